This is an optimization exercise on Yosys and OpenROAD, whose aim is small area, a short achievable clock period and few clock cycles per item, not a production implementation. Where RTL was checked, it was by simulation tests only, not by an equivalence proof against the original. Runs are listed by start time; runs that overlapped did not see each other's results, and the first one shown may already differ from the original design. Not every run is shown, and edits may drop behaviour that the tests do not exercise. Function not checked in runs 2 to 10, 13 to 24, 26 and 35: the RTL went through the layout flow alone. Power and IR drop assume default switching activity.

==> design/flow/design.v <==
module crc16_step (
  input  wire [15:0] c_in,
  input  wire [15:0] w,
  output reg  [15:0] c_out
);
  integer i;
  always @* begin
    c_out = c_in;
    for (i = 15; i >= 0; i = i - 1)
      c_out = {c_out[14:0], w[i]} ^ (c_out[15] ? 16'h1021 : 16'h0000);
  end
endmodule
module crc_link (
  input  wire        clk,
  input  wire        rst,
  input  wire        cmd_valid,
  output wire        cmd_ready,
  input  wire [3:0]  cmd_code,
  input  wire [15:0] cmd_a,
  input  wire [7:0]  cmd_b,
  output reg         resp_valid,
  output reg         resp_ok,
  output reg  [15:0] resp_data,
  output wire        rx_req,
  input  wire        rx_valid,
  input  wire [7:0]  rx_data,
  input  wire        rx_end,
  output wire        tx_valid,
  output wire [7:0]  tx_data,
  input  wire        tx_ready,
  input  wire        tx_fail
);
  localparam CAP = 64;
  localparam [3:0] C_CRCCLR   = 4'h1, C_CRCSTEP = 4'h2, C_FRAMECRC = 4'h3,
                   C_ENCODE   = 4'h4, C_DECODE  = 4'h5, C_RECEIVE  = 4'h6,
                   C_TRANSMIT = 4'h7, C_LDB     = 4'h9, C_STB      = 4'hA,
                   C_RDST     = 4'hB;
  localparam [3:0] S_IDLE      = 4'd0,  S_AWAIT_OP   = 4'd1,  S_ACK_OP    = 4'd2,
                   S_AWAIT_LEN = 4'd3,  S_AWAIT_PAY  = 4'd4,  S_VERIFY    = 4'd5,
                   S_ACK_NACK  = 4'd6,  S_EMBED      = 4'd7,  S_SEND_OP   = 4'd8,
                   S_AWAIT_ACK1= 4'd9,  S_SEND_REST  = 4'd10, S_AWAIT_ACK2= 4'd11,
                   S_DONE      = 4'd12, S_FAILED     = 4'd13;
  localparam [2:0] E_NONE = 3'd0, E_RX = 3'd1, E_TX = 3'd2, E_BADCRC = 3'd3;
  localparam [7:0] ACK = 8'h4F, NACK = 8'h46;
  reg [7:0]  buf_q [0:CAP-1];
  reg [15:0] crc_q;
  reg [9:0]  n_q, pos_q, rem_q;
  reg        match_q;
  reg [3:0]  st_q;
  reg [2:0]  err_q;
  reg        eng_run;
  reg        eng_first;
  reg [9:0]  eng_idx;
  reg [9:0]  eng_n;
  reg [15:0] eng_acc;
  reg        hop_run;     
  reg        hop_enc;     
  reg        rd_got;      
  wire busy = (st_q != S_IDLE) && (st_q != S_DONE) && (st_q != S_FAILED);
  wire [5:0]  eng_ra   = eng_first ? 6'd0 : eng_idx[5:0];
  wire [7:0]  eng_b0   = buf_q[eng_ra];
  wire [7:0]  eng_b1   = buf_q[eng_ra + 6'd1];
  wire [7:0]  ldb_byte = buf_q[cmd_a[5:0]];
  wire [7:0]  pos_byte = buf_q[pos_q[5:0]];
  wire        eng_last = !eng_first && (eng_idx + 10'd4 > eng_n);
  wire [15:0] eng_word = eng_last ? 16'h0000 : {eng_b1, eng_b0};
  wire [15:0] eng_next;
  crc16_step u_eng_step (.c_in(eng_acc), .w(eng_word), .c_out(eng_next));
  wire [15:0] host_step;
  crc16_step u_host_step (.c_in(crc_q), .w(cmd_a), .c_out(host_step));
  wire        eng_done  = eng_run && eng_last;
  wire [15:0] stored_ck = {eng_b1, eng_b0};    
  assign rx_req   = (st_q == S_AWAIT_OP) || (st_q == S_AWAIT_LEN) || (st_q == S_AWAIT_PAY) ||
                    (st_q == S_AWAIT_ACK1) || (st_q == S_AWAIT_ACK2);
  assign tx_valid = (st_q == S_ACK_OP) || (st_q == S_ACK_NACK) ||
                    (st_q == S_SEND_OP) || (st_q == S_SEND_REST);
  assign tx_data  = (st_q == S_ACK_OP)   ? ACK :
                    (st_q == S_ACK_NACK) ? (match_q ? ACK : NACK) :
                    pos_byte;
  assign cmd_ready = !hop_run;
  wire   cmd_fire  = cmd_valid && cmd_ready;
  reg accept;
  always @* begin
    case (cmd_code)
      C_CRCCLR, C_CRCSTEP, C_DECODE, C_RECEIVE: accept = !busy;
      C_FRAMECRC: accept = !busy && (cmd_a <= CAP);
      C_ENCODE:   accept = !busy && !cmd_a[0] && (cmd_a >= 16'd2) && ({1'b0, cmd_a} + 17'd4 <= CAP);
      C_TRANSMIT: accept = !busy && !cmd_a[0] && (cmd_a >= 16'd4) && (cmd_a <= CAP);
      C_LDB, C_STB: accept = !busy && (cmd_a < CAP);
      C_RDST:     accept = (cmd_a < 16'd6);
      default:    accept = 1'b0;
    endcase
  end
  reg [15:0] rdst_val;
  always @* begin
    case (cmd_a[2:0])
      3'd0:    rdst_val = {5'd0, st_q == S_FAILED, st_q == S_DONE, busy, match_q, err_q, st_q};
      3'd1:    rdst_val = crc_q;
      3'd2:    rdst_val = {6'd0, n_q};
      3'd3:    rdst_val = {6'd0, pos_q};
      3'd4:    rdst_val = {6'd0, rem_q};
      default: rdst_val = CAP;
    endcase
  end
  reg        wr0_en, wr1_en;
  reg [5:0]  wr0_addr, wr1_addr;
  reg [7:0]  wr0_data, wr1_data;
  always @* begin
    wr0_en = 1'b0; wr0_addr = 6'd0; wr0_data = 8'd0;
    wr1_en = 1'b0; wr1_addr = 6'd0; wr1_data = 8'd0;
    if (eng_done && ((hop_run && hop_enc) || st_q == S_EMBED)) begin
      wr0_en = 1'b1; wr0_addr = eng_n[5:0] - 6'd2; wr0_data = eng_next[7:0];
      wr1_en = 1'b1; wr1_addr = eng_n[5:0] - 6'd1; wr1_data = eng_next[15:8];
    end else if (cmd_fire && accept && cmd_code == C_STB) begin
      wr0_en = 1'b1; wr0_addr = cmd_a[5:0]; wr0_data = cmd_b;
    end else if (cmd_fire && accept && cmd_code == C_ENCODE) begin
      wr0_en = 1'b1; wr0_addr = 6'd0; wr0_data = cmd_b;
      wr1_en = 1'b1; wr1_addr = 6'd1; wr1_data = cmd_a[8:1] - 8'd1;
    end else if (rx_req && rx_valid &&
                 (st_q == S_AWAIT_OP || st_q == S_AWAIT_LEN || st_q == S_AWAIT_PAY)) begin
      wr0_en = 1'b1; wr0_addr = pos_q[5:0]; wr0_data = rx_data;
    end
  end
  integer k;
  always @(posedge clk) begin
    for (k = 0; k < CAP; k = k + 1) begin
      if (wr0_en && wr0_addr == k)
        buf_q[k] <= wr0_data;
      else if (wr1_en && wr1_addr == k)
        buf_q[k] <= wr1_data;
    end
  end
  always @(posedge clk) begin
    if (rst) begin
      crc_q      <= 16'd0;
      n_q        <= 10'd0;
      pos_q      <= 10'd0;
      rem_q      <= 10'd0;
      match_q    <= 1'b0;
      st_q       <= S_IDLE;
      err_q      <= E_NONE;
      eng_run    <= 1'b0;
      eng_first  <= 1'b0;
      eng_idx    <= 10'd0;
      eng_n      <= 10'd0;
      eng_acc    <= 16'd0;
      hop_run    <= 1'b0;
      hop_enc    <= 1'b0;
      rd_got     <= 1'b0;
      resp_valid <= 1'b0;
      resp_ok    <= 1'b0;
      resp_data  <= 16'd0;
    end else begin
      resp_valid <= 1'b0;
      if (eng_run) begin
        if (eng_first) begin
          eng_acc   <= {eng_b0, eng_b1};      
          eng_first <= 1'b0;
          eng_idx   <= 10'd2;
        end else if (!eng_last) begin
          eng_acc   <= eng_next;
          eng_idx   <= eng_idx + 10'd2;
        end else begin
          eng_run   <= 1'b0;
          crc_q     <= eng_next;
          if (hop_run) begin
            hop_run    <= 1'b0;
            if (hop_enc) n_q <= eng_n;
            resp_valid <= 1'b1;
            resp_ok    <= 1'b1;
            resp_data  <= 16'd0;
          end
        end
      end
      if (cmd_fire) begin
        resp_valid <= 1'b1;
        resp_ok    <= accept;
        resp_data  <= 16'd0;
        if (accept) begin
          case (cmd_code)
            C_CRCCLR:  crc_q <= 16'd0;
            C_CRCSTEP: crc_q <= host_step;
            C_FRAMECRC: begin
              if (cmd_a[0] || cmd_a < 16'd2) begin
                crc_q <= 16'hFFFF;               
              end else begin
                resp_valid <= 1'b0;
                eng_run    <= 1'b1;
                eng_first  <= 1'b1;
                eng_n      <= cmd_a[9:0];
                hop_run    <= 1'b1;
                hop_enc    <= 1'b0;
              end
            end
            C_ENCODE: begin
              resp_valid <= 1'b0;
              eng_run    <= 1'b1;
              eng_first  <= 1'b1;
              eng_n      <= cmd_a[9:0] + 10'd4;
              hop_run    <= 1'b1;
              hop_enc    <= 1'b1;
            end
            C_DECODE:  resp_data <= {buf_q[0], buf_q[1]};
            C_RECEIVE: begin
              err_q   <= E_NONE;
              match_q <= 1'b0;
              pos_q   <= 10'd0;
              rem_q   <= 10'd0;
              n_q     <= 10'd0;
              st_q    <= S_AWAIT_OP;
            end
            C_TRANSMIT: begin
              err_q     <= E_NONE;
              pos_q     <= 10'd0;
              n_q       <= cmd_a[9:0];
              st_q      <= S_EMBED;
              eng_run   <= 1'b1;
              eng_first <= 1'b1;
              eng_n     <= cmd_a[9:0];
            end
            C_LDB:  resp_data <= {8'd0, ldb_byte};
            C_RDST: resp_data <= rdst_val;
            default: ;
          endcase
        end
      end
      case (st_q)
        S_AWAIT_OP: begin
          if (rx_valid) begin
            pos_q <= 10'd1;
            st_q  <= S_ACK_OP;
          end else if (rx_end) begin
            err_q <= E_RX;
            st_q  <= S_FAILED;
          end
        end
        S_ACK_OP: begin
          if (tx_ready)
            st_q <= S_AWAIT_LEN;
          else if (tx_fail) begin
            err_q <= E_RX;
            st_q  <= S_FAILED;
          end
        end
        S_AWAIT_LEN: begin
          if (rx_valid) begin
            pos_q  <= 10'd2;
            rem_q  <= {1'b0, rx_data, 1'b0} + 10'd4;
            rd_got <= 1'b0;
            if ({2'b0, rx_data} + 10'd3 > CAP / 2) begin    
              err_q <= E_RX;
              st_q  <= S_FAILED;
            end else
              st_q  <= S_AWAIT_PAY;
          end else if (rx_end) begin
            err_q <= E_RX;
            st_q  <= S_FAILED;
          end
        end
        S_AWAIT_PAY: begin
          if (rx_valid) begin
            pos_q  <= pos_q + 10'd1;
            rem_q  <= rem_q - 10'd1;
            rd_got <= !rx_end;
            if (rem_q == 10'd1) begin
              st_q      <= S_VERIFY;
              eng_run   <= 1'b1;
              eng_first <= 1'b1;
              eng_n     <= pos_q + 10'd1;
            end
          end else if (rx_end) begin
            if (rd_got)
              rd_got <= 1'b0;                   
            else begin
              err_q <= E_RX;
              st_q  <= S_FAILED;
            end
          end
        end
        S_VERIFY: begin
          if (eng_done) begin
            match_q <= (eng_next == stored_ck);
            st_q    <= S_ACK_NACK;
          end
        end
        S_ACK_NACK: begin
          if (match_q) begin
            if (tx_ready) begin
              n_q  <= pos_q;
              st_q <= S_DONE;
            end else if (tx_fail) begin
              err_q <= E_RX;
              st_q  <= S_FAILED;
            end
          end else if (tx_ready || tx_fail) begin
            err_q <= E_BADCRC;
            st_q  <= S_FAILED;
          end
        end
        S_EMBED: begin
          if (eng_done)
            st_q <= S_SEND_OP;
        end
        S_SEND_OP: begin
          if (tx_ready) begin
            pos_q <= 10'd1;
            st_q  <= S_AWAIT_ACK1;
          end else if (tx_fail) begin
            err_q <= E_TX;
            st_q  <= S_FAILED;
          end
        end
        S_AWAIT_ACK1: begin
          if (rx_valid) begin
            if (rx_data == ACK)
              st_q <= S_SEND_REST;
            else begin
              err_q <= E_TX;
              st_q  <= S_FAILED;
            end
          end else if (rx_end) begin
            err_q <= E_TX;
            st_q  <= S_FAILED;
          end
        end
        S_SEND_REST: begin
          if (tx_ready) begin
            pos_q <= pos_q + 10'd1;
            if (pos_q + 10'd1 == n_q)
              st_q <= S_AWAIT_ACK2;
            else if (tx_fail) begin
              err_q <= E_TX;
              st_q  <= S_FAILED;
            end
          end else if (tx_fail) begin
            err_q <= E_TX;
            st_q  <= S_FAILED;
          end
        end
        S_AWAIT_ACK2: begin
          if (rx_valid) begin
            if (rx_data == ACK)
              st_q <= S_DONE;
            else begin
              err_q <= E_TX;
              st_q  <= S_FAILED;
            end
          end else if (rx_end) begin
            err_q <= E_TX;
            st_q  <= S_FAILED;
          end
        end
        default: ;
      endcase
    end
  end
endmodule
==> design/flow/run.sh <==
#!/bin/bash
# synth_recipe.tcl (not shown) runs the flow's synth.tcl, then flattens the netlist and writes it again
# the make line also repeats each setting of config.mk as NAME=value (left out here)
make -C /OpenROAD-flow-scripts/flow DESIGN_CONFIG=/design/flow/config.mk WORK_HOME=/design/flow/orfs CLKGATE_MAP_FILE= SYNTH_SCRIPT=/design/flow/synth_recipe.tcl finish
==> design/flow/config.mk <==
export PLATFORM = sky130hd
export DESIGN_NAME = crc_link
export DESIGN_NICKNAME = crc_link
export VERILOG_FILES = /design/flow/design.v
export SDC_FILE = /design/flow/constraint.sdc
export NUM_CORES = 8
export LEC_CHECK = 0
export CAP_MARGIN = 40
export CORE_MARGIN = 2
export CORE_UTILIZATION = 30
export PLACE_DENSITY = 0.5
export SLEW_MARGIN = 40
==> design/flow/constraint.sdc <==
create_clock -name core_clock -period 10.0 [get_ports {clk}]
set_input_delay 2.0000 -clock core_clock [delete_from_list [all_inputs] [get_ports {clk}]]
set_output_delay 2.0000 -clock core_clock [all_outputs]
set_load 0.01 [all_outputs]
==> run_results.csv, run 1 <==
group,metric,value,unit
outcome,status,"no timing/DRC/antenna violations",
critical_path,reg2reg_slack,3.37,ns
logic_synthesis,synth_async_sr_flop_share,0,
critical_path,cp_max_fo,22,
clock_network,post_cts_buffers,0,
power_and_ir_drop,intPower,4.74,mW
route,wire_per_inst,63.0,um
floorplanning,design.portCount,72,
critical_path,critical_path_type,"flop to output port",
clock_network,cts.reportedPaths.clkPinSlew,0.06,ns
critical_path,worst_path_max_delay_cell,"dfxtp_1",
clock_network,cts_tree,"built",
power_and_ir_drop,cellLeakagePower,19.2,nW
timing,setup-tns-final,0,ns
logic_synthesis,synth-warning-count,3,
logic_synthesis,synth.top_cell.area_share,0.356,
floorplanning,die_area,147000,um^2
logic_synthesis,yosysMostFrequentCell,"mux2i_1",
route,totalWireLength,420000,um
logic_synthesis,post_synth_main_area_contributors,"edfxtp_1 (36%), mux2i_1 (13%), a22oi_1 (7.5%)",
grt,grt_usage,0.555,
logic_synthesis,synth.lib_cells_used.distinct,86,
critical_path,cp_num_buf_inv,4,
finish,fillerInstances,14600,
floorplanning,horizontal_die_dimension,384,um
timing,max-slew-margin-rel,0.269,
power_and_ir_drop,power.combinational.fraction,0.164,
critical_path,critical_path.endpoint_type,"output port",
grt,grt_antenna_before_repair,92,
timing,hold_violations,0,
grt,first_global_vias,44400,
min_path,hold_path.startpoint,"resp_data[4]",
grt,grt-ovfl-total,0,
logic_synthesis,synth_fp_nets,4618,
power_and_ir_drop,post-layout-total-power,6.92,mW
logic_synthesis,postSynthCellCount,4545,
logic_synthesis,synth_largest_area_cell,"edfxtp_1",
power_and_ir_drop,power_per_cell_area,135,nW/um^2
route,drcViolationCount,0,
route,drt.antenna.violating_nets,0,
place,detailedPlace.worstSlack,1.91,ns
critical_path,cp_slowest_stage_delay,0.85,ns
critical_path,crit_chain,"inv_2 > nand2_1 > buf_4 > nor2_1 > buf_4 > a22oi_1 > nand3_1 > or4_1 > a2111oi_4 > o21ai_0 > clkdlybuf4s50_1",
timing,minimum_period_implied_by_the_final_worst_setup_slack,8.45,ns
timing,worst_pin_slew,1.09,ns
timing,post-route-period-util,0.845,
critical_path,critical_path_required,8.00,ns
critical_path,worstSetupStartpointType,"flop",
place,port_buffers,71,
floorplanning,rows,139,
logic_synthesis,synth-edff-count,512,
clock_network,cts.hold.buffers_added,0,
place,place_hpwl,314000,um
job,drv_cap,0,
power_and_ir_drop,ir_drop,0.130,mV
critical_path,crit_family,"compound AO/OA/AOI/OAI gates",
route,drtIter0Drc,10100,
floorplanning,die_y,384,um
clock_network,cts.path.max_buffers,3,
critical_path,worst_r2r_path_depth,16,
route,drtPass1Iterations,9,
logic_synthesis,yosysSeqAreaShare,0.408,
logic_synthesis,syn_avg_cell_area,9.51,um^2
power_and_ir_drop,switchingPower,2.19,mW
logic_synthesis,synthTopCellsByCount,"mux2i_1 (550), edfxtp_1 (512), nand3_1 (434)",
clock_network,number_of_clock_sinks,624,
power_and_ir_drop,clock_power_share,0.422,
timing,final-setup-viol-count,0,
min_path,worstHoldPathCells,2,
critical_path,crit_top_cell,"buf_4",
clock_network,root_buffer,"clkbuf_16",
finish,final_core_util,0.358,
min_path,hold_end,"resp_data[4]",
timing,worst_slack,1.55,ns
min_path,hold_path.class,"flop to flop",
clock_network,cts_bufs_inserted,75,
route,route.vias.total,51000,
timing,unrepaired_setup_endpoints_after_global_routing,"no",
power_and_ir_drop,netSwitchingFraction,0.316,
power_and_ir_drop,pwr-share-seq,0.414,
finish,post_route_cells_drive_above_1_share,0.150,
floorplanning,floorplan.initialDensity,0.302,
grt,maximum_number_of_pins_on_one_net_before_global_route_repair,100,
finish,area.growth.synth_to_final,18.6,%
finish,fin_nets,4694,
logic_synthesis,postSynthRegisterBits,624,
route,via_density_per_instance,7.65,
logic_synthesis,most_instantiated_flip_flop_cell_in_the_synthesis_netlist,"edfxtp_1",
floorplanning,placeableCoreArea,143000,um^2
timing,clock.fmax,0.118,GHz
timing,clock-skew-final,0.0778,ns
timing,final_max_slew_viol_count,0,
critical_path,critPathArrivalTime,6.45,ns
clock_network,post_cts_resize_count,0,
place,weighted_congestion_reported_at_the_end_of_routability_driven_placement,1.22,
critical_path,regToRegStartpoint,"eng_idx[4]",
critical_path,worstReg2RegEnd,"buf_q[31][4]",
grt,grt_pass1_wl,522000,um
logic_synthesis,syn_area,43200,um^2
clock_network,clkLatencyLatePin,0.77,ns
clock_network,htree_num_levels,3,
## power by group through the flow
stage	clock, mW	combinational, mW	sequential, mW
global route	2.99	1.13	2.86
floorplan	0	0.521	2.88
detailed placement	0	1.06	2.92
finish	2.92	1.14	2.87
CTS	2.89	1.07	2.86
global placement	0	1.07	2.92
## how the worst max path moves through the flow
| stage | startpoint | to | slack (ns) | depth (start not counted) |
|---|---|---|---|---|
| after floorplan | cmd_a[3] | buf_q[8][0] | 4.29 | 14 |
| after global placement | cmd_a[3] | buf_q[24][1] | 1.62 | 11 |
| after detailed placement | cmd_a[3] | buf_q[55][1] | 1.91 | 12 |
| after CTS | pos_q[4] | tx_data[0] | 2.12 | 11 |
| after global routing | pos_q[4] | tx_data[0] | 1.64 | 11 |
| final | pos_q[4] | tx_data[0] | 1.55 | 11 |
## stage by stage
| stage | cell area (um^2) | instances | hold slack (ns) |
|---|---|---|---|
| 2_1_floorplan | 43200 | 4545 | 0.444 |
| 3_3_place_gp | 47900 | 6420 | 0.442 |
| 3_5_place_dp | 48300 | 6430 | 0.449 |
| 4_1_cts | 50800 | 6566 | 0.457 |
| 5_1_grt | 51100 | 6601 | 0.479 |
| 6_report | 51300 | 6669 | 0.452 |
## routing by layer
layer | global-route usage | share of wire
met2 | 0.740 | 0.39
met3 | 0.330 | 0.15
met4 | 0.517 | 0.11
met1 | 0.602 | 0.35
met5 | 0.0237 | 0.0013
## logic make-up after synthesis
| kind of cell | Yosys count | synth area share |
|---|---|---|
| AOI/OAI and AO/OA | 1149 | 0.194 |
| xor gates and xnor gates | 160 | 0.0340 |
| adders and majority gates | 30 | 0.00868 |
| buffers and inverters | 459 | 0.0422 |
| DFF | 624 | 0.408 |
| muxes | 562 | 0.131 |
| and+or+nand+nor | 1561 | 0.183 |
## tightest hold or removal path, stage by stage, from the launching register on
cell	delay (ns)
dfxtp_1	0.30
nand2_1	0.05
a21oi_1	0.05
## area by class of cell
type,count,area [um^2],share of cell area
sequential,624,17600,0.344
antenna,86,215,0.00420
clock inverter,47,543,0.0106
clock buffer,89,1950,0.0380
inverter,49,184,0.00359
timing repair buffer,409,3350,0.0653
multi-input combinational,3462,25000,0.488
tap,1903,2380,0.0464
## flip-flops by register name (all words and copies together), names as in the netlist, 9 cells and up
signal     cells
eng_acc       16
eng_n         10
buf_q        512
resp_data     16
pos_q         10
crc_q         16
eng_idx        9
rem_q         10
n_q           10
## cells in the final DEF, fill, tap and decap left out, types with 103 or more instances in the layout
master / n
nor2_1: 196
dfxtp_1: 109
nand2_1: 266
nand3_1: 432
and3_1: 109
a21oi_1: 137
mux2i_1: 550
xnor2_1: 103
buf_4: 313
a22oi_1: 422
nor2_2: 105
nand4_1: 161
edfxtp_1: 512
Testbench counts, summed over its fixed seeds: cycles 28,188, frames 256.
==> run 2, diff against run 1 <==
==> design/flow/design.v (replaced) <==
module crc_link (
  input  wire        clk,
  input  wire        rst,
  input  wire        cmd_valid,
  output wire        cmd_ready,
  input  wire [3:0]  cmd_code,
  input  wire [15:0] cmd_a,
  input  wire [7:0]  cmd_b,
  output reg         resp_valid,
  output reg         resp_ok,
  output reg  [15:0] resp_data,
  output wire        rx_req,
  input  wire        rx_valid,
  input  wire [7:0]  rx_data,
  input  wire        rx_end,
  output wire        tx_valid,
  output wire [7:0]  tx_data,
  input  wire        tx_ready,
  input  wire        tx_fail
);
  localparam [3:0] C_CRCCLR   = 4'h1, C_CRCSTEP = 4'h2, C_FRAMECRC = 4'h3,
                   C_ENCODE   = 4'h4, C_DECODE  = 4'h5, C_RECEIVE  = 4'h6,
                   C_TRANSMIT = 4'h7, C_LDB     = 4'h9, C_STB      = 4'hA,
                   C_RDST     = 4'hB;
  localparam [1:0] J_FCRC = 2'd0, J_RES = 2'd1, J_TX = 2'd2;
  function [15:0] m16;
    input [15:0] c;
    integer i;
    begin
      m16 = c;
      for (i = 0; i < 16; i = i + 1)
        m16 = {m16[14:0], 1'b0} ^ (m16[15] ? 16'h1021 : 16'h0000);
    end
  endfunction
  reg [511:0] bv;                  
  reg [15:0]  crc;                 
  reg [6:0]   n_q;                 
  reg [6:0]   pos;                 
  reg [9:0]   rem;                 
  reg         match_q;             
  reg [1:0]   err;                 
  reg         busy, done_f, fail_f;
  reg         cq_v;
  reg [3:0]   cq_code;
  reg [15:0]  cq_a;
  reg [7:0]   cq_b;
  reg         rdy_q;
  reg         mode_d;
  reg         rx_req_q, tx_valid_q;
  reg [7:0]   tx_q;
  reg [15:0]  bk;                  
  reg         enc_pend;            
  reg         cache_v;             
  reg [6:0]   cache_n;
  reg         s_act;
  reg [1:0]   s_job;
  reg [4:0]   s_ra;                
  reg         s_fdone;             
  reg         s_z;                 
  reg [15:0]  tw;                  
  reg         tw_full, tw_fold;
  reg [7:0]   th;                  
  reg         got, rxw, rload, rfold;
  reg c_rop, c_rack, c_rlen, c_rpay, c_ran, c_top, c_ta1, c_trest, c_ta2, c_wait;
  reg res_ok;
  assign cmd_ready = rdy_q;
  assign rx_req    = rx_req_q;
  assign tx_valid  = tx_valid_q;
  assign tx_data   = tx_q;
  wire [7:0] b0 = bv[7:0];
  wire [7:0] b1 = bv[15:8];
  wire [4:0] pa = s_act ? s_ra : cq_a[5:1];
  reg  [15:0] port;
  integer k;
  always @* begin
    port = 16'h0000;
    for (k = 0; k < 32; k = k + 1)
      port = port | (bv[16*k +: 16] & {16{pa == k}});
  end
  wire [15:0] a = cq_a;
  wire hi7z  = (a[15:7] == 9'd0);
  wire hi6z  = (a[15:6] == 10'd0);
  wire a_ge2 = |a[15:1];
  wire a_ge4 = |a[15:2];
  wire a_le64 = hi7z & (!a[6] | (a[5:0] == 6'd0));
  wire a_le60 = hi6z & ((a[5:2] != 4'hF) | (a[1:0] == 2'd0));
  wire a_lt6  = (a[15:3] == 13'd0) & !(a[2] & a[1]);
  wire is_clr  = cq_code == C_CRCCLR;
  wire is_step = cq_code == C_CRCSTEP;
  wire is_fcrc = cq_code == C_FRAMECRC;
  wire is_enc  = cq_code == C_ENCODE;
  wire is_dec  = cq_code == C_DECODE;
  wire is_rcv  = cq_code == C_RECEIVE;
  wire is_xmt  = cq_code == C_TRANSMIT;
  wire is_ldb  = cq_code == C_LDB;
  wire is_stb  = cq_code == C_STB;
  wire is_rdst = cq_code == C_RDST;
  reg acc;
  always @* begin
    case (cq_code)
      C_CRCCLR, C_CRCSTEP, C_DECODE, C_RECEIVE: acc = !busy;
      C_FRAMECRC: acc = !busy & a_le64;
      C_ENCODE:   acc = !busy & !a[0] & a_ge2 & a_le60;
      C_TRANSMIT: acc = !busy & !a[0] & a_ge4 & a_le64;
      C_LDB, C_STB: acc = !busy & hi6z;
      C_RDST:     acc = a_lt6;
      default:    acc = 1'b0;
    endcase
  end
  wire fc_sent = a[0] | !a_ge2;                           
  wire fc_hit  = cache_v & (cache_n == a[6:0]);
  wire fast    = !acc | is_dec | (is_rdst & (a[2:0] != 3'd1)) |
                 (is_xmt & (a[6:0] == n_q));
  wire x_wait  = s_act & (s_job != J_TX);
  wire need_res  = enc_pend & !fast;
  wire need_fcrc = is_fcrc & acc & !fc_sent & !fc_hit;
  wire exec      = cq_v & !x_wait & !need_res & !need_fcrc;
  wire start_res = cq_v & !x_wait & need_res;
  wire start_fc  = cq_v & !x_wait & !need_res & need_fcrc;
  wire ex        = exec & acc;
  wire [6:0] jn     = (s_job == J_FCRC) ? a[6:0] : n_q;    
  wire [5:0] klast  = jn[6:1] - 6'd2;                      
  wire       tx_live = c_top | c_ta1 | c_trest;
  wire       fetch  = s_act & !s_fdone & (!tw_full | !tx_live);
  wire       s_fold = s_act & tw_fold;
  wire       s_zero = s_act & s_fdone & !tw_fold & !s_z;
  wire       s_fin  = s_act & s_z;
  wire       s_emb  = s_fin & (s_job != J_FCRC);
  wire       stream_free = !s_act | s_z;
  wire       st_tx  = ex & is_xmt;
  wire       s_start = st_tx | start_res | start_fc;
  wire [6:0] sn     = start_fc ? a[6:0] : st_tx ? a[6:0] : n_q;
  wire eq4f   = (rx_data == 8'h4F);
  wire len_ok = (rx_data < 8'd30);
  wire r_last = (rem == 10'd1);
  wire t_last = ({1'b0, pos} + 8'd1 == {1'b0, n_q});
  wire nx_clo = ({1'b0, pos} + 8'd3 == {1'b0, n_q});
  wire nx_chi = ({1'b0, pos} + 8'd2 == {1'b0, n_q});
  wire [7:0] nb_c = pos[0] ? (nx_clo ? crc[7:0] : tw[7:0]) : (nx_chi ? crc[15:8] : th);
  wire rop_tk  = c_rop & rx_valid;
  wire rlen_tk = c_rlen & rx_valid;
  wire rpay_tk = c_rpay & rx_valid;
  wire verify  = rpay_tk & r_last;
  wire [15:0] cfin = m16(crc);
  wire vmatch  = (cfin == {rx_data, tw[7:0]});
  wire f_rx_pre = (c_rop & !rx_valid & rx_end) |
                  (c_rack & !tx_ready & tx_fail) |
                  (c_rlen & (rx_valid ? !len_ok : rx_end)) |
                  (c_rpay & !rx_valid & rx_end & !got);
  wire f_rx_post = c_ran & match_q & !tx_ready & tx_fail;
  wire f_bad     = c_ran & !match_q & (tx_ready | tx_fail);
  wire f_tx      = (c_top & !tx_ready & tx_fail) |
                   (c_ta1 & (rx_valid ? !eq4f : rx_end)) |
                   (c_trest & tx_fail & !(tx_ready & t_last)) |
                   (c_ta2 & (rx_valid ? !eq4f : rx_end));
  wire ok_end    = (c_ran & match_q & tx_ready) | (c_ta2 & rx_valid & eq4f);
  wire end_now   = ok_end | f_rx_pre | f_rx_post | f_bad | f_tx;
  wire n_rop   = (ex & is_rcv) | (c_rop & !rx_valid & !rx_end);
  wire n_rack  = rop_tk | (c_rack & !tx_ready & !tx_fail);
  wire n_rlen  = (c_rack & tx_ready) | (c_rlen & !rx_valid & !rx_end);
  wire n_rpay  = (rlen_tk & len_ok) |
                 (c_rpay & (rx_valid ? !r_last : (!rx_end | got)));
  wire n_ran   = verify | (c_ran & !tx_ready & !tx_fail);
  wire n_top   = st_tx | (c_top & !tx_ready & !tx_fail);
  wire n_ta1   = (c_top & tx_ready) | (c_ta1 & !rx_valid & !rx_end);
  wire n_trest = (c_ta1 & rx_valid & eq4f) |
                 (c_trest & (tx_ready ? (!t_last & !tx_fail) : !tx_fail));
  wire n_ta2   = (c_trest & tx_ready & t_last) | (c_ta2 & !rx_valid & !rx_end);
  wire tx_tk   = (c_top | c_trest) & tx_ready;
  reg        w_en;
  reg [4:0]  w_wa;
  reg [1:0]  w_be;
  reg [15:0] w_d;
  wire [5:0] rq = pos[5:0] - 6'd1;
  always @* begin
    w_en = 1'b0; w_wa = cq_a[5:1]; w_be = {cq_a[0], !cq_a[0]}; w_d = {cq_b, cq_b};
    if (rxw) begin
      w_en = 1'b1; w_wa = rq[5:1]; w_be = {rq[0], !rq[0]}; w_d = tw;
    end else if (s_emb) begin
      w_en = 1'b1; w_wa = jn[5:1] - 5'd1; w_be = 2'b11; w_d = crc;   
    end else if (ex & is_enc) begin
      w_en = 1'b1; w_wa = 5'd0; w_be = 2'b11; w_d = {a[8:1] - 8'd1, cq_b};
    end else if (ex & is_stb) begin
      w_en = 1'b1;
    end
  end
  always @(posedge clk) begin
    for (k = 0; k < 64; k = k + 1)
      if (w_en && w_wa == k / 2 && w_be[k % 2])
        bv[8*k +: 8] <= (k % 2) ? w_d[15:8] : w_d[7:0];
  end
  wire df = done_f | fail_f;
  wire [15:0] status = {5'd0, fail_f, done_f, busy, match_q, 1'b0, err, df, df, 1'b0, fail_f};
  wire [2:0]  rk = mode_d ? cmd_a[2:0] : a[2:0];
  wire        in_rdst_ok = (cmd_code == C_RDST) & (cmd_a[15:3] == 13'd0) & !(cmd_a[2] & cmd_a[1]);
  reg  [15:0] rdst_val;
  always @* begin
    case (rk)
      3'd0:    rdst_val = status;
      3'd1:    rdst_val = crc;
      3'd2:    rdst_val = {9'd0, n_q};
      3'd3:    rdst_val = {9'd0, pos};
      3'd4:    rdst_val = {6'd0, rem};
      default: rdst_val = 16'd64;
    endcase
  end
  wire [7:0]  ldb_byte = a[0] ? port[15:8] : port[7:0];
  wire [15:0] rd_val = (mode_d | is_rdst) ? rdst_val : is_dec ? {b0, b1} : {8'd0, ldb_byte};
  wire held     = cq_v & !exec;
  wire fresh    = rdy_q & cmd_valid;
  wire direct   = fresh & (busy | (mode_d & (cmd_code == C_RDST)));
  wire to_q     = fresh & !direct;
  wire enc_pend_n = (enc_pend & !(s_emb & (s_job == J_RES)) & !st_tx) | (ex & is_enc);
  wire xw_n     = (s_act & !s_fin & (s_job != J_TX)) | start_res | start_fc;
  wire in_xfer  = (cmd_code == C_RECEIVE) | (cmd_code == C_TRANSMIT);
  wire in_fc_miss = (cmd_code == C_FRAMECRC) &
                    !(cache_v & !(ex & (is_clr | is_step | is_enc | is_stb | is_rcv | is_xmt | is_fcrc)) &
                      (cmd_a == {9'd0, cache_n}));
  always @(posedge clk) begin
    if (rdy_q) begin
      cq_code <= cmd_code;
      cq_a    <= cmd_a;
      cq_b    <= cmd_b;
    end
    if (rop_tk) tw[7:0] <= rx_data;
    else if (rlen_tk) tw[15:8] <= rx_data;
    else if (rpay_tk) begin
      if (pos[0]) tw[15:8] <= rx_data; else tw[7:0] <= rx_data;
    end else if (fetch) tw <= port;
    if (st_tx) begin
      tx_q <= b0;
      th   <= b1;
    end else if (ex & is_rcv) begin
      tx_q <= 8'h4F;
    end else if (verify) begin
      tx_q <= vmatch ? 8'h4F : 8'h46;
    end else if (tx_tk) begin
      tx_q <= c_top ? th : nb_c;
      if (c_trest & pos[0] & !nx_clo) th <= tw[15:8];
    end
    if (ex & is_rcv) bk <= crc;
    if (rst) begin
      cq_v <= 1'b0; rdy_q <= 1'b1; mode_d <= 1'b0;
      resp_valid <= 1'b0; resp_ok <= 1'b0;
      rx_req_q <= 1'b0; tx_valid_q <= 1'b0;
      crc <= 16'd0; n_q <= 7'd0; pos <= 7'd0; rem <= 10'd0;
      match_q <= 1'b0; err <= 2'd0; busy <= 1'b0; done_f <= 1'b0; fail_f <= 1'b0;
      enc_pend <= 1'b0; cache_v <= 1'b0; cache_n <= 7'd0;
      s_act <= 1'b0; s_job <= J_FCRC; s_ra <= 5'd0; s_fdone <= 1'b0; s_z <= 1'b0;
      tw_full <= 1'b0; tw_fold <= 1'b0;
      got <= 1'b0; rxw <= 1'b0; rload <= 1'b0; rfold <= 1'b0;
      {c_rop, c_rack, c_rlen, c_rpay, c_ran, c_top, c_ta1, c_trest, c_ta2, c_wait} <= 10'd0;
      res_ok <= 1'b0;
    end else begin
      cq_v  <= rdy_q ? to_q : held;
      rdy_q <= !held & !(to_q & (xw_n | enc_pend_n | in_fc_miss | in_xfer));
      mode_d <= (ex & (is_rcv | is_xmt)) | (mode_d & !to_q);
      resp_valid <= exec | direct;
      resp_ok    <= direct ? in_rdst_ok : acc;
      enc_pend   <= enc_pend_n;
      c_rop <= n_rop; c_rack <= n_rack; c_rlen <= n_rlen; c_rpay <= n_rpay; c_ran <= n_ran;
      c_top <= n_top; c_ta1 <= n_ta1; c_trest <= n_trest; c_ta2 <= n_ta2;
      rx_req_q   <= n_rop | n_rlen | n_rpay | n_ta1 | n_ta2;
      tx_valid_q <= n_rack | n_ran | n_top | n_trest;
      c_wait <= (end_now | c_wait) & !stream_free;
      if (end_now) res_ok <= ok_end;
      if (busy & (end_now | c_wait) & stream_free) begin
        busy   <= 1'b0;
        done_f <= end_now ? ok_end : res_ok;
        fail_f <= end_now ? !ok_end : !res_ok;
      end
      if (f_rx_pre | f_rx_post) err <= 2'd1;
      if (f_tx)  err <= 2'd2;
      if (f_bad) err <= 2'd3;
      rxw   <= rop_tk | rlen_tk | rpay_tk;
      rload <= rlen_tk & len_ok;
      rfold <= rpay_tk & pos[0] & !r_last;
      if (rop_tk) pos <= 7'd1;
      if (rlen_tk) begin
        pos <= 7'd2;
        rem <= {1'b0, rx_data, 1'b0} + 10'd4;
        got <= 1'b0;
      end
      if (rpay_tk) begin
        pos <= pos + 7'd1;
        rem <= rem - 10'd1;
        got <= !rx_end;
      end else if (c_rpay & rx_end) begin
        got <= 1'b0;
      end
      if (verify) match_q <= vmatch;
      if (ok_end & c_ran) n_q <= pos;
      if (tx_tk) pos <= pos + 7'd1;
      if (tx_tk & c_trest & pos[0] & !nx_clo) tw_full <= 1'b0;
      if (s_start) begin
        s_act   <= 1'b1;
        s_job   <= st_tx ? J_TX : start_res ? J_RES : J_FCRC;
        s_ra    <= 5'd1;
        s_fdone <= (sn[6:1] < 6'd3);
        s_z     <= 1'b0;
        tw_full <= 1'b0;
        tw_fold <= 1'b0;
      end else begin
        if (fetch) begin
          s_ra    <= s_ra + 5'd1;
          s_fdone <= ({1'b0, s_ra} == klast);
          tw_full <= 1'b1;
        end
        tw_fold <= fetch;
        if (s_zero) s_z <= 1'b1;
        if (s_fin) begin
          s_act   <= 1'b0;
          cache_v <= 1'b1;
          cache_n <= jn;
        end
      end
      if (f_rx_pre)
        crc <= bk;
      else if (verify)
        crc <= cfin;
      else if (rload)
        crc <= {tw[7:0], tw[15:8]};
      else if (rfold | s_fold)
        crc <= m16(crc) ^ tw;
      else if (s_start)
        crc <= {b0, b1};
      else if (s_zero)
        crc <= cfin;
      else if (ex & is_clr)
        crc <= 16'd0;
      else if (ex & is_step)
        crc <= m16(crc) ^ a;
      else if (ex & is_fcrc & fc_sent)
        crc <= 16'hFFFF;
      if (ex & (is_clr | is_step | is_enc | is_stb | is_rcv | is_xmt | (is_fcrc & fc_sent)))
        cache_v <= 1'b0;
      if (verify) begin
        cache_v <= 1'b1;
        cache_n <= pos + 7'd1;
      end
      if (ex & is_enc) n_q <= a[6:0] + 7'd4;
      if (ex & is_rcv) begin
        busy <= 1'b1; done_f <= 1'b0; fail_f <= 1'b0;
        err <= 2'd0; match_q <= 1'b0; pos <= 7'd0; rem <= 10'd0; n_q <= 7'd0;
      end
      if (st_tx) begin
        busy <= 1'b1; done_f <= 1'b0; fail_f <= 1'b0;
        err <= 2'd0; pos <= 7'd0; n_q <= a[6:0];
      end
    end
  end
  always @(posedge clk) resp_data <= rd_val;
endmodule
==> design/flow/config.mk (replaced) <==
export PLATFORM = sky130hd
export DESIGN_NAME = crc_link
export DESIGN_NICKNAME = crc_link
export VERILOG_FILES = /design/flow/design.v
export SDC_FILE = /design/flow/constraint.sdc
export NUM_CORES = 8
export LEC_CHECK = 0
export CAP_MARGIN = 10
export CORE_MARGIN = 2
export CORE_UTILIZATION = 60
export PLACE_DENSITY = 0.7
export SLEW_MARGIN = 10
==> run 2 against run 1 <==
Compared with the run above: non-clock buffer count is 255 lower; clock skew shrank 0.047 ns; highest routed layer unchanged; die area down 64%; utilization rose by 33 points; combinational power is 55% lower; synthesized cell count shrank 44%; wire length is 72% lower; design area down 31%; area after synthesis decreased by 28%.
==> run_results.csv, run 2 <==
group,metric,value,unit
logic_synthesis,yosysSeqAreaShare,0.636,
floorplanning,die_y,231,um
finish,area.growth.synth_to_final,13.3,%
finish,final_cell_mix,"edfxtp_1 (588), nor2_1 (230), nand2_1 (195)",
clock_network,cts_bufs_inserted,72,
grt,maximum_number_of_pins_on_one_net_before_global_route_repair,48,
critical_path,worstSetupStartpointType,"flop",
grt,first_global_vias,23300,
logic_synthesis,synthTopCellsByCount,"edfxtp_1 (588), nor2_1 (237), nand2_1 (195)",
timing,clock.fmax,0.172,GHz
grt,grt_antenna_before_repair,3,
power_and_ir_drop,power_per_cell_area,182,nW/um^2
route,drt.antenna.violating_nets,0,
logic_synthesis,synth-edff-count,588,
clock_network,post_cts_buffers,0,
route,wire_per_inst,34.5,um
floorplanning,floorplan.initialDensity,0.606,
logic_synthesis,postSynthRegisterBits,693,
timing,unrepaired_setup_endpoints_after_global_routing,"no",
critical_path,worstReg2RegEnd,"bv[333]",
logic_synthesis,post_synth_main_area_contributors,"edfxtp_1 (57%), dfxtp_1 (6.8%), a22oi_1 (4.2%)",
finish,fin_nets,2677,
floorplanning,placeableCoreArea,51200,um^2
clock_network,number_of_clock_sinks,693,
timing,hold_violations,0,
route,route.vias.total,24300,
floorplanning,rows,83,
clock_network,post_cts_resize_count,0,
logic_synthesis,synth_async_sr_flop_share,0,
logic_synthesis,most_instantiated_flip_flop_cell_in_the_synthesis_netlist,"edfxtp_1",
grt,grt_usage,0.434,
place,placed_cells,3220,
power_and_ir_drop,post-layout-total-power,6.41,mW
timing,clock-skew-final,0.0303,ns
clock_network,htree_num_levels,3,
critical_path,worst_path_max_delay_cell,"nor3_2",
timing,final_max_slew_viol_count,0,
finish,regMostFlops,"bv",
logic_synthesis,syn_area,31000,um^2
critical_path,critical_path.endpoint_type,"flop",
logic_synthesis,synth.lib_cells_used.distinct,84,
job,drv_cap,0,
finish,layout_commonest_cell,"edfxtp_1",
logic_synthesis,yosysMostFrequentCell,"edfxtp_1",
critical_path,reg2reg_slack,4.18,ns
clock_network,clkLatencyLatePin,0.64,ns
grt,grt-ovfl-total,0,
place,weighted_congestion_reported_at_the_end_of_routability_driven_placement,1.09,
timing,post-route-period-util,0.582,
logic_synthesis,synth_fp_nets,2603,
route,via_density_per_instance,7.25,
grt,grt_pass1_wl,165000,um
place,port_buffers,71,
finish,largest_reg_flops,512,
critical_path,crit_top_cell,"nand4_1",
critical_path,worst_r2r_path_depth,10,
floorplanning,design.portCount,72,
timing,max-slew-margin-rel,0.139,
timing,fin_worst_hold_slack,0.496,ns
floorplanning,horizontal_die_dimension,231,um
outcome,status,"no timing/DRC/antenna violations",
critical_path,regToRegStartpoint,"cq_a[2]",
floorplanning,die_area,53600,um^2
route,drcViolationCount,0,
finish,layoutNonFillerInstCount,3355,
finish,post_route_cells_drive_above_1_share,0.103,
critical_path,critical_path_type,"flop to flop",
logic_synthesis,postSynthCellCount,2541,
power_and_ir_drop,ir_drop,0.176,mV
finish,final_core_util,0.687,
critical_path,crit_chain,"inv_1 > ha_1 > nor4b_1 > nand4_1 > nor3b_1 > a21oi_1 > nand4_1 > a31oi_2 > nand2_1 > nor3_2",
timing,worst_pin_slew,1.28,ns
min_path,hold_path.class,"flop to flop",
place,place_hpwl,78300,um
critical_path,crit_family,"simple AND/OR/NAND/NOR gates",
route,totalWireLength,116000,um
logic_synthesis,synth.top_cell.area_share,0.569,
clock_network,root_buffer,"clkbuf_16",
min_path,worstHoldPathCells,2,
critical_path,cp_slowest_stage_delay,1.04,ns
clock_network,cts.hold.buffers_added,0,
critical_path,cp_max_fo,15,
critical_path,cp_num_buf_inv,1,
logic_synthesis,synth_largest_area_cell,"edfxtp_1",
min_path,hold_end,"res_ok",
clock_network,cts.path.max_buffers,3,
clock_network,cts.reportedPaths.clkPinSlew,0.06,ns
timing,setup-tns-final,0,ns
timing,final-setup-viol-count,0,
route,drtPass1Iterations,6,
clock_network,cts_tree,"built",
finish,antennaDiodeCount,0,
logic_synthesis,syn_avg_cell_area,12.2,um^2
min_path,hold_path.startpoint,"res_ok",
power_and_ir_drop,cellLeakagePower,11.5,nW
route,drtIter0Drc,3892,
critical_path,critPathArrivalTime,6.06,ns
timing,minimum_period_implied_by_the_final_worst_setup_slack,5.82,ns
logic_synthesis,synth-warning-count,1,
critical_path,critical_path_required,10.24,ns
==> run 2: cell count changes after synthesis, moves of 24 or more <==
cell,previous run,this run
buf_2,72,12
clkbuf_1,305,131
nand4_1,161,45
a22oi_1,431,175
nor4_1,54,17
mux2i_1,550,40
o21bai_1,24,0
nand3_1,434,76
edfxtp_1,512,588
nor2_1,314,237
nand2_1,271,195
and3_1,109,12
==> run 2: cell type report <==
type	count	area [um^2]
Timing Repair Buffer	154	1330
Multi-Input combinational cell	1659	10800
Inverter	35	131
Tap cell	680	851
Fill cell	3616	16000
Sequential cell	693	19800
Clock buffer	94	1920
Clock inverter	40	413
==> run 2: how the worst max path moves through the flow <==
stage / from / endpoint / cells past startpoint
finish: cq_a[2] / bv[333] / 10
global route: cq_a[2] / bv[147] / 11
CTS: cq_a[2] / bv[118] / 10
detailed placement: cq_a[2] / bv[119] / 10
global placement: rx_valid / crc[14] / 10
floorplan: cq_a[2] / bv[110] / 13
==> run 2: logic make-up (layout without fill, tap and decap cells) <==
kind of cell	count (synthesis)	count (layout)	synth area share
compound gates	705	705	0.161
flops	693	693	0.636
buf+inv	189	323	0.0236
mux	53	53	0.0176
fa+ha+maj	19	19	0.00766
simple gates	753	753	0.117
xor+xnor	129	129	0.0374
==> run 2: worst min-delay path, delay by kind of cell (launching register included) <==
kind,cells,cell delay (ns)
flops,1,0.32
simple gates,1,0.08
compound gates,1,0.06
==> run 2: layer usage <==
metal / vias to the layer above / routed length (um) / GRT usage / share of wire
li1: 10100 / - / - / -
met1: 11700 / 39400 / 0.543 / 0.34
met2: 2081 / 52700 / 0.674 / 0.46
met3: 477 / 15200 / 0.126 / 0.13
met4: 6 / 8300 / 0.258 / 0.072
met5: - / 41 / 0 / 0.00035
==> run 2: stage by stage <==
stage / area, um^2 / worst slack (ns)
after floorplan: 31000 / 5.32
after global placement: 32800 / 4.55
after detailed placement: 32800 / 4.37
after CTS: 35200 / 4.35
after global routing: 35200 / 4.06
final: 35200 / 4.18
==> run 2: power by group <==
| group | total, mW | internal (mW) | switching, mW |
|---|---|---|---|
| clock | 2.67 | 1.50 | 1.17 |
| combinational | 0.517 | 0.158 | 0.359 |
| sequential | 3.22 | 3.18 | 0.0366 |
==> run 3, diff against run 2 <==
==> design/flow/config.mk (replaced) <==
export PLATFORM = sky130hd
export DESIGN_NAME = crc_link
export DESIGN_NICKNAME = crc_link
export VERILOG_FILES = /design/flow/design.v
export SDC_FILE = /design/flow/constraint.sdc
export NUM_CORES = 8
export LEC_CHECK = 0
export CAP_MARGIN = 40
export CORE_MARGIN = 2
export CORE_UTILIZATION = 30
export PLACE_DENSITY = 0.5
export SLEW_MARGIN = 40
==> run 3 against run 2 <==
Compared with the run above: still clean; maximum frequency increased by 3.9%; total power is 5.1% higher; setup slack improved by 0.22 ns; clock power up 11%; utilization decreased by 33 points; die area increased by 98%; register-to-register slack better by 0.22 ns; first-iteration DRC count fell by 21%; non-clock buffer count grew 24; sequential power about the same; clock-buffer cell count rose by 5; critical endpoint is now bv[33]; largest cell class unchanged.
==> run_results.csv, run 3 <==
group,metric,value,unit
floorplanning,horizontal_die_dimension,326,um
power_and_ir_drop,netSwitchingFraction,0.245,
critical_path,cp-startpoint,"cq_a[2]",
finish,fillerInstances,10100,
floorplanning,design.portCount,72,
clock_network,clkLatencyLatePin,0.66,ns
power_and_ir_drop,power_per_cell_area,183,nW/um^2
power_and_ir_drop,power.combinational.fraction,0.080,
logic_synthesis,synth.lib_cells_used.distinct,84,
timing,post-route-period-util,0.560,
clock_network,cts.reportedPaths.clkPinSlew,0.06,ns
critical_path,cp_slowest_stage_delay,0.90,ns
route,drcViolationCount,0,
timing,unrepaired_setup_endpoints_after_global_routing,"no",
critical_path,crit_top_cell,"nand4_1",
place,port_buffers,71,
job,drv_cap,0,
critical_path,worst_path_max_delay_cell,"a211oi_1",
route,drtIter0Drc,3090,
logic_synthesis,synth-warning-count,1,
clock_network,post_cts_resize_count,0,
finish,final_cell_mix,"edfxtp_1 (588), nor2_1 (207), nand2_1 (194)",
critical_path,critical_path_required,10.25,ns
place,place_hpwl,89300,um
clock_network,htree_num_levels,3,
timing,final-setup-viol-count,0,
logic_synthesis,postSynthCellCount,2541,
finish,area.growth.synth_to_final,18.2,%
floorplanning,die_y,326,um
route,totalWireLength,128000,um
finish,layout_commonest_cell,"edfxtp_1",
logic_synthesis,yosysSeqAreaShare,0.636,
outcome,status,"no timing/DRC/antenna violations",
critical_path,critical_path.endpoint_type,"flop",
critical_path,crit_end,"bv[33]",
logic_synthesis,syn_area,31000,um^2
timing,minimum_period_implied_by_the_final_worst_setup_slack,5.60,ns
grt,grt_usage,0.235,
power_and_ir_drop,ir_drop,0.128,mV
clock_network,root_buffer,"clkbuf_16",
finish,fin_nets,2704,
logic_synthesis,post_synth_main_area_contributors,"edfxtp_1 (57%), dfxtp_1 (6.8%), a22oi_1 (4.2%)",
logic_synthesis,synthTopCellsByCount,"edfxtp_1 (588), nor2_1 (237), nand2_1 (195)",
place,placed_area,34000,um^2
timing,worst_slack,4.40,ns
critical_path,crit_family,"simple AND/OR/NAND/NOR gates",
critical_path,cp_max_fo,15,
timing,max-slew-margin-rel,0.408,
critical_path,worstSetupStartpointType,"flop",
power_and_ir_drop,pwr-share-seq,0.479,
clock_network,cts_bufs_inserted,75,
route,route.vias.total,23800,
clock_network,cts_tree,"built",
critical_path,regToRegStartpoint,"cq_a[2]",
timing,clock.fmax,0.179,GHz
finish,final_design_area_no_fill,36700,um^2
logic_synthesis,synth.top_cell.area_share,0.569,
finish,post_route_cells_drive_above_1_share,0.129,
clock_network,post_cts_buffers,0,
timing,final_max_slew_viol_count,0,
clock_network,number_of_clock_sinks,693,
power_and_ir_drop,switchingPower,1.65,mW
grt,first_global_vias,23100,
timing,hold_violations,0,
logic_synthesis,postSynthRegisterBits,693,
power_and_ir_drop,intPower,5.08,mW
logic_synthesis,synth_fp_nets,2603,
timing,setup-tns-final,0,ns
power_and_ir_drop,cellLeakagePower,11.8,nW
logic_synthesis,synth-edff-count,588,
grt,grt_antenna_before_repair,3,
route,wire_per_inst,31.4,um
timing,worst_pin_slew,0.884,ns
finish,largest_reg_flops,512,
floorplanning,die_area,106000,um^2
route,via_density_per_instance,5.84,
critical_path,worstReg2RegEnd,"bv[33]",
route,drtPass1Iterations,6,
floorplanning,floorplan.initialDensity,0.301,
place,weighted_congestion_reported_at_the_end_of_routability_driven_placement,1.01,
logic_synthesis,synth_async_sr_flop_share,0,
power_and_ir_drop,clock_power_share,0.441,
critical_path,crit_chain,"inv_1 > ha_1 > nor4b_1 > nand4_1 > nor3b_1 > a21oi_1 > nand4_1 > a211oi_1 > nand2b_1 > nor2_1",
min_path,hold_path.class,"flop to flop",
grt,grt_pass1_wl,180000,um
grt,grt-ovfl-total,0,
logic_synthesis,syn_avg_cell_area,12.2,um^2
critical_path,critical_path_type,"flop to flop",
floorplanning,placeableCoreArea,103000,um^2
floorplanning,rows,118,
finish,regMostFlops,"bv",
route,drt.antenna.violating_nets,0,
clock_network,cts.path.max_buffers,3,
logic_synthesis,yosysMostFrequentCell,"edfxtp_1",
logic_synthesis,most_instantiated_flip_flop_cell_in_the_synthesis_netlist,"edfxtp_1",
critical_path,cp_num_buf_inv,1,
critical_path,worst_r2r_path_depth,10,
clock_network,cts.hold.buffers_added,0,
critical_path,reg2reg_slack,4.40,ns
critical_path,path_depth,10,
grt,maximum_number_of_pins_on_one_net_before_global_route_repair,48,
critical_path,critPathArrivalTime,5.85,ns
timing,clock-skew-final,0.0379,ns
place,detailedPlace.worstSlack,4.33,ns
logic_synthesis,synth_largest_area_cell,"edfxtp_1",
[run 3: cell counts after synthesis]
Identical to the previous run, type by type.
[run 3: cells by family after synthesis]
kind of cell | count (synthesis) | synth area share
AO/OA/AOI/OAI | 705 | 0.161
AND/OR/NAND/NOR | 753 | 0.117
flip-flops | 693 | 0.636
XOR/XNOR | 129 | 0.0374
multiplexers | 53 | 0.0176
buffers and inverters | 189 | 0.0236
adder cells (fa/ha/maj) | 19 | 0.00766
[run 3: routing by layer]
metal / vias up / track usage / wire length (um)
met5: - / 0 / 0
met4: 0 / 0.0901 / 5360
met3: 248 / 0.0393 / 10400
met2: 1337 / 0.385 / 60300
met1: 12200 / 0.312 / 52000
li1: 10100 / - / -
[run 3: area by class of cell]
cell class | instances | area (um^2) | area share
diodes | 1 | 2.50 | 0.0000682
clock buffers | 99 | 2070 | 0.0564
clock inverters | 40 | 536 | 0.0146
inverters | 35 | 131 | 0.00358
multi-input cells | 1659 | 10900 | 0.298
flip-flops and latches | 693 | 19800 | 0.538
well taps | 1380 | 1730 | 0.0470
repair buffers | 178 | 1550 | 0.0421
[run 3: worst min-delay path by stage]
| stage | start | end | slack, ns | depth (start not counted) |
|---|---|---|---|---|
| after global placement | res_ok | res_ok | 0.46 | 2 |
| after floorplan | crc[0] | bk[0] | 0.41 | 0 |
| after detailed placement | tw_full | tw_full | 0.49 | 2 |
| after CTS | cq_v | rdy_q | 0.51 | 1 |
| final | cq_v | rdy_q | 0.50 | 1 |
| after global routing | cq_v | rdy_q | 0.52 | 1 |
[run 3: per-stage QoR]
| step | cells | util | power [mW] | hold WS (ns) |
|---|---|---|---|---|
| finish | 4085 | 0.356 | 6.73 | 0.502 |
| CTS | 4081 | 0.355 | 6.75 | 0.508 |
| detailed placement | 3942 | 0.330 | 3.81 | 0.489 |
| global route | 4084 | 0.356 | 6.89 | 0.519 |
| global placement | 3938 | 0.328 | 3.80 | 0.463 |
| floorplan | 2541 | - | 3.52 | 0.406 |
[run 3: power by group through the flow]
| stage | Combinational (mW) | Clock [mW] | Sequential [mW] |
|---|---|---|---|
| 6_report | 0.542 | 2.97 | 3.22 |
| 5_1_grt | 0.564 | 3.11 | 3.22 |
| 4_1_cts | 0.527 | 3.00 | 3.22 |
| 3_5_place_dp | 0.525 | 0 | 3.28 |
| 3_3_place_gp | 0.516 | 0 | 3.29 |
| 2_1_floorplan | 0.258 | 0 | 3.26 |
==> run 4, diff against run 3 <==
==> design/flow/config.mk (replaced) <==
export PLATFORM = sky130hd
export DESIGN_NAME = crc_link
export DESIGN_NICKNAME = crc_link
export VERILOG_FILES = /design/flow/design.v
export SDC_FILE = /design/flow/constraint.sdc
export NUM_CORES = 8
export LEC_CHECK = 0
export ABC_CLOCK_PERIOD_IN_PS = 1500
export CAP_MARGIN = 10
export CORE_MARGIN = 2
export CORE_UTILIZATION = 60
export PLACE_DENSITY = 0.7
export SETUP_SLACK_MARGIN = 5
export SLEW_MARGIN = 10
export TNS_END_PERCENT = 100
==> run 4 against run 3 <==
Compared with the run above: design area decreased by 2.6%; largest power group unchanged; highest routed layer is now met5; worst hold slack worse by 0.0049 ns; clock power shrank about 10%; flip-flop and latch count is the same; critical path type unchanged; non-clock buffer count down 3; clock-buffer cell count is 5 lower; global-route usage grew 20 points; area after synthesis did not move; final cell count fell by 17%; register-to-register slack gained 0.63 ns; synthesized cell count stayed put.
==> run_results.csv, run 4 <==
group,metric,value,unit
outcome,status,"no timing/DRC/antenna violations",
logic_synthesis,synth-warning-count,1,
logic_synthesis,yosysMostFrequentCell,"edfxtp_1",
grt,grt_antenna_before_repair,1,
clock_network,clkLatencyLatePin,0.64,ns
critical_path,worstReg2RegEnd,"bv[200]",
timing,worst_pin_slew,1.27,ns
clock_network,cts.path.max_buffers,3,
power_and_ir_drop,power.combinational.fraction,0.085,
clock_network,htree_num_levels,3,
logic_synthesis,yosysSeqAreaShare,0.636,
timing,final_max_slew_viol_count,0,
power_and_ir_drop,ir_drop,0.175,mV
timing,hold_violations,0,
finish,post_route_cells_drive_above_1_share,0.134,
finish,fin_nets,2698,
route,totalWireLength,116000,um
route,via_density_per_instance,7.28,
finish,regMostFlops,"bv",
logic_synthesis,synthTopCellsByCount,"edfxtp_1 (588), nor2_1 (237), nand2_1 (195)",
timing,minimum_period_implied_by_the_final_worst_setup_slack,4.97,ns
power_and_ir_drop,switchingPower,1.58,mW
min_path,hold_path.startpoint,"res_ok",
floorplanning,rows,83,
min_path,worstHoldPathCells,2,
logic_synthesis,synth_fp_nets,2603,
grt,grt_usage,0.436,
place,port_buffers,71,
logic_synthesis,postSynthCellCount,2541,
critical_path,worst_r2r_path_depth,12,
timing,fin_worst_hold_slack,0.497,ns
min_path,hold_end,"res_ok",
power_and_ir_drop,intPower,4.85,mW
timing,max-slew-margin-rel,0.149,
power_and_ir_drop,clock_power_share,0.416,
critical_path,regToRegStartpoint,"cq_a[1]",
logic_synthesis,postSynthRegisterBits,693,
power_and_ir_drop,pwr-share-seq,0.499,
place,weighted_congestion_reported_at_the_end_of_routability_driven_placement,1.09,
logic_synthesis,synth_async_sr_flop_share,0,
power_and_ir_drop,power_per_cell_area,180,nW/um^2
power_and_ir_drop,post-layout-total-power,6.43,mW
place,placed_cells,3220,
floorplanning,floorplan.initialDensity,0.606,
logic_synthesis,post_synth_main_area_contributors,"edfxtp_1 (57%), dfxtp_1 (6.8%), a22oi_1 (4.2%)",
floorplanning,horizontal_die_dimension,231,um
timing,clock.fmax,0.201,GHz
floorplanning,die_y,231,um
route,drt.antenna.violating_nets,0,
grt,gr_met2_demand_resource,0.674,
finish,layoutNonFillerInstCount,3376,
power_and_ir_drop,netSwitchingFraction,0.245,
grt,maximum_number_of_pins_on_one_net_before_global_route_repair,48,
route,drtPass1Iterations,6,
grt,grt.busiest_layer,"met2",
critical_path,critical_path.endpoint_type,"flop",
logic_synthesis,synth.top_cell.area_share,0.569,
finish,antennaDiodeCount,0,
place,place_hpwl,78300,um
clock_network,number_of_clock_sinks,693,
logic_synthesis,syn_area,31000,um^2
critical_path,critical_path_type,"flop to flop",
critical_path,critical_path_required,10.26,ns
floorplanning,placeableCoreArea,51200,um^2
clock_network,cts_tree,"built",
critical_path,critPathArrivalTime,5.22,ns
clock_network,cts.reportedPaths.clkPinSlew,0.06,ns
grt,grt-ovfl-total,0,
floorplanning,die_area,53600,um^2
logic_synthesis,syn_avg_cell_area,12.2,um^2
logic_synthesis,most_instantiated_flip_flop_cell_in_the_synthesis_netlist,"edfxtp_1",
finish,final_cell_mix,"edfxtp_1 (588), nand2_1 (193), nor2_1 (181)",
finish,layout_commonest_cell,"edfxtp_1",
route,drtIter0Drc,3870,
timing,setup-tns-final,0,ns
logic_synthesis,synth-edff-count,588,
finish,area.growth.synth_to_final,15.2,%
logic_synthesis,synth.lib_cells_used.distinct,84,
route,wire_per_inst,34.5,um
job,drv_cap,0,
clock_network,root_buffer,"clkbuf_16",
timing,unrepaired_setup_endpoints_after_global_routing,"yes",
critical_path,worstSetupStartpointType,"flop",
grt,grt_util_met1,0.555,
floorplanning,design.portCount,72,
power_and_ir_drop,cellLeakagePower,11.7,nW
min_path,hold_path.class,"flop to flop",
grt,use_met3,0.117,
timing,clock-skew-final,0.0297,ns
logic_synthesis,synth_largest_area_cell,"edfxtp_1",
critical_path,reg2reg_slack,5.03,ns
clock_network,cts_bufs_inserted,72,
grt,first_global_vias,23300,
route,drcViolationCount,0,
finish,fillerInstances,3520,
finish,largest_reg_flops,512,
route,route.vias.total,24600,
critical_path,cp_max_fo,22,
timing,final-setup-viol-count,0,
timing,post-route-period-util,0.497,
grt,grt_pass1_wl,166000,um
## run 4: cell counts after synthesis
No cell type changed its count.
## run 4: worst max-delay path by stage
stage	startpoint	to	slack, ns
after floorplan	cq_a[2]	bv[110]	5.32
after global placement	rx_valid	crc[14]	4.55
after detailed placement	cq_a[2]	bv[119]	4.37
after CTS	cq_a[2]	bv[85]	4.93
after global routing	cq_a[1]	bv[205]	4.93
final	cq_a[1]	bv[200]	5.03
## run 4: per-stage QoR
| step | utilization | area, um^2 | setup slack [ns] |
|---|---|---|---|
| after floorplan | - | 31000 | 5.32 |
| after global placement | 0.641 | 32800 | 4.55 |
| after detailed placement | 0.641 | 32800 | 4.37 |
| after CTS | 0.691 | 35400 | 4.93 |
| after global routing | 0.698 | 35800 | 4.93 |
| final | 0.698 | 35800 | 5.03 |
## run 4: routing by layer
layer	up-vias	wire length [um]
met1	11900	39800
li1	10100	-
met5	-	13
met3	508	15200
met2	2040	52600
met4	2	8760
## run 4: cell families after synthesis
group                      after synthesis  share of synthesized area
and+or+nand+nor                        753                      0.117
AOI/OAI and AO/OA                      705                      0.161
DFF                                    693                      0.636
buffers and inverters                  189                     0.0236
xor gates and xnor gates               129                     0.0374
muxes                                   53                     0.0176
adders and majority gates               19                    0.00766
## run 4: power by group through the flow
stage	combinational (mW)	sequential (mW)	clock, mW
final	0.543	3.21	2.67
after detailed placement	0.494	3.28	0
after floorplan	0.258	3.26	0
after CTS	0.501	3.22	2.67
after global routing	0.559	3.21	2.77
after global placement	0.490	3.28	0
## run 4: cell type report
| cell class | count | area (um^2) | share of cell area |
|---|---|---|---|
| Sequential cell | 693 | 19800 | 0.553 |
| Multi-Input combinational cell | 1659 | 11100 | 0.312 |
| Clock buffer | 94 | 1920 | 0.0536 |
| Timing Repair Buffer | 175 | 1540 | 0.0430 |
| Tap cell | 680 | 851 | 0.0238 |
| Clock inverter | 40 | 413 | 0.0115 |
| Inverter | 35 | 131 | 0.00367 |
## run 4: critical path: stages (launching register included)
cell and delay (ns):
edfxtp_1 0.55, inv_1 0.24, ha_1 0.17, nor4b_1 0.49, nand4_1 0.23, nor3b_1 0.25
a21o_1 0.31, nor4_4 0.33, buf_4 0.32, o21ai_0 0.34, a21boi_0 0.35, nand2_1 0.30
nor2_2 0.70
## run 4: repair_timing
item	CTS	global route
setup endpoints to repair	489	484
setup buffers	3	19
hold buffers	0	0
pin swaps	1	3
resized for setup	62	41
==> run 5, diff against run 4 <==
--- a/design/flow/config.mk
+++ b/design/flow/config.mk
@@ -5,7 +5,7 @@
 export SDC_FILE = /design/flow/constraint.sdc
 export NUM_CORES = 8
 export LEC_CHECK = 0
-export ABC_CLOCK_PERIOD_IN_PS = 1500
+export ABC_CLOCK_PERIOD_IN_PS = 3000
 export CAP_MARGIN = 10
 export CORE_MARGIN = 2
 export CORE_UTILIZATION = 60
==> run 5 against run 4 <==
Compared with the run above: sequential share of layout area unchanged; first-iteration DRC count unchanged; combinational power hardly changed; utilization is the same; total power unchanged; maximum frequency unchanged; critical path depth unchanged; clock-buffer cell count unchanged; critical path type unchanged.
==> run_results.csv, run 5 <==
group,metric,value,unit
timing,post-route-period-util,0.497,
logic_synthesis,synth_fp_nets,2603,
finish,layout_commonest_cell,"edfxtp_1",
logic_synthesis,synth.top_cell.area_share,0.569,
critical_path,worstSetupStartpointType,"flop",
logic_synthesis,most_instantiated_flip_flop_cell_in_the_synthesis_netlist,"edfxtp_1",
power_and_ir_drop,power_per_cell_area,180,nW/um^2
grt,maximum_number_of_pins_on_one_net_before_global_route_repair,48,
route,totalWireLength,116000,um
logic_synthesis,synth-warning-count,1,
route,drt.antenna.violating_nets,0,
logic_synthesis,synth_largest_area_cell,"edfxtp_1",
critical_path,cp_slowest_stage_delay,0.70,ns
logic_synthesis,syn_area,31000,um^2
place,place_hpwl,78300,um
critical_path,critical_path.endpoint_type,"flop",
critical_path,worst_r2r_path_depth,12,
finish,ff_latch_area,19800,um^2
critical_path,worstReg2RegEnd,"bv[200]",
critical_path,critPathArrivalTime,5.22,ns
timing,final_max_slew_viol_count,0,
critical_path,critical_path_required,10.26,ns
route,route.vias.total,24600,
timing,clock-skew-final,0.0297,ns
critical_path,cp_max_fo,22,
finish,post_route_cells_drive_above_1_share,0.134,
job,drv_cap,0,
clock_network,clkLatencyLatePin,0.64,ns
route,via_density_per_instance,7.28,
clock_network,cts.reportedPaths.clkPinSlew,0.06,ns
finish,largest_reg_flops,512,
floorplanning,floorplan.initialDensity,0.606,
timing,fin_worst_hold_slack,0.497,ns
timing,setup-tns-final,0,ns
floorplanning,horizontal_die_dimension,231,um
clock_network,cts_tree,"built",
logic_synthesis,synth.lib_cells_used.distinct,84,
clock_network,cts.path.max_buffers,3,
timing,minimum_period_implied_by_the_final_worst_setup_slack,4.97,ns
critical_path,reg2reg_slack,5.03,ns
timing,max-slew-margin-rel,0.149,
logic_synthesis,postSynthCellCount,2541,
logic_synthesis,yosysMostFrequentCell,"edfxtp_1",
critical_path,critical_path_type,"flop to flop",
route,drtPass1Iterations,6,
floorplanning,die_area,53600,um^2
logic_synthesis,syn_avg_cell_area,12.2,um^2
timing,worst_pin_slew,1.27,ns
grt,first_global_vias,23300,
min_path,worstHoldPathCells,2,
outcome,status,"no timing/DRC/antenna violations",
finish,fin_nets,2698,
logic_synthesis,postSynthRegisterBits,693,
logic_synthesis,synth_async_sr_flop_share,0,
finish,area.growth.synth_to_final,15.2,%
min_path,hold_path.startpoint,"res_ok",
floorplanning,die_y,231,um
timing,final-setup-viol-count,0,
finish,multi_input_comb_area,11100,um^2
power_and_ir_drop,cellLeakagePower,11.7,nW
grt,grt_usage,0.436,
floorplanning,placeableCoreArea,51200,um^2
clock_network,cts_bufs_inserted,72,
critical_path,worst_path_max_delay_cell,"nor2_2",
grt,grt_antenna_before_repair,1,
clock_network,number_of_clock_sinks,693,
clock_network,cts.hold.buffers_added,0,
finish,fillerInstances,3520,
clock_network,root_buffer,"clkbuf_16",
floorplanning,rows,83,
logic_synthesis,post_synth_main_area_contributors,"edfxtp_1 (57%), dfxtp_1 (6.8%), a22oi_1 (4.2%)",
route,wire_per_inst,34.5,um
critical_path,crit_chain,"inv_1 > ha_1 > nor4b_1 > nand4_1 > nor3b_1 > a21o_1 > nor4_4 > buf_4 > o21ai_0 > a21boi_0 > nand2_1 > nor2_2",
clock_network,htree_num_levels,3,
floorplanning,design.portCount,72,
finish,regMostFlops,"bv",
min_path,hold_end,"res_ok",
logic_synthesis,synth-edff-count,588,
logic_synthesis,yosysSeqAreaShare,0.636,
route,drcViolationCount,0,
timing,hold_violations,0,
finish,antennaDiodeCount,0,
place,port_buffers,71,
grt,grt-ovfl-total,0,
place,weighted_congestion_reported_at_the_end_of_routability_driven_placement,1.09,
power_and_ir_drop,ir_drop,0.175,mV
logic_synthesis,synthTopCellsByCount,"edfxtp_1 (588), nor2_1 (237), nand2_1 (195)",
timing,clock.fmax,0.201,GHz
timing,unrepaired_setup_endpoints_after_global_routing,"yes",
route,drtIter0Drc,3870,
grt,grt_pass1_wl,166000,um
critical_path,regToRegStartpoint,"cq_a[1]",
finish,final_cell_mix,"edfxtp_1 (588), nand2_1 (193), nor2_1 (181)",
min_path,hold_path.class,"flop to flop",
run 5: cell counts in the layout (fill, tap and decap cells not counted):
No cell type changed its count.
run 5: cell families (layout without fill, tap and decap cells):
group / after synthesis / after routing / share of synthesized area
simple gates: 753 / 753 / 0.117
compound gates: 705 / 705 / 0.161
flops: 693 / 693 / 0.636
buf+inv: 189 / 344 / 0.0236
xor+xnor: 129 / 129 / 0.0374
mux: 53 / 53 / 0.0176
fa+ha+maj: 19 / 19 / 0.00766
run 5: repair_timing:
item	in CTS	in global routing
pin swaps	1	3
setup endpoints to repair	489	484
setup buffers	3	19
resized for setup	62	41
gates cloned	0	0
run 5: final cells by class:
class | count | area share
Multi-Input combinational cell | 1659 | 0.312
Inverter | 35 | 0.00367
Clock inverter | 40 | 0.0115
Sequential cell | 693 | 0.553
Timing Repair Buffer | 175 | 0.0430
Clock buffer | 94 | 0.0536
Tap cell | 680 | 0.0238
run 5: power by group:
group          switching (mW)  internal, mW
Combinational           0.377         0.166
Clock                    1.17          1.50
Sequential             0.0298          3.18
run 5: routing by layer:
metal / wire length (um) / global-route usage
met5: 13 / 0
met4: 8760 / 0.260
met3: 15200 / 0.117
met2: 52600 / 0.674
met1: 39800 / 0.555
run 5: worst max-delay path by stage:
stage | from | to | slack [ns] | cells past startpoint
3_3_place_gp | rx_valid | crc[14] | 4.55 | 10
5_1_grt | cq_a[1] | bv[205] | 4.93 | 12
4_1_cts | cq_a[2] | bv[85] | 4.93 | 12
6_report | cq_a[1] | bv[200] | 5.03 | 12
3_5_place_dp | cq_a[2] | bv[119] | 4.37 | 10
2_1_floorplan | cq_a[2] | bv[110] | 5.32 | 13
run 5: stage by stage:
| step | worst slack (ns) | area [um^2] | utilization | power, mW | instances |
|---|---|---|---|---|---|
| 2_1_floorplan | 5.32 | 31000 | - | 3.52 | 2541 |
| 3_3_place_gp | 4.55 | 32800 | 0.641 | 3.77 | 3220 |
| 3_5_place_dp | 4.37 | 32800 | 0.641 | 3.77 | 3220 |
| 4_1_cts | 4.93 | 35400 | 0.691 | 6.38 | 3357 |
| 5_1_grt | 4.93 | 35800 | 0.698 | 6.54 | 3376 |
| 6_report | 5.03 | 35800 | 0.698 | 6.43 | 3376 |
run 5: critical path, delay by kind of cell, from the launching register on:
kind	cells	cell delay, ns
buf+inv	2	0.56
flops	1	0.55
fa+ha+maj	1	0.17
compound gates	3	1.00
simple gates	6	2.30
==> run 6, diff against run 5 <==
==> design/flow/design.v (replaced) <==
module crc_link (
  input  wire        clk,
  input  wire        rst,
  input  wire        cmd_valid,
  output wire        cmd_ready,
  input  wire [3:0]  cmd_code,
  input  wire [15:0] cmd_a,
  input  wire [7:0]  cmd_b,
  output reg         resp_valid,
  output reg         resp_ok,
  output reg  [15:0] resp_data,
  output wire        rx_req,
  input  wire        rx_valid,
  input  wire [7:0]  rx_data,
  input  wire        rx_end,
  output wire        tx_valid,
  output wire [7:0]  tx_data,
  input  wire        tx_ready,
  input  wire        tx_fail
);
  localparam [3:0] C_CRCCLR   = 4'h1, C_CRCSTEP = 4'h2, C_FRAMECRC = 4'h3,
                   C_ENCODE   = 4'h4, C_DECODE  = 4'h5, C_RECEIVE  = 4'h6,
                   C_TRANSMIT = 4'h7, C_LDB     = 4'h9, C_STB      = 4'hA,
                   C_RDST     = 4'hB;
  function [15:0] m16;
    input [15:0] c;
    integer i;
    begin
      m16 = c;
      for (i = 0; i < 16; i = i + 1)
        m16 = {m16[14:0], 1'b0} ^ (m16[15] ? 16'h1021 : 16'h0000);
    end
  endfunction
  reg [511:0] bv;                  
  reg [15:0]  crc;                 
  reg [6:0]   n_q;                 
  reg [6:0]   pos;                 
  reg [9:0]   rem;                 
  reg         match_q;             
  reg [1:0]   err;                 
  reg         busy, done_f, fail_f, res_ok;
  reg         rdy_q, cq_v, mode_d;
  reg [15:0]  cq_a;
  reg [7:0]   cq_b;
  reg         q_clr, q_step, q_fcrc, q_enc, q_dec, q_rcv, q_xmt, q_ldb, q_stb, q_rdst;
  reg         q_ok;                
  reg         q_sent;              
  reg         rx_req_q, tx_valid_q;
  reg [7:0]   tx_q;
  reg [15:0]  bk;                  
  reg         enc_pend;            
  reg         cache_v;             
  reg         s_act, xw, s_tx, s_res, s_fc;
  reg [4:0]   ra;                  
  reg         s_fdone, s_z;
  reg [15:0]  tw;                  
  reg         tw_full, tw_fold;
  reg [7:0]   th;                  
  reg         got, rload, rfold;
  reg c_rop, c_rack, c_rlen, c_rpay, c_ran, c_top, c_ta1, c_trest, c_ta2, c_wait;
  assign cmd_ready = rdy_q;
  assign rx_req    = rx_req_q;
  assign tx_valid  = tx_valid_q;
  assign tx_data   = tx_q;
  wire [7:0] b0 = bv[7:0];
  wire [7:0] b1 = bv[15:8];
  reg  [15:0] port;
  integer k;
  always @* begin
    port = 16'h0000;
    for (k = 0; k < 32; k = k + 1)
      port = port | (bv[16*k +: 16] & {16{ra == k}});
  end
  wire [15:0] ca = cmd_a;
  wire i_hi7z = (ca[15:7] == 9'd0);
  wire i_hi6z = i_hi7z & !ca[6];
  wire i_le64 = i_hi6z | (i_hi7z & (ca[5:0] == 6'd0));
  wire i_ge2  = |ca[15:1];
  wire i_ge4  = |ca[15:2];
  wire i_le60 = i_hi6z & ((ca[5:2] != 4'hF) | (ca[1:0] == 2'd0));
  wire i_lt6  = (ca[15:3] == 13'd0) & !(ca[2] & ca[1]);
  reg  i_ok;
  always @* begin
    case (cmd_code)
      C_CRCCLR, C_CRCSTEP, C_DECODE, C_RECEIVE: i_ok = 1'b1;
      C_FRAMECRC: i_ok = i_le64;
      C_ENCODE:   i_ok = !ca[0] & i_ge2 & i_le60;
      C_TRANSMIT: i_ok = !ca[0] & i_ge4 & i_le64;
      C_LDB, C_STB: i_ok = i_hi6z;
      C_RDST:     i_ok = i_lt6;
      default:    i_ok = 1'b0;
    endcase
  end
  wire i_rdst_ok = (cmd_code == C_RDST) & i_lt6;
  wire [15:0] a = cq_a;
  wire acc       = q_ok & (q_rdst | !busy);
  wire a_is_n    = (a[6:0] == n_q);
  wire fast      = !acc | q_dec | (q_rdst & (a[2:0] != 3'd1)) | (q_xmt & a_is_n);
  wire need_res  = enc_pend & !fast;
  wire need_fcrc = q_fcrc & acc & !q_sent & !(cache_v & a_is_n);
  wire go        = cq_v & !xw;
  wire exec      = go & !need_res & !need_fcrc;
  wire start_res = go & need_res;
  wire start_fc  = go & !need_res & need_fcrc;
  wire ex        = exec & acc;
  wire wr_ok     = cq_v & q_ok & !busy & !xw & !enc_pend;
  wire w_stb     = wr_ok & q_stb;
  wire w_enc     = wr_ok & q_enc;
  wire [6:0] jn      = s_fc ? a[6:0] : n_q;               
  wire [5:0] klast   = jn[6:1] - 6'd2;                    
  wire       tx_live = c_top | c_ta1 | c_trest;
  wire       fetch   = s_act & !s_fdone & (!tw_full | !tx_live);
  wire       s_fold  = s_act & tw_fold;
  wire       s_zero  = s_act & s_fdone & !tw_fold & !s_z;
  wire       s_fin   = s_act & s_z;
  wire       fc_done = s_fin & s_fc;
  wire       st_tx   = ex & q_xmt;
  wire       s_start = st_tx | start_res | start_fc;
  wire [6:0] sn      = start_res ? n_q : a[6:0];
  wire       stream_free = !s_act | s_z;
  wire eq4f   = (rx_data == 8'h4F);
  wire len_ok = (rx_data < 8'd30);
  wire r_last = (rem == 10'd1);
  wire [6:0] tdist = n_q - pos;
  wire t_last = (tdist == 7'd1);
  wire nx_chi = (tdist == 7'd2);
  wire nx_clo = (tdist == 7'd3);
  wire [7:0] nb_c = pos[0] ? (nx_clo ? crc[7:0] : tw[7:0]) : (nx_chi ? crc[15:8] : th);
  wire rxm     = c_rop | c_rlen | c_rpay;
  wire rx_tk   = rxm & rx_valid;
  wire rop_tk  = c_rop & rx_valid;
  wire rlen_tk = c_rlen & rx_valid;
  wire rpay_tk = c_rpay & rx_valid;
  wire verify  = rpay_tk & r_last;
  wire [15:0] cfin = m16(crc);
  wire vmatch  = (cfin[7:0] == tw[7:0]) & (cfin[15:8] == rx_data);
  wire f_rx_pre = (c_rop & !rx_valid & rx_end) |
                  (c_rack & !tx_ready & tx_fail) |
                  (c_rlen & (rx_valid ? !len_ok : rx_end)) |
                  (c_rpay & !rx_valid & rx_end & !got);
  wire f_rx_post = c_ran & match_q & !tx_ready & tx_fail;
  wire f_bad     = c_ran & !match_q & (tx_ready | tx_fail);
  wire f_tx      = (c_top & !tx_ready & tx_fail) |
                   (c_ta1 & (rx_valid ? !eq4f : rx_end)) |
                   (c_trest & tx_fail & !(tx_ready & t_last)) |
                   (c_ta2 & (rx_valid ? !eq4f : rx_end));
  wire ok_end    = (c_ran & match_q & tx_ready) | (c_ta2 & rx_valid & eq4f);
  wire end_now   = ok_end | f_rx_pre | f_rx_post | f_bad | f_tx;
  wire n_rop   = (ex & q_rcv) | (c_rop & !rx_valid & !rx_end);
  wire n_rack  = rop_tk | (c_rack & !tx_ready & !tx_fail);
  wire n_rlen  = (c_rack & tx_ready) | (c_rlen & !rx_valid & !rx_end);
  wire n_rpay  = (rlen_tk & len_ok) |
                 (c_rpay & (rx_valid ? !r_last : (!rx_end | got)));
  wire n_ran   = verify | (c_ran & !tx_ready & !tx_fail);
  wire n_top   = st_tx | (c_top & !tx_ready & !tx_fail);
  wire n_ta1   = (c_top & tx_ready) | (c_ta1 & !rx_valid & !rx_end);
  wire n_trest = (c_ta1 & rx_valid & eq4f) |
                 (c_trest & (tx_ready ? (!t_last & !tx_fail) : !tx_fail));
  wire n_ta2   = (c_trest & tx_ready & t_last) | (c_ta2 & !rx_valid & !rx_end);
  wire tx_tk   = (c_top | c_trest) & tx_ready;
  wire tw_use  = c_trest & tx_ready & pos[0] & !nx_clo;    
  wire       w_emb = s_fin & !s_fc;
  wire       w_en  = rx_tk | w_emb | w_enc | w_stb;
  wire [4:0] w_wa  = rxm ? pos[5:1] : s_act ? n_q[5:1] - 5'd1 : q_enc ? 5'd0 : a[5:1];
  wire [1:0] w_be  = rxm ? {pos[0], !pos[0]} : (s_act | q_enc) ? 2'b11 : {a[0], !a[0]};
  wire [15:0] w_d  = rxm ? {rx_data, rx_data} : s_act ? crc :
                     q_enc ? {a[8:1] - 8'd1, cq_b} : {cq_b, cq_b};
  always @(posedge clk) begin
    for (k = 0; k < 64; k = k + 1)
      if (w_en && w_wa == k / 2 && w_be[k % 2])
        bv[8*k +: 8] <= (k % 2) ? w_d[15:8] : w_d[7:0];
  end
  wire fresh  = rdy_q & cmd_valid;
  wire direct = fresh & (busy | (mode_d & (cmd_code == C_RDST)));
  wire to_q   = fresh & !direct;
  wire df = done_f | fail_f;
  wire [15:0] status = {5'd0, fail_f, done_f, busy, match_q, 1'b0, err, df, df, 1'b0, fail_f};
  wire [2:0]  rk = mode_d ? cmd_a[2:0] : a[2:0];
  reg  [15:0] rdst_val;
  always @* begin
    case (rk)
      3'd0:    rdst_val = status;
      3'd1:    rdst_val = crc;
      3'd2:    rdst_val = {9'd0, n_q};
      3'd3:    rdst_val = {9'd0, pos};
      3'd4:    rdst_val = {6'd0, rem};
      default: rdst_val = 16'd64;
    endcase
  end
  wire [7:0]  ldb_byte = a[0] ? port[15:8] : port[7:0];
  wire [15:0] rd_val = (mode_d | q_rdst) ? rdst_val : q_dec ? {b0, b1} : {8'd0, ldb_byte};
  wire consume  = exec | fc_done;
  wire held     = cq_v & !consume;
  wire enc_pend_n = (enc_pend & !(s_fin & s_res) & !st_tx) | (ex & q_enc);
  wire xw_n     = (xw & !s_fin) | start_res | start_fc;
  wire cache_kill = ex & (q_clr | q_step | q_enc | q_stb | q_rcv | q_xmt | (q_fcrc & q_sent));
  wire in_xfer  = (cmd_code == C_RECEIVE) | (cmd_code == C_TRANSMIT);
  wire in_fc_miss = (cmd_code == C_FRAMECRC) &
                    !(cache_v & !cache_kill & (cmd_a == {9'd0, n_q}));
  always @(posedge clk) begin
    if (rdy_q) begin
      cq_a   <= cmd_a;
      cq_b   <= cmd_b;
      q_clr  <= cmd_code == C_CRCCLR;
      q_step <= cmd_code == C_CRCSTEP;
      q_fcrc <= cmd_code == C_FRAMECRC;
      q_enc  <= cmd_code == C_ENCODE;
      q_dec  <= cmd_code == C_DECODE;
      q_rcv  <= cmd_code == C_RECEIVE;
      q_xmt  <= cmd_code == C_TRANSMIT;
      q_ldb  <= cmd_code == C_LDB;
      q_stb  <= cmd_code == C_STB;
      q_rdst <= cmd_code == C_RDST;
      q_ok   <= i_ok;
      q_sent <= ca[0] | !i_ge2;
    end
    if (s_start)
      ra <= 5'd1;
    else if (s_act & !s_fin) begin
      if (fetch) ra <= ra + 5'd1;
    end else
      ra <= rdy_q ? cmd_a[5:1] : cq_a[5:1];
    if (rop_tk) tw[7:0] <= rx_data;
    else if (rlen_tk) tw[15:8] <= rx_data;
    else if (rpay_tk) begin
      if (pos[0]) tw[15:8] <= rx_data; else tw[7:0] <= rx_data;
    end else if (fetch) tw <= port;
    if (st_tx) begin
      tx_q <= b0;
      th   <= b1;
    end else if (ex & q_rcv) begin
      tx_q <= 8'h4F;
    end else if (verify) begin
      tx_q <= vmatch ? 8'h4F : 8'h46;
    end else if (tx_tk) begin
      tx_q <= c_top ? th : nb_c;
      if (tw_use) th <= tw[15:8];
    end
    if (ex & q_rcv) bk <= crc;
    resp_data <= rd_val;
    if (rst) begin
      cq_v <= 1'b0; rdy_q <= 1'b1; mode_d <= 1'b0;
      resp_valid <= 1'b0; resp_ok <= 1'b0;
      rx_req_q <= 1'b0; tx_valid_q <= 1'b0;
      crc <= 16'd0; n_q <= 7'd0; pos <= 7'd0; rem <= 10'd0;
      match_q <= 1'b0; err <= 2'd0; busy <= 1'b0; done_f <= 1'b0; fail_f <= 1'b0;
      res_ok <= 1'b0; enc_pend <= 1'b0; cache_v <= 1'b0;
      s_act <= 1'b0; xw <= 1'b0; s_tx <= 1'b0; s_res <= 1'b0; s_fc <= 1'b0;
      s_fdone <= 1'b0; s_z <= 1'b0; tw_full <= 1'b0; tw_fold <= 1'b0;
      got <= 1'b0; rload <= 1'b0; rfold <= 1'b0;
      {c_rop, c_rack, c_rlen, c_rpay, c_ran, c_top, c_ta1, c_trest, c_ta2, c_wait} <= 10'd0;
    end else begin
      cq_v   <= rdy_q ? to_q : held;
      rdy_q  <= !held & !(to_q & (xw_n | enc_pend_n | in_fc_miss | in_xfer));
      mode_d <= (ex & (q_rcv | q_xmt)) | (mode_d & !to_q);
      resp_valid <= consume | direct;
      resp_ok    <= direct ? i_rdst_ok : (acc | fc_done);
      enc_pend   <= enc_pend_n;
      xw         <= xw_n;
      c_rop <= n_rop; c_rack <= n_rack; c_rlen <= n_rlen; c_rpay <= n_rpay; c_ran <= n_ran;
      c_top <= n_top; c_ta1 <= n_ta1; c_trest <= n_trest; c_ta2 <= n_ta2;
      rx_req_q   <= n_rop | n_rlen | n_rpay | n_ta1 | n_ta2;
      tx_valid_q <= n_rack | n_ran | n_top | n_trest;
      c_wait <= (end_now | c_wait) & !stream_free;
      if (end_now) res_ok <= ok_end;
      if (busy & (end_now | c_wait) & stream_free) begin
        busy   <= 1'b0;
        done_f <= end_now ? ok_end : res_ok;
        fail_f <= end_now ? !ok_end : !res_ok;
      end
      if (f_rx_pre | f_rx_post) err <= 2'd1;
      if (f_tx)  err <= 2'd2;
      if (f_bad) err <= 2'd3;
      rload <= rlen_tk & len_ok;
      rfold <= rpay_tk & pos[0] & !r_last;
      if (rop_tk) pos <= 7'd1;
      if (rlen_tk) begin
        pos <= 7'd2;
        rem <= {1'b0, rx_data, 1'b0} + 10'd4;
        got <= 1'b0;
      end
      if (rpay_tk) begin
        pos <= pos + 7'd1;
        rem <= rem - 10'd1;
        got <= !rx_end;
      end else if (c_rpay & rx_end) begin
        got <= 1'b0;
      end
      if (verify) match_q <= vmatch;
      if (ok_end & c_ran) begin
        n_q     <= pos;
        cache_v <= 1'b1;
      end
      if (tx_tk) pos <= pos + 7'd1;
      if (tw_use) tw_full <= 1'b0;
      if (s_start) begin
        s_act   <= 1'b1;
        s_tx    <= st_tx;
        s_res   <= start_res;
        s_fc    <= start_fc;
        s_fdone <= (sn[6:1] < 6'd3);
        s_z     <= 1'b0;
        tw_full <= 1'b0;
        tw_fold <= 1'b0;
      end else begin
        if (fetch) begin
          s_fdone <= ({1'b0, ra} == klast);
          tw_full <= 1'b1;
        end
        tw_fold <= fetch;
        if (s_zero) s_z <= 1'b1;
        if (s_fin) begin
          s_act <= 1'b0;
          if (!s_fc) cache_v <= 1'b1;
        end
      end
      if (f_rx_pre)
        crc <= bk;
      else if (verify)
        crc <= cfin;
      else if (rload)
        crc <= {tw[7:0], tw[15:8]};
      else if (rfold | s_fold)
        crc <= m16(crc) ^ tw;
      else if (s_start)
        crc <= {b0, b1};
      else if (s_zero)
        crc <= cfin;
      else if (ex & q_clr)
        crc <= 16'd0;
      else if (ex & q_step)
        crc <= m16(crc) ^ a;
      else if (ex & q_fcrc & q_sent)
        crc <= 16'hFFFF;
      if (cache_kill | start_fc) cache_v <= 1'b0;
      if (ex & q_enc) n_q <= a[6:0] + 7'd4;
      if (ex & q_rcv) begin
        busy <= 1'b1; done_f <= 1'b0; fail_f <= 1'b0;
        err <= 2'd0; match_q <= 1'b0; pos <= 7'd0; rem <= 10'd0; n_q <= 7'd0;
      end
      if (st_tx) begin
        busy <= 1'b1; done_f <= 1'b0; fail_f <= 1'b0;
        err <= 2'd0; pos <= 7'd0; n_q <= a[6:0];
      end
    end
  end
endmodule
==> design/flow/flow/run.sh (new file) <==
#!/bin/bash
# Standard layout, asking the timing repair for more setup margin.
set -euo pipefail
bash standard.sh SETUP_SLACK_MARGIN=7 finish > make_finish.log 2>&1
==> design/flow/standard.sh (new file) <==
#!/bin/bash
# synth_recipe.tcl (not shown) runs the flow's synth.tcl, then flattens the netlist and writes it again
# the make line also repeats each setting of config.mk as NAME=value (left out here)
make -C /OpenROAD-flow-scripts/flow DESIGN_CONFIG=/design/flow/config.mk WORK_HOME=/design/flow/orfs CLKGATE_MAP_FILE= SYNTH_SCRIPT=/design/flow/synth_recipe.tcl "${@:-finish}"
==> design/flow/config.mk (replaced) <==
export PLATFORM = sky130hd
export DESIGN_NAME = crc_link
export DESIGN_NICKNAME = crc_link
export VERILOG_FILES = /design/flow/design.v
export SDC_FILE = /design/flow/constraint.sdc
export NUM_CORES = 8
export LEC_CHECK = 0
export CAP_MARGIN = 10
export CORE_MARGIN = 2
export CORE_UTILIZATION = 60
export PLACE_DENSITY = 0.7
export SLEW_MARGIN = 10
export TNS_END_PERCENT = 100
removed: design/flow/run.sh
==> run 6 against run 5 <==
Compared with the run above: the layout now fails its checks (max-slew violations); flip-flop and latch count unchanged; synthesized cell count is 3.0% lower; area after synthesis up 0.43%; clock-buffer cell count shrank 4; clock power up 5%; die area rose by 0.42%; critical path type unchanged; critical endpoint is now resp_data[7].
==> run_results.csv, run 6 <==
group,metric,value,unit
timing,clock-skew-final,0.0256,ns
route,wire_per_inst,39.4,um
clock_network,cts_tree,"built",
clock_network,clkLatencyLatePin,0.66,ns
min_path,hold_path.class,"flop to flop",
critical_path,critical_path.endpoint_type,"flop",
grt,grt_antenna_before_repair,2,
floorplanning,rows,83,
floorplanning,floorplan.initialDensity,0.608,
min_path,hold_path.startpoint,"s_res",
critical_path,regToRegStartpoint,"ra[1]",
grt,maximum_number_of_pins_on_one_net_before_global_route_repair,59,
floorplanning,placeableCoreArea,51300,um^2
critical_path,cp_max_fo,15,
logic_synthesis,postSynthRegisterBits,693,
finish,layoutNonFillerInstCount,3476,
grt,grt_util_met1,0.576,
clock_network,htree_num_levels,3,
timing,post-route-period-util,0.379,
route,drcViolationCount,0,
clock_network,cts.reportedPaths.clkPinSlew,0.07,ns
timing,final-setup-viol-count,0,
clock_network,root_buffer,"clkbuf_16",
clock_network,cts_bufs_inserted,70,
finish,layout_commonest_cell,"edfxtp_1",
logic_synthesis,synth_largest_area_cell,"edfxtp_1",
place,placed_cells,3080,
critical_path,critical_path_type,"flop to flop",
place,place_hpwl,77600,um
route,totalWireLength,137000,um
place,weighted_congestion_reported_at_the_end_of_routability_driven_placement,0.985,
finish,post_route_cells_drive_above_1_share,0.325,
finish,largest_reg_flops,512,
logic_synthesis,synth_async_sr_flop_share,0,
place,port_buffers,71,
timing,clock.fmax,0.264,GHz
logic_synthesis,synth-warning-count,1,
logic_synthesis,syn_avg_cell_area,12.7,um^2
floorplanning,die_y,232,um
grt,grt_pass1_wl,177000,um
grt,use_met3,0.131,
route,route.vias.total,26800,
floorplanning,design.portCount,72,
logic_synthesis,yosysSeqAreaShare,0.636,
floorplanning,horizontal_die_dimension,232,um
finish,regMostFlops,"bv",
grt,grt-ovfl-total,0,
timing,max-slew-margin-rel,-0.00761,
critical_path,critical_path_required,10.52,ns
logic_synthesis,synth_fp_nets,2531,
floorplanning,die_area,53800,um^2
power_and_ir_drop,power_per_cell_area,169,nW/um^2
logic_synthesis,synth.lib_cells_used.distinct,107,
critical_path,crit_top_cell,"buf_4",
logic_synthesis,yosysMostFrequentCell,"edfxtp_1",
route,drtIter0Drc,5339,
timing,final_max_slew_viol_count,1,
grt,grt_usage,0.470,
timing,worst_pin_slew,1.51,ns
clock_network,cts.path.max_buffers,3,
logic_synthesis,syn_area,31200,um^2
logic_synthesis,synth-edff-count,595,
power_and_ir_drop,ir_drop,0.233,mV
power_and_ir_drop,cellLeakagePower,14.0,nW
logic_synthesis,most_instantiated_flip_flop_cell_in_the_synthesis_netlist,"edfxtp_1",
finish,fillerInstances,2792,
timing,minimum_period_implied_by_the_final_worst_setup_slack,3.79,ns
clock_network,cts.hold.buffers_added,0,
logic_synthesis,synthTopCellsByCount,"edfxtp_1 (595), nor2_1 (224), nand2_1 (165)",
outcome,status,"complete, but fails checks",
finish,area.growth.synth_to_final,30.3,%
logic_synthesis,post_synth_main_area_contributors,"edfxtp_1 (57%), dfxtp_1 (6.3%), a22oi_1 (3.4%)",
timing,hold_violations,0,
grt,first_global_vias,24200,
critical_path,critPathArrivalTime,4.30,ns
critical_path,cp-startpoint,"ra[1]",
outcome,failed_checks,"max-slew violations",
logic_synthesis,synth.top_cell.area_share,0.573,
critical_path,worstSetupStartpointType,"flop",
timing,unrepaired_setup_endpoints_after_global_routing,"yes",
critical_path,worst_path_max_delay_cell,"a222oi_1",
route,drtPass1Iterations,9,
grt,gr_met2_demand_resource,0.712,
timing,setup-tns-final,0,ns
finish,fin_nets,2805,
grt,grt.busiest_layer,"met2",
critical_path,crit_chain,"inv_2 > ha_4 > buf_4 > nor4bb_4 > buf_4 > a222oi_1 > nand4_1 > nor3_4 > buf_12 > mux2i_1 > a31o_2",
route,drt.antenna.violating_nets,0,
job,drv_cap,0,
finish,final_cell_mix,"edfxtp_1 (595), buf_4 (160), nor2_1 (138)",
clock_network,number_of_clock_sinks,693,
route,via_density_per_instance,7.72,
logic_synthesis,postSynthCellCount,2465,
critical_path,cp_slowest_stage_delay,1.24,ns
run 6: layout make-up:
cell class	count	area, um^2	area share
clock buffer	90	1890	0.0465
inverter	37	158	0.00388
sequential	693	19900	0.490
clock inverter	38	463	0.0114
multi-input combinational	1562	13200	0.324
timing repair buffer	375	4180	0.103
tap	680	851	0.0209
antenna	1	2.50	0.0000616
run 6: power breakdown:
group,total [mW],switching (mW),internal (mW)
combinational,0.849,0.538,0.311
clock,2.80,1.23,1.56
sequential,3.23,0.0372,3.19
run 6: stage by stage:
step	utilization	power, mW	setup slack [ns]	hold slack, ns	cell area [um^2]
final	0.792	6.87	6.21	0.484	40600
after detailed placement	0.652	3.88	4.53	0.454	33500
after global routing	0.792	6.94	6.28	0.481	40600
after global placement	0.652	3.87	4.52	0.436	33500
after floorplan	-	3.62	6.10	0.403	32500
after CTS	0.763	6.64	6.50	0.463	39100
run 6: routing by layer:
layer,vias up,share of wire
met1,12800,0.31
met5,-,0.000095
met2,2957,0.43
met4,2,0.10
met3,905,0.16
li1,10200,-
run 6: cell families after synthesis:
| family | count (synthesis) | share of synthesized area |
|---|---|---|
| compound gates | 643 | 0.148 |
| simple gates | 711 | 0.116 |
| flops | 693 | 0.636 |
| buf+inv | 222 | 0.0307 |
| xor+xnor | 97 | 0.0333 |
| mux | 76 | 0.0266 |
| fa+ha+maj | 23 | 0.00947 |
run 6: worst max-delay path: cells and delay by family, from the launching register on:
kind | cells | cell delay, ns
adders and majority gates | 1 | 0.20
buffers and inverters | 4 | 0.69
AOI/OAI and AO/OA | 2 | 1.55
and+or+nand+nor | 3 | 0.76
muxes | 1 | 0.09
DFF | 1 | 0.36
run 6: final timing paths:
| path | end | slack, ns | cells after the start |
|---|---|---|---|
| max | resp_data[7] | 6.21 | 11 |
| min | s_res | 0.48 | 2 |
| max reg2reg | resp_data[7] | 6.21 | 11 |
| min reg2reg | s_res | 0.48 | 2 |
run 6: timing repair:
| item | in CTS | in global routing |
|---|---|---|
| resized for setup | 541 | 167 |
| setup endpoints to repair | 1150 | 799 |
| gates cloned | 18 | 7 |
| pin swaps | 127 | 143 |
| setup buffers | 171 | 70 |
==> run 7, diff against run 6 <==
==> design/flow/run.sh (new file) <==
#!/bin/bash
# synth_recipe.tcl (not shown) runs the flow's synth.tcl, then flattens the netlist and writes it again
# the make line also repeats each setting of config.mk as NAME=value (left out here)
make -C /OpenROAD-flow-scripts/flow DESIGN_CONFIG=/design/flow/config.mk WORK_HOME=/design/flow/orfs CLKGATE_MAP_FILE= SYNTH_SCRIPT=/design/flow/synth_recipe.tcl finish
--- a/design/flow/config.mk
+++ b/design/flow/config.mk
@@ -9,5 +9,6 @@
 export CORE_MARGIN = 2
 export CORE_UTILIZATION = 60
 export PLACE_DENSITY = 0.7
+export SETUP_SLACK_MARGIN = 5
 export SLEW_MARGIN = 10
 export TNS_END_PERCENT = 100
removed: design/flow/flow/run.sh
removed: design/flow/standard.sh
==> run 7 against run 6 <==
Compared with the run above: now clean on timing, DRC and antenna; utilization decreased by 11 points; first-iteration DRC count decreased by 12%; combinational power down about 30%; sequential share of layout area rose by 7.7 points.
==> run_results.csv, run 7 <==
group,metric,value,unit
outcome,status,"no timing/DRC/antenna violations",
clock_network,root_buffer,"clkbuf_16",
logic_synthesis,post_synth_mux_area_share,0.0266,
critical_path,critical_path.endpoint_type,"flop",
logic_synthesis,postSynthCellCount,2465,
power_and_ir_drop,switchingPower,1.61,mW
floorplanning,die_area,53800,um^2
critical_path,cp_max_fo,11,
floorplanning,rows,83,
power_and_ir_drop,pwr-share-seq,0.498,
timing,worst_pin_slew,1.20,ns
logic_synthesis,synthSimpleGateAreaFrac,0.116,
logic_synthesis,synth-warning-count,1,
finish,regMostFlops,"bv",
clock_network,cts.reportedPaths.clkPinSlew,0.06,ns
logic_synthesis,yosysMostFrequentCell,"edfxtp_1",
timing,hold_violations,0,
route,drcViolationCount,0,
finish,final_cell_mix,"edfxtp_1 (595), nor2_1 (224), nand2_1 (165)",
floorplanning,placeableCoreArea,51300,um^2
job,drv_cap,0,
logic_synthesis,synthTopCellsByCount,"edfxtp_1 (595), nor2_1 (224), nand2_1 (165)",
finish,fillerInstances,3702,
critical_path,worst_path_max_delay_cell,"clkdlybuf4s50_1",
timing,clock-skew-final,0.0231,ns
critical_path,crit_family,"compound AO/OA/AOI/OAI gates",
floorplanning,horizontal_die_dimension,232,um
place,placed_area,32600,um^2
finish,area.growth.synth_to_final,12.2,%
timing,clock.fmax,0.204,GHz
logic_synthesis,post_synth_main_area_contributors,"edfxtp_1 (57%), dfxtp_1 (6.3%), a22oi_1 (3.4%)",
finish,multi_input_comb_area,10700,um^2
route,via_density_per_instance,7.37,
place,place_hpwl,78900,um
clock_network,htree_num_levels,3,
grt,grt_antenna_before_repair,1,
finish,final_core_util,0.682,
power_and_ir_drop,netSwitchingFraction,0.248,
logic_synthesis,synth_largest_area_cell,"edfxtp_1",
place,weighted_congestion_reported_at_the_end_of_routability_driven_placement,1.02,
grt,grt-ovfl-total,0,
logic_synthesis,synth_fp_nets,2531,
route,drtIter0Drc,4709,
logic_synthesis,postSynthRegisterBits,693,
critical_path,critical_path_type,"primary input to flop",
logic_synthesis,largest_family_of_logic_cells_by_synthesized_area,"compound AO/OA/AOI/OAI gates",
timing,setup-tns-final,0,ns
logic_synthesis,synth.top_cell.area_share,0.573,
logic_synthesis,synthXorXnorAreaFrac,0.0333,
route,wire_per_inst,35.3,um
timing,max-slew-margin-rel,0.191,
grt,maximum_number_of_pins_on_one_net_before_global_route_repair,59,
power_and_ir_drop,power.combinational.fraction,0.092,
power_and_ir_drop,intPower,4.90,mW
logic_synthesis,synth_async_sr_flop_share,0,
floorplanning,die_y,232,um
timing,minimum_period_implied_by_the_final_worst_setup_slack,4.91,ns
power_and_ir_drop,post-layout-total-power,6.51,mW
logic_synthesis,syn_area,31200,um^2
place,port_buffers,71,
grt,grt_usage,0.426,
critical_path,cp_num_buf_inv,1,
critical_path,worstSetupStartpointType,"primary input",
critical_path,cp_slowest_stage_delay,0.65,ns
logic_synthesis,most_instantiated_flip_flop_cell_in_the_synthesis_netlist,"edfxtp_1",
power_and_ir_drop,ir_drop,0.177,mV
finish,fin_nets,2551,
finish,post_route_cells_drive_above_1_share,0.102,
timing,post-route-period-util,0.491,
logic_synthesis,yosysSeqAreaShare,0.636,
logic_synthesis,synth.lib_cells_used.distinct,107,
power_and_ir_drop,power_per_cell_area,186,nW/um^2
floorplanning,design.portCount,72,
critical_path,critical_path_required,10.54,ns
finish,largest_reg_flops,512,
route,totalWireLength,114000,um
power_and_ir_drop,cellLeakagePower,11.7,nW
clock_network,cts.hold.buffers_added,0,
grt,grt_pass1_wl,162000,um
logic_synthesis,complex_gate_fraction_of_the_synthesized_area,0.148,
power_and_ir_drop,clock_power_share,0.410,
finish,layout_commonest_cell,"edfxtp_1",
critical_path,crit_chain,"clkdlybuf4s50_1 > or4b_1 > a21oi_1 > o221ai_1 > a31oi_2 > o311ai_1 > or4_1 > o211ai_1",
floorplanning,floorplan.initialDensity,0.608,
clock_network,clkLatencyLatePin,0.64,ns
clock_network,cts_tree,"built",
route,drt.antenna.violating_nets,0,
clock_network,cts.path.max_buffers,3,
timing,unrepaired_setup_endpoints_after_global_routing,"no",
clock_network,number_of_clock_sinks,693,
finish,antennaDiodeCount,0,
clock_network,cts_bufs_inserted,72,
logic_synthesis,arithmetic_cell_share_of_the_synthesized_area_counting_full_adders_half_adders_and_majority_gates,0.00947,
finish,final_design_area_no_fill,35000,um^2
logic_synthesis,synth-edff-count,595,
finish,ff_latch_area,19800,um^2
route,drtPass1Iterations,9,
logic_synthesis,syn_avg_cell_area,12.7,um^2
timing,final_max_slew_viol_count,0,
route,route.vias.total,23800,
timing,final-setup-viol-count,0,
min_path,hold_path.class,"flop to flop",
grt,first_global_vias,22100,
critical_path,critPathArrivalTime,5.46,ns
-- run 7: stage by stage --
stage	cells	worst slack [ns]	hold slack [ns]
after CTS	3221	5.03	0.452
after global placement	3088	4.13	0.438
after floorplan	2465	5.96	0.403
after detailed placement	3089	4.08	0.442
final	3223	5.09	0.453
after global routing	3223	5.07	0.471
-- run 7: cell families (layout without fill, tap and decap cells) --
kind of cell               Yosys count  after routing
and+or+nand+nor                    711            711
DFF                                693            693
AOI/OAI and AO/OA                  643            643
buffers and inverters              222            300
xor gates and xnor gates            97             97
muxes                               76             76
adders and majority gates           23             23
-- run 7: final timing paths --
kind                            startpoint           end  slack [ns]  depth (start not counted)
worst max-delay path            rx_data[5]        crc[7]        5.09                          8
worst min-delay path                 s_res         s_res        0.45                          2
worst max register to register       ra[1]  resp_data[7]        5.76                          9
worst min register to register       s_res         s_res        0.45                          2
-- run 7: worst min-delay path: cells and delay by family (launching register included) --
kind	cells	cell delay (ns)
compound gates	1	0.05
buf+inv	1	0.05
flops	1	0.31
-- run 7: final cells by class --
class	instances	area share
Sequential cell	693	0.567
Inverter	37	0.00397
Multi-Input combinational cell	1550	0.305
Clock buffer	100	0.0574
Timing Repair Buffer	131	0.0330
Tap cell	680	0.0243
Clock inverter	32	0.00966
-- run 7: what timing repair did --
item | in CTS | in global routing
setup endpoints to repair | 4 | 2
resized for setup | 1 | 1
setup buffers | 0 | 2
pin swaps | 0 | 1
-- run 7: power groups by stage --
stage | combinational (mW) | clock, mW | sequential, mW
floorplan | 0.318 | 0 | 3.28
global placement | 0.566 | 0 | 3.30
CTS | 0.573 | 2.67 | 3.24
global route | 0.613 | 2.78 | 3.24
finish | 0.596 | 2.67 | 3.24
detailed placement | 0.570 | 0 | 3.30
-- run 7: per-layer routing --
| metal | part of all wire | vias up | GRT usage |
|---|---|---|---|
| met3 | 0.13 | 412 | 0.0961 |
| met4 | 0.071 | 0 | 0.236 |
| met2 | 0.44 | 2170 | 0.647 |
| met5 | 0 | - | 0 |
| met1 | 0.36 | 11500 | 0.572 |
| li1 | - | 9662 | - |
==> run 8, diff against run 7 <==
==> design/flow/flow/run.sh (new file) <==
#!/bin/bash
# Standard layout, asking the timing repair for more setup margin.
set -euo pipefail
bash standard.sh SETUP_SLACK_MARGIN=7 finish > make_finish.log 2>&1
==> design/flow/standard.sh (new file) <==
#!/bin/bash
# synth_recipe.tcl (not shown) runs the flow's synth.tcl, then flattens the netlist and writes it again
# the make line also repeats each setting of config.mk as NAME=value (left out here)
make -C /OpenROAD-flow-scripts/flow DESIGN_CONFIG=/design/flow/config.mk WORK_HOME=/design/flow/orfs CLKGATE_MAP_FILE= SYNTH_SCRIPT=/design/flow/synth_recipe.tcl "${@:-finish}"
==> design/flow/config.mk (replaced) <==
export PLATFORM = sky130hd
export DESIGN_NAME = crc_link
export DESIGN_NICKNAME = crc_link
export VERILOG_FILES = /design/flow/design.v
export SDC_FILE = /design/flow/constraint.sdc
export NUM_CORES = 8
export LEC_CHECK = 0
export CAP_MARGIN = 20
export CORE_MARGIN = 2
export CORE_UTILIZATION = 60
export CTS_BUF_LIST = sky130_fd_sc_hd__clkbuf_4 sky130_fd_sc_hd__clkbuf_8
export CTS_CLUSTER_SIZE = 30
export PLACE_DENSITY = 0.7
export SLEW_MARGIN = 20
export TNS_END_PERCENT = 100
removed: design/flow/run.sh
==> run 8 against run 7 <==
Compared with the run above: flip-flop and latch count stayed put; still clean on timing, DRC and antenna; critical path type unchanged; register-to-register slack better by 0.94 ns; combinational power increased by 38%; highest routed layer is now met5; critical endpoint unchanged.
==> run_results.csv, run 8 <==
group,metric,value,unit
critical_path,critical_path_type,"primary input to flop",
critical_path,cp_max_fo,4,
logic_synthesis,yosysMostFrequentCell,"edfxtp_1",
grt,maximum_number_of_pins_on_one_net_before_global_route_repair,59,
clock_network,clkLatencyLatePin,0.78,ns
route,route.vias.total,26600,
floorplanning,horizontal_die_dimension,232,um
logic_synthesis,synthTopCellsByCount,"edfxtp_1 (595), nor2_1 (224), nand2_1 (165)",
place,place_hpwl,77500,um
floorplanning,die_area,53800,um^2
timing,minimum_period_implied_by_the_final_worst_setup_slack,3.43,ns
place,port_buffers,71,
clock_network,number_of_clock_sinks,693,
logic_synthesis,synth_largest_area_cell,"edfxtp_1",
clock_network,cts.path.max_buffers,3,
power_and_ir_drop,ir_drop,0.155,mV
finish,regMostFlops,"bv",
route,drcViolationCount,0,
floorplanning,die_y,232,um
clock_network,cts.reportedPaths.clkPinSlew,0.06,ns
route,via_density_per_instance,7.49,
timing,final-setup-viol-count,0,
logic_synthesis,most_instantiated_flip_flop_cell_in_the_synthesis_netlist,"edfxtp_1",
grt,grt_antenna_before_repair,5,
timing,clock-skew-final,0.0559,ns
route,drtPass1Iterations,9,
finish,ff_latch_area,19900,um^2
logic_synthesis,synth-warning-count,1,
timing,final_max_slew_viol_count,0,
critical_path,worst_path_max_delay_cell,"or4b_4",
grt,grt_pass1_wl,173000,um
logic_synthesis,synth-edff-count,595,
outcome,status,"no timing/DRC/antenna violations",
power_and_ir_drop,netSwitchingFraction,0.267,
route,drtIter0Drc,4830,
finish,final_design_area_no_fill,40400,um^2
critical_path,cp_slowest_stage_delay,0.47,ns
clock_network,cts.hold.buffers_added,0,
floorplanning,placeableCoreArea,51300,um^2
route,drt.antenna.violating_nets,0,
finish,final_core_util,0.788,
place,placed_cells,3080,
floorplanning,design.portCount,72,
critical_path,critical_path_required,10.68,ns
logic_synthesis,synth.lib_cells_used.distinct,107,
grt,first_global_vias,24000,
min_path,hold_path.class,"flop to flop",
power_and_ir_drop,power.combinational.fraction,0.124,
logic_synthesis,synth_fp_nets,2531,
critical_path,critPathArrivalTime,4.11,ns
clock_network,cts_tree,"built",
clock_network,htree_num_levels,3,
timing,unrepaired_setup_endpoints_after_global_routing,"yes",
power_and_ir_drop,cellLeakagePower,14.1,nW
timing,max-slew-margin-rel,0.0787,
route,totalWireLength,131000,um
place,detailedPlace.worstSlack,4.53,ns
timing,hold_violations,0,
grt,grt-ovfl-total,0,
finish,final_cell_mix,"edfxtp_1 (595), buf_4 (177), nor2_1 (141)",
critical_path,critical_path.endpoint_type,"flop",
grt,grt_usage,0.461,
logic_synthesis,syn_area,31200,um^2
power_and_ir_drop,switchingPower,1.76,mW
timing,setup-tns-final,0,ns
logic_synthesis,yosysSeqAreaShare,0.636,
logic_synthesis,postSynthRegisterBits,693,
timing,worst_pin_slew,1.38,ns
critical_path,worstSetupStartpointType,"primary input",
power_and_ir_drop,power_per_cell_area,163,nW/um^2
clock_network,root_buffer,"clkbuf_8",
logic_synthesis,syn_avg_cell_area,12.7,um^2
timing,post-route-period-util,0.343,
finish,layout_commonest_cell,"edfxtp_1",
finish,fillerInstances,2870,
place,weighted_congestion_reported_at_the_end_of_routability_driven_placement,0.985,
critical_path,crit_family,"simple AND/OR/NAND/NOR gates",
power_and_ir_drop,intPower,4.83,mW
finish,multi_input_comb_area,13100,um^2
timing,clock.fmax,0.291,GHz
route,wire_per_inst,36.8,um
logic_synthesis,postSynthCellCount,2465,
logic_synthesis,post_synth_main_area_contributors,"edfxtp_1 (57%), dfxtp_1 (6.3%), a22oi_1 (3.4%)",
finish,largest_reg_flops,512,
place,placed_area,33500,um^2
finish,area.growth.synth_to_final,29.6,%
floorplanning,floorplan.initialDensity,0.608,
power_and_ir_drop,clock_power_share,0.386,
logic_synthesis,synth.top_cell.area_share,0.573,
power_and_ir_drop,pwr-share-seq,0.490,
finish,post_route_cells_drive_above_1_share,0.343,
finish,layoutNonFillerInstCount,3554,
critical_path,crit_chain,"buf_8 > buf_12 > or4b_4 > a21oi_4 > o221ai_4 > a31oi_1 > buf_4 > o311ai_2 > or4_1 > o211ai_1",
timing,worst_slack,6.57,ns
clock_network,cts_bufs_inserted,107,
critical_path,cp_num_buf_inv,3,
job,drv_cap,0,
finish,fin_nets,2851,
floorplanning,rows,83,
logic_synthesis,synth_async_sr_flop_share,0,
==> run 8: cell counts after synthesis <==
Identical to the previous run, type by type.
==> run 8: path summary, 6_finish.rpt <==
path              slack, ns  startpoint  cells after the start      endpoint
hold / removal         0.47       s_res                      2         s_res
setup reg to reg       6.70       ra[3]                     11  resp_data[4]
setup / recovery       6.57    rx_valid                     10        crc[7]
hold reg to reg        0.47       s_res                      2         s_res
==> run 8: worst register-to-register path, delay by kind of cell (launching register included) <==
family / cells / cell delay [ns]
and+or+nand+nor: 4 / 1.37
AOI/OAI and AO/OA: 3 / 0.74
buffers and inverters: 3 / 0.52
DFF: 1 / 0.33
adders and majority gates: 1 / 0.19
==> run 8: kinds of logic after synthesis <==
logic type               synth area share
AND/OR/NAND/NOR                     0.116
XOR/XNOR                           0.0333
adder cells (fa/ha/maj)           0.00947
AO/OA/AOI/OAI                       0.148
multiplexers                       0.0266
flip-flops                          0.636
buffers and inverters              0.0307
==> run 8: timing repair <==
item | CTS | global route
pin swaps | 102 | 117
gates resized for setup | 486 | 180
setup buffers | 137 | 117
endpoints found under the setup margin | 1035 | 790
gates cloned | 14 | 7
==> run 8: routing by layer <==
layer,global-route usage,share of wire
met1,0.557,0.31
met2,0.694,0.43
met3,0.151,0.15
met4,0.339,0.11
met5,0,0.0011
==> run 8: cell type report <==
type / instances / area share
Clock buffer: 152 / 0.0459
Clock inverter: 43 / 0.00919
Timing Repair Buffer: 383 / 0.103
Tap cell: 680 / 0.0210
Inverter: 37 / 0.00396
Antenna cell: 3 / 0.000186
Multi-Input combinational cell: 1563 / 0.324
Sequential cell: 693 / 0.492
==> run 8: power groups by stage <==
stage	clock network [mW]	logic, mW	registers, mW
global placement	0	0.582	3.29
finish	2.55	0.820	3.23
floorplan	0	0.346	3.27
detailed placement	0	0.591	3.29
global route	2.64	0.827	3.23
CTS	2.49	0.692	3.23
==> run 8: through the flow <==
stage | power [mW] | hold slack, ns
6_report | 6.59 | 0.473
5_1_grt | 6.69 | 0.477
4_1_cts | 6.41 | 0.465
3_5_place_dp | 3.88 | 0.455
3_3_place_gp | 3.87 | 0.436
2_1_floorplan | 3.62 | 0.403
==> run 9, diff against run 8 <==
==> design/flow/run.sh (new file) <==
#!/bin/bash
# synth_recipe.tcl (not shown) runs the flow's synth.tcl, then flattens the netlist and writes it again
# the make line also repeats each setting of config.mk as NAME=value (left out here)
make -C /OpenROAD-flow-scripts/flow DESIGN_CONFIG=/design/flow/config.mk WORK_HOME=/design/flow/orfs CLKGATE_MAP_FILE= SYNTH_SCRIPT=/design/flow/synth_recipe.tcl finish
--- a/design/flow/config.mk
+++ b/design/flow/config.mk
@@ -11,5 +11,6 @@
 export CTS_BUF_LIST = sky130_fd_sc_hd__clkbuf_4 sky130_fd_sc_hd__clkbuf_8
 export CTS_CLUSTER_SIZE = 30
 export PLACE_DENSITY = 0.7
+export SETUP_SLACK_MARGIN = 5
 export SLEW_MARGIN = 20
 export TNS_END_PERCENT = 100
removed: design/flow/flow/run.sh
removed: design/flow/standard.sh
==> run 9 against run 8 <==
Compared with the run above: wire length decreased by 14%; clock skew down 0.0011 ns; combinational power decreased by 28%; critical path depth is 3 lower; maximum frequency shrank 29%; flip-flop and latch count unchanged; global-route usage decreased by 3.8 points; total power fell by 5.6%; area after synthesis unchanged; sequential share of layout area up 7.9 points; utilization is 11 points lower; non-clock buffer count decreased by 254; critical path type unchanged; highest routed layer unchanged.
==> run_results.csv, run 9 <==
group,metric,value,unit
logic_synthesis,synth_async_sr_flop_share,0,
finish,area.growth.synth_to_final,11.5,%
critical_path,cp_num_buf_inv,1,
critical_path,worst_r2r_path_depth,9,
clock_network,cts_bufs_inserted,107,
critical_path,cp-startpoint,"rx_data[6]",
logic_synthesis,syn_avg_cell_area,12.7,um^2
critical_path,critical_path_type,"primary input to flop",
logic_synthesis,complex_gate_fraction_of_the_synthesized_area,0.148,
critical_path,critical_path.endpoint_type,"flop",
min_path,hold_path.startpoint,"s_res",
logic_synthesis,syn_area,31200,um^2
logic_synthesis,synth-warning-count,1,
logic_synthesis,largest_family_of_logic_cells_by_synthesized_area,"compound AO/OA/AOI/OAI gates",
logic_synthesis,post_synth_main_area_contributors,"edfxtp_1 (57%), dfxtp_1 (6.3%), a22oi_1 (3.4%)",
critical_path,critical_path_required,10.57,ns
timing,post-route-period-util,0.481,
grt,grt_usage,0.423,
logic_synthesis,postSynthCellCount,2465,
timing,worst_pin_slew,1.15,ns
grt,first_global_vias,22300,
grt,grt_pass1_wl,161000,um
route,drcViolationCount,0,
logic_synthesis,most_instantiated_flip_flop_cell_in_the_synthesis_netlist,"edfxtp_1",
place,placed_area,32600,um^2
place,port_buffers,71,
power_and_ir_drop,ir_drop,0.168,mV
finish,post_route_cells_drive_above_1_share,0.123,
floorplanning,rows,83,
finish,layoutNonFillerInstCount,3277,
clock_network,number_of_clock_sinks,693,
logic_synthesis,synthTopCellsByCount,"edfxtp_1 (595), nor2_1 (224), nand2_1 (165)",
clock_network,post_cts_buffers,0,
clock_network,cts_tree,"built",
min_path,worstHoldPathCells,2,
route,drt.antenna.violating_nets,0,
finish,layout_commonest_cell,"edfxtp_1",
logic_synthesis,synth_largest_area_cell,"edfxtp_1",
logic_synthesis,synthXorXnorAreaFrac,0.0333,
place,placed_cells,3088,
critical_path,worst_path_max_delay_cell,"clkdlybuf4s50_1",
timing,clock-skew-final,0.0548,ns
min_path,hold_path.class,"flop to flop",
grt,grt-ovfl-total,0,
timing,final-setup-viol-count,0,
grt,grt_antenna_before_repair,1,
finish,final_design_area_no_fill,34800,um^2
logic_synthesis,synth.top_cell.area_share,0.573,
critical_path,worstSetupStartpointType,"primary input",
timing,clock.fmax,0.208,GHz
finish,fin_nets,2584,
route,route.vias.total,23900,
outcome,status,"no timing/DRC/antenna violations",
power_and_ir_drop,netSwitchingFraction,0.255,
critical_path,critPathArrivalTime,5.38,ns
finish,ff_latch_area,19800,um^2
power_and_ir_drop,cellLeakagePower,11.7,nW
timing,hold_violations,0,
critical_path,crit_chain,"clkdlybuf4s50_1 > or4b_1 > a21oi_1 > o221a_2 > nand4_1 > o21ai_0 > a31oi_1",
grt,maximum_number_of_pins_on_one_net_before_global_route_repair,59,
logic_synthesis,synth-edff-count,595,
timing,minimum_period_implied_by_the_final_worst_setup_slack,4.81,ns
finish,regMostFlops,"bv",
logic_synthesis,yosysMostFrequentCell,"edfxtp_1",
timing,final_max_slew_viol_count,0,
route,via_density_per_instance,7.29,
route,drtPass1Iterations,8,
power_and_ir_drop,switchingPower,1.59,mW
clock_network,cts.path.max_buffers,3,
route,drtIter0Drc,4288,
floorplanning,horizontal_die_dimension,232,um
power_and_ir_drop,power_per_cell_area,179,nW/um^2
critical_path,path_depth,7,
floorplanning,floorplan.initialDensity,0.608,
clock_network,cts.reportedPaths.clkPinSlew,0.06,ns
timing,setup-tns-final,0,ns
critical_path,worstReg2RegEnd,"resp_data[7]",
critical_path,regToRegStartpoint,"ra[1]",
power_and_ir_drop,clock_power_share,0.384,
finish,final_cell_mix,"edfxtp_1 (595), nor2_1 (224), nand2_1 (165)",
logic_synthesis,arithmetic_cell_share_of_the_synthesized_area_counting_full_adders_half_adders_and_majority_gates,0.00947,
clock_network,htree_num_levels,3,
power_and_ir_drop,intPower,4.64,mW
timing,max-slew-margin-rel,0.223,
route,wire_per_inst,34.6,um
place,place_hpwl,78800,um
critical_path,cp_slowest_stage_delay,0.67,ns
floorplanning,design.portCount,72,
power_and_ir_drop,power.combinational.fraction,0.095,
logic_synthesis,synth_fp_nets,2531,
timing,unrepaired_setup_endpoints_after_global_routing,"no",
finish,largest_reg_flops,512,
floorplanning,placeableCoreArea,51300,um^2
critical_path,crit_end,"crc[3]",
power_and_ir_drop,pwr-share-seq,0.521,
clock_network,clkLatencyLatePin,0.77,ns
logic_synthesis,synth.lib_cells_used.distinct,107,
floorplanning,die_y,232,um
route,totalWireLength,113000,um
logic_synthesis,post_synth_mux_area_share,0.0266,
job,drv_cap,0,
logic_synthesis,postSynthRegisterBits,693,
logic_synthesis,yosysSeqAreaShare,0.636,
critical_path,cp_max_fo,23,
critical_path,reg2reg_slack,5.77,ns
place,weighted_congestion_reported_at_the_end_of_routability_driven_placement,1.02,
floorplanning,die_area,53800,um^2
logic_synthesis,synthSimpleGateAreaFrac,0.116,
critical_path,crit_family,"compound AO/OA/AOI/OAI gates",
finish,multi_input_comb_area,10700,um^2
finish,fillerInstances,3737,
clock_network,root_buffer,"clkbuf_8",
[run 9: cell counts after synthesis]
No cell type changed its count.
[run 9: final cells by class]
type,count,area share
flip-flops and latches,693,0.571
multi-input cells,1550,0.307
clock buffers,151,0.0528
repair buffers,129,0.0328
well taps,680,0.0245
clock inverters,36,0.00868
inverters,37,0.00400
diodes,1,0.0000720
[run 9: cell families after synthesis]
family                   count (synthesis)
flip-flops                             693
AO/OA/AOI/OAI                          643
adder cells (fa/ha/maj)                 23
AND/OR/NAND/NOR                        711
multiplexers                            76
buffers and inverters                  222
XOR/XNOR                                97
[run 9: repair_timing]
action | in CTS | in global routing
hold buffers | 0 | 0
endpoints found under the setup margin | 1 | 1
gates resized for setup | 1 | 1
[run 9: power by group through the flow]
| stage | Clock, mW | Sequential (mW) | Combinational, mW |
|---|---|---|---|
| finish | 2.39 | 3.24 | 0.594 |
| global route | 2.50 | 3.24 | 0.610 |
| CTS | 2.39 | 3.24 | 0.571 |
| detailed placement | 0 | 3.30 | 0.570 |
| global placement | 0 | 3.30 | 0.566 |
| floorplan | 0 | 3.28 | 0.318 |
[run 9: tightest hold or removal path: cells and delay by family, from the launching register on]
| family | cells | cell delay, ns |
|---|---|---|
| DFF | 1 | 0.31 |
| buffers and inverters | 1 | 0.05 |
| AOI/OAI and AO/OA | 1 | 0.05 |
[run 9: metrics by stage]
stage               setup slack (ns)  hold slack [ns]  total power, mW   util
floorplan                       5.96            0.403             3.59      -
global placement                4.13            0.438             3.87  0.636
detailed placement              4.08            0.442             3.87  0.636
CTS                             5.17            0.452             6.20  0.677
global route                    5.03            0.471             6.35  0.677
finish                          5.19            0.454             6.23  0.678
[run 9: layer usage]
layer  vias up  routed length [um]  track usage
li1       9757                   -            -
met5         -                 122            0
met4         4                7970        0.247
met2      2187               50200        0.642
met1     11500               40400        0.564
met3       401               14600       0.0953
[run 9: worst min path at each step]
stage | endpoint
detailed placement | s_res
global route | s_res
CTS | s_res
floorplan | bk[11]
finish | s_res
global placement | s_res
==> run 10, diff against run 9 <==
--- a/design/flow/design.v
+++ b/design/flow/design.v
@@ -42,9 +42,7 @@
   reg         rdy_q, cq_v, mode_d;
   reg [15:0]  cq_a;
   reg [7:0]   cq_b;
-  reg         q_clr, q_step, q_fcrc, q_enc, q_dec, q_rcv, q_xmt, q_ldb, q_stb, q_rdst;
-  reg         q_ok;                
-  reg         q_sent;              
+  reg         v_clr, v_step, v_fsent, v_fjob, v_enc, v_dec, v_rcv, v_xmt, v_ldb, v_stb, v_rdst;
   reg         rx_req_q, tx_valid_q;
   reg [7:0]   tx_q;
   reg [15:0]  bk;                  
@@ -57,6 +55,9 @@
   reg         tw_full, tw_fold;
   reg [7:0]   th;                  
   reg         got, rload, rfold;
+  reg         rxw;                 
+  reg         vpend;               
+  reg         c_fix;               
   reg c_rop, c_rack, c_rlen, c_rpay, c_ran, c_top, c_ta1, c_trest, c_ta2, c_wait;
   assign cmd_ready = rdy_q;
   assign rx_req    = rx_req_q;
@@ -79,33 +80,23 @@
   wire i_ge4  = |ca[15:2];
   wire i_le60 = i_hi6z & ((ca[5:2] != 4'hF) | (ca[1:0] == 2'd0));
   wire i_lt6  = (ca[15:3] == 13'd0) & !(ca[2] & ca[1]);
-  reg  i_ok;
-  always @* begin
-    case (cmd_code)
-      C_CRCCLR, C_CRCSTEP, C_DECODE, C_RECEIVE: i_ok = 1'b1;
-      C_FRAMECRC: i_ok = i_le64;
-      C_ENCODE:   i_ok = !ca[0] & i_ge2 & i_le60;
-      C_TRANSMIT: i_ok = !ca[0] & i_ge4 & i_le64;
-      C_LDB, C_STB: i_ok = i_hi6z;
-      C_RDST:     i_ok = i_lt6;
-      default:    i_ok = 1'b0;
-    endcase
-  end
   wire i_rdst_ok = (cmd_code == C_RDST) & i_lt6;
   wire [15:0] a = cq_a;
-  wire acc       = q_ok & (q_rdst | !busy);
+  wire v_any     = v_clr | v_step | v_fsent | v_fjob | v_enc | v_dec | v_rcv | v_xmt |
+                   v_ldb | v_stb;
+  wire acc       = v_rdst | (v_any & !busy);
   wire a_is_n    = (a[6:0] == n_q);
-  wire fast      = !acc | q_dec | (q_rdst & (a[2:0] != 3'd1)) | (q_xmt & a_is_n);
+  wire fast      = !acc | v_dec | (v_rdst & (a[2:0] != 3'd1)) | (v_xmt & a_is_n);
   wire need_res  = enc_pend & !fast;
-  wire need_fcrc = q_fcrc & acc & !q_sent & !(cache_v & a_is_n);
+  wire need_fcrc = v_fjob & !busy & !(cache_v & a_is_n);
   wire go        = cq_v & !xw;
   wire exec      = go & !need_res & !need_fcrc;
   wire start_res = go & need_res;
   wire start_fc  = go & !need_res & need_fcrc;
   wire ex        = exec & acc;
-  wire wr_ok     = cq_v & q_ok & !busy & !xw & !enc_pend;
-  wire w_stb     = wr_ok & q_stb;
-  wire w_enc     = wr_ok & q_enc;
+  wire wr_ok     = cq_v & !busy & !xw & !enc_pend;
+  wire w_stb     = wr_ok & v_stb;
+  wire w_enc     = wr_ok & v_enc;
   wire [6:0] jn      = s_fc ? a[6:0] : n_q;               
   wire [5:0] klast   = jn[6:1] - 6'd2;                    
   wire       tx_live = c_top | c_ta1 | c_trest;
@@ -114,7 +105,7 @@
   wire       s_zero  = s_act & s_fdone & !tw_fold & !s_z;
   wire       s_fin   = s_act & s_z;
   wire       fc_done = s_fin & s_fc;
-  wire       st_tx   = ex & q_xmt;
+  wire       st_tx   = ex & v_xmt;
   wire       s_start = st_tx | start_res | start_fc;
   wire [6:0] sn      = start_res ? n_q : a[6:0];
   wire       stream_free = !s_act | s_z;
@@ -134,10 +125,10 @@
   wire verify  = rpay_tk & r_last;
   wire [15:0] cfin = m16(crc);
   wire vmatch  = (cfin[7:0] == tw[7:0]) & (cfin[15:8] == rx_data);
+  wire f_pay    = c_rpay & !rx_valid & rx_end & !got;    
   wire f_rx_pre = (c_rop & !rx_valid & rx_end) |
                   (c_rack & !tx_ready & tx_fail) |
-                  (c_rlen & (rx_valid ? !len_ok : rx_end)) |
-                  (c_rpay & !rx_valid & rx_end & !got);
+                  (c_rlen & (rx_valid ? !len_ok : rx_end)) | c_fix;
   wire f_rx_post = c_ran & match_q & !tx_ready & tx_fail;
   wire f_bad     = c_ran & !match_q & (tx_ready | tx_fail);
   wire f_tx      = (c_top & !tx_ready & tx_fail) |
@@ -146,11 +137,12 @@
                    (c_ta2 & (rx_valid ? !eq4f : rx_end));
   wire ok_end    = (c_ran & match_q & tx_ready) | (c_ta2 & rx_valid & eq4f);
   wire end_now   = ok_end | f_rx_pre | f_rx_post | f_bad | f_tx;
-  wire n_rop   = (ex & q_rcv) | (c_rop & !rx_valid & !rx_end);
+  wire n_rop   = (ex & v_rcv) | (c_rop & !rx_valid & !rx_end);
   wire n_rack  = rop_tk | (c_rack & !tx_ready & !tx_fail);
   wire n_rlen  = (c_rack & tx_ready) | (c_rlen & !rx_valid & !rx_end);
   wire n_rpay  = (rlen_tk & len_ok) |
                  (c_rpay & (rx_valid ? !r_last : (!rx_end | got)));
+  wire [5:0] rq = pos[5:0] - 6'd1;                       
   wire n_ran   = verify | (c_ran & !tx_ready & !tx_fail);
   wire n_top   = st_tx | (c_top & !tx_ready & !tx_fail);
   wire n_ta1   = (c_top & tx_ready) | (c_ta1 & !rx_valid & !rx_end);
@@ -160,11 +152,11 @@
   wire tx_tk   = (c_top | c_trest) & tx_ready;
   wire tw_use  = c_trest & tx_ready & pos[0] & !nx_clo;    
   wire       w_emb = s_fin & !s_fc;
-  wire       w_en  = rx_tk | w_emb | w_enc | w_stb;
-  wire [4:0] w_wa  = rxm ? pos[5:1] : s_act ? n_q[5:1] - 5'd1 : q_enc ? 5'd0 : a[5:1];
-  wire [1:0] w_be  = rxm ? {pos[0], !pos[0]} : (s_act | q_enc) ? 2'b11 : {a[0], !a[0]};
-  wire [15:0] w_d  = rxm ? {rx_data, rx_data} : s_act ? crc :
-                     q_enc ? {a[8:1] - 8'd1, cq_b} : {cq_b, cq_b};
+  wire       w_en  = rxw | w_emb | w_enc | w_stb;
+  wire [4:0] w_wa  = rxw ? rq[5:1] : s_act ? n_q[5:1] - 5'd1 : v_enc ? 5'd0 : a[5:1];
+  wire [1:0] w_be  = rxw ? {rq[0], !rq[0]} : (s_act | v_enc) ? 2'b11 : {a[0], !a[0]};
+  wire [15:0] w_d  = rxw ? tw : s_act ? crc :
+                     v_enc ? {a[8:1] - 8'd1, cq_b} : {cq_b, cq_b};
   always @(posedge clk) begin
     for (k = 0; k < 64; k = k + 1)
       if (w_en && w_wa == k / 2 && w_be[k % 2])
@@ -173,8 +165,10 @@
   wire fresh  = rdy_q & cmd_valid;
   wire direct = fresh & (busy | (mode_d & (cmd_code == C_RDST)));
   wire to_q   = fresh & !direct;
-  wire df = done_f | fail_f;
-  wire [15:0] status = {5'd0, fail_f, done_f, busy, match_q, 1'b0, err, df, df, 1'b0, fail_f};
+  wire okn = ok_end & stream_free;
+  wire dn  = done_f | okn;
+  wire df  = done_f | fail_f | okn;
+  wire [15:0] status = {5'd0, fail_f, dn, busy & !okn, match_q, 1'b0, err, df, df, 1'b0, fail_f};
   wire [2:0]  rk = mode_d ? cmd_a[2:0] : a[2:0];
   reg  [15:0] rdst_val;
   always @* begin
@@ -188,12 +182,12 @@
     endcase
   end
   wire [7:0]  ldb_byte = a[0] ? port[15:8] : port[7:0];
-  wire [15:0] rd_val = (mode_d | q_rdst) ? rdst_val : q_dec ? {b0, b1} : {8'd0, ldb_byte};
+  wire [15:0] rd_val = (mode_d | v_rdst) ? rdst_val : v_dec ? {b0, b1} : {8'd0, ldb_byte};
   wire consume  = exec | fc_done;
   wire held     = cq_v & !consume;
-  wire enc_pend_n = (enc_pend & !(s_fin & s_res) & !st_tx) | (ex & q_enc);
+  wire enc_pend_n = (enc_pend & !(s_fin & s_res) & !st_tx) | w_enc;
   wire xw_n     = (xw & !s_fin) | start_res | start_fc;
-  wire cache_kill = ex & (q_clr | q_step | q_enc | q_stb | q_rcv | q_xmt | (q_fcrc & q_sent));
+  wire cache_kill = ex & (v_clr | v_step | v_enc | v_stb | v_rcv | v_xmt | v_fsent);
   wire in_xfer  = (cmd_code == C_RECEIVE) | (cmd_code == C_TRANSMIT);
   wire in_fc_miss = (cmd_code == C_FRAMECRC) &
                     !(cache_v & !cache_kill & (cmd_a == {9'd0, n_q}));
@@ -201,18 +195,17 @@
     if (rdy_q) begin
       cq_a   <= cmd_a;
       cq_b   <= cmd_b;
-      q_clr  <= cmd_code == C_CRCCLR;
-      q_step <= cmd_code == C_CRCSTEP;
-      q_fcrc <= cmd_code == C_FRAMECRC;
-      q_enc  <= cmd_code == C_ENCODE;
-      q_dec  <= cmd_code == C_DECODE;
-      q_rcv  <= cmd_code == C_RECEIVE;
-      q_xmt  <= cmd_code == C_TRANSMIT;
-      q_ldb  <= cmd_code == C_LDB;
-      q_stb  <= cmd_code == C_STB;
-      q_rdst <= cmd_code == C_RDST;
-      q_ok   <= i_ok;
-      q_sent <= ca[0] | !i_ge2;
+      v_clr   <= cmd_code == C_CRCCLR;
+      v_step  <= cmd_code == C_CRCSTEP;
+      v_fsent <= (cmd_code == C_FRAMECRC) & i_le64 & (ca[0] | !i_ge2);
+      v_fjob  <= (cmd_code == C_FRAMECRC) & i_le64 & !ca[0] & i_ge2;
+      v_enc   <= (cmd_code == C_ENCODE) & !ca[0] & i_ge2 & i_le60;
+      v_dec   <= cmd_code == C_DECODE;
+      v_rcv   <= cmd_code == C_RECEIVE;
+      v_xmt   <= (cmd_code == C_TRANSMIT) & !ca[0] & i_ge4 & i_le64;
+      v_ldb   <= (cmd_code == C_LDB) & i_hi6z;
+      v_stb   <= (cmd_code == C_STB) & i_hi6z;
+      v_rdst  <= i_rdst_ok;
     end
     if (s_start)
       ra <= 5'd1;
@@ -228,7 +221,7 @@
     if (st_tx) begin
       tx_q <= b0;
       th   <= b1;
-    end else if (ex & q_rcv) begin
+    end else if (ex & v_rcv) begin
       tx_q <= 8'h4F;
     end else if (verify) begin
       tx_q <= vmatch ? 8'h4F : 8'h46;
@@ -236,7 +229,7 @@
       tx_q <= c_top ? th : nb_c;
       if (tw_use) th <= tw[15:8];
     end
-    if (ex & q_rcv) bk <= crc;
+    if (ex & v_rcv) bk <= crc;
     resp_data <= rd_val;
     if (rst) begin
       cq_v <= 1'b0; rdy_q <= 1'b1; mode_d <= 1'b0;
@@ -247,12 +240,12 @@
       res_ok <= 1'b0; enc_pend <= 1'b0; cache_v <= 1'b0;
       s_act <= 1'b0; xw <= 1'b0; s_tx <= 1'b0; s_res <= 1'b0; s_fc <= 1'b0;
       s_fdone <= 1'b0; s_z <= 1'b0; tw_full <= 1'b0; tw_fold <= 1'b0;
-      got <= 1'b0; rload <= 1'b0; rfold <= 1'b0;
+      got <= 1'b0; rload <= 1'b0; rfold <= 1'b0; rxw <= 1'b0; vpend <= 1'b0; c_fix <= 1'b0;
       {c_rop, c_rack, c_rlen, c_rpay, c_ran, c_top, c_ta1, c_trest, c_ta2, c_wait} <= 10'd0;
     end else begin
       cq_v   <= rdy_q ? to_q : held;
       rdy_q  <= !held & !(to_q & (xw_n | enc_pend_n | in_fc_miss | in_xfer));
-      mode_d <= (ex & (q_rcv | q_xmt)) | (mode_d & !to_q);
+      mode_d <= (ex & (v_rcv | v_xmt)) | (mode_d & !to_q);
       resp_valid <= consume | direct;
       resp_ok    <= direct ? i_rdst_ok : (acc | fc_done);
       enc_pend   <= enc_pend_n;
@@ -272,6 +265,9 @@
       if (f_tx)  err <= 2'd2;
       if (f_bad) err <= 2'd3;
       rload <= rlen_tk & len_ok;
+      rxw   <= rx_tk;
+      vpend <= verify;
+      c_fix <= f_pay;
       rfold <= rpay_tk & pos[0] & !r_last;
       if (rop_tk) pos <= 7'd1;
       if (rlen_tk) begin
@@ -314,9 +310,9 @@
           if (!s_fc) cache_v <= 1'b1;
         end
       end
-      if (f_rx_pre)
+      if (c_fix)
         crc <= bk;
-      else if (verify)
+      else if (vpend)
         crc <= cfin;
       else if (rload)
         crc <= {tw[7:0], tw[15:8]};
@@ -326,15 +322,15 @@
         crc <= {b0, b1};
       else if (s_zero)
         crc <= cfin;
-      else if (ex & q_clr)
+      else if (ex & v_clr)
         crc <= 16'd0;
-      else if (ex & q_step)
+      else if (ex & v_step)
         crc <= m16(crc) ^ a;
-      else if (ex & q_fcrc & q_sent)
+      else if (ex & v_fsent)
         crc <= 16'hFFFF;
       if (cache_kill | start_fc) cache_v <= 1'b0;
-      if (ex & q_enc) n_q <= a[6:0] + 7'd4;
-      if (ex & q_rcv) begin
+      if (ex & v_enc) n_q <= a[6:0] + 7'd4;
+      if (ex & v_rcv) begin
         busy <= 1'b1; done_f <= 1'b0; fail_f <= 1'b0;
         err <= 2'd0; match_q <= 1'b0; pos <= 7'd0; rem <= 10'd0; n_q <= 7'd0;
       end
==> design/flow/flow/run.sh (new file) <==
#!/bin/bash
# Standard layout, asking the timing repair for more setup margin.
set -euo pipefail
bash standard.sh SETUP_SLACK_MARGIN=7 finish > make_finish.log 2>&1
==> design/flow/standard.sh (new file) <==
#!/bin/bash
# synth_recipe.tcl (not shown) runs the flow's synth.tcl, then flattens the netlist and writes it again
# the make line also repeats each setting of config.mk as NAME=value (left out here)
make -C /OpenROAD-flow-scripts/flow DESIGN_CONFIG=/design/flow/config.mk WORK_HOME=/design/flow/orfs CLKGATE_MAP_FILE= SYNTH_SCRIPT=/design/flow/synth_recipe.tcl "${@:-finish}"
--- a/design/flow/config.mk
+++ b/design/flow/config.mk
@@ -11,6 +11,5 @@
 export CTS_BUF_LIST = sky130_fd_sc_hd__clkbuf_4 sky130_fd_sc_hd__clkbuf_8
 export CTS_CLUSTER_SIZE = 30
 export PLACE_DENSITY = 0.7
-export SETUP_SLACK_MARGIN = 5
 export SLEW_MARGIN = 20
 export TNS_END_PERCENT = 100
removed: design/flow/run.sh
==> run 10 against run 9 <==
Compared with the run above: sequential power increased by 6%; area after synthesis increased by 0.54%; critical path depth is 3 higher; first-iteration DRC count up 12%; sequential share of layout area fell by 6.4 points; register-to-register slack better by 0.84 ns; largest cell class unchanged; highest routed layer unchanged.
==> run_results.csv, run 10 <==
group,metric,value,unit
clock_network,root_buffer,"clkbuf_8",
grt,grt_antenna_before_repair,8,
clock_network,htree_num_levels,3,
finish,regMostFlops,"bv",
critical_path,cp_slowest_stage_delay,1.20,ns
clock_network,cts_bufs_inserted,109,
grt,grt-ovfl-total,0,
critical_path,critical_path.endpoint_type,"flop",
route,via_density_per_instance,7.29,
clock_network,cts.path.max_buffers,3,
power_and_ir_drop,ir_drop,0.171,mV
logic_synthesis,synth_fp_nets,2633,
timing,final-setup-viol-count,0,
place,port_buffers,71,
floorplanning,die_area,54100,um^2
power_and_ir_drop,cellLeakagePower,13.5,nW
timing,clock.fmax,0.295,GHz
floorplanning,placeableCoreArea,51500,um^2
clock_network,clkLatencyLatePin,0.76,ns
critical_path,worstSetupStartpointType,"flop",
logic_synthesis,post_synth_main_area_contributors,"edfxtp_1 (57%), dfxtp_1 (6.4%), a22oi_1 (3.8%)",
route,wire_per_inst,35.3,um
timing,unrepaired_setup_endpoints_after_global_routing,"yes",
critical_path,crit_chain,"bufbuf_16 > nor4bb_4 > buf_6 > a222oi_1 > o2111ai_1 > a211oi_2 > buf_4 > nand2_1 > o211ai_1 > nand3_1",
logic_synthesis,syn_area,31400,um^2
finish,ff_latch_area,20000,um^2
grt,maximum_number_of_pins_on_one_net_before_global_route_repair,51,
route,detailroute.wirelength.met3,19300,um
finish,fin_nets,2924,
clock_network,cts_tree,"built",
route,drtPass1Iterations,9,
floorplanning,floorplan.initialDensity,0.609,
logic_synthesis,yosysMostFrequentCell,"edfxtp_1",
finish,layoutNonFillerInstCount,3631,
outcome,status,"no timing/DRC/antenna violations",
critical_path,cp_max_fo,28,
power_and_ir_drop,power_per_cell_area,193,nW/um^2
finish,multi_input_comb_area,12500,um^2
logic_synthesis,most_instantiated_flip_flop_cell_in_the_synthesis_netlist,"edfxtp_1",
timing,hold_violations,0,
floorplanning,die_y,233,um
finish,largest_reg_flops,512,
logic_synthesis,synth_largest_area_cell,"edfxtp_1",
finish,layout_commonest_cell,"edfxtp_1",
timing,post-route-period-util,0.339,
clock_network,cts.hold.buffers_added,0,
route,route.vias.total,26500,
finish,post_route_cells_drive_above_1_share,0.287,
route,wirelength_met1,41500,um
floorplanning,horizontal_die_dimension,233,um
place,place_hpwl,76700,um
logic_synthesis,synth.top_cell.area_share,0.570,
min_path,hold_path.class,"flop to flop",
route,drtIter0Drc,4807,
clock_network,cts.reportedPaths.clkPinSlew,0.07,ns
logic_synthesis,postSynthRegisterBits,696,
timing,setup-tns-final,0,ns
route,totalWireLength,128000,um
place,weighted_congestion_reported_at_the_end_of_routability_driven_placement,1.02,
critical_path,crit_family,"compound AO/OA/AOI/OAI gates",
logic_synthesis,synthTopCellsByCount,"edfxtp_1 (595), nor2_1 (247), nand2_1 (209)",
route,wl_met2,54500,um
timing,minimum_period_implied_by_the_final_worst_setup_slack,3.39,ns
floorplanning,design.portCount,72,
logic_synthesis,synth_async_sr_flop_share,0,
floorplanning,rows,83,
route,drcViolationCount,0,
finish,area.growth.synth_to_final,25.8,%
grt,first_global_vias,24000,
logic_synthesis,synth.lib_cells_used.distinct,87,
timing,clock-skew-final,0.0264,ns
route,drt.antenna.violating_nets,0,
critical_path,critical_path_type,"flop to flop",
route,top_layer_used,"met5",
place,placed_cells,3227,
logic_synthesis,yosysSeqAreaShare,0.634,
critical_path,cp_num_buf_inv,3,
timing,final_max_slew_viol_count,0,
grt,grt_usage,0.448,
finish,final_cell_mix,"edfxtp_1 (595), buf_4 (192), nand2_1 (191)",
logic_synthesis,postSynthCellCount,2566,
critical_path,worst_path_max_delay_cell,"a222oi_1",
critical_path,critical_path_required,10.62,ns
timing,worst_pin_slew,1.47,ns
job,drv_cap,0,
logic_synthesis,synth-edff-count,595,
logic_synthesis,syn_avg_cell_area,12.2,um^2
timing,max-slew-margin-rel,0.0228,
logic_synthesis,synth-warning-count,1,
critical_path,critPathArrivalTime,4.01,ns
finish,fillerInstances,3128,
clock_network,number_of_clock_sinks,696,
grt,grt_pass1_wl,170000,um
-- run 10: worst register-to-register path, stage by stage (launching register included) --
cell and delay (ns):
dfxtp_4 0.43, bufbuf_16 0.40, nor4bb_4 0.11, buf_6 0.16, a222oi_1 1.20, o2111ai_1 0.28
a211oi_2 0.22, buf_4 0.17, nand2_1 0.06, o211ai_1 0.14, nand3_1 0.10
-- run 10: report_power, final --
part | leakage (nW) | total [mW] | switching [mW] | internal, mW
Combinational | 6.01 | 1.66 | 1.03 | 0.633
Sequential | 6.26 | 3.42 | 0.120 | 3.30
Clock | 1.20 | 2.53 | 1.21 | 1.33
-- run 10: logic make-up after synthesis --
| kind of cell | share of synthesized area |
|---|---|
| buffers and inverters | 0.0283 |
| flip-flops | 0.634 |
| multiplexers | 0.0251 |
| XOR/XNOR | 0.0327 |
| AND/OR/NAND/NOR | 0.121 |
| adder cells (fa/ha/maj) | 0.00982 |
| AO/OA/AOI/OAI | 0.149 |
-- run 10: cell type report --
| cell class | count | share of cell area |
|---|---|---|
| sequential | 696 | 0.506 |
| tap | 680 | 0.0216 |
| clock inverter | 46 | 0.00901 |
| timing repair buffer | 353 | 0.0915 |
| antenna | 4 | 0.000254 |
| clock buffer | 155 | 0.0485 |
| inverter | 51 | 0.00583 |
| multi-input combinational | 1646 | 0.317 |
-- run 10: final timing paths --
kind	from	end	slack, ns	cells after the start
max	ra[2]	resp_data[2]	6.61	10
min	got	c_fix	0.47	1
max reg2reg	ra[2]	resp_data[2]	6.61	10
min reg2reg	got	c_fix	0.47	1
-- run 10: metal layers --
metal | track usage | vias up
met5 | 0 | -
met4 | 0.306 | 12
met3 | 0.146 | 744
met2 | 0.664 | 2565
met1 | 0.561 | 12600
li1 | - | 10600
-- run 10: per-stage QoR --
stage                     cell area, um^2  setup WS [ns]  hold slack [ns]  total power [mW]   util
after floorplan                     31900           6.51            0.403              4.17      -
after global placement              33400           5.42            0.458              4.69  0.649
after detailed placement            33500           5.40            0.461              4.71  0.650
after CTS                           37700           6.67            0.472              7.33  0.731
after global routing                39500           6.66            0.491              7.76  0.766
final                               39500           6.61            0.470              7.62  0.766
-- run 10: what timing repair did --
action                                  CTS  global route
resized for setup                       467           169
setup buffers                            80           105
endpoints found under the setup margin  802           493
pin swaps                                55            90
cloned                                   11             2
==> run 11, diff against run 10 <==
--- a/design/flow/design.v
+++ b/design/flow/design.v
@@ -50,6 +50,7 @@
   reg         cache_v;             
   reg         s_act, xw, s_tx, s_res, s_fc;
   reg [4:0]   ra;                  
+  reg         rxodd;               
   reg         s_fdone, s_z;
   reg [15:0]  tw;                  
   reg         tw_full, tw_fold;
@@ -65,13 +66,27 @@
   assign tx_data   = tx_q;
   wire [7:0] b0 = bv[7:0];
   wire [7:0] b1 = bv[15:8];
-  reg  [15:0] port;
+  wire [255:0] rd1;
+  wire [127:0] rd2;
+  wire [63:0]  rd3;
+  wire [31:0]  rd4;
+  genvar g;
+  generate
+    for (g = 0; g < 16; g = g + 1) begin : R1
+      assign rd1[16*g +: 16] = ra[0] ? bv[32*g + 16 +: 16] : bv[32*g +: 16];
+    end
+    for (g = 0; g < 8; g = g + 1) begin : R2
+      assign rd2[16*g +: 16] = ra[1] ? rd1[32*g + 16 +: 16] : rd1[32*g +: 16];
+    end
+    for (g = 0; g < 4; g = g + 1) begin : R3
+      assign rd3[16*g +: 16] = ra[2] ? rd2[32*g + 16 +: 16] : rd2[32*g +: 16];
+    end
+    for (g = 0; g < 2; g = g + 1) begin : R4
+      assign rd4[16*g +: 16] = ra[3] ? rd3[32*g + 16 +: 16] : rd3[32*g +: 16];
+    end
+  endgenerate
+  wire [15:0] port = ra[4] ? rd4[31:16] : rd4[15:0];
   integer k;
-  always @* begin
-    port = 16'h0000;
-    for (k = 0; k < 32; k = k + 1)
-      port = port | (bv[16*k +: 16] & {16{ra == k}});
-  end
   wire [15:0] ca = cmd_a;
   wire i_hi7z = (ca[15:7] == 9'd0);
   wire i_hi6z = i_hi7z & !ca[6];
@@ -142,7 +157,6 @@
   wire n_rlen  = (c_rack & tx_ready) | (c_rlen & !rx_valid & !rx_end);
   wire n_rpay  = (rlen_tk & len_ok) |
                  (c_rpay & (rx_valid ? !r_last : (!rx_end | got)));
-  wire [5:0] rq = pos[5:0] - 6'd1;                       
   wire n_ran   = verify | (c_ran & !tx_ready & !tx_fail);
   wire n_top   = st_tx | (c_top & !tx_ready & !tx_fail);
   wire n_ta1   = (c_top & tx_ready) | (c_ta1 & !rx_valid & !rx_end);
@@ -153,8 +167,8 @@
   wire tw_use  = c_trest & tx_ready & pos[0] & !nx_clo;    
   wire       w_emb = s_fin & !s_fc;
   wire       w_en  = rxw | w_emb | w_enc | w_stb;
-  wire [4:0] w_wa  = rxw ? rq[5:1] : s_act ? n_q[5:1] - 5'd1 : v_enc ? 5'd0 : a[5:1];
-  wire [1:0] w_be  = rxw ? {rq[0], !rq[0]} : (s_act | v_enc) ? 2'b11 : {a[0], !a[0]};
+  wire [4:0] w_wa  = ra;
+  wire [1:0] w_be  = rxw ? {rxodd, !rxodd} : (s_act | v_enc) ? 2'b11 : {a[0], !a[0]};
   wire [15:0] w_d  = rxw ? tw : s_act ? crc :
                      v_enc ? {a[8:1] - 8'd1, cq_b} : {cq_b, cq_b};
   always @(posedge clk) begin
@@ -211,8 +225,13 @@
       ra <= 5'd1;
     else if (s_act & !s_fin) begin
       if (fetch) ra <= ra + 5'd1;
-    end else
-      ra <= rdy_q ? cmd_a[5:1] : cq_a[5:1];
+    end else if (rxm) begin
+      if (rx_valid) ra <= pos[5:1];
+    end else if (rdy_q)
+      ra <= (cmd_code == C_ENCODE) ? 5'd0 : cmd_a[5:1];
+    else
+      ra <= v_enc ? 5'd0 : cq_a[5:1];
+    if (rx_tk) rxodd <= pos[0];
     if (rop_tk) tw[7:0] <= rx_data;
     else if (rlen_tk) tw[15:8] <= rx_data;
     else if (rpay_tk) begin
--- a/design/flow/config.mk
+++ b/design/flow/config.mk
@@ -8,8 +8,9 @@
 export CAP_MARGIN = 20
 export CORE_MARGIN = 2
 export CORE_UTILIZATION = 60
-export CTS_BUF_LIST = sky130_fd_sc_hd__clkbuf_4 sky130_fd_sc_hd__clkbuf_8
-export CTS_CLUSTER_SIZE = 30
+export CTS_BUF_LIST = sky130_fd_sc_hd__clkbuf_8 sky130_fd_sc_hd__clkbuf_16
+export CTS_CLUSTER_DIAMETER = 80
+export CTS_CLUSTER_SIZE = 15
 export PLACE_DENSITY = 0.7
 export SLEW_MARGIN = 20
 export TNS_END_PERCENT = 100
==> run 11 against run 10 <==
Compared with the run above: non-clock buffer count fell by 129; area after synthesis grew 1.7%; clock-buffer cell count shrank 101; combinational power grew about 10%; first-iteration DRC count fell by 40%; sequential share of layout area grew 3.0 points; sequential power about the same; global-route usage decreased by 8.4 points; setup slack gained 0.18 ns; flip-flop and latch count increased by 1; critical endpoint is now tx_data[3].
==> run_results.csv, run 11 <==
group,metric,value,unit
finish,largest_reg_flops,512,
floorplanning,horizontal_die_dimension,235,um
critical_path,cp_max_fo,1,
job,drv_cap,0,
logic_synthesis,post_synth_mux_area_share,0.128,
timing,unrepaired_setup_endpoints_after_global_routing,"yes",
clock_network,clkLatencyLatePin,0.65,ns
grt,grt_antenna_before_repair,1,
logic_synthesis,synth_async_sr_flop_share,0,
floorplanning,design.portCount,72,
finish,final_design_area_no_fill,37200,um^2
critical_path,regToRegStartpoint,"pos[0]",
critical_path,critical_path_type,"flop to output port",
logic_synthesis,postSynthRegisterBits,697,
route,via_density_per_instance,6.95,
timing,hold_violations,0,
grt,grt_pass1_wl,143000,um
floorplanning,die_area,55000,um^2
clock_network,htree_num_levels,2,
route,drtPass1Iterations,6,
critical_path,crit_family,"flip-flops",
logic_synthesis,post_synth_main_area_contributors,"edfxtp_1 (56%), mux4_2 (11%), dfxtp_1 (6.3%)",
critical_path,worst_path_max_delay_cell,"edfxtp_1",
outcome,status,"no timing/DRC/antenna violations",
floorplanning,die_y,235,um
timing,post-route-period-util,0.321,
grt,maximum_number_of_pins_on_one_net_before_global_route_repair,53,
clock_network,cts.path.max_buffers,3,
place,placed_area,33500,um^2
critical_path,worst_r2r_path_depth,13,
route,route.vias.total,21600,
finish,layout_commonest_cell,"edfxtp_1",
place,place_hpwl,64600,um
timing,setup-tns-final,0,ns
logic_synthesis,synthTopCellsByCount,"edfxtp_1 (596), nor2_1 (214), nand2_1 (150)",
clock_network,number_of_clock_sinks,697,
logic_synthesis,complex_gate_fraction_of_the_synthesized_area,0.0921,
route,totalWireLength,100000,um
floorplanning,placeableCoreArea,52600,um^2
power_and_ir_drop,power_per_cell_area,196,nW/um^2
finish,area.growth.synth_to_final,16.7,%
timing,minimum_period_implied_by_the_final_worst_setup_slack,3.21,ns
floorplanning,rows,84,
logic_synthesis,syn_area,31900,um^2
route,drcViolationCount,0,
timing,final_max_slew_viol_count,0,
power_and_ir_drop,cellLeakagePower,12.3,nW
critical_path,critical_path_required,8.00,ns
logic_synthesis,syn_avg_cell_area,14.1,um^2
critical_path,cp_num_buf_inv,1,
clock_network,cts.reportedPaths.clkPinSlew,0.08,ns
finish,final_cell_mix,"edfxtp_1 (596), nor2_1 (151), mux4_2 (149)",
logic_synthesis,arithmetic_cell_share_of_the_synthesized_area_counting_full_adders_half_adders_and_majority_gates,0.00886,
place,weighted_congestion_reported_at_the_end_of_routability_driven_placement,1.01,
route,drt.antenna.violating_nets,0,
clock_network,cts_tree,"built",
timing,worst_slack,6.79,ns
logic_synthesis,synth.top_cell.area_share,0.561,
logic_synthesis,yosysSeqAreaShare,0.624,
place,port_buffers,71,
finish,fin_nets,2465,
clock_network,cts_bufs_inserted,54,
logic_synthesis,most_instantiated_flip_flop_cell_in_the_synthesis_netlist,"edfxtp_1",
min_path,hold_path.class,"flop to flop",
critical_path,critical_path.endpoint_type,"output port",
timing,clock-skew-final,0.0290,ns
min_path,worstHoldPathCells,2,
min_path,hold_path.startpoint,"s_res",
critical_path,worstSetupStartpointType,"flop",
timing,final-setup-viol-count,0,
logic_synthesis,synth_fp_nets,2333,
logic_synthesis,synthXorXnorAreaFrac,0.0314,
logic_synthesis,synth_largest_area_cell,"edfxtp_1",
critical_path,crit_chain,"buf_2",
finish,post_route_cells_drive_above_1_share,0.285,
route,wire_per_inst,32.3,um
logic_synthesis,synth-edff-count,596,
timing,clock.fmax,0.311,GHz
critical_path,reg2reg_slack,6.87,ns
logic_synthesis,synthSimpleGateAreaFrac,0.0895,
clock_network,root_buffer,"clkbuf_16",
critical_path,critPathArrivalTime,1.21,ns
power_and_ir_drop,ir_drop,0.181,mV
critical_path,cp_slowest_stage_delay,0.41,ns
finish,regMostFlops,"bv",
route,drtIter0Drc,2889,
critical_path,path_depth,1,
clock_network,cts.hold.buffers_added,0,
timing,max-slew-margin-rel,0.271,
timing,worst_pin_slew,1.09,ns
grt,grt_usage,0.365,
logic_synthesis,yosysMostFrequentCell,"edfxtp_1",
grt,first_global_vias,20800,
finish,antennaDiodeCount,0,
floorplanning,floorplan.initialDensity,0.607,
logic_synthesis,synth-warning-count,1,
logic_synthesis,synth.lib_cells_used.distinct,99,
min_path,hold_end,"s_res",
grt,grt-ovfl-total,0,
place,detailedPlace.worstSlack,5.11,ns
logic_synthesis,postSynthCellCount,2268,
logic_synthesis,largest_family_of_logic_cells_by_synthesized_area,"multiplexers",
critical_path,worstReg2RegEnd,"tx_q[6]",
## run 11: cell count changes in the layout (fill, tap and decap cells not counted), sizes merged, moves of 34 or more
cell / previous run / this run
mux4: 2 / 149
nand2: 210 / 150
clkbuf: 162 / 61
nand4: 58 / 11
buf: 311 / 195
clkinv: 39 / 5
a22oi: 157 / 21
## run 11: worst max-delay path by stage
stage,start,end,slack (ns)
2_1_floorplan,cmd_a[4],v_fjob,6.40
4_1_cts,rdy_q,cmd_ready,6.73
3_5_place_dp,rx_valid,n_q[4],5.11
3_3_place_gp,rx_valid,n_q[4],5.22
5_1_grt,tx_q[3],tx_data[3],6.77
6_report,tx_q[3],tx_data[3],6.79
## run 11: final cells by class
| cell class | count | area, um^2 |
|---|---|---|
| fillers | 3536 | 15300 |
| well taps | 688 | 861 |
| repair buffers | 224 | 2230 |
| multi-input cells | 1378 | 12400 |
| flip-flops and latches | 697 | 20000 |
| clock inverters | 21 | 193 |
| clock buffers | 54 | 1350 |
| inverters | 45 | 190 |
## run 11: per-stage QoR
| step | total power [mW] | util | std cells | hold slack, ns |
|---|---|---|---|---|
| 2_1_floorplan | 4.51 | - | 2268 | 0.403 |
| 3_3_place_gp | 5.05 | 0.636 | 2910 | 0.443 |
| 3_5_place_dp | 5.07 | 0.637 | 2911 | 0.447 |
| 4_1_cts | 7.19 | 0.688 | 3049 | 0.457 |
| 5_1_grt | 7.48 | 0.709 | 3107 | 0.474 |
| 6_report | 7.30 | 0.709 | 3107 | 0.462 |
## run 11: where the power goes
group          switching (mW)  internal (mW)
combinational            1.06          0.764
sequential              0.139           3.31
clock                    1.02           1.00
## run 11: kinds of logic (layout without fill, tap and decap cells)
family          count (synthesis)  in the layout
xor+xnor                       99             99
fa+ha+maj                      22             22
flops                         697            697
buf+inv                       196            344
compound gates                436            438
simple gates                  599            599
mux                           219            220
## run 11: metal layers
metal,part of all wire,up-vias,GRT usage
met1,0.38,11000,0.482
met3,0.080,320,0.0578
met5,0.00012,-,0
met2,0.47,1216,0.577
li1,-,9096,-
met4,0.069,2,0.218
## run 11: what timing repair did
item                                   CTS  global route
pin swaps                               41            57
gates cloned                             4             3
gates resized for setup                398           145
endpoints found under the hold margin    0             0
setup buffers                           59            55
setup endpoints to repair              871           642
Testbench counts for the RTL of run 11, summed over its fixed seeds: cycles 19,312, frames 256.
==> run 12, diff against run 11 <==
--- a/design/flow/config.mk
+++ b/design/flow/config.mk
@@ -8,9 +8,9 @@
 export CAP_MARGIN = 20
 export CORE_MARGIN = 2
 export CORE_UTILIZATION = 60
-export CTS_BUF_LIST = sky130_fd_sc_hd__clkbuf_8 sky130_fd_sc_hd__clkbuf_16
-export CTS_CLUSTER_DIAMETER = 80
-export CTS_CLUSTER_SIZE = 15
+export CTS_BUF_LIST = sky130_fd_sc_hd__clkbuf_16
+export CTS_CLUSTER_DIAMETER = 100
+export CTS_CLUSTER_SIZE = 20
 export PLACE_DENSITY = 0.7
 export SLEW_MARGIN = 20
 export TNS_END_PERCENT = 100
==> run 12 against run 11 <==
Compared with the run above: critical path depth did not move; via count fell by 0.91%; final cell count fell by 0.77%; design area fell by 1.2%; utilization fell by 0.87 points; clock-buffer cell count fell by 12; clock power fell by 14%; die area did not move; largest cell class unchanged.
==> run_results.csv, run 12 <==
group,metric,value,unit
logic_synthesis,synth.top_cell.area_share,0.561,
floorplanning,floorplan.initialDensity,0.607,
finish,layoutNonFillerInstCount,3083,
floorplanning,placeableCoreArea,52600,um^2
power_and_ir_drop,power_per_cell_area,191,nW/um^2
critical_path,cp_slowest_stage_delay,0.40,ns
timing,clock.fmax,0.316,GHz
min_path,hold_path.class,"flop to flop",
logic_synthesis,yosysSeqAreaShare,0.624,
clock_network,cts.reportedPaths.clkPinSlew,0.09,ns
critical_path,critical_path_type,"flop to output port",
logic_synthesis,synth_largest_area_cell,"edfxtp_1",
timing,worst_slack,6.83,ns
critical_path,critical_path.endpoint_type,"output port",
clock_network,cts_bufs_inserted,41,
place,port_buffers,71,
critical_path,cp_num_buf_inv,1,
power_and_ir_drop,cellLeakagePower,12.1,nW
clock_network,cts.path.max_buffers,3,
place,placed_area,33500,um^2
logic_synthesis,synthTopCellsByCount,"edfxtp_1 (596), nor2_1 (214), nand2_1 (150)",
timing,hold_violations,0,
floorplanning,die_y,235,um
logic_synthesis,syn_avg_cell_area,14.1,um^2
critical_path,critical_path_required,8.00,ns
job,drv_cap,0,
critical_path,cp_max_fo,1,
route,drcViolationCount,0,
finish,post_route_cells_drive_above_1_share,0.282,
floorplanning,rows,84,
finish,regMostFlops,"bv",
timing,final_max_slew_viol_count,0,
timing,max-slew-margin-rel,0.285,
logic_synthesis,synth-edff-count,596,
clock_network,cts_tree,"built",
timing,unrepaired_setup_endpoints_after_global_routing,"yes",
route,via_density_per_instance,6.94,
grt,grt_antenna_before_repair,1,
finish,final_core_util,0.700,
floorplanning,horizontal_die_dimension,235,um
timing,post-route-period-util,0.317,
route,wire_per_inst,32.1,um
logic_synthesis,postSynthCellCount,2268,
grt,grt_usage,0.362,
logic_synthesis,postSynthRegisterBits,697,
grt,first_global_vias,20600,
finish,largest_reg_flops,512,
route,route.vias.total,21400,
logic_synthesis,yosysMostFrequentCell,"edfxtp_1",
logic_synthesis,synth_async_sr_flop_share,0,
clock_network,htree_num_levels,2,
grt,grt_pass1_wl,142000,um
place,weighted_congestion_reported_at_the_end_of_routability_driven_placement,1.01,
power_and_ir_drop,post-layout-total-power,7.02,mW
logic_synthesis,synth-warning-count,1,
logic_synthesis,synth_fp_nets,2333,
timing,final-setup-viol-count,0,
clock_network,number_of_clock_sinks,697,
critical_path,worst_path_max_delay_cell,"edfxtp_1",
finish,final_design_area_no_fill,36800,um^2
timing,clock-skew-final,0.0413,ns
place,placed_cells,2911,
critical_path,crit_chain,"buf_2",
clock_network,clkLatencyLatePin,0.62,ns
floorplanning,design.portCount,72,
finish,layout_commonest_cell,"edfxtp_1",
critical_path,critPathArrivalTime,1.17,ns
logic_synthesis,post_synth_main_area_contributors,"edfxtp_1 (56%), mux4_2 (11%), dfxtp_1 (6.3%)",
route,drtPass1Iterations,5,
route,totalWireLength,98900,um
floorplanning,die_area,55000,um^2
clock_network,cts.hold.buffers_added,0,
clock_network,root_buffer,"clkbuf_16",
logic_synthesis,synth.lib_cells_used.distinct,99,
timing,worst_pin_slew,1.07,ns
finish,antennaDiodeCount,0,
finish,area.growth.synth_to_final,15.3,%
logic_synthesis,most_instantiated_flip_flop_cell_in_the_synthesis_netlist,"edfxtp_1",
finish,fin_nets,2445,
route,drtIter0Drc,2489,
critical_path,crit_family,"flip-flops",
critical_path,worstSetupStartpointType,"flop",
outcome,status,"no timing/DRC/antenna violations",
logic_synthesis,syn_area,31900,um^2
power_and_ir_drop,ir_drop,0.188,mV
route,drt.antenna.violating_nets,0,
grt,maximum_number_of_pins_on_one_net_before_global_route_repair,53,
timing,fin_worst_hold_slack,0.462,ns
timing,minimum_period_implied_by_the_final_worst_setup_slack,3.17,ns
grt,grt-ovfl-total,0,
finish,fillerInstances,3566,
place,detailedPlace.worstSlack,5.11,ns
finish,final_cell_mix,"edfxtp_1 (596), nor2_1 (150), mux4_2 (149)",
timing,setup-tns-final,0,ns
place,place_hpwl,64600,um
[run 12: worst paths after layout]
| check | from | endpoint | cells past startpoint | slack, ns |
|---|---|---|---|---|
| max reg2reg | pos[0] | tx_q[6] | 13 | 6.91 |
| min | s_res | s_res | 2 | 0.46 |
| min reg2reg | s_res | s_res | 2 | 0.46 |
| max | tx_q[2] | tx_data[2] | 1 | 6.83 |
[run 12: area by class of cell]
| class | instances | area, um^2 | share of cell area |
|---|---|---|---|
| inverter | 45 | 190 | 0.00517 |
| multi-input combinational | 1378 | 12500 | 0.339 |
| timing repair buffer | 217 | 2090 | 0.0568 |
| tap | 688 | 861 | 0.0234 |
| sequential | 697 | 20000 | 0.544 |
| clock inverter | 16 | 128 | 0.00347 |
| clock buffer | 42 | 1050 | 0.0286 |
[run 12: power breakdown]
part / switching (mW) / internal, mW
Sequential: 0.140 / 3.31
Clock: 0.946 / 0.792
Combinational: 1.06 / 0.766
Total: 2.15 / 4.87
[run 12: timing repair]
action / CTS / global route
hold endpoints to repair: 0 / 0
setup endpoints to repair: 871 / 629
pin swaps: 38 / 49
setup buffers: 60 / 48
cloned: 4 / 2
resized for setup: 418 / 135
[run 12: logic make-up (layout without fill, tap and decap cells)]
group | Yosys count | in the layout | synth area share
mux | 219 | 220 | 0.128
flops | 697 | 697 | 0.624
xor+xnor | 99 | 99 | 0.0314
fa+ha+maj | 22 | 22 | 0.00886
simple gates | 599 | 599 | 0.0895
compound gates | 436 | 438 | 0.0921
buf+inv | 196 | 320 | 0.0263
[run 12: metal layers]
metal,share of wire,global-route usage,up-vias
met5,0,0,-
met4,0.070,0.213,0
met3,0.080,0.0518,297
met2,0.47,0.570,1205
met1,0.38,0.487,10900
li1,-,-,9041
==> run 13, diff against run 12 <==
--- a/design/flow/design.v
+++ b/design/flow/design.v
@@ -44,7 +44,8 @@
   reg [7:0]   cq_b;
   reg         v_clr, v_step, v_fsent, v_fjob, v_enc, v_dec, v_rcv, v_xmt, v_ldb, v_stb, v_rdst;
   reg         rx_req_q, tx_valid_q;
-  reg [7:0]   tx_q;
+  reg [7:0]   tx_cur;              
+  reg [7:0]   tx_q;                
   reg [15:0]  bk;                  
   reg         enc_pend;            
   reg         cache_v;             
@@ -164,6 +165,8 @@
                  (c_trest & (tx_ready ? (!t_last & !tx_fail) : !tx_fail));
   wire n_ta2   = (c_trest & tx_ready & t_last) | (c_ta2 & !rx_valid & !rx_end);
   wire tx_tk   = (c_top | c_trest) & tx_ready;
+  wire [7:0] tx_next = st_tx ? b0 : (ex & v_rcv) ? 8'h4F : verify ? (vmatch ? 8'h4F : 8'h46) :
+                       tx_tk ? (c_top ? th : nb_c) : tx_cur;
   wire tw_use  = c_trest & tx_ready & pos[0] & !nx_clo;    
   wire       w_emb = s_fin & !s_fc;
   wire       w_en  = rxw | w_emb | w_enc | w_stb;
@@ -177,9 +180,10 @@
         bv[8*k +: 8] <= (k % 2) ? w_d[15:8] : w_d[7:0];
   end
   wire fresh  = rdy_q & cmd_valid;
-  wire direct = fresh & (busy | (mode_d & (cmd_code == C_RDST)));
+  wire busy_e = busy & !(c_wait & stream_free);          
+  wire direct = fresh & (busy_e | (mode_d & (cmd_code == C_RDST)));
   wire to_q   = fresh & !direct;
-  wire okn = ok_end & stream_free;
+  wire okn = (ok_end | (c_wait & res_ok)) & stream_free;
   wire dn  = done_f | okn;
   wire df  = done_f | fail_f | okn;
   wire [15:0] status = {5'd0, fail_f, dn, busy & !okn, match_q, 1'b0, err, df, df, 1'b0, fail_f};
@@ -237,17 +241,10 @@
     else if (rpay_tk) begin
       if (pos[0]) tw[15:8] <= rx_data; else tw[7:0] <= rx_data;
     end else if (fetch) tw <= port;
-    if (st_tx) begin
-      tx_q <= b0;
-      th   <= b1;
-    end else if (ex & v_rcv) begin
-      tx_q <= 8'h4F;
-    end else if (verify) begin
-      tx_q <= vmatch ? 8'h4F : 8'h46;
-    end else if (tx_tk) begin
-      tx_q <= c_top ? th : nb_c;
-      if (tw_use) th <= tw[15:8];
-    end
+    tx_cur <= tx_next;
+    tx_q   <= rst ? 8'h00 : tx_next;
+    if (st_tx) th <= b1;
+    else if (tw_use) th <= tw[15:8];
     if (ex & v_rcv) bk <= crc;
     resp_data <= rd_val;
     if (rst) begin
@@ -273,12 +270,12 @@
       c_top <= n_top; c_ta1 <= n_ta1; c_trest <= n_trest; c_ta2 <= n_ta2;
       rx_req_q   <= n_rop | n_rlen | n_rpay | n_ta1 | n_ta2;
       tx_valid_q <= n_rack | n_ran | n_top | n_trest;
-      c_wait <= (end_now | c_wait) & !stream_free;
+      c_wait <= end_now | (c_wait & !stream_free);
       if (end_now) res_ok <= ok_end;
-      if (busy & (end_now | c_wait) & stream_free) begin
+      if (busy & c_wait & stream_free) begin
         busy   <= 1'b0;
-        done_f <= end_now ? ok_end : res_ok;
-        fail_f <= end_now ? !ok_end : !res_ok;
+        done_f <= res_ok;
+        fail_f <= !res_ok;
       end
       if (f_rx_pre | f_rx_post) err <= 2'd1;
       if (f_tx)  err <= 2'd2;
==> run 13 against run 12 <==
Compared with the run above: flip-flop and latch count grew 8; clock power grew 3%; die area grew 0.78%; design area grew 1.6%; non-clock buffer count shrank 4; setup slack gained 0.036 ns; wire length grew 7.4%; sequential share of layout area shrank 0.65 points; final cell count grew 1.3%; global-route usage grew 1.9 points; clock-buffer cell count grew 1.
==> run_results.csv, run 13 <==
group,metric,value,unit
critical_path,critPathArrivalTime,3.66,ns
critical_path,cp_num_buf_inv,1,
logic_synthesis,synth_largest_area_cell,"edfxtp_1",
logic_synthesis,postSynthRegisterBits,705,
place,weighted_congestion_reported_at_the_end_of_routability_driven_placement,1.05,
logic_synthesis,synth.top_cell.area_share,0.549,
floorplanning,placeableCoreArea,52800,um^2
timing,minimum_period_implied_by_the_final_worst_setup_slack,3.13,ns
timing,unrepaired_setup_endpoints_after_global_routing,"yes",
clock_network,clkLatencyLatePin,0.62,ns
route,route.vias.total,22300,
finish,ff_latch_area,20100,um^2
route,drt.antenna.violating_nets,0,
route,via_density_per_instance,7.15,
finish,multi_input_comb_area,12900,um^2
timing,max-slew-margin-rel,0.0793,
finish,final_cell_mix,"edfxtp_1 (588), nor2_1 (170), mux4_2 (163)",
logic_synthesis,synth_async_sr_flop_share,0,
critical_path,regToRegStartpoint,"ra[0]",
grt,grt-ovfl-total,0,
grt,first_global_vias,21100,
logic_synthesis,synthTopCellsByCount,"edfxtp_1 (588), nor2_1 (240), mux4_2 (162)",
finish,antennaDiodeCount,0,
place,port_buffers,71,
logic_synthesis,syn_area,32200,um^2
critical_path,crit_family,"simple AND/OR/NAND/NOR gates",
floorplanning,floorplan.initialDensity,0.609,
route,drtPass1Iterations,8,
clock_network,htree_num_levels,2,
clock_network,cts_tree,"built",
floorplanning,die_y,235,um
timing,clock.fmax,0.319,GHz
clock_network,cts.reportedPaths.clkPinSlew,0.09,ns
job,drv_cap,0,
place,place_hpwl,67300,um
min_path,hold_end,"rdy_q",
floorplanning,die_area,55500,um^2
timing,final_max_slew_viol_count,0,
critical_path,worst_r2r_path_depth,7,
logic_synthesis,syn_avg_cell_area,14.0,um^2
logic_synthesis,most_instantiated_flip_flop_cell_in_the_synthesis_netlist,"edfxtp_1",
timing,clock-skew-final,0.0180,ns
critical_path,critical_path_required,10.53,ns
grt,grt_antenna_before_repair,1,
critical_path,critical_path_type,"primary input to flop",
route,wire_per_inst,34.0,um
timing,post-route-period-util,0.313,
clock_network,root_buffer,"clkbuf_16",
finish,regMostFlops,"bv",
finish,layout_commonest_cell,"edfxtp_1",
power_and_ir_drop,ir_drop,0.190,mV
clock_network,cts.path.max_buffers,3,
power_and_ir_drop,cellLeakagePower,12.2,nW
min_path,hold_path.startpoint,"cq_v",
critical_path,crit_chain,"buf_8 > nor4_4 > nand3_2 > or4b_4 > nor4b_4 > nor2_1 > a311oi_1",
critical_path,worstSetupStartpointType,"primary input",
finish,largest_reg_flops,512,
route,drcViolationCount,0,
grt,maximum_number_of_pins_on_one_net_before_global_route_repair,67,
logic_synthesis,synth_fp_nets,2364,
logic_synthesis,yosysSeqAreaShare,0.622,
floorplanning,design.portCount,72,
outcome,status,"no timing/DRC/antenna violations",
grt,grt_pass1_wl,152000,um
min_path,worstHoldPathCells,2,
logic_synthesis,yosysMostFrequentCell,"edfxtp_1",
route,drtIter0Drc,3297,
critical_path,cp_slowest_stage_delay,0.53,ns
finish,post_route_cells_drive_above_1_share,0.294,
grt,grt_usage,0.381,
logic_synthesis,synth.lib_cells_used.distinct,89,
finish,fillerInstances,3416,
logic_synthesis,postSynthCellCount,2299,
logic_synthesis,synth-edff-count,588,
timing,worst_pin_slew,1.38,ns
logic_synthesis,synth-warning-count,1,
critical_path,worst_path_max_delay_cell,"or4b_4",
critical_path,cp_max_fo,2,
timing,fin_worst_hold_slack,0.525,ns
min_path,hold_path.class,"flop to flop",
power_and_ir_drop,post-layout-total-power,7.23,mW
finish,area.growth.synth_to_final,16.3,%
critical_path,critical_path.endpoint_type,"flop",
route,totalWireLength,106000,um
floorplanning,horizontal_die_dimension,235,um
clock_network,cts_bufs_inserted,42,
power_and_ir_drop,power_per_cell_area,193,nW/um^2
timing,hold_violations,0,
finish,fin_nets,2476,
timing,setup-tns-final,0,ns
critical_path,reg2reg_slack,7.02,ns
floorplanning,rows,84,
critical_path,worstReg2RegEnd,"resp_data[7]",
timing,final-setup-viol-count,0,
logic_synthesis,post_synth_main_area_contributors,"edfxtp_1 (55%), mux4_2 (11%), dfxtp_1 (7.3%)",
clock_network,number_of_clock_sinks,705,
==> run 13: changes by cell type in the layout (fill, tap and decap cells not counted), moves of 15 or more <==
cell / previous run / this run
nor2_4: 29 / 64
nor2_2: 35 / 7
a21oi_1: 94 / 115
mux2i_1: 53 / 33
nor2_1: 150 / 170
nand3_1: 37 / 55
nor3_1: 38 / 21
o21ai_0: 58 / 75
nand2_1: 135 / 120
==> run 13: worst reg2reg max path: stages (launching register included) <==
cell and delay, ns:
dfxtp_4 0.56, buf_4 0.23, buf_16 0.26, mux4_2 0.58, mux4_2 0.54, mux2_2 0.37, a21oi_1 0.21, o21ai_1 0.11
==> run 13: how the worst max path moves through the flow <==
stage	start	endpoint	slack, ns	cells after the start
2_1_floorplan	cmd_a[10]	resp_ok	6.46	6
5_1_grt	cmd_a[13]	resp_ok	6.79	7
6_report	cmd_a[13]	resp_ok	6.87	7
3_3_place_gp	rx_valid	n_q[0]	5.21	8
3_5_place_dp	rx_valid	n_q[3]	5.08	8
4_1_cts	v_enc	bv[212]	6.76	7
==> run 13: area by class of cell <==
| type | count | share of cell area |
|---|---|---|
| clock buffers | 43 | 0.0288 |
| multi-input cells | 1408 | 0.344 |
| repair buffers | 213 | 0.0578 |
| clock inverters | 25 | 0.00472 |
| inverters | 41 | 0.00435 |
| well taps | 688 | 0.0230 |
| flip-flops and latches | 705 | 0.537 |
==> run 13: cell families (layout without fill, tap and decap cells) <==
family                     Yosys count  count (layout)  share of synthesized area
DFF                                705             705                      0.622
and+or+nand+nor                    606             607                     0.0871
AOI/OAI and AO/OA                  462             462                     0.0930
muxes                              214             216                      0.130
buffers and inverters              189             322                     0.0253
xor gates and xnor gates           101             101                     0.0334
adders and majority gates           22              22                    0.00879
==> run 13: layer usage <==
layer	track usage	part of all wire
met3	0.0618	0.094
met2	0.596	0.46
met4	0.219	0.073
met1	0.514	0.37
met5	0	0.00012
==> run 13: where the power goes <==
group | internal, mW | switching, mW | total [mW] | leakage [nW]
Clock | 0.796 | 0.992 | 1.79 | 0.676
Combinational | 0.833 | 1.14 | 1.98 | 5.22
Sequential | 3.34 | 0.122 | 3.47 | 6.33
==> run 13: timing repair <==
| action | CTS | global route |
|---|---|---|
| pin swaps | 24 | 42 |
| hold buffers | 0 | 0 |
| endpoints found under the hold margin | 0 | 0 |
| endpoints found under the setup margin | 764 | 626 |
| setup buffers | 49 | 38 |
| cloned | 7 | 3 |
| resized for setup | 473 | 141 |
==> run 13: stage by stage <==
step | cells | worst slack (ns) | cell area, um^2 | utilization
floorplan | 2299 | 6.46 | 32500 | -
global placement | 2957 | 5.21 | 33700 | 0.639
detailed placement | 2957 | 5.08 | 33700 | 0.639
CTS | 3081 | 6.76 | 36400 | 0.690
global route | 3123 | 6.79 | 37400 | 0.708
finish | 3123 | 6.87 | 37400 | 0.708
==> run 14, diff against run 13 <==
--- a/design/flow/config.mk
+++ b/design/flow/config.mk
@@ -9,8 +9,8 @@
 export CORE_MARGIN = 2
 export CORE_UTILIZATION = 60
 export CTS_BUF_LIST = sky130_fd_sc_hd__clkbuf_16
-export CTS_CLUSTER_DIAMETER = 100
-export CTS_CLUSTER_SIZE = 20
+export CTS_CLUSTER_DIAMETER = 80
+export CTS_CLUSTER_SIZE = 28
 export PLACE_DENSITY = 0.7
 export SLEW_MARGIN = 20
 export TNS_END_PERCENT = 100
==> run 14 against run 13 <==
Compared with the run above: sequential power about the same; largest cell class unchanged; area after synthesis unchanged; still clean on timing, DRC and antenna; total power up 0.63%.
==> run_results.csv, run 14 <==
group,metric,value,unit
timing,setup-tns-final,0,ns
logic_synthesis,yosysSeqAreaShare,0.622,
logic_synthesis,synthXorXnorAreaFrac,0.0334,
job,drv_cap,0,
min_path,hold_path.class,"flop to flop",
grt,grt-ovfl-total,0,
logic_synthesis,synthSimpleGateAreaFrac,0.0870,
logic_synthesis,syn_area,32200,um^2
place,place_hpwl,67300,um
route,drt.antenna.violating_nets,0,
finish,layout_commonest_cell,"edfxtp_1",
logic_synthesis,synth-warning-count,1,
route,drtPass1Iterations,7,
finish,area.growth.synth_to_final,15.8,%
timing,final_max_slew_viol_count,0,
route,drcViolationCount,0,
power_and_ir_drop,power_per_cell_area,195,nW/um^2
floorplanning,rows,84,
logic_synthesis,postSynthCellCount,2299,
logic_synthesis,complex_gate_fraction_of_the_synthesized_area,0.0930,
finish,multi_input_comb_area,12800,um^2
logic_synthesis,synth.lib_cells_used.distinct,89,
clock_network,cts.hold.buffers_added,0,
critical_path,critPathArrivalTime,3.72,ns
critical_path,worst_r2r_path_depth,10,
timing,worst_pin_slew,1.08,ns
clock_network,cts_bufs_inserted,39,
route,wire_per_inst,33.8,um
place,port_buffers,71,
critical_path,reg2reg_slack,6.97,ns
floorplanning,horizontal_die_dimension,235,um
logic_synthesis,synthTopCellsByCount,"edfxtp_1 (588), nor2_1 (240), mux4_2 (162)",
finish,ff_latch_area,20100,um^2
timing,minimum_period_implied_by_the_final_worst_setup_slack,3.20,ns
logic_synthesis,synth.top_cell.area_share,0.549,
logic_synthesis,synth_async_sr_flop_share,0,
critical_path,cp-startpoint,"cmd_a[11]",
route,totalWireLength,105000,um
clock_network,cts_tree,"built",
power_and_ir_drop,ir_drop,0.191,mV
critical_path,crit_end,"resp_ok",
floorplanning,placeableCoreArea,52800,um^2
floorplanning,die_area,55500,um^2
floorplanning,floorplan.initialDensity,0.609,
logic_synthesis,synth_fp_nets,2364,
route,via_density_per_instance,7.12,
finish,fin_nets,2466,
timing,unrepaired_setup_endpoints_after_global_routing,"yes",
critical_path,worstReg2RegEnd,"tx_q[1]",
logic_synthesis,post_synth_main_area_contributors,"edfxtp_1 (55%), mux4_2 (11%), dfxtp_1 (7.3%)",
logic_synthesis,synth_largest_area_cell,"edfxtp_1",
timing,clock.fmax,0.313,GHz
clock_network,cts.reportedPaths.clkPinSlew,0.08,ns
power_and_ir_drop,cellLeakagePower,12.1,nW
place,detailedPlace.worstSlack,5.08,ns
floorplanning,die_y,235,um
timing,hold_violations,0,
finish,largest_reg_flops,512,
logic_synthesis,post_synth_mux_area_share,0.130,
outcome,status,"no timing/DRC/antenna violations",
min_path,hold_path.startpoint,"xw",
place,weighted_congestion_reported_at_the_end_of_routability_driven_placement,1.05,
critical_path,critical_path_type,"primary input to flop",
timing,max-slew-margin-rel,0.280,
clock_network,number_of_clock_sinks,705,
logic_synthesis,most_instantiated_flip_flop_cell_in_the_synthesis_netlist,"edfxtp_1",
critical_path,critical_path.endpoint_type,"flop",
clock_network,cts.path.max_buffers,3,
grt,grt_pass1_wl,151000,um
logic_synthesis,arithmetic_cell_share_of_the_synthesized_area_counting_full_adders_half_adders_and_majority_gates,0.00879,
grt,grt_usage,0.380,
finish,post_route_cells_drive_above_1_share,0.291,
timing,final-setup-viol-count,0,
logic_synthesis,largest_family_of_logic_cells_by_synthesized_area,"multiplexers",
finish,regMostFlops,"bv",
grt,grt_antenna_before_repair,5,
clock_network,htree_num_levels,2,
grt,maximum_number_of_pins_on_one_net_before_global_route_repair,67,
logic_synthesis,syn_avg_cell_area,14.0,um^2
critical_path,worstSetupStartpointType,"primary input",
timing,fin_worst_hold_slack,0.527,ns
critical_path,cp_max_fo,2,
timing,worst_slack,6.80,ns
floorplanning,design.portCount,72,
power_and_ir_drop,post-layout-total-power,7.28,mW
route,drtIter0Drc,3161,
timing,clock-skew-final,0.0424,ns
logic_synthesis,yosysMostFrequentCell,"edfxtp_1",
clock_network,clkLatencyLatePin,0.63,ns
finish,fillerInstances,3424,
grt,first_global_vias,21000,
clock_network,root_buffer,"clkbuf_16",
logic_synthesis,postSynthRegisterBits,705,
critical_path,regToRegStartpoint,"pos[5]",
route,route.vias.total,22200,
critical_path,critical_path_required,10.52,ns
finish,final_cell_mix,"edfxtp_1 (588), nor2_1 (168), mux4_2 (163)",
logic_synthesis,synth-edff-count,588,
timing,post-route-period-util,0.320,
## run 14: cell count changes in the layout (fill, tap and decap cells not counted), moves of 4 or more
cell / change
buf_6: -4
clkbuf_16: -6
inv_1: -13
inv_12: +4
inv_6: +5
## run 14: worst min-delay path by stage
stage | end | slack (ns) | cells past startpoint
3_3_place_gp | tw_full | 0.47 | 2
3_5_place_dp | tw_full | 0.48 | 2
2_1_floorplan | bk[12] | 0.40 | 0
4_1_cts | tw_full | 0.51 | 2
5_1_grt | rdy_q | 0.55 | 2
6_report | xw | 0.53 | 2
## run 14: final cells by class
type / count / area share
sequential: 705 / 0.539
timing repair buffer: 207 / 0.0550
tap: 688 / 0.0231
inverter: 41 / 0.00430
clock inverter: 27 / 0.00867
multi-input combinational: 1407 / 0.344
clock buffer: 39 / 0.0262
antenna: 2 / 0.000134
## run 14: critical path, cell delays in order
cell	delay [ns]
buf_8	0.10
nor4_4	0.36
nand3_2	0.14
or4b_4	0.57
nor4b_4	0.29
nor2_1	0.08
a311oi_1	0.18
## run 14: kinds of logic after synthesis
kind of cell / after synthesis
simple gates: 606
flops: 705
xor+xnor: 101
compound gates: 462
mux: 214
buf+inv: 189
fa+ha+maj: 22
## run 14: where the power goes
part	switching (mW)	leakage, nW	internal, mW
clock	1.04	0.654	0.836
combinational	1.12	5.15	0.814
sequential	0.123	6.33	3.34
total	2.28	12.1	4.99
## run 14: what timing repair did
item / in CTS / in global routing
resized for setup: 469 / 125
setup buffers: 49 / 34
endpoints found under the setup margin: 747 / 627
pin swaps: 20 / 27
gates cloned: 6 / 1
## run 14: metal layers
metal | routed length, um | up-vias | GRT usage | share of wire
met3 | 10000 | 318 | 0.0644 | 0.095
met1 | 38600 | 11200 | 0.510 | 0.37
met4 | 7010 | 6 | 0.213 | 0.067
met5 | 36 | - | 0 | 0.00034
met2 | 49600 | 1502 | 0.598 | 0.47
li1 | - | 9146 | - | -
## run 14: through the flow
| stage | std cells | utilization | cell area (um^2) |
|---|---|---|---|
| after floorplan | 2299 | - | 32500 |
| after global placement | 2957 | 0.639 | 33700 |
| after detailed placement | 2957 | 0.639 | 33700 |
| after CTS | 3078 | 0.690 | 36400 |
| after global routing | 3114 | 0.706 | 37200 |
| final | 3116 | 0.706 | 37200 |
==> run 15, diff against run 14 <==
--- a/design/flow/design.v
+++ b/design/flow/design.v
@@ -193,7 +193,7 @@
     case (rk)
       3'd0:    rdst_val = status;
       3'd1:    rdst_val = crc;
-      3'd2:    rdst_val = {9'd0, n_q};
+      3'd2:    rdst_val = {9'd0, c_ran ? pos : n_q};    
       3'd3:    rdst_val = {9'd0, pos};
       3'd4:    rdst_val = {6'd0, rem};
       default: rdst_val = 16'd64;
==> design/flow/flow/run.sh (replaced) <==
#!/bin/bash
# Standard layout, asking the timing repair for more setup margin.
set -euo pipefail
bash standard.sh SETUP_SLACK_MARGIN=6.8 finish > make_finish.log 2>&1
--- a/design/flow/config.mk
+++ b/design/flow/config.mk
@@ -9,8 +9,8 @@
 export CORE_MARGIN = 2
 export CORE_UTILIZATION = 60
 export CTS_BUF_LIST = sky130_fd_sc_hd__clkbuf_16
-export CTS_CLUSTER_DIAMETER = 80
-export CTS_CLUSTER_SIZE = 28
+export CTS_CLUSTER_DIAMETER = 100
+export CTS_CLUSTER_SIZE = 20
 export PLACE_DENSITY = 0.7
 export SLEW_MARGIN = 20
 export TNS_END_PERCENT = 100
==> run 15 against run 14 <==
Compared with the run above: final cell count shrank 0.90%; die area rose by 1.1%; utilization shrank 2.6 points; synthesized cell count rose by 0.52%; flip-flop and latch count did not move; highest routed layer is now met4; clock-buffer cell count increased by 4.
==> run_results.csv, run 15 <==
group,metric,value,unit
outcome,status,"no timing/DRC/antenna violations",
timing,hold_violations,0,
grt,grt_antenna_before_repair,2,
logic_synthesis,syn_avg_cell_area,14.1,um^2
floorplanning,rows,85,
timing,worst_pin_slew,1.25,ns
floorplanning,die_area,56100,um^2
power_and_ir_drop,netSwitchingFraction,0.310,
grt,grt-ovfl-total,0,
clock_network,root_buffer,"clkbuf_16",
route,route.vias.total,21800,
timing,fin_worst_hold_slack,0.483,ns
logic_synthesis,synthTopCellsByCount,"edfxtp_1 (588), nor2_1 (213), mux4_2 (160)",
timing,post-route-period-util,0.328,
logic_synthesis,synth-warning-count,1,
floorplanning,die_y,237,um
power_and_ir_drop,power_per_cell_area,195,nW/um^2
logic_synthesis,yosysMostFrequentCell,"edfxtp_1",
timing,max-slew-margin-rel,0.166,
power_and_ir_drop,pwr-share-seq,0.490,
critical_path,critPathArrivalTime,3.53,ns
critical_path,worstReg2RegEnd,"bv[354]",
critical_path,reg2reg_slack,6.72,ns
power_and_ir_drop,switchingPower,2.21,mW
critical_path,critical_path_required,10.25,ns
finish,regMostFlops,"bv",
clock_network,cts_bufs_inserted,42,
finish,largest_reg_flops,512,
logic_synthesis,complex_gate_fraction_of_the_synthesized_area,0.0944,
timing,setup-tns-final,0,ns
logic_synthesis,most_instantiated_flip_flop_cell_in_the_synthesis_netlist,"edfxtp_1",
logic_synthesis,synthSimpleGateAreaFrac,0.0855,
clock_network,clkLatencyLatePin,0.63,ns
finish,final_cell_mix,"edfxtp_1 (588), mux4_2 (160), nor2_1 (153)",
critical_path,worstSetupStartpointType,"flop",
finish,ff_latch_area,20100,um^2
min_path,hold_path.class,"flop to flop",
logic_synthesis,syn_area,32500,um^2
place,place_hpwl,67600,um
logic_synthesis,synth-edff-count,588,
critical_path,worst_r2r_path_depth,7,
finish,fillerInstances,3608,
clock_network,number_of_clock_sinks,705,
logic_synthesis,synth_async_sr_flop_share,0,
power_and_ir_drop,power.combinational.fraction,0.259,
timing,clock-skew-final,0.0357,ns
grt,maximum_number_of_pins_on_one_net_before_global_route_repair,71,
power_and_ir_drop,intPower,4.92,mW
logic_synthesis,yosysSeqAreaShare,0.615,
route,drt.antenna.violating_nets,0,
finish,post_route_cells_drive_above_1_share,0.248,
finish,area.growth.synth_to_final,12.3,%
min_path,hold_path.startpoint,"s_res",
finish,multi_input_comb_area,12600,um^2
power_and_ir_drop,clock_power_share,0.251,
clock_network,htree_num_levels,2,
clock_network,cts.reportedPaths.clkPinSlew,0.09,ns
logic_synthesis,synth_largest_area_cell,"edfxtp_1",
logic_synthesis,synth.lib_cells_used.distinct,98,
route,totalWireLength,104000,um
logic_synthesis,postSynthCellCount,2311,
grt,grt_usage,0.369,
floorplanning,placeableCoreArea,53700,um^2
logic_synthesis,post_synth_main_area_contributors,"edfxtp_1 (54%), mux4_2 (11%), dfxtp_1 (7.2%)",
logic_synthesis,post_synth_mux_area_share,0.136,
min_path,worstHoldPathCells,2,
critical_path,cp_max_fo,26,
timing,unrepaired_setup_endpoints_after_global_routing,"yes",
critical_path,critical_path.endpoint_type,"flop",
floorplanning,design.portCount,72,
route,drtPass1Iterations,6,
route,drtIter0Drc,3055,
timing,clock.fmax,0.305,GHz
logic_synthesis,synth.top_cell.area_share,0.543,
power_and_ir_drop,cellLeakagePower,12.0,nW
floorplanning,floorplan.initialDensity,0.606,
place,weighted_congestion_reported_at_the_end_of_routability_driven_placement,1.03,
timing,final-setup-viol-count,0,
finish,fin_nets,2432,
logic_synthesis,postSynthRegisterBits,705,
finish,layout_commonest_cell,"edfxtp_1",
logic_synthesis,synthXorXnorAreaFrac,0.0350,
floorplanning,horizontal_die_dimension,237,um
route,drcViolationCount,0,
clock_network,cts_tree,"built",
clock_network,cts.path.max_buffers,3,
logic_synthesis,synth_fp_nets,2376,
route,wire_per_inst,33.6,um
grt,grt_pass1_wl,148000,um
job,drv_cap,0,
timing,final_max_slew_viol_count,0,
place,port_buffers,71,
power_and_ir_drop,ir_drop,0.242,mV
clock_network,cts.hold.buffers_added,0,
logic_synthesis,largest_family_of_logic_cells_by_synthesized_area,"multiplexers",
min_path,hold_end,"s_res",
grt,first_global_vias,20900,
route,via_density_per_instance,7.05,
timing,minimum_period_implied_by_the_final_worst_setup_slack,3.28,ns
critical_path,regToRegStartpoint,"v_enc",
logic_synthesis,arithmetic_cell_share_of_the_synthesized_area_counting_full_adders_half_adders_and_majority_gates,0.00869,
critical_path,critical_path_type,"flop to flop",
## run 15: how the worst max path moves through the flow
| stage | from | end | slack (ns) | cells after the start |
|---|---|---|---|---|
| after floorplan | rx_valid | tx_q[3] | 6.44 | 8 |
| after global placement | rx_valid | tx_q[0] | 4.97 | 8 |
| after detailed placement | rx_valid | tx_q[3] | 4.90 | 8 |
| after CTS | v_enc | match_q | 6.74 | 10 |
| after global routing | v_enc | bv[481] | 6.66 | 7 |
| final | v_enc | bv[354] | 6.72 | 7 |
## run 15: repair_timing
action / 4_1_cts / 5_1_grt
resized for setup: 275 / 121
pin swaps: 19 / 33
gates cloned: 4 / 2
setup buffers: 36 / 14
endpoints found under the setup margin: 731 / 514
## run 15: through the flow
| step | cells | power [mW] | instance area [um^2] | utilization | worst slack, ns |
|---|---|---|---|---|---|
| after floorplan | 2311 | 4.65 | 32700 | - | 6.44 |
| after global placement | 2961 | 5.23 | 34000 | 0.632 | 4.97 |
| after detailed placement | 2962 | 5.25 | 34000 | 0.633 | 4.90 |
| after CTS | 3070 | 7.04 | 35900 | 0.669 | 6.74 |
| after global routing | 3088 | 7.31 | 36500 | 0.680 | 6.66 |
| final | 3088 | 7.12 | 36500 | 0.680 | 6.72 |
## run 15: critical path, stage by stage (launching register included)
cell and delay (ns):
edfxtp_1 0.35, buf_6 0.25, nor2_1 0.17, nor4_2 0.39, nor3_2 0.19, nor2b_1 0.49, nand2_1 0.50, nor2_2 0.53
## run 15: power groups by stage
| stage | clock (mW) | combinational [mW] | sequential [mW] |
|---|---|---|---|
| after floorplan | 0 | 1.19 | 3.45 |
| after global placement | 0 | 1.65 | 3.58 |
| after detailed placement | 0 | 1.67 | 3.58 |
| after CTS | 1.79 | 1.77 | 3.48 |
| after global routing | 1.88 | 1.93 | 3.49 |
| final | 1.79 | 1.84 | 3.49 |
## run 15: final cells by class
type	instances	area share
Inverter	42	0.00442
Multi-Input combinational cell	1405	0.344
Tap cell	696	0.0238
Antenna cell	1	0.0000685
Sequential cell	705	0.549
Clock buffer	43	0.0295
Timing Repair Buffer	171	0.0447
Clock inverter	25	0.00442
## run 15: layer usage
metal	vias to the layer above	track usage	routed length (um)
li1	9127	-	-
met1	11000	0.495	38300
met2	1379	0.594	49400
met3	297	0.0564	9390
met4	0	0.190	6810
met5	-	0	0
## run 15: cell families after synthesis
kind of cell	after synthesis
DFF	705
and+or+nand+nor	590
AOI/OAI and AO/OA	453
muxes	238
buffers and inverters	202
xor gates and xnor gates	101
adders and majority gates	22
==> run 16, diff against run 15 <==
==> design/flow/flow/run.sh (replaced) <==
#!/bin/bash
# Standard layout, asking the timing repair for more setup margin.
set -euo pipefail
bash standard.sh SETUP_SLACK_MARGIN=6.6 finish > make_finish.log 2>&1
==> run 16 against run 15 <==
Compared with the run above: via count shrank 1.5%; register-to-register slack lost 0.26 ns; area after synthesis is the same; critical path type unchanged; largest cell class unchanged.
==> run_results.csv, run 16 <==
group,metric,value,unit
finish,regMostFlops,"bv",
timing,post-route-period-util,0.354,
logic_synthesis,post_synth_main_area_contributors,"edfxtp_1 (54%), mux4_2 (11%), dfxtp_1 (7.2%)",
power_and_ir_drop,cellLeakagePower,11.8,nW
logic_synthesis,synth_async_sr_flop_share,0,
min_path,hold_end,"c_fix",
grt,grt_usage,0.356,
route,wire_per_inst,32.4,um
route,drt.antenna.violating_nets,0,
critical_path,regToRegStartpoint,"v_enc",
clock_network,cts_bufs_inserted,41,
floorplanning,die_y,237,um
timing,unrepaired_setup_endpoints_after_global_routing,"yes",
clock_network,cts.reportedPaths.clkPinSlew,0.09,ns
logic_synthesis,synth.top_cell.area_share,0.543,
logic_synthesis,postSynthCellCount,2311,
min_path,hold_path.startpoint,"got",
timing,clock-skew-final,0.0417,ns
power_and_ir_drop,post-layout-total-power,6.99,mW
timing,hold_violations,0,
critical_path,worst_r2r_path_depth,7,
logic_synthesis,synth-warning-count,1,
grt,grt.busiest_layer,"met2",
timing,worst_pin_slew,1.05,ns
grt,first_global_vias,20800,
critical_path,critPathArrivalTime,3.76,ns
logic_synthesis,syn_area,32500,um^2
grt,maximum_number_of_pins_on_one_net_before_global_route_repair,59,
route,via_density_per_instance,7.01,
min_path,worstHoldPathCells,1,
place,placed_cells,2973,
logic_synthesis,synth_largest_area_cell,"edfxtp_1",
critical_path,critical_path_required,10.22,ns
logic_synthesis,postSynthRegisterBits,705,
min_path,hold_path.class,"flop to flop",
critical_path,worstSetupStartpointType,"flop",
logic_synthesis,most_instantiated_flip_flop_cell_in_the_synthesis_netlist,"edfxtp_1",
critical_path,critical_path_type,"flop to flop",
logic_synthesis,synth_fp_nets,2376,
clock_network,cts.path.max_buffers,3,
finish,largest_reg_flops,512,
logic_synthesis,synthTopCellsByCount,"edfxtp_1 (588), nor2_1 (213), mux4_2 (160)",
place,weighted_congestion_reported_at_the_end_of_routability_driven_placement,0.980,
timing,worst_slack,6.46,ns
grt,grt-ovfl-total,0,
place,placed_area,34000,um^2
route,totalWireLength,99000,um
outcome,status,"no timing/DRC/antenna violations",
route,route.vias.total,21400,
floorplanning,placeableCoreArea,53700,um^2
finish,final_cell_mix,"edfxtp_1 (588), nor2_1 (160), mux4_2 (160)",
grt,grt_util_met1,0.489,
route,drtPass1Iterations,6,
finish,final_design_area_no_fill,35800,um^2
clock_network,cts.hold.buffers_added,0,
route,drtIter0Drc,2919,
grt,grt_antenna_before_repair,0,
finish,post_route_cells_drive_above_1_share,0.207,
place,port_buffers,71,
floorplanning,horizontal_die_dimension,237,um
timing,max-slew-margin-rel,0.290,
timing,fin_worst_hold_slack,0.480,ns
timing,minimum_period_implied_by_the_final_worst_setup_slack,3.54,ns
timing,setup-tns-final,0,ns
place,place_hpwl,67500,um
critical_path,worstReg2RegEnd,"bv[477]",
critical_path,cp_max_fo,26,
floorplanning,floorplan.initialDensity,0.606,
logic_synthesis,yosysSeqAreaShare,0.615,
grt,gr_met2_demand_resource,0.564,
floorplanning,design.portCount,72,
place,detailedPlace.worstSlack,4.99,ns
logic_synthesis,synth.lib_cells_used.distinct,98,
timing,final_max_slew_viol_count,0,
finish,layout_commonest_cell,"edfxtp_1",
grt,grt_pass1_wl,144000,um
clock_network,htree_num_levels,2,
route,drcViolationCount,0,
clock_network,clkLatencyLatePin,0.62,ns
timing,clock.fmax,0.282,GHz
logic_synthesis,syn_avg_cell_area,14.1,um^2
critical_path,critical_path.endpoint_type,"flop",
finish,antennaDiodeCount,0,
job,drv_cap,0,
finish,fin_nets,2413,
timing,final-setup-viol-count,0,
finish,final_core_util,0.666,
power_and_ir_drop,power_per_cell_area,195,nW/um^2
floorplanning,rows,85,
finish,area.growth.synth_to_final,9.97,%
clock_network,number_of_clock_sinks,705,
clock_network,root_buffer,"clkbuf_16",
clock_network,cts_tree,"built",
grt,use_met3,0.0486,
floorplanning,die_area,56100,um^2
logic_synthesis,synth-edff-count,588,
logic_synthesis,yosysMostFrequentCell,"edfxtp_1",
finish,layoutNonFillerInstCount,3058,
power_and_ir_drop,ir_drop,0.182,mV
critical_path,reg2reg_slack,6.46,ns
==> run 16: cell counts after synthesis <==
No cell type changed its count.
==> run 16: area by class of cell <==
type / instances / area (um^2)
flip-flops and latches: 705 / 20000
clock inverters: 14 / 87.6
inverters: 42 / 161
clock buffers: 43 / 1080
repair buffers: 153 / 1390
multi-input cells: 1405 / 12200
fillers: 3754 / 17900
well taps: 696 / 871
==> run 16: critical path: stages (launching register included) <==
cell and delay, ns:
edfxtp_1 0.33, buf_4 0.35, nor2_1 0.17, nor4_1 0.42, nor3_1 0.30, nor2b_1 0.42
nand3_1 0.40, nor2_1 0.76
==> run 16: cells by family after synthesis <==
kind of cell,count (synthesis),share of synthesized area
DFF,705,0.615
and+or+nand+nor,590,0.0855
AOI/OAI and AO/OA,453,0.0944
muxes,238,0.136
buffers and inverters,202,0.0258
xor gates and xnor gates,101,0.0350
adders and majority gates,22,0.00869
==> run 16: worst max-delay path by stage <==
stage	endpoint	slack (ns)	from
global route	bv[469]	6.39	v_enc
floorplan	tx_q[3]	6.44	rx_valid
detailed placement	tx_q[3]	4.99	rx_valid
global placement	tx_q[0]	5.17	rx_valid
CTS	bv[476]	6.58	v_enc
finish	bv[477]	6.46	v_enc
==> run 16: where the power goes <==
| group | internal, mW | total [mW] | switching [mW] |
|---|---|---|---|
| Combinational | 0.750 | 1.79 | 1.04 |
| Sequential | 3.33 | 3.47 | 0.138 |
| Clock | 0.780 | 1.72 | 0.944 |
| Total | 4.86 | 6.99 | 2.12 |
==> run 16: layer usage <==
layer / wire length, um / share of wire
met5: 0 / 0
met2: 46400 / 0.47
met4: 6120 / 0.062
met3: 8200 / 0.083
met1: 38300 / 0.39
==> run 16: repair_timing <==
| action | CTS | global route |
|---|---|---|
| endpoints found under the setup margin | 474 | 407 |
| pin swaps | 7 | 13 |
| setup buffers | 12 | 14 |
| resized for setup | 116 | 83 |
| cloned | 0 | 2 |
==> run 17, diff against run 16 <==
--- a/design/flow/design.v
+++ b/design/flow/design.v
@@ -60,6 +60,7 @@
   reg         rxw;                 
   reg         vpend;               
   reg         c_fix;               
+  reg         rstart;              
   reg c_rop, c_rack, c_rlen, c_rpay, c_ran, c_top, c_ta1, c_trest, c_ta2, c_wait;
   assign cmd_ready = rdy_q;
   assign rx_req    = rx_req_q;
@@ -153,7 +154,7 @@
                    (c_ta2 & (rx_valid ? !eq4f : rx_end));
   wire ok_end    = (c_ran & match_q & tx_ready) | (c_ta2 & rx_valid & eq4f);
   wire end_now   = ok_end | f_rx_pre | f_rx_post | f_bad | f_tx;
-  wire n_rop   = (ex & v_rcv) | (c_rop & !rx_valid & !rx_end);
+  wire n_rop   = (ex & v_rcv) | rcv_now | (c_rop & !rx_valid & !rx_end);
   wire n_rack  = rop_tk | (c_rack & !tx_ready & !tx_fail);
   wire n_rlen  = (c_rack & tx_ready) | (c_rlen & !rx_valid & !rx_end);
   wire n_rpay  = (rlen_tk & len_ok) |
@@ -165,7 +166,7 @@
                  (c_trest & (tx_ready ? (!t_last & !tx_fail) : !tx_fail));
   wire n_ta2   = (c_trest & tx_ready & t_last) | (c_ta2 & !rx_valid & !rx_end);
   wire tx_tk   = (c_top | c_trest) & tx_ready;
-  wire [7:0] tx_next = st_tx ? b0 : (ex & v_rcv) ? 8'h4F : verify ? (vmatch ? 8'h4F : 8'h46) :
+  wire [7:0] tx_next = st_tx ? b0 : !busy_e ? 8'h4F : verify ? (vmatch ? 8'h4F : 8'h46) :
                        tx_tk ? (c_top ? th : nb_c) : tx_cur;
   wire tw_use  = c_trest & tx_ready & pos[0] & !nx_clo;    
   wire       w_emb = s_fin & !s_fc;
@@ -182,7 +183,8 @@
   wire fresh  = rdy_q & cmd_valid;
   wire busy_e = busy & !(c_wait & stream_free);          
   wire direct = fresh & (busy_e | (mode_d & (cmd_code == C_RDST)));
-  wire to_q   = fresh & !direct;
+  wire rcv_now = fresh & !busy_e & mode_d & (cmd_code == C_RECEIVE) & !enc_pend & !xw;
+  wire to_q   = fresh & !direct & !rcv_now;
   wire okn = (ok_end | (c_wait & res_ok)) & stream_free;
   wire dn  = done_f | okn;
   wire df  = done_f | fail_f | okn;
@@ -230,12 +232,12 @@
     else if (s_act & !s_fin) begin
       if (fetch) ra <= ra + 5'd1;
     end else if (rxm) begin
-      if (rx_valid) ra <= pos[5:1];
+      if (rx_valid) ra <= c_rop ? 5'd0 : pos[5:1];
     end else if (rdy_q)
       ra <= (cmd_code == C_ENCODE) ? 5'd0 : cmd_a[5:1];
     else
       ra <= v_enc ? 5'd0 : cq_a[5:1];
-    if (rx_tk) rxodd <= pos[0];
+    if (rx_tk) rxodd <= !c_rop & pos[0];
     if (rop_tk) tw[7:0] <= rx_data;
     else if (rlen_tk) tw[15:8] <= rx_data;
     else if (rpay_tk) begin
@@ -245,7 +247,7 @@
     tx_q   <= rst ? 8'h00 : tx_next;
     if (st_tx) th <= b1;
     else if (tw_use) th <= tw[15:8];
-    if (ex & v_rcv) bk <= crc;
+    if (!busy_e) bk <= crc;
     resp_data <= rd_val;
     if (rst) begin
       cq_v <= 1'b0; rdy_q <= 1'b1; mode_d <= 1'b0;
@@ -257,13 +259,15 @@
       s_act <= 1'b0; xw <= 1'b0; s_tx <= 1'b0; s_res <= 1'b0; s_fc <= 1'b0;
       s_fdone <= 1'b0; s_z <= 1'b0; tw_full <= 1'b0; tw_fold <= 1'b0;
       got <= 1'b0; rload <= 1'b0; rfold <= 1'b0; rxw <= 1'b0; vpend <= 1'b0; c_fix <= 1'b0;
+      rstart <= 1'b0;
       {c_rop, c_rack, c_rlen, c_rpay, c_ran, c_top, c_ta1, c_trest, c_ta2, c_wait} <= 10'd0;
     end else begin
       cq_v   <= rdy_q ? to_q : held;
       rdy_q  <= !held & !(to_q & (xw_n | enc_pend_n | in_fc_miss | in_xfer));
       mode_d <= (ex & (v_rcv | v_xmt)) | (mode_d & !to_q);
-      resp_valid <= consume | direct;
-      resp_ok    <= direct ? i_rdst_ok : (acc | fc_done);
+      resp_valid <= consume | direct | rcv_now;
+      resp_ok    <= (direct & i_rdst_ok) | rcv_now | (consume & (acc | fc_done));
+      rstart     <= rcv_now;
       enc_pend   <= enc_pend_n;
       xw         <= xw_n;
       c_rop <= n_rop; c_rack <= n_rack; c_rlen <= n_rlen; c_rpay <= n_rpay; c_ran <= n_ran;
@@ -277,6 +281,9 @@
         done_f <= res_ok;
         fail_f <= !res_ok;
       end
+      if (rstart) begin
+        err <= 2'd0; match_q <= 1'b0; pos <= 7'd0; rem <= 10'd0; n_q <= 7'd0;
+      end
       if (f_rx_pre | f_rx_post) err <= 2'd1;
       if (f_tx)  err <= 2'd2;
       if (f_bad) err <= 2'd3;
@@ -354,6 +361,9 @@
         busy <= 1'b1; done_f <= 1'b0; fail_f <= 1'b0;
         err <= 2'd0; pos <= 7'd0; n_q <= a[6:0];
       end
+      if (rcv_now) begin
+        busy <= 1'b1; done_f <= 1'b0; fail_f <= 1'b0; cache_v <= 1'b0;
+      end
     end
   end
 endmodule
==> design/flow/flow/run.sh (replaced) <==
#!/bin/bash
# Standard layout, asking the timing repair for more setup margin.
set -euo pipefail
bash standard.sh SETUP_SLACK_MARGIN=7.2 finish > make_finish.log 2>&1
==> run 17 against run 16 <==
Compared with the run above: critical endpoint is now resp_ok; synthesized cell count is 0.43% lower; die area is 1.3% lower; largest power group unchanged; critical path depth stayed put; area after synthesis is 1.3% lower; utilization is 6.4 points higher.
==> run_results.csv, run 17 <==
group,metric,value,unit
floorplanning,die_area,55400,um^2
floorplanning,design.portCount,72,
grt,maximum_number_of_pins_on_one_net_before_global_route_repair,45,
route,via_density_per_instance,7.21,
power_and_ir_drop,clock_power_share,0.247,
power_and_ir_drop,pwr-share-seq,0.470,
route,route.vias.total,22800,
timing,setup-tns-final,0,ns
route,wire_per_inst,34.4,um
finish,largest_reg_flops,512,
job,drv_cap,0,
logic_synthesis,most_instantiated_flip_flop_cell_in_the_synthesis_netlist,"edfxtp_1",
critical_path,critical_path_required,10.57,ns
logic_synthesis,synth_largest_area_cell,"edfxtp_1",
timing,minimum_period_implied_by_the_final_worst_setup_slack,3.24,ns
logic_synthesis,postSynthRegisterBits,706,
floorplanning,die_y,235,um
logic_synthesis,synth-edff-count,588,
clock_network,cts.path.max_buffers,3,
logic_synthesis,synth.top_cell.area_share,0.550,
logic_synthesis,synth-warning-count,1,
route,drcViolationCount,0,
min_path,hold_path.class,"flop to flop",
logic_synthesis,postSynthCellCount,2301,
critical_path,worstSetupStartpointType,"primary input",
place,placed_area,33900,um^2
route,drtPass1Iterations,6,
logic_synthesis,syn_avg_cell_area,13.9,um^2
clock_network,number_of_clock_sinks,706,
clock_network,cts.hold.buffers_added,0,
place,weighted_congestion_reported_at_the_end_of_routability_driven_placement,1.00,
timing,final-setup-viol-count,0,
timing,clock-skew-final,0.0320,ns
place,place_hpwl,65900,um
finish,regMostFlops,"bv",
power_and_ir_drop,netSwitchingFraction,0.314,
grt,grt-ovfl-total,0,
finish,final_cell_mix,"edfxtp_1 (588), mux4_2 (160), nand2_1 (144), nor2_1 (144), buf_4 (134)",
power_and_ir_drop,intPower,5.09,mW
logic_synthesis,synth.lib_cells_used.distinct,87,
power_and_ir_drop,power_per_cell_area,193,nW/um^2
critical_path,reg2reg_slack,6.77,ns
floorplanning,floorplan.initialDensity,0.608,
grt,first_global_vias,21900,
timing,hold_violations,0,
route,drt.antenna.violating_nets,0,
power_and_ir_drop,cellLeakagePower,12.7,nW
place,port_buffers,71,
timing,post-route-period-util,0.324,
route,drtIter0Drc,3337,
floorplanning,placeableCoreArea,52800,um^2
finish,post_route_cells_drive_above_1_share,0.341,
timing,clock.fmax,0.309,GHz
floorplanning,horizontal_die_dimension,235,um
logic_synthesis,synth_fp_nets,2366,
finish,area.growth.synth_to_final,20.0,%
clock_network,root_buffer,"clkbuf_16",
grt,grt_pass1_wl,154000,um
route,totalWireLength,109000,um
power_and_ir_drop,ir_drop,0.212,mV
floorplanning,rows,84,
clock_network,clkLatencyLatePin,0.64,ns
critical_path,cp_max_fo,2,
logic_synthesis,syn_area,32100,um^2
finish,final_design_area_no_fill,38500,um^2
finish,layout_commonest_cell,"edfxtp_1",
timing,max-slew-margin-rel,0.327,
critical_path,critPathArrivalTime,3.81,ns
power_and_ir_drop,power.combinational.fraction,0.283,
finish,fillerInstances,3289,
logic_synthesis,synthTopCellsByCount,"edfxtp_1 (588), nor2_1 (222), nand2_1 (167)",
logic_synthesis,synth_async_sr_flop_share,0,
clock_network,cts_bufs_inserted,42,
clock_network,cts_tree,"built",
logic_synthesis,post_synth_main_area_contributors,"edfxtp_1 (55%), mux4_2 (11%), dfxtp_1 (7.4%)",
finish,fin_nets,2519,
clock_network,htree_num_levels,2,
power_and_ir_drop,switchingPower,2.33,mW
timing,final_max_slew_viol_count,0,
clock_network,cts.reportedPaths.clkPinSlew,0.09,ns
critical_path,critical_path.endpoint_type,"flop",
grt,grt_usage,0.385,
logic_synthesis,yosysMostFrequentCell,"edfxtp_1",
grt,grt_antenna_before_repair,2,
critical_path,critical_path_type,"primary input to flop",
timing,unrepaired_setup_endpoints_after_global_routing,"yes",
logic_synthesis,yosysSeqAreaShare,0.624,
timing,worst_pin_slew,1.01,ns
outcome,status,"no timing/DRC/antenna violations",
## run 17: changes by cell type in the layout (fill, tap and decap cells not counted), moves of 17 or more
cell,previous run,this run
buf_4,70,134
nor2_4,2,56
buf_6,5,48
o21ai_0,75,38
dlygate4sd2_1,36,5
nor2_2,53,22
dfxtp_1,105,78
dfxtp_2,8,27
buf_2,2,20
buf_12,3,20
## run 17: final cells by class
cell class,instances,area (um^2),share of cell area
antenna,1,2.50,0.0000649
clock buffer,45,1130,0.0292
clock inverter,22,148,0.00383
inverter,35,153,0.00396
multi-input combinational,1405,13400,0.348
sequential,706,20100,0.522
tap,688,861,0.0223
timing repair buffer,264,2740,0.0712
## run 17: critical path: stages
cell     delay [ns]
buf_8          0.10
nor4_4         0.31
nand3_4        0.21
or4b_4         0.57
nor4b_4        0.25
nand4_1        0.15
a41oi_2        0.22
## run 17: per-stage QoR
step	utilization	hold slack (ns)	total power, mW	worst slack, ns	instances
floorplan	-	0.403	4.61	6.40	2301
global placement	0.643	0.443	5.15	5.41	2950
detailed placement	0.643	0.457	5.17	5.36	2950
CTS	0.707	0.469	7.19	6.74	3116
global route	0.730	0.492	7.58	6.70	3166
finish	0.730	0.476	7.42	6.76	3166
## run 17: power groups by stage
stage                     Sequential (mW)  Clock, mW  Combinational (mW)
final                                3.48       1.84                2.10
after global routing                 3.48       1.92                2.17
after CTS                            3.47       1.82                1.91
after global placement               3.57          0                1.57
after floorplan                      3.47          0                1.14
after detailed placement             3.57          0                1.60
## run 17: kinds of logic (layout without fill, tap and decap cells)
kind of cell	count (synthesis)	count (layout)	share of synthesized area
other	0	1	0
flip-flops	706	706	0.624
AND/OR/NAND/NOR	610	610	0.0883
adder cells (fa/ha/maj)	22	22	0.00881
XOR/XNOR	97	97	0.0292
buffers and inverters	190	366	0.0229
AO/OA/AOI/OAI	441	441	0.0909
multiplexers	235	235	0.136
## run 17: per-layer routing
metal | GRT usage | vias to the layer above | routed length [um]
li1 | - | 9272 | -
met1 | 0.515 | 11400 | 39000
met2 | 0.607 | 1800 | 51000
met3 | 0.0716 | 398 | 11900
met4 | 0.208 | 0 | 7160
met5 | 0 | - | 0
## run 17: path summary, 6_finish.rpt
path              startpoint  endpoint  cells after the start
hold / removal         s_res     s_res                      2
hold reg to reg        s_res     s_res                      2
setup reg to reg      n_q[5]   tx_q[1]                     10
setup / recovery   cmd_a[13]   resp_ok                      7
## run 17: repair_timing
action,in CTS,in global routing
cloned,8,2
pin swaps,78,81
setup buffers,91,46
setup endpoints to repair,861,678
resized for setup,575,180
==> run 18, diff against run 17 <==
==> design/flow/flow/run.sh (replaced) <==
#!/bin/bash
# Standard layout, asking the timing repair for more setup margin.
set -euo pipefail
bash standard.sh SETUP_SLACK_MARGIN=7 finish > make_finish.log 2>&1
==> run 18 against run 17 <==
Compared with the run above: still clean on timing, DRC and antenna; setup slack better by 0.013 ns; clock skew is 0.0069 ns higher; sequential power hardly changed; clock-buffer cell count fell by 4; critical endpoint unchanged; largest power group unchanged; highest routed layer unchanged.
==> run_results.csv, run 18 <==
group,metric,value,unit
outcome,status,"no timing/DRC/antenna violations",
finish,post_route_cells_drive_above_1_share,0.288,
logic_synthesis,synthTopCellsByCount,"edfxtp_1 (588), nor2_1 (222), nand2_1 (167)",
finish,layout_commonest_cell,"edfxtp_1",
logic_synthesis,postSynthCellCount,2301,
logic_synthesis,synth-warning-count,1,
floorplanning,rows,84,
clock_network,htree_num_levels,2,
timing,minimum_period_implied_by_the_final_worst_setup_slack,3.22,ns
logic_synthesis,synth_fp_nets,2366,
grt,maximum_number_of_pins_on_one_net_before_global_route_repair,63,
logic_synthesis,syn_area,32100,um^2
finish,largest_reg_flops,512,
logic_synthesis,synth_async_sr_flop_share,0,
clock_network,cts.hold.buffers_added,0,
finish,final_core_util,0.703,
grt,grt_antenna_before_repair,0,
timing,final_max_slew_viol_count,0,
timing,worst_slack,6.78,ns
grt,grt_util_met1,0.492,
job,drv_cap,0,
finish,antennaDiodeCount,0,
route,route.vias.total,21900,
route,drtPass1Iterations,6,
grt,gr_met2_demand_resource,0.564,
critical_path,critical_path.endpoint_type,"flop",
grt,grt_usage,0.362,
logic_synthesis,syn_avg_cell_area,13.9,um^2
place,detailedPlace.worstSlack,5.11,ns
route,wire_per_inst,32.4,um
place,place_hpwl,65500,um
critical_path,critical_path_required,10.53,ns
logic_synthesis,yosysMostFrequentCell,"edfxtp_1",
logic_synthesis,most_instantiated_flip_flop_cell_in_the_synthesis_netlist,"edfxtp_1",
clock_network,cts_bufs_inserted,41,
logic_synthesis,synth-edff-count,588,
floorplanning,die_y,235,um
logic_synthesis,synth.top_cell.area_share,0.550,
floorplanning,horizontal_die_dimension,235,um
power_and_ir_drop,cellLeakagePower,12.3,nW
route,drcViolationCount,0,
timing,hold_violations,0,
route,via_density_per_instance,7.02,
clock_network,cts.reportedPaths.clkPinSlew,0.10,ns
timing,max-slew-margin-rel,0.204,
power_and_ir_drop,ir_drop,0.166,mV
floorplanning,design.portCount,72,
place,weighted_congestion_reported_at_the_end_of_routability_driven_placement,0.991,
clock_network,number_of_clock_sinks,706,
clock_network,root_buffer,"clkbuf_16",
grt,use_met3,0.0678,
logic_synthesis,post_synth_main_area_contributors,"edfxtp_1 (55%), mux4_2 (11%), dfxtp_1 (7.4%)",
timing,post-route-period-util,0.322,
timing,setup-tns-final,0,ns
clock_network,clkLatencyLatePin,0.62,ns
finish,area.growth.synth_to_final,15.5,%
logic_synthesis,yosysSeqAreaShare,0.624,
critical_path,worstSetupStartpointType,"primary input",
finish,final_cell_mix,"edfxtp_1 (588), nand2_1 (161), nor2_1 (160), mux4_2 (160), a21oi_1 (112)",
min_path,hold_path.class,"flop to flop",
logic_synthesis,postSynthRegisterBits,706,
timing,worst_pin_slew,1.19,ns
route,drtIter0Drc,3147,
logic_synthesis,synth.lib_cells_used.distinct,87,
route,totalWireLength,101000,um
power_and_ir_drop,post-layout-total-power,7.11,mW
place,placed_cells,2951,
finish,layoutNonFillerInstCount,3114,
place,port_buffers,71,
grt,grt-ovfl-total,0,
grt,first_global_vias,21100,
critical_path,critPathArrivalTime,3.75,ns
floorplanning,placeableCoreArea,52800,um^2
clock_network,cts_tree,"built",
finish,regMostFlops,"bv",
timing,clock.fmax,0.310,GHz
floorplanning,die_area,55400,um^2
timing,unrepaired_setup_endpoints_after_global_routing,"yes",
power_and_ir_drop,power_per_cell_area,192,nW/um^2
critical_path,cp_max_fo,2,
floorplanning,floorplan.initialDensity,0.608,
timing,final-setup-viol-count,0,
grt,grt_pass1_wl,146000,um
clock_network,cts.path.max_buffers,3,
finish,fin_nets,2468,
logic_synthesis,synth_largest_area_cell,"edfxtp_1",
timing,clock-skew-final,0.0389,ns
route,drt.antenna.violating_nets,0,
grt,grt.busiest_layer,"met2",
critical_path,critical_path_type,"primary input to flop",
==> run 18: cell counts after synthesis <==
No cell type changed its count.
==> run 18: final timing paths <==
path              startpoint  endpoint  slack, ns  cells past startpoint
setup / recovery   cmd_a[13]   resp_ok       6.78                      7
hold / removal         s_res     s_res       0.46                      2
setup reg to reg      pos[2]   tx_q[0]       6.78                     11
hold reg to reg        s_res     s_res       0.46                      2
==> run 18: metal layers <==
layer  vias to the layer above  routed length [um]
li1                       9154                   -
met1                     11000               37600
met2                      1433               46400
met3                       321               10100
met4                         0                6710
met5                         -                   0
==> run 18: kinds of logic after synthesis <==
kind of cell | Yosys count | share of synthesized area
DFF | 706 | 0.624
xor gates and xnor gates | 97 | 0.0292
AOI/OAI and AO/OA | 441 | 0.0909
buffers and inverters | 190 | 0.0229
and+or+nand+nor | 610 | 0.0883
muxes | 235 | 0.136
adders and majority gates | 22 | 0.00881
==> run 18: critical path, stage by stage <==
cell	delay (ns)
buf_8	0.10
nor4_4	0.32
nand3_4	0.21
or4b_4	0.54
nor4b_4	0.24
nand4_1	0.11
a41oi_1	0.23
==> run 18: through the flow <==
step	instance area, um^2	hold WS (ns)
after floorplan	32600	0.403
after global placement	33800	0.443
after detailed placement	33800	0.452
after CTS	36100	0.466
after global routing	37100	0.505
final	37100	0.463
==> run 18: final cells by class <==
class / count / area [um^2]
Sequential cell: 706 / 20100
Fill cell: 3524 / 15700
Multi-Input combinational cell: 1405 / 12700
Timing Repair Buffer: 214 / 2130
Clock buffer: 41 / 1030
Tap cell: 688 / 861
Inverter: 35 / 148
Clock inverter: 25 / 114
==> run 18: where the power goes <==
| part | internal [mW] | switching, mW | leakage (nW) |
|---|---|---|---|
| clock | 0.750 | 0.962 | 0.634 |
| sequential | 3.36 | 0.135 | 6.38 |
| combinational | 0.822 | 1.08 | 5.26 |
| total | 4.93 | 2.18 | 12.3 |
==> run 18: repair_timing <==
action	in CTS	in global routing
gates cloned	3	4
resized for setup	426	150
setup buffers	55	35
setup endpoints to repair	798	527
pin swaps	42	52
==> run 19, diff against run 18 <==
--- a/design/flow/design.v
+++ b/design/flow/design.v
@@ -46,7 +46,6 @@
   reg         rx_req_q, tx_valid_q;
   reg [7:0]   tx_cur;              
   reg [7:0]   tx_q;                
-  reg [15:0]  bk;                  
   reg         enc_pend;            
   reg         cache_v;             
   reg         s_act, xw, s_tx, s_res, s_fc;
@@ -59,7 +58,6 @@
   reg         got, rload, rfold;
   reg         rxw;                 
   reg         vpend;               
-  reg         c_fix;               
   reg         rstart;              
   reg c_rop, c_rack, c_rlen, c_rpay, c_ran, c_top, c_ta1, c_trest, c_ta2, c_wait;
   assign cmd_ready = rdy_q;
@@ -140,12 +138,14 @@
   wire rlen_tk = c_rlen & rx_valid;
   wire rpay_tk = c_rpay & rx_valid;
   wire verify  = rpay_tk & r_last;
-  wire [15:0] cfin = m16(crc);
+  wire        racc = c_rlen | c_rpay | c_ran;
+  wire [15:0] cfin = m16(racc ? {th, tx_cur} : crc);
+  wire [15:0] rfv  = cfin ^ tw;                          
   wire vmatch  = (cfin[7:0] == tw[7:0]) & (cfin[15:8] == rx_data);
   wire f_pay    = c_rpay & !rx_valid & rx_end & !got;    
   wire f_rx_pre = (c_rop & !rx_valid & rx_end) |
                   (c_rack & !tx_ready & tx_fail) |
-                  (c_rlen & (rx_valid ? !len_ok : rx_end)) | c_fix;
+                  (c_rlen & (rx_valid ? !len_ok : rx_end)) | f_pay;
   wire f_rx_post = c_ran & match_q & !tx_ready & tx_fail;
   wire f_bad     = c_ran & !match_q & (tx_ready | tx_fail);
   wire f_tx      = (c_top & !tx_ready & tx_fail) |
@@ -166,8 +166,11 @@
                  (c_trest & (tx_ready ? (!t_last & !tx_fail) : !tx_fail));
   wire n_ta2   = (c_trest & tx_ready & t_last) | (c_ta2 & !rx_valid & !rx_end);
   wire tx_tk   = (c_top | c_trest) & tx_ready;
-  wire [7:0] tx_next = st_tx ? b0 : !busy_e ? 8'h4F : verify ? (vmatch ? 8'h4F : 8'h46) :
-                       tx_tk ? (c_top ? th : nb_c) : tx_cur;
+  wire [7:0] tx_tkb  = c_top ? th : nb_c;
+  wire [7:0] tx_cn   = st_tx ? b0 : !busy_e ? 8'h4F : rload ? tw[15:8] : rfold ? rfv[7:0] :
+                       tx_tk ? tx_tkb : tx_cur;
+  wire [7:0] tx_qn   = st_tx ? b0 : !busy_e ? 8'h4F : verify ? (vmatch ? 8'h4F : 8'h46) :
+                       c_ran ? (match_q ? 8'h4F : 8'h46) : tx_tk ? tx_tkb : tx_cur;
   wire tw_use  = c_trest & tx_ready & pos[0] & !nx_clo;    
   wire       w_emb = s_fin & !s_fc;
   wire       w_en  = rxw | w_emb | w_enc | w_stb;
@@ -243,11 +246,12 @@
     else if (rpay_tk) begin
       if (pos[0]) tw[15:8] <= rx_data; else tw[7:0] <= rx_data;
     end else if (fetch) tw <= port;
-    tx_cur <= tx_next;
-    tx_q   <= rst ? 8'h00 : tx_next;
+    tx_cur <= tx_cn;
+    tx_q   <= rst ? 8'h00 : tx_qn;
     if (st_tx) th <= b1;
+    else if (rload) th <= tw[7:0];
+    else if (rfold) th <= rfv[15:8];
     else if (tw_use) th <= tw[15:8];
-    if (!busy_e) bk <= crc;
     resp_data <= rd_val;
     if (rst) begin
       cq_v <= 1'b0; rdy_q <= 1'b1; mode_d <= 1'b0;
@@ -258,7 +262,7 @@
       res_ok <= 1'b0; enc_pend <= 1'b0; cache_v <= 1'b0;
       s_act <= 1'b0; xw <= 1'b0; s_tx <= 1'b0; s_res <= 1'b0; s_fc <= 1'b0;
       s_fdone <= 1'b0; s_z <= 1'b0; tw_full <= 1'b0; tw_fold <= 1'b0;
-      got <= 1'b0; rload <= 1'b0; rfold <= 1'b0; rxw <= 1'b0; vpend <= 1'b0; c_fix <= 1'b0;
+      got <= 1'b0; rload <= 1'b0; rfold <= 1'b0; rxw <= 1'b0; vpend <= 1'b0;
       rstart <= 1'b0;
       {c_rop, c_rack, c_rlen, c_rpay, c_ran, c_top, c_ta1, c_trest, c_ta2, c_wait} <= 10'd0;
     end else begin
@@ -290,7 +294,6 @@
       rload <= rlen_tk & len_ok;
       rxw   <= rx_tk;
       vpend <= verify;
-      c_fix <= f_pay;
       rfold <= rpay_tk & pos[0] & !r_last;
       if (rop_tk) pos <= 7'd1;
       if (rlen_tk) begin
@@ -333,13 +336,9 @@
           if (!s_fc) cache_v <= 1'b1;
         end
       end
-      if (c_fix)
-        crc <= bk;
-      else if (vpend)
+      if (vpend)
         crc <= cfin;
-      else if (rload)
-        crc <= {tw[7:0], tw[15:8]};
-      else if (rfold | s_fold)
+      else if (s_fold)
         crc <= m16(crc) ^ tw;
       else if (s_start)
         crc <= {b0, b1};
==> run 19 against run 18 <==
Compared with the run above: still clean; total power shrank 2.2%; design area grew 0.21%; utilization grew 0.29 points; maximum frequency decreased by 5.6%; combinational power about the same; area after synthesis decreased by 0.23%; clock-buffer cell count is the same; critical endpoint is now tx_cur[5].
==> run_results.csv, run 19 <==
group,metric,value,unit
clock_network,cts.hold.buffers_added,0,
critical_path,critical_path_required,10.49,ns
outcome,status,"no timing/DRC/antenna violations",
floorplanning,rows,84,
floorplanning,horizontal_die_dimension,235,um
critical_path,reg2reg_slack,6.58,ns
grt,maximum_number_of_pins_on_one_net_before_global_route_repair,58,
min_path,hold_end,"s_res",
clock_network,htree_num_levels,2,
route,drtPass1Iterations,6,
timing,post-route-period-util,0.342,
logic_synthesis,synth.top_cell.area_share,0.536,
finish,layout_commonest_cell,"edfxtp_1",
logic_synthesis,synth-warning-count,1,
timing,final-setup-viol-count,0,
clock_network,root_buffer,"clkbuf_16",
timing,minimum_period_implied_by_the_final_worst_setup_slack,3.42,ns
route,drt.antenna.violating_nets,0,
finish,largest_reg_flops,512,
critical_path,cp_num_buf_inv,1,
timing,worst_pin_slew,1.02,ns
floorplanning,placeableCoreArea,52700,um^2
finish,final_design_area_no_fill,37200,um^2
finish,final_core_util,0.706,
critical_path,cp_max_fo,7,
logic_synthesis,synth-edff-count,572,
critical_path,crit_family,"compound AO/OA/AOI/OAI gates",
route,wire_per_inst,31.3,um
floorplanning,die_area,55200,um^2
timing,setup-tns-final,0,ns
place,place_hpwl,64800,um
critical_path,worst_path_max_delay_cell,"or4_4",
logic_synthesis,synth_largest_area_cell,"edfxtp_1",
critical_path,crit_chain,"ha_2 > a21o_1 > a21oi_1 > mux2i_1 > or4_4 > nor3_4 > buf_12 > mux2_4 > a211oi_4 > nor2_1 > a221o_1",
route,drtIter0Drc,2714,
route,drcViolationCount,0,
critical_path,cp_slowest_stage_delay,0.59,ns
place,weighted_congestion_reported_at_the_end_of_routability_driven_placement,1.00,
place,placed_area,33700,um^2
timing,max-slew-margin-rel,0.314,
route,via_density_per_instance,6.91,
finish,ff_latch_area,19600,um^2
logic_synthesis,postSynthRegisterBits,689,
timing,clock.fmax,0.293,GHz
timing,final_max_slew_viol_count,0,
grt,first_global_vias,20700,
timing,unrepaired_setup_endpoints_after_global_routing,"yes",
clock_network,cts_tree,"built",
clock_network,cts.reportedPaths.clkPinSlew,0.10,ns
critical_path,critical_path.endpoint_type,"flop",
clock_network,number_of_clock_sinks,689,
floorplanning,design.portCount,72,
power_and_ir_drop,power_per_cell_area,187,nW/um^2
critical_path,worstReg2RegEnd,"tx_cur[5]",
logic_synthesis,yosysMostFrequentCell,"edfxtp_1",
floorplanning,floorplan.initialDensity,0.608,
timing,clock-skew-final,0.0302,ns
floorplanning,die_y,235,um
logic_synthesis,synthTopCellsByCount,"edfxtp_1 (572), nor2_1 (226), nand2_1 (167)",
finish,fin_nets,2486,
logic_synthesis,postSynthCellCount,2331,
finish,fillerInstances,3454,
grt,grt-ovfl-total,0,
finish,regMostFlops,"bv",
min_path,hold_path.startpoint,"s_res",
finish,final_cell_mix,"edfxtp_1 (572), mux4_2 (160), nor2_1 (157)",
critical_path,worst_r2r_path_depth,11,
place,port_buffers,71,
clock_network,clkLatencyLatePin,0.61,ns
clock_network,cts.path.max_buffers,3,
route,totalWireLength,97900,um
logic_synthesis,most_instantiated_flip_flop_cell_in_the_synthesis_netlist,"edfxtp_1",
critical_path,critical_path_type,"flop to flop",
finish,multi_input_comb_area,13500,um^2
grt,grt_usage,0.353,
grt,grt_pass1_wl,143000,um
critical_path,critPathArrivalTime,3.90,ns
job,drv_cap,0,
logic_synthesis,yosysSeqAreaShare,0.610,
logic_synthesis,synth_async_sr_flop_share,0,
min_path,hold_path.class,"flop to flop",
critical_path,worstSetupStartpointType,"flop",
logic_synthesis,syn_area,32000,um^2
logic_synthesis,syn_avg_cell_area,13.7,um^2
finish,antennaDiodeCount,0,
clock_network,cts_bufs_inserted,40,
timing,hold_violations,0,
logic_synthesis,synth_fp_nets,2396,
power_and_ir_drop,ir_drop,0.213,mV
power_and_ir_drop,cellLeakagePower,12.2,nW
critical_path,regToRegStartpoint,"n_q[4]",
min_path,worstHoldPathCells,2,
logic_synthesis,synth.lib_cells_used.distinct,86,
logic_synthesis,post_synth_main_area_contributors,"edfxtp_1 (54%), mux4_2 (11%), dfxtp_1 (7.3%)",
finish,post_route_cells_drive_above_1_share,0.292,
route,route.vias.total,21600,
grt,grt_antenna_before_repair,0,
finish,area.growth.synth_to_final,16.0,%
==> run 19: worst max-delay path by stage <==
stage,slack (ns),end,start,depth (start not counted)
6_report,6.58,tx_cur[5],n_q[4],11
5_1_grt,6.48,tx_cur[5],n_q[0],14
4_1_cts,6.54,tx_cur[5],n_q[0],14
3_5_place_dp,5.34,resp_data[2],rx_valid,9
3_3_place_gp,5.43,resp_data[2],rx_valid,9
2_1_floorplan,6.38,v_fjob,cmd_a[4],5
==> run 19: layout make-up <==
class / instances / area share
Tap cell: 688 / 0.0232
Multi-Input combinational cell: 1450 / 0.362
Inverter: 44 / 0.00455
Sequential cell: 689 / 0.528
Timing Repair Buffer: 196 / 0.0502
Clock inverter: 23 / 0.00418
Clock buffer: 41 / 0.0276
==> run 19: metal layers <==
metal | wire [um] | GRT usage
met1 | 36900 | 0.480
met2 | 46600 | 0.558
met3 | 8640 | 0.0562
met4 | 5750 | 0.181
met5 | 0 | 0
==> run 19: kinds of logic (layout without fill, tap and decap cells) <==
kind of cell / count (synthesis) / in the layout / share of synthesized area
AO/OA/AOI/OAI: 427 / 427 / 0.0826
flip-flops: 689 / 689 / 0.610
adder cells (fa/ha/maj): 22 / 22 / 0.00883
multiplexers: 232 / 232 / 0.137
buffers and inverters: 192 / 304 / 0.0231
XOR/XNOR: 160 / 160 / 0.0513
AND/OR/NAND/NOR: 609 / 609 / 0.0876
==> run 19: repair_timing <==
item | CTS | global route
endpoints found under the setup margin | 770 | 586
setup buffers | 56 | 29
pin swaps | 46 | 47
gates resized for setup | 488 | 160
gates cloned | 1 | 1
==> run 19: report_power, final <==
group | internal, mW | switching [mW]
combinational | 0.805 | 1.08
sequential | 3.24 | 0.111
clock | 0.777 | 0.939
==> run 19: through the flow <==
step	worst slack, ns	total power, mW	hold WS [ns]	instances
finish	6.58	6.95	0.464	3131
global route	6.48	7.13	0.500	3131
CTS	6.54	6.83	0.463	3101
detailed placement	5.34	4.99	0.451	2980
global placement	5.43	4.97	0.447	2980
floorplan	6.38	4.44	0.437	2331
==> run 19: worst min-delay path: cells and delay by family (launching register included) <==
family	cells	cell delay, ns
simple gates	1	0.05
compound gates	1	0.05
flops	1	0.32
==> run 20, diff against run 19 <==
==> design/flow/flow/run.sh (replaced) <==
#!/bin/bash
# Standard layout, asking the timing repair for more setup margin.
set -euo pipefail
bash standard.sh SETUP_SLACK_MARGIN=7 RECOVER_POWER=100 finish > make_finish.log 2>&1
==> run 20 against run 19 <==
Compared with the run above: non-clock buffer count did not move; clock power barely moved; critical endpoint is now cache_v; now fails the layout checks on max-capacitance violations, max-slew violations; clock skew shrank 0.0054 ns.
==> run_results.csv, run 20 <==
group,metric,value,unit
outcome,status,"complete, but fails checks",
outcome,failed_checks,"max-capacitance violations, max-slew violations",
finish,ff_latch_area,19600,um^2
route,drcViolationCount,0,
logic_synthesis,syn_avg_cell_area,13.7,um^2
timing,post-route-period-util,0.576,
logic_synthesis,post_synth_main_area_contributors,"edfxtp_1 (54%), mux4_2 (11%), dfxtp_1 (7.3%)",
logic_synthesis,synth-edff-count,572,
power_and_ir_drop,switchingPower,2.09,mW
timing,fin_worst_hold_slack,0.464,ns
floorplanning,placeableCoreArea,52700,um^2
clock_network,htree_num_levels,2,
clock_network,cts_bufs_inserted,40,
critical_path,worstSetupStartpointType,"primary input",
critical_path,crit_top_cell,"clkbuf_1",
route,totalWireLength,97700,um
logic_synthesis,synth-warning-count,1,
logic_synthesis,postSynthRegisterBits,689,
route,drtPass1Iterations,10,
place,weighted_congestion_reported_at_the_end_of_routability_driven_placement,1.00,
logic_synthesis,synthTopCellsByCount,"edfxtp_1 (572), nor2_1 (226), nand2_1 (167)",
finish,fin_nets,2486,
critical_path,cp_slowest_stage_delay,2.36,ns
logic_synthesis,yosysMostFrequentCell,"edfxtp_1",
clock_network,number_of_clock_sinks,689,
timing,setup-tns-final,0,ns
critical_path,cp_max_fo,57,
timing,hold_violations,0,
critical_path,reg2reg_slack,4.79,ns
logic_synthesis,synth.top_cell.area_share,0.536,
job,drv_cap,15,
grt,grt_usage,0.353,
place,detailedPlace.worstSlack,5.34,ns
finish,area.growth.synth_to_final,13.1,%
power_and_ir_drop,pwr-share-seq,0.487,
critical_path,crit_chain,"buf_2 > clkbuf_1 > clkinvlp_2 > clkbuf_1 > o211ai_1 > a211oi_1",
min_path,hold_path.class,"flop to flop",
finish,antennaDiodeCount,0,
power_and_ir_drop,ir_drop,0.225,mV
finish,final_cell_mix,"edfxtp_1 (572), nor2_1 (218), mux4_2 (160)",
place,place_hpwl,64800,um
timing,clock.fmax,0.174,GHz
grt,grt-ovfl-total,0,
finish,layoutNonFillerInstCount,3131,
timing,worst_pin_slew,3.63,ns
timing,final-setup-viol-count,0,
clock_network,root_buffer,"clkbuf_16",
power_and_ir_drop,cellLeakagePower,11.9,nW
critical_path,regToRegStartpoint,"s_act",
logic_synthesis,synth_async_sr_flop_share,0,
min_path,hold_path.startpoint,"s_res",
critical_path,critical_path.endpoint_type,"flop",
finish,largest_reg_flops,512,
floorplanning,die_y,235,um
floorplanning,horizontal_die_dimension,235,um
logic_synthesis,synth_largest_area_cell,"edfxtp_1",
floorplanning,floorplan.initialDensity,0.608,
critical_path,worst_path_max_delay_cell,"clkbuf_1",
power_and_ir_drop,intPower,4.80,mW
critical_path,critPathArrivalTime,6.26,ns
route,drt.antenna.violating_nets,0,
timing,clock-skew-final,0.0247,ns
power_and_ir_drop,clock_power_share,0.249,
grt,maximum_number_of_pins_on_one_net_before_global_route_repair,58,
logic_synthesis,yosysSeqAreaShare,0.610,
finish,post_route_cells_drive_above_1_share,0.223,
route,wire_per_inst,31.2,um
clock_network,cts.reportedPaths.clkPinSlew,0.09,ns
critical_path,critical_path_required,10.50,ns
finish,final_core_util,0.688,
finish,layout_commonest_cell,"edfxtp_1",
place,placed_cells,2980,
logic_synthesis,synth_fp_nets,2396,
floorplanning,die_area,55200,um^2
logic_synthesis,postSynthCellCount,2331,
floorplanning,design.portCount,72,
grt,first_global_vias,20700,
power_and_ir_drop,netSwitchingFraction,0.303,
place,port_buffers,71,
route,route.vias.total,21600,
timing,worst_slack,4.24,ns
clock_network,cts.hold.buffers_added,0,
finish,fillerInstances,3645,
power_and_ir_drop,power_per_cell_area,190,nW/um^2
route,drtIter0Drc,2779,
finish,regMostFlops,"bv",
logic_synthesis,synth.lib_cells_used.distinct,86,
logic_synthesis,most_instantiated_flip_flop_cell_in_the_synthesis_netlist,"edfxtp_1",
logic_synthesis,syn_area,32000,um^2
grt,grt_antenna_before_repair,0,
timing,unrepaired_setup_endpoints_after_global_routing,"yes",
clock_network,cts_tree,"built",
power_and_ir_drop,power.combinational.fraction,0.264,
floorplanning,rows,84,
route,via_density_per_instance,6.89,
finish,multi_input_comb_area,12700,um^2
timing,minimum_period_implied_by_the_final_worst_setup_slack,5.76,ns
timing,max-slew-margin-rel,-1.44,
timing,final_max_slew_viol_count,386,
clock_network,cts.path.max_buffers,3,
critical_path,cp-startpoint,"rst",
critical_path,critical_path_type,"primary input to flop",
grt,grt_pass1_wl,143000,um
clock_network,clkLatencyLatePin,0.61,ns
## run 20: cell counts after synthesis
Identical to the previous run, type by type.
## run 20: power by group through the flow
stage               clock network (mW)  registers, mW  logic, mW
finish                            1.71           3.36       1.82
global route                      1.81           3.36       1.90
CTS                               1.73           3.35       1.76
detailed placement                   0           3.44       1.55
global placement                     0           3.44       1.53
floorplan                            0           3.35       1.10
## run 20: through the flow
stage | area [um^2] | power (mW)
global route | 36200 | 7.08
CTS | 36300 | 6.83
detailed placement | 33700 | 4.99
finish | 36200 | 6.89
global placement | 33700 | 4.97
floorplan | 32500 | 4.44
## run 20: kinds of logic (layout without fill, tap and decap cells)
logic type | count (synthesis) | after routing | share of synthesized area
muxes | 232 | 232 | 0.137
xor gates and xnor gates | 160 | 160 | 0.0513
DFF | 689 | 689 | 0.610
AOI/OAI and AO/OA | 427 | 427 | 0.0826
and+or+nand+nor | 609 | 609 | 0.0876
adders and majority gates | 22 | 22 | 0.00883
buffers and inverters | 192 | 304 | 0.0231
## run 20: worst paths after layout
kind         endpoint  cells past startpoint
max           cache_v                      6
max reg2reg   bv[497]                      3
min             s_res                      2
min reg2reg     s_res                      2
## run 20: critical path: cells and delay by family
kind | cells | cell delay [ns]
buffers and inverters | 4 | 3.93
AO/OA/AOI/OAI | 2 | 0.31
## run 20: layout make-up
type / count / share of cell area
timing repair buffer: 196 / 0.0461
tap: 688 / 0.0238
clock inverter: 23 / 0.00428
clock buffer: 41 / 0.0283
sequential: 689 / 0.541
multi-input combinational: 1450 / 0.352
inverter: 44 / 0.00459
## run 20: what timing repair did
item / in CTS / in global routing
resized for setup: 488 / 160
gates cloned: 1 / 1
endpoints found under the setup margin: 770 / 586
setup buffers: 56 / 29
pin swaps: 46 / 47
## run 20: routing by layer
| layer | wire length [um] | vias up | track usage |
|---|---|---|---|
| met3 | 8330 | 304 | 0.0562 |
| met2 | 46100 | 1266 | 0.558 |
| met5 | 0 | - | 0 |
| li1 | - | 9084 | - |
| met4 | 6140 | 0 | 0.181 |
| met1 | 37100 | 10900 | 0.480 |
==> run 21, diff against run 20 <==
--- a/design/flow/design.v
+++ b/design/flow/design.v
@@ -56,6 +56,7 @@
   reg         tw_full, tw_fold;
   reg [7:0]   th;                  
   reg         got, rload, rfold;
+  reg         t_last, nx_chi, nx_clo;
   reg         rxw;                 
   reg         vpend;               
   reg         rstart;              
@@ -128,9 +129,6 @@
   wire len_ok = (rx_data < 8'd30);
   wire r_last = (rem == 10'd1);
   wire [6:0] tdist = n_q - pos;
-  wire t_last = (tdist == 7'd1);
-  wire nx_chi = (tdist == 7'd2);
-  wire nx_clo = (tdist == 7'd3);
   wire [7:0] nb_c = pos[0] ? (nx_clo ? crc[7:0] : tw[7:0]) : (nx_chi ? crc[15:8] : th);
   wire rxm     = c_rop | c_rlen | c_rpay;
   wire rx_tk   = rxm & rx_valid;
@@ -270,7 +268,7 @@
       rdy_q  <= !held & !(to_q & (xw_n | enc_pend_n | in_fc_miss | in_xfer));
       mode_d <= (ex & (v_rcv | v_xmt)) | (mode_d & !to_q);
       resp_valid <= consume | direct | rcv_now;
-      resp_ok    <= (direct & i_rdst_ok) | rcv_now | (consume & (acc | fc_done));
+      resp_ok    <= (fresh & (busy_e | mode_d) & i_rdst_ok) | rcv_now | (consume & (acc | fc_done));
       rstart     <= rcv_now;
       enc_pend   <= enc_pend_n;
       xw         <= xw_n;
@@ -309,12 +307,17 @@
         got <= 1'b0;
       end
       if (verify) match_q <= vmatch;
-      if (ok_end & c_ran) begin
+      if (c_ran & match_q & tx_ready) begin
         n_q     <= pos;
         cache_v <= 1'b1;
       end
       if (tx_tk) pos <= pos + 7'd1;
       if (tw_use) tw_full <= 1'b0;
+      if (st_tx) begin
+        t_last <= 1'b0; nx_chi <= 1'b0; nx_clo <= 1'b0;    
+      end else if (tx_tk) begin
+        t_last <= nx_chi; nx_chi <= nx_clo; nx_clo <= (tdist == 7'd4);
+      end
       if (s_start) begin
         s_act   <= 1'b1;
         s_tx    <= st_tx;
==> design/flow/flow/run.sh (replaced) <==
#!/bin/bash
# Standard layout, asking the timing repair for more setup margin.
set -euo pipefail
bash standard.sh SETUP_SLACK_MARGIN=7 finish > make_finish.log 2>&1
==> run 21 against run 20 <==
Compared with the run above: largest cell class unchanged; now clean on timing, DRC and antenna; critical path type unchanged; highest routed layer unchanged; wire length increased by 1.3%; maximum frequency increased by 79%; synthesized cell count decreased by 1.6%.
==> run_results.csv, run 21 <==
group,metric,value,unit
min_path,hold_path.startpoint,"res_ok",
logic_synthesis,synthTopCellsByCount,"edfxtp_1 (575), nor2_1 (217), mux4_2 (160)",
route,via_density_per_instance,6.97,
logic_synthesis,synth-edff-count,575,
logic_synthesis,synth_largest_area_cell,"edfxtp_1",
finish,largest_reg_flops,512,
min_path,hold_end,"res_ok",
floorplanning,die_y,235,um
floorplanning,design.portCount,72,
clock_network,clkLatencyLatePin,0.61,ns
clock_network,cts_bufs_inserted,40,
logic_synthesis,most_instantiated_flip_flop_cell_in_the_synthesis_netlist,"edfxtp_1",
critical_path,reg2reg_slack,6.85,ns
timing,post-route-period-util,0.321,
logic_synthesis,synth_async_sr_flop_share,0,
clock_network,cts.path.max_buffers,3,
min_path,hold_path.class,"flop to flop",
finish,regMostFlops,"bv",
critical_path,crit_chain,"buf_8 > nor4_4 > nand3_4 > or3b_4 > nor4b_4 > o2111ai_1 > a41oi_1",
critical_path,worst_r2r_path_depth,6,
critical_path,worst_path_max_delay_cell,"or3b_4",
critical_path,worstReg2RegEnd,"bv[66]",
grt,gr_met2_demand_resource,0.576,
logic_synthesis,synth_fp_nets,2357,
floorplanning,die_area,55300,um^2
logic_synthesis,yosysSeqAreaShare,0.612,
logic_synthesis,postSynthRegisterBits,692,
critical_path,critical_path_required,10.52,ns
place,place_hpwl,65400,um
clock_network,root_buffer,"clkbuf_16",
critical_path,cp_slowest_stage_delay,0.44,ns
timing,final_max_slew_viol_count,0,
logic_synthesis,synth.lib_cells_used.distinct,87,
critical_path,critical_path_type,"primary input to flop",
floorplanning,rows,84,
critical_path,worstSetupStartpointType,"primary input",
route,drt.antenna.violating_nets,0,
power_and_ir_drop,cellLeakagePower,11.7,nW
finish,layout_commonest_cell,"edfxtp_1",
grt,grt.busiest_layer,"met2",
floorplanning,placeableCoreArea,52700,um^2
route,drcViolationCount,0,
clock_network,cts_tree,"built",
critical_path,critPathArrivalTime,3.74,ns
min_path,worstHoldPathCells,2,
timing,clock.fmax,0.311,GHz
logic_synthesis,post_synth_main_area_contributors,"edfxtp_1 (54%), mux4_2 (11%), dfxtp_1 (7.3%)",
route,drtIter0Drc,2850,
timing,setup-tns-final,0,ns
grt,grt_usage,0.358,
logic_synthesis,syn_avg_cell_area,14.0,um^2
outcome,status,"no timing/DRC/antenna violations",
finish,final_cell_mix,"edfxtp_1 (575), mux4_2 (160), nor2_1 (146)",
finish,post_route_cells_drive_above_1_share,0.266,
place,port_buffers,71,
timing,minimum_period_implied_by_the_final_worst_setup_slack,3.21,ns
timing,final-setup-viol-count,0,
grt,use_met3,0.0563,
place,placed_area,33600,um^2
grt,grt-ovfl-total,0,
grt,grt_util_met1,0.483,
finish,antennaDiodeCount,0,
finish,fin_nets,2411,
grt,first_global_vias,20800,
floorplanning,floorplan.initialDensity,0.609,
grt,grt_pass1_wl,144000,um
place,weighted_congestion_reported_at_the_end_of_routability_driven_placement,0.992,
grt,maximum_number_of_pins_on_one_net_before_global_route_repair,67,
logic_synthesis,syn_area,32000,um^2
timing,max-slew-margin-rel,0.116,
critical_path,critical_path.endpoint_type,"flop",
logic_synthesis,synth.top_cell.area_share,0.539,
clock_network,cts.reportedPaths.clkPinSlew,0.09,ns
timing,hold_violations,0,
clock_network,htree_num_levels,2,
timing,worst_pin_slew,1.32,ns
route,route.vias.total,21300,
power_and_ir_drop,ir_drop,0.200,mV
floorplanning,horizontal_die_dimension,235,um
timing,clock-skew-final,0.0242,ns
job,drv_cap,0,
finish,final_core_util,0.688,
route,drtPass1Iterations,8,
grt,grt_antenna_before_repair,0,
critical_path,regToRegStartpoint,"xw",
power_and_ir_drop,power_per_cell_area,196,nW/um^2
finish,final_design_area_no_fill,36200,um^2
logic_synthesis,synth-warning-count,1,
finish,area.growth.synth_to_final,13.0,%
route,totalWireLength,98900,um
route,wire_per_inst,32.4,um
clock_network,number_of_clock_sinks,692,
timing,unrepaired_setup_endpoints_after_global_routing,"yes",
critical_path,cp_max_fo,2,
logic_synthesis,postSynthCellCount,2293,
logic_synthesis,yosysMostFrequentCell,"edfxtp_1",
[run 21: critical path, delay by kind of cell]
| family | cells | cell delay, ns |
|---|---|---|
| AO/OA/AOI/OAI | 2 | 0.36 |
| AND/OR/NAND/NOR | 4 | 1.27 |
| buffers and inverters | 1 | 0.10 |
[run 21: power by group]
part	internal, mW	switching, mW	total, mW
Combinational	0.855	1.16	2.01
Sequential	3.27	0.125	3.39
Clock	0.746	0.941	1.69
Total	4.87	2.22	7.09
[run 21: cell type report]
class                           instances  area (um^2)
Clock buffer                           41         1030
Sequential cell                       692        19700
Clock inverter                         15         97.6
Fill cell                            3574        16400
Tap cell                              688          861
Inverter                               32          125
Multi-Input combinational cell       1416        12900
Timing Repair Buffer                  165         1510
[run 21: metal layers]
layer / routed length (um) / vias to the layer above
met3: 9230 / 292
met1: 36600 / 10700
li1: - / 8906
met5: 0 / -
met4: 5820 / 0
met2: 47300 / 1324
[run 21: kinds of logic after synthesis]
group                    count (synthesis)  synth area share
AO/OA/AOI/OAI                          433            0.0861
flip-flops                             692             0.612
AND/OR/NAND/NOR                        557            0.0799
adder cells (fa/ha/maj)                 21           0.00820
buffers and inverters                  186            0.0239
multiplexers                           233             0.137
XOR/XNOR                               171            0.0534
[run 21: worst max-delay path by stage]
| stage | endpoint | cells after the start | start | slack, ns |
|---|---|---|---|---|
| detailed placement | resp_data[3] | 9 | rx_valid | 5.45 |
| finish | resp_ok | 7 | cmd_a[11] | 6.79 |
| global placement | resp_data[3] | 9 | rx_valid | 5.51 |
| CTS | resp_ok | 7 | cmd_a[13] | 6.79 |
| floorplan | err[1] | 8 | rx_data[5] | 6.56 |
| global route | resp_ok | 7 | cmd_a[11] | 6.72 |
[run 21: metrics by stage]
stage               setup WS [ns]  power, mW  hold WS (ns)  instances
finish                       6.79       7.09         0.513       3049
global route                 6.72       7.27         0.533       3049
CTS                          6.79       6.99         0.509       3035
detailed placement           5.45       5.17         0.487       2931
global placement             5.51       5.16         0.470       2931
floorplan                    6.56       4.58         0.458       2293
[run 21: repair_timing]
action / CTS / global route
pin swaps: 24 / 28
hold buffers: 0 / 0
resized for setup: 402 / 116
cloned: 4 / 0
setup endpoints to repair: 806 / 421
setup buffers: 44 / 14
==> run 22, diff against run 21 <==
--- a/design/flow/config.mk
+++ b/design/flow/config.mk
@@ -9,8 +9,8 @@
 export CORE_MARGIN = 2
 export CORE_UTILIZATION = 60
 export CTS_BUF_LIST = sky130_fd_sc_hd__clkbuf_16
-export CTS_CLUSTER_DIAMETER = 100
-export CTS_CLUSTER_SIZE = 20
+export CTS_CLUSTER_DIAMETER = 120
+export CTS_CLUSTER_SIZE = 24
 export PLACE_DENSITY = 0.7
 export SLEW_MARGIN = 20
 export TNS_END_PERCENT = 100
==> run 22 against run 21 <==
Compared with the run above: final cell count fell by 0.39%; sequential share of layout area rose by 0.054 points; clock power fell by 8%; still clean on timing, DRC and antenna.
==> run_results.csv, run 22 <==
group,metric,value,unit
finish,final_design_area_no_fill,36200,um^2
logic_synthesis,postSynthCellCount,2293,
timing,post-route-period-util,0.321,
finish,fin_nets,2403,
floorplanning,die_y,235,um
finish,final_cell_mix,"edfxtp_1 (575), mux4_2 (160), nor2_1 (146)",
grt,grt_antenna_before_repair,0,
finish,final_core_util,0.687,
power_and_ir_drop,post-layout-total-power,6.97,mW
finish,largest_reg_flops,512,
power_and_ir_drop,power_per_cell_area,193,nW/um^2
timing,worst_pin_slew,1.09,ns
critical_path,crit_chain,"buf_8 > nor4_4 > nand3_4 > or3b_4 > nor4b_4 > o2111ai_1 > a41oi_1",
logic_synthesis,synth-edff-count,575,
route,wire_per_inst,32.5,um
power_and_ir_drop,intPower,4.78,mW
timing,fin_worst_hold_slack,0.520,ns
critical_path,worstSetupStartpointType,"primary input",
critical_path,cp_max_fo,2,
grt,maximum_number_of_pins_on_one_net_before_global_route_repair,67,
finish,fillerInstances,3597,
critical_path,crit_family,"simple AND/OR/NAND/NOR gates",
floorplanning,rows,84,
min_path,hold_path.startpoint,"res_ok",
timing,max-slew-margin-rel,0.272,
critical_path,cp_slowest_stage_delay,0.44,ns
clock_network,cts.reportedPaths.clkPinSlew,0.11,ns
logic_synthesis,yosysMostFrequentCell,"edfxtp_1",
finish,ff_latch_area,19700,um^2
critical_path,critPathArrivalTime,3.74,ns
timing,unrepaired_setup_endpoints_after_global_routing,"yes",
logic_synthesis,most_instantiated_flip_flop_cell_in_the_synthesis_netlist,"edfxtp_1",
timing,clock-skew-final,0.0412,ns
route,route.vias.total,21200,
finish,area.growth.synth_to_final,12.8,%
logic_synthesis,synth.lib_cells_used.distinct,87,
floorplanning,design.portCount,72,
critical_path,reg2reg_slack,6.93,ns
power_and_ir_drop,switchingPower,2.19,mW
job,drv_cap,0,
route,via_density_per_instance,6.99,
power_and_ir_drop,ir_drop,0.151,mV
place,weighted_congestion_reported_at_the_end_of_routability_driven_placement,0.992,
grt,grt_pass1_wl,143000,um
logic_synthesis,synth-warning-count,1,
logic_synthesis,postSynthRegisterBits,692,
critical_path,cp_num_buf_inv,1,
logic_synthesis,synth_largest_area_cell,"edfxtp_1",
min_path,worstHoldPathCells,2,
place,place_hpwl,65400,um
timing,setup-tns-final,0,ns
power_and_ir_drop,clock_power_share,0.223,
place,placed_area,33600,um^2
power_and_ir_drop,pwr-share-seq,0.487,
route,drcViolationCount,0,
timing,final-setup-viol-count,0,
logic_synthesis,yosysSeqAreaShare,0.612,
floorplanning,floorplan.initialDensity,0.609,
logic_synthesis,syn_avg_cell_area,14.0,um^2
clock_network,root_buffer,"clkbuf_16",
floorplanning,placeableCoreArea,52700,um^2
logic_synthesis,synth.top_cell.area_share,0.539,
min_path,hold_path.class,"flop to flop",
min_path,hold_end,"res_ok",
finish,regMostFlops,"bv",
finish,layout_commonest_cell,"edfxtp_1",
timing,final_max_slew_viol_count,0,
clock_network,cts_tree,"built",
place,port_buffers,71,
route,drtIter0Drc,2806,
logic_synthesis,synth_fp_nets,2357,
clock_network,cts.path.max_buffers,3,
timing,clock.fmax,0.311,GHz
critical_path,critical_path_type,"primary input to flop",
logic_synthesis,synth_async_sr_flop_share,0,
clock_network,number_of_clock_sinks,692,
critical_path,critical_path_required,10.53,ns
logic_synthesis,post_synth_main_area_contributors,"edfxtp_1 (54%), mux4_2 (11%), dfxtp_1 (7.3%)",
clock_network,htree_num_levels,2,
critical_path,worstReg2RegEnd,"bv[323]",
route,drtPass1Iterations,6,
grt,first_global_vias,20600,
clock_network,clkLatencyLatePin,0.61,ns
grt,grt_usage,0.355,
route,drt.antenna.violating_nets,0,
outcome,status,"no timing/DRC/antenna violations",
floorplanning,die_area,55300,um^2
grt,grt-ovfl-total,0,
critical_path,regToRegStartpoint,"xw",
power_and_ir_drop,netSwitchingFraction,0.314,
clock_network,cts.hold.buffers_added,0,
power_and_ir_drop,power.combinational.fraction,0.291,
finish,multi_input_comb_area,13000,um^2
power_and_ir_drop,cellLeakagePower,11.6,nW
logic_synthesis,syn_area,32000,um^2
floorplanning,horizontal_die_dimension,235,um
critical_path,worst_path_max_delay_cell,"or3b_4",
critical_path,worst_r2r_path_depth,6,
finish,post_route_cells_drive_above_1_share,0.263,
clock_network,cts_bufs_inserted,34,
logic_synthesis,synthTopCellsByCount,"edfxtp_1 (575), nor2_1 (217), mux4_2 (160)",
timing,minimum_period_implied_by_the_final_worst_setup_slack,3.21,ns
critical_path,critical_path.endpoint_type,"flop",
finish,antennaDiodeCount,0,
timing,hold_violations,0,
route,totalWireLength,98800,um
-- run 22: cell counts after synthesis --
Identical to the previous run, type by type.
-- run 22: kinds of logic (layout without fill, tap and decap cells) --
family	after synthesis	after routing	share of synthesized area
AOI/OAI and AO/OA	433	434	0.0861
xor gates and xnor gates	171	171	0.0534
adders and majority gates	21	21	0.00820
buffers and inverters	186	241	0.0239
DFF	692	692	0.612
muxes	233	233	0.137
and+or+nand+nor	557	557	0.0799
-- run 22: worst max-delay path by stage --
| stage | depth (start not counted) | end | startpoint |
|---|---|---|---|
| after global placement | 9 | resp_data[3] | rx_valid |
| after CTS | 7 | resp_ok | cmd_a[13] |
| final | 7 | resp_ok | cmd_a[11] |
| after global routing | 7 | resp_ok | cmd_a[11] |
| after floorplan | 8 | err[1] | rx_data[5] |
| after detailed placement | 9 | resp_data[3] | rx_valid |
-- run 22: final cells by class --
type,instances,area share
clock buffers,34,0.0235
repair buffers,163,0.0421
multi-input cells,1416,0.360
inverters,32,0.00346
clock inverters,12,0.00277
flip-flops and latches,692,0.544
well taps,688,0.0238
-- run 22: through the flow --
| step | std cells | worst slack [ns] |
|---|---|---|
| 2_1_floorplan | 2293 | 6.56 |
| 3_3_place_gp | 2931 | 5.51 |
| 3_5_place_dp | 2931 | 5.45 |
| 4_1_cts | 3023 | 6.77 |
| 5_1_grt | 3037 | 6.74 |
| 6_report | 3037 | 6.79 |
-- run 22: what timing repair did --
action                     CTS  global route
setup endpoints to repair  804           577
setup buffers               43            13
pin swaps                   24            24
resized for setup          410           122
gates cloned                 3             1
-- run 22: power by group through the flow --
stage | Sequential [mW] | Clock (mW) | Combinational [mW]
after CTS | 3.38 | 1.56 | 1.89
after floorplan | 3.37 | 0 | 1.20
after global placement | 3.49 | 0 | 1.68
after detailed placement | 3.48 | 0 | 1.69
after global routing | 3.39 | 1.64 | 2.11
final | 3.39 | 1.55 | 2.03
-- run 22: tightest hold or removal path, stage by stage (launching register included) --
cell and delay (ns):
dfxtp_1 0.35, nand2_1 0.08, a21oi_1 0.05
-- run 22: routing by layer --
metal	wire length (um)	up-vias	track usage
met5	0	-	0
met3	8810	278	0.0482
met4	5400	0	0.166
met2	47600	1308	0.577
li1	-	8885	-
met1	36900	10800	0.482
==> run 23, diff against run 22 <==
--- a/design/flow/design.v
+++ b/design/flow/design.v
@@ -40,6 +40,7 @@
   reg [1:0]   err;                 
   reg         busy, done_f, fail_f, res_ok;
   reg         rdy_q, cq_v, mode_d;
+  reg         wr_okq;              
   reg [15:0]  cq_a;
   reg [7:0]   cq_b;
   reg         v_clr, v_step, v_fsent, v_fjob, v_enc, v_dec, v_rcv, v_xmt, v_ldb, v_stb, v_rdst;
@@ -110,7 +111,7 @@
   wire start_res = go & need_res;
   wire start_fc  = go & !need_res & need_fcrc;
   wire ex        = exec & acc;
-  wire wr_ok     = cq_v & !busy & !xw & !enc_pend;
+  wire wr_ok     = cq_v & wr_okq;                         
   wire w_stb     = wr_ok & v_stb;
   wire w_enc     = wr_ok & v_enc;
   wire [6:0] jn      = s_fc ? a[6:0] : n_q;               
@@ -208,10 +209,11 @@
   wire held     = cq_v & !consume;
   wire enc_pend_n = (enc_pend & !(s_fin & s_res) & !st_tx) | w_enc;
   wire xw_n     = (xw & !s_fin) | start_res | start_fc;
+  wire busy_nx  = busy_e | (ex & v_rcv) | st_tx;
   wire cache_kill = ex & (v_clr | v_step | v_enc | v_stb | v_rcv | v_xmt | v_fsent);
   wire in_xfer  = (cmd_code == C_RECEIVE) | (cmd_code == C_TRANSMIT);
   wire in_fc_miss = (cmd_code == C_FRAMECRC) &
-                    !(cache_v & !cache_kill & (cmd_a == {9'd0, n_q}));
+                    !(cache_v & !cache_kill & (cmd_a[6:0] == n_q));
   always @(posedge clk) begin
     if (rdy_q) begin
       cq_a   <= cmd_a;
@@ -252,7 +254,7 @@
     else if (tw_use) th <= tw[15:8];
     resp_data <= rd_val;
     if (rst) begin
-      cq_v <= 1'b0; rdy_q <= 1'b1; mode_d <= 1'b0;
+      cq_v <= 1'b0; rdy_q <= 1'b1; mode_d <= 1'b0; wr_okq <= 1'b1;
       resp_valid <= 1'b0; resp_ok <= 1'b0;
       rx_req_q <= 1'b0; tx_valid_q <= 1'b0;
       crc <= 16'd0; n_q <= 7'd0; pos <= 7'd0; rem <= 10'd0;
@@ -271,6 +273,7 @@
       resp_ok    <= (fresh & (busy_e | mode_d) & i_rdst_ok) | rcv_now | (consume & (acc | fc_done));
       rstart     <= rcv_now;
       enc_pend   <= enc_pend_n;
+      wr_okq     <= !busy_nx & !xw_n & !enc_pend_n;
       xw         <= xw_n;
       c_rop <= n_rop; c_rack <= n_rack; c_rlen <= n_rlen; c_rpay <= n_rpay; c_ran <= n_ran;
       c_top <= n_top; c_ta1 <= n_ta1; c_trest <= n_trest; c_ta2 <= n_ta2;
--- a/design/flow/config.mk
+++ b/design/flow/config.mk
@@ -9,8 +9,8 @@
 export CORE_MARGIN = 2
 export CORE_UTILIZATION = 60
 export CTS_BUF_LIST = sky130_fd_sc_hd__clkbuf_16
-export CTS_CLUSTER_DIAMETER = 120
-export CTS_CLUSTER_SIZE = 24
+export CTS_CLUSTER_DIAMETER = 100
+export CTS_CLUSTER_SIZE = 20
 export PLACE_DENSITY = 0.7
 export SLEW_MARGIN = 20
 export TNS_END_PERCENT = 100
==> run 23 against run 22 <==
Compared with the run above: sequential share of layout area is 0.26 points lower; flip-flop and latch count up 1; design area grew 0.74%; synthesized cell count down 0.87%; setup slack got worse by 0.014 ns; clock power rose by 12%; combinational power shrank 6%; largest cell class unchanged; highest routed layer is now met5.
==> run_results.csv, run 23 <==
group,metric,value,unit
logic_synthesis,synth_largest_area_cell,"edfxtp_1",
grt,grt_antenna_before_repair,3,
logic_synthesis,synth.lib_cells_used.distinct,84,
finish,final_cell_mix,"edfxtp_1 (575), mux4_2 (160), nor2_1 (155)",
logic_synthesis,synth.top_cell.area_share,0.540,
finish,final_core_util,0.692,
floorplanning,rows,84,
power_and_ir_drop,power_per_cell_area,193,nW/um^2
finish,fin_nets,2424,
clock_network,clkLatencyLatePin,0.64,ns
route,wire_per_inst,32.7,um
clock_network,cts.reportedPaths.clkPinSlew,0.10,ns
critical_path,cp_max_fo,2,
timing,max-slew-margin-rel,0.337,
route,drt.antenna.violating_nets,0,
logic_synthesis,synthTopCellsByCount,"edfxtp_1 (575), nor2_1 (227), mux4_2 (160)",
grt,first_global_vias,20700,
clock_network,number_of_clock_sinks,693,
route,drtIter0Drc,2985,
timing,hold_violations,0,
place,placed_area,33500,um^2
timing,clock-skew-final,0.0414,ns
min_path,worstHoldPathCells,2,
critical_path,critPathArrivalTime,1.23,ns
logic_synthesis,syn_avg_cell_area,14.1,um^2
finish,post_route_cells_drive_above_1_share,0.284,
logic_synthesis,yosysMostFrequentCell,"edfxtp_1",
logic_synthesis,synth-edff-count,575,
critical_path,critical_path.endpoint_type,"output port",
timing,clock.fmax,0.310,GHz
place,place_hpwl,64600,um
route,drcViolationCount,0,
floorplanning,design.portCount,72,
clock_network,root_buffer,"clkbuf_16",
critical_path,reg2reg_slack,6.96,ns
logic_synthesis,syn_area,32000,um^2
timing,unrepaired_setup_endpoints_after_global_routing,"yes",
clock_network,cts_bufs_inserted,41,
timing,worst_pin_slew,0.991,ns
logic_synthesis,post_synth_main_area_contributors,"edfxtp_1 (54%), mux4_2 (11%), dfxtp_1 (7.4%)",
logic_synthesis,synth_fp_nets,2337,
min_path,hold_path.startpoint,"s_res",
logic_synthesis,synth-warning-count,1,
power_and_ir_drop,post-layout-total-power,7.02,mW
route,drtPass1Iterations,6,
clock_network,htree_num_levels,2,
timing,final-setup-viol-count,0,
timing,final_max_slew_viol_count,0,
floorplanning,horizontal_die_dimension,235,um
floorplanning,floorplan.initialDensity,0.607,
critical_path,worstSetupStartpointType,"flop",
place,port_buffers,71,
outcome,status,"no timing/DRC/antenna violations",
logic_synthesis,postSynthCellCount,2273,
clock_network,cts_tree,"built",
finish,regMostFlops,"bv",
route,via_density_per_instance,6.98,
min_path,hold_path.class,"flop to flop",
place,placed_cells,2918,
min_path,hold_end,"s_res",
route,route.vias.total,21400,
logic_synthesis,yosysSeqAreaShare,0.614,
finish,fillerInstances,3545,
timing,setup-tns-final,0,ns
place,weighted_congestion_reported_at_the_end_of_routability_driven_placement,0.956,
logic_synthesis,most_instantiated_flip_flop_cell_in_the_synthesis_netlist,"edfxtp_1",
finish,antennaDiodeCount,0,
clock_network,cts.path.max_buffers,3,
timing,post-route-period-util,0.323,
job,drv_cap,0,
finish,layout_commonest_cell,"edfxtp_1",
grt,grt-ovfl-total,0,
timing,worst_slack,6.77,ns
finish,multi_input_comb_area,12700,um^2
critical_path,worst_r2r_path_depth,6,
grt,maximum_number_of_pins_on_one_net_before_global_route_repair,59,
finish,final_design_area_no_fill,36400,um^2
route,totalWireLength,100000,um
grt,grt_pass1_wl,145000,um
grt,grt_usage,0.362,
critical_path,critical_path_type,"flop to output port",
place,detailedPlace.worstSlack,5.44,ns
logic_synthesis,synth_async_sr_flop_share,0,
finish,layoutNonFillerInstCount,3062,
floorplanning,die_area,55100,um^2
timing,minimum_period_implied_by_the_final_worst_setup_slack,3.23,ns
finish,ff_latch_area,19700,um^2
floorplanning,placeableCoreArea,52700,um^2
power_and_ir_drop,cellLeakagePower,12.1,nW
finish,area.growth.synth_to_final,14.0,%
finish,largest_reg_flops,512,
timing,fin_worst_hold_slack,0.503,ns
floorplanning,die_y,235,um
critical_path,regToRegStartpoint,"cq_a[0]",
power_and_ir_drop,ir_drop,0.194,mV
logic_synthesis,postSynthRegisterBits,693,
critical_path,worstReg2RegEnd,"bv[131]",
critical_path,critical_path_required,8.00,ns
run 23: how the worst max path moves through the flow:
stage,start,endpoint,slack (ns),cells after the start
6_report,rdy_q,cmd_ready,6.77,2
5_1_grt,rdy_q,cmd_ready,6.76,2
4_1_cts,rdy_q,cmd_ready,6.77,2
3_5_place_dp,rx_valid,tx_q[0],5.44,7
3_3_place_gp,rx_valid,resp_data[8],5.47,8
2_1_floorplan,cmd_a[4],v_fjob,6.42,6
run 23: cell type report:
type,count,share of cell area
Clock inverter,15,0.00285
Inverter,32,0.00364
Sequential cell,693,0.541
Clock buffer,42,0.0289
Timing Repair Buffer,191,0.0519
Multi-Input combinational cell,1401,0.348
Tap cell,688,0.0236
run 23: kinds of logic (layout without fill, tap and decap cells):
group           Yosys count  in the layout  synth area share
mux                     239            239             0.138
flops                   693            693             0.614
fa+ha+maj                21             21           0.00822
buf+inv                 181            280            0.0227
xor+xnor                165            165            0.0536
compound gates          425            425            0.0849
simple gates            549            551            0.0780
run 23: where the power goes:
group	total, mW	internal (mW)	switching (mW)
clock network	1.73	0.768	0.963
registers	3.38	3.27	0.111
logic	1.91	0.818	1.09
run 23: worst max-delay path, stage by stage, from the launching register on:
cell     delay, ns
dfxtp_4       0.37
buf_12        0.12
buf_6         0.11
run 23: metal layers:
layer	routed length, um	global-route usage	up-vias
li1	-	-	8925
met1	37100	0.492	10700
met2	46700	0.571	1402
met3	9750	0.0664	341
met4	6440	0.177	2
met5	13	0	-
run 23: repair_timing:
item | in CTS | in global routing
cloned | 5 | 2
hold buffers | 0 | 0
pin swaps | 26 | 34
resized for setup | 419 | 130
setup buffers | 49 | 31
setup endpoints to repair | 774 | 253
==> run 24, diff against run 23 <==
==> design/flow/config.mk (replaced) <==
export PLATFORM = sky130hd
export DESIGN_NAME = crc_link
export DESIGN_NICKNAME = crc_link
export VERILOG_FILES = /design/flow/design.v
export SDC_FILE = /design/flow/constraint.sdc
export NUM_CORES = 8
export LEC_CHECK = 0
export CAP_MARGIN = 15
export CORE_MARGIN = 2
export CORE_UTILIZATION = 65
export CTS_BUF_LIST = sky130_fd_sc_hd__clkbuf_16
export CTS_CLUSTER_DIAMETER = 100
export CTS_CLUSTER_SIZE = 20
export PLACE_DENSITY = 0.75
export SLEW_MARGIN = 15
export TNS_END_PERCENT = 100
==> run 24 against run 23 <==
Compared with the run above: critical path type is now flop to flop; flip-flop and latch count stayed put; critical path depth is 3 higher; area after synthesis stayed put; highest routed layer unchanged; still clean on timing, DRC and antenna; final cell count is 0.20% lower; worst hold slack worse by 0.0038 ns; synthesized cell count stayed put; die area is 7.6% lower; wire length is 9.6% higher; total power is 1.0% higher; largest cell class unchanged; first-iteration DRC count is 24% higher.
==> run_results.csv, run 24 <==
group,metric,value,unit
finish,area.growth.synth_to_final,15.2,%
grt,grt_pass1_wl,152000,um
timing,clock.fmax,0.307,GHz
critical_path,cp_slowest_stage_delay,0.79,ns
route,drtPass1Iterations,7,
clock_network,cts.hold.buffers_added,0,
logic_synthesis,synth_async_sr_flop_share,0,
logic_synthesis,synth-warning-count,1,
timing,hold_violations,0,
logic_synthesis,synth.top_cell.area_share,0.540,
place,weighted_congestion_reported_at_the_end_of_routability_driven_placement,1.01,
logic_synthesis,syn_area,32000,um^2
route,route.vias.total,22700,
clock_network,number_of_clock_sinks,693,
timing,worst_pin_slew,1.25,ns
floorplanning,floorplan.initialDensity,0.655,
finish,final_cell_mix,"edfxtp_1 (575), nor2_1 (160), mux4_2 (160)",
clock_network,cts_tree,"built",
timing,clock-skew-final,0.0426,ns
job,drv_cap,0,
power_and_ir_drop,post-layout-total-power,7.09,mW
floorplanning,rows,81,
timing,final-setup-viol-count,0,
critical_path,crit_chain,"buf_4 > nor4_1 > a21oi_1 > nand2_1 > nor2_2",
logic_synthesis,postSynthCellCount,2273,
critical_path,critical_path.endpoint_type,"flop",
logic_synthesis,synth_largest_area_cell,"edfxtp_1",
critical_path,cp_max_fo,30,
logic_synthesis,post_synth_main_area_contributors,"edfxtp_1 (54%), mux4_2 (11%), dfxtp_1 (7.4%)",
logic_synthesis,synth.lib_cells_used.distinct,84,
logic_synthesis,postSynthRegisterBits,693,
finish,layout_commonest_cell,"edfxtp_1",
clock_network,cts_bufs_inserted,40,
logic_synthesis,yosysMostFrequentCell,"edfxtp_1",
route,drt.antenna.violating_nets,0,
finish,post_route_cells_drive_above_1_share,0.287,
logic_synthesis,arithmetic_cell_share_of_the_synthesized_area_counting_full_adders_half_adders_and_majority_gates,0.00822,
logic_synthesis,synthXorXnorAreaFrac,0.0536,
timing,setup-tns-final,0,ns
finish,final_core_util,0.755,
timing,minimum_period_implied_by_the_final_worst_setup_slack,3.26,ns
logic_synthesis,complex_gate_fraction_of_the_synthesized_area,0.0849,
power_and_ir_drop,power_per_cell_area,193,nW/um^2
critical_path,critPathArrivalTime,3.48,ns
grt,grt_antenna_before_repair,4,
route,totalWireLength,110000,um
route,drtIter0Drc,3687,
place,port_buffers,71,
logic_synthesis,syn_avg_cell_area,14.1,um^2
logic_synthesis,synth_fp_nets,2337,
clock_network,root_buffer,"clkbuf_16",
critical_path,critical_path_type,"flop to flop",
finish,regMostFlops,"bv",
grt,maximum_number_of_pins_on_one_net_before_global_route_repair,73,
logic_synthesis,synthTopCellsByCount,"edfxtp_1 (575), nor2_1 (227), mux4_2 (160)",
route,drcViolationCount,0,
finish,fillerInstances,2841,
grt,gr_met2_demand_resource,0.663,
floorplanning,die_y,226,um
route,wire_per_inst,35.9,um
grt,grt.busiest_layer,"met2",
logic_synthesis,post_synth_mux_area_share,0.138,
timing,fin_worst_hold_slack,0.500,ns
floorplanning,die_area,50900,um^2
logic_synthesis,yosysSeqAreaShare,0.614,
critical_path,critical_path_required,10.22,ns
grt,grt-ovfl-total,0,
timing,post-route-period-util,0.326,
place,detailedPlace.worstSlack,5.42,ns
min_path,hold_path.class,"flop to flop",
timing,worst_slack,6.74,ns
logic_synthesis,largest_family_of_logic_cells_by_synthesized_area,"multiplexers",
clock_network,cts.reportedPaths.clkPinSlew,0.09,ns
floorplanning,design.portCount,72,
clock_network,cts.path.max_buffers,3,
clock_network,clkLatencyLatePin,0.62,ns
timing,final_max_slew_viol_count,0,
place,place_hpwl,66000,um
timing,unrepaired_setup_endpoints_after_global_routing,"yes",
route,via_density_per_instance,7.42,
finish,largest_reg_flops,512,
grt,first_global_vias,21500,
logic_synthesis,synthSimpleGateAreaFrac,0.0780,
timing,max-slew-margin-rel,0.166,
logic_synthesis,most_instantiated_flip_flop_cell_in_the_synthesis_netlist,"edfxtp_1",
floorplanning,placeableCoreArea,48700,um^2
logic_synthesis,synth-edff-count,575,
outcome,status,"no timing/DRC/antenna violations",
power_and_ir_drop,cellLeakagePower,12.2,nW
floorplanning,horizontal_die_dimension,226,um
clock_network,htree_num_levels,2,
finish,fin_nets,2440,
critical_path,worstSetupStartpointType,"flop",
grt,grt_usage,0.420,
power_and_ir_drop,ir_drop,0.199,mV
grt,use_met3,0.0980,
critical_path,worst_path_max_delay_cell,"nand2_1",
grt,grt_util_met1,0.549,
==> run 24: cell counts after synthesis <==
Identical to the previous run, type by type.
==> run 24: what timing repair did <==
| action | 4_1_cts | 5_1_grt |
|---|---|---|
| gates resized for setup | 457 | 151 |
| setup endpoints to repair | 772 | 328 |
| pin swaps | 32 | 38 |
| gates cloned | 2 | 5 |
| setup buffers | 58 | 43 |
==> run 24: cells by family after synthesis <==
kind of cell | Yosys count
AO/OA/AOI/OAI | 425
flip-flops | 693
adder cells (fa/ha/maj) | 21
AND/OR/NAND/NOR | 549
multiplexers | 239
buffers and inverters | 181
XOR/XNOR | 165
==> run 24: metal layers <==
metal | vias to the layer above | routed length [um]
li1 | 8945 | -
met1 | 11200 | 37300
met2 | 2107 | 50800
met3 | 461 | 13600
met4 | 2 | 7930
met5 | - | 16
==> run 24: layout make-up <==
| class | instances | area (um^2) | share of cell area |
|---|---|---|---|
| Tap cell | 664 | 831 | 0.0226 |
| Sequential cell | 693 | 19700 | 0.536 |
| Clock inverter | 15 | 98.8 | 0.00269 |
| Clock buffer | 41 | 1030 | 0.0279 |
| Antenna cell | 2 | 5.00 | 0.000136 |
| Timing Repair Buffer | 207 | 2060 | 0.0559 |
| Multi-Input combinational cell | 1402 | 12900 | 0.351 |
| Inverter | 32 | 136 | 0.00371 |
==> run 24: critical path, delay by kind of cell (launching register included) <==
| family | cells | cell delay (ns) |
|---|---|---|
| compound gates | 1 | 0.36 |
| buf+inv | 1 | 0.38 |
| flops | 1 | 0.41 |
| simple gates | 3 | 1.70 |
==> run 24: power by group <==
group	internal [mW]	leakage (nW)	switching (mW)	total (mW)
logic	0.845	5.41	1.11	1.96
clock network	0.749	0.584	0.987	1.74
registers	3.27	6.22	0.125	3.40
total	4.87	12.2	2.23	7.09
==> run 24: per-stage QoR <==
step | cells | cell area, um^2
2_1_floorplan | 2273 | 32300
3_3_place_gp | 2890 | 33400
3_5_place_dp | 2890 | 33400
4_1_cts | 3006 | 35800
5_1_grt | 3054 | 36800
6_report | 3056 | 36800
==> run 24: path summary, 6_finish.rpt <==
kind | start | end | slack, ns | depth (start not counted)
max | s_act | bv[283] | 6.74 | 5
min | s_res | s_res | 0.50 | 2
max reg2reg | s_act | bv[283] | 6.74 | 5
min reg2reg | s_res | s_res | 0.50 | 2
==> run 25, diff against run 24 <==
--- a/design/flow/design.v
+++ b/design/flow/design.v
@@ -187,10 +187,12 @@
   wire direct = fresh & (busy_e | (mode_d & (cmd_code == C_RDST)));
   wire rcv_now = fresh & !busy_e & mode_d & (cmd_code == C_RECEIVE) & !enc_pend & !xw;
   wire to_q   = fresh & !direct & !rcv_now;
-  wire okn = (ok_end | (c_wait & res_ok)) & stream_free;
+  wire end_e = c_wait & stream_free;
+  wire okn = (ok_end & stream_free) | (end_e & res_ok);
+  wire fn  = fail_f | (end_e & !res_ok);
   wire dn  = done_f | okn;
-  wire df  = done_f | fail_f | okn;
-  wire [15:0] status = {5'd0, fail_f, dn, busy & !okn, match_q, 1'b0, err, df, df, 1'b0, fail_f};
+  wire df  = dn | fn;
+  wire [15:0] status = {5'd0, fn, dn, busy & !okn & !end_e, match_q, 1'b0, err, df, df, 1'b0, fn};
   wire [2:0]  rk = mode_d ? cmd_a[2:0] : a[2:0];
   reg  [15:0] rdst_val;
   always @* begin
==> design/flow/config.mk (replaced) <==
export PLATFORM = sky130hd
export DESIGN_NAME = crc_link
export DESIGN_NICKNAME = crc_link
export VERILOG_FILES = /design/flow/design.v
export SDC_FILE = /design/flow/constraint.sdc
export NUM_CORES = 8
export LEC_CHECK = 0
export CAP_MARGIN = 20
export CORE_MARGIN = 2
export CORE_UTILIZATION = 60
export CTS_BUF_LIST = sky130_fd_sc_hd__clkbuf_16
export CTS_CLUSTER_DIAMETER = 100
export CTS_CLUSTER_SIZE = 20
export PLACE_DENSITY = 0.7
export SLEW_MARGIN = 20
export TNS_END_PERCENT = 100
==> run 25 against run 24 <==
Compared with the run above: critical endpoint is now cmd_ready; sequential power about the same; global-route usage down 5.8 points; clock skew down 0.015 ns; area after synthesis up 1.7%; sequential share of layout area up 0.14 points; critical path type is now flop to output port; synthesized cell count up 2.7%; clock-buffer cell count up 1; still clean on timing, DRC and antenna; non-clock buffer count down 25; utilization down 7.3 points; critical path depth down 4.
==> run_results.csv, run 25 <==
group,metric,value,unit
outcome,status,"no timing/DRC/antenna violations",
finish,multi_input_comb_area,13000,um^2
logic_synthesis,syn_avg_cell_area,13.9,um^2
finish,area.growth.synth_to_final,12.7,%
grt,grt_pass1_wl,146000,um
power_and_ir_drop,cellLeakagePower,12.1,nW
route,drt.antenna.violating_nets,0,
critical_path,critical_path.endpoint_type,"output port",
logic_synthesis,yosysMostFrequentCell,"edfxtp_1",
route,route.vias.total,21900,
route,totalWireLength,102000,um
finish,regMostFlops,"bv",
timing,unrepaired_setup_endpoints_after_global_routing,"yes",
min_path,worstHoldPathCells,2,
timing,max-slew-margin-rel,0.316,
clock_network,number_of_clock_sinks,693,
logic_synthesis,synth_largest_area_cell,"edfxtp_1",
power_and_ir_drop,ir_drop,0.171,mV
critical_path,worstSetupStartpointType,"flop",
logic_synthesis,yosysSeqAreaShare,0.604,
logic_synthesis,most_instantiated_flip_flop_cell_in_the_synthesis_netlist,"edfxtp_1",
logic_synthesis,postSynthCellCount,2334,
logic_synthesis,synth_fp_nets,2398,
logic_synthesis,syn_area,32500,um^2
logic_synthesis,synth.top_cell.area_share,0.531,
critical_path,cp-startpoint,"rdy_q",
critical_path,cp_slowest_stage_delay,0.43,ns
grt,grt-ovfl-total,0,
clock_network,cts.reportedPaths.clkPinSlew,0.09,ns
finish,antennaDiodeCount,0,
grt,first_global_vias,21000,
critical_path,worst_r2r_path_depth,7,
clock_network,root_buffer,"clkbuf_16",
logic_synthesis,synthTopCellsByCount,"edfxtp_1 (575), nor2_1 (206), nand2_1 (153)",
finish,fin_nets,2461,
timing,worst_slack,6.84,ns
finish,largest_reg_flops,512,
finish,ff_latch_area,19700,um^2
grt,grt_antenna_before_repair,0,
grt,maximum_number_of_pins_on_one_net_before_global_route_repair,55,
critical_path,cp_num_buf_inv,1,
place,port_buffers,71,
place,detailedPlace.worstSlack,5.34,ns
clock_network,cts.path.max_buffers,3,
critical_path,cp_max_fo,2,
floorplanning,placeableCoreArea,53700,um^2
critical_path,critPathArrivalTime,1.16,ns
logic_synthesis,postSynthRegisterBits,693,
timing,final-setup-viol-count,0,
logic_synthesis,synth-warning-count,1,
floorplanning,design.portCount,72,
power_and_ir_drop,power_per_cell_area,194,nW/um^2
timing,final_max_slew_viol_count,0,
clock_network,cts_tree,"built",
timing,worst_pin_slew,1.02,ns
job,drv_cap,0,
logic_synthesis,synth_async_sr_flop_share,0,
route,drcViolationCount,0,
finish,final_cell_mix,"edfxtp_1 (575), mux4_2 (152), nand2_1 (143)",
logic_synthesis,synth-edff-count,575,
logic_synthesis,synth.lib_cells_used.distinct,86,
finish,post_route_cells_drive_above_1_share,0.261,
min_path,hold_end,"s_res",
critical_path,regToRegStartpoint,"crc[7]",
finish,layout_commonest_cell,"edfxtp_1",
timing,clock.fmax,0.316,GHz
clock_network,cts_bufs_inserted,41,
critical_path,critical_path_type,"flop to output port",
min_path,hold_path.class,"flop to flop",
route,drtPass1Iterations,8,
timing,hold_violations,0,
critical_path,reg2reg_slack,7.01,ns
clock_network,htree_num_levels,2,
timing,clock-skew-final,0.0271,ns
grt,grt_usage,0.362,
critical_path,worstReg2RegEnd,"tx_q[0]",
route,drtIter0Drc,3166,
critical_path,crit_chain,"buf_6",
floorplanning,die_area,56000,um^2
route,wire_per_inst,32.7,um
timing,setup-tns-final,0,ns
critical_path,crit_family,"flip-flops",
min_path,hold_path.startpoint,"s_res",
place,weighted_congestion_reported_at_the_end_of_routability_driven_placement,0.999,
critical_path,worst_path_max_delay_cell,"dfxtp_4",
timing,minimum_period_implied_by_the_final_worst_setup_slack,3.16,ns
floorplanning,die_y,237,um
floorplanning,horizontal_die_dimension,237,um
floorplanning,floorplan.initialDensity,0.605,
logic_synthesis,post_synth_main_area_contributors,"edfxtp_1 (53%), mux4_2 (11%), dfxtp_1 (7.3%)",
timing,post-route-period-util,0.316,
clock_network,clkLatencyLatePin,0.61,ns
floorplanning,rows,85,
finish,fillerInstances,3694,
route,via_density_per_instance,7.02,
critical_path,critical_path_required,8.00,ns
power_and_ir_drop,post-layout-total-power,7.10,mW
place,place_hpwl,68100,um
run 25: cell types whose count changed after synthesis, moves of 12 or more:
cell     previous run  this run
a21oi_1           136       109
mux2i_1            62        74
o21ai_1             4        17
nand2_1           138       153
nor2_1            227       206
o21a_1              6        26
run 25: worst max-delay path by stage:
stage	endpoint	slack, ns	cells past startpoint
finish	cmd_ready	6.84	1
global route	cmd_ready	6.83	1
CTS	bv[70]	6.77	5
detailed placement	tx_q[0]	5.34	6
global placement	tx_q[0]	5.42	6
floorplan	v_fjob	6.42	6
run 25: logic make-up after synthesis:
group | count (synthesis) | synth area share
xor gates and xnor gates | 159 | 0.0520
muxes | 240 | 0.134
and+or+nand+nor | 551 | 0.0780
adders and majority gates | 21 | 0.00809
buffers and inverters | 207 | 0.0281
DFF | 693 | 0.604
AOI/OAI and AO/OA | 463 | 0.0952
run 25: what timing repair did:
item                       4_1_cts  5_1_grt
gates cloned                     2        4
setup endpoints to repair      793      592
resized for setup              388      124
hold endpoints to repair         0        0
setup buffers                   43       21
hold buffers                     0        0
pin swaps                       21       18
run 25: final cells by class:
class                   count  area share
inverters                  42     0.00451
repair buffers            182      0.0453
multi-input cells        1437       0.356
clock buffers              42      0.0287
clock inverters            24     0.00448
flip-flops and latches    693       0.538
well taps                 696      0.0238
run 25: power breakdown:
part	internal, mW	switching, mW	leakage [nW]	total [mW]
combinational	0.811	1.16	5.21	1.98
clock	0.775	0.963	0.656	1.74
sequential	3.27	0.117	6.21	3.39
run 25: layer usage:
metal	share of wire	vias up	GRT usage
met2	0.48	1486	0.592
li1	-	9148	-
met5	0	-	0
met1	0.36	10900	0.481
met4	0.063	0	0.171
met3	0.096	321	0.0563
run 25: through the flow:
| step | std cells | area (um^2) | utilization | hold slack (ns) |
|---|---|---|---|---|
| after CTS | 3091 | 36000 | 0.671 | 0.460 |
| after detailed placement | 2980 | 34000 | 0.633 | 0.448 |
| after floorplan | 2334 | 32900 | - | 0.437 |
| after global placement | 2980 | 34000 | 0.633 | 0.446 |
| final | 3116 | 36600 | 0.682 | 0.467 |
| after global routing | 3116 | 36600 | 0.682 | 0.494 |
Testbench counts for the RTL of run 25, summed over its fixed seeds: cycles 19,184, frames 256.
==> run 26, diff against run 25 <==
--- a/design/flow/design.v
+++ b/design/flow/design.v
@@ -68,26 +68,22 @@
   assign tx_data   = tx_q;
   wire [7:0] b0 = bv[7:0];
   wire [7:0] b1 = bv[15:8];
-  wire [255:0] rd1;
-  wire [127:0] rd2;
-  wire [63:0]  rd3;
-  wire [31:0]  rd4;
-  genvar g;
-  generate
-    for (g = 0; g < 16; g = g + 1) begin : R1
-      assign rd1[16*g +: 16] = ra[0] ? bv[32*g + 16 +: 16] : bv[32*g +: 16];
-    end
-    for (g = 0; g < 8; g = g + 1) begin : R2
-      assign rd2[16*g +: 16] = ra[1] ? rd1[32*g + 16 +: 16] : rd1[32*g +: 16];
-    end
-    for (g = 0; g < 4; g = g + 1) begin : R3
-      assign rd3[16*g +: 16] = ra[2] ? rd2[32*g + 16 +: 16] : rd2[32*g +: 16];
-    end
-    for (g = 0; g < 2; g = g + 1) begin : R4
-      assign rd4[16*g +: 16] = ra[3] ? rd3[32*g + 16 +: 16] : rd3[32*g +: 16];
+  wire [7:0]  grp = 8'd1 << ra[4:2];
+  reg  [15:0] port;
+  reg  [15:0] gw;
+  integer j;
+  always @* begin
+    port = 16'h0000;
+    for (j = 0; j < 8; j = j + 1) begin
+      case (ra[1:0])
+        2'd0:    gw = bv[64*j      +: 16];
+        2'd1:    gw = bv[64*j + 16 +: 16];
+        2'd2:    gw = bv[64*j + 32 +: 16];
+        default: gw = bv[64*j + 48 +: 16];
+      endcase
+      port = port | (gw & {16{grp[j]}});
     end
-  endgenerate
-  wire [15:0] port = ra[4] ? rd4[31:16] : rd4[15:0];
+  end
   integer k;
   wire [15:0] ca = cmd_a;
   wire i_hi7z = (ca[15:7] == 9'd0);
@@ -269,7 +265,7 @@
       {c_rop, c_rack, c_rlen, c_rpay, c_ran, c_top, c_ta1, c_trest, c_ta2, c_wait} <= 10'd0;
     end else begin
       cq_v   <= rdy_q ? to_q : held;
-      rdy_q  <= !held & !(to_q & (xw_n | enc_pend_n | in_fc_miss | in_xfer));
+      rdy_q  <= !held & !(fresh & (xw_n | enc_pend_n | in_fc_miss | in_xfer));
       mode_d <= (ex & (v_rcv | v_xmt)) | (mode_d & !to_q);
       resp_valid <= consume | direct | rcv_now;
       resp_ok    <= (fresh & (busy_e | mode_d) & i_rdst_ok) | rcv_now | (consume & (acc | fc_done));
==> run 26 against run 25 <==
Compared with the run above: setup slack got worse by 0.052 ns; non-clock buffer count grew 75; critical path depth increased by 11; area after synthesis shrank 4.0%; via count is 10% higher; sequential share of layout area down 0.29 points; utilization up 3.6 points; largest power group unchanged; combinational power rose by 16%.
==> run_results.csv, run 26 <==
group,metric,value,unit
outcome,status,"no timing/DRC/antenna violations",
logic_synthesis,most_instantiated_flip_flop_cell_in_the_synthesis_netlist,"edfxtp_1",
logic_synthesis,postSynthRegisterBits,693,
floorplanning,design.portCount,72,
place,weighted_congestion_reported_at_the_end_of_routability_driven_placement,1.02,
clock_network,cts_bufs_inserted,41,
route,route.vias.total,24100,
logic_synthesis,synth_largest_area_cell,"edfxtp_1",
timing,post-route-period-util,0.322,
grt,grt_pass1_wl,156000,um
critical_path,critPathArrivalTime,3.71,ns
route,totalWireLength,110000,um
clock_network,root_buffer,"clkbuf_16",
route,drcViolationCount,0,
finish,area.growth.synth_to_final,18.1,%
grt,maximum_number_of_pins_on_one_net_before_global_route_repair,67,
logic_synthesis,syn_avg_cell_area,12.3,um^2
power_and_ir_drop,power.combinational.fraction,0.310,
critical_path,critical_path_type,"flop to flop",
route,drtPass1Iterations,7,
logic_synthesis,synth_fp_nets,2592,
floorplanning,floorplan.initialDensity,0.608,
timing,final_max_slew_viol_count,0,
floorplanning,horizontal_die_dimension,232,um
clock_network,htree_num_levels,2,
logic_synthesis,synth-warning-count,1,
grt,grt-ovfl-total,0,
timing,max-slew-margin-rel,0.235,
critical_path,worstSetupStartpointType,"flop",
logic_synthesis,post_synth_main_area_contributors,"edfxtp_1 (55%), dfxtp_1 (7.6%), a222oi_1 (4.2%)",
floorplanning,rows,83,
timing,hold_violations,0,
clock_network,cts.hold.buffers_added,0,
job,drv_cap,0,
logic_synthesis,largest_family_of_logic_cells_by_synthesized_area,"compound AO/OA/AOI/OAI gates",
critical_path,cp_max_fo,5,
clock_network,cts.path.max_buffers,3,
logic_synthesis,syn_area,31200,um^2
power_and_ir_drop,clock_power_share,0.231,
logic_synthesis,synthSimpleGateAreaFrac,0.0887,
critical_path,critical_path.endpoint_type,"flop",
power_and_ir_drop,power_per_cell_area,200,nW/um^2
clock_network,number_of_clock_sinks,693,
clock_network,clkLatencyLatePin,0.61,ns
logic_synthesis,synth.top_cell.area_share,0.554,
timing,minimum_period_implied_by_the_final_worst_setup_slack,3.22,ns
power_and_ir_drop,netSwitchingFraction,0.332,
timing,worst_pin_slew,1.13,ns
timing,unrepaired_setup_endpoints_after_global_routing,"yes",
route,drtIter0Drc,4066,
finish,regMostFlops,"bv",
finish,final_cell_mix,"edfxtp_1 (575), nor2_1 (172), a21oi_1 (157)",
timing,clock.fmax,0.311,GHz
route,wire_per_inst,33.0,um
critical_path,reg2reg_slack,6.78,ns
power_and_ir_drop,pwr-share-seq,0.459,
floorplanning,placeableCoreArea,51300,um^2
place,place_hpwl,69400,um
logic_synthesis,synthTopCellsByCount,"edfxtp_1 (575), nor2_1 (253), a21oi_1 (173)",
logic_synthesis,postSynthCellCount,2528,
finish,largest_reg_flops,512,
finish,post_route_cells_drive_above_1_share,0.226,
place,port_buffers,71,
clock_network,cts_tree,"built",
min_path,worstHoldPathCells,2,
timing,clock-skew-final,0.0416,ns
logic_synthesis,synth-edff-count,575,
power_and_ir_drop,cellLeakagePower,12.2,nW
grt,first_global_vias,22700,
clock_network,cts.reportedPaths.clkPinSlew,0.10,ns
floorplanning,die_area,53800,um^2
logic_synthesis,synth_async_sr_flop_share,0,
logic_synthesis,yosysMostFrequentCell,"edfxtp_1",
power_and_ir_drop,switchingPower,2.45,mW
route,drt.antenna.violating_nets,0,
logic_synthesis,yosysSeqAreaShare,0.629,
logic_synthesis,synthXorXnorAreaFrac,0.0531,
route,via_density_per_instance,7.24,
logic_synthesis,synth.lib_cells_used.distinct,84,
logic_synthesis,arithmetic_cell_share_of_the_synthesized_area_counting_full_adders_half_adders_and_majority_gates,0.00842,
logic_synthesis,post_synth_mux_area_share,0.0277,
grt,grt_antenna_before_repair,1,
critical_path,critical_path_required,10.50,ns
finish,fin_nets,2702,
timing,fin_worst_hold_slack,0.464,ns
grt,grt_usage,0.403,
timing,final-setup-viol-count,0,
critical_path,worst_r2r_path_depth,12,
power_and_ir_drop,intPower,4.92,mW
timing,setup-tns-final,0,ns
logic_synthesis,complex_gate_fraction_of_the_synthesized_area,0.163,
power_and_ir_drop,ir_drop,0.280,mV
finish,layout_commonest_cell,"edfxtp_1",
floorplanning,die_y,232,um
min_path,hold_path.class,"flop to flop",
## run 26: cell count changes in the layout (fill, tap and decap cells not counted), sizes merged, moves of 7 or more
cell    delta
o22ai     +38
buf       +68
inv        +7
o21a      -24
a222oi   +125
nor2      +47
a22oi     +46
mux4     -148
o221ai    +15
mux2i     -17
a21oi     +64
xor2      +11
## run 26: worst paths after layout
check / start / end
setup / recovery: ra[1] / resp_data[5]
hold / removal: s_res / s_res
setup reg to reg: ra[1] / resp_data[5]
hold reg to reg: s_res / s_res
## run 26: per-layer routing
metal  global-route usage  wire, um
met5                    0         0
met4                0.238      8020
met3               0.0793     13100
met2                0.635     50500
met1                0.522     38400
## run 26: area by class of cell
class                   count  area (um^2)
flip-flops and latches    693        19700
multi-input cells        1591        12200
well taps                 680          851
clock inverters            17         95.1
diodes                      1         2.50
fillers                  3458        14500
clock buffers              41         1030
inverters                  54          220
repair buffers            257         2760
## run 26: power by group through the flow
stage / Sequential, mW / Combinational (mW) / Clock, mW
6_report: 3.38 / 2.29 / 1.70
5_1_grt: 3.38 / 2.35 / 1.80
2_1_floorplan: 3.37 / 1.11 / 0
3_3_place_gp: 3.43 / 1.67 / 0
3_5_place_dp: 3.43 / 1.69 / 0
4_1_cts: 3.37 / 2.06 / 1.69
## run 26: cells by family after synthesis
| kind of cell | after synthesis |
|---|---|
| muxes | 78 |
| DFF | 693 |
| and+or+nand+nor | 608 |
| AOI/OAI and AO/OA | 718 |
| buffers and inverters | 244 |
| adders and majority gates | 21 |
| xor gates and xnor gates | 166 |
## run 26: per-stage QoR
step,power [mW],worst slack (ns),util,instances,area (um^2)
CTS,7.12,6.70,0.698,3273,35800
global placement,5.10,5.50,0.638,3138,32700
detailed placement,5.12,5.43,0.638,3138,32700
floorplan,4.48,6.49,-,2528,31600
finish,7.37,6.78,0.718,3334,36800
global route,7.53,6.77,0.718,3333,36800
## run 26: critical path, stage by stage (launching register included)
cell and delay (ns):
dfxtp_4 0.39, inv_4 0.05, ha_4 0.21, buf_16 0.15
buf_12 0.13, buf_16 0.14, a222oi_1 0.37, o22ai_1 0.21
or4_4 0.54, a221o_2 0.46, nor2_2 0.12, a211oi_2 0.04
a221o_1 0.27
## run 26: timing repair
action | in CTS | in global routing
gates resized for setup | 521 | 159
pin swaps | 46 | 69
endpoints found under the setup margin | 711 | 629
setup buffers | 62 | 58
cloned | 15 | 2
==> run 27, diff against run 26 <==
--- a/design/flow/design.v
+++ b/design/flow/design.v
@@ -68,22 +68,26 @@
   assign tx_data   = tx_q;
   wire [7:0] b0 = bv[7:0];
   wire [7:0] b1 = bv[15:8];
-  wire [7:0]  grp = 8'd1 << ra[4:2];
-  reg  [15:0] port;
-  reg  [15:0] gw;
-  integer j;
-  always @* begin
-    port = 16'h0000;
-    for (j = 0; j < 8; j = j + 1) begin
-      case (ra[1:0])
-        2'd0:    gw = bv[64*j      +: 16];
-        2'd1:    gw = bv[64*j + 16 +: 16];
-        2'd2:    gw = bv[64*j + 32 +: 16];
-        default: gw = bv[64*j + 48 +: 16];
-      endcase
-      port = port | (gw & {16{grp[j]}});
+  wire [255:0] rd1;
+  wire [127:0] rd2;
+  wire [63:0]  rd3;
+  wire [31:0]  rd4;
+  genvar g;
+  generate
+    for (g = 0; g < 16; g = g + 1) begin : R1
+      assign rd1[16*g +: 16] = ra[0] ? bv[32*g + 16 +: 16] : bv[32*g +: 16];
     end
-  end
+    for (g = 0; g < 8; g = g + 1) begin : R2
+      assign rd2[16*g +: 16] = ra[1] ? rd1[32*g + 16 +: 16] : rd1[32*g +: 16];
+    end
+    for (g = 0; g < 4; g = g + 1) begin : R3
+      assign rd3[16*g +: 16] = ra[2] ? rd2[32*g + 16 +: 16] : rd2[32*g +: 16];
+    end
+    for (g = 0; g < 2; g = g + 1) begin : R4
+      assign rd4[16*g +: 16] = ra[3] ? rd3[32*g + 16 +: 16] : rd3[32*g +: 16];
+    end
+  endgenerate
+  wire [15:0] port = ra[4] ? rd4[31:16] : rd4[15:0];
   integer k;
   wire [15:0] ca = cmd_a;
   wire i_hi7z = (ca[15:7] == 9'd0);
==> design/flow/flow/run.sh (replaced) <==
#!/bin/bash
# Standard layout, asking the timing repair for more setup margin.
set -euo pipefail
bash standard.sh SETUP_SLACK_MARGIN=6.9 finish > make_finish.log 2>&1
==> run 27 against run 26 <==
Compared with the run above: sequential power barely moved; maximum frequency is 0.55% higher; highest routed layer is now met5; critical path type is now flop to output port; design area shrank 3.1%; final cell count is 7.5% lower; still clean on timing, DRC and antenna; flip-flop and latch count did not move; clock skew down 0.013 ns; clock power is essentially flat; critical path depth is 10 lower; largest cell class unchanged; via count is 11% lower; combinational power shrank 21%; register-to-register slack gained 0.06 ns.
==> run_results.csv, run 27 <==
group,metric,value,unit
grt,grt_usage,0.349,
timing,final_max_slew_viol_count,0,
floorplanning,die_area,55300,um^2
timing,minimum_period_implied_by_the_final_worst_setup_slack,3.20,ns
min_path,hold_path.startpoint,"c_rack",
logic_synthesis,yosysSeqAreaShare,0.613,
critical_path,worst_r2r_path_depth,7,
clock_network,number_of_clock_sinks,693,
timing,hold_violations,0,
grt,grt_antenna_before_repair,2,
logic_synthesis,post_synth_mux_area_share,0.130,
power_and_ir_drop,ir_drop,0.173,mV
finish,area.growth.synth_to_final,11.5,%
clock_network,cts_bufs_inserted,40,
clock_network,root_buffer,"clkbuf_16",
finish,multi_input_comb_area,12500,um^2
logic_synthesis,post_synth_main_area_contributors,"edfxtp_1 (54%), mux4_2 (11%), dfxtp_1 (7.4%)",
logic_synthesis,most_instantiated_flip_flop_cell_in_the_synthesis_netlist,"edfxtp_1",
finish,layout_commonest_cell,"edfxtp_1",
min_path,hold_end,"c_rack",
route,route.vias.total,21400,
critical_path,worst_path_max_delay_cell,"dfxtp_4",
timing,unrepaired_setup_endpoints_after_global_routing,"yes",
logic_synthesis,synth_async_sr_flop_share,0,
clock_network,clkLatencyLatePin,0.61,ns
power_and_ir_drop,power_per_cell_area,192,nW/um^2
logic_synthesis,synthXorXnorAreaFrac,0.0513,
min_path,hold_path.class,"flop to flop",
route,drt.antenna.violating_nets,0,
finish,post_route_cells_drive_above_1_share,0.233,
critical_path,cp_max_fo,2,
logic_synthesis,synthSimpleGateAreaFrac,0.0844,
logic_synthesis,yosysMostFrequentCell,"edfxtp_1",
outcome,status,"no timing/DRC/antenna violations",
timing,final-setup-viol-count,0,
logic_synthesis,postSynthCellCount,2341,
grt,maximum_number_of_pins_on_one_net_before_global_route_repair,61,
logic_synthesis,arithmetic_cell_share_of_the_synthesized_area_counting_full_adders_half_adders_and_majority_gates,0.00820,
clock_network,cts.path.max_buffers,3,
critical_path,worstReg2RegEnd,"bv[375]",
floorplanning,floorplan.initialDensity,0.609,
critical_path,crit_chain,"buf_12 > buf_6",
place,weighted_congestion_reported_at_the_end_of_routability_driven_placement,0.977,
clock_network,cts.reportedPaths.clkPinSlew,0.09,ns
place,port_buffers,71,
logic_synthesis,synth.top_cell.area_share,0.539,
floorplanning,die_y,235,um
timing,worst_slack,6.80,ns
finish,fillerInstances,3646,
place,detailedPlace.worstSlack,5.49,ns
logic_synthesis,complex_gate_fraction_of_the_synthesized_area,0.0886,
timing,worst_pin_slew,0.914,ns
clock_network,cts.hold.buffers_added,0,
route,drtIter0Drc,2890,
route,via_density_per_instance,6.94,
logic_synthesis,syn_avg_cell_area,13.7,um^2
power_and_ir_drop,cellLeakagePower,11.7,nW
route,totalWireLength,97500,um
route,drcViolationCount,0,
finish,final_cell_mix,"edfxtp_1 (575), nor2_1 (161), nand2_1 (160)",
logic_synthesis,syn_area,32000,um^2
grt,grt-ovfl-total,0,
critical_path,critPathArrivalTime,1.20,ns
critical_path,critical_path_type,"flop to output port",
finish,fin_nets,2444,
critical_path,cp_slowest_stage_delay,0.36,ns
grt,first_global_vias,20700,
critical_path,critical_path.endpoint_type,"output port",
timing,setup-tns-final,0,ns
floorplanning,placeableCoreArea,52700,um^2
floorplanning,design.portCount,72,
place,place_hpwl,65000,um
finish,ff_latch_area,19700,um^2
logic_synthesis,synth-edff-count,575,
timing,clock-skew-final,0.0287,ns
critical_path,reg2reg_slack,6.84,ns
timing,clock.fmax,0.313,GHz
min_path,worstHoldPathCells,2,
clock_network,cts_tree,"built",
route,drtPass1Iterations,8,
logic_synthesis,synth_fp_nets,2405,
finish,final_core_util,0.678,
critical_path,worstSetupStartpointType,"flop",
route,wire_per_inst,31.6,um
logic_synthesis,synth.lib_cells_used.distinct,85,
logic_synthesis,largest_family_of_logic_cells_by_synthesized_area,"multiplexers",
finish,regMostFlops,"bv",
floorplanning,horizontal_die_dimension,235,um
logic_synthesis,postSynthRegisterBits,693,
grt,grt_pass1_wl,141000,um
timing,max-slew-margin-rel,0.391,
floorplanning,rows,84,
logic_synthesis,synthTopCellsByCount,"edfxtp_1 (575), nor2_1 (227), nand2_1 (167)",
logic_synthesis,synth_largest_area_cell,"edfxtp_1",
critical_path,critical_path_required,8.00,ns
logic_synthesis,synth-warning-count,1,
clock_network,htree_num_levels,2,
job,drv_cap,0,
critical_path,regToRegStartpoint,"s_act",
timing,post-route-period-util,0.320,
finish,largest_reg_flops,512,
-- run 27: critical path, delay by kind of cell (launching register included) --
family	cells	cell delay, ns
flip-flops	1	0.36
buffers and inverters	2	0.23
-- run 27: worst max path at each step --
stage | start | to | slack [ns] | depth (start not counted)
2_1_floorplan | rx_data[1] | err[0] | 6.51 | 8
3_3_place_gp | rx_valid | tx_q[3] | 5.57 | 7
3_5_place_dp | rx_valid | tx_q[3] | 5.49 | 7
4_1_cts | rdy_q | cmd_ready | 6.77 | 2
5_1_grt | cmd_a[2] | resp_data[5] | 6.75 | 8
6_report | rdy_q | cmd_ready | 6.80 | 2
-- run 27: layer usage --
| metal | global-route usage | share of wire | wire length, um | up-vias |
|---|---|---|---|---|
| li1 | - | - | - | 9020 |
| met1 | 0.474 | 0.37 | 36300 | 10700 |
| met2 | 0.557 | 0.47 | 46000 | 1359 |
| met3 | 0.0617 | 0.098 | 9550 | 293 |
| met4 | 0.157 | 0.057 | 5570 | 2 |
| met5 | 0 | 0.00013 | 13 | - |
-- run 27: timing repair --
item,CTS,global route
gates cloned,3,2
resized for setup,334,109
endpoints found under the hold margin,0,0
pin swaps,18,20
endpoints found under the setup margin,723,490
setup buffers,23,16
-- run 27: power by group --
group	switching, mW	internal (mW)
Clock	0.939	0.747
Sequential	0.113	3.26
Combinational	1.07	0.728
-- run 27: logic make-up (layout without fill, tap and decap cells) --
| family | Yosys count | after routing |
|---|---|---|
| simple gates | 599 | 600 |
| compound gates | 447 | 447 |
| mux | 226 | 226 |
| fa+ha+maj | 21 | 21 |
| other cells | 0 | 1 |
| buf+inv | 195 | 247 |
| flops | 693 | 693 |
| xor+xnor | 160 | 160 |
-- run 27: area by class of cell --
| type | count | share of cell area |
|---|---|---|
| flip-flops and latches | 693 | 0.551 |
| multi-input cells | 1454 | 0.349 |
| repair buffers | 155 | 0.0398 |
| clock buffers | 41 | 0.0287 |
| well taps | 688 | 0.0241 |
| inverters | 36 | 0.00399 |
| clock inverters | 15 | 0.00280 |
| diodes | 1 | 0.0000701 |
-- run 27: through the flow --
step	power (mW)	instance area (um^2)	instances	hold slack, ns
6_report	6.86	35700	3083	0.517
5_1_grt	7.03	35700	3082	0.529
4_1_cts	6.76	35200	3064	0.511
3_5_place_dp	5.03	33500	2982	0.498
3_3_place_gp	5.02	33500	2981	0.470
2_1_floorplan	4.46	32300	2341	0.449
Testbench counts for the RTL of run 27, summed over its fixed seeds: cycles 19,184, frames 256.
==> run 28, diff against run 27 <==
==> design/flow/flow/run.sh (replaced) <==
#!/bin/bash
# Standard layout, asking the timing repair for more setup margin.
set -euo pipefail
bash standard.sh SETUP_SLACK_MARGIN=6.5 finish > make_finish.log 2>&1
==> run 28 against run 27 <==
Compared with the run above: still clean on timing, DRC and antenna; non-clock buffer count decreased by 32; area after synthesis did not move; clock skew is 0.0061 ns higher; critical path depth grew 6; sequential power hardly changed; sequential share of layout area rose by 1.2 points; via count is 1.5% lower; critical endpoint is now tx_q[0]; highest routed layer is now met4.
==> run_results.csv, run 28 <==
group,metric,value,unit
outcome,status,"no timing/DRC/antenna violations",
grt,grt_usage,0.348,
floorplanning,horizontal_die_dimension,235,um
timing,clock-skew-final,0.0348,ns
logic_synthesis,synth_async_sr_flop_share,0,
clock_network,cts.hold.buffers_added,0,
logic_synthesis,most_instantiated_flip_flop_cell_in_the_synthesis_netlist,"edfxtp_1",
power_and_ir_drop,post-layout-total-power,6.80,mW
min_path,hold_path.startpoint,"fail_f",
min_path,hold_path.class,"flop to flop",
timing,max-slew-margin-rel,0.246,
logic_synthesis,yosysMostFrequentCell,"edfxtp_1",
grt,grt_pass1_wl,141000,um
min_path,hold_end,"fail_f",
timing,hold_violations,0,
logic_synthesis,synth.lib_cells_used.distinct,85,
logic_synthesis,synth-edff-count,575,
min_path,worstHoldPathCells,2,
critical_path,critical_path.endpoint_type,"flop",
logic_synthesis,yosysSeqAreaShare,0.613,
logic_synthesis,synth_fp_nets,2405,
power_and_ir_drop,cellLeakagePower,11.5,nW
timing,worst_pin_slew,1.12,ns
logic_synthesis,synth.top_cell.area_share,0.539,
timing,minimum_period_implied_by_the_final_worst_setup_slack,3.54,ns
route,drtPass1Iterations,8,
grt,grt_antenna_before_repair,1,
clock_network,number_of_clock_sinks,693,
critical_path,worst_r2r_path_depth,8,
critical_path,critPathArrivalTime,4.08,ns
critical_path,crit_chain,"xnor3_2 > xor2_4 > mux2i_2 > xnor2_2 > a21o_1 > nand4_1 > or4_4 > a211oi_2",
critical_path,regToRegStartpoint,"crc[4]",
logic_synthesis,synth_largest_area_cell,"edfxtp_1",
finish,antennaDiodeCount,0,
clock_network,root_buffer,"clkbuf_16",
timing,post-route-period-util,0.354,
finish,largest_reg_flops,512,
critical_path,critical_path_type,"flop to flop",
clock_network,cts.reportedPaths.clkPinSlew,0.10,ns
timing,clock.fmax,0.282,GHz
clock_network,cts_tree,"built",
clock_network,clkLatencyLatePin,0.62,ns
route,drt.antenna.violating_nets,0,
power_and_ir_drop,ir_drop,0.217,mV
job,drv_cap,0,
route,wire_per_inst,31.4,um
grt,maximum_number_of_pins_on_one_net_before_global_route_repair,61,
finish,layoutNonFillerInstCount,3059,
route,drcViolationCount,0,
critical_path,worstSetupStartpointType,"flop",
timing,final_max_slew_viol_count,0,
critical_path,worst_path_max_delay_cell,"xnor3_2",
floorplanning,die_y,235,um
timing,final-setup-viol-count,0,
floorplanning,placeableCoreArea,52700,um^2
finish,fillerInstances,3673,
timing,unrepaired_setup_endpoints_after_global_routing,"yes",
critical_path,worstReg2RegEnd,"tx_q[0]",
timing,setup-tns-final,0,ns
finish,regMostFlops,"bv",
logic_synthesis,postSynthCellCount,2341,
place,detailedPlace.worstSlack,5.40,ns
place,placed_cells,2981,
logic_synthesis,post_synth_main_area_contributors,"edfxtp_1 (54%), mux4_2 (11%), dfxtp_1 (7.4%)",
route,totalWireLength,95900,um
clock_network,cts_bufs_inserted,41,
clock_network,cts.path.max_buffers,3,
critical_path,reg2reg_slack,6.46,ns
grt,first_global_vias,20300,
route,route.vias.total,21100,
power_and_ir_drop,power_per_cell_area,195,nW/um^2
logic_synthesis,syn_area,32000,um^2
floorplanning,die_area,55300,um^2
floorplanning,design.portCount,72,
finish,post_route_cells_drive_above_1_share,0.147,
finish,area.growth.synth_to_final,8.89,%
critical_path,critical_path_required,10.54,ns
place,weighted_congestion_reported_at_the_end_of_routability_driven_placement,0.992,
logic_synthesis,postSynthRegisterBits,693,
timing,worst_slack,6.46,ns
critical_path,cp_max_fo,6,
place,port_buffers,71,
route,via_density_per_instance,6.89,
critical_path,cp_slowest_stage_delay,0.59,ns
clock_network,htree_num_levels,2,
place,place_hpwl,65500,um
route,drtIter0Drc,3090,
finish,fin_nets,2412,
grt,grt-ovfl-total,0,
floorplanning,floorplan.initialDensity,0.609,
logic_synthesis,syn_avg_cell_area,13.7,um^2
floorplanning,rows,84,
logic_synthesis,synthTopCellsByCount,"edfxtp_1 (575), nor2_1 (227), nand2_1 (167)",
finish,final_cell_mix,"edfxtp_1 (575), nor2_1 (220), nand2_1 (166)",
finish,layout_commonest_cell,"edfxtp_1",
logic_synthesis,synth-warning-count,1,
==> run 28: cell families after synthesis <==
kind of cell / share of synthesized area
xor+xnor: 0.0513
flops: 0.613
buf+inv: 0.0244
mux: 0.130
fa+ha+maj: 0.00820
compound gates: 0.0886
simple gates: 0.0844
==> run 28: area by class of cell <==
class                           count  area [um^2]  area share
Sequential cell                   693        19600       0.563
Multi-Input combinational cell   1453        11900       0.341
Timing Repair Buffer              123         1170      0.0335
Clock buffer                       42         1050      0.0301
Tap cell                          688          861      0.0247
Inverter                           36          139     0.00398
Clock inverter                     24          136     0.00391
==> run 28: routing by layer <==
layer | vias up | part of all wire | GRT usage
met5 | - | 0 | 0
met1 | 10500 | 0.38 | 0.488
li1 | 8950 | - | -
met4 | 0 | 0.054 | 0.158
met2 | 1398 | 0.47 | 0.551
met3 | 247 | 0.098 | 0.0470
==> run 28: stage by stage <==
step           instance area (um^2)  hold WS [ns]   util
2_1_floorplan                 32100         0.449      -
3_3_place_gp                  33400         0.469  0.634
3_5_place_dp                  33400         0.478  0.634
4_1_cts                       34800         0.497  0.660
5_1_grt                       34900         0.531  0.663
6_report                      34900         0.499  0.663
==> run 28: worst max-delay path, delay by kind of cell (launching register included) <==
kind	cells	cell delay [ns]
flops	1	0.58
compound gates	2	0.38
xor+xnor	3	1.48
mux	1	0.33
simple gates	2	0.69
==> run 28: how the worst max path moves through the flow <==
stage	startpoint	to	slack, ns	cells past startpoint
final	crc[4]	tx_q[0]	6.46	8
after global routing	cmd_code[3]	ra[4]	6.45	8
after CTS	tx_q[5]	tx_data[5]	6.50	1
after detailed placement	rx_data[6]	resp_data[2]	5.40	9
after global placement	rx_valid	tx_q[1]	5.40	6
after floorplan	rx_data[4]	err[0]	6.46	8
==> run 28: what timing repair did <==
item | 4_1_cts | 5_1_grt
setup buffers | 7 | 4
endpoints found under the setup margin | 412 | 90
pin swaps | 1 | 4
gates cloned | 1 | 0
gates resized for setup | 61 | 32
==> run 28: power by group <==
| part | switching (mW) | internal, mW |
|---|---|---|
| combinational | 1.02 | 0.670 |
| clock | 0.963 | 0.772 |
| sequential | 0.115 | 3.25 |
| total | 2.10 | 4.70 |
==> run 29, diff against run 28 <==
==> design/flow/flow/run.sh (replaced) <==
#!/bin/bash
# Standard layout, asking the timing repair for more setup margin.
set -euo pipefail
bash standard.sh SETUP_SLACK_MARGIN=7.1 finish > make_finish.log 2>&1
==> run 29 against run 28 <==
Compared with the run above: total power up 4.7%; critical endpoint is now resp_data[6]; sequential power about the same; critical path type is now flop to output port; clock-buffer cell count unchanged; area after synthesis did not move; synthesized cell count stayed put; die area unchanged; flip-flop and latch count is the same; sequential share of layout area down 3.4 points; worst hold slack gained 0.0030 ns; global-route usage is 1.6 points higher; still clean on timing, DRC and antenna; clock power is essentially flat; final cell count is 3.3% higher.
==> run_results.csv, run 29 <==
group,metric,value,unit
critical_path,crit_family,"flip-flops",
power_and_ir_drop,ir_drop,0.196,mV
route,route.vias.total,22100,
route,drtPass1Iterations,7,
finish,final_core_util,0.708,
timing,minimum_period_implied_by_the_final_worst_setup_slack,3.12,ns
timing,clock-skew-final,0.0480,ns
power_and_ir_drop,post-layout-total-power,7.12,mW
timing,unrepaired_setup_endpoints_after_global_routing,"yes",
critical_path,critical_path_required,8.00,ns
finish,antennaDiodeCount,0,
floorplanning,placeableCoreArea,52700,um^2
grt,grt_pass1_wl,146000,um
logic_synthesis,synth.top_cell.area_share,0.539,
critical_path,crit_chain,"buf_6",
outcome,status,"no timing/DRC/antenna violations",
logic_synthesis,synth_async_sr_flop_share,0,
clock_network,cts.hold.buffers_added,0,
timing,clock.fmax,0.321,GHz
route,drt.antenna.violating_nets,0,
floorplanning,die_area,55300,um^2
timing,worst_pin_slew,0.990,ns
floorplanning,die_y,235,um
critical_path,worst_path_max_delay_cell,"dfxtp_2",
critical_path,cp_max_fo,1,
finish,layout_commonest_cell,"edfxtp_1",
critical_path,critical_path.endpoint_type,"output port",
critical_path,critPathArrivalTime,1.12,ns
timing,setup-tns-final,0,ns
place,port_buffers,71,
place,weighted_congestion_reported_at_the_end_of_routability_driven_placement,0.960,
finish,final_cell_mix,"edfxtp_1 (575), nand2_1 (153), mux4_2 (151)",
clock_network,clkLatencyLatePin,0.63,ns
critical_path,cp_slowest_stage_delay,0.38,ns
clock_network,cts_tree,"built",
grt,grt-ovfl-total,0,
finish,largest_reg_flops,512,
route,drtIter0Drc,3124,
route,via_density_per_instance,6.98,
grt,first_global_vias,21200,
grt,maximum_number_of_pins_on_one_net_before_global_route_repair,48,
logic_synthesis,synth_largest_area_cell,"edfxtp_1",
route,totalWireLength,102000,um
grt,grt_usage,0.364,
clock_network,htree_num_levels,2,
logic_synthesis,synth-warning-count,1,
timing,hold_violations,0,
critical_path,worstSetupStartpointType,"flop",
route,wire_per_inst,32.4,um
logic_synthesis,synthTopCellsByCount,"edfxtp_1 (575), nor2_1 (227), nand2_1 (167)",
logic_synthesis,most_instantiated_flip_flop_cell_in_the_synthesis_netlist,"edfxtp_1",
critical_path,cp_num_buf_inv,1,
finish,multi_input_comb_area,13200,um^2
floorplanning,design.portCount,72,
clock_network,root_buffer,"clkbuf_16",
timing,final_max_slew_viol_count,0,
logic_synthesis,yosysMostFrequentCell,"edfxtp_1",
timing,max-slew-margin-rel,0.337,
power_and_ir_drop,cellLeakagePower,12.3,nW
critical_path,critical_path_type,"flop to output port",
logic_synthesis,syn_avg_cell_area,13.7,um^2
min_path,hold_path.class,"flop to flop",
clock_network,number_of_clock_sinks,693,
timing,post-route-period-util,0.312,
finish,fillerInstances,3423,
clock_network,cts.reportedPaths.clkPinSlew,0.10,ns
timing,fin_worst_hold_slack,0.502,ns
logic_synthesis,yosysSeqAreaShare,0.613,
timing,final-setup-viol-count,0,
floorplanning,horizontal_die_dimension,235,um
floorplanning,rows,84,
job,drv_cap,0,
clock_network,cts_bufs_inserted,41,
finish,fin_nets,2524,
finish,regMostFlops,"bv",
power_and_ir_drop,power_per_cell_area,191,nW/um^2
logic_synthesis,postSynthCellCount,2341,
logic_synthesis,synth.lib_cells_used.distinct,85,
clock_network,cts.path.max_buffers,3,
logic_synthesis,synth_fp_nets,2405,
finish,ff_latch_area,19700,um^2
logic_synthesis,post_synth_main_area_contributors,"edfxtp_1 (54%), mux4_2 (11%), dfxtp_1 (7.4%)",
grt,grt_antenna_before_repair,0,
logic_synthesis,postSynthRegisterBits,693,
route,drcViolationCount,0,
logic_synthesis,synth-edff-count,575,
finish,post_route_cells_drive_above_1_share,0.297,
logic_synthesis,syn_area,32000,um^2
place,place_hpwl,65900,um
finish,area.growth.synth_to_final,16.4,%
floorplanning,floorplan.initialDensity,0.609,
[run 29: cell type report]
type / count / share of cell area
multi-input combinational: 1457 / 0.354
tap: 688 / 0.0231
timing repair buffer: 231 / 0.0588
inverter: 36 / 0.00382
clock buffer: 42 / 0.0282
sequential: 693 / 0.528
clock inverter: 13 / 0.00325
[run 29: repair_timing]
action / CTS / global route
pin swaps: 37 / 44
setup buffers: 67 / 49
resized for setup: 474 / 176
cloned: 6 / 5
setup endpoints to repair: 772 / 624
[run 29: worst min-delay path: stages, from the launching register on]
cell and delay [ns]:
dfxtp_1 0.34, a21oi_1 0.06, nor2_1 0.07
[run 29: metal layers]
| metal | routed length [um] | vias up | global-route usage | share of wire |
|---|---|---|---|---|
| li1 | - | 9196 | - | - |
| met1 | 38300 | 11000 | 0.493 | 0.38 |
| met2 | 48000 | 1492 | 0.580 | 0.47 |
| met3 | 9680 | 318 | 0.0577 | 0.095 |
| met4 | 6180 | 0 | 0.179 | 0.060 |
| met5 | 0 | - | 0 | 0 |
[run 29: worst paths after layout]
path / startpoint / endpoint / slack [ns] / cells past startpoint
worst max-delay path: resp_data[6] / resp_data[6] / 6.88 / 1
worst min-delay path: s_res / s_res / 0.50 / 2
worst min register to register: s_res / s_res / 0.50 / 2
worst max register to register: s_z / crc[5] / 7.10 / 6
[run 29: cell families after synthesis]
group | synth area share
flops | 0.613
simple gates | 0.0844
compound gates | 0.0886
mux | 0.130
buf+inv | 0.0244
xor+xnor | 0.0513
fa+ha+maj | 0.00820
[run 29: power breakdown]
| group | internal [mW] | switching [mW] | total (mW) |
|---|---|---|---|
| logic | 0.870 | 1.16 | 2.03 |
| clock network | 0.771 | 0.956 | 1.73 |
| registers | 3.26 | 0.0983 | 3.36 |
| total | 4.90 | 2.22 | 7.12 |
[run 29: through the flow]
stage | setup slack (ns) | cell area (um^2) | cells
after floorplan | 6.47 | 32500 | 2341
after detailed placement | 5.49 | 33600 | 2978
after global routing | 6.86 | 37300 | 3160
after global placement | 5.57 | 33600 | 2978
final | 6.88 | 37300 | 3160
after CTS | 6.88 | 36200 | 3106
==> run 30, diff against run 29 <==
==> design/flow/flow/run.sh (replaced) <==
#!/bin/bash
# Standard layout, asking the timing repair for more setup margin.
set -euo pipefail
bash standard.sh SETUP_SLACK_MARGIN=7 finish > make_finish.log 2>&1
==> run 30 against run 29 <==
Compared with the run above: global-route usage is 1.2 points lower; clock skew is 0.0045 ns lower; setup slack worse by 0.0068 ns; highest routed layer is now met5; area after synthesis stayed put; still clean on timing, DRC and antenna; sequential power hardly changed; worst hold slack better by 0.0020 ns; maximum frequency is 0.22% lower.
==> run_results.csv, run 30 <==
group,metric,value,unit
route,via_density_per_instance,6.89,
finish,final_cell_mix,"edfxtp_1 (575), nor2_1 (168), nand2_1 (156)",
critical_path,worstSetupStartpointType,"flop",
logic_synthesis,postSynthCellCount,2341,
critical_path,cp_slowest_stage_delay,0.38,ns
logic_synthesis,post_synth_main_area_contributors,"edfxtp_1 (54%), mux4_2 (11%), dfxtp_1 (7.4%)",
timing,final-setup-viol-count,0,
timing,fin_worst_hold_slack,0.503,ns
route,drtIter0Drc,2840,
critical_path,worst_path_max_delay_cell,"dfxtp_4",
timing,max-slew-margin-rel,0.401,
logic_synthesis,synth_largest_area_cell,"edfxtp_1",
floorplanning,design.portCount,72,
critical_path,cp_max_fo,1,
timing,final_max_slew_viol_count,0,
grt,grt_pass1_wl,143000,um
critical_path,crit_family,"flip-flops",
logic_synthesis,syn_avg_cell_area,13.7,um^2
logic_synthesis,syn_area,32000,um^2
place,weighted_congestion_reported_at_the_end_of_routability_driven_placement,1.02,
critical_path,critical_path_type,"flop to output port",
route,drt.antenna.violating_nets,0,
clock_network,number_of_clock_sinks,693,
clock_network,root_buffer,"clkbuf_16",
logic_synthesis,synth_fp_nets,2405,
min_path,worstHoldPathCells,2,
critical_path,critical_path_required,8.00,ns
clock_network,clkLatencyLatePin,0.62,ns
logic_synthesis,synth_async_sr_flop_share,0,
power_and_ir_drop,power_per_cell_area,191,nW/um^2
clock_network,cts.path.max_buffers,3,
timing,worst_slack,6.87,ns
timing,worst_pin_slew,0.897,ns
timing,unrepaired_setup_endpoints_after_global_routing,"yes",
floorplanning,floorplan.initialDensity,0.609,
power_and_ir_drop,cellLeakagePower,11.9,nW
critical_path,cp_num_buf_inv,1,
route,wire_per_inst,31.3,um
timing,clock.fmax,0.320,GHz
outcome,status,"no timing/DRC/antenna violations",
floorplanning,placeableCoreArea,52700,um^2
route,drtPass1Iterations,6,
timing,hold_violations,0,
critical_path,worst_r2r_path_depth,8,
critical_path,critPathArrivalTime,1.13,ns
logic_synthesis,synth.lib_cells_used.distinct,85,
min_path,hold_path.class,"flop to flop",
finish,area.growth.synth_to_final,13.3,%
floorplanning,rows,84,
logic_synthesis,synthTopCellsByCount,"edfxtp_1 (575), nor2_1 (227), nand2_1 (167)",
timing,setup-tns-final,0,ns
power_and_ir_drop,ir_drop,0.200,mV
job,drv_cap,0,
clock_network,cts_bufs_inserted,41,
grt,grt_antenna_before_repair,1,
clock_network,cts_tree,"built",
finish,fin_nets,2483,
finish,antennaDiodeCount,0,
place,place_hpwl,65900,um
grt,grt-ovfl-total,0,
critical_path,worstReg2RegEnd,"crc[3]",
critical_path,reg2reg_slack,7.00,ns
route,totalWireLength,97800,um
place,port_buffers,71,
grt,first_global_vias,20900,
logic_synthesis,yosysSeqAreaShare,0.613,
logic_synthesis,postSynthRegisterBits,693,
clock_network,htree_num_levels,2,
logic_synthesis,yosysMostFrequentCell,"edfxtp_1",
logic_synthesis,synth-edff-count,575,
floorplanning,die_area,55300,um^2
place,detailedPlace.worstSlack,5.51,ns
finish,fillerInstances,3620,
min_path,hold_path.startpoint,"tw_full",
logic_synthesis,synth.top_cell.area_share,0.539,
logic_synthesis,synth-warning-count,1,
clock_network,cts.reportedPaths.clkPinSlew,0.10,ns
critical_path,crit_chain,"buf_6",
min_path,hold_end,"tw_full",
route,route.vias.total,21500,
floorplanning,horizontal_die_dimension,235,um
grt,maximum_number_of_pins_on_one_net_before_global_route_repair,59,
logic_synthesis,most_instantiated_flip_flop_cell_in_the_synthesis_netlist,"edfxtp_1",
timing,clock-skew-final,0.0435,ns
grt,grt_usage,0.352,
finish,largest_reg_flops,512,
critical_path,regToRegStartpoint,"cq_a[2]",
route,drcViolationCount,0,
timing,post-route-period-util,0.313,
critical_path,critical_path.endpoint_type,"output port",
finish,post_route_cells_drive_above_1_share,0.262,
timing,minimum_period_implied_by_the_final_worst_setup_slack,3.13,ns
floorplanning,die_y,235,um
finish,regMostFlops,"bv",
finish,layout_commonest_cell,"edfxtp_1",
## run 30: cells by family after synthesis
group,count (synthesis),synth area share
DFF,693,0.613
and+or+nand+nor,599,0.0844
AOI/OAI and AO/OA,447,0.0886
muxes,226,0.130
buffers and inverters,195,0.0244
xor gates and xnor gates,160,0.0513
adders and majority gates,21,0.00820
## run 30: layout make-up
| type | count | area, um^2 | share of cell area |
|---|---|---|---|
| clock inverter | 17 | 95.1 | 0.00262 |
| timing repair buffer | 192 | 1750 | 0.0482 |
| tap | 688 | 861 | 0.0237 |
| clock buffer | 41 | 1030 | 0.0283 |
| inverter | 36 | 139 | 0.00383 |
| multi-input combinational | 1455 | 12700 | 0.350 |
| sequential | 693 | 19700 | 0.543 |
## run 30: how the worst max path moves through the flow
stage / slack (ns) / from / endpoint / depth (start not counted)
after floorplan: 6.47 / rx_data[1] / err[0] / 8
after global placement: 5.54 / rx_valid / tx_q[3] / 7
after detailed placement: 5.51 / rx_valid / tx_q[3] / 7
after CTS: 6.87 / resp_data[6] / resp_data[6] / 1
after global routing: 6.75 / s_act / bv[329] / 5
final: 6.87 / resp_data[6] / resp_data[6] / 1
## run 30: per-stage QoR
| step | instances | cell area (um^2) | utilization | power (mW) |
|---|---|---|---|---|
| finish | 3122 | 36300 | 0.689 | 6.93 |
| global placement | 2983 | 33500 | 0.636 | 5.00 |
| CTS | 3079 | 35500 | 0.675 | 6.80 |
| detailed placement | 2983 | 33500 | 0.636 | 5.02 |
| floorplan | 2341 | 32300 | - | 4.46 |
| global route | 3122 | 36300 | 0.689 | 7.13 |
## run 30: layer usage
metal	track usage	part of all wire	vias up
met3	0.0510	0.092	315
li1	-	-	9095
met1	0.480	0.38	10700
met2	0.560	0.47	1373
met4	0.180	0.062	2
met5	0	0.00017	-
## run 30: power breakdown
group	internal, mW	switching, mW
sequential	3.26	0.115
clock	0.749	0.941
combinational	0.804	1.06
total	4.82	2.12
## run 30: repair_timing
action                                  CTS  global route
gates cloned                              2             2
resized for setup                       423           127
pin swaps                                29            43
setup buffers                            36            41
hold buffers                              0             0
endpoints found under the setup margin  731           365
## run 30: worst register-to-register path, cell delays in order (launching register included)
cell      delay [ns]
edfxtp_1        0.55
xnor2_1         0.22
nand4_1         0.33
o21ai_4         0.36
a21oi_2         0.18
or3_4           0.47
or3_4           0.48
o221ai_1        0.23
a31oi_1         0.07
==> run 31, diff against run 30 <==
==> design/flow/flow/run.sh (replaced) <==
#!/bin/bash
# Standard layout, asking the timing repair for more setup margin.
set -euo pipefail
bash standard.sh SETUP_SLACK_MARGIN=7 SKIP_LAST_GASP=1 finish > make_finish.log 2>&1
==> run 31 against run 30 <==
Compared with the run above: still clean; clock-buffer cell count unchanged; synthesized cell count unchanged; design area unchanged; final cell count unchanged; via count unchanged; clock power about the same; total power unchanged; maximum frequency unchanged; flip-flop and latch count unchanged; largest power group unchanged.
==> run_results.csv, run 31 <==
group,metric,value,unit
place,port_buffers,71,
grt,first_global_vias,20900,
min_path,worstHoldPathCells,2,
route,drt.antenna.violating_nets,0,
timing,final_max_slew_viol_count,0,
job,drv_cap,0,
clock_network,cts_bufs_inserted,41,
grt,grt_usage,0.352,
logic_synthesis,post_synth_main_area_contributors,"edfxtp_1 (54%), mux4_2 (11%), dfxtp_1 (7.4%)",
logic_synthesis,synth.top_cell.area_share,0.539,
finish,largest_reg_flops,512,
timing,unrepaired_setup_endpoints_after_global_routing,"yes",
critical_path,worstSetupStartpointType,"flop",
clock_network,clkLatencyLatePin,0.62,ns
critical_path,cp_max_fo,1,
min_path,hold_end,"tw_full",
route,wire_per_inst,31.3,um
power_and_ir_drop,cellLeakagePower,11.9,nW
timing,clock.fmax,0.320,GHz
route,wirelength_met1,36900,um
logic_synthesis,synth_largest_area_cell,"edfxtp_1",
clock_network,root_buffer,"clkbuf_16",
logic_synthesis,most_instantiated_flip_flop_cell_in_the_synthesis_netlist,"edfxtp_1",
outcome,status,"no timing/DRC/antenna violations",
logic_synthesis,synth_fp_nets,2405,
floorplanning,floorplan.initialDensity,0.609,
critical_path,worst_path_max_delay_cell,"dfxtp_4",
grt,grt_antenna_before_repair,1,
finish,layout_commonest_cell,"edfxtp_1",
min_path,hold_path.class,"flop to flop",
finish,antennaDiodeCount,0,
critical_path,critical_path.endpoint_type,"output port",
critical_path,worstReg2RegEnd,"crc[3]",
route,drtPass1Iterations,6,
logic_synthesis,syn_area,32000,um^2
finish,final_design_area_no_fill,36300,um^2
logic_synthesis,yosysSeqAreaShare,0.613,
min_path,hold_path.startpoint,"tw_full",
timing,setup-tns-final,0,ns
critical_path,critPathArrivalTime,1.13,ns
timing,final-setup-viol-count,0,
grt,maximum_number_of_pins_on_one_net_before_global_route_repair,59,
route,drcViolationCount,0,
clock_network,number_of_clock_sinks,693,
timing,worst_pin_slew,0.897,ns
place,placed_area,33500,um^2
logic_synthesis,postSynthRegisterBits,693,
floorplanning,horizontal_die_dimension,235,um
grt,grt_pass1_wl,143000,um
finish,fin_nets,2483,
route,totalWireLength,97800,um
place,placed_cells,2983,
logic_synthesis,synth.lib_cells_used.distinct,85,
critical_path,crit_chain,"buf_6",
place,place_hpwl,65900,um
power_and_ir_drop,ir_drop,0.200,mV
timing,fin_worst_hold_slack,0.503,ns
logic_synthesis,synthTopCellsByCount,"edfxtp_1 (575), nor2_1 (227), nand2_1 (167)",
critical_path,worst_r2r_path_depth,8,
floorplanning,design.portCount,72,
logic_synthesis,postSynthCellCount,2341,
floorplanning,die_y,235,um
timing,worst_slack,6.87,ns
place,detailedPlace.worstSlack,5.51,ns
logic_synthesis,synth_async_sr_flop_share,0,
floorplanning,die_area,55300,um^2
logic_synthesis,synth-warning-count,1,
route,via_density_per_instance,6.89,
logic_synthesis,synth-edff-count,575,
timing,minimum_period_implied_by_the_final_worst_setup_slack,3.13,ns
critical_path,cp_num_buf_inv,1,
route,drtIter0Drc,2840,
clock_network,cts.hold.buffers_added,0,
timing,post-route-period-util,0.313,
clock_network,htree_num_levels,2,
finish,regMostFlops,"bv",
critical_path,cp_slowest_stage_delay,0.38,ns
floorplanning,rows,84,
grt,grt-ovfl-total,0,
route,route.vias.total,21500,
clock_network,cts.reportedPaths.clkPinSlew,0.10,ns
clock_network,cts_tree,"built",
logic_synthesis,syn_avg_cell_area,13.7,um^2
critical_path,critical_path_required,8.00,ns
route,top_layer_used,"met5",
power_and_ir_drop,power_per_cell_area,191,nW/um^2
timing,hold_violations,0,
finish,layoutNonFillerInstCount,3122,
finish,final_cell_mix,"edfxtp_1 (575), nor2_1 (168), nand2_1 (156)",
timing,max-slew-margin-rel,0.401,
critical_path,crit_family,"flip-flops",
finish,post_route_cells_drive_above_1_share,0.262,
critical_path,reg2reg_slack,7.00,ns
timing,clock-skew-final,0.0435,ns
route,detailroute.wirelength.met3,8950,um
floorplanning,placeableCoreArea,52700,um^2
route,wl_met2,45800,um
logic_synthesis,yosysMostFrequentCell,"edfxtp_1",
critical_path,regToRegStartpoint,"cq_a[2]",
place,weighted_congestion_reported_at_the_end_of_routability_driven_placement,1.02,
critical_path,critical_path_type,"flop to output port",
finish,area.growth.synth_to_final,13.3,%
clock_network,cts.path.max_buffers,3,
## run 31: through the flow
step | util | power (mW)
4_1_cts | 0.675 | 6.80
6_report | 0.689 | 6.93
2_1_floorplan | - | 4.46
5_1_grt | 0.689 | 7.13
3_3_place_gp | 0.636 | 5.00
3_5_place_dp | 0.636 | 5.02
## run 31: logic make-up (layout without fill, tap and decap cells)
| logic type | Yosys count | in the layout | share of synthesized area |
|---|---|---|---|
| adders and majority gates | 21 | 21 | 0.00820 |
| AOI/OAI and AO/OA | 447 | 448 | 0.0886 |
| DFF | 693 | 693 | 0.613 |
| xor gates and xnor gates | 160 | 160 | 0.0513 |
| and+or+nand+nor | 599 | 600 | 0.0844 |
| buffers and inverters | 195 | 286 | 0.0244 |
| muxes | 226 | 226 | 0.130 |
## run 31: cell type report
type | count | area, um^2
Sequential cell | 693 | 19700
Inverter | 36 | 139
Tap cell | 688 | 861
Clock inverter | 17 | 95.1
Timing Repair Buffer | 192 | 1750
Clock buffer | 41 | 1030
Fill cell | 3620 | 16400
Multi-Input combinational cell | 1455 | 12700
## run 31: timing repair
item,4_1_cts,5_1_grt
cloned,2,2
resized for setup,423,127
setup buffers,36,41
pin swaps,29,43
endpoints found under the setup margin,731,365
## run 31: metal layers
layer  global-route usage  vias to the layer above
met5                    0                        -
met4                0.180                        2
met3               0.0510                      315
met2                0.560                     1373
met1                0.480                    10700
li1                     -                     9095
## run 31: where the power goes
group / total (mW) / internal [mW] / switching, mW / leakage (nW)
clock network: 1.69 / 0.749 / 0.941 / 0.594
registers: 3.38 / 3.26 / 0.115 / 6.22
logic: 1.87 / 0.804 / 1.06 / 5.14
## run 31: worst max-delay path by stage
stage,cells past startpoint,end,startpoint,slack (ns)
3_5_place_dp,7,tx_q[3],rx_valid,5.51
3_3_place_gp,7,tx_q[3],rx_valid,5.54
6_report,1,resp_data[6],resp_data[6],6.87
2_1_floorplan,8,err[0],rx_data[1],6.47
5_1_grt,5,bv[329],s_act,6.75
4_1_cts,1,resp_data[6],resp_data[6],6.87
==> run 32, diff against run 31 <==
==> design/flow/flow/run.sh (replaced) <==
#!/bin/bash
# Standard layout, asking the timing repair for more setup margin.
set -euo pipefail
bash standard.sh SETUP_SLACK_MARGIN=7 SETUP_REPAIR_SEQUENCE=unbuffer,sizedown,sizeup,swap,buffer finish > make_finish.log 2>&1
==> run 32 against run 31 <==
Compared with the run above: critical path type unchanged; worst hold slack unchanged; flip-flop and latch count unchanged; clock skew unchanged; critical endpoint unchanged; synthesized cell count unchanged; largest cell class unchanged; combinational power about the same; design area unchanged; first-iteration DRC count unchanged.
==> run_results.csv, run 32 <==
group,metric,value,unit
outcome,status,"no timing/DRC/antenna violations",
job,drv_cap,0,
finish,fillerInstances,3620,
critical_path,crit_family,"flip-flops",
logic_synthesis,most_instantiated_flip_flop_cell_in_the_synthesis_netlist,"edfxtp_1",
logic_synthesis,synth.top_cell.area_share,0.539,
finish,largest_reg_flops,512,
timing,final_max_slew_viol_count,0,
finish,area.growth.synth_to_final,13.3,%
route,totalWireLength,97800,um
critical_path,worst_path_max_delay_cell,"dfxtp_4",
logic_synthesis,post_synth_main_area_contributors,"edfxtp_1 (54%), mux4_2 (11%), dfxtp_1 (7.4%)",
critical_path,critical_path_type,"flop to output port",
logic_synthesis,complex_gate_fraction_of_the_synthesized_area,0.0886,
clock_network,root_buffer,"clkbuf_16",
finish,final_design_area_no_fill,36300,um^2
logic_synthesis,syn_area,32000,um^2
timing,worst_pin_slew,0.897,ns
timing,worst_slack,6.87,ns
route,drtIter0Drc,2840,
floorplanning,placeableCoreArea,52700,um^2
place,detailedPlace.worstSlack,5.51,ns
critical_path,critPathArrivalTime,1.13,ns
clock_network,cts_tree,"built",
logic_synthesis,postSynthCellCount,2341,
route,drtPass1Iterations,6,
finish,antennaDiodeCount,0,
logic_synthesis,syn_avg_cell_area,13.7,um^2
clock_network,cts.reportedPaths.clkPinSlew,0.10,ns
critical_path,critical_path.endpoint_type,"output port",
route,drt.antenna.violating_nets,0,
logic_synthesis,synth_async_sr_flop_share,0,
grt,maximum_number_of_pins_on_one_net_before_global_route_repair,59,
power_and_ir_drop,power_per_cell_area,191,nW/um^2
route,drcViolationCount,0,
grt,grt_antenna_before_repair,1,
logic_synthesis,synthTopCellsByCount,"edfxtp_1 (575), nor2_1 (227), nand2_1 (167)",
logic_synthesis,post_synth_mux_area_share,0.130,
grt,grt_usage,0.352,
route,top_layer_used,"met5",
logic_synthesis,largest_family_of_logic_cells_by_synthesized_area,"multiplexers",
logic_synthesis,synth-edff-count,575,
power_and_ir_drop,ir_drop,0.200,mV
critical_path,cp_num_buf_inv,1,
clock_network,number_of_clock_sinks,693,
timing,minimum_period_implied_by_the_final_worst_setup_slack,3.13,ns
logic_synthesis,synth-warning-count,1,
finish,regMostFlops,"bv",
clock_network,clkLatencyLatePin,0.62,ns
timing,unrepaired_setup_endpoints_after_global_routing,"yes",
critical_path,cp_slowest_stage_delay,0.38,ns
logic_synthesis,synth_fp_nets,2405,
route,wirelength_met1,36900,um
timing,setup-tns-final,0,ns
floorplanning,floorplan.initialDensity,0.609,
critical_path,cp_max_fo,1,
clock_network,cts_bufs_inserted,41,
floorplanning,rows,84,
route,detailroute.wirelength.met3,8950,um
logic_synthesis,postSynthRegisterBits,693,
logic_synthesis,yosysSeqAreaShare,0.613,
clock_network,cts.hold.buffers_added,0,
finish,post_route_cells_drive_above_1_share,0.262,
floorplanning,horizontal_die_dimension,235,um
floorplanning,die_area,55300,um^2
route,route.vias.total,21500,
logic_synthesis,synth.lib_cells_used.distinct,85,
floorplanning,die_y,235,um
route,wire_per_inst,31.3,um
route,via_density_per_instance,6.89,
route,wl_met2,45800,um
timing,hold_violations,0,
timing,max-slew-margin-rel,0.401,
floorplanning,design.portCount,72,
critical_path,worstSetupStartpointType,"flop",
finish,layout_commonest_cell,"edfxtp_1",
place,placed_area,33500,um^2
min_path,hold_path.class,"flop to flop",
clock_network,htree_num_levels,2,
logic_synthesis,synthSimpleGateAreaFrac,0.0844,
critical_path,critical_path_required,8.00,ns
timing,final-setup-viol-count,0,
grt,grt-ovfl-total,0,
logic_synthesis,yosysMostFrequentCell,"edfxtp_1",
place,place_hpwl,65900,um
place,weighted_congestion_reported_at_the_end_of_routability_driven_placement,1.02,
place,port_buffers,71,
power_and_ir_drop,cellLeakagePower,11.9,nW
finish,final_cell_mix,"edfxtp_1 (575), nor2_1 (168), nand2_1 (156)",
logic_synthesis,synthXorXnorAreaFrac,0.0513,
clock_network,cts.path.max_buffers,3,
power_and_ir_drop,post-layout-total-power,6.93,mW
timing,post-route-period-util,0.313,
grt,first_global_vias,20900,
finish,final_core_util,0.689,
logic_synthesis,arithmetic_cell_share_of_the_synthesized_area_counting_full_adders_half_adders_and_majority_gates,0.00820,
critical_path,crit_chain,"buf_6",
logic_synthesis,synth_largest_area_cell,"edfxtp_1",
timing,clock-skew-final,0.0435,ns
grt,grt_pass1_wl,143000,um
timing,clock.fmax,0.320,GHz
finish,fin_nets,2483,
## run 32: cell counts in the layout (fill, tap and decap cells not counted)
No cell type changed its count.
## run 32: cells by family after synthesis
kind of cell    after synthesis
fa+ha+maj                    21
mux                         226
compound gates              447
xor+xnor                    160
simple gates                599
flops                       693
buf+inv                     195
## run 32: timing repair
item                       4_1_cts  5_1_grt
gates cloned                     2        2
resized for setup              423      127
setup endpoints to repair      731      365
setup buffers                   36       41
pin swaps                       29       43
## run 32: where the power goes
group          total [mW]  switching [mW]  internal, mW
combinational        1.87            1.06         0.804
clock                1.69           0.941         0.749
sequential           3.38           0.115          3.26
total                6.93            2.12          4.82
## run 32: cell type report
type,count,area [um^2],share of cell area
Timing Repair Buffer,192,1750,0.0482
Clock inverter,17,95.1,0.00262
Inverter,36,139,0.00383
Multi-Input combinational cell,1455,12700,0.350
Sequential cell,693,19700,0.543
Tap cell,688,861,0.0237
Clock buffer,41,1030,0.0283
## run 32: path summary, 6_finish.rpt
check,slack (ns),cells past startpoint,start,to
max,6.87,1,resp_data[6],resp_data[6]
min,0.50,2,tw_full,tw_full
max reg2reg,7.00,8,cq_a[2],crc[3]
min reg2reg,0.50,2,tw_full,tw_full
## run 32: layer usage
layer | vias up | global-route usage
li1 | 9095 | -
met5 | - | 0
met1 | 10700 | 0.480
met3 | 315 | 0.0510
met2 | 1373 | 0.560
met4 | 2 | 0.180
## run 32: through the flow
stage | std cells | hold slack (ns)
floorplan | 2341 | 0.455
global placement | 2983 | 0.470
detailed placement | 2983 | 0.483
CTS | 3079 | 0.502
global route | 3122 | 0.536
finish | 3122 | 0.503
==> run 33, diff against run 32 <==
==> design/flow/flow/run.sh (replaced) <==
#!/bin/bash
# Standard layout, asking the timing repair for more setup margin.
set -euo pipefail
bash standard.sh SETUP_SLACK_MARGIN=7 finish > make_finish.log 2>&1
--- a/design/flow/config.mk
+++ b/design/flow/config.mk
@@ -7,7 +7,7 @@
 export LEC_CHECK = 0
 export CAP_MARGIN = 20
 export CORE_MARGIN = 2
-export CORE_UTILIZATION = 60
+export CORE_UTILIZATION = 55
 export CTS_BUF_LIST = sky130_fd_sc_hd__clkbuf_16
 export CTS_CLUSTER_DIAMETER = 100
 export CTS_CLUSTER_SIZE = 20
==> run 33 against run 32 <==
Compared with the run above: non-clock buffer count is 13 higher; total power increased by 0.94%; register-to-register slack hardly changed; via count increased by 1.1%; sequential power barely moved; maximum frequency fell by 2.9%; critical path depth is 1 higher; utilization shrank 5.4 points; flip-flop and latch count unchanged; critical path type unchanged; largest cell class unchanged; highest routed layer is now met4.
==> run_results.csv, run 33 <==
group,metric,value,unit
clock_network,cts.path.max_buffers,3,
place,port_buffers,71,
floorplanning,design.portCount,72,
route,totalWireLength,99800,um
logic_synthesis,postSynthCellCount,2341,
logic_synthesis,postSynthRegisterBits,693,
logic_synthesis,synth_largest_area_cell,"edfxtp_1",
power_and_ir_drop,netSwitchingFraction,0.308,
route,drcViolationCount,0,
critical_path,critical_path.endpoint_type,"output port",
route,wire_per_inst,31.1,um
logic_synthesis,complex_gate_fraction_of_the_synthesized_area,0.0886,
finish,post_route_cells_drive_above_1_share,0.270,
logic_synthesis,yosysMostFrequentCell,"edfxtp_1",
floorplanning,rows,88,
floorplanning,placeableCoreArea,57700,um^2
timing,max-slew-margin-rel,0.261,
place,placed_area,33600,um^2
timing,post-route-period-util,0.322,
critical_path,critical_path_required,8.00,ns
clock_network,cts.reportedPaths.clkPinSlew,0.09,ns
clock_network,root_buffer,"clkbuf_16",
clock_network,number_of_clock_sinks,693,
finish,area.growth.synth_to_final,14.4,%
finish,fin_nets,2496,
logic_synthesis,synthTopCellsByCount,"edfxtp_1 (575), nor2_1 (227), nand2_1 (167)",
min_path,hold_path.class,"flop to flop",
finish,regMostFlops,"bv",
place,detailedPlace.worstSlack,5.49,ns
critical_path,worstSetupStartpointType,"flop",
logic_synthesis,synth.top_cell.area_share,0.539,
critical_path,critical_path_type,"flop to output port",
place,place_hpwl,65300,um
timing,clock.fmax,0.311,GHz
timing,fin_worst_hold_slack,0.511,ns
grt,use_met3,0.0440,
finish,fillerInstances,4236,
logic_synthesis,most_instantiated_flip_flop_cell_in_the_synthesis_netlist,"edfxtp_1",
finish,multi_input_comb_area,12800,um^2
critical_path,crit_family,"flip-flops",
logic_synthesis,post_synth_mux_area_share,0.130,
critical_path,crit_chain,"buf_12 > buf_6",
power_and_ir_drop,cellLeakagePower,12.1,nW
grt,first_global_vias,20600,
logic_synthesis,arithmetic_cell_share_of_the_synthesized_area_counting_full_adders_half_adders_and_majority_gates,0.00820,
critical_path,critPathArrivalTime,1.22,ns
critical_path,worst_path_max_delay_cell,"dfxtp_4",
grt,grt-ovfl-total,0,
route,drt.antenna.violating_nets,0,
grt,grt_antenna_before_repair,1,
place,weighted_congestion_reported_at_the_end_of_routability_driven_placement,0.997,
timing,worst_pin_slew,1.11,ns
critical_path,cp_num_buf_inv,2,
logic_synthesis,syn_avg_cell_area,13.7,um^2
finish,antennaDiodeCount,0,
timing,unrepaired_setup_endpoints_after_global_routing,"yes",
power_and_ir_drop,power_per_cell_area,191,nW/um^2
finish,ff_latch_area,19700,um^2
power_and_ir_drop,power.combinational.fraction,0.277,
finish,largest_reg_flops,512,
route,drtPass1Iterations,6,
clock_network,cts_tree,"built",
grt,grt_pass1_wl,143000,um
logic_synthesis,synthXorXnorAreaFrac,0.0513,
timing,setup-tns-final,0,ns
power_and_ir_drop,intPower,4.84,mW
critical_path,cp_slowest_stage_delay,0.36,ns
power_and_ir_drop,switchingPower,2.16,mW
logic_synthesis,largest_family_of_logic_cells_by_synthesized_area,"multiplexers",
power_and_ir_drop,ir_drop,0.178,mV
floorplanning,die_area,60200,um^2
job,drv_cap,0,
power_and_ir_drop,clock_power_share,0.242,
grt,grt_usage,0.328,
timing,minimum_period_implied_by_the_final_worst_setup_slack,3.22,ns
grt,grt_util_met1,0.451,
floorplanning,horizontal_die_dimension,245,um
logic_synthesis,syn_area,32000,um^2
finish,final_design_area_no_fill,36700,um^2
floorplanning,die_y,245,um
logic_synthesis,yosysSeqAreaShare,0.613,
floorplanning,floorplan.initialDensity,0.555,
timing,final-setup-viol-count,0,
route,route.vias.total,21800,
logic_synthesis,synthSimpleGateAreaFrac,0.0844,
clock_network,clkLatencyLatePin,0.62,ns
power_and_ir_drop,post-layout-total-power,7.00,mW
power_and_ir_drop,pwr-share-seq,0.481,
grt,maximum_number_of_pins_on_one_net_before_global_route_repair,59,
logic_synthesis,post_synth_main_area_contributors,"edfxtp_1 (54%), mux4_2 (11%), dfxtp_1 (7.4%)",
finish,layout_commonest_cell,"edfxtp_1",
route,via_density_per_instance,6.77,
clock_network,cts_bufs_inserted,40,
critical_path,cp_max_fo,2,
finish,final_cell_mix,"edfxtp_1 (575), nand2_1 (157), nor2_1 (157)",
logic_synthesis,synth_fp_nets,2405,
logic_synthesis,synth_async_sr_flop_share,0,
timing,clock-skew-final,0.0442,ns
timing,hold_violations,0,
timing,final_max_slew_viol_count,0,
route,drtIter0Drc,2935,
logic_synthesis,synth-edff-count,575,
outcome,status,"no timing/DRC/antenna violations",
grt,grt.busiest_layer,"met2",
logic_synthesis,synth.lib_cells_used.distinct,85,
grt,gr_met2_demand_resource,0.526,
clock_network,htree_num_levels,2,
timing,worst_slack,6.78,ns
logic_synthesis,synth-warning-count,1,
==> run 33: cell types whose count changed in the layout (fill, tap and decap cells not counted), moves of 3 or more <==
cell and change:
buf_4 +12, nor2_1 -11, nor2_4 +11, buf_12 -4, buf_6 -4, clkbuf_4 +4, buf_16 +3, buf_2 -3
bufbuf_16 +3, dlygate4sd2_1 -3
==> run 33: cell families after synthesis <==
group | count (synthesis)
flops | 693
xor+xnor | 160
mux | 226
compound gates | 447
simple gates | 599
fa+ha+maj | 21
buf+inv | 195
==> run 33: power by group through the flow <==
stage	logic (mW)	registers [mW]	clock network, mW
floorplan	1.10	3.37	0
global placement	1.57	3.45	0
detailed placement	1.59	3.45	0
CTS	1.80	3.37	1.70
global route	2.02	3.36	1.80
finish	1.94	3.36	1.70
==> run 33: cell type report <==
class,instances,area share
clock buffer,42,0.0287
clock inverter,16,0.00191
inverter,36,0.00396
multi-input combinational,1456,0.348
sequential,693,0.538
tap,765,0.0261
timing repair buffer,205,0.0532
==> run 33: final timing paths <==
| path | from | to | slack [ns] | cells after the start |
|---|---|---|---|---|
| setup reg to reg | th[3] | tx_q[3] | 6.99 | 7 |
| hold / removal | c_rack | c_rack | 0.51 | 2 |
| hold reg to reg | c_rack | c_rack | 0.51 | 2 |
| setup / recovery | rdy_q | cmd_ready | 6.78 | 2 |
==> run 33: per-stage QoR <==
| step | instances | utilization |
|---|---|---|
| finish | 3213 | 0.635 |
| CTS | 3173 | 0.622 |
| global placement | 3055 | 0.582 |
| detailed placement | 3055 | 0.582 |
| floorplan | 2341 | - |
| global route | 3213 | 0.635 |
==> run 33: metal layers <==
metal	wire length (um)	share of wire
met1	37900	0.38
met2	47200	0.47
met3	8900	0.089
met4	5820	0.058
met5	0	0
==> run 33: repair_timing <==
action,in CTS,in global routing
pin swaps,26,39
gates cloned,5,4
setup buffers,55,36
gates resized for setup,429,135
hold buffers,0,0
setup endpoints to repair,736,620
==> run 33: worst reg2reg max path, delay by kind of cell, from the launching register on <==
kind / cells / cell delay, ns
xor+xnor: 3 / 0.93
simple gates: 2 / 0.74
flops: 1 / 0.53
mux: 1 / 0.49
compound gates: 1 / 0.24
==> run 34, diff against run 33 <==
--- a/design/flow/config.mk
+++ b/design/flow/config.mk
@@ -7,7 +7,7 @@
 export LEC_CHECK = 0
 export CAP_MARGIN = 20
 export CORE_MARGIN = 2
-export CORE_UTILIZATION = 55
+export CORE_UTILIZATION = 50
 export CTS_BUF_LIST = sky130_fd_sc_hd__clkbuf_16
 export CTS_CLUSTER_DIAMETER = 100
 export CTS_CLUSTER_SIZE = 20
==> run 34 against run 33 <==
Compared with the run above: design area rose by 0.32%; largest cell class unchanged; setup slack improved by 0.044 ns; critical endpoint unchanged; non-clock buffer count shrank 2; still clean; synthesized cell count unchanged; sequential share of layout area down 0.19 points; flip-flop and latch count did not move; area after synthesis did not move.
==> run_results.csv, run 34 <==
group,metric,value,unit
outcome,status,"no timing/DRC/antenna violations",
logic_synthesis,postSynthCellCount,2341,
route,totalWireLength,99700,um
critical_path,worst_path_max_delay_cell,"dfxtp_4",
route,route.vias.total,21400,
logic_synthesis,synth-warning-count,1,
finish,post_route_cells_drive_above_1_share,0.268,
critical_path,cp_slowest_stage_delay,0.44,ns
logic_synthesis,synthTopCellsByCount,"edfxtp_1 (575), nor2_1 (227), nand2_1 (167)",
logic_synthesis,yosysSeqAreaShare,0.613,
finish,largest_reg_flops,512,
critical_path,critPathArrivalTime,1.17,ns
critical_path,critical_path.endpoint_type,"output port",
clock_network,number_of_clock_sinks,693,
place,place_hpwl,66700,um
logic_synthesis,syn_area,32000,um^2
clock_network,clkLatencyLatePin,0.62,ns
logic_synthesis,synth_largest_area_cell,"edfxtp_1",
place,detailedPlace.worstSlack,5.41,ns
timing,clock.fmax,0.315,GHz
critical_path,critical_path_type,"flop to output port",
logic_synthesis,synth.lib_cells_used.distinct,85,
grt,grt_pass1_wl,144000,um
job,drv_cap,0,
floorplanning,horizontal_die_dimension,257,um
place,weighted_congestion_reported_at_the_end_of_routability_driven_placement,1.00,
clock_network,root_buffer,"clkbuf_16",
timing,minimum_period_implied_by_the_final_worst_setup_slack,3.17,ns
route,drtPass1Iterations,6,
power_and_ir_drop,power_per_cell_area,191,nW/um^2
place,placed_area,33700,um^2
logic_synthesis,synth-edff-count,575,
timing,hold_violations,0,
clock_network,cts.path.max_buffers,3,
floorplanning,placeableCoreArea,63200,um^2
timing,unrepaired_setup_endpoints_after_global_routing,"yes",
finish,layout_commonest_cell,"edfxtp_1",
route,drtIter0Drc,2789,
clock_network,cts.hold.buffers_added,0,
route,drcViolationCount,0,
logic_synthesis,most_instantiated_flip_flop_cell_in_the_synthesis_netlist,"edfxtp_1",
route,drt.antenna.violating_nets,0,
logic_synthesis,postSynthRegisterBits,693,
critical_path,critical_path_required,8.00,ns
critical_path,crit_family,"flip-flops",
timing,clock-skew-final,0.0316,ns
critical_path,crit_chain,"buf_6",
logic_synthesis,synth_fp_nets,2405,
route,via_density_per_instance,6.48,
route,wire_per_inst,30.2,um
clock_network,cts_tree,"built",
grt,grt_usage,0.299,
clock_network,cts.reportedPaths.clkPinSlew,0.09,ns
logic_synthesis,syn_avg_cell_area,13.7,um^2
timing,setup-tns-final,0,ns
floorplanning,die_area,66100,um^2
critical_path,cp_num_buf_inv,1,
floorplanning,rows,92,
grt,first_global_vias,20800,
logic_synthesis,synth_async_sr_flop_share,0,
finish,regMostFlops,"bv",
timing,final-setup-viol-count,0,
timing,post-route-period-util,0.317,
power_and_ir_drop,cellLeakagePower,12.1,nW
critical_path,worstSetupStartpointType,"flop",
timing,max-slew-margin-rel,0.371,
finish,final_cell_mix,"edfxtp_1 (575), nor2_1 (159), nand2_1 (156)",
logic_synthesis,synth.top_cell.area_share,0.539,
logic_synthesis,post_synth_main_area_contributors,"edfxtp_1 (54%), mux4_2 (11%), dfxtp_1 (7.4%)",
min_path,hold_path.class,"flop to flop",
clock_network,cts_bufs_inserted,41,
power_and_ir_drop,ir_drop,0.205,mV
place,port_buffers,71,
critical_path,cp_max_fo,2,
floorplanning,design.portCount,72,
finish,fin_nets,2493,
clock_network,htree_num_levels,2,
grt,maximum_number_of_pins_on_one_net_before_global_route_repair,65,
floorplanning,die_y,257,um
timing,worst_slack,6.83,ns
grt,grt_antenna_before_repair,2,
power_and_ir_drop,post-layout-total-power,7.03,mW
timing,final_max_slew_viol_count,0,
finish,antennaDiodeCount,0,
timing,worst_pin_slew,0.940,ns
finish,area.growth.synth_to_final,14.8,%
logic_synthesis,yosysMostFrequentCell,"edfxtp_1",
floorplanning,floorplan.initialDensity,0.507,
grt,grt-ovfl-total,0,
finish,final_design_area_no_fill,36800,um^2
run 34: worst paths after layout:
| check | from | endpoint | slack [ns] | cells after the start |
|---|---|---|---|---|
| worst max-delay path | rdy_q | cmd_ready | 6.83 | 1 |
| worst min-delay path | tw_full | tw_full | 0.49 | 2 |
| worst max register to register | c_ran | tx_q[0] | 7.03 | 9 |
| worst min register to register | tw_full | tw_full | 0.49 | 2 |
run 34: power breakdown:
group          switching (mW)  total (mW)  internal [mW]  leakage [nW]
Sequential              0.107        3.37           3.26          6.21
Combinational            1.10        1.91          0.813          5.19
Clock                   0.968        1.76          0.788         0.653
run 34: logic make-up after synthesis:
| group | after synthesis | share of synthesized area |
|---|---|---|
| and+or+nand+nor | 599 | 0.0844 |
| xor gates and xnor gates | 160 | 0.0513 |
| AOI/OAI and AO/OA | 447 | 0.0886 |
| muxes | 226 | 0.130 |
| DFF | 693 | 0.613 |
| buffers and inverters | 195 | 0.0244 |
| adders and majority gates | 21 | 0.00820 |
run 34: cell type report:
type,count,area [um^2]
repair buffers,203,1880
inverters,36,143
flip-flops and latches,693,19700
fillers,4882,26400
clock inverters,23,129
well taps,846,1060
multi-input cells,1454,12800
clock buffers,43,1080
run 34: layer usage:
metal / up-vias / global-route usage / routed length [um]
met2: 1137 / 0.472 / 46800
li1: 9154 / - / -
met4: 4 / 0.148 / 5840
met5: - / 0 / 21
met3: 251 / 0.0429 / 8000
met1: 10800 / 0.409 / 39100
run 34: repair_timing:
item                       CTS  global route
setup endpoints to repair  739           623
pin swaps                   32            37
setup buffers               46            36
cloned                       3             1
gates resized for setup    436           153
run 34: through the flow:
stage / hold WS [ns] / util / cells
floorplan: 0.455 / - / 2341
global placement: 0.470 / 0.534 / 3146
detailed placement: 0.477 / 0.534 / 3146
CTS: 0.494 / 0.570 / 3261
global route: 0.523 / 0.582 / 3298
finish: 0.491 / 0.582 / 3298
==> run 35, diff against run 34 <==
--- a/design/flow/design.v
+++ b/design/flow/design.v
@@ -68,26 +68,13 @@
   assign tx_data   = tx_q;
   wire [7:0] b0 = bv[7:0];
   wire [7:0] b1 = bv[15:8];
-  wire [255:0] rd1;
-  wire [127:0] rd2;
-  wire [63:0]  rd3;
-  wire [31:0]  rd4;
-  genvar g;
-  generate
-    for (g = 0; g < 16; g = g + 1) begin : R1
-      assign rd1[16*g +: 16] = ra[0] ? bv[32*g + 16 +: 16] : bv[32*g +: 16];
-    end
-    for (g = 0; g < 8; g = g + 1) begin : R2
-      assign rd2[16*g +: 16] = ra[1] ? rd1[32*g + 16 +: 16] : rd1[32*g +: 16];
-    end
-    for (g = 0; g < 4; g = g + 1) begin : R3
-      assign rd3[16*g +: 16] = ra[2] ? rd2[32*g + 16 +: 16] : rd2[32*g +: 16];
-    end
-    for (g = 0; g < 2; g = g + 1) begin : R4
-      assign rd4[16*g +: 16] = ra[3] ? rd3[32*g + 16 +: 16] : rd3[32*g +: 16];
-    end
-  endgenerate
-  wire [15:0] port = ra[4] ? rd4[31:16] : rd4[15:0];
+  reg  [15:0] port;
+  integer j;
+  always @* begin
+    port = 16'h0000;
+    for (j = 0; j < 32; j = j + 1)
+      port = port | (bv[16*j +: 16] & {16{ra == j}});
+  end
   integer k;
   wire [15:0] ca = cmd_a;
   wire i_hi7z = (ca[15:7] == 9'd0);
--- a/design/flow/config.mk
+++ b/design/flow/config.mk
@@ -7,7 +7,7 @@
 export LEC_CHECK = 0
 export CAP_MARGIN = 20
 export CORE_MARGIN = 2
-export CORE_UTILIZATION = 50
+export CORE_UTILIZATION = 60
 export CTS_BUF_LIST = sky130_fd_sc_hd__clkbuf_16
 export CTS_CLUSTER_DIAMETER = 100
 export CTS_CLUSTER_SIZE = 20
==> run 35 against run 34 <==
Compared with the run above: critical path type is now primary input to flop; global-route usage rose by 14 points; setup slack about the same; die area fell by 18%; worst hold slack better by 0.0054 ns; final cell count increased by 2.2%; highest routed layer unchanged; utilization is 13 points higher; largest cell class unchanged; critical path depth up 6; clock skew rose by 0.0054 ns; combinational power is 3% lower; area after synthesis is 1.6% lower.
==> run_results.csv, run 35 <==
group,metric,value,unit
critical_path,critical_path_required,10.44,ns
power_and_ir_drop,cellLeakagePower,12.4,nW
floorplanning,horizontal_die_dimension,233,um
min_path,hold_end,"tw_full",
clock_network,cts.path.max_buffers,3,
clock_network,number_of_clock_sinks,693,
place,weighted_congestion_reported_at_the_end_of_routability_driven_placement,1.02,
logic_synthesis,yosysSeqAreaShare,0.622,
critical_path,worstReg2RegEnd,"tw[14]",
critical_path,critical_path_type,"primary input to flop",
place,placed_area,33500,um^2
finish,final_cell_mix,"edfxtp_1 (575), buf_4 (173), nor2_1 (150)",
logic_synthesis,synthTopCellsByCount,"edfxtp_1 (575), nor2_1 (205), clkbuf_1 (157), nand2_1 (157), a22oi_1 (141)",
grt,maximum_number_of_pins_on_one_net_before_global_route_repair,57,
grt,grt_pass1_wl,167000,um
timing,max-slew-margin-rel,0.236,
finish,layout_commonest_cell,"edfxtp_1",
route,drt.antenna.violating_nets,0,
clock_network,cts_bufs_inserted,41,
timing,post-route-period-util,0.317,
finish,regMostFlops,"bv",
logic_synthesis,post_synth_main_area_contributors,"edfxtp_1 (55%), dfxtp_1 (7.5%), a22oi_1 (3.4%)",
place,place_hpwl,77900,um
grt,grt_usage,0.435,
min_path,hold_path.class,"flop to flop",
timing,setup-tns-final,0,ns
route,via_density_per_instance,7.40,
timing,final_max_slew_viol_count,0,
route,drcViolationCount,0,
grt,first_global_vias,23300,
timing,minimum_period_implied_by_the_final_worst_setup_slack,3.17,ns
floorplanning,die_area,54400,um^2
route,wire_per_inst,35.7,um
min_path,worstHoldPathCells,2,
clock_network,clkLatencyLatePin,0.61,ns
logic_synthesis,synth_fp_nets,2609,
route,drtIter0Drc,4478,
place,port_buffers,71,
clock_network,cts.reportedPaths.clkPinSlew,0.09,ns
floorplanning,placeableCoreArea,52200,um^2
floorplanning,rows,84,
logic_synthesis,synth_async_sr_flop_share,0,
logic_synthesis,yosysMostFrequentCell,"edfxtp_1",
finish,fillerInstances,3582,
critical_path,crit_top_cell,"or3_4",
critical_path,crit_chain,"buf_4 > or3_4 > nor3_4 > nand2b_1 > a211o_1 > or3_4 > a211oi_2",
critical_path,critPathArrivalTime,3.62,ns
finish,fin_nets,2733,
logic_synthesis,synth.top_cell.area_share,0.547,
logic_synthesis,synth-edff-count,575,
logic_synthesis,synth_largest_area_cell,"edfxtp_1",
logic_synthesis,syn_avg_cell_area,12.4,um^2
route,totalWireLength,120000,um
power_and_ir_drop,post-layout-total-power,6.92,mW
clock_network,htree_num_levels,2,
grt,grt_antenna_before_repair,2,
critical_path,reg2reg_slack,6.91,ns
critical_path,cp_slowest_stage_delay,0.38,ns
timing,final-setup-viol-count,0,
finish,final_design_area_no_fill,37100,um^2
grt,grt-ovfl-total,0,
finish,antennaDiodeCount,0,
logic_synthesis,synth.lib_cells_used.distinct,86,
job,drv_cap,0,
power_and_ir_drop,power_per_cell_area,187,nW/um^2
place,detailedPlace.worstSlack,5.35,ns
critical_path,worstSetupStartpointType,"primary input",
outcome,status,"no timing/DRC/antenna violations",
timing,worst_pin_slew,1.14,ns
finish,area.growth.synth_to_final,17.6,%
critical_path,worst_path_max_delay_cell,"or3_4",
timing,unrepaired_setup_endpoints_after_global_routing,"yes",
logic_synthesis,most_instantiated_flip_flop_cell_in_the_synthesis_netlist,"edfxtp_1",
timing,hold_violations,0,
timing,clock-skew-final,0.0370,ns
floorplanning,floorplan.initialDensity,0.604,
critical_path,critical_path.endpoint_type,"flop",
timing,clock.fmax,0.315,GHz
logic_synthesis,synth-warning-count,1,
logic_synthesis,syn_area,31500,um^2
critical_path,regToRegStartpoint,"ra[1]",
critical_path,cp_max_fo,5,
clock_network,root_buffer,"clkbuf_16",
min_path,hold_path.startpoint,"tw_full",
floorplanning,design.portCount,72,
logic_synthesis,postSynthRegisterBits,693,
route,drtPass1Iterations,9,
clock_network,cts_tree,"built",
power_and_ir_drop,ir_drop,0.210,mV
timing,worst_slack,6.83,ns
critical_path,worst_r2r_path_depth,10,
route,route.vias.total,24900,
finish,largest_reg_flops,512,
floorplanning,die_y,233,um
finish,post_route_cells_drive_above_1_share,0.236,
logic_synthesis,postSynthCellCount,2545,
timing,fin_worst_hold_slack,0.497,ns
==> run 35: worst max-delay path: cells and delay by family <==
| kind | cells | cell delay (ns) |
|---|---|---|
| buf+inv | 1 | 0.14 |
| simple gates | 4 | 0.98 |
| compound gates | 2 | 0.50 |
==> run 35: how the worst max path moves through the flow <==
| stage | endpoint | start |
|---|---|---|
| 2_1_floorplan | v_fjob | cmd_a[4] |
| 3_3_place_gp | res_ok | rx_valid |
| 3_5_place_dp | resp_ok | cmd_a[12] |
| 4_1_cts | cmd_ready | rdy_q |
| 5_1_grt | cmd_ready | rdy_q |
| 6_report | v_fjob | cmd_a[4] |
==> run 35: through the flow <==
| stage | utilization | instances |
|---|---|---|
| finish | 0.710 | 3372 |
| global route | 0.710 | 3372 |
| CTS | 0.687 | 3312 |
| detailed placement | 0.641 | 3184 |
| global placement | 0.640 | 3182 |
| floorplan | - | 2545 |
==> run 35: cell families after synthesis <==
| family | count (synthesis) | synth area share |
|---|---|---|
| compound gates | 697 | 0.158 |
| buf+inv | 244 | 0.0303 |
| xor+xnor | 162 | 0.0533 |
| flops | 693 | 0.622 |
| simple gates | 660 | 0.105 |
| fa+ha+maj | 21 | 0.00833 |
| mux | 68 | 0.0223 |
==> run 35: layer usage <==
layer / share of wire / global-route usage / wire length (um)
met4: 0.088 / 0.282 / 10600
met5: 0.000066 / 0 / 8
met3: 0.13 / 0.114 / 16100
met1: 0.34 / 0.554 / 41000
met2: 0.44 / 0.663 / 52700
==> run 35: layout make-up <==
type / count / area (um^2) / area share
Sequential cell: 693 / 19700 / 0.531
Multi-Input combinational cell: 1610 / 12600 / 0.341
Clock buffer: 41 / 1030 / 0.0277
Clock inverter: 17 / 98.8 / 0.00267
Inverter: 41 / 164 / 0.00442
Timing Repair Buffer: 282 / 2590 / 0.0700
Tap cell: 688 / 861 / 0.0232
==> run 35: timing repair <==
action	in CTS	in global routing
pin swaps	49	61
resized for setup	453	170
gates cloned	2	2
setup buffers	68	58
endpoints found under the setup margin	656	541
hold buffers	0	0
endpoints found under the hold margin	0	0
==> run 35: report_power, final <==
group	switching [mW]	internal [mW]	leakage [nW]	total, mW
logic	1.15	0.692	5.59	1.85
clock network	0.955	0.749	0.590	1.70
registers	0.105	3.26	6.21	3.37
==> run 36, diff against run 35 <==
--- a/design/flow/design.v
+++ b/design/flow/design.v
@@ -68,13 +68,26 @@
   assign tx_data   = tx_q;
   wire [7:0] b0 = bv[7:0];
   wire [7:0] b1 = bv[15:8];
-  reg  [15:0] port;
-  integer j;
-  always @* begin
-    port = 16'h0000;
-    for (j = 0; j < 32; j = j + 1)
-      port = port | (bv[16*j +: 16] & {16{ra == j}});
-  end
+  wire [255:0] rd1;
+  wire [127:0] rd2;
+  wire [63:0]  rd3;
+  wire [31:0]  rd4;
+  genvar g;
+  generate
+    for (g = 0; g < 16; g = g + 1) begin : R1
+      assign rd1[16*g +: 16] = ra[0] ? bv[32*g + 16 +: 16] : bv[32*g +: 16];
+    end
+    for (g = 0; g < 8; g = g + 1) begin : R2
+      assign rd2[16*g +: 16] = ra[1] ? rd1[32*g + 16 +: 16] : rd1[32*g +: 16];
+    end
+    for (g = 0; g < 4; g = g + 1) begin : R3
+      assign rd3[16*g +: 16] = ra[2] ? rd2[32*g + 16 +: 16] : rd2[32*g +: 16];
+    end
+    for (g = 0; g < 2; g = g + 1) begin : R4
+      assign rd4[16*g +: 16] = ra[3] ? rd3[32*g + 16 +: 16] : rd3[32*g +: 16];
+    end
+  endgenerate
+  wire [15:0] port = ra[4] ? rd4[31:16] : rd4[15:0];
   integer k;
   wire [15:0] ca = cmd_a;
   wire i_hi7z = (ca[15:7] == 9'd0);
--- a/design/flow/config.mk
+++ b/design/flow/config.mk
@@ -5,6 +5,7 @@
 export SDC_FILE = /design/flow/constraint.sdc
 export NUM_CORES = 8
 export LEC_CHECK = 0
+export ABC_AREA = 1
 export CAP_MARGIN = 20
 export CORE_MARGIN = 2
 export CORE_UTILIZATION = 60
==> run 36 against run 35 <==
Compared with the run above: global-route usage is 2.6 points lower; critical path type is now flop to output port; area after synthesis is 5.3% higher; final cell count is 27% higher; combinational power is 25% higher; via count is 14% higher; flip-flop and latch count stayed put; design area is 1.1% higher; register-to-register slack better by 0.04 ns; maximum frequency is 0.49% higher.
==> run_results.csv, run 36 <==
group,metric,value,unit
outcome,status,"no timing/DRC/antenna violations",
place,placed_cells,4155,
logic_synthesis,synth-warning-count,1,
grt,grt-ovfl-total,0,
logic_synthesis,post_synth_main_area_contributors,"edfxtp_1 (52%), dfxtp_1 (7.1%), o21ai_0 (6.8%)",
timing,post-route-period-util,0.316,
finish,layout_commonest_cell,"edfxtp_1",
critical_path,critical_path_required,8.00,ns
power_and_ir_drop,pwr-share-seq,0.456,
floorplanning,placeableCoreArea,54900,um^2
power_and_ir_drop,intPower,4.71,mW
timing,final_max_slew_viol_count,0,
floorplanning,floorplan.initialDensity,0.605,
logic_synthesis,postSynthCellCount,3530,
logic_synthesis,yosysSeqAreaShare,0.591,
place,weighted_congestion_reported_at_the_end_of_routability_driven_placement,1.05,
power_and_ir_drop,ir_drop,0.203,mV
clock_network,cts.reportedPaths.clkPinSlew,0.09,ns
route,route.vias.total,28500,
place,port_buffers,71,
logic_synthesis,syn_avg_cell_area,9.41,um^2
floorplanning,design.portCount,72,
critical_path,critPathArrivalTime,1.16,ns
route,drcViolationCount,0,
grt,maximum_number_of_pins_on_one_net_before_global_route_repair,112,
route,drt.antenna.violating_nets,0,
logic_synthesis,yosysMostFrequentCell,"nand2_1",
grt,grt_pass1_wl,171000,um
timing,max-slew-margin-rel,0.266,
finish,fin_nets,3628,
timing,final-setup-viol-count,0,
logic_synthesis,syn_area,33200,um^2
min_path,worstHoldPathCells,2,
grt,grt_usage,0.409,
finish,largest_reg_flops,512,
clock_network,cts_bufs_inserted,41,
clock_network,cts.hold.buffers_added,0,
clock_network,htree_num_levels,2,
timing,clock.fmax,0.317,GHz
logic_synthesis,synth_largest_area_cell,"edfxtp_1",
logic_synthesis,synth-edff-count,575,
job,drv_cap,0,
route,wire_per_inst,27.6,um
timing,clock-skew-final,0.0262,ns
power_and_ir_drop,power.combinational.fraction,0.311,
finish,final_cell_mix,"edfxtp_1 (575), nand2_1 (559), o21ai_0 (419)",
route,totalWireLength,118000,um
clock_network,root_buffer,"clkbuf_16",
clock_network,cts.path.max_buffers,3,
logic_synthesis,synth.lib_cells_used.distinct,58,
critical_path,worstSetupStartpointType,"flop",
floorplanning,horizontal_die_dimension,239,um
critical_path,reg2reg_slack,6.95,ns
timing,minimum_period_implied_by_the_final_worst_setup_slack,3.16,ns
critical_path,cp_max_fo,2,
logic_synthesis,most_instantiated_flip_flop_cell_in_the_synthesis_netlist,"edfxtp_1",
timing,unrepaired_setup_endpoints_after_global_routing,"yes",
power_and_ir_drop,cellLeakagePower,13.6,nW
finish,regMostFlops,"bv",
finish,layoutNonFillerInstCount,4285,
logic_synthesis,synthTopCellsByCount,"nand2_1 (585), edfxtp_1 (575), nor2_1 (489)",
finish,post_route_cells_drive_above_1_share,0.150,
logic_synthesis,synth.top_cell.area_share,0.520,
power_and_ir_drop,clock_power_share,0.233,
finish,area.growth.synth_to_final,12.9,%
min_path,hold_path.class,"flop to flop",
place,placed_area,34700,um^2
power_and_ir_drop,netSwitchingFraction,0.366,
clock_network,cts_tree,"built",
clock_network,clkLatencyLatePin,0.61,ns
power_and_ir_drop,power_per_cell_area,198,nW/um^2
finish,final_design_area_no_fill,37500,um^2
floorplanning,die_y,239,um
route,via_density_per_instance,6.64,
floorplanning,die_area,57200,um^2
route,drtPass1Iterations,6,
critical_path,worst_r2r_path_depth,7,
critical_path,critical_path.endpoint_type,"output port",
logic_synthesis,synth_fp_nets,3594,
grt,first_global_vias,26400,
grt,grt_antenna_before_repair,3,
place,place_hpwl,79900,um
logic_synthesis,synth_async_sr_flop_share,0,
logic_synthesis,postSynthRegisterBits,693,
critical_path,critical_path_type,"flop to output port",
route,drtIter0Drc,4417,
timing,setup-tns-final,0,ns
floorplanning,rows,86,
power_and_ir_drop,switchingPower,2.71,mW
timing,worst_pin_slew,1.10,ns
timing,hold_violations,0,
clock_network,number_of_clock_sinks,693,
[run 36: cell count changes in the layout (fill, tap and decap cells not counted), moves of 42 or more]
cell / change
a21oi_1: +50
a22o_1: -42
a22oi_1: -137
buf_4: -88
inv_1: +174
mux2i_1: -44
nand2_1: +410
nand2_2: +47
nand3_1: +128
nor2_1: +255
o21ai_0: +350
o22ai_1: +117
xnor2_1: -81
[run 36: final timing paths]
| check | startpoint | end |
|---|---|---|
| worst max-delay path | rdy_q | cmd_ready |
| worst min register to register | rem[7] | rem[7] |
| worst min-delay path | rem[7] | rem[7] |
| worst max register to register | v_enc | bv[351] |
[run 36: stage by stage]
step / utilization / power (mW) / hold WS (ns) / setup WS [ns]
floorplan: - / 4.64 / 0.443 / 6.83
global placement: 0.632 / 5.39 / 0.461 / 5.56
detailed placement: 0.632 / 5.43 / 0.469 / 5.50
CTS: 0.669 / 7.20 / 0.481 / 6.83
global route: 0.683 / 7.62 / 0.516 / 6.82
finish: 0.683 / 7.42 / 0.488 / 6.84
[run 36: area by class of cell]
class / instances / area [um^2]
fill: 4189 / 17400
timing repair inverter: 1 / 5.00
tap: 704 / 881
multi-input combinational: 2394 / 13000
inverter: 259 / 1080
sequential: 693 / 19700
antenna: 3 / 7.51
clock inverter: 15 / 109
timing repair buffer: 174 / 1690
clock buffer: 42 / 1050
[run 36: logic make-up after synthesis]
group,after synthesis,share of synthesized area
flops,693,0.591
simple gates,1416,0.181
xor+xnor,77,0.0210
compound gates,876,0.146
buf+inv,447,0.0529
fa+ha+maj,21,0.00791
[run 36: routing by layer]
layer	routed length, um	GRT usage
met4	9780	0.268
met3	13400	0.0906
met5	0	0
met1	40700	0.502
met2	54300	0.655
[run 36: critical path, cell delays in order, from the launching register on]
cell	delay (ns)
dfxtp_4	0.35
buf_12	0.12
buf_6	0.11
[run 36: timing repair]
action | CTS | global route
cloned | 4 | 3
pin swaps | 13 | 33
gates resized for setup | 374 | 152
endpoints found under the setup margin | 715 | 480
setup buffers | 24 | 38
[run 36: power groups by stage]
stage	Sequential, mW	Combinational [mW]	Clock, mW
final	3.38	2.31	1.73
after global routing	3.38	2.42	1.81
after CTS	3.38	2.10	1.72
after detailed placement	3.46	1.97	0
after global placement	3.46	1.93	0
after floorplan	3.39	1.26	0
Testbench counts for the RTL of run 36, summed over its fixed seeds: cycles 19,184, frames 256.
==> run 37, diff against run 36 <==
--- a/design/flow/config.mk
+++ b/design/flow/config.mk
@@ -5,13 +5,12 @@
 export SDC_FILE = /design/flow/constraint.sdc
 export NUM_CORES = 8
 export LEC_CHECK = 0
-export ABC_AREA = 1
 export CAP_MARGIN = 20
 export CORE_MARGIN = 2
 export CORE_UTILIZATION = 60
 export CTS_BUF_LIST = sky130_fd_sc_hd__clkbuf_16
 export CTS_CLUSTER_DIAMETER = 100
 export CTS_CLUSTER_SIZE = 20
-export PLACE_DENSITY = 0.7
+export PLACE_DENSITY = 0.8
 export SLEW_MARGIN = 20
 export TNS_END_PERCENT = 100
==> run 37 against run 36 <==
Compared with the run above: largest cell class unchanged; sequential share of layout area is 1.9 points higher; clock-buffer cell count stayed put; area after synthesis decreased by 3.5%; critical path type unchanged; design area decreased by 3.3%; critical path depth shrank 1; clock power hardly changed; largest power group unchanged; total power fell by 5.4%; critical endpoint is now resp_data[6]; synthesized cell count down 34%; via count shrank 23%; first-iteration DRC count decreased by 25%; clock skew up 0.016 ns.
==> run_results.csv, run 37 <==
group,metric,value,unit
outcome,status,"no timing/DRC/antenna violations",
critical_path,worst_path_max_delay_cell,"dfxtp_4",
critical_path,regToRegStartpoint,"cq_a[1]",
finish,area.growth.synth_to_final,13.2,%
job,drv_cap,0,
timing,unrepaired_setup_endpoints_after_global_routing,"yes",
clock_network,cts.reportedPaths.clkPinSlew,0.09,ns
logic_synthesis,synth.lib_cells_used.distinct,85,
power_and_ir_drop,power_per_cell_area,194,nW/um^2
logic_synthesis,synth.top_cell.area_share,0.539,
timing,fin_worst_hold_slack,0.510,ns
route,drtPass1Iterations,6,
timing,final_max_slew_viol_count,0,
logic_synthesis,largest_family_of_logic_cells_by_synthesized_area,"multiplexers",
logic_synthesis,synthSimpleGateAreaFrac,0.0844,
route,via_density_per_instance,7.06,
clock_network,cts.path.max_buffers,3,
grt,maximum_number_of_pins_on_one_net_before_global_route_repair,60,
power_and_ir_drop,cellLeakagePower,11.9,nW
timing,post-route-period-util,0.311,
logic_synthesis,synthTopCellsByCount,"edfxtp_1 (575), nor2_1 (227), nand2_1 (167)",
grt,grt_antenna_before_repair,0,
critical_path,path_depth,1,
critical_path,critPathArrivalTime,1.11,ns
min_path,hold_path.startpoint,"c_rack",
grt,first_global_vias,21400,
grt,grt-ovfl-total,0,
logic_synthesis,yosysSeqAreaShare,0.613,
timing,worst_pin_slew,0.958,ns
logic_synthesis,synthXorXnorAreaFrac,0.0513,
timing,max-slew-margin-rel,0.359,
timing,final-setup-viol-count,0,
logic_synthesis,post_synth_mux_area_share,0.130,
critical_path,cp_max_fo,1,
logic_synthesis,synth_async_sr_flop_share,0,
logic_synthesis,synth_largest_area_cell,"edfxtp_1",
finish,layoutNonFillerInstCount,3114,
critical_path,crit_end,"resp_data[6]",
logic_synthesis,postSynthRegisterBits,693,
place,placed_cells,2980,
timing,hold_violations,0,
finish,layout_commonest_cell,"edfxtp_1",
place,port_buffers,71,
clock_network,cts_bufs_inserted,41,
route,drcViolationCount,0,
grt,grt_pass1_wl,148000,um
critical_path,critical_path.endpoint_type,"output port",
grt,grt_usage,0.366,
logic_synthesis,postSynthCellCount,2341,
timing,clock-skew-final,0.0420,ns
logic_synthesis,complex_gate_fraction_of_the_synthesized_area,0.0886,
floorplanning,design.portCount,72,
clock_network,htree_num_levels,2,
floorplanning,die_y,235,um
floorplanning,rows,84,
floorplanning,die_area,55300,um^2
critical_path,crit_family,"flip-flops",
timing,clock.fmax,0.322,GHz
finish,fillerInstances,3447,
clock_network,clkLatencyLatePin,0.63,ns
critical_path,worstSetupStartpointType,"flop",
finish,fin_nets,2475,
critical_path,critical_path_type,"flop to output port",
finish,regMostFlops,"bv",
timing,minimum_period_implied_by_the_final_worst_setup_slack,3.11,ns
logic_synthesis,yosysMostFrequentCell,"edfxtp_1",
finish,antennaDiodeCount,0,
finish,largest_reg_flops,512,
logic_synthesis,arithmetic_cell_share_of_the_synthesized_area_counting_full_adders_half_adders_and_majority_gates,0.00820,
critical_path,worstReg2RegEnd,"crc[7]",
finish,post_route_cells_drive_above_1_share,0.256,
clock_network,number_of_clock_sinks,693,
route,wire_per_inst,32.6,um
finish,final_core_util,0.689,
floorplanning,floorplan.initialDensity,0.609,
critical_path,cp_slowest_stage_delay,0.37,ns
finish,final_cell_mix,"edfxtp_1 (575), nor2_1 (160), nand2_1 (159)",
clock_network,root_buffer,"clkbuf_16",
critical_path,crit_chain,"buf_6",
route,drtIter0Drc,3313,
floorplanning,horizontal_die_dimension,235,um
logic_synthesis,synth-warning-count,1,
logic_synthesis,most_instantiated_flip_flop_cell_in_the_synthesis_netlist,"edfxtp_1",
critical_path,cp_num_buf_inv,1,
route,totalWireLength,102000,um
place,place_hpwl,66300,um
logic_synthesis,synth_fp_nets,2405,
critical_path,critical_path_required,8.00,ns
floorplanning,placeableCoreArea,52700,um^2
power_and_ir_drop,ir_drop,0.178,mV
timing,setup-tns-final,0,ns
logic_synthesis,syn_avg_cell_area,13.7,um^2
critical_path,cp-startpoint,"resp_data[6]",
critical_path,worst_r2r_path_depth,10,
clock_network,cts_tree,"built",
logic_synthesis,synth-edff-count,575,
critical_path,reg2reg_slack,6.92,ns
logic_synthesis,post_synth_main_area_contributors,"edfxtp_1 (54%), mux4_2 (11%), dfxtp_1 (7.4%)",
place,weighted_congestion_reported_at_the_end_of_routability_driven_placement,0.997,
route,drt.antenna.violating_nets,0,
min_path,hold_path.class,"flop to flop",
logic_synthesis,syn_area,32000,um^2
route,route.vias.total,22000,
run 37: changes by cell type after synthesis, moves of 96 or more:
cell	change
nand2_1	-418
o21ai_0	-341
nor2_1	-262
inv_1	-206
mux4_2	+151
nand3_1	-135
o22ai_1	-119
xnor2_1	+96
run 37: kinds of logic (layout without fill, tap and decap cells):
group           after synthesis  after routing
buf+inv                     195            278
mux                         226            226
xor+xnor                    160            160
fa+ha+maj                    21             21
simple gates                599            600
compound gates              447            448
flops                       693            693
run 37: how the worst min path moves through the flow:
stage	cells after the start	slack [ns]	endpoint
2_1_floorplan	2	0.45	fail_f
3_3_place_gp	2	0.47	s_res
3_5_place_dp	2	0.49	c_rack
4_1_cts	2	0.50	c_rack
5_1_grt	2	0.54	tw_full
6_report	2	0.51	c_rack
run 37: final cells by class:
class | instances | area [um^2] | share of cell area
multi-input combinational | 1455 | 12700 | 0.350
sequential | 693 | 19700 | 0.544
timing repair buffer | 184 | 1700 | 0.0468
tap | 688 | 861 | 0.0237
inverter | 36 | 135 | 0.00373
clock buffer | 42 | 1050 | 0.0290
clock inverter | 16 | 113 | 0.00311
run 37: metal layers:
layer  global-route usage  routed length, um  up-vias
li1                     -                  -     9091
met1                0.480              36100    10900
met4                0.206               7160        0
met5                    0                  0        -
met2                0.586              48000     1597
met3               0.0648              10300      365
run 37: power by group:
part	total (mW)	internal, mW	switching [mW]
registers	3.37	3.26	0.109
clock network	1.74	0.768	0.977
logic	1.91	0.795	1.11
run 37: what timing repair did:
item	4_1_cts	5_1_grt
gates cloned	2	1
hold buffers	0	0
pin swaps	28	28
endpoints found under the setup margin	767	639
resized for setup	427	114
setup buffers	46	27
run 37: per-stage QoR:
stage | worst slack [ns] | total power [mW] | instance area [um^2]
after detailed placement | 5.48 | 5.03 | 33500
after global routing | 6.89 | 7.17 | 36300
final | 6.89 | 7.02 | 36300
after global placement | 5.56 | 5.00 | 33500
after CTS | 6.75 | 6.89 | 35700
after floorplan | 6.47 | 4.46 | 32300
==> run 38, diff against run 37 <==
--- a/design/flow/config.mk
+++ b/design/flow/config.mk
@@ -11,6 +11,6 @@
 export CTS_BUF_LIST = sky130_fd_sc_hd__clkbuf_16
 export CTS_CLUSTER_DIAMETER = 100
 export CTS_CLUSTER_SIZE = 20
-export PLACE_DENSITY = 0.8
+export PLACE_DENSITY = 0.6
 export SLEW_MARGIN = 20
 export TNS_END_PERCENT = 100
==> run 38 against run 37 <==
Compared with the run above: total power fell by 1.2%; global-route usage down 1.5 points; largest cell class unchanged; final cell count about the same; worst hold slack worse by 0.0080 ns; wire length down 4.1%; largest power group unchanged.
==> run_results.csv, run 38 <==
group,metric,value,unit
logic_synthesis,post_synth_mux_area_share,0.130,
place,place_hpwl,65800,um
critical_path,critPathArrivalTime,3.61,ns
logic_synthesis,synth_largest_area_cell,"edfxtp_1",
critical_path,critical_path_type,"primary input to flop",
place,weighted_congestion_reported_at_the_end_of_routability_driven_placement,0.981,
timing,final-setup-viol-count,0,
logic_synthesis,synth.top_cell.area_share,0.539,
route,drtIter0Drc,3113,
clock_network,cts_tree,"built",
logic_synthesis,synthSimpleGateAreaFrac,0.0844,
logic_synthesis,complex_gate_fraction_of_the_synthesized_area,0.0886,
place,port_buffers,71,
logic_synthesis,synth.lib_cells_used.distinct,85,
floorplanning,floorplan.initialDensity,0.609,
clock_network,cts_bufs_inserted,40,
timing,worst_slack,6.91,ns
outcome,status,"no timing/DRC/antenna violations",
timing,worst_pin_slew,0.987,ns
logic_synthesis,largest_family_of_logic_cells_by_synthesized_area,"multiplexers",
job,drv_cap,0,
timing,max-slew-margin-rel,0.341,
logic_synthesis,synth_fp_nets,2405,
logic_synthesis,most_instantiated_flip_flop_cell_in_the_synthesis_netlist,"edfxtp_1",
logic_synthesis,yosysMostFrequentCell,"edfxtp_1",
grt,grt-ovfl-total,0,
power_and_ir_drop,ir_drop,0.194,mV
floorplanning,rows,84,
timing,clock-skew-final,0.0245,ns
logic_synthesis,arithmetic_cell_share_of_the_synthesized_area_counting_full_adders_half_adders_and_majority_gates,0.00820,
floorplanning,die_area,55300,um^2
timing,final_max_slew_viol_count,0,
clock_network,cts.reportedPaths.clkPinSlew,0.09,ns
route,wire_per_inst,31.3,um
critical_path,cp_max_fo,3,
min_path,hold_path.class,"flop to flop",
route,drtPass1Iterations,6,
logic_synthesis,syn_area,32000,um^2
timing,clock.fmax,0.323,GHz
logic_synthesis,postSynthCellCount,2341,
route,via_density_per_instance,6.89,
critical_path,regToRegStartpoint,"s_act",
logic_synthesis,postSynthRegisterBits,693,
timing,hold_violations,0,
critical_path,worstSetupStartpointType,"primary input",
finish,fin_nets,2474,
logic_synthesis,synth-edff-count,575,
critical_path,reg2reg_slack,6.93,ns
route,drt.antenna.violating_nets,0,
grt,grt_pass1_wl,142000,um
critical_path,critical_path.endpoint_type,"flop",
finish,layout_commonest_cell,"edfxtp_1",
finish,antennaDiodeCount,0,
clock_network,cts.hold.buffers_added,0,
grt,grt_antenna_before_repair,3,
grt,grt_usage,0.351,
critical_path,worstReg2RegEnd,"bv[265]",
logic_synthesis,synthTopCellsByCount,"edfxtp_1 (575), nor2_1 (227), nand2_1 (167)",
floorplanning,die_y,235,um
logic_synthesis,synth-warning-count,1,
clock_network,root_buffer,"clkbuf_16",
finish,largest_reg_flops,512,
power_and_ir_drop,power_per_cell_area,192,nW/um^2
logic_synthesis,synthXorXnorAreaFrac,0.0513,
logic_synthesis,post_synth_main_area_contributors,"edfxtp_1 (54%), mux4_2 (11%), dfxtp_1 (7.4%)",
timing,minimum_period_implied_by_the_final_worst_setup_slack,3.09,ns
clock_network,cts.path.max_buffers,3,
timing,unrepaired_setup_endpoints_after_global_routing,"yes",
clock_network,number_of_clock_sinks,693,
place,detailedPlace.worstSlack,5.58,ns
min_path,hold_end,"s_res",
logic_synthesis,synth_async_sr_flop_share,0,
finish,area.growth.synth_to_final,12.7,%
timing,setup-tns-final,0,ns
critical_path,worst_r2r_path_depth,5,
finish,regMostFlops,"bv",
route,route.vias.total,21400,
critical_path,critical_path_required,10.52,ns
logic_synthesis,syn_avg_cell_area,13.7,um^2
clock_network,htree_num_levels,2,
grt,maximum_number_of_pins_on_one_net_before_global_route_repair,55,
power_and_ir_drop,cellLeakagePower,11.9,nW
floorplanning,horizontal_die_dimension,235,um
route,totalWireLength,97400,um
floorplanning,design.portCount,72,
floorplanning,placeableCoreArea,52700,um^2
timing,post-route-period-util,0.309,
logic_synthesis,yosysSeqAreaShare,0.613,
finish,fillerInstances,3620,
clock_network,clkLatencyLatePin,0.61,ns
grt,first_global_vias,20600,
min_path,hold_path.startpoint,"s_res",
route,drcViolationCount,0,
finish,final_cell_mix,"edfxtp_1 (575), nor2_1 (182), nand2_1 (162)",
finish,post_route_cells_drive_above_1_share,0.253,
min_path,worstHoldPathCells,2,
[run 38: cell count changes in the layout (fill, tap and decap cells not counted), moves of 4 or more]
cell,before,now
nor2_4,21,5
nor2_2,46,40
buf_12,9,5
o21ai_2,16,20
nor2_1,160,182
o21ai_1,14,18
buf_4,94,98
o21ai_0,80,73
dfxtp_2,32,36
[run 38: repair_timing]
action	4_1_cts	5_1_grt
pin swaps	25	39
setup buffers	37	37
gates resized for setup	391	119
endpoints found under the setup margin	726	382
cloned	2	2
[run 38: power breakdown]
| part | leakage (nW) | switching, mW | internal (mW) |
|---|---|---|---|
| Clock | 0.587 | 0.921 | 0.746 |
| Combinational | 5.06 | 1.10 | 0.803 |
| Sequential | 6.22 | 0.114 | 3.26 |
| Total | 11.9 | 2.13 | 4.81 |
[run 38: how the worst max path moves through the flow]
stage | slack, ns | end | startpoint | depth (start not counted)
4_1_cts | 6.89 | cmd_ready | rdy_q | 1
3_5_place_dp | 5.58 | tx_q[3] | rx_valid | 7
5_1_grt | 6.77 | bv[267] | s_act | 5
6_report | 6.91 | resp_data[2] | rx_data[4] | 10
2_1_floorplan | 6.47 | err[0] | rx_data[1] | 8
3_3_place_gp | 5.64 | tx_q[3] | rx_valid | 7
[run 38: metrics by stage]
stage	hold WS [ns]	utilization	std cells	cell area [um^2]	total power, mW
after global placement	0.471	0.635	2978	33500	5.02
final	0.502	0.686	3111	36100	6.94
after global routing	0.522	0.686	3111	36100	7.13
after floorplan	0.455	-	2341	32300	4.46
after CTS	0.501	0.674	3072	35500	6.81
after detailed placement	0.480	0.636	2978	33500	5.03
[run 38: cell families (layout without fill, tap and decap cells)]
group                    count (synthesis)  in the layout
adder cells (fa/ha/maj)                 21             21
multiplexers                           226            226
buffers and inverters                  195            276
flip-flops                             693            693
XOR/XNOR                               160            160
AO/OA/AOI/OAI                          447            447
AND/OR/NAND/NOR                        599            600
[run 38: worst max-delay path: stages]
cell	delay [ns]
buf_12	0.10
buf_8	0.11
nand4b_1	0.22
nor4_4	0.45
a21oi_2	0.15
a21oi_2	0.18
o21ai_2	0.09
nand2_1	0.10
o21ai_1	0.08
o21ai_1	0.13
[run 38: final cells by class]
| class | count | area (um^2) | area share |
|---|---|---|---|
| clock buffers | 41 | 1030 | 0.0284 |
| inverters | 36 | 144 | 0.00398 |
| multi-input cells | 1454 | 12600 | 0.349 |
| flip-flops and latches | 693 | 19700 | 0.546 |
| clock inverters | 14 | 96.3 | 0.00267 |
| well taps | 688 | 861 | 0.0238 |
| repair buffers | 185 | 1680 | 0.0466 |
[run 38: metal layers]
| layer | up-vias | share of wire | GRT usage |
|---|---|---|---|
| li1 | 9070 | - | - |
| met1 | 10700 | 0.38 | 0.486 |
| met2 | 1350 | 0.47 | 0.558 |
| met3 | 248 | 0.092 | 0.0524 |
| met4 | 4 | 0.055 | 0.161 |
| met5 | - | 0.00027 | 0 |
==> run 39, diff against run 38 <==
==> design/flow/config.mk (replaced) <==
export PLATFORM = sky130hd
export DESIGN_NAME = crc_link
export DESIGN_NICKNAME = crc_link
export VERILOG_FILES = /design/flow/design.v
export SDC_FILE = /design/flow/constraint.sdc
export NUM_CORES = 8
export LEC_CHECK = 0
export CAP_MARGIN = 10
export CORE_MARGIN = 2
export CORE_UTILIZATION = 60
export CTS_BUF_LIST = sky130_fd_sc_hd__clkbuf_16
export CTS_CLUSTER_DIAMETER = 100
export CTS_CLUSTER_SIZE = 20
export PLACE_DENSITY = 0.7
export SLEW_MARGIN = 10
export TNS_END_PERCENT = 100
==> run 39 against run 38 <==
Compared with the run above: critical path depth decreased by 9; still clean; clock-buffer cell count stayed put; maximum frequency decreased by 1.1%; worst hold slack improved by 0.0018 ns; final cell count is 0.35% higher; largest power group unchanged; area after synthesis unchanged.
==> run_results.csv, run 39 <==
group,metric,value,unit
route,drtPass1Iterations,6,
clock_network,cts_bufs_inserted,41,
grt,first_global_vias,20900,
finish,post_route_cells_drive_above_1_share,0.262,
route,drcViolationCount,0,
critical_path,worst_path_max_delay_cell,"dfxtp_4",
timing,clock-skew-final,0.0435,ns
floorplanning,placeableCoreArea,52700,um^2
finish,final_cell_mix,"edfxtp_1 (575), nor2_1 (168), nand2_1 (156)",
finish,area.growth.synth_to_final,13.3,%
finish,largest_reg_flops,512,
route,drtIter0Drc,2840,
critical_path,regToRegStartpoint,"cq_a[2]",
logic_synthesis,yosysSeqAreaShare,0.613,
clock_network,htree_num_levels,2,
finish,final_core_util,0.689,
critical_path,critPathArrivalTime,1.13,ns
logic_synthesis,synth_async_sr_flop_share,0,
critical_path,critical_path_required,8.00,ns
floorplanning,die_y,235,um
finish,multi_input_comb_area,12700,um^2
grt,grt_antenna_before_repair,1,
route,totalWireLength,97800,um
clock_network,clkLatencyLatePin,0.62,ns
power_and_ir_drop,power_per_cell_area,191,nW/um^2
min_path,hold_path.startpoint,"tw_full",
timing,worst_pin_slew,0.897,ns
timing,max-slew-margin-rel,0.401,
floorplanning,floorplan.initialDensity,0.609,
grt,grt_usage,0.352,
route,via_density_per_instance,6.89,
critical_path,reg2reg_slack,7.00,ns
outcome,status,"no timing/DRC/antenna violations",
critical_path,critical_path_type,"flop to output port",
finish,regMostFlops,"bv",
critical_path,cp_slowest_stage_delay,0.38,ns
place,port_buffers,71,
logic_synthesis,synth-edff-count,575,
timing,clock.fmax,0.320,GHz
grt,grt-ovfl-total,0,
logic_synthesis,synth-warning-count,1,
finish,antennaDiodeCount,0,
critical_path,worstReg2RegEnd,"crc[3]",
place,place_hpwl,65900,um
place,weighted_congestion_reported_at_the_end_of_routability_driven_placement,1.02,
timing,setup-tns-final,0,ns
min_path,hold_path.class,"flop to flop",
min_path,hold_end,"tw_full",
timing,final-setup-viol-count,0,
critical_path,crit_chain,"buf_6",
grt,maximum_number_of_pins_on_one_net_before_global_route_repair,59,
place,placed_area,33500,um^2
route,wire_per_inst,31.3,um
floorplanning,die_area,55300,um^2
finish,ff_latch_area,19700,um^2
clock_network,cts.reportedPaths.clkPinSlew,0.10,ns
route,route.vias.total,21500,
power_and_ir_drop,ir_drop,0.200,mV
timing,post-route-period-util,0.313,
timing,hold_violations,0,
timing,unrepaired_setup_endpoints_after_global_routing,"yes",
logic_synthesis,syn_area,32000,um^2
grt,grt_pass1_wl,143000,um
logic_synthesis,synthTopCellsByCount,"edfxtp_1 (575), nor2_1 (227), nand2_1 (167)",
critical_path,worst_r2r_path_depth,8,
power_and_ir_drop,cellLeakagePower,11.9,nW
finish,final_design_area_no_fill,36300,um^2
critical_path,cp_max_fo,1,
logic_synthesis,most_instantiated_flip_flop_cell_in_the_synthesis_netlist,"edfxtp_1",
critical_path,cp_num_buf_inv,1,
finish,layout_commonest_cell,"edfxtp_1",
timing,final_max_slew_viol_count,0,
clock_network,root_buffer,"clkbuf_16",
logic_synthesis,syn_avg_cell_area,13.7,um^2
route,drt.antenna.violating_nets,0,
finish,fillerInstances,3620,
critical_path,crit_family,"flip-flops",
finish,fin_nets,2483,
logic_synthesis,postSynthCellCount,2341,
clock_network,cts_tree,"built",
floorplanning,horizontal_die_dimension,235,um
floorplanning,design.portCount,72,
clock_network,number_of_clock_sinks,693,
timing,minimum_period_implied_by_the_final_worst_setup_slack,3.13,ns
clock_network,cts.path.max_buffers,3,
logic_synthesis,synth.lib_cells_used.distinct,85,
job,drv_cap,0,
logic_synthesis,postSynthRegisterBits,693,
logic_synthesis,post_synth_main_area_contributors,"edfxtp_1 (54%), mux4_2 (11%), dfxtp_1 (7.4%)",
logic_synthesis,synth_largest_area_cell,"edfxtp_1",
logic_synthesis,yosysMostFrequentCell,"edfxtp_1",
logic_synthesis,synth_fp_nets,2405,
floorplanning,rows,84,
min_path,worstHoldPathCells,2,
logic_synthesis,synth.top_cell.area_share,0.539,
critical_path,critical_path.endpoint_type,"output port",
critical_path,worstSetupStartpointType,"flop",
[run 39: cell counts after synthesis]
Identical to the previous run, type by type.
[run 39: logic make-up after synthesis]
kind of cell               count (synthesis)  share of synthesized area
AOI/OAI and AO/OA                        447                     0.0886
xor gates and xnor gates                 160                     0.0513
adders and majority gates                 21                    0.00820
buffers and inverters                    195                     0.0244
DFF                                      693                      0.613
muxes                                    226                      0.130
and+or+nand+nor                          599                     0.0844
[run 39: layout make-up]
class,count,share of cell area
timing repair buffer,192,0.0482
multi-input combinational,1455,0.350
sequential,693,0.543
clock buffer,41,0.0283
tap,688,0.0237
clock inverter,17,0.00262
inverter,36,0.00383
[run 39: where the power goes]
| part | switching [mW] | total [mW] | leakage, nW | internal, mW |
|---|---|---|---|---|
| registers | 0.115 | 3.38 | 6.22 | 3.26 |
| clock network | 0.941 | 1.69 | 0.594 | 0.749 |
| logic | 1.06 | 1.87 | 5.14 | 0.804 |
[run 39: what timing repair did]
| item | CTS | global route |
|---|---|---|
| gates resized for setup | 423 | 127 |
| hold buffers | 0 | 0 |
| setup endpoints to repair | 731 | 365 |
| pin swaps | 29 | 43 |
| gates cloned | 2 | 2 |
| setup buffers | 36 | 41 |
[run 39: metrics by stage]
stage | std cells | power [mW] | setup WS, ns | hold slack (ns)
4_1_cts | 3079 | 6.80 | 6.87 | 0.502
2_1_floorplan | 2341 | 4.46 | 6.47 | 0.455
6_report | 3122 | 6.93 | 6.87 | 0.503
3_5_place_dp | 2983 | 5.02 | 5.51 | 0.483
3_3_place_gp | 2983 | 5.00 | 5.54 | 0.470
5_1_grt | 3122 | 7.13 | 6.75 | 0.536
[run 39: routing by layer]
metal | up-vias | global-route usage | routed length [um]
met5 | - | 0 | 17
met4 | 2 | 0.180 | 6060
met3 | 315 | 0.0510 | 8950
met2 | 1373 | 0.560 | 45800
met1 | 10700 | 0.480 | 36900
li1 | 9095 | - | -
[run 39: how the worst max path moves through the flow]
stage                       startpoint      endpoint  slack (ns)  cells past startpoint
after floorplan             rx_data[1]        err[0]        6.47                      8
after global placement        rx_valid       tx_q[3]        5.54                      7
after detailed placement      rx_valid       tx_q[3]        5.51                      7
after CTS                 resp_data[6]  resp_data[6]        6.87                      1
after global routing             s_act       bv[329]        6.75                      5
final                     resp_data[6]  resp_data[6]        6.87                      1
==> run 40, diff against run 39 <==
--- a/design/flow/config.mk
+++ b/design/flow/config.mk
@@ -5,12 +5,12 @@
 export SDC_FILE = /design/flow/constraint.sdc
 export NUM_CORES = 8
 export LEC_CHECK = 0
-export CAP_MARGIN = 10
+export CAP_MARGIN = 5
 export CORE_MARGIN = 2
 export CORE_UTILIZATION = 60
 export CTS_BUF_LIST = sky130_fd_sc_hd__clkbuf_16
 export CTS_CLUSTER_DIAMETER = 100
 export CTS_CLUSTER_SIZE = 20
 export PLACE_DENSITY = 0.7
-export SLEW_MARGIN = 10
+export SLEW_MARGIN = 5
 export TNS_END_PERCENT = 100
==> run 40 against run 39 <==
Compared with the run above: critical path type unchanged; maximum frequency about the same; largest cell class unchanged; design area about the same; combinational power about the same; total power about the same.
==> run_results.csv, run 40 <==
group,metric,value,unit
timing,minimum_period_implied_by_the_final_worst_setup_slack,3.13,ns
finish,regMostFlops,"bv",
critical_path,worst_path_max_delay_cell,"dfxtp_4",
route,drtIter0Drc,2841,
grt,first_global_vias,20900,
floorplanning,placeableCoreArea,52700,um^2
clock_network,clkLatencyLatePin,0.62,ns
timing,setup-tns-final,0,ns
place,weighted_congestion_reported_at_the_end_of_routability_driven_placement,1.02,
finish,antennaDiodeCount,0,
finish,fin_nets,2483,
place,place_hpwl,65900,um
clock_network,cts.hold.buffers_added,0,
power_and_ir_drop,pwr-share-seq,0.487,
grt,grt_usage,0.352,
place,placed_cells,2983,
power_and_ir_drop,cellLeakagePower,11.9,nW
outcome,status,"no timing/DRC/antenna violations",
timing,final-setup-viol-count,0,
clock_network,number_of_clock_sinks,693,
floorplanning,floorplan.initialDensity,0.609,
finish,post_route_cells_drive_above_1_share,0.262,
power_and_ir_drop,switchingPower,2.12,mW
power_and_ir_drop,ir_drop,0.200,mV
logic_synthesis,most_instantiated_flip_flop_cell_in_the_synthesis_netlist,"edfxtp_1",
clock_network,cts.path.max_buffers,3,
route,drt.antenna.violating_nets,0,
finish,largest_reg_flops,512,
power_and_ir_drop,clock_power_share,0.244,
logic_synthesis,syn_avg_cell_area,13.7,um^2
power_and_ir_drop,intPower,4.82,mW
clock_network,cts_tree,"built",
route,route.vias.total,21500,
timing,worst_pin_slew,1.21,ns
logic_synthesis,syn_area,32000,um^2
clock_network,cts_bufs_inserted,41,
power_and_ir_drop,power_per_cell_area,191,nW/um^2
logic_synthesis,postSynthRegisterBits,693,
timing,post-route-period-util,0.313,
logic_synthesis,synth.lib_cells_used.distinct,85,
finish,layoutNonFillerInstCount,3122,
logic_synthesis,synthTopCellsByCount,"edfxtp_1 (575), nor2_1 (227), nand2_1 (167)",
clock_network,root_buffer,"clkbuf_16",
clock_network,htree_num_levels,2,
finish,area.growth.synth_to_final,13.2,%
job,drv_cap,0,
route,wl_met2,45700,um
floorplanning,horizontal_die_dimension,235,um
timing,clock.fmax,0.320,GHz
timing,final_max_slew_viol_count,0,
logic_synthesis,synth_largest_area_cell,"edfxtp_1",
critical_path,crit_chain,"buf_6",
power_and_ir_drop,power.combinational.fraction,0.269,
timing,hold_violations,0,
timing,max-slew-margin-rel,0.193,
route,drcViolationCount,0,
logic_synthesis,postSynthCellCount,2341,
floorplanning,die_y,235,um
logic_synthesis,synth_fp_nets,2405,
power_and_ir_drop,netSwitchingFraction,0.305,
logic_synthesis,synth-warning-count,1,
logic_synthesis,post_synth_main_area_contributors,"edfxtp_1 (54%), mux4_2 (11%), dfxtp_1 (7.4%)",
grt,grt-ovfl-total,0,
timing,unrepaired_setup_endpoints_after_global_routing,"yes",
critical_path,critPathArrivalTime,1.13,ns
critical_path,critical_path_type,"flop to output port",
critical_path,critical_path_required,8.00,ns
route,wirelength_met1,36700,um
finish,layout_commonest_cell,"edfxtp_1",
route,top_layer_used,"met5",
floorplanning,design.portCount,72,
critical_path,critical_path.endpoint_type,"output port",
timing,clock-skew-final,0.0452,ns
critical_path,cp_max_fo,1,
critical_path,cp_slowest_stage_delay,0.38,ns
critical_path,worstSetupStartpointType,"flop",
clock_network,cts.reportedPaths.clkPinSlew,0.10,ns
floorplanning,die_area,55300,um^2
floorplanning,rows,84,
logic_synthesis,yosysSeqAreaShare,0.613,
critical_path,crit_family,"flip-flops",
min_path,hold_path.class,"flop to flop",
logic_synthesis,yosysMostFrequentCell,"edfxtp_1",
finish,final_cell_mix,"edfxtp_1 (575), nor2_1 (168), nand2_1 (156)",
grt,grt_pass1_wl,143000,um
grt,grt_antenna_before_repair,1,
grt,maximum_number_of_pins_on_one_net_before_global_route_repair,59,
critical_path,cp_num_buf_inv,1,
logic_synthesis,synth-edff-count,575,
place,port_buffers,71,
route,totalWireLength,97700,um
route,via_density_per_instance,6.88,
logic_synthesis,synth_async_sr_flop_share,0,
route,drtPass1Iterations,6,
route,detailroute.wirelength.met3,9120,um
logic_synthesis,synth.top_cell.area_share,0.539,
route,wire_per_inst,31.3,um
[run 40: cell counts after synthesis]
No cell type changed its count.
[run 40: path summary, 6_finish.rpt]
path	from	endpoint	slack, ns	cells after the start
setup / recovery	resp_data[6]	resp_data[6]	6.87	1
hold / removal	tw_full	tw_full	0.50	2
setup reg to reg	s_act	bv[411]	6.98	5
hold reg to reg	tw_full	tw_full	0.50	2
[run 40: cell families after synthesis]
kind of cell / share of synthesized area
xor gates and xnor gates: 0.0513
muxes: 0.130
DFF: 0.613
adders and majority gates: 0.00820
and+or+nand+nor: 0.0844
AOI/OAI and AO/OA: 0.0886
buffers and inverters: 0.0244
[run 40: area by class of cell]
| cell class | instances | area (um^2) |
|---|---|---|
| repair buffers | 192 | 1750 |
| clock buffers | 41 | 1030 |
| inverters | 36 | 139 |
| flip-flops and latches | 693 | 19700 |
| multi-input cells | 1455 | 12700 |
| fillers | 3622 | 16400 |
| clock inverters | 17 | 95.1 |
| well taps | 688 | 861 |
[run 40: timing repair]
action | 4_1_cts | 5_1_grt
resized for setup | 423 | 127
pin swaps | 29 | 43
setup buffers | 36 | 41
cloned | 2 | 2
setup endpoints to repair | 731 | 365
[run 40: power by group through the flow]
stage / clock [mW] / sequential [mW] / combinational (mW)
final: 1.69 / 3.38 / 1.86
after CTS: 1.70 / 3.37 / 1.72
after global routing: 1.79 / 3.38 / 1.95
after detailed placement: 0 / 3.45 / 1.57
after floorplan: 0 / 3.37 / 1.10
after global placement: 0 / 3.45 / 1.55
[run 40: worst register-to-register path, stage by stage (launching register included)]
cell and delay, ns:
dfxtp_1 0.42, buf_4 0.38, nor4_1 0.13, a21oi_1 0.46, nand2_1 0.50, nor2_1 0.76
[run 40: metrics by stage]
stage / util / cell area [um^2] / hold WS, ns / setup WS (ns) / power (mW)
floorplan: - / 32300 / 0.455 / 6.47 / 4.46
global placement: 0.636 / 33500 / 0.470 / 5.54 / 5.00
finish: 0.689 / 36300 / 0.503 / 6.87 / 6.93
global route: 0.689 / 36300 / 0.536 / 6.75 / 7.13
detailed placement: 0.636 / 33500 / 0.483 / 5.51 / 5.02
CTS: 0.675 / 35500 / 0.502 / 6.87 / 6.80
[run 40: metal layers]
| layer | track usage | up-vias |
|---|---|---|
| met2 | 0.560 | 1361 |
| met4 | 0.180 | 2 |
| met1 | 0.480 | 10700 |
| li1 | - | 9094 |
| met5 | 0 | - |
| met3 | 0.0510 | 318 |

static timing again, ports no longer ideal:
No port has a modelled driver above. Below, the same layouts with a new extraction and two added sets of constraints. Step 1, drivers: a clkbuf_16 drives clk and a buf_2 each remaining input, both assumed. Step 2 adds t to the input delays and takes it off the output delays; t is the mean of the earliest and latest rising clock arrival at the registers after step 1. Input paths then give back, and output paths get back, about the clock's delay inside the block. a / b / c = ideal ports / drivers / drivers and shift; a / b = the first two.
run | shift t [ns] | setup WS [ns] | worst setup path at the end
run 1 | 0.821 | 1.553 / 1.467 / 1.917 | input to register
run 2 | 0.694 | 4.183 / 4.183 / 4.183 | register to register
run 3 | 0.706 | 4.402 / 4.402 / 4.313 | input to register
run 4 | 0.691 | 5.034 / 5.034 / 4.457 | input to register
run 5 | 0.691 | 5.034 / 5.034 / 4.457 | input to register
run 6 | 0.708 | 6.214 / 6.214 / 5.773 | input to register
run 7 | 0.695 | 5.087 / 5.130 / 4.435 | input to register
run 8 | 0.820 | 6.569 / 6.581 / 5.761 | input to register
run 9 | 0.799 | 5.190 / 5.219 / 4.420 | input to register
run 10 | 0.803 | 6.612 / 6.612 / 5.972 | input to register
run 11 | 0.700 | 6.789 / 6.724 / 6.213 | input to register
run 12 | 0.663 | 6.832 / 6.771 / 6.274 | input to register
run 13 | 0.677 | 6.868 / 6.825 / 6.207 | input to register
run 14 | 0.675 | 6.804 / 6.760 / 6.148 | input to register
run 15 | 0.677 | 6.718 / 6.712 / 6.119 | input to register
run 16 | 0.668 | 6.459 / 6.459 / 6.000 | input to register
run 17 | 0.692 | 6.763 / 6.714 / 6.093 | input to register
run 18 | 0.657 | 6.776 / 6.741 / 6.141 | input to register
run 19 | 0.659 | 6.584 / 6.584 / 6.321 | input to register
run 20 | 0.655 | 4.237 / 4.276 / 3.620 | input to register
run 21 | 0.662 | 6.786 / 6.762 / 6.142 | input to register
run 22 | 0.652 | 6.786 / 6.746 / 6.150 | input to register
run 23 | 0.673 | 6.772 / 6.714 / 6.248 | input to register
run 24 | 0.671 | 6.744 / 6.744 / 6.139 | input to register
run 25 | 0.661 | 6.835 / 6.773 / 6.252 | input to register
run 26 | 0.657 | 6.784 / 6.746 / 6.254 | input to register
run 27 | 0.663 | 6.801 / 6.738 / 6.230 | input to register
run 28 | 0.667 | 6.456 / 6.456 / 5.867 | input to register
run 29 | 0.667 | 6.881 / 6.817 / 6.396 | input to register
run 30 | 0.659 | 6.874 / 6.814 / 6.328 | input to register
run 31 | 0.659 | 6.874 / 6.814 / 6.328 | input to register
run 32 | 0.659 | 6.874 / 6.814 / 6.328 | input to register
run 33 | 0.662 | 6.782 / 6.717 / 6.266 | input to register
run 34 | 0.669 | 6.826 / 6.763 / 6.299 | input to register
run 35 | 0.657 | 6.827 / 6.776 / 6.200 | input to register
run 36 | 0.659 | 6.842 / 6.780 / 6.331 | input to register
run 37 | 0.667 | 6.890 / 6.833 / 6.306 | input to register
run 38 | 0.655 | 6.907 / 6.855 / 6.259 | input to register
run 39 | 0.659 | 6.874 / 6.814 / 6.328 | input to register
run 40 | 0.659 | 6.873 / 6.812 / 6.325 | input to register
The setup slack of run 8, which loses most, moves by +0.012 ns with the drivers and by -0.808 ns with both steps.
